From an optimization exercise on the open Yosys and OpenROAD flow, aimed at small area, a short achievable clock period and few clock cycles per item; shortcuts taken in it are not production practice.
RTL that was checked went through simulation tests only; none was proved equivalent to the original.
Runs are listed by start time; runs that overlapped did not see each other's results, and the first one shown may already differ from the original design.
Some runs may be left out. An edit can pass the tests and still lose a function that they never use.
Function not checked in runs 12 to 17: the RTL went through the layout flow alone.
Power and IR drop assume default switching activity.

File: constraint.sdc
create_clock -name core_clock -period 20.0 [get_ports {clk}]
set_input_delay 4.0000 -clock core_clock [delete_from_list [all_inputs] [get_ports {clk}]]
set_output_delay 4.0000 -clock core_clock [all_outputs]
set_load 0.01 [all_outputs]
File: design.v
module fsk_goertzel_demod (
    input  wire        clk,
    input  wire        rst,
    input  wire        in_valid,
    output wire        in_ready,
    input  wire [1:0]  in_cmd,
    input  wire [15:0] in_data,
    input  wire [15:0] cfg_spb,
    input  wire [15:0] cfg_coeff0,
    input  wire [15:0] cfg_coeff1,
    output reg         out_valid,
    output reg  [7:0]  out_byte
);
    localparam CMD_SAMPLE = 2'd0;
    localparam CMD_START  = 2'd1;
    localparam CMD_END    = 2'd2;
    reg        active;
    reg        fin;           
    reg [15:0] spb;
    reg [15:0] coeff0, coeff1;
    reg [19:0] skip;          
    reg [15:0] wcnt;          
    reg [6:0]  bsr;           
    reg [2:0]  bcnt;          
    reg signed [23:0] s1_0, s2_0, s1_1, s2_1;
    assign in_ready = !fin;
    wire accept = in_valid && in_ready;
    wire signed [39:0] m0 = $signed(coeff0) * s1_0;
    wire signed [39:0] m1 = $signed(coeff1) * s1_1;
    wire signed [23:0] t0 = m0[37:14];
    wire signed [23:0] t1 = m1[37:14];
    wire signed [23:0] x = {{8{in_data[15]}}, in_data};
    wire signed [23:0] s0_0 = x + t0 - s2_0;
    wire signed [23:0] s0_1 = x + t1 - s2_1;
    wire signed [49:0] p0 = s1_0 * s1_0 + s2_0 * s2_0 - t0 * s2_0;
    wire signed [49:0] p1 = s1_1 * s1_1 + s2_1 * s2_1 - t1 * s2_1;
    wire bit_dec = p1 > p0;
    always @(posedge clk) begin
        if (rst) begin
            active    <= 1'b0;
            fin       <= 1'b0;
            spb       <= 16'd0;
            coeff0    <= 16'd0;
            coeff1    <= 16'd0;
            skip      <= 20'd0;
            wcnt      <= 16'd0;
            bsr       <= 7'd0;
            bcnt      <= 3'd0;
            s1_0      <= 24'sd0;
            s2_0      <= 24'sd0;
            s1_1      <= 24'sd0;
            s2_1      <= 24'sd0;
            out_valid <= 1'b0;
            out_byte  <= 8'd0;
        end else begin
            out_valid <= 1'b0;
            if (fin) begin
                fin  <= 1'b0;
                s1_0 <= 24'sd0;
                s2_0 <= 24'sd0;
                s1_1 <= 24'sd0;
                s2_1 <= 24'sd0;
                if (bcnt == 3'd7) begin
                    out_valid <= 1'b1;
                    out_byte  <= {bsr, bit_dec};
                    bsr       <= 7'd0;
                    bcnt      <= 3'd0;
                end else begin
                    bsr  <= {bsr[5:0], bit_dec};
                    bcnt <= bcnt + 3'd1;
                end
            end else if (accept) begin
                case (in_cmd)
                    CMD_START: begin
                        if (!active && cfg_spb != 16'd0) begin
                            active <= 1'b1;
                            spb    <= cfg_spb;
                            coeff0 <= cfg_coeff0;
                            coeff1 <= cfg_coeff1;
                            skip   <= {cfg_spb, 4'd0};
                            wcnt   <= 16'd0;
                            bsr    <= 7'd0;
                            bcnt   <= 3'd0;
                            s1_0   <= 24'sd0;
                            s2_0   <= 24'sd0;
                            s1_1   <= 24'sd0;
                            s2_1   <= 24'sd0;
                        end
                    end
                    CMD_END: begin
                        if (active) begin
                            active <= 1'b0;
                            skip   <= 20'd0;
                            wcnt   <= 16'd0;
                            bsr    <= 7'd0;
                            bcnt   <= 3'd0;
                            s1_0   <= 24'sd0;
                            s2_0   <= 24'sd0;
                            s1_1   <= 24'sd0;
                            s2_1   <= 24'sd0;
                        end
                    end
                    CMD_SAMPLE: begin
                        if (active) begin
                            if (skip != 20'd0) begin
                                skip <= skip - 20'd1;
                            end else begin
                                s1_0 <= s0_0;
                                s2_0 <= s1_0;
                                s1_1 <= s0_1;
                                s2_1 <= s1_1;
                                if (wcnt == spb - 16'd1) begin
                                    wcnt <= 16'd0;
                                    fin  <= 1'b1;
                                end else begin
                                    wcnt <= wcnt + 16'd1;
                                end
                            end
                        end
                    end
                    default: ;
                endcase
            end
        end
    end
endmodule
File: run.sh
#!/bin/bash
# synth_recipe.tcl (not shown) runs the flow's synth.tcl, then flattens the netlist and writes it again
# the make line also repeats each setting of config.mk as NAME=value (left out here)
make -C /OpenROAD-flow-scripts/flow DESIGN_CONFIG=/design/flow/config.mk WORK_HOME=/design/flow/orfs CLKGATE_MAP_FILE= SYNTH_SCRIPT=/design/flow/synth_recipe.tcl finish
File: config.mk
export PLATFORM = sky130hd
export DESIGN_NAME = fsk_goertzel_demod
export DESIGN_NICKNAME = fsk_goertzel_demod
export VERILOG_FILES = /design/flow/design.v
export SDC_FILE = /design/flow/constraint.sdc
export NUM_CORES = 4
export LEC_CHECK = 0
export CAP_MARGIN = 20
export CORE_MARGIN = 2
export CORE_UTILIZATION = 40
export SLEW_MARGIN = 20
==> results.yml, run 1 <==
drt:
  routedWlPerCell_um: 20.8
  drt_first_iter_violations: 7205
  drtPass1Iterations: 7
  drc_errors: 0
  totalWireLength_mm: 453
  antenna_left: 0
  via_per_inst: 4.93
  num_vias: 107000
setup_path:
  required_ns: 20.54
  end_kind: "flop"
  cp_slowest_cell: "mux2i_2"
  critPathKind: "flop to flop"
  crit_fanout: 17
  max_stage_delay_ns: 0.96
  arrival_ns: 19.57
  worstRegToRegCells: 64
  cp_common_cell: "fa_1"
  critPathLaunchType: "flop"
clock_tree:
  cts-root-buf: "clkbuf_16"
  cts_buffers: 34
  clock_sinks: 201
  post_cts_buffers: 0
  cts_tree: "built"
  cts_resized: 0
  htree_levels: 2
  path_clk_slew_ns: 0.07
  clock_latency_ns: 0.67
  cts_buffer_depth: 3
  hold_buffers: 0
grt:
  grt_pass1_vias: 120000
  antenna_found_initial: 19
  grtUsageTotal: 0.238
  grt_max_degree: 74
  grt_overflow_total: 0
  grt_pass1_wl_mm: 721
placement:
  dp_hpwl_mm: 374
  place_area_um2: 166000
  pre_cts_slack_ns: 1.35
  portBuffers: 78
  gp_congestion: 0.935
die:
  chipWidth_um: 634
  boundaryPins: 79
  core_um2: 395000
  dieHeight_um: 634
  placementRows: 231
  start_util: 0.401
  die_area_um2: 402000
finish:
  drive_above_1_share: 0.0308
  nNetsFinal: 22200
  most-common-layout-cells: "inv_1, fa_1, nand2_1"
  final_util: 0.422
  final_common_cell: "inv_1"
  area_delta_synth_final_pct: 5.23
  final_area_um2: 167000
  fill_cells: 39100
timing:
  setup_violations: 0
  clock.fmax_mhz: 52.6
  setup_ws_ns: 0.972
  finalCritPeriodShare: 0.951
  slew_viol_final: 0
  tns_ns: 0
  hold_viol_final: 0
  min_period_ns: 19.03
  rsz0062_at_grt: "no"
  fin_skew_ns: 0.0777
  slew_headroom: 0.205
  worst_pin_slew_ns: 1.17
logic_synthesis:
  syn_area_per_cell_um2: 9.45
  synth_edf_count: 0
  synth_seq_cells: 201
  async_reset_ff_frac: 0
  synth.cell_area_um2: 159000
  synthCells: 16800
  yosys_warnings: 1
  synthFlopType: "dfxtp_1"
  synth_seq_area_share: 0.0254
  yosysUniqueCellTypes: 105
power:
  peakVddDrop_v: 0.000189
  p_per_area_nw_per_um2: 30.1
  p_total_uw: 5030
  p_leak_uw: 0.0810
hold_path:
  hold_depth: 2
  hp-class: "flop to flop"
run_status:
  status: "no timing/DRC/antenna violations"
flow_run:
  timing.max_cap.violations: 0
power by group:
part           switching [uW]  internal [uW]
Clock                     304            384
Sequential               30.1            407
Combinational            2370           1530
final timing paths:
kind	start	endpoint	slack (ns)
worst max-delay path	coeff0[15]	bsr[0]	0.97
worst min-delay path	coeff1[8]	coeff1[8]	0.46
worst max register to register	coeff0[15]	bsr[0]	0.97
worst min register to register	coeff1[8]	coeff1[8]	0.46
layer usage:
metal | track usage | vias up | share of wire
li1 | - | 46700 | -
met1 | 0.320 | 56500 | 0.41
met2 | 0.389 | 3482 | 0.47
met3 | 0.0420 | 621 | 0.076
met4 | 0.0803 | 6 | 0.042
met5 | 0 | - | 0.000088
Yosys cell counts, drive strengths merged (55+ instances only):
library cell,count,area share
nand2,1797,0.043
buf,63,0.0018
nand2b,55,0.0022
ha,1018,0.080
a22oi,87,0.0041
xor2,115,0.0064
nor2,673,0.016
nor3,73,0.0024
xnor2,257,0.014
a21oi,290,0.0093
nor2b,116,0.0046
fa,4636,0.58
a21o,112,0.0053
o21ai,137,0.0044
and2,1037,0.041
dfxtp,201,0.025
inv,5048,0.12
clkbuf,632,0.015
stage by stage:
stage / hold slack (ns) / std cells
6_report: 0.456 / 21700
5_1_grt: 0.477 / 21700
4_1_cts: 0.458 / 21700
3_5_place_dp: 0.450 / 21700
3_3_place_gp: 0.444 / 21700
2_1_floorplan: 0.432 / 16800
flip-flops by register name, indices dropped and copies added, names as in the netlist:
| register | count |
|---|---|
| s2_0 | 24 |
| fin | 1 |
| out_byte | 8 |
| coeff1 | 16 |
| wcnt | 16 |
| bcnt | 3 |
| out_valid | 1 |
| active | 1 |
| coeff0 | 16 |
| skip | 20 |
| s1_0 | 24 |
| spb | 16 |
| bsr | 7 |
| s2_1 | 24 |
| s1_1 | 24 |
logic make-up (layout without fill, tap and decap cells):
logic type                 after synthesis  count (layout)  share of synthesized area
adders and majority gates             5654            5654                      0.665
muxes                                    6               6                   0.000418
and+or+nand+nor                       3943            3943                      0.116
buffers and inverters                 5766            5463                      0.137
AOI/OAI and AO/OA                      845             845                     0.0351
other                                    1              10                  0.0000236
xor gates and xnor gates               372             372                     0.0207
DFF                                    201             201                     0.0254
worst max-delay path: cells and delay by family, from the launching register on:
kind                     cells  cell delay [ns]
AND/OR/NAND/NOR             13             2.04
flip-flops                   1             0.71
adder cells (fa/ha/maj)     19             8.78
buffers and inverters       12             1.56
XOR/XNOR                     1             0.13
multiplexers                 1             0.96
AO/OA/AOI/OAI               18             4.67
cell type report:
type	instances	area [um2]	share of cell area
well taps	5242	6560	0.0393
repair buffers	334	2710	0.0162
clock inverters	15	211	0.00127
clock buffers	43	965	0.00578
flip-flops and latches	201	4090	0.0245
diodes	8	20.0	0.000120
inverters	5071	19000	0.114
multi-input cells	10800	133000	0.799
Testbench counts, summed over its fixed seeds: cycles 146,504, items 384.
==> run 2: changes to the inputs <==
==> design.v (replaced) <==
module fsk_goertzel_demod (
    input  wire        clk,
    input  wire        rst,
    input  wire        in_valid,
    output wire        in_ready,
    input  wire [1:0]  in_cmd,
    input  wire [15:0] in_data,
    input  wire [15:0] cfg_spb,
    input  wire [15:0] cfg_coeff0,
    input  wire [15:0] cfg_coeff1,
    output reg         out_valid,
    output reg  [7:0]  out_byte
);
    reg        rdy;
    reg        v0;
    reg [1:0]  c0;
    reg [15:0] xr;
    assign in_ready = rdy;
    reg        active, pre, wl, cm2, wl2;
    reg [3:0]  pcnt;
    reg [15:0] wcnt, spb;
    reg [15:0] ca, cb;
    reg        ida, idb, fra, frb;
    reg [23:0] s1a, s2a, s1b, s2b;
    reg [23:0] r1;
    wire [23:0] r1_d;
    wire [23:0] r2;
    reg [5:0]  ec;
    reg [1:0]  ej;
    reg [24:0] m0, m1, m2;
    reg [25:0] d0, d1, d2;
    reg [29:0] acc;
    reg        sticky, last8, kill, eida;
    reg [2:0]  bcnt;
    wire st_start = v0 && c0 == 2'd1;
    wire st_end   = v0 && c0 == 2'd2;
    wire st_smp   = v0 && c0 == 2'd0;
    wire do_start = st_start && !active && spb != 16'd0;
    wire do_end   = st_end && active;
    wire do_smp   = st_smp && active;
    wire do_pre   = do_smp && pre;
    wire do_data  = do_smp && !pre;
    wire trig     = do_data && wl;           
    wire clr      = do_start || do_end;
    wire        active_n = do_start ? 1'b1 : do_end ? 1'b0 : active;
    wire        pre_n    = do_start ? 1'b1 : (do_pre && wl && pcnt == 4'd15) ? 1'b0 : pre;
    wire [15:0] wcnt_n   = clr ? 16'd0 : do_smp ? (wl ? 16'd0 : wcnt + 16'd1) : wcnt;
    wire        wl_n     = wcnt_n == spb - 16'd1;
    wire        dm_n     = active_n && !pre_n;      
    wire        ld_cfg   = !active_n;
    wire [3:0]  pcnt_n   = do_start ? 4'd0 : (do_pre && wl) ? pcnt + 4'd1 : pcnt;
    wire        pe_n     = active_n && pre_n && pcnt_n == 4'd15 && wl_n && spb == 16'd1;
    wire [5:0]  ec_n = trig ? 6'd1 : (ec == 6'd0 || ec == 6'd46) ? 6'd0 : ec + 6'd1;
    wire        rdy_n = !((in_valid && rdy && in_cmd == 2'd0 && dm_n) || trig ||
                          (ec_n != 6'd0 && ((wl_n && dm_n) || pe_n)));
    wire        commit  = do_data || cm2;
    wire        wlast_c = do_data ? wl : wl2;
    wire [15:0] xe  = frb ? 16'd0 : xr;
    wire [23:0] s2e = frb ? 24'd0 : s2b;
wire p1_n0 = ca[1] & ~(ca[0] & 1'b0);
wire p1_o0 = ca[0] ^ 1'b0;
wire p1_t0 = (ca[1] & ~ca[0] & ~1'b0) | (~ca[1] & ca[0] & 1'b0);
wire [23:0] p1_y0 = s1a ^ {24{p1_n0}};
wire p1_pp0_0 = ((p1_o0 & p1_y0[0]) | (p1_t0 & p1_n0));
wire p1_pp0_1 = ((p1_o0 & p1_y0[1]) | (p1_t0 & p1_y0[0]));
wire p1_pp0_2 = ((p1_o0 & p1_y0[2]) | (p1_t0 & p1_y0[1]));
wire p1_pp0_3 = ((p1_o0 & p1_y0[3]) | (p1_t0 & p1_y0[2]));
wire p1_pp0_4 = ((p1_o0 & p1_y0[4]) | (p1_t0 & p1_y0[3]));
wire p1_pp0_5 = ((p1_o0 & p1_y0[5]) | (p1_t0 & p1_y0[4]));
wire p1_pp0_6 = ((p1_o0 & p1_y0[6]) | (p1_t0 & p1_y0[5]));
wire p1_pp0_7 = ((p1_o0 & p1_y0[7]) | (p1_t0 & p1_y0[6]));
wire p1_pp0_8 = ((p1_o0 & p1_y0[8]) | (p1_t0 & p1_y0[7]));
wire p1_pp0_9 = ((p1_o0 & p1_y0[9]) | (p1_t0 & p1_y0[8]));
wire p1_pp0_10 = ((p1_o0 & p1_y0[10]) | (p1_t0 & p1_y0[9]));
wire p1_pp0_11 = ((p1_o0 & p1_y0[11]) | (p1_t0 & p1_y0[10]));
wire p1_pp0_12 = ((p1_o0 & p1_y0[12]) | (p1_t0 & p1_y0[11]));
wire p1_pp0_13 = ((p1_o0 & p1_y0[13]) | (p1_t0 & p1_y0[12]));
wire p1_pp0_14 = ((p1_o0 & p1_y0[14]) | (p1_t0 & p1_y0[13]));
wire p1_pp0_15 = ((p1_o0 & p1_y0[15]) | (p1_t0 & p1_y0[14]));
wire p1_pp0_16 = ((p1_o0 & p1_y0[16]) | (p1_t0 & p1_y0[15]));
wire p1_pp0_17 = ((p1_o0 & p1_y0[17]) | (p1_t0 & p1_y0[16]));
wire p1_pp0_18 = ((p1_o0 & p1_y0[18]) | (p1_t0 & p1_y0[17]));
wire p1_pp0_19 = ((p1_o0 & p1_y0[19]) | (p1_t0 & p1_y0[18]));
wire p1_pp0_20 = ((p1_o0 & p1_y0[20]) | (p1_t0 & p1_y0[19]));
wire p1_pp0_21 = ((p1_o0 & p1_y0[21]) | (p1_t0 & p1_y0[20]));
wire p1_pp0_22 = ((p1_o0 & p1_y0[22]) | (p1_t0 & p1_y0[21]));
wire p1_pp0_23 = ((p1_o0 & p1_y0[23]) | (p1_t0 & p1_y0[22]));
wire p1_pp0_24 = ~((p1_o0 & p1_y0[23]) | (p1_t0 & p1_y0[23]));
wire p1_n1 = ca[3] & ~(ca[2] & ca[1]);
wire p1_o1 = ca[2] ^ ca[1];
wire p1_t1 = (ca[3] & ~ca[2] & ~ca[1]) | (~ca[3] & ca[2] & ca[1]);
wire [23:0] p1_y1 = s1a ^ {24{p1_n1}};
wire p1_pp1_0 = ((p1_o1 & p1_y1[0]) | (p1_t1 & p1_n1));
wire p1_pp1_1 = ((p1_o1 & p1_y1[1]) | (p1_t1 & p1_y1[0]));
wire p1_pp1_2 = ((p1_o1 & p1_y1[2]) | (p1_t1 & p1_y1[1]));
wire p1_pp1_3 = ((p1_o1 & p1_y1[3]) | (p1_t1 & p1_y1[2]));
wire p1_pp1_4 = ((p1_o1 & p1_y1[4]) | (p1_t1 & p1_y1[3]));
wire p1_pp1_5 = ((p1_o1 & p1_y1[5]) | (p1_t1 & p1_y1[4]));
wire p1_pp1_6 = ((p1_o1 & p1_y1[6]) | (p1_t1 & p1_y1[5]));
wire p1_pp1_7 = ((p1_o1 & p1_y1[7]) | (p1_t1 & p1_y1[6]));
wire p1_pp1_8 = ((p1_o1 & p1_y1[8]) | (p1_t1 & p1_y1[7]));
wire p1_pp1_9 = ((p1_o1 & p1_y1[9]) | (p1_t1 & p1_y1[8]));
wire p1_pp1_10 = ((p1_o1 & p1_y1[10]) | (p1_t1 & p1_y1[9]));
wire p1_pp1_11 = ((p1_o1 & p1_y1[11]) | (p1_t1 & p1_y1[10]));
wire p1_pp1_12 = ((p1_o1 & p1_y1[12]) | (p1_t1 & p1_y1[11]));
wire p1_pp1_13 = ((p1_o1 & p1_y1[13]) | (p1_t1 & p1_y1[12]));
wire p1_pp1_14 = ((p1_o1 & p1_y1[14]) | (p1_t1 & p1_y1[13]));
wire p1_pp1_15 = ((p1_o1 & p1_y1[15]) | (p1_t1 & p1_y1[14]));
wire p1_pp1_16 = ((p1_o1 & p1_y1[16]) | (p1_t1 & p1_y1[15]));
wire p1_pp1_17 = ((p1_o1 & p1_y1[17]) | (p1_t1 & p1_y1[16]));
wire p1_pp1_18 = ((p1_o1 & p1_y1[18]) | (p1_t1 & p1_y1[17]));
wire p1_pp1_19 = ((p1_o1 & p1_y1[19]) | (p1_t1 & p1_y1[18]));
wire p1_pp1_20 = ((p1_o1 & p1_y1[20]) | (p1_t1 & p1_y1[19]));
wire p1_pp1_21 = ((p1_o1 & p1_y1[21]) | (p1_t1 & p1_y1[20]));
wire p1_pp1_22 = ((p1_o1 & p1_y1[22]) | (p1_t1 & p1_y1[21]));
wire p1_pp1_23 = ((p1_o1 & p1_y1[23]) | (p1_t1 & p1_y1[22]));
wire p1_pp1_24 = ~((p1_o1 & p1_y1[23]) | (p1_t1 & p1_y1[23]));
wire p1_n2 = ca[5] & ~(ca[4] & ca[3]);
wire p1_o2 = ca[4] ^ ca[3];
wire p1_t2 = (ca[5] & ~ca[4] & ~ca[3]) | (~ca[5] & ca[4] & ca[3]);
wire [23:0] p1_y2 = s1a ^ {24{p1_n2}};
wire p1_pp2_0 = ((p1_o2 & p1_y2[0]) | (p1_t2 & p1_n2));
wire p1_pp2_1 = ((p1_o2 & p1_y2[1]) | (p1_t2 & p1_y2[0]));
wire p1_pp2_2 = ((p1_o2 & p1_y2[2]) | (p1_t2 & p1_y2[1]));
wire p1_pp2_3 = ((p1_o2 & p1_y2[3]) | (p1_t2 & p1_y2[2]));
wire p1_pp2_4 = ((p1_o2 & p1_y2[4]) | (p1_t2 & p1_y2[3]));
wire p1_pp2_5 = ((p1_o2 & p1_y2[5]) | (p1_t2 & p1_y2[4]));
wire p1_pp2_6 = ((p1_o2 & p1_y2[6]) | (p1_t2 & p1_y2[5]));
wire p1_pp2_7 = ((p1_o2 & p1_y2[7]) | (p1_t2 & p1_y2[6]));
wire p1_pp2_8 = ((p1_o2 & p1_y2[8]) | (p1_t2 & p1_y2[7]));
wire p1_pp2_9 = ((p1_o2 & p1_y2[9]) | (p1_t2 & p1_y2[8]));
wire p1_pp2_10 = ((p1_o2 & p1_y2[10]) | (p1_t2 & p1_y2[9]));
wire p1_pp2_11 = ((p1_o2 & p1_y2[11]) | (p1_t2 & p1_y2[10]));
wire p1_pp2_12 = ((p1_o2 & p1_y2[12]) | (p1_t2 & p1_y2[11]));
wire p1_pp2_13 = ((p1_o2 & p1_y2[13]) | (p1_t2 & p1_y2[12]));
wire p1_pp2_14 = ((p1_o2 & p1_y2[14]) | (p1_t2 & p1_y2[13]));
wire p1_pp2_15 = ((p1_o2 & p1_y2[15]) | (p1_t2 & p1_y2[14]));
wire p1_pp2_16 = ((p1_o2 & p1_y2[16]) | (p1_t2 & p1_y2[15]));
wire p1_pp2_17 = ((p1_o2 & p1_y2[17]) | (p1_t2 & p1_y2[16]));
wire p1_pp2_18 = ((p1_o2 & p1_y2[18]) | (p1_t2 & p1_y2[17]));
wire p1_pp2_19 = ((p1_o2 & p1_y2[19]) | (p1_t2 & p1_y2[18]));
wire p1_pp2_20 = ((p1_o2 & p1_y2[20]) | (p1_t2 & p1_y2[19]));
wire p1_pp2_21 = ((p1_o2 & p1_y2[21]) | (p1_t2 & p1_y2[20]));
wire p1_pp2_22 = ((p1_o2 & p1_y2[22]) | (p1_t2 & p1_y2[21]));
wire p1_pp2_23 = ((p1_o2 & p1_y2[23]) | (p1_t2 & p1_y2[22]));
wire p1_pp2_24 = ~((p1_o2 & p1_y2[23]) | (p1_t2 & p1_y2[23]));
wire p1_n3 = ca[7] & ~(ca[6] & ca[5]);
wire p1_o3 = ca[6] ^ ca[5];
wire p1_t3 = (ca[7] & ~ca[6] & ~ca[5]) | (~ca[7] & ca[6] & ca[5]);
wire [23:0] p1_y3 = s1a ^ {24{p1_n3}};
wire p1_pp3_0 = ((p1_o3 & p1_y3[0]) | (p1_t3 & p1_n3));
wire p1_pp3_1 = ((p1_o3 & p1_y3[1]) | (p1_t3 & p1_y3[0]));
wire p1_pp3_2 = ((p1_o3 & p1_y3[2]) | (p1_t3 & p1_y3[1]));
wire p1_pp3_3 = ((p1_o3 & p1_y3[3]) | (p1_t3 & p1_y3[2]));
wire p1_pp3_4 = ((p1_o3 & p1_y3[4]) | (p1_t3 & p1_y3[3]));
wire p1_pp3_5 = ((p1_o3 & p1_y3[5]) | (p1_t3 & p1_y3[4]));
wire p1_pp3_6 = ((p1_o3 & p1_y3[6]) | (p1_t3 & p1_y3[5]));
wire p1_pp3_7 = ((p1_o3 & p1_y3[7]) | (p1_t3 & p1_y3[6]));
wire p1_pp3_8 = ((p1_o3 & p1_y3[8]) | (p1_t3 & p1_y3[7]));
wire p1_pp3_9 = ((p1_o3 & p1_y3[9]) | (p1_t3 & p1_y3[8]));
wire p1_pp3_10 = ((p1_o3 & p1_y3[10]) | (p1_t3 & p1_y3[9]));
wire p1_pp3_11 = ((p1_o3 & p1_y3[11]) | (p1_t3 & p1_y3[10]));
wire p1_pp3_12 = ((p1_o3 & p1_y3[12]) | (p1_t3 & p1_y3[11]));
wire p1_pp3_13 = ((p1_o3 & p1_y3[13]) | (p1_t3 & p1_y3[12]));
wire p1_pp3_14 = ((p1_o3 & p1_y3[14]) | (p1_t3 & p1_y3[13]));
wire p1_pp3_15 = ((p1_o3 & p1_y3[15]) | (p1_t3 & p1_y3[14]));
wire p1_pp3_16 = ((p1_o3 & p1_y3[16]) | (p1_t3 & p1_y3[15]));
wire p1_pp3_17 = ((p1_o3 & p1_y3[17]) | (p1_t3 & p1_y3[16]));
wire p1_pp3_18 = ((p1_o3 & p1_y3[18]) | (p1_t3 & p1_y3[17]));
wire p1_pp3_19 = ((p1_o3 & p1_y3[19]) | (p1_t3 & p1_y3[18]));
wire p1_pp3_20 = ((p1_o3 & p1_y3[20]) | (p1_t3 & p1_y3[19]));
wire p1_pp3_21 = ((p1_o3 & p1_y3[21]) | (p1_t3 & p1_y3[20]));
wire p1_pp3_22 = ((p1_o3 & p1_y3[22]) | (p1_t3 & p1_y3[21]));
wire p1_pp3_23 = ((p1_o3 & p1_y3[23]) | (p1_t3 & p1_y3[22]));
wire p1_pp3_24 = ~((p1_o3 & p1_y3[23]) | (p1_t3 & p1_y3[23]));
wire p1_n4 = ca[9] & ~(ca[8] & ca[7]);
wire p1_o4 = ca[8] ^ ca[7];
wire p1_t4 = (ca[9] & ~ca[8] & ~ca[7]) | (~ca[9] & ca[8] & ca[7]);
wire [23:0] p1_y4 = s1a ^ {24{p1_n4}};
wire p1_pp4_0 = ((p1_o4 & p1_y4[0]) | (p1_t4 & p1_n4));
wire p1_pp4_1 = ((p1_o4 & p1_y4[1]) | (p1_t4 & p1_y4[0]));
wire p1_pp4_2 = ((p1_o4 & p1_y4[2]) | (p1_t4 & p1_y4[1]));
wire p1_pp4_3 = ((p1_o4 & p1_y4[3]) | (p1_t4 & p1_y4[2]));
wire p1_pp4_4 = ((p1_o4 & p1_y4[4]) | (p1_t4 & p1_y4[3]));
wire p1_pp4_5 = ((p1_o4 & p1_y4[5]) | (p1_t4 & p1_y4[4]));
wire p1_pp4_6 = ((p1_o4 & p1_y4[6]) | (p1_t4 & p1_y4[5]));
wire p1_pp4_7 = ((p1_o4 & p1_y4[7]) | (p1_t4 & p1_y4[6]));
wire p1_pp4_8 = ((p1_o4 & p1_y4[8]) | (p1_t4 & p1_y4[7]));
wire p1_pp4_9 = ((p1_o4 & p1_y4[9]) | (p1_t4 & p1_y4[8]));
wire p1_pp4_10 = ((p1_o4 & p1_y4[10]) | (p1_t4 & p1_y4[9]));
wire p1_pp4_11 = ((p1_o4 & p1_y4[11]) | (p1_t4 & p1_y4[10]));
wire p1_pp4_12 = ((p1_o4 & p1_y4[12]) | (p1_t4 & p1_y4[11]));
wire p1_pp4_13 = ((p1_o4 & p1_y4[13]) | (p1_t4 & p1_y4[12]));
wire p1_pp4_14 = ((p1_o4 & p1_y4[14]) | (p1_t4 & p1_y4[13]));
wire p1_pp4_15 = ((p1_o4 & p1_y4[15]) | (p1_t4 & p1_y4[14]));
wire p1_pp4_16 = ((p1_o4 & p1_y4[16]) | (p1_t4 & p1_y4[15]));
wire p1_pp4_17 = ((p1_o4 & p1_y4[17]) | (p1_t4 & p1_y4[16]));
wire p1_pp4_18 = ((p1_o4 & p1_y4[18]) | (p1_t4 & p1_y4[17]));
wire p1_pp4_19 = ((p1_o4 & p1_y4[19]) | (p1_t4 & p1_y4[18]));
wire p1_pp4_20 = ((p1_o4 & p1_y4[20]) | (p1_t4 & p1_y4[19]));
wire p1_pp4_21 = ((p1_o4 & p1_y4[21]) | (p1_t4 & p1_y4[20]));
wire p1_pp4_22 = ((p1_o4 & p1_y4[22]) | (p1_t4 & p1_y4[21]));
wire p1_pp4_23 = ((p1_o4 & p1_y4[23]) | (p1_t4 & p1_y4[22]));
wire p1_pp4_24 = ~((p1_o4 & p1_y4[23]) | (p1_t4 & p1_y4[23]));
wire p1_w1 = p1_pp0_6 ^ p1_pp1_4;
wire p1_w2 = p1_pp0_6 & p1_pp1_4;
wire p1_w3 = p1_pp0_7 ^ p1_pp1_5;
wire p1_w4 = p1_pp0_7 & p1_pp1_5;
wire p1_w5 = p1_pp0_8 ^ p1_pp1_6 ^ p1_pp2_4;
wire p1_w6 = (p1_pp0_8 & p1_pp1_6) | (p1_pp0_8 & p1_pp2_4) | (p1_pp1_6 & p1_pp2_4);
wire p1_w7 = p1_pp3_2 ^ p1_pp4_0;
wire p1_w8 = p1_pp3_2 & p1_pp4_0;
wire p1_w9 = p1_pp0_9 ^ p1_pp1_7 ^ p1_pp2_5;
wire p1_w10 = (p1_pp0_9 & p1_pp1_7) | (p1_pp0_9 & p1_pp2_5) | (p1_pp1_7 & p1_pp2_5);
wire p1_w11 = p1_pp3_3 ^ p1_pp4_1;
wire p1_w12 = p1_pp3_3 & p1_pp4_1;
wire p1_w13 = p1_pp0_10 ^ p1_pp1_8 ^ p1_pp2_6;
wire p1_w14 = (p1_pp0_10 & p1_pp1_8) | (p1_pp0_10 & p1_pp2_6) | (p1_pp1_8 & p1_pp2_6);
wire p1_w15 = p1_pp3_4 ^ p1_pp4_2;
wire p1_w16 = p1_pp3_4 & p1_pp4_2;
wire p1_w17 = p1_pp0_11 ^ p1_pp1_9 ^ p1_pp2_7;
wire p1_w18 = (p1_pp0_11 & p1_pp1_9) | (p1_pp0_11 & p1_pp2_7) | (p1_pp1_9 & p1_pp2_7);
wire p1_w19 = p1_pp3_5 ^ p1_pp4_3;
wire p1_w20 = p1_pp3_5 & p1_pp4_3;
wire p1_w21 = p1_pp0_12 ^ p1_pp1_10 ^ p1_pp2_8;
wire p1_w22 = (p1_pp0_12 & p1_pp1_10) | (p1_pp0_12 & p1_pp2_8) | (p1_pp1_10 & p1_pp2_8);
wire p1_w23 = p1_pp3_6 ^ p1_pp4_4;
wire p1_w24 = p1_pp3_6 & p1_pp4_4;
wire p1_w25 = p1_pp0_13 ^ p1_pp1_11 ^ p1_pp2_9;
wire p1_w26 = (p1_pp0_13 & p1_pp1_11) | (p1_pp0_13 & p1_pp2_9) | (p1_pp1_11 & p1_pp2_9);
wire p1_w27 = p1_pp3_7 ^ p1_pp4_5;
wire p1_w28 = p1_pp3_7 & p1_pp4_5;
wire p1_w29 = p1_pp0_14 ^ p1_pp1_12 ^ p1_pp2_10;
wire p1_w30 = (p1_pp0_14 & p1_pp1_12) | (p1_pp0_14 & p1_pp2_10) | (p1_pp1_12 & p1_pp2_10);
wire p1_w31 = p1_pp3_8 ^ p1_pp4_6;
wire p1_w32 = p1_pp3_8 & p1_pp4_6;
wire p1_w33 = p1_pp0_15 ^ p1_pp1_13 ^ p1_pp2_11;
wire p1_w34 = (p1_pp0_15 & p1_pp1_13) | (p1_pp0_15 & p1_pp2_11) | (p1_pp1_13 & p1_pp2_11);
wire p1_w35 = p1_pp3_9 ^ p1_pp4_7;
wire p1_w36 = p1_pp3_9 & p1_pp4_7;
wire p1_w37 = p1_pp0_16 ^ p1_pp1_14 ^ p1_pp2_12;
wire p1_w38 = (p1_pp0_16 & p1_pp1_14) | (p1_pp0_16 & p1_pp2_12) | (p1_pp1_14 & p1_pp2_12);
wire p1_w39 = p1_pp3_10 ^ p1_pp4_8;
wire p1_w40 = p1_pp3_10 & p1_pp4_8;
wire p1_w41 = p1_pp0_17 ^ p1_pp1_15 ^ p1_pp2_13;
wire p1_w42 = (p1_pp0_17 & p1_pp1_15) | (p1_pp0_17 & p1_pp2_13) | (p1_pp1_15 & p1_pp2_13);
wire p1_w43 = p1_pp3_11 ^ p1_pp4_9;
wire p1_w44 = p1_pp3_11 & p1_pp4_9;
wire p1_w45 = p1_pp0_18 ^ p1_pp1_16 ^ p1_pp2_14;
wire p1_w46 = (p1_pp0_18 & p1_pp1_16) | (p1_pp0_18 & p1_pp2_14) | (p1_pp1_16 & p1_pp2_14);
wire p1_w47 = p1_pp3_12 ^ p1_pp4_10;
wire p1_w48 = p1_pp3_12 & p1_pp4_10;
wire p1_w49 = p1_pp0_19 ^ p1_pp1_17 ^ p1_pp2_15;
wire p1_w50 = (p1_pp0_19 & p1_pp1_17) | (p1_pp0_19 & p1_pp2_15) | (p1_pp1_17 & p1_pp2_15);
wire p1_w51 = p1_pp3_13 ^ p1_pp4_11;
wire p1_w52 = p1_pp3_13 & p1_pp4_11;
wire p1_w53 = p1_pp0_20 ^ p1_pp1_18 ^ p1_pp2_16;
wire p1_w54 = (p1_pp0_20 & p1_pp1_18) | (p1_pp0_20 & p1_pp2_16) | (p1_pp1_18 & p1_pp2_16);
wire p1_w55 = p1_pp3_14 ^ p1_pp4_12;
wire p1_w56 = p1_pp3_14 & p1_pp4_12;
wire p1_w57 = p1_pp0_21 ^ p1_pp1_19 ^ p1_pp2_17;
wire p1_w58 = (p1_pp0_21 & p1_pp1_19) | (p1_pp0_21 & p1_pp2_17) | (p1_pp1_19 & p1_pp2_17);
wire p1_w59 = p1_pp3_15 ^ p1_pp4_13;
wire p1_w60 = p1_pp3_15 & p1_pp4_13;
wire p1_w61 = p1_pp0_22 ^ p1_pp1_20 ^ p1_pp2_18;
wire p1_w62 = (p1_pp0_22 & p1_pp1_20) | (p1_pp0_22 & p1_pp2_18) | (p1_pp1_20 & p1_pp2_18);
wire p1_w63 = p1_pp3_16 ^ p1_pp4_14;
wire p1_w64 = p1_pp3_16 & p1_pp4_14;
wire p1_w65 = p1_pp0_23 ^ p1_pp1_21 ^ p1_pp2_19;
wire p1_w66 = (p1_pp0_23 & p1_pp1_21) | (p1_pp0_23 & p1_pp2_19) | (p1_pp1_21 & p1_pp2_19);
wire p1_w67 = p1_pp3_17 ^ p1_pp4_15;
wire p1_w68 = p1_pp3_17 & p1_pp4_15;
wire p1_w69 = 1'b1 ^ p1_pp0_24 ^ p1_pp1_22;
wire p1_w70 = (1'b1 & p1_pp0_24) | (1'b1 & p1_pp1_22) | (p1_pp0_24 & p1_pp1_22);
wire p1_w71 = p1_pp2_20 ^ p1_pp3_18 ^ p1_pp4_16;
wire p1_w72 = (p1_pp2_20 & p1_pp3_18) | (p1_pp2_20 & p1_pp4_16) | (p1_pp3_18 & p1_pp4_16);
wire p1_w73 = 1'b1 ^ p1_pp1_23 ^ p1_pp2_21;
wire p1_w74 = (1'b1 & p1_pp1_23) | (1'b1 & p1_pp2_21) | (p1_pp1_23 & p1_pp2_21);
wire p1_w75 = p1_pp3_19 ^ p1_pp4_17;
wire p1_w76 = p1_pp3_19 & p1_pp4_17;
wire p1_w77 = p1_pp1_24 ^ p1_pp2_22 ^ p1_pp3_20;
wire p1_w78 = (p1_pp1_24 & p1_pp2_22) | (p1_pp1_24 & p1_pp3_20) | (p1_pp2_22 & p1_pp3_20);
wire p1_w79 = 1'b1 ^ p1_pp2_23;
wire p1_w80 = 1'b1 & p1_pp2_23;
wire p1_w81 = p1_pp0_4 ^ p1_pp1_2;
wire p1_w82 = p1_pp0_4 & p1_pp1_2;
wire p1_w83 = p1_pp0_5 ^ p1_pp1_3;
wire p1_w84 = p1_pp0_5 & p1_pp1_3;
wire p1_w85 = p1_pp2_2 ^ p1_pp3_0 ^ p1_n3;
wire p1_w86 = (p1_pp2_2 & p1_pp3_0) | (p1_pp2_2 & p1_n3) | (p1_pp3_0 & p1_n3);
wire p1_w87 = p1_pp2_3 ^ p1_pp3_1 ^ p1_w2;
wire p1_w88 = (p1_pp2_3 & p1_pp3_1) | (p1_pp2_3 & p1_w2) | (p1_pp3_1 & p1_w2);
wire p1_w89 = p1_n4 ^ p1_w4 ^ p1_w5;
wire p1_w90 = (p1_n4 & p1_w4) | (p1_n4 & p1_w5) | (p1_w4 & p1_w5);
wire p1_w91 = p1_w6 ^ p1_w8 ^ p1_w9;
wire p1_w92 = (p1_w6 & p1_w8) | (p1_w6 & p1_w9) | (p1_w8 & p1_w9);
wire p1_w93 = p1_w10 ^ p1_w12 ^ p1_w13;
wire p1_w94 = (p1_w10 & p1_w12) | (p1_w10 & p1_w13) | (p1_w12 & p1_w13);
wire p1_w95 = p1_w14 ^ p1_w16 ^ p1_w17;
wire p1_w96 = (p1_w14 & p1_w16) | (p1_w14 & p1_w17) | (p1_w16 & p1_w17);
wire p1_w97 = p1_w18 ^ p1_w20 ^ p1_w21;
wire p1_w98 = (p1_w18 & p1_w20) | (p1_w18 & p1_w21) | (p1_w20 & p1_w21);
wire p1_w99 = p1_w22 ^ p1_w24 ^ p1_w25;
wire p1_w100 = (p1_w22 & p1_w24) | (p1_w22 & p1_w25) | (p1_w24 & p1_w25);
wire p1_w101 = p1_w26 ^ p1_w28 ^ p1_w29;
wire p1_w102 = (p1_w26 & p1_w28) | (p1_w26 & p1_w29) | (p1_w28 & p1_w29);
wire p1_w103 = p1_w30 ^ p1_w32 ^ p1_w33;
wire p1_w104 = (p1_w30 & p1_w32) | (p1_w30 & p1_w33) | (p1_w32 & p1_w33);
wire p1_w105 = p1_w34 ^ p1_w36 ^ p1_w37;
wire p1_w106 = (p1_w34 & p1_w36) | (p1_w34 & p1_w37) | (p1_w36 & p1_w37);
wire p1_w107 = p1_w38 ^ p1_w40 ^ p1_w41;
wire p1_w108 = (p1_w38 & p1_w40) | (p1_w38 & p1_w41) | (p1_w40 & p1_w41);
wire p1_w109 = p1_w42 ^ p1_w44 ^ p1_w45;
wire p1_w110 = (p1_w42 & p1_w44) | (p1_w42 & p1_w45) | (p1_w44 & p1_w45);
wire p1_w111 = p1_w46 ^ p1_w48 ^ p1_w49;
wire p1_w112 = (p1_w46 & p1_w48) | (p1_w46 & p1_w49) | (p1_w48 & p1_w49);
wire p1_w113 = p1_w50 ^ p1_w52 ^ p1_w53;
wire p1_w114 = (p1_w50 & p1_w52) | (p1_w50 & p1_w53) | (p1_w52 & p1_w53);
wire p1_w115 = p1_w54 ^ p1_w56 ^ p1_w57;
wire p1_w116 = (p1_w54 & p1_w56) | (p1_w54 & p1_w57) | (p1_w56 & p1_w57);
wire p1_w117 = p1_w58 ^ p1_w60 ^ p1_w61;
wire p1_w118 = (p1_w58 & p1_w60) | (p1_w58 & p1_w61) | (p1_w60 & p1_w61);
wire p1_w119 = p1_w62 ^ p1_w64 ^ p1_w65;
wire p1_w120 = (p1_w62 & p1_w64) | (p1_w62 & p1_w65) | (p1_w64 & p1_w65);
wire p1_w121 = p1_w66 ^ p1_w68 ^ p1_w69;
wire p1_w122 = (p1_w66 & p1_w68) | (p1_w66 & p1_w69) | (p1_w68 & p1_w69);
wire p1_w123 = p1_w70 ^ p1_w72 ^ p1_w73;
wire p1_w124 = (p1_w70 & p1_w72) | (p1_w70 & p1_w73) | (p1_w72 & p1_w73);
wire p1_w125 = p1_pp4_18 ^ p1_w74 ^ p1_w76;
wire p1_w126 = (p1_pp4_18 & p1_w74) | (p1_pp4_18 & p1_w76) | (p1_w74 & p1_w76);
wire p1_w127 = p1_pp3_21 ^ p1_pp4_19 ^ p1_w78;
wire p1_w128 = (p1_pp3_21 & p1_pp4_19) | (p1_pp3_21 & p1_w78) | (p1_pp4_19 & p1_w78);
wire p1_w129 = p1_pp2_24 ^ p1_pp3_22 ^ p1_pp4_20;
wire p1_w130 = (p1_pp2_24 & p1_pp3_22) | (p1_pp2_24 & p1_pp4_20) | (p1_pp3_22 & p1_pp4_20);
wire p1_w131 = 1'b1 ^ p1_pp3_23;
wire p1_w132 = 1'b1 & p1_pp3_23;
wire p1_w133 = p1_pp0_2 ^ p1_pp1_0;
wire p1_w134 = p1_pp0_2 & p1_pp1_0;
wire p1_w135 = p1_pp0_3 ^ p1_pp1_1;
wire p1_w136 = p1_pp0_3 & p1_pp1_1;
wire p1_w137 = p1_pp2_0 ^ p1_n2 ^ p1_w81;
wire p1_w138 = (p1_pp2_0 & p1_n2) | (p1_pp2_0 & p1_w81) | (p1_n2 & p1_w81);
wire p1_w139 = p1_pp2_1 ^ p1_w82 ^ p1_w83;
wire p1_w140 = (p1_pp2_1 & p1_w82) | (p1_pp2_1 & p1_w83) | (p1_w82 & p1_w83);
wire p1_w141 = p1_w84 ^ p1_w85 ^ p1_w1;
wire p1_w142 = (p1_w84 & p1_w85) | (p1_w84 & p1_w1) | (p1_w85 & p1_w1);
wire p1_w143 = p1_w86 ^ p1_w3 ^ p1_w87;
wire p1_w144 = (p1_w86 & p1_w3) | (p1_w86 & p1_w87) | (p1_w3 & p1_w87);
wire p1_w145 = p1_w7 ^ p1_w88 ^ p1_w89;
wire p1_w146 = (p1_w7 & p1_w88) | (p1_w7 & p1_w89) | (p1_w88 & p1_w89);
wire p1_w147 = p1_w11 ^ p1_w90 ^ p1_w91;
wire p1_w148 = (p1_w11 & p1_w90) | (p1_w11 & p1_w91) | (p1_w90 & p1_w91);
wire p1_w149 = p1_w15 ^ p1_w92 ^ p1_w93;
wire p1_w150 = (p1_w15 & p1_w92) | (p1_w15 & p1_w93) | (p1_w92 & p1_w93);
wire p1_w151 = p1_w19 ^ p1_w94 ^ p1_w95;
wire p1_w152 = (p1_w19 & p1_w94) | (p1_w19 & p1_w95) | (p1_w94 & p1_w95);
wire p1_w153 = p1_w23 ^ p1_w96 ^ p1_w97;
wire p1_w154 = (p1_w23 & p1_w96) | (p1_w23 & p1_w97) | (p1_w96 & p1_w97);
wire p1_w155 = p1_w27 ^ p1_w98 ^ p1_w99;
wire p1_w156 = (p1_w27 & p1_w98) | (p1_w27 & p1_w99) | (p1_w98 & p1_w99);
wire p1_w157 = p1_w31 ^ p1_w100 ^ p1_w101;
wire p1_w158 = (p1_w31 & p1_w100) | (p1_w31 & p1_w101) | (p1_w100 & p1_w101);
wire p1_w159 = p1_w35 ^ p1_w102 ^ p1_w103;
wire p1_w160 = (p1_w35 & p1_w102) | (p1_w35 & p1_w103) | (p1_w102 & p1_w103);
wire p1_w161 = p1_w39 ^ p1_w104 ^ p1_w105;
wire p1_w162 = (p1_w39 & p1_w104) | (p1_w39 & p1_w105) | (p1_w104 & p1_w105);
wire p1_w163 = p1_w43 ^ p1_w106 ^ p1_w107;
wire p1_w164 = (p1_w43 & p1_w106) | (p1_w43 & p1_w107) | (p1_w106 & p1_w107);
wire p1_w165 = p1_w47 ^ p1_w108 ^ p1_w109;
wire p1_w166 = (p1_w47 & p1_w108) | (p1_w47 & p1_w109) | (p1_w108 & p1_w109);
wire p1_w167 = p1_w51 ^ p1_w110 ^ p1_w111;
wire p1_w168 = (p1_w51 & p1_w110) | (p1_w51 & p1_w111) | (p1_w110 & p1_w111);
wire p1_w169 = p1_w55 ^ p1_w112 ^ p1_w113;
wire p1_w170 = (p1_w55 & p1_w112) | (p1_w55 & p1_w113) | (p1_w112 & p1_w113);
wire p1_w171 = p1_w59 ^ p1_w114 ^ p1_w115;
wire p1_w172 = (p1_w59 & p1_w114) | (p1_w59 & p1_w115) | (p1_w114 & p1_w115);
wire p1_w173 = p1_w63 ^ p1_w116 ^ p1_w117;
wire p1_w174 = (p1_w63 & p1_w116) | (p1_w63 & p1_w117) | (p1_w116 & p1_w117);
wire p1_w175 = p1_w67 ^ p1_w118 ^ p1_w119;
wire p1_w176 = (p1_w67 & p1_w118) | (p1_w67 & p1_w119) | (p1_w118 & p1_w119);
wire p1_w177 = p1_w71 ^ p1_w120 ^ p1_w121;
wire p1_w178 = (p1_w71 & p1_w120) | (p1_w71 & p1_w121) | (p1_w120 & p1_w121);
wire p1_w179 = p1_w75 ^ p1_w122 ^ p1_w123;
wire p1_w180 = (p1_w75 & p1_w122) | (p1_w75 & p1_w123) | (p1_w122 & p1_w123);
wire p1_w181 = p1_w77 ^ p1_w124 ^ p1_w125;
wire p1_w182 = (p1_w77 & p1_w124) | (p1_w77 & p1_w125) | (p1_w124 & p1_w125);
wire p1_w183 = p1_w79 ^ p1_w126 ^ p1_w127;
wire p1_w184 = (p1_w79 & p1_w126) | (p1_w79 & p1_w127) | (p1_w126 & p1_w127);
wire p1_w185 = p1_w129 ^ p1_w80 ^ p1_w128;
wire p1_w186 = (p1_w129 & p1_w80) | (p1_w129 & p1_w128) | (p1_w80 & p1_w128);
wire p1_w187 = p1_pp4_21 ^ p1_w130 ^ p1_w131;
wire p1_w188 = (p1_pp4_21 & p1_w130) | (p1_pp4_21 & p1_w131) | (p1_w130 & p1_w131);
wire p1_w189 = p1_pp3_24 ^ p1_pp4_22 ^ p1_w132;
wire p1_w190 = (p1_pp3_24 & p1_pp4_22) | (p1_pp3_24 & p1_w132) | (p1_pp4_22 & p1_w132);
wire p1_w191 = 1'b1 ^ p1_pp4_23;
wire p1_w192 = 1'b1 & p1_pp4_23;
wire [33:0] p1_sum = {1'b1, p1_pp4_24, p1_w191, p1_w188, p1_w187, p1_w184, p1_w182, p1_w180, p1_w178, p1_w176, p1_w174, p1_w172, p1_w170, p1_w168, p1_w166, p1_w164, p1_w162, p1_w160, p1_w158, p1_w156, p1_w154, p1_w152, p1_w150, p1_w148, p1_w146, p1_w144, p1_w142, p1_w140, p1_w138, p1_w136, p1_w134, p1_n1, p1_pp0_1, p1_pp0_0} + {1'b0, p1_w192, p1_w190, p1_w189, p1_w186, p1_w185, p1_w183, p1_w181, p1_w179, p1_w177, p1_w175, p1_w173, p1_w171, p1_w169, p1_w167, p1_w165, p1_w163, p1_w161, p1_w159, p1_w157, p1_w155, p1_w153, p1_w151, p1_w149, p1_w147, p1_w145, p1_w143, p1_w141, p1_w139, p1_w137, p1_w135, p1_w133, 1'b0, p1_n0};
assign r1_d = p1_sum[33:10];
wire p2_n5 = cb[11] & ~(cb[10] & cb[9]);
wire p2_o5 = cb[10] ^ cb[9];
wire p2_t5 = (cb[11] & ~cb[10] & ~cb[9]) | (~cb[11] & cb[10] & cb[9]);
wire [23:0] p2_y5 = s1b ^ {24{p2_n5}};
wire p2_pp5_0 = ((p2_o5 & p2_y5[0]) | (p2_t5 & p2_n5));
wire p2_pp5_1 = ((p2_o5 & p2_y5[1]) | (p2_t5 & p2_y5[0]));
wire p2_pp5_2 = ((p2_o5 & p2_y5[2]) | (p2_t5 & p2_y5[1]));
wire p2_pp5_3 = ((p2_o5 & p2_y5[3]) | (p2_t5 & p2_y5[2]));
wire p2_pp5_4 = ((p2_o5 & p2_y5[4]) | (p2_t5 & p2_y5[3]));
wire p2_pp5_5 = ((p2_o5 & p2_y5[5]) | (p2_t5 & p2_y5[4]));
wire p2_pp5_6 = ((p2_o5 & p2_y5[6]) | (p2_t5 & p2_y5[5]));
wire p2_pp5_7 = ((p2_o5 & p2_y5[7]) | (p2_t5 & p2_y5[6]));
wire p2_pp5_8 = ((p2_o5 & p2_y5[8]) | (p2_t5 & p2_y5[7]));
wire p2_pp5_9 = ((p2_o5 & p2_y5[9]) | (p2_t5 & p2_y5[8]));
wire p2_pp5_10 = ((p2_o5 & p2_y5[10]) | (p2_t5 & p2_y5[9]));
wire p2_pp5_11 = ((p2_o5 & p2_y5[11]) | (p2_t5 & p2_y5[10]));
wire p2_pp5_12 = ((p2_o5 & p2_y5[12]) | (p2_t5 & p2_y5[11]));
wire p2_pp5_13 = ((p2_o5 & p2_y5[13]) | (p2_t5 & p2_y5[12]));
wire p2_pp5_14 = ((p2_o5 & p2_y5[14]) | (p2_t5 & p2_y5[13]));
wire p2_pp5_15 = ((p2_o5 & p2_y5[15]) | (p2_t5 & p2_y5[14]));
wire p2_pp5_16 = ((p2_o5 & p2_y5[16]) | (p2_t5 & p2_y5[15]));
wire p2_pp5_17 = ((p2_o5 & p2_y5[17]) | (p2_t5 & p2_y5[16]));
wire p2_pp5_18 = ((p2_o5 & p2_y5[18]) | (p2_t5 & p2_y5[17]));
wire p2_pp5_19 = ((p2_o5 & p2_y5[19]) | (p2_t5 & p2_y5[18]));
wire p2_pp5_20 = ((p2_o5 & p2_y5[20]) | (p2_t5 & p2_y5[19]));
wire p2_pp5_21 = ((p2_o5 & p2_y5[21]) | (p2_t5 & p2_y5[20]));
wire p2_pp5_22 = ((p2_o5 & p2_y5[22]) | (p2_t5 & p2_y5[21]));
wire p2_pp5_23 = ((p2_o5 & p2_y5[23]) | (p2_t5 & p2_y5[22]));
wire p2_pp5_24 = ~((p2_o5 & p2_y5[23]) | (p2_t5 & p2_y5[23]));
wire p2_n6 = cb[13] & ~(cb[12] & cb[11]);
wire p2_o6 = cb[12] ^ cb[11];
wire p2_t6 = (cb[13] & ~cb[12] & ~cb[11]) | (~cb[13] & cb[12] & cb[11]);
wire [23:0] p2_y6 = s1b ^ {24{p2_n6}};
wire p2_pp6_0 = ((p2_o6 & p2_y6[0]) | (p2_t6 & p2_n6));
wire p2_pp6_1 = ((p2_o6 & p2_y6[1]) | (p2_t6 & p2_y6[0]));
wire p2_pp6_2 = ((p2_o6 & p2_y6[2]) | (p2_t6 & p2_y6[1]));
wire p2_pp6_3 = ((p2_o6 & p2_y6[3]) | (p2_t6 & p2_y6[2]));
wire p2_pp6_4 = ((p2_o6 & p2_y6[4]) | (p2_t6 & p2_y6[3]));
wire p2_pp6_5 = ((p2_o6 & p2_y6[5]) | (p2_t6 & p2_y6[4]));
wire p2_pp6_6 = ((p2_o6 & p2_y6[6]) | (p2_t6 & p2_y6[5]));
wire p2_pp6_7 = ((p2_o6 & p2_y6[7]) | (p2_t6 & p2_y6[6]));
wire p2_pp6_8 = ((p2_o6 & p2_y6[8]) | (p2_t6 & p2_y6[7]));
wire p2_pp6_9 = ((p2_o6 & p2_y6[9]) | (p2_t6 & p2_y6[8]));
wire p2_pp6_10 = ((p2_o6 & p2_y6[10]) | (p2_t6 & p2_y6[9]));
wire p2_pp6_11 = ((p2_o6 & p2_y6[11]) | (p2_t6 & p2_y6[10]));
wire p2_pp6_12 = ((p2_o6 & p2_y6[12]) | (p2_t6 & p2_y6[11]));
wire p2_pp6_13 = ((p2_o6 & p2_y6[13]) | (p2_t6 & p2_y6[12]));
wire p2_pp6_14 = ((p2_o6 & p2_y6[14]) | (p2_t6 & p2_y6[13]));
wire p2_pp6_15 = ((p2_o6 & p2_y6[15]) | (p2_t6 & p2_y6[14]));
wire p2_pp6_16 = ((p2_o6 & p2_y6[16]) | (p2_t6 & p2_y6[15]));
wire p2_pp6_17 = ((p2_o6 & p2_y6[17]) | (p2_t6 & p2_y6[16]));
wire p2_pp6_18 = ((p2_o6 & p2_y6[18]) | (p2_t6 & p2_y6[17]));
wire p2_pp6_19 = ((p2_o6 & p2_y6[19]) | (p2_t6 & p2_y6[18]));
wire p2_pp6_20 = ((p2_o6 & p2_y6[20]) | (p2_t6 & p2_y6[19]));
wire p2_pp6_21 = ((p2_o6 & p2_y6[21]) | (p2_t6 & p2_y6[20]));
wire p2_pp6_22 = ((p2_o6 & p2_y6[22]) | (p2_t6 & p2_y6[21]));
wire p2_pp6_23 = ((p2_o6 & p2_y6[23]) | (p2_t6 & p2_y6[22]));
wire p2_pp6_24 = ~((p2_o6 & p2_y6[23]) | (p2_t6 & p2_y6[23]));
wire p2_n7 = cb[15] & ~(cb[14] & cb[13]);
wire p2_o7 = cb[14] ^ cb[13];
wire p2_t7 = (cb[15] & ~cb[14] & ~cb[13]) | (~cb[15] & cb[14] & cb[13]);
wire [23:0] p2_y7 = s1b ^ {24{p2_n7}};
wire p2_pp7_0 = ((p2_o7 & p2_y7[0]) | (p2_t7 & p2_n7));
wire p2_pp7_1 = ((p2_o7 & p2_y7[1]) | (p2_t7 & p2_y7[0]));
wire p2_pp7_2 = ((p2_o7 & p2_y7[2]) | (p2_t7 & p2_y7[1]));
wire p2_pp7_3 = ((p2_o7 & p2_y7[3]) | (p2_t7 & p2_y7[2]));
wire p2_pp7_4 = ((p2_o7 & p2_y7[4]) | (p2_t7 & p2_y7[3]));
wire p2_pp7_5 = ((p2_o7 & p2_y7[5]) | (p2_t7 & p2_y7[4]));
wire p2_pp7_6 = ((p2_o7 & p2_y7[6]) | (p2_t7 & p2_y7[5]));
wire p2_pp7_7 = ((p2_o7 & p2_y7[7]) | (p2_t7 & p2_y7[6]));
wire p2_pp7_8 = ((p2_o7 & p2_y7[8]) | (p2_t7 & p2_y7[7]));
wire p2_pp7_9 = ((p2_o7 & p2_y7[9]) | (p2_t7 & p2_y7[8]));
wire p2_pp7_10 = ((p2_o7 & p2_y7[10]) | (p2_t7 & p2_y7[9]));
wire p2_pp7_11 = ((p2_o7 & p2_y7[11]) | (p2_t7 & p2_y7[10]));
wire p2_pp7_12 = ((p2_o7 & p2_y7[12]) | (p2_t7 & p2_y7[11]));
wire p2_pp7_13 = ((p2_o7 & p2_y7[13]) | (p2_t7 & p2_y7[12]));
wire p2_pp7_14 = ((p2_o7 & p2_y7[14]) | (p2_t7 & p2_y7[13]));
wire p2_pp7_15 = ((p2_o7 & p2_y7[15]) | (p2_t7 & p2_y7[14]));
wire p2_pp7_16 = ((p2_o7 & p2_y7[16]) | (p2_t7 & p2_y7[15]));
wire p2_pp7_17 = ((p2_o7 & p2_y7[17]) | (p2_t7 & p2_y7[16]));
wire p2_pp7_18 = ((p2_o7 & p2_y7[18]) | (p2_t7 & p2_y7[17]));
wire p2_pp7_19 = ((p2_o7 & p2_y7[19]) | (p2_t7 & p2_y7[18]));
wire p2_pp7_20 = ((p2_o7 & p2_y7[20]) | (p2_t7 & p2_y7[19]));
wire p2_pp7_21 = ((p2_o7 & p2_y7[21]) | (p2_t7 & p2_y7[20]));
wire p2_pp7_22 = ((p2_o7 & p2_y7[22]) | (p2_t7 & p2_y7[21]));
wire p2_pp7_23 = ((p2_o7 & p2_y7[23]) | (p2_t7 & p2_y7[22]));
wire p2_pp7_24 = ~((p2_o7 & p2_y7[23]) | (p2_t7 & p2_y7[23]));
wire p2_w1 = 1'b1 ^ r1[4] ^ xe[0];
wire p2_w2 = (1'b1 & r1[4]) | (1'b1 & xe[0]) | (r1[4] & xe[0]);
wire p2_w3 = r1[5] ^ xe[1];
wire p2_w4 = r1[5] & xe[1];
wire p2_w5 = r1[6] ^ xe[2];
wire p2_w6 = r1[6] & xe[2];
wire p2_w7 = r1[7] ^ xe[3];
wire p2_w8 = r1[7] & xe[3];
wire p2_w9 = r1[8] ^ xe[4];
wire p2_w10 = r1[8] & xe[4];
wire p2_w11 = r1[9] ^ xe[5];
wire p2_w12 = r1[9] & xe[5];
wire p2_w13 = r1[10] ^ xe[6];
wire p2_w14 = r1[10] & xe[6];
wire p2_w15 = r1[11] ^ xe[7];
wire p2_w16 = r1[11] & xe[7];
wire p2_w17 = r1[12] ^ xe[8];
wire p2_w18 = r1[12] & xe[8];
wire p2_w19 = r1[13] ^ xe[9];
wire p2_w20 = r1[13] & xe[9];
wire p2_w21 = r1[14] ^ xe[10];
wire p2_w22 = r1[14] & xe[10];
wire p2_w23 = r1[15] ^ xe[11];
wire p2_w24 = r1[15] & xe[11];
wire p2_w25 = r1[16] ^ xe[12];
wire p2_w26 = r1[16] & xe[12];
wire p2_w27 = r1[17] ^ xe[13];
wire p2_w28 = r1[17] & xe[13];
wire p2_w29 = r1[18] ^ xe[14];
wire p2_w30 = r1[18] & xe[14];
wire p2_w31 = 1'b1 ^ r1[19] ^ ~xe[15];
wire p2_w32 = (1'b1 & r1[19]) | (1'b1 & ~xe[15]) | (r1[19] & ~xe[15]);
wire p2_w33 = 1'b1 ^ r1[20];
wire p2_w34 = 1'b1 & r1[20];
wire p2_w35 = 1'b1 ^ r1[21];
wire p2_w36 = 1'b1 & r1[21];
wire p2_w37 = 1'b1 ^ r1[22];
wire p2_w38 = 1'b1 & r1[22];
wire p2_w39 = ~s2e[0] ^ p2_w1 ^ p2_pp5_4;
wire p2_w40 = (~s2e[0] & p2_w1) | (~s2e[0] & p2_pp5_4) | (p2_w1 & p2_pp5_4);
wire p2_w41 = ~s2e[1] ^ p2_w2 ^ p2_w3;
wire p2_w42 = (~s2e[1] & p2_w2) | (~s2e[1] & p2_w3) | (p2_w2 & p2_w3);
wire p2_w43 = p2_pp5_5 ^ p2_pp6_3;
wire p2_w44 = p2_pp5_5 & p2_pp6_3;
wire p2_w45 = ~s2e[2] ^ p2_w4 ^ p2_w5;
wire p2_w46 = (~s2e[2] & p2_w4) | (~s2e[2] & p2_w5) | (p2_w4 & p2_w5);
wire p2_w47 = p2_pp5_6 ^ p2_pp6_4 ^ p2_pp7_2;
wire p2_w48 = (p2_pp5_6 & p2_pp6_4) | (p2_pp5_6 & p2_pp7_2) | (p2_pp6_4 & p2_pp7_2);
wire p2_w49 = ~s2e[3] ^ p2_w6 ^ p2_w7;
wire p2_w50 = (~s2e[3] & p2_w6) | (~s2e[3] & p2_w7) | (p2_w6 & p2_w7);
wire p2_w51 = p2_pp5_7 ^ p2_pp6_5 ^ p2_pp7_3;
wire p2_w52 = (p2_pp5_7 & p2_pp6_5) | (p2_pp5_7 & p2_pp7_3) | (p2_pp6_5 & p2_pp7_3);
wire p2_w53 = ~s2e[4] ^ p2_w8 ^ p2_w9;
wire p2_w54 = (~s2e[4] & p2_w8) | (~s2e[4] & p2_w9) | (p2_w8 & p2_w9);
wire p2_w55 = p2_pp5_8 ^ p2_pp6_6 ^ p2_pp7_4;
wire p2_w56 = (p2_pp5_8 & p2_pp6_6) | (p2_pp5_8 & p2_pp7_4) | (p2_pp6_6 & p2_pp7_4);
wire p2_w57 = ~s2e[5] ^ p2_w10 ^ p2_w11;
wire p2_w58 = (~s2e[5] & p2_w10) | (~s2e[5] & p2_w11) | (p2_w10 & p2_w11);
wire p2_w59 = p2_pp5_9 ^ p2_pp6_7 ^ p2_pp7_5;
wire p2_w60 = (p2_pp5_9 & p2_pp6_7) | (p2_pp5_9 & p2_pp7_5) | (p2_pp6_7 & p2_pp7_5);
wire p2_w61 = ~s2e[6] ^ p2_w12 ^ p2_w13;
wire p2_w62 = (~s2e[6] & p2_w12) | (~s2e[6] & p2_w13) | (p2_w12 & p2_w13);
wire p2_w63 = p2_pp5_10 ^ p2_pp6_8 ^ p2_pp7_6;
wire p2_w64 = (p2_pp5_10 & p2_pp6_8) | (p2_pp5_10 & p2_pp7_6) | (p2_pp6_8 & p2_pp7_6);
wire p2_w65 = ~s2e[7] ^ p2_w14 ^ p2_w15;
wire p2_w66 = (~s2e[7] & p2_w14) | (~s2e[7] & p2_w15) | (p2_w14 & p2_w15);
wire p2_w67 = p2_pp5_11 ^ p2_pp6_9 ^ p2_pp7_7;
wire p2_w68 = (p2_pp5_11 & p2_pp6_9) | (p2_pp5_11 & p2_pp7_7) | (p2_pp6_9 & p2_pp7_7);
wire p2_w69 = ~s2e[8] ^ p2_w16 ^ p2_w17;
wire p2_w70 = (~s2e[8] & p2_w16) | (~s2e[8] & p2_w17) | (p2_w16 & p2_w17);
wire p2_w71 = p2_pp5_12 ^ p2_pp6_10 ^ p2_pp7_8;
wire p2_w72 = (p2_pp5_12 & p2_pp6_10) | (p2_pp5_12 & p2_pp7_8) | (p2_pp6_10 & p2_pp7_8);
wire p2_w73 = ~s2e[9] ^ p2_w18 ^ p2_w19;
wire p2_w74 = (~s2e[9] & p2_w18) | (~s2e[9] & p2_w19) | (p2_w18 & p2_w19);
wire p2_w75 = p2_pp5_13 ^ p2_pp6_11 ^ p2_pp7_9;
wire p2_w76 = (p2_pp5_13 & p2_pp6_11) | (p2_pp5_13 & p2_pp7_9) | (p2_pp6_11 & p2_pp7_9);
wire p2_w77 = ~s2e[10] ^ p2_w20 ^ p2_w21;
wire p2_w78 = (~s2e[10] & p2_w20) | (~s2e[10] & p2_w21) | (p2_w20 & p2_w21);
wire p2_w79 = p2_pp5_14 ^ p2_pp6_12 ^ p2_pp7_10;
wire p2_w80 = (p2_pp5_14 & p2_pp6_12) | (p2_pp5_14 & p2_pp7_10) | (p2_pp6_12 & p2_pp7_10);
wire p2_w81 = ~s2e[11] ^ p2_w22 ^ p2_w23;
wire p2_w82 = (~s2e[11] & p2_w22) | (~s2e[11] & p2_w23) | (p2_w22 & p2_w23);
wire p2_w83 = p2_pp5_15 ^ p2_pp6_13 ^ p2_pp7_11;
wire p2_w84 = (p2_pp5_15 & p2_pp6_13) | (p2_pp5_15 & p2_pp7_11) | (p2_pp6_13 & p2_pp7_11);
wire p2_w85 = ~s2e[12] ^ p2_w24 ^ p2_w25;
wire p2_w86 = (~s2e[12] & p2_w24) | (~s2e[12] & p2_w25) | (p2_w24 & p2_w25);
wire p2_w87 = p2_pp5_16 ^ p2_pp6_14 ^ p2_pp7_12;
wire p2_w88 = (p2_pp5_16 & p2_pp6_14) | (p2_pp5_16 & p2_pp7_12) | (p2_pp6_14 & p2_pp7_12);
wire p2_w89 = ~s2e[13] ^ p2_w26 ^ p2_w27;
wire p2_w90 = (~s2e[13] & p2_w26) | (~s2e[13] & p2_w27) | (p2_w26 & p2_w27);
wire p2_w91 = p2_pp5_17 ^ p2_pp6_15 ^ p2_pp7_13;
wire p2_w92 = (p2_pp5_17 & p2_pp6_15) | (p2_pp5_17 & p2_pp7_13) | (p2_pp6_15 & p2_pp7_13);
wire p2_w93 = ~s2e[14] ^ p2_w28 ^ p2_w29;
wire p2_w94 = (~s2e[14] & p2_w28) | (~s2e[14] & p2_w29) | (p2_w28 & p2_w29);
wire p2_w95 = p2_pp5_18 ^ p2_pp6_16 ^ p2_pp7_14;
wire p2_w96 = (p2_pp5_18 & p2_pp6_16) | (p2_pp5_18 & p2_pp7_14) | (p2_pp6_16 & p2_pp7_14);
wire p2_w97 = ~s2e[15] ^ p2_w30 ^ p2_w31;
wire p2_w98 = (~s2e[15] & p2_w30) | (~s2e[15] & p2_w31) | (p2_w30 & p2_w31);
wire p2_w99 = p2_pp5_19 ^ p2_pp6_17 ^ p2_pp7_15;
wire p2_w100 = (p2_pp5_19 & p2_pp6_17) | (p2_pp5_19 & p2_pp7_15) | (p2_pp6_17 & p2_pp7_15);
wire p2_w101 = ~s2e[16] ^ p2_w32 ^ p2_w33;
wire p2_w102 = (~s2e[16] & p2_w32) | (~s2e[16] & p2_w33) | (p2_w32 & p2_w33);
wire p2_w103 = p2_pp5_20 ^ p2_pp6_18 ^ p2_pp7_16;
wire p2_w104 = (p2_pp5_20 & p2_pp6_18) | (p2_pp5_20 & p2_pp7_16) | (p2_pp6_18 & p2_pp7_16);
wire p2_w105 = ~s2e[17] ^ p2_w34 ^ p2_w35;
wire p2_w106 = (~s2e[17] & p2_w34) | (~s2e[17] & p2_w35) | (p2_w34 & p2_w35);
wire p2_w107 = p2_pp5_21 ^ p2_pp6_19 ^ p2_pp7_17;
wire p2_w108 = (p2_pp5_21 & p2_pp6_19) | (p2_pp5_21 & p2_pp7_17) | (p2_pp6_19 & p2_pp7_17);
wire p2_w109 = ~s2e[18] ^ p2_w36 ^ p2_w37;
wire p2_w110 = (~s2e[18] & p2_w36) | (~s2e[18] & p2_w37) | (p2_w36 & p2_w37);
wire p2_w111 = p2_pp5_22 ^ p2_pp6_20 ^ p2_pp7_18;
wire p2_w112 = (p2_pp5_22 & p2_pp6_20) | (p2_pp5_22 & p2_pp7_18) | (p2_pp6_20 & p2_pp7_18);
wire p2_w113 = ~r1[23] ^ ~s2e[19] ^ p2_w38;
wire p2_w114 = (~r1[23] & ~s2e[19]) | (~r1[23] & p2_w38) | (~s2e[19] & p2_w38);
wire p2_w115 = p2_pp5_23 ^ p2_pp6_21 ^ p2_pp7_19;
wire p2_w116 = (p2_pp5_23 & p2_pp6_21) | (p2_pp5_23 & p2_pp7_19) | (p2_pp6_21 & p2_pp7_19);
wire p2_w117 = ~s2e[20] ^ p2_pp5_24 ^ p2_pp6_22;
wire p2_w118 = (~s2e[20] & p2_pp5_24) | (~s2e[20] & p2_pp6_22) | (p2_pp5_24 & p2_pp6_22);
wire p2_w119 = 1'b1 ^ ~s2e[21];
wire p2_w120 = 1'b1 & ~s2e[21];
wire p2_w121 = r1[2] ^ p2_pp5_2;
wire p2_w122 = r1[2] & p2_pp5_2;
wire p2_w123 = r1[3] ^ p2_pp5_3;
wire p2_w124 = r1[3] & p2_pp5_3;
wire p2_w125 = p2_pp6_2 ^ p2_pp7_0 ^ p2_n7;
wire p2_w126 = (p2_pp6_2 & p2_pp7_0) | (p2_pp6_2 & p2_n7) | (p2_pp7_0 & p2_n7);
wire p2_w127 = p2_pp7_1 ^ p2_w40 ^ p2_w41;
wire p2_w128 = (p2_pp7_1 & p2_w40) | (p2_pp7_1 & p2_w41) | (p2_w40 & p2_w41);
wire p2_w129 = p2_w42 ^ p2_w44 ^ p2_w45;
wire p2_w130 = (p2_w42 & p2_w44) | (p2_w42 & p2_w45) | (p2_w44 & p2_w45);
wire p2_w131 = p2_w46 ^ p2_w48 ^ p2_w49;
wire p2_w132 = (p2_w46 & p2_w48) | (p2_w46 & p2_w49) | (p2_w48 & p2_w49);
wire p2_w133 = p2_w50 ^ p2_w52 ^ p2_w53;
wire p2_w134 = (p2_w50 & p2_w52) | (p2_w50 & p2_w53) | (p2_w52 & p2_w53);
wire p2_w135 = p2_w54 ^ p2_w56 ^ p2_w57;
wire p2_w136 = (p2_w54 & p2_w56) | (p2_w54 & p2_w57) | (p2_w56 & p2_w57);
wire p2_w137 = p2_w58 ^ p2_w60 ^ p2_w61;
wire p2_w138 = (p2_w58 & p2_w60) | (p2_w58 & p2_w61) | (p2_w60 & p2_w61);
wire p2_w139 = p2_w62 ^ p2_w64 ^ p2_w65;
wire p2_w140 = (p2_w62 & p2_w64) | (p2_w62 & p2_w65) | (p2_w64 & p2_w65);
wire p2_w141 = p2_w66 ^ p2_w68 ^ p2_w69;
wire p2_w142 = (p2_w66 & p2_w68) | (p2_w66 & p2_w69) | (p2_w68 & p2_w69);
wire p2_w143 = p2_w70 ^ p2_w72 ^ p2_w73;
wire p2_w144 = (p2_w70 & p2_w72) | (p2_w70 & p2_w73) | (p2_w72 & p2_w73);
wire p2_w145 = p2_w74 ^ p2_w76 ^ p2_w77;
wire p2_w146 = (p2_w74 & p2_w76) | (p2_w74 & p2_w77) | (p2_w76 & p2_w77);
wire p2_w147 = p2_w78 ^ p2_w80 ^ p2_w81;
wire p2_w148 = (p2_w78 & p2_w80) | (p2_w78 & p2_w81) | (p2_w80 & p2_w81);
wire p2_w149 = p2_w82 ^ p2_w84 ^ p2_w85;
wire p2_w150 = (p2_w82 & p2_w84) | (p2_w82 & p2_w85) | (p2_w84 & p2_w85);
wire p2_w151 = p2_w86 ^ p2_w88 ^ p2_w89;
wire p2_w152 = (p2_w86 & p2_w88) | (p2_w86 & p2_w89) | (p2_w88 & p2_w89);
wire p2_w153 = p2_w90 ^ p2_w92 ^ p2_w93;
wire p2_w154 = (p2_w90 & p2_w92) | (p2_w90 & p2_w93) | (p2_w92 & p2_w93);
wire p2_w155 = p2_w94 ^ p2_w96 ^ p2_w97;
wire p2_w156 = (p2_w94 & p2_w96) | (p2_w94 & p2_w97) | (p2_w96 & p2_w97);
wire p2_w157 = p2_w98 ^ p2_w100 ^ p2_w101;
wire p2_w158 = (p2_w98 & p2_w100) | (p2_w98 & p2_w101) | (p2_w100 & p2_w101);
wire p2_w159 = p2_w102 ^ p2_w104 ^ p2_w105;
wire p2_w160 = (p2_w102 & p2_w104) | (p2_w102 & p2_w105) | (p2_w104 & p2_w105);
wire p2_w161 = p2_w106 ^ p2_w108 ^ p2_w109;
wire p2_w162 = (p2_w106 & p2_w108) | (p2_w106 & p2_w109) | (p2_w108 & p2_w109);
wire p2_w163 = p2_w110 ^ p2_w112 ^ p2_w113;
wire p2_w164 = (p2_w110 & p2_w112) | (p2_w110 & p2_w113) | (p2_w112 & p2_w113);
wire p2_w165 = p2_pp7_20 ^ p2_w114 ^ p2_w116;
wire p2_w166 = (p2_pp7_20 & p2_w114) | (p2_pp7_20 & p2_w116) | (p2_w114 & p2_w116);
wire p2_w167 = p2_w119 ^ p2_pp6_23 ^ p2_pp7_21;
wire p2_w168 = (p2_w119 & p2_pp6_23) | (p2_w119 & p2_pp7_21) | (p2_pp6_23 & p2_pp7_21);
wire p2_w169 = ~s2e[22] ^ p2_w120 ^ p2_pp6_24;
wire p2_w170 = (~s2e[22] & p2_w120) | (~s2e[22] & p2_pp6_24) | (p2_w120 & p2_pp6_24);
wire p2_w171 = r1[0] ^ p2_pp5_0;
wire p2_w172 = r1[0] & p2_pp5_0;
wire p2_w173 = r1[1] ^ p2_pp5_1;
wire p2_w174 = r1[1] & p2_pp5_1;
wire p2_w175 = p2_pp6_0 ^ p2_n6 ^ p2_w121;
wire p2_w176 = (p2_pp6_0 & p2_n6) | (p2_pp6_0 & p2_w121) | (p2_n6 & p2_w121);
wire p2_w177 = p2_pp6_1 ^ p2_w122 ^ p2_w123;
wire p2_w178 = (p2_pp6_1 & p2_w122) | (p2_pp6_1 & p2_w123) | (p2_w122 & p2_w123);
wire p2_w179 = p2_w124 ^ p2_w125 ^ p2_w39;
wire p2_w180 = (p2_w124 & p2_w125) | (p2_w124 & p2_w39) | (p2_w125 & p2_w39);
wire p2_w181 = p2_w126 ^ p2_w43 ^ p2_w127;
wire p2_w182 = (p2_w126 & p2_w43) | (p2_w126 & p2_w127) | (p2_w43 & p2_w127);
wire p2_w183 = p2_w47 ^ p2_w128 ^ p2_w129;
wire p2_w184 = (p2_w47 & p2_w128) | (p2_w47 & p2_w129) | (p2_w128 & p2_w129);
wire p2_w185 = p2_w51 ^ p2_w130 ^ p2_w131;
wire p2_w186 = (p2_w51 & p2_w130) | (p2_w51 & p2_w131) | (p2_w130 & p2_w131);
wire p2_w187 = p2_w55 ^ p2_w132 ^ p2_w133;
wire p2_w188 = (p2_w55 & p2_w132) | (p2_w55 & p2_w133) | (p2_w132 & p2_w133);
wire p2_w189 = p2_w59 ^ p2_w134 ^ p2_w135;
wire p2_w190 = (p2_w59 & p2_w134) | (p2_w59 & p2_w135) | (p2_w134 & p2_w135);
wire p2_w191 = p2_w63 ^ p2_w136 ^ p2_w137;
wire p2_w192 = (p2_w63 & p2_w136) | (p2_w63 & p2_w137) | (p2_w136 & p2_w137);
wire p2_w193 = p2_w67 ^ p2_w138 ^ p2_w139;
wire p2_w194 = (p2_w67 & p2_w138) | (p2_w67 & p2_w139) | (p2_w138 & p2_w139);
wire p2_w195 = p2_w71 ^ p2_w140 ^ p2_w141;
wire p2_w196 = (p2_w71 & p2_w140) | (p2_w71 & p2_w141) | (p2_w140 & p2_w141);
wire p2_w197 = p2_w75 ^ p2_w142 ^ p2_w143;
wire p2_w198 = (p2_w75 & p2_w142) | (p2_w75 & p2_w143) | (p2_w142 & p2_w143);
wire p2_w199 = p2_w79 ^ p2_w144 ^ p2_w145;
wire p2_w200 = (p2_w79 & p2_w144) | (p2_w79 & p2_w145) | (p2_w144 & p2_w145);
wire p2_w201 = p2_w83 ^ p2_w146 ^ p2_w147;
wire p2_w202 = (p2_w83 & p2_w146) | (p2_w83 & p2_w147) | (p2_w146 & p2_w147);
wire p2_w203 = p2_w87 ^ p2_w148 ^ p2_w149;
wire p2_w204 = (p2_w87 & p2_w148) | (p2_w87 & p2_w149) | (p2_w148 & p2_w149);
wire p2_w205 = p2_w91 ^ p2_w150 ^ p2_w151;
wire p2_w206 = (p2_w91 & p2_w150) | (p2_w91 & p2_w151) | (p2_w150 & p2_w151);
wire p2_w207 = p2_w95 ^ p2_w152 ^ p2_w153;
wire p2_w208 = (p2_w95 & p2_w152) | (p2_w95 & p2_w153) | (p2_w152 & p2_w153);
wire p2_w209 = p2_w99 ^ p2_w154 ^ p2_w155;
wire p2_w210 = (p2_w99 & p2_w154) | (p2_w99 & p2_w155) | (p2_w154 & p2_w155);
wire p2_w211 = p2_w103 ^ p2_w156 ^ p2_w157;
wire p2_w212 = (p2_w103 & p2_w156) | (p2_w103 & p2_w157) | (p2_w156 & p2_w157);
wire p2_w213 = p2_w107 ^ p2_w158 ^ p2_w159;
wire p2_w214 = (p2_w107 & p2_w158) | (p2_w107 & p2_w159) | (p2_w158 & p2_w159);
wire p2_w215 = p2_w111 ^ p2_w160 ^ p2_w161;
wire p2_w216 = (p2_w111 & p2_w160) | (p2_w111 & p2_w161) | (p2_w160 & p2_w161);
wire p2_w217 = p2_w115 ^ p2_w162 ^ p2_w163;
wire p2_w218 = (p2_w115 & p2_w162) | (p2_w115 & p2_w163) | (p2_w162 & p2_w163);
wire p2_w219 = p2_w117 ^ p2_w164 ^ p2_w165;
wire p2_w220 = (p2_w117 & p2_w164) | (p2_w117 & p2_w165) | (p2_w164 & p2_w165);
wire p2_w221 = p2_w167 ^ p2_w118 ^ p2_w166;
wire p2_w222 = (p2_w167 & p2_w118) | (p2_w167 & p2_w166) | (p2_w118 & p2_w166);
wire p2_w223 = p2_pp7_22 ^ p2_w168 ^ p2_w169;
wire p2_w224 = (p2_pp7_22 & p2_w168) | (p2_pp7_22 & p2_w169) | (p2_w168 & p2_w169);
wire p2_w225 = s2e[23] ^ p2_pp7_23 ^ p2_w170;
wire p2_w226 = (s2e[23] & p2_pp7_23) | (s2e[23] & p2_w170) | (p2_pp7_23 & p2_w170);
wire [37:0] p2_sum = {p2_w224, p2_w223, p2_w220, p2_w218, p2_w216, p2_w214, p2_w212, p2_w210, p2_w208, p2_w206, p2_w204, p2_w202, p2_w200, p2_w198, p2_w196, p2_w194, p2_w192, p2_w190, p2_w188, p2_w186, p2_w184, p2_w182, p2_w180, p2_w178, p2_w176, p2_w174, p2_w172, p2_n5, 1'b0, 1'b0, 1'b0, 1'b0, 1'b0, 1'b0, 1'b0, 1'b0, 1'b0, 1'b0} + {p2_w225, p2_w222, p2_w221, p2_w219, p2_w217, p2_w215, p2_w213, p2_w211, p2_w209, p2_w207, p2_w205, p2_w203, p2_w201, p2_w199, p2_w197, p2_w195, p2_w193, p2_w191, p2_w189, p2_w187, p2_w185, p2_w183, p2_w181, p2_w179, p2_w177, p2_w175, p2_w173, p2_w171, 1'b0, 1'b0, 1'b0, 1'b0, 1'b0, 1'b0, 1'b0, 1'b0, 1'b0, 1'b0};
assign r2 = p2_sum[37:14];
    wire        pre_op = ec >= 6'd2 && ec <= 6'd6;
    wire [29:0] pin = (ec == 6'd2 || ec == 6'd7) ? 30'd0 :
                      (ec == 6'd5 || ec == 6'd6) ? {{5{d0[25]}}, d0[25:1]} :
                      (ec >= 6'd8 && ej == 2'd0) ? {{2{acc[29]}}, acc[29:2]} : acc;
    wire [24:0] mc  = (ec >= 6'd2 && ec <= 6'd4) ? {s1b[23], s1b} : m0;
    wire        bb2 = d0[2], bb1 = d0[1], bb0 = d0[0];
    wire        q_one = pre_op ? (ec != 6'd4) : (bb1 ^ bb0);
    wire        q_two = pre_op ? (ec == 6'd4) : ((bb2 & ~bb1 & ~bb0) | (~bb2 & bb1 & bb0));
    wire        q_neg = pre_op ? (ec >= 6'd4) : (bb2 ^ (ej == 2'd2));
    wire [29:0] mcx = {{5{mc[24]}}, mc};
    wire [29:0] qsel = q_one ? mcx : q_two ? {mcx[28:0], 1'b0} : 30'd0;
    wire [29:0] sum = pin + (qsel ^ {30{q_neg}}) + {29'd0, q_neg};
    wire        d_neg = acc[29];
    wire        d_pos = !acc[29] && (acc != 30'd0 || sticky);
    wire        bit_dec = eida ? d_neg : d_pos;       
    wire        kill_e = kill || (do_end && !last8);
    always @(posedge clk) begin
        s1b <= s1a;
        s2b <= s2a;
        frb <= clr ? 1'b1 : fra;
        s1a <= commit ? (frb ? {{8{xr[15]}}, xr} : r2) : s1b;
        s2a <= commit ? (frb ? 24'd0 : s1b) : s2b;
        fra <= clr ? 1'b1 : commit ? wlast_c : frb;
        ca  <= ld_cfg ? cfg_coeff0 : cb;
        cb  <= ld_cfg ? cfg_coeff1 : ca;
        ida <= ld_cfg ? 1'b0 : idb;
        idb <= ld_cfg ? 1'b1 : ida;
        r1  <= r1_d;
        if (ld_cfg) spb <= cfg_spb;
        if (rdy) xr <= in_data;
        c0  <= in_cmd;
        wcnt <= wcnt_n;
        wl   <= wl_n;
        pcnt <= pcnt_n;
        wl2  <= trig;
        m0 <= m1;
        m1 <= m2;
        m2 <= (ec == 6'd2 || ec == 6'd3) ? {s2b[23], s2b} : (ec == 6'd4) ? acc[24:0] : m0;
        d0 <= d1;
        d1 <= d2;
        d2 <= (ec == 6'd2 || ec == 6'd3) ? {r2[23], r2, 1'b0} :
              (ec >= 6'd4 && ec <= 6'd6) ? {sum[24:0], 1'b0} :
              {d0[25], d0[25], d0[25:3], d0[2]};
        acc <= sum;
        ej  <= (ec == 6'd6 || ej == 2'd2) ? 2'd0 : ej + 2'd1;
        if (ec == 6'd7) sticky <= 1'b0;
        else if (ec >= 6'd8 && ej == 2'd0 && acc[1:0] != 2'd0) sticky <= 1'b1;
        if (trig) begin
            eida  <= idb;
            last8 <= bcnt == 3'd7;
        end
        if (rst) begin
            rdy       <= 1'b1;
            v0        <= 1'b0;
            active    <= 1'b0;
            pre       <= 1'b1;
            cm2       <= 1'b0;
            ec        <= 6'd0;
            kill      <= 1'b0;
            bcnt      <= 3'd0;
            out_valid <= 1'b0;
        end else begin
            rdy    <= rdy_n;
            v0     <= in_valid && rdy;
            active <= active_n;
            pre    <= pre_n;
            cm2    <= do_data;
            ec     <= ec_n;
            kill   <= trig ? 1'b0 : (do_end && ec != 6'd0 && !last8) ? 1'b1 : kill;
            out_valid <= 1'b0;
            if (clr) bcnt <= 3'd0;
            if (ec == 6'd46 && !kill_e) begin
                out_byte <= {out_byte[6:0], bit_dec};
                if (!clr) bcnt <= last8 ? 3'd0 : bcnt + 3'd1;
                out_valid <= last8;
            end
        end
    end
endmodule
==> results.yml, run 2 <==
logic_synthesis:
  synthCells: 2939
  yosysUniqueCellTypes: 86
  yosys_warnings: 1
  synth_seq_area_share: 0.337
  synth_area_leaders: "dfxtp_1, fa_1, ha_1"
  synth.most_common_cell: "nand2_1"
  synth_seq_cells: 424
  synth.cell_area_um2: 26400
  async_reset_ff_frac: 0
  syn_area_per_cell_um2: 8.99
  synth_largest_area_cell: "dfxtp_1"
  synth_common_cells: "nand2_1, dfxtp_1, inv_1"
  synth_edf_count: 42
  post-synth-top-area-fraction: 0.289
  synthFlopType: "dfxtp_1"
run_status:
  status: "no timing/DRC/antenna violations"
timing:
  finalCritPeriodShare: 0.302
  hold_viol_final: 0
  setup_violations: 0
  clock.fmax_mhz: 166
  slew_viol_final: 0
  worst_pin_slew_ns: 1.08
  tns_ns: 0
  fin_skew_ns: 0.0243
  rsz0062_at_grt: "no"
  min_period_ns: 6.04
  slew_headroom: 0.276
die:
  start_util: 0.403
  placementRows: 94
  chipWidth_um: 261
  dieHeight_um: 261
  core_um2: 65600
  boundaryPins: 79
  die_area_um2: 68100
drt:
  drtPass1Iterations: 5
  routedWlPerCell_um: 19.1
  via_per_inst: 5.39
  num_vias: 20600
  totalWireLength_mm: 72.7
  drc_errors: 0
  drt_first_iter_violations: 1345
  antenna_left: 0
finish:
  antennaDiodeCount: 0
  nNetsFinal: 3287
  final_common_cell: "nand2_1"
  most-common-layout-cells: "nand2_1, dfxtp_1, inv_1"
  fill_cells: 6368
  largest_reg_flops: 30
  drive_above_1_share: 0.0522
  top_register: "acc"
  area_delta_synth_final_pct: 11.4
clock_tree:
  clock_latency_ns: 0.61
  cts_tree: "built"
  cts_buffers: 46
  cts_buffer_depth: 3
  htree_levels: 2
  post_cts_buffers: 0
  path_clk_slew_ns: 0.06
  cts_resized: 0
  hold_buffers: 0
  cts-root-buf: "clkbuf_16"
  clock_sinks: 424
placement:
  dp_hpwl_mm: 55.9
  portBuffers: 78
  gp_congestion: 0.921
setup_path:
  critPathKind: "flop to flop"
  arrival_ns: 6.52
  critPathLaunchType: "flop"
  end_kind: "flop"
  crit_fanout: 26
  required_ns: 20.49
grt:
  grt_overflow_total: 0
  grt_pass1_wl_mm: 115
  grt_pass1_vias: 20800
  grt_max_degree: 73
  grtUsageTotal: 0.214
  antenna_found_initial: 1
flow_run:
  timing.max_cap.violations: 0
hold_path:
  hp-class: "flop to flop"
[run 2: cell count changes in the layout (fill, tap and decap cells not counted), moves of 81 or more]
cell / delta
and2_1: -1017
buf_4: -220
nor2_1: -499
dfxtp_1: +234
a21oi_1: -175
ha_1: -868
o22ai_1: +114
nand2_1: -1394
a21o_1: -84
nor2b_1: -81
fa_1: -4480
inv_1: -4806
[run 2: worst max-delay path, stage by stage, from the launching register on]
cell and delay, ns:
dfxtp_1 0.38, ha_1 0.24, nor2b_2 0.11, buf_4 0.39, xor2_1 0.25, a22oi_1 0.16
fa_1 0.45, inv_1 0.09, fa_1 0.44, fa_1 0.45, ha_1 0.35, a21oi_1 0.14
o21ai_0 0.10, a211oi_1 0.62, o31a_1 0.30, o21ai_0 0.14, a211oi_1 0.51, o21bai_1 0.15
xnor2_1 0.37, nor2_1 0.07, o22a_1 0.20
[run 2: worst paths after layout]
kind | startpoint | end | slack, ns | cells after the start
max | cb[11] | s1a[22] | 13.96 | 20
min | d2[20] | d1[20] | 0.32 | 0
max reg2reg | cb[11] | s1a[22] | 13.96 | 20
min reg2reg | d2[20] | d1[20] | 0.32 | 0
[run 2: cells by family after synthesis]
kind of cell               after synthesis  share of synthesized area
and+or+nand+nor                        822                      0.141
AOI/OAI and AO/OA                      606                      0.150
DFF                                    424                      0.337
buffers and inverters                  422                     0.0607
xor gates and xnor gates               310                      0.103
adders and majority gates              306                      0.189
muxes                                   49                     0.0190
[run 2: metal layers]
layer | up-vias | routed length, um | global-route usage
li1 | 9883 | - | -
met1 | 10000 | 33500 | 0.292
met2 | 521 | 32600 | 0.344
met3 | 138 | 3950 | 0.0335
met4 | 2 | 2600 | 0.0780
met5 | - | 7 | 0
[run 2: final cells by class]
type	instances	area [um2]	area share
inverter	234	878	0.0298
clock buffer	57	1230	0.0419
tap	864	1080	0.0367
multi-input combinational	2093	16000	0.543
clock inverter	28	308	0.0105
timing repair buffer	113	1050	0.0357
sequential	424	8910	0.303
[run 2: stage by stage]
step / cell area [um2] / worst slack, ns / utilization / cells / hold WS (ns)
after floorplan: 26400 / 14.63 / - / 2939 / 0.310
after global placement: 27900 / 14.16 / 0.425 / 3727 / 0.310
after detailed placement: 27900 / 14.02 / 0.425 / 3728 / 0.312
after CTS: 29400 / 13.99 / 0.448 / 3813 / 0.320
after global routing: 29400 / 13.68 / 0.448 / 3813 / 0.326
final: 29400 / 13.96 / 0.448 / 3813 / 0.319
Testbench counts for the RTL of run 2, summed over its fixed seeds: cycles 269,736, items 384.
Power of run 2 is not shown: the default activity estimate is doubtful for this run.
==> run 3: changes to the inputs <==
--- a/config.mk
+++ b/config.mk
@@ -7,5 +7,5 @@
 export LEC_CHECK = 0
 export CAP_MARGIN = 20
 export CORE_MARGIN = 2
-export CORE_UTILIZATION = 40
+export CORE_UTILIZATION = 65
 export SLEW_MARGIN = 20
==> results.yml, run 3 <==
run_status:
  status: "no timing/DRC/antenna violations"
clock_tree:
  hold_buffers: 0
  path_clk_slew_ns: 0.07
  cts-root-buf: "clkbuf_16"
  cts_buffer_depth: 3
  cts_tree: "built"
  clock_sinks: 424
  cts_buffers: 44
  cts_resized: 0
  post_cts_buffers: 0
  htree_levels: 2
  clock_latency_ns: 0.61
logic_synthesis:
  yosys_warnings: 1
  synthFlopType: "dfxtp_1"
  yosysUniqueCellTypes: 86
  synth_common_cells: "nand2_1, dfxtp_1, inv_1"
  synth_edf_count: 42
  synth_seq_area_share: 0.337
  post-synth-top-area-fraction: 0.289
  async_reset_ff_frac: 0
  synthCells: 2939
  syn_area_per_cell_um2: 8.99
  synth.cell_area_um2: 26400
  synth_largest_area_cell: "dfxtp_1"
  synth.most_common_cell: "nand2_1"
  synth_area_leaders: "dfxtp_1, fa_1, ha_1"
  synth_seq_cells: 424
finish:
  fill_cells: 2992
  multi_input_area_um2: 16000
  area_delta_synth_final_pct: 9.43
  nNetsFinal: 3280
  ff_latch_area_um2: 8910
  drive_above_1_share: 0.0507
  top_register: "acc"
  final_util: 0.724
  most-common-layout-cells: "nand2_1, dfxtp_1, inv_1"
  antennaDiodeCount: 0
  largest_reg_flops: 30
  final_common_cell: "nand2_1"
setup_path:
  startpoint: "frb"
  critPathLaunchType: "flop"
  crit_fanout: 61
  path_cells: "buf_4 > inv_2 > nand2_1 > ha_1 > inv_1 > fa_1 > fa_1 > fa_1 > ha_1 > a21oi_1 > o21ai_0 > a211oi_1 > o21bai_1 > a21oi_1 > nor3_1 > a2111oi_0 > xor2_1 > o211ai_1 > o21a_1"
  cp_slowest_cell: "inv_2"
  critPathKind: "flop to flop"
  end_kind: "flop"
  max_stage_delay_ns: 0.67
  cp_common_cell: "fa_1"
  arrival_ns: 6.58
  r2r-start: "frb"
  worstRegToRegCells: 19
  required_ns: 20.48
die:
  boundaryPins: 79
  die_area_um2: 42300
  placementRows: 73
  core_um2: 39900
  chipWidth_um: 206
  start_util: 0.662
  dieHeight_um: 206
timing:
  worst_pin_slew_ns: 1.12
  setup_violations: 0
  slew_headroom: 0.253
  clock.fmax_mhz: 164
  hold_viol_final: 0
  finalCritPeriodShare: 0.305
  tns_ns: 0
  rsz0062_at_grt: "no"
  slew_viol_final: 0
  fin_skew_ns: 0.0335
  min_period_ns: 6.10
hold_path:
  hold_depth: 0
  hold_start: "m1[24]"
  hp-class: "flop to flop"
grt:
  grt-busiest-layer: "met2"
  grt_overflow_total: 0
  grtUsageMet3: 0.0483
  grt_pass1_wl_mm: 110
  grt_max_degree: 73
  grt_pass1_vias: 20700
  antenna_found_initial: 1
  grtUsageMet1: 0.460
  use_met2: 0.535
  grtUsageTotal: 0.332
drt:
  drt_first_iter_violations: 1491
  routedWlPerCell_um: 19.9
  totalWireLength_mm: 68.9
  drtPass1Iterations: 5
  num_vias: 20800
  via_per_inst: 6.01
  antenna_left: 0
  drc_errors: 0
placement:
  gp_congestion: 0.939
  portBuffers: 78
  dp_hpwl_mm: 52.3
flow_run:
  timing.max_cap.violations: 0
[run 3: through the flow]
stage	hold slack [ns]	setup slack (ns)	std cells	cell area, um2
after global routing	0.306	13.48	3465	28900
after CTS	0.301	13.89	3465	28900
after global placement	0.310	14.01	3384	27400
after detailed placement	0.312	13.92	3384	27400
after floorplan	0.310	14.63	2939	26400
final	0.300	13.90	3465	28900
[run 3: final cells by class]
class	count	share of cell area
clock inverter	27	0.00956
sequential	424	0.308
timing repair buffer	108	0.0348
tap	525	0.0227
inverter	234	0.0304
clock buffer	54	0.0419
multi-input combinational	2093	0.553
[run 3: path summary, 6_finish.rpt]
kind,end,slack [ns]
worst max-delay path,s1a[13],13.90
worst min register to register,m0[24],0.30
worst max register to register,s1a[13],13.90
worst min-delay path,m0[24],0.30
[run 3: metal layers]
metal | vias up | share of wire
met5 | - | 0
met4 | 0 | 0.028
met3 | 123 | 0.075
met2 | 751 | 0.46
met1 | 10000 | 0.44
li1 | 9891 | -
[run 3: worst max-delay path: cells and delay by family (launching register included)]
| family | cells | cell delay, ns |
|---|---|---|
| adders and majority gates | 5 | 1.97 |
| AOI/OAI and AO/OA | 8 | 2.23 |
| xor gates and xnor gates | 1 | 0.25 |
| and+or+nand+nor | 2 | 0.20 |
| DFF | 1 | 0.31 |
| buffers and inverters | 3 | 1.02 |
[run 3: cell families (layout without fill, tap and decap cells)]
group / count (synthesis) / count (layout) / share of synthesized area
buffers and inverters: 422 / 423 / 0.0607
muxes: 49 / 49 / 0.0190
adders and majority gates: 306 / 306 / 0.189
AOI/OAI and AO/OA: 606 / 606 / 0.150
DFF: 424 / 424 / 0.337
and+or+nand+nor: 822 / 822 / 0.141
xor gates and xnor gates: 310 / 310 / 0.103
Power of run 3 is not shown: the default activity estimate is doubtful for this run.
==> run 4: changes to the inputs <==
--- a/config.mk
+++ b/config.mk
@@ -5,6 +5,7 @@
 export SDC_FILE = /design/flow/constraint.sdc
 export NUM_CORES = 4
 export LEC_CHECK = 0
+export ABC_AREA = 1
 export CAP_MARGIN = 20
 export CORE_MARGIN = 2
 export CORE_UTILIZATION = 65
==> results.yml, run 4 <==
run_status:
  status: "no timing/DRC/antenna violations"
logic_synthesis:
  post-synth-top-area-fraction: 0.273
  synth.most_common_cell: "inv_1"
  synth_edf_count: 42
  syn_area_per_cell_um2: 7.89
  yosys_warnings: 1
  synth.cell_area_um2: 28000
  synth_seq_cells: 424
  synthCells: 3549
  synth_largest_area_cell: "dfxtp_1"
  async_reset_ff_frac: 0
  yosysUniqueCellTypes: 56
  synthFlopType: "dfxtp_1"
  synth_area_leaders: "dfxtp_1, fa_1, inv_1"
  synth_common_cells: "inv_1, nand2_1, dfxtp_1"
  synth_seq_area_share: 0.318
clock_tree:
  cts-root-buf: "clkbuf_16"
  cts_buffer_depth: 3
  post_cts_buffers: 0
  clock_sinks: 424
  cts_buffers: 45
  cts_tree: "built"
  htree_levels: 2
  path_clk_slew_ns: 0.07
  cts_resized: 0
  clock_latency_ns: 0.59
  hold_buffers: 0
setup_path:
  crit_fanout: 17
  required_ns: 16.00
  end_kind: "output port"
  critPathKind: "flop to output port"
  arrival_ns: 1.89
  critPathLaunchType: "flop"
timing:
  setup_ws_ns: 14.11
  fin_skew_ns: 0.0248
  setup_violations: 0
  clock.fmax_mhz: 170
  tns_ns: 0
  slew_viol_final: 0
  hold_viol_final: 0
  finalCritPeriodShare: 0.295
  slew_headroom: 0.259
  worst_pin_slew_ns: 1.11
  min_period_ns: 5.89
  rsz0062_at_grt: "no"
drt:
  antenna_left: 0
  drc_errors: 0
  via_per_inst: 5.89
  totalWireLength_mm: 82.4
  num_vias: 24400
  drtPass1Iterations: 6
  routedWlPerCell_um: 19.9
  drt_first_iter_violations: 2296
die:
  placementRows: 76
  boundaryPins: 79
  start_util: 0.654
  chipWidth_um: 212
  die_area_um2: 44800
  dieHeight_um: 212
  core_um2: 42800
finish:
  fill_cells: 3400
  final_common_cell: "inv_1"
  most-common-layout-cells: "inv_1, nand2_1, dfxtp_1"
  largest_reg_flops: 30
  drive_above_1_share: 0.0428
  ff_latch_area_um2: 8910
  stdcell_count: 4146
  nNetsFinal: 3933
  top_register: "acc"
  multi_input_area_um2: 16300
  area_delta_synth_final_pct: 9.39
grt:
  grt_pass1_wl_mm: 130
  antenna_found_initial: 5
  grt_max_degree: 76
  grt_overflow_total: 0
  grtUsageTotal: 0.374
  grt_pass1_vias: 24400
placement:
  gp_congestion: 0.987
  post-place-cells: 4057
  pre_cts_slack_ns: 14.39
  portBuffers: 78
  dp_hpwl_mm: 63.1
hold_path:
  hp-class: "flop to flop"
flow_run:
  timing.max_cap.violations: 0
-- run 4: changes by cell type after synthesis, moves of 57 or more --
cell / previous run / this run
inv_1: 232 / 602
o22ai_1: 123 / 180
nand3_1: 47 / 151
nand2_1: 399 / 587
xnor2_1: 184 / 73
xor2_1: 126 / 214
clkbuf_1: 160 / 95
o21ai_0: 103 / 224
a21oi_1: 109 / 166
-- run 4: worst paths after layout --
kind	slack, ns	cells after the start	start	end
setup / recovery	14.11	2	rdy	in_ready
setup reg to reg	14.27	20	ca[0]	r1[17]
hold / removal	0.30	0	m2[3]	m1[3]
hold reg to reg	0.30	0	m2[3]	m1[3]
-- run 4: final cells by class --
cell class,instances,area share
diodes,5,0.000408
clock buffers,59,0.0404
clock inverters,25,0.00899
inverters,612,0.0750
multi-input cells,2379,0.532
flip-flops and latches,424,0.291
well taps,546,0.0223
repair buffers,96,0.0299
-- run 4: logic make-up (layout without fill, tap and decap cells) --
logic type	count (synthesis)	in the layout	synth area share
muxes	4	4	0.00143
adders and majority gates	306	306	0.179
xor gates and xnor gates	287	287	0.0898
other	0	5	0
AOI/OAI and AO/OA	726	726	0.151
buffers and inverters	746	792	0.101
and+or+nand+nor	1056	1056	0.160
DFF	424	424	0.318
-- run 4: critical path, cell delays in order (launching register included) --
cell	delay, ns
dfxtp_1	0.37
buf_4	0.30
clkdlybuf4s50_1	0.60
-- run 4: layer usage --
layer  GRT usage  routed length [um]
met1       0.485               34200
met2       0.591               36400
met3      0.0800                7380
met4       0.191                4390
met5           0                   0
-- run 4: through the flow --
step / hold WS, ns / util / instance area, um2
6_report: 0.304 / 0.716 / 30600
5_1_grt: 0.311 / 0.716 / 30600
4_1_cts: 0.300 / 0.716 / 30600
3_5_place_dp: 0.312 / 0.680 / 29100
3_3_place_gp: 0.310 / 0.680 / 29100
2_1_floorplan: 0.310 / - / 28000
Power of run 4 is left out: the tool's default activity adds up to more than one toggle a clock period on the data nets, which glitch-free logic cannot reach.
==> run 5: changes to the inputs <==
--- a/design.v
+++ b/design.v
@@ -31,6 +31,8 @@
     reg [25:0] d0, d1, d2;
     reg [29:0] acc;
     reg        sticky, last8, kill, eida;
+    reg        f_ld, f_l4, f_v, f_pz, f_pd, f_ps, f_mc, f_pre, f_dec, f_e2, f_st, f_cl;
+    reg        bq_one, bq_two, bq_neg;
     reg [2:0]  bcnt;
     wire st_start = v0 && c0 == 2'd1;
     wire st_end   = v0 && c0 == 2'd2;
@@ -50,13 +52,14 @@
     wire        ld_cfg   = !active_n;
     wire [3:0]  pcnt_n   = do_start ? 4'd0 : (do_pre && wl) ? pcnt + 4'd1 : pcnt;
     wire        pe_n     = active_n && pre_n && pcnt_n == 4'd15 && wl_n && spb == 16'd1;
-    wire [5:0]  ec_n = trig ? 6'd1 : (ec == 6'd0 || ec == 6'd46) ? 6'd0 : ec + 6'd1;
+    wire [5:0]  ec_n = rst ? 6'd0 : trig ? 6'd1 : (ec == 6'd0 || ec == 6'd46) ? 6'd0 : ec + 6'd1;
     wire        rdy_n = !((in_valid && rdy && in_cmd == 2'd0 && dm_n) || trig ||
                           (ec_n != 6'd0 && ((wl_n && dm_n) || pe_n)));
     wire        commit  = do_data || cm2;
     wire        wlast_c = do_data ? wl : wl2;
     wire [15:0] xe  = frb ? 16'd0 : xr;
-    wire [23:0] s2e = frb ? 24'd0 : s2b;
+    wire [23:0] s2e = frb ? 24'd0 : s2b;       
+    wire [23:0] s2m = fra ? 24'd0 : s2a;       
 wire p1_n0 = ca[1] & ~(ca[0] & 1'b0);
 wire p1_o0 = ca[0] ^ 1'b0;
 wire p1_t0 = (ca[1] & ~ca[0] & ~1'b0) | (~ca[1] & ca[0] & 1'b0);
@@ -711,15 +714,14 @@
 wire p2_w226 = (s2e[23] & p2_pp7_23) | (s2e[23] & p2_w170) | (p2_pp7_23 & p2_w170);
 wire [37:0] p2_sum = {p2_w224, p2_w223, p2_w220, p2_w218, p2_w216, p2_w214, p2_w212, p2_w210, p2_w208, p2_w206, p2_w204, p2_w202, p2_w200, p2_w198, p2_w196, p2_w194, p2_w192, p2_w190, p2_w188, p2_w186, p2_w184, p2_w182, p2_w180, p2_w178, p2_w176, p2_w174, p2_w172, p2_n5, 1'b0, 1'b0, 1'b0, 1'b0, 1'b0, 1'b0, 1'b0, 1'b0, 1'b0, 1'b0} + {p2_w225, p2_w222, p2_w221, p2_w219, p2_w217, p2_w215, p2_w213, p2_w211, p2_w209, p2_w207, p2_w205, p2_w203, p2_w201, p2_w199, p2_w197, p2_w195, p2_w193, p2_w191, p2_w189, p2_w187, p2_w185, p2_w183, p2_w181, p2_w179, p2_w177, p2_w175, p2_w173, p2_w171, 1'b0, 1'b0, 1'b0, 1'b0, 1'b0, 1'b0, 1'b0, 1'b0, 1'b0, 1'b0};
 assign r2 = p2_sum[37:14];
-    wire        pre_op = ec >= 6'd2 && ec <= 6'd6;
-    wire [29:0] pin = (ec == 6'd2 || ec == 6'd7) ? 30'd0 :
-                      (ec == 6'd5 || ec == 6'd6) ? {{5{d0[25]}}, d0[25:1]} :
-                      (ec >= 6'd8 && ej == 2'd0) ? {{2{acc[29]}}, acc[29:2]} : acc;
-    wire [24:0] mc  = (ec >= 6'd2 && ec <= 6'd4) ? {s1b[23], s1b} : m0;
-    wire        bb2 = d0[2], bb1 = d0[1], bb0 = d0[0];
-    wire        q_one = pre_op ? (ec != 6'd4) : (bb1 ^ bb0);
-    wire        q_two = pre_op ? (ec == 6'd4) : ((bb2 & ~bb1 & ~bb0) | (~bb2 & bb1 & bb0));
-    wire        q_neg = pre_op ? (ec >= 6'd4) : (bb2 ^ (ej == 2'd2));
+    wire [1:0]  ej_n = (ec == 6'd6 || ej == 2'd2) ? 2'd0 : ej + 2'd1;
+    wire [29:0] pin = f_pz ? 30'd0 :
+                      f_pd ? {{5{d0[25]}}, d0[25:1]} :
+                      f_ps ? {{2{acc[29]}}, acc[29:2]} : acc;
+    wire [24:0] mc  = f_mc ? {s1b[23], s1b} : m0;
+    wire        q_one = f_pre ? !f_l4 : bq_one;
+    wire        q_two = f_pre ? f_l4 : bq_two;
+    wire        q_neg = f_pre ? (f_l4 | f_v) : (bq_neg ^ f_e2);
     wire [29:0] mcx = {{5{mc[24]}}, mc};
     wire [29:0] qsel = q_one ? mcx : q_two ? {mcx[28:0], 1'b0} : 30'd0;
     wire [29:0] sum = pin + (qsel ^ {30{q_neg}}) + {29'd0, q_neg};
@@ -748,16 +750,32 @@
         wl2  <= trig;
         m0 <= m1;
         m1 <= m2;
-        m2 <= (ec == 6'd2 || ec == 6'd3) ? {s2b[23], s2b} : (ec == 6'd4) ? acc[24:0] : m0;
+        m2 <= f_ld ? {s2b[23], s2b} : f_l4 ? acc[24:0] : m0;
         d0 <= d1;
         d1 <= d2;
-        d2 <= (ec == 6'd2 || ec == 6'd3) ? {r2[23], r2, 1'b0} :
-              (ec >= 6'd4 && ec <= 6'd6) ? {sum[24:0], 1'b0} :
+        d2 <= f_ld ? {r2[23], r2, 1'b0} :
+              (f_l4 || f_v) ? {sum[24:0], 1'b0} :
               {d0[25], d0[25], d0[25:3], d0[2]};
         acc <= sum;
-        ej  <= (ec == 6'd6 || ej == 2'd2) ? 2'd0 : ej + 2'd1;
-        if (ec == 6'd7) sticky <= 1'b0;
-        else if (ec >= 6'd8 && ej == 2'd0 && acc[1:0] != 2'd0) sticky <= 1'b1;
+        ec  <= ec_n;
+        ej  <= ej_n;
+        if (f_cl) sticky <= 1'b0;
+        else if (f_st && acc[1:0] != 2'd0) sticky <= 1'b1;
+        f_ld  <= ec_n == 6'd2 || ec_n == 6'd3;
+        f_l4  <= ec_n == 6'd4;
+        f_v   <= ec_n == 6'd5 || ec_n == 6'd6;
+        f_pz  <= ec_n == 6'd2 || ec_n == 6'd7;
+        f_pd  <= ec_n == 6'd5 || ec_n == 6'd6;
+        f_ps  <= ec_n >= 6'd8 && ej_n == 2'd0;
+        f_st  <= ec_n >= 6'd8 && ej_n == 2'd0;
+        f_cl  <= ec_n == 6'd7;
+        f_mc  <= ec_n >= 6'd2 && ec_n <= 6'd4;
+        f_pre <= ec_n >= 6'd2 && ec_n <= 6'd6;
+        f_e2  <= ej_n == 2'd2;
+        f_dec <= ec_n == 6'd46;
+        bq_one <= d1[1] ^ d1[0];
+        bq_two <= (d1[2] & ~d1[1] & ~d1[0]) | (~d1[2] & d1[1] & d1[0]);
+        bq_neg <= d1[2];
         if (trig) begin
             eida  <= idb;
             last8 <= bcnt == 3'd7;
@@ -768,7 +786,6 @@
             active    <= 1'b0;
             pre       <= 1'b1;
             cm2       <= 1'b0;
-            ec        <= 6'd0;
             kill      <= 1'b0;
             bcnt      <= 3'd0;
             out_valid <= 1'b0;
@@ -778,15 +795,15 @@
             active <= active_n;
             pre    <= pre_n;
             cm2    <= do_data;
-            ec     <= ec_n;
             kill   <= trig ? 1'b0 : (do_end && ec != 6'd0 && !last8) ? 1'b1 : kill;
             out_valid <= 1'b0;
             if (clr) bcnt <= 3'd0;
-            if (ec == 6'd46 && !kill_e) begin
-                out_byte <= {out_byte[6:0], bit_dec};
+            if (f_dec && !kill_e) begin
                 if (!clr) bcnt <= last8 ? 3'd0 : bcnt + 3'd1;
                 out_valid <= last8;
             end
         end
     end
+    always @(posedge clk)
+        if (f_dec && !kill_e) out_byte <= {out_byte[6:0], bit_dec};
 endmodule
--- a/config.mk
+++ b/config.mk
@@ -5,8 +5,7 @@
 export SDC_FILE = /design/flow/constraint.sdc
 export NUM_CORES = 4
 export LEC_CHECK = 0
-export ABC_AREA = 1
 export CAP_MARGIN = 20
 export CORE_MARGIN = 2
-export CORE_UTILIZATION = 65
+export CORE_UTILIZATION = 40
 export SLEW_MARGIN = 20
==> results.yml, run 5 <==
run_status:
  status: "no timing/DRC/antenna violations"
logic_synthesis:
  async_reset_ff_frac: 0
  syn_area_per_cell_um2: 9.03
  synth.most_common_cell: "dfxtp_1"
  post-synth-top-area-fraction: 0.292
  synthFlopType: "dfxtp_1"
  synth_area_leaders: "dfxtp_1, fa_1, ha_1"
  synth_largest_area_cell: "dfxtp_1"
  synth_common_cells: "dfxtp_1, nand2_1, inv_1"
  synth_edf_count: 42
  synthCells: 2985
  synth_seq_cells: 435
  synth_seq_area_share: 0.339
  synth.cell_area_um2: 27000
  yosysUniqueCellTypes: 80
  yosys_warnings: 1
finish:
  drive_above_1_share: 0.0546
  final_common_cell: "dfxtp_1"
  fill_cells: 6339
  antennaDiodeCount: 0
  top_register: "acc"
  area_delta_synth_final_pct: 11.7
  nNetsFinal: 3338
  reg.largest.list: "acc (30), d1 (26), d2 (26)"
  largest_reg_flops: 30
  most-common-layout-cells: "dfxtp_1, nand2_1, inv_1"
timing:
  worst_pin_slew_ns: 1.06
  tns_ns: 0
  fin_skew_ns: 0.0176
  rsz0062_at_grt: "no"
  slew_headroom: 0.293
  setup_violations: 0
  clock.fmax_mhz: 159
  slew_viol_final: 0
  min_period_ns: 6.29
  hold_viol_final: 0
  finalCritPeriodShare: 0.314
drt:
  drtPass1Iterations: 5
  drt_first_iter_violations: 1453
  antenna_left: 0
  totalWireLength_mm: 73.8
  routedWlPerCell_um: 19.0
  via_per_inst: 5.42
  num_vias: 21000
  drc_errors: 0
die:
  boundaryPins: 79
  chipWidth_um: 264
  die_area_um2: 69500
  core_um2: 66900
  dieHeight_um: 264
  placementRows: 95
  start_util: 0.403
clock_tree:
  clock_sinks: 435
  cts_resized: 0
  cts_buffer_depth: 3
  hold_buffers: 0
  path_clk_slew_ns: 0.06
  post_cts_buffers: 0
  cts-root-buf: "clkbuf_16"
  clock_latency_ns: 0.60
  cts_tree: "built"
  cts_buffers: 48
  htree_levels: 2
hold_path:
  hold_depth: 0
  min_to: "s2b[12]"
  hp-class: "flop to flop"
  hold_start: "s2a[12]"
setup_path:
  rrSetupSlack_ns: 13.71
  r2r-start: "ca[1]"
  required_ns: 20.53
  worstRegToRegCells: 18
  critPathLaunchType: "flop"
  crit_fanout: 45
  arrival_ns: 6.81
  r2r-end: "r1[18]"
  critPathKind: "flop to flop"
  end_kind: "flop"
flow_run:
  timing.max_cap.violations: 0
grt:
  grt-busiest-layer: "met2"
  use_met2: 0.366
  grt_max_degree: 74
  grtUsageTotal: 0.212
  antenna_found_initial: 0
  grt_pass1_vias: 21600
  grtUsageMet3: 0.0304
  grt_pass1_wl_mm: 117
  grt_overflow_total: 0
  grtUsageMet1: 0.274
placement:
  dp_hpwl_mm: 55.7
  portBuffers: 78
  gp_congestion: 0.894
## run 5: cell count changes after synthesis, moves of 93 or more
cell	previous run	this run
inv_1	602	247
o21ai_0	224	131
nand2_1	587	307
xnor2_1	73	192
nand3_1	151	45
xor2_1	214	119
## run 5: area by class of cell
type | count | area, um2 | area share
multi-input combinational | 2119 | 16200 | 0.539
sequential | 435 | 9140 | 0.303
clock buffer | 63 | 1390 | 0.0462
tap | 873 | 1090 | 0.0363
timing repair buffer | 112 | 1040 | 0.0344
inverter | 249 | 935 | 0.0310
clock inverter | 24 | 280 | 0.00931
## run 5: cells by family after synthesis
| kind of cell | share of synthesized area |
|---|---|
| AND/OR/NAND/NOR | 0.134 |
| adder cells (fa/ha/maj) | 0.185 |
| AO/OA/AOI/OAI | 0.145 |
| flip-flops | 0.339 |
| multiplexers | 0.0367 |
| buffers and inverters | 0.0601 |
| XOR/XNOR | 0.101 |
## run 5: metrics by stage
step                instance area, um2  hold WS, ns  worst slack (ns)  instances  utilization
floorplan                        27000        0.310             14.70       2985            -
global placement                 28400        0.310             13.82       3788        0.425
CTS                              30100        0.322             13.71       3875        0.450
detailed placement               28400        0.312             13.76       3788        0.425
global route                     30100        0.324             13.29       3875        0.450
finish                           30100        0.319             13.71       3875        0.450
## run 5: critical path, stage by stage, from the launching register on
cell and delay [ns]:
dfxtp_1 0.31, buf_4 0.35, ha_1 0.35, inv_1 0.51, o22ai_1 0.23, fa_1 0.51
fa_1 0.53, inv_1 0.05, fa_1 0.48, inv_1 0.04, ha_1 0.30, and3_1 0.20
nand3_1 0.11, nor4_1 0.78, nor2_1 0.21, o21ai_0 0.55, a2111oi_0 0.22, nor3_1 0.29
xor2_1 0.18
## run 5: layer usage
metal | vias up | wire [um]
met1 | 10200 | 32400
met3 | 129 | 4010
li1 | 10100 | -
met5 | - | 0
met4 | 0 | 1780
met2 | 564 | 35500
## run 5: worst max-delay path by stage
stage | slack (ns) | start | to | cells after the start
after floorplan | 14.70 | ca[2] | r1[18] | 21
after global placement | 13.82 | ca[1] | r1[18] | 18
after detailed placement | 13.76 | ca[1] | r1[18] | 18
after CTS | 13.71 | ca[1] | r1[18] | 18
after global routing | 13.29 | ca[1] | r1[10] | 18
final | 13.71 | ca[1] | r1[18] | 18
Testbench counts for the RTL of run 5, summed over its fixed seeds: cycles 269,736, items 384.
Power of run 5 is not shown: the default activity estimate is doubtful for this run.
==> run 6: changes to the inputs <==
==> flow/run.sh (new file) <==
#!/bin/bash
# Own layout flow: the standard ORFS flow, with the port buffers chosen as
# buf_2 cells and timing repair aiming at a setup slack well above the 20 ns
# clock's (the clock period and all constraints are unchanged).
set -euo pipefail
export BUFFER_PORTS_ARGS="-buffer_cell sky130_fd_sc_hd__buf_2"
export SETUP_SLACK_MARGIN=14.5
bash standard.sh synth > synth.log 2>&1
bash standard.sh > layout.log 2>&1
==> standard.sh (new file) <==
#!/bin/bash
# synth_recipe.tcl (not shown) runs the flow's synth.tcl, then flattens the netlist and writes it again
# the make line also repeats each setting of config.mk as NAME=value (left out here)
make -C /OpenROAD-flow-scripts/flow DESIGN_CONFIG=/design/flow/config.mk WORK_HOME=/design/flow/orfs CLKGATE_MAP_FILE= SYNTH_SCRIPT=/design/flow/synth_recipe.tcl "${@:-finish}"
removed: run.sh
==> results.yml, run 6 <==
grt:
  grt_pass1_vias: 20700
  grtUsageTotal: 0.206
  grt_max_degree: 74
  grt_pass1_wl_mm: 114
  grt_overflow_total: 0
  antenna_found_initial: 0
timing:
  whs_ns: 0.321
  rsz0062_at_grt: "no"
  slew_headroom: 0.281
  clock.fmax_mhz: 187
  hold_viol_final: 0
  setup_violations: 0
  slew_viol_final: 0
  min_period_ns: 5.36
  worst_pin_slew_ns: 1.08
  fin_skew_ns: 0.0147
  tns_ns: 0
  finalCritPeriodShare: 0.268
finish:
  largest_reg_flops: 30
  area_delta_synth_final_pct: 11.3
  final_common_cell: "dfxtp_1"
  antennaDiodeCount: 0
  most-common-layout-cells: "dfxtp_1, nand2_1, inv_1"
  top_register: "acc"
  nNetsFinal: 3346
  drive_above_1_share: 0.0940
  reg.largest.list: "acc (30), d1 (26), d2 (26)"
logic_synthesis:
  async_reset_ff_frac: 0
  syn_area_per_cell_um2: 9.03
  yosys_warnings: 1
  yosys.area_share.adder: 0.185
  synthCells: 2985
  synth_edf_count: 42
  synth.most_common_cell: "dfxtp_1"
  synth_common_cells: "dfxtp_1, nand2_1, inv_1"
  synth_mux_area_frac: 0.0367
  synth_seq_area_share: 0.339
  synth_comb_area_leader: "adder cells"
  yosysUniqueCellTypes: 80
  yosys.area_share.simple: 0.134
  synth_xor_xnor_area_share: 0.101
  synth_compound_area_frac: 0.145
  synth_area_leaders: "dfxtp_1, fa_1, ha_1"
  post-synth-top-area-fraction: 0.292
  synth.cell_area_um2: 27000
  synth_seq_cells: 435
  synth_largest_area_cell: "dfxtp_1"
  synthFlopType: "dfxtp_1"
drt:
  drt_first_iter_violations: 1158
  num_vias: 20600
  routedWlPerCell_um: 18.5
  via_per_inst: 5.30
  drtPass1Iterations: 5
  totalWireLength_mm: 71.8
  antenna_left: 0
  drc_errors: 0
setup_path:
  critPathKind: "flop to output port"
  rrSetupSlack_ns: 14.69
  startpoint: "rdy"
  critPathLaunchType: "flop"
  required_ns: 16.00
  max_stage_delay_ns: 0.33
  r2r-end: "r1[21]"
  end_kind: "output port"
  r2r-start: "ca[3]"
  worstRegToRegCells: 19
  path_cells: "buf_6 > buf_2"
  cp_slowest_cell: "dfxtp_1"
  crit_fanout: 18
  endpoint: "in_ready"
  arrival_ns: 1.36
die:
  core_um2: 66900
  chipWidth_um: 264
  start_util: 0.403
  boundaryPins: 79
  placementRows: 95
  die_area_um2: 69500
  dieHeight_um: 264
hold_path:
  hold_start: "d2[9]"
  hp-class: "flop to flop"
  hold_depth: 0
clock_tree:
  htree_levels: 2
  cts_buffer_depth: 3
  cts-root-buf: "clkbuf_16"
  path_clk_slew_ns: 0.07
  cts_tree: "built"
  cts_buffers: 47
  clock_latency_ns: 0.59
  clock_sinks: 435
placement:
  gp_congestion: 0.861
  portBuffers: 78
  dp_hpwl_mm: 53.5
flow_run:
  timing.max_cap.violations: 0
run_status:
  status: "no timing/DRC/antenna violations"
run 6: kinds of logic after synthesis:
logic type | after synthesis
simple gates | 778
compound gates | 628
flops | 435
buf+inv | 431
xor+xnor | 311
fa+ha+maj | 304
mux | 98
run 6: area by class of cell:
class | instances | area [um2]
Clock buffer | 65 | 1420
Clock inverter | 22 | 211
Fill cell | 6601 | 36900
Inverter | 249 | 947
Multi-Input combinational cell | 2120 | 16400
Sequential cell | 435 | 9140
Tap cell | 873 | 1090
Timing Repair Buffer | 118 | 761
Timing Repair inverter | 2 | 12.5
run 6: worst min-delay path by stage:
stage              to  slack, ns
4_1_cts         d0[8]       0.32
3_3_place_gp   d0[13]       0.31
5_1_grt        s2b[1]       0.32
6_report        d1[9]       0.32
3_5_place_dp    d0[8]       0.31
2_1_floorplan  d0[10]       0.31
run 6: through the flow:
step	worst slack, ns	utilization	instance area (um2)	cells
after global placement	13.98	0.419	28100	3786
after global routing	14.43	0.448	30000	3884
final	14.64	0.448	30000	3884
after detailed placement	13.92	0.419	28100	3786
after floorplan	14.70	-	27000	2985
after CTS	14.51	0.445	29800	3878
run 6: critical path, delay by kind of cell, from the launching register on:
family | cells | cell delay (ns)
DFF | 1 | 0.33
buffers and inverters | 2 | 0.42
run 6: routing by layer:
layer,vias to the layer above,global-route usage,share of wire
li1,10100,-,-
met1,9980,0.279,0.47
met2,405,0.348,0.47
met3,104,0.0239,0.042
met4,0,0.0559,0.025
met5,-,0,0
run 6: timing repair:
action | 4_1_cts | 5_1_grt
pin swaps | 0 | 2
setup endpoints to repair | 44 | 42
setup buffers | 3 | 5
gates resized for setup | 14 | 37
hold buffers | 0 | 0
gates cloned | 2 | 1
Power of run 6 is not shown: the default activity estimate is doubtful for this run.
==> run 7: changes to the inputs <==
--- a/design.v
+++ b/design.v
@@ -29,7 +29,7 @@
     reg [1:0]  ej;
     reg [24:0] m0, m1, m2;
     reg [25:0] d0, d1, d2;
-    reg [29:0] acc;
+    reg [27:0] acc;
     reg        sticky, last8, kill, eida;
     reg        f_ld, f_l4, f_v, f_pz, f_pd, f_ps, f_mc, f_pre, f_dec, f_e2, f_st, f_cl;
     reg        bq_one, bq_two, bq_neg;
@@ -715,18 +715,18 @@
 wire [37:0] p2_sum = {p2_w224, p2_w223, p2_w220, p2_w218, p2_w216, p2_w214, p2_w212, p2_w210, p2_w208, p2_w206, p2_w204, p2_w202, p2_w200, p2_w198, p2_w196, p2_w194, p2_w192, p2_w190, p2_w188, p2_w186, p2_w184, p2_w182, p2_w180, p2_w178, p2_w176, p2_w174, p2_w172, p2_n5, 1'b0, 1'b0, 1'b0, 1'b0, 1'b0, 1'b0, 1'b0, 1'b0, 1'b0, 1'b0} + {p2_w225, p2_w222, p2_w221, p2_w219, p2_w217, p2_w215, p2_w213, p2_w211, p2_w209, p2_w207, p2_w205, p2_w203, p2_w201, p2_w199, p2_w197, p2_w195, p2_w193, p2_w191, p2_w189, p2_w187, p2_w185, p2_w183, p2_w181, p2_w179, p2_w177, p2_w175, p2_w173, p2_w171, 1'b0, 1'b0, 1'b0, 1'b0, 1'b0, 1'b0, 1'b0, 1'b0, 1'b0, 1'b0};
 assign r2 = p2_sum[37:14];
     wire [1:0]  ej_n = (ec == 6'd6 || ej == 2'd2) ? 2'd0 : ej + 2'd1;
-    wire [29:0] pin = f_pz ? 30'd0 :
-                      f_pd ? {{5{d0[25]}}, d0[25:1]} :
-                      f_ps ? {{2{acc[29]}}, acc[29:2]} : acc;
+    wire [27:0] pin = f_pz ? 28'd0 :
+                      f_pd ? {{3{d0[25]}}, d0[25:1]} :
+                      f_ps ? {{2{acc[27]}}, acc[27:2]} : acc;
     wire [24:0] mc  = f_mc ? {s1b[23], s1b} : m0;
     wire        q_one = f_pre ? !f_l4 : bq_one;
     wire        q_two = f_pre ? f_l4 : bq_two;
     wire        q_neg = f_pre ? (f_l4 | f_v) : (bq_neg ^ f_e2);
-    wire [29:0] mcx = {{5{mc[24]}}, mc};
-    wire [29:0] qsel = q_one ? mcx : q_two ? {mcx[28:0], 1'b0} : 30'd0;
-    wire [29:0] sum = pin + (qsel ^ {30{q_neg}}) + {29'd0, q_neg};
-    wire        d_neg = acc[29];
-    wire        d_pos = !acc[29] && (acc != 30'd0 || sticky);
+    wire [27:0] mcx = {{3{mc[24]}}, mc};
+    wire [27:0] qsel = q_one ? mcx : q_two ? {mcx[26:0], 1'b0} : 28'd0;
+    wire [27:0] sum = pin + (qsel ^ {28{q_neg}}) + {27'd0, q_neg};
+    wire        d_neg = acc[27];
+    wire        d_pos = !acc[27] && (acc != 28'd0 || sticky);
     wire        bit_dec = eida ? d_neg : d_pos;       
     wire        kill_e = kill || (do_end && !last8);
     always @(posedge clk) begin
--- a/flow/run.sh
+++ b/flow/run.sh
@@ -4,6 +4,6 @@
 # clock's (the clock period and all constraints are unchanged).
 set -euo pipefail
 export BUFFER_PORTS_ARGS="-buffer_cell sky130_fd_sc_hd__buf_2"
-export SETUP_SLACK_MARGIN=14.5
+export SETUP_SLACK_MARGIN=15.5
 bash standard.sh synth > synth.log 2>&1
 bash standard.sh > layout.log 2>&1
==> results.yml, run 7 <==
drt:
  num_vias: 21700
  via_per_inst: 5.41
  drt_first_iter_violations: 1269
  antenna_left: 0
  drc_errors: 0
  totalWireLength_mm: 79.1
  drtPass1Iterations: 5
  routedWlPerCell_um: 19.7
setup_path:
  cp_slowest_cell: "edfxtp_1"
  crit_fanout: 2
  arrival_ns: 1.13
  r2r-start: "ca[4]"
  max_stage_delay_ns: 0.38
  cp_num_buf_inv: 1
  critPathLaunchType: "flop"
  path_delay_family: "flip-flops"
  worstRegToRegCells: 20
  rrSetupSlack_ns: 14.95
  r2r-end: "r1[22]"
  critPathKind: "flop to output port"
  end_kind: "output port"
  required_ns: 16.00
  path_cells: "buf_2"
die:
  boundaryPins: 79
  die_area_um2: 69800
  start_util: 0.404
  dieHeight_um: 264
  chipWidth_um: 264
  core_um2: 67000
  placementRows: 95
timing:
  setup_violations: 0
  finalCritPeriodShare: 0.256
  hold_viol_final: 0
  tns_ns: 0
  slew_viol_final: 0
  worst_pin_slew_ns: 0.774
  min_period_ns: 5.13
  fin_skew_ns: 0.0287
  clock.fmax_mhz: 195
  rsz0062_at_grt: "yes"
  slew_headroom: 0.482
clock_tree:
  clock_latency_ns: 0.60
  htree_levels: 2
  path_clk_slew_ns: 0.06
  cts_buffers: 48
  cts_tree: "built"
  cts_buffer_depth: 3
  cts-root-buf: "clkbuf_16"
  hold_buffers: 0
  clock_sinks: 433
placement:
  portBuffers: 78
  gp_congestion: 0.879
  dp_hpwl_mm: 55.6
finish:
  nNetsFinal: 3467
  fill_cells: 6031
  top_register: "acc"
  area_delta_synth_final_pct: 24.6
  antennaDiodeCount: 0
  reg.largest.list: "acc (28), d1 (26), d2 (26)"
  largest_reg_flops: 28
  most-common-layout-cells: "dfxtp_1, nand2_1, inv_1"
  drive_above_1_share: 0.218
  final_common_cell: "dfxtp_1"
run_status:
  status: "no timing/DRC/antenna violations"
logic_synthesis:
  yosys_warnings: 1
  synth.cell_area_um2: 27100
  synth_largest_area_cell: "dfxtp_1"
  synth_seq_area_share: 0.336
  synthCells: 2970
  post-synth-top-area-fraction: 0.289
  async_reset_ff_frac: 0
  synth_edf_count: 42
  synth_common_cells: "dfxtp_1, nand2_1, inv_1"
  syn_area_per_cell_um2: 9.12
  synth_seq_cells: 433
  synthFlopType: "dfxtp_1"
  synth_area_leaders: "dfxtp_1, fa_1, ha_1"
  yosysUniqueCellTypes: 83
  synth.most_common_cell: "dfxtp_1"
hold_path:
  hold_depth: 0
  hp-class: "flop to flop"
  min_to: "s2b[5]"
  hold_start: "s2a[5]"
grt:
  grtUsageTotal: 0.221
  grt_pass1_wl_mm: 122
  grt_max_degree: 71
  antenna_found_initial: 0
  grt_overflow_total: 0
  grt_pass1_vias: 22000
flow_run:
  timing.max_cap.violations: 0
run 7: worst register-to-register path, stage by stage (launching register included):
cell       delay (ns)
dfxtp_4          0.36
ha_4             0.16
nor2b_4          0.19
buf_12           0.17
xnor2_2          0.15
o22ai_2          0.14
fa_1             0.52
fa_1             0.54
inv_1            0.05
fa_1             0.53
inv_1            0.06
ha_4             0.24
a21o_1           0.19
a21o_1           0.21
a21o_1           0.23
o2bb2ai_4        0.16
o2111ai_2        0.18
and3_4           0.23
or3b_4           0.38
a211oi_2         0.18
nor2_1           0.05
run 7: how the worst max path moves through the flow:
stage / start / cells past startpoint / slack, ns / endpoint
2_1_floorplan: rst / 4 / 14.96 / f_l4
3_3_place_gp: ca[1] / 19 / 14.39 / r1[22]
3_5_place_dp: ca[1] / 19 / 14.30 / r1[22]
4_1_cts: rdy / 1 / 14.82 / in_ready
5_1_grt: ca[4] / 20 / 14.80 / r1[22]
6_report: out_byte[6] / 1 / 14.87 / out_byte[6]
run 7: layout make-up:
class | instances | area [um2] | area share
multi-input combinational | 2117 | 18600 | 0.550
sequential | 433 | 9140 | 0.271
timing repair buffer | 255 | 2340 | 0.0693
clock buffer | 65 | 1400 | 0.0414
tap | 873 | 1090 | 0.0324
inverter | 237 | 905 | 0.0268
clock inverter | 24 | 295 | 0.00875
timing repair inverter | 4 | 25.0 | 0.000741
run 7: cell families (layout without fill, tap and decap cells):
group / count (synthesis) / in the layout / share of synthesized area
AND/OR/NAND/NOR: 786 / 789 / 0.140
adder cells (fa/ha/maj): 302 / 302 / 0.183
flip-flops: 433 / 433 / 0.336
buffers and inverters: 425 / 585 / 0.0598
AO/OA/AOI/OAI: 610 / 612 / 0.143
multiplexers: 105 / 105 / 0.0391
XOR/XNOR: 309 / 309 / 0.0999
run 7: timing repair:
action                     CTS  global route
pin swaps                   72           109
resized for setup          273           165
setup endpoints to repair   86            73
cloned                      15             1
setup buffers               91            49
run 7: per-stage QoR:
stage          instances   util  hold WS (ns)  worst slack [ns]  cell area [um2]
2_1_floorplan       2970      -         0.310             14.96            27600
3_3_place_gp        3763  0.423         0.310             14.39            28400
3_5_place_dp        3763  0.423         0.312             14.30            28400
4_1_cts             3958  0.485         0.318             14.82            32500
5_1_grt             4008  0.503         0.327             14.80            33700
6_report            4008  0.503         0.321             14.87            33700
run 7: layer usage:
layer / vias up / global-route usage / part of all wire
li1: 10300 / - / -
met3: 148 / 0.0350 / 0.055
met2: 658 / 0.363 / 0.46
met4: 0 / 0.0737 / 0.032
met5: - / 0 / 0
met1: 10600 / 0.296 / 0.45
Testbench counts for the RTL of run 7, summed over its fixed seeds: cycles 269,736, items 384.
Power of run 7 is not shown: the default activity estimate is doubtful for this run.
==> run 8: changes to the inputs <==
--- a/flow/run.sh
+++ b/flow/run.sh
@@ -4,6 +4,6 @@
 # clock's (the clock period and all constraints are unchanged).
 set -euo pipefail
 export BUFFER_PORTS_ARGS="-buffer_cell sky130_fd_sc_hd__buf_2"
-export SETUP_SLACK_MARGIN=15.5
+export SETUP_SLACK_MARGIN=15
 bash standard.sh synth > synth.log 2>&1
 bash standard.sh > layout.log 2>&1
==> results.yml, run 8 <==
setup_path:
  crit_fanout: 2
  required_ns: 16.00
  max_stage_delay_ns: 0.35
  rrSetupSlack_ns: 14.96
  cp_slowest_cell: "dfxtp_4"
  endpoint: "in_ready"
  r2r-start: "ca[1]"
  end_kind: "output port"
  r2r-end: "r1[22]"
  path_delay_family: "flip-flops"
  worstRegToRegCells: 20
  startpoint: "rdy"
  critPathKind: "flop to output port"
  critPathLaunchType: "flop"
  arrival_ns: 1.20
  cp_num_cells: 2
  cp_num_buf_inv: 2
  path_cells: "buf_12 > buf_6"
die:
  start_util: 0.404
  core_um2: 67000
  placementRows: 95
  dieHeight_um: 264
  die_area_um2: 69800
  boundaryPins: 79
  chipWidth_um: 264
timing:
  finalCritPeriodShare: 0.260
  slew_viol_final: 0
  hold_viol_final: 0
  slew_headroom: 0.317
  worst_pin_slew_ns: 1.01
  setup_violations: 0
  whs_ns: 0.310
  fin_skew_ns: 0.0208
  min_period_ns: 5.20
  clock.fmax_mhz: 192
  tns_ns: 0
  rsz0062_at_grt: "yes"
grt:
  grt_overflow_total: 0
  grtUsageTotal: 0.211
  antenna_found_initial: 2
  grt_pass1_vias: 21100
  grt_max_degree: 71
  grt_pass1_wl_mm: 117
logic_synthesis:
  synth_largest_area_cell: "dfxtp_1"
  synth_seq_area_share: 0.336
  post-synth-top-area-fraction: 0.289
  synth_area_leaders: "dfxtp_1, fa_1, ha_1"
  syn_area_per_cell_um2: 9.12
  synthCells: 2970
  synth_seq_cells: 433
  synth_edf_count: 42
  synth.most_common_cell: "dfxtp_1"
  async_reset_ff_frac: 0
  yosysUniqueCellTypes: 83
  yosys_warnings: 1
  synth.cell_area_um2: 27100
  synthFlopType: "dfxtp_1"
  synth_common_cells: "dfxtp_1, nand2_1, inv_1"
drt:
  num_vias: 21100
  drtPass1Iterations: 5
  totalWireLength_mm: 75.4
  antenna_left: 0
  drc_errors: 0
  routedWlPerCell_um: 19.3
  drt_first_iter_violations: 1320
  via_per_inst: 5.39
flow_run:
  timing.max_cap.violations: 0
placement:
  post-place-cells: 3768
  place_area_um2: 28200
  dp_hpwl_mm: 54.9
  gp_congestion: 0.938
  portBuffers: 78
finish:
  largest_reg_flops: 28
  final_area_um2: 31600
  area_delta_synth_final_pct: 16.7
  nNetsFinal: 3376
  antennaDiodeCount: 0
  stdcell_count: 3915
  most-common-layout-cells: "dfxtp_1, nand2_1, inv_1"
  top_register: "acc"
  drive_above_1_share: 0.143
  reg.largest.list: "acc (28), d1 (26), d2 (26)"
  final_common_cell: "dfxtp_1"
clock_tree:
  cts_buffers: 47
  cts-root-buf: "clkbuf_16"
  clock_sinks: 433
  cts_buffer_depth: 3
  path_clk_slew_ns: 0.06
  clock_latency_ns: 0.60
  htree_levels: 2
  hold_buffers: 0
  cts_tree: "built"
run_status:
  status: "no timing/DRC/antenna violations"
hold_path:
  hp-class: "flop to flop"
## run 8: final cells by class
class | count | area [um2]
clock inverter | 19 | 288
fill | 6303 | 35400
sequential | 433 | 9120
timing repair inverter | 4 | 25.0
clock buffer | 67 | 1390
multi-input combinational | 2112 | 17400
tap | 873 | 1090
inverter | 237 | 905
timing repair buffer | 170 | 1440
## run 8: worst min path at each step
| stage | start | end | cells past startpoint |
|---|---|---|---|
| CTS | s2a[16] | s2b[16] | 0 |
| detailed placement | m1[24] | m0[24] | 0 |
| floorplan | d1[10] | d0[10] | 0 |
| global placement | s2a[0] | s2b[0] | 0 |
| finish | s2a[16] | s2b[16] | 0 |
| global route | s2a[8] | s2b[8] | 0 |
## run 8: metrics by stage
stage | utilization | setup WS [ns]
3_3_place_gp | 0.420 | 14.40
2_1_floorplan | - | 14.95
3_5_place_dp | 0.420 | 14.37
4_1_cts | 0.459 | 14.77
5_1_grt | 0.472 | 14.78
6_report | 0.472 | 14.80
## run 8: cell families after synthesis
group,after synthesis,share of synthesized area
DFF,433,0.336
and+or+nand+nor,786,0.140
AOI/OAI and AO/OA,610,0.143
muxes,105,0.0391
buffers and inverters,425,0.0598
xor gates and xnor gates,309,0.0999
adders and majority gates,302,0.183
## run 8: per-layer routing
layer | routed length (um) | GRT usage | up-vias
met5 | 0 | 0 | -
met4 | 2790 | 0.0792 | 0
met3 | 3580 | 0.0273 | 155
met2 | 35300 | 0.349 | 588
met1 | 33700 | 0.280 | 10200
li1 | - | - | 10100
## run 8: worst reg2reg max path, stage by stage, from the launching register on
cell	delay (ns)
dfxtp_4	0.36
ha_4	0.16
nor2b_4	0.20
buf_12	0.18
xnor2_1	0.18
o22ai_2	0.14
fa_1	0.49
fa_1	0.55
inv_1	0.06
fa_1	0.52
inv_1	0.06
ha_4	0.23
a21o_1	0.18
a21o_1	0.20
a21o_1	0.21
o2bb2ai_4	0.16
o2111ai_1	0.19
and3_1	0.23
or3b_1	0.37
a211oi_2	0.19
nor2_1	0.06
## run 8: timing repair
item,CTS,global route
pin swaps,28,34
cloned,12,3
setup buffers,23,23
setup endpoints to repair,64,58
gates resized for setup,106,119
Power of run 8 is not shown: the default activity estimate is doubtful for this run.
==> run 9: changes to the inputs <==
--- a/flow/run.sh
+++ b/flow/run.sh
@@ -4,6 +4,6 @@
 # clock's (the clock period and all constraints are unchanged).
 set -euo pipefail
 export BUFFER_PORTS_ARGS="-buffer_cell sky130_fd_sc_hd__buf_2"
-export SETUP_SLACK_MARGIN=15
+export SETUP_SLACK_MARGIN=14.5
 bash standard.sh synth > synth.log 2>&1
 bash standard.sh > layout.log 2>&1
==> results.yml, run 9 <==
setup_path:
  path_cells: "buf_6 > buf_2"
  crit_fanout: 18
  cp_num_buf_inv: 2
  cp_slowest_cell: "dfxtp_1"
  arrival_ns: 1.40
  critPathLaunchType: "flop"
  end_kind: "output port"
  max_stage_delay_ns: 0.34
  required_ns: 16.00
  critPathKind: "flop to output port"
  path_delay_family: "buffers and inverters"
clock_tree:
  cts-root-buf: "clkbuf_16"
  cts_tree: "built"
  htree_levels: 2
  path_clk_slew_ns: 0.06
  clock_latency_ns: 0.61
  clock_sinks: 433
  cts_buffers: 48
  cts_buffer_depth: 3
  hold_buffers: 0
timing:
  clock.fmax_mhz: 185
  worst_pin_slew_ns: 0.717
  rsz0062_at_grt: "yes"
  slew_viol_final: 0
  hold_viol_final: 0
  slew_headroom: 0.518
  fin_skew_ns: 0.0223
  tns_ns: 0
  finalCritPeriodShare: 0.270
  min_period_ns: 5.40
  setup_violations: 0
die:
  placementRows: 95
  boundaryPins: 79
  core_um2: 67000
  dieHeight_um: 264
  chipWidth_um: 264
  start_util: 0.404
  die_area_um2: 69800
drt:
  drc_errors: 0
  num_vias: 20700
  via_per_inst: 5.36
  drt_first_iter_violations: 1211
  drtPass1Iterations: 5
  antenna_left: 0
  totalWireLength_mm: 71.8
  routedWlPerCell_um: 18.6
logic_synthesis:
  yosysUniqueCellTypes: 83
  synth.cell_area_um2: 27100
  yosys_warnings: 1
  synth.most_common_cell: "dfxtp_1"
  post-synth-top-area-fraction: 0.289
  synthFlopType: "dfxtp_1"
  synth_seq_area_share: 0.336
  async_reset_ff_frac: 0
  synth_area_leaders: "dfxtp_1, fa_1, ha_1"
  synth_common_cells: "dfxtp_1, nand2_1, inv_1"
  synthCells: 2970
  syn_area_per_cell_um2: 9.12
  synth_seq_cells: 433
  synth_edf_count: 42
  synth_largest_area_cell: "dfxtp_1"
grt:
  grt_max_degree: 67
  grtUsageTotal: 0.205
  grt_pass1_vias: 21100
  antenna_found_initial: 3
  grt_pass1_wl_mm: 114
  grt_overflow_total: 0
finish:
  largest_reg_flops: 28
  top_register: "acc"
  nNetsFinal: 3323
  drive_above_1_share: 0.0876
  reg.largest.list: "acc (28), d1 (26), d2 (26)"
  area_delta_synth_final_pct: 11.6
  final_common_cell: "dfxtp_1"
  fill_cells: 6428
  multi_input_area_um2: 16500
  ff_latch_area_um2: 9100
  most-common-layout-cells: "dfxtp_1, nand2_1, inv_1"
run_status:
  status: "no timing/DRC/antenna violations"
placement:
  portBuffers: 78
  dp_hpwl_mm: 54.9
  gp_congestion: 0.936
hold_path:
  hp-class: "flop to flop"
flow_run:
  timing.max_cap.violations: 0
-- run 9: changes by cell type in the layout (fill, tap and decap cells not counted), moves of 11 or more --
cell and delta:
buf_4 -34, xnor2_1 +23, xnor2_2 -21, ha_1 +18
ha_4 -16, a21oi_1 +13, xor2_1 +13, a21oi_2 -11
fa_1 +11, fa_2 -11
-- run 9: cells by family (layout without fill, tap and decap cells) --
logic type / Yosys count / after routing / share of synthesized area
adder cells (fa/ha/maj): 302 / 302 / 0.183
flip-flops: 433 / 433 / 0.336
AND/OR/NAND/NOR: 786 / 786 / 0.140
XOR/XNOR: 309 / 309 / 0.0999
AO/OA/AOI/OAI: 610 / 610 / 0.143
buffers and inverters: 425 / 445 / 0.0598
multiplexers: 105 / 105 / 0.0391
other: 0 / 1 / 0
-- run 9: area by class of cell --
class                   count  area share
diodes                      1   0.0000828
clock buffers              59      0.0459
clock inverters            29      0.0163
inverters                 237      0.0299
multi-input cells        2112       0.545
flip-flops and latches    433       0.301
well taps                 873      0.0361
repair buffers            118      0.0255
repair inverters            2    0.000331
-- run 9: routing by layer --
layer | part of all wire | track usage
met5 | 0.00017 | 0
met4 | 0.039 | 0.0846
met1 | 0.46 | 0.277
met2 | 0.45 | 0.330
met3 | 0.048 | 0.0262
-- run 9: final timing paths --
check | endpoint | slack (ns) | from | cells past startpoint
min | d0[3] | 0.32 | d1[3] | 0
max reg2reg | r1[22] | 14.71 | ca[3] | 20
min reg2reg | d0[3] | 0.32 | d1[3] | 0
max | in_ready | 14.60 | rdy | 2
-- run 9: timing repair --
action                                  in CTS  in global routing
setup buffers                                0                  4
cloned                                       1                  2
endpoints found under the setup margin      14                 34
gates resized for setup                      7                 36
-- run 9: stage by stage --
stage	area [um2]	hold WS, ns	instances	setup WS, ns	util
5_1_grt	30200	0.328	3863	14.50	0.451
4_1_cts	30000	0.322	3857	14.52	0.448
3_3_place_gp	28100	0.310	3768	14.39	0.420
3_5_place_dp	28100	0.312	3768	14.35	0.420
6_report	30200	0.320	3864	14.60	0.451
2_1_floorplan	27100	0.310	2970	14.54	-
Power of run 9 is not shown: the default activity estimate is doubtful for this run.
==> run 10: changes to the inputs <==
--- a/flow/run.sh
+++ b/flow/run.sh
@@ -4,6 +4,6 @@
 # clock's (the clock period and all constraints are unchanged).
 set -euo pipefail
 export BUFFER_PORTS_ARGS="-buffer_cell sky130_fd_sc_hd__buf_2"
-export SETUP_SLACK_MARGIN=14.5
+export SETUP_SLACK_MARGIN=14
 bash standard.sh synth > synth.log 2>&1
 bash standard.sh > layout.log 2>&1
==> results.yml, run 10 <==
clock_tree:
  post_cts_buffers: 0
  cts_resized: 0
  cts_buffer_depth: 3
  cts-root-buf: "clkbuf_16"
  cts_buffers: 47
  hold_buffers: 0
  cts_tree: "built"
  clock_sinks: 433
  clock_latency_ns: 0.61
  htree_levels: 2
  path_clk_slew_ns: 0.06
die:
  dieHeight_um: 264
  die_area_um2: 69800
  start_util: 0.404
  boundaryPins: 79
  chipWidth_um: 264
  placementRows: 95
  core_um2: 67000
timing:
  slew_viol_final: 0
  clock.fmax_mhz: 178
  setup_ws_ns: 14.38
  hold_viol_final: 0
  finalCritPeriodShare: 0.281
  rsz0062_at_grt: "no"
  tns_ns: 0
  slew_headroom: 0.451
  fin_skew_ns: 0.0277
  worst_pin_slew_ns: 0.823
  setup_violations: 0
  min_period_ns: 5.62
finish:
  drive_above_1_share: 0.0768
  nNetsFinal: 3315
  largest_reg_flops: 28
  area_delta_synth_final_pct: 9.87
  top_register: "acc"
  final_common_cell: "dfxtp_1"
  most-common-layout-cells: "dfxtp_1, nand2_1, inv_1"
  fill_cells: 6459
  reg.largest.list: "acc (28), d1 (26), d2 (26)"
logic_synthesis:
  yosysUniqueCellTypes: 83
  synth_edf_count: 42
  syn_area_per_cell_um2: 9.12
  async_reset_ff_frac: 0
  post-synth-top-area-fraction: 0.289
  synth_seq_cells: 433
  synth_area_leaders: "dfxtp_1, fa_1, ha_1"
  synth_common_cells: "dfxtp_1, nand2_1, inv_1"
  synthFlopType: "dfxtp_1"
  synthCells: 2970
  synth_seq_area_share: 0.336
  yosys_warnings: 1
  synth.most_common_cell: "dfxtp_1"
  synth.cell_area_um2: 27100
  synth_largest_area_cell: "dfxtp_1"
setup_path:
  crit_fanout: 22
  critPathKind: "flop to flop"
  critPathLaunchType: "flop"
  arrival_ns: 6.09
  rrSetupSlack_ns: 14.38
  end_kind: "flop"
  required_ns: 20.47
drt:
  drtPass1Iterations: 5
  totalWireLength_mm: 70.7
  antenna_left: 0
  routedWlPerCell_um: 18.3
  num_vias: 20500
  via_per_inst: 5.32
  drc_errors: 0
  drt_first_iter_violations: 1178
grt:
  grt_pass1_vias: 20800
  grtUsageTotal: 0.202
  grt_pass1_wl_mm: 113
  grt_max_degree: 65
  grt_overflow_total: 0
  antenna_found_initial: 1
flow_run:
  timing.max_cap.violations: 0
placement:
  pre_cts_slack_ns: 14.37
  gp_congestion: 0.938
  portBuffers: 78
  dp_hpwl_mm: 54.7
hold_path:
  hp-class: "flop to flop"
run_status:
  status: "no timing/DRC/antenna violations"
run 10: cell counts after synthesis:
Identical to the previous run, type by type.
run 10: worst paths after layout:
kind / end / startpoint / depth (start not counted)
setup / recovery: r1[19] / ca[3] / 18
hold / removal: s2b[17] / s2a[17] / 0
setup reg to reg: r1[19] / ca[3] / 18
hold reg to reg: s2b[17] / s2a[17] / 0
run 10: cell type report:
type                            count  area (um2)  share of cell area
Multi-Input combinational cell   2112       16400               0.551
Sequential cell                   433        9100               0.306
Clock buffer                       64        1340              0.0451
Clock inverter                     22         277             0.00929
Tap cell                          873        1090              0.0367
Antenna cell                        1        2.50           0.0000841
Timing Repair Buffer              113         653              0.0220
Inverter                          237         890              0.0299
run 10: cells by family after synthesis:
logic type / share of synthesized area
and+or+nand+nor: 0.140
AOI/OAI and AO/OA: 0.143
DFF: 0.336
buffers and inverters: 0.0598
xor gates and xnor gates: 0.0999
adders and majority gates: 0.183
muxes: 0.0391
run 10: worst max-delay path, cell delays in order (launching register included):
cell      delay [ns]
dfxtp_1         0.42
ha_1            0.33
inv_1           0.54
o22ai_1         0.24
fa_1            0.56
inv_1           0.05
fa_1            0.50
fa_1            0.55
inv_1           0.04
ha_1            0.28
and3_1          0.18
o211ai_1        0.11
o211a_1         0.28
a211oi_1        0.66
nor2_1          0.08
o21bai_1        0.26
a21bo_2         0.20
a21oi_1         0.08
xnor2_1         0.13
run 10: routing by layer:
metal	vias up	global-route usage	routed length (um)
met3	122	0.0288	3530
li1	10000	-	-
met4	0	0.0716	2280
met5	-	0	0
met1	9941	0.275	32600
met2	431	0.328	32300
run 10: per-stage QoR:
stage	util	hold WS [ns]	instance area, um2	std cells
after detailed placement	0.420	0.312	28100	3768
after CTS	0.444	0.307	29700	3854
final	0.444	0.302	29800	3855
after global placement	0.420	0.309	28100	3768
after floorplan	-	0.310	27100	2970
after global routing	0.444	0.305	29700	3854
Power of run 10 is not shown: the default activity estimate is doubtful for this run.
==> run 11: changes to the inputs <==
--- a/flow/run.sh
+++ b/flow/run.sh
@@ -4,6 +4,6 @@
 # clock's (the clock period and all constraints are unchanged).
 set -euo pipefail
 export BUFFER_PORTS_ARGS="-buffer_cell sky130_fd_sc_hd__buf_2"
-export SETUP_SLACK_MARGIN=14
+export SETUP_SLACK_MARGIN=14.25
 bash standard.sh synth > synth.log 2>&1
 bash standard.sh > layout.log 2>&1
==> results.yml, run 11 <==
finish:
  largest_reg_flops: 28
  drive_above_1_share: 0.0795
  fill_cells: 6456
  antennaDiodeCount: 0
  area_delta_synth_final_pct: 10.0
  most-common-layout-cells: "dfxtp_1, nand2_1, inv_1"
  top_register: "acc"
  nNetsFinal: 3316
  final_common_cell: "dfxtp_1"
  reg.largest.list: "acc (28), d1 (26), d2 (26)"
drt:
  num_vias: 20600
  totalWireLength_mm: 70.8
  routedWlPerCell_um: 18.4
  drc_errors: 0
  via_per_inst: 5.33
  drtPass1Iterations: 6
  antenna_left: 0
  drt_first_iter_violations: 1108
timing:
  slew_viol_final: 0
  hold_viol_final: 0
  rsz0062_at_grt: "yes"
  tns_ns: 0
  slew_headroom: 0.453
  fin_skew_ns: 0.0278
  setup_violations: 0
  whs_ns: 0.302
  finalCritPeriodShare: 0.273
  min_period_ns: 5.45
  worst_pin_slew_ns: 0.821
  clock.fmax_mhz: 183
logic_synthesis:
  synth_largest_area_cell: "dfxtp_1"
  syn_area_per_cell_um2: 9.12
  async_reset_ff_frac: 0
  synthFlopType: "dfxtp_1"
  synth_seq_cells: 433
  synth.cell_area_um2: 27100
  yosys_warnings: 1
  synth.most_common_cell: "dfxtp_1"
  yosysUniqueCellTypes: 83
  synth_area_leaders: "dfxtp_1, fa_1, ha_1"
  synthCells: 2970
  synth_seq_area_share: 0.336
  synth_common_cells: "dfxtp_1, nand2_1, inv_1"
  post-synth-top-area-fraction: 0.289
  synth_edf_count: 42
clock_tree:
  cts-root-buf: "clkbuf_16"
  path_clk_slew_ns: 0.06
  cts_tree: "built"
  cts_buffer_depth: 3
  hold_buffers: 0
  htree_levels: 2
  cts_buffers: 47
  clock_sinks: 433
  clock_latency_ns: 0.61
grt:
  grt_overflow_total: 0
  use_met2: 0.328
  grt-busiest-layer: "met2"
  grt_pass1_vias: 20800
  antenna_found_initial: 1
  grt_max_degree: 65
  grtUsageMet3: 0.0288
  grtUsageTotal: 0.202
  grtUsageMet1: 0.275
  grt_pass1_wl_mm: 113
die:
  dieHeight_um: 264
  start_util: 0.404
  boundaryPins: 79
  die_area_um2: 69800
  core_um2: 67000
  placementRows: 95
  chipWidth_um: 264
setup_path:
  max_stage_delay_ns: 0.32
  path_delay_family: "buffers and inverters"
  arrival_ns: 1.45
  end_kind: "output port"
  path_cells: "buf_4 > buf_2"
  critPathKind: "flop to output port"
  crit_fanout: 18
  critPathLaunchType: "flop"
  required_ns: 16.00
  cp_slowest_cell: "buf_4"
  cp_num_buf_inv: 2
flow_run:
  timing.max_cap.violations: 0
placement:
  portBuffers: 78
  dp_hpwl_mm: 54.7
  gp_congestion: 0.938
hold_path:
  hp-class: "flop to flop"
run_status:
  status: "no timing/DRC/antenna violations"
[run 11: cell counts after synthesis]
Identical to the previous run, type by type.
[run 11: path summary, 6_finish.rpt]
path	startpoint	to	slack [ns]	cells past startpoint
min	s2a[17]	s2b[17]	0.30	0
max reg2reg	frb	d2[23]	14.58	16
max	rdy	in_ready	14.55	2
min reg2reg	s2a[17]	s2b[17]	0.30	0
[run 11: area by class of cell]
class,count,area (um2),share of cell area
clock buffer,64,1340,0.0450
clock inverter,22,277,0.00928
inverter,237,897,0.0301
multi-input combinational,2112,16400,0.551
sequential,433,9100,0.305
tap,873,1090,0.0367
timing repair buffer,113,661,0.0222
timing repair inverter,1,5.00,0.000168
[run 11: kinds of logic after synthesis]
group / after synthesis / synth area share
buf+inv: 425 / 0.0598
compound gates: 610 / 0.143
flops: 433 / 0.336
simple gates: 786 / 0.140
xor+xnor: 309 / 0.0999
fa+ha+maj: 302 / 0.183
mux: 105 / 0.0391
[run 11: repair_timing]
action,CTS,global route
endpoints found under the setup margin,0,31
resized for setup,0,10
setup buffers,0,0
[run 11: per-layer routing]
metal	wire length, um	vias up	share of wire
li1	-	10000	-
met2	32300	465	0.46
met3	3480	126	0.049
met4	2320	0	0.033
met5	0	-	0
met1	32600	9952	0.46
[run 11: through the flow]
stage	instances	instance area (um2)	utilization	setup slack [ns]
after floorplan	2970	27100	-	14.49
after global placement	3768	28100	0.420	14.40
after detailed placement	3768	28100	0.420	14.37
after CTS	3854	29700	0.444	14.36
after global routing	3855	29800	0.444	14.22
final	3855	29800	0.444	14.55
Power of run 11 is not shown: the default activity estimate is doubtful for this run.
==> run 12: changes to the inputs <==
--- a/design.v
+++ b/design.v
@@ -11,16 +11,16 @@
     output reg         out_valid,
     output reg  [7:0]  out_byte
 );
-    reg        rdy;
+    reg        rdy, rdy_o;     
     reg        v0;
     reg [1:0]  c0;
     reg [15:0] xr;
-    assign in_ready = rdy;
+    assign in_ready = rdy_o;
     reg        active, pre, wl, cm2, wl2;
     reg [3:0]  pcnt;
     reg [15:0] wcnt, spb;
     reg [15:0] ca, cb;
-    reg        ida, idb, fra, frb;
+    reg        ida, idb, fra, frb, frm;    
     reg [23:0] s1a, s2a, s1b, s2b;
     reg [23:0] r1;
     wire [23:0] r1_d;
@@ -46,19 +46,20 @@
     wire clr      = do_start || do_end;
     wire        active_n = do_start ? 1'b1 : do_end ? 1'b0 : active;
     wire        pre_n    = do_start ? 1'b1 : (do_pre && wl && pcnt == 4'd15) ? 1'b0 : pre;
-    wire [15:0] wcnt_n   = clr ? 16'd0 : do_smp ? (wl ? 16'd0 : wcnt + 16'd1) : wcnt;
-    wire        wl_n     = wcnt_n == spb - 16'd1;
+    wire [15:0] wcnt_n   = (clr || (do_smp && wl)) ? spb : do_smp ? wcnt - 16'd1 : wcnt;
+    wire        wl_n     = wcnt_n == 16'd1;
     wire        dm_n     = active_n && !pre_n;      
     wire        ld_cfg   = !active_n;
     wire [3:0]  pcnt_n   = do_start ? 4'd0 : (do_pre && wl) ? pcnt + 4'd1 : pcnt;
     wire        pe_n     = active_n && pre_n && pcnt_n == 4'd15 && wl_n && spb == 16'd1;
     wire [5:0]  ec_n = rst ? 6'd0 : trig ? 6'd1 : (ec == 6'd0 || ec == 6'd46) ? 6'd0 : ec + 6'd1;
-    wire        rdy_n = !((in_valid && rdy && in_cmd == 2'd0 && dm_n) || trig ||
-                          (ec_n != 6'd0 && ((wl_n && dm_n) || pe_n)));
+    wire        stall_n = trig || (ec_n != 6'd0 && ((wl_n && dm_n) || pe_n));
+    wire        rdy_n   = !((in_valid && rdy && in_cmd == 2'd0 && dm_n) || stall_n);
+    wire        rdy_o_n = !(stall_n || (in_valid && rdy_o && in_cmd == 2'd0 && dm_n));
     wire        commit  = do_data || cm2;
     wire        wlast_c = do_data ? wl : wl2;
-    wire [15:0] xe  = frb ? 16'd0 : xr;
-    wire [23:0] s2e = frb ? 24'd0 : s2b;       
+    wire [15:0] xe  = frm ? 16'd0 : xr;
+    wire [23:0] s2e = frm ? 24'd0 : s2b;       
     wire [23:0] s2m = fra ? 24'd0 : s2a;       
 wire p1_n0 = ca[1] & ~(ca[0] & 1'b0);
 wire p1_o0 = ca[0] ^ 1'b0;
@@ -733,6 +734,7 @@
         s1b <= s1a;
         s2b <= s2a;
         frb <= clr ? 1'b1 : fra;
+        frm <= fra || clr;
         s1a <= commit ? (frb ? {{8{xr[15]}}, xr} : r2) : s1b;
         s2a <= commit ? (frb ? 24'd0 : s1b) : s2b;
         fra <= clr ? 1'b1 : commit ? wlast_c : frb;
@@ -782,6 +784,7 @@
         end
         if (rst) begin
             rdy       <= 1'b1;
+            rdy_o     <= 1'b1;
             v0        <= 1'b0;
             active    <= 1'b0;
             pre       <= 1'b1;
@@ -791,6 +794,7 @@
             out_valid <= 1'b0;
         end else begin
             rdy    <= rdy_n;
+            rdy_o  <= rdy_o_n;
             v0     <= in_valid && rdy;
             active <= active_n;
             pre    <= pre_n;
--- a/flow/run.sh
+++ b/flow/run.sh
@@ -4,6 +4,6 @@
 # clock's (the clock period and all constraints are unchanged).
 set -euo pipefail
 export BUFFER_PORTS_ARGS="-buffer_cell sky130_fd_sc_hd__buf_2"
-export SETUP_SLACK_MARGIN=14.25
+export SETUP_SLACK_MARGIN=15
 bash standard.sh synth > synth.log 2>&1
 bash standard.sh > layout.log 2>&1
==> results.yml, run 12 <==
finish:
  antennaDiodeCount: 0
  largest_reg_flops: 28
  nNetsFinal: 3290
  final_area_um2: 31400
  final_common_cell: "dfxtp_1"
  fill_cells: 6118
  most-common-layout-cells: "dfxtp_1, nand2_1, inv_1"
  area_delta_synth_final_pct: 18.9
  top_register: "acc"
  reg.largest.list: "acc (28), d1 (26), d2 (26)"
  drive_above_1_share: 0.172
setup_path:
  critPathLaunchType: "flop"
  crit_fanout: 2
  required_ns: 16.00
  rrSetupSlack_ns: 14.90
  cp_num_buf_inv: 1
  path_cells: "buf_6"
  end_kind: "output port"
  path_delay_family: "flip-flops"
  worstRegToRegCells: 21
  max_stage_delay_ns: 0.42
  arrival_ns: 1.14
  cp_slowest_cell: "edfxtp_1"
  critPathKind: "flop to output port"
  cp_num_cells: 1
logic_synthesis:
  synth_seq_area_share: 0.346
  synthCells: 2863
  synth_seq_cells: 435
  async_reset_ff_frac: 0
  yosys_warnings: 1
  yosysUniqueCellTypes: 78
  synth.cell_area_um2: 26400
  synth.most_common_cell: "dfxtp_1"
  syn_area_per_cell_um2: 9.23
  synth_edf_count: 42
  synthFlopType: "dfxtp_1"
  synth_area_leaders: "dfxtp_1, fa_1, ha_1"
  synth_largest_area_cell: "dfxtp_1"
  synth_common_cells: "dfxtp_1, nand2_1, inv_1"
  post-synth-top-area-fraction: 0.298
grt:
  antenna_found_initial: 0
  grt_overflow_total: 0
  grt_pass1_wl_mm: 116
  grt_pass1_vias: 20800
  grt_max_degree: 96
  grtUsageTotal: 0.217
hold_path:
  hold_depth: 0
  hp-class: "flop to flop"
die:
  core_um2: 65600
  placementRows: 94
  dieHeight_um: 261
  boundaryPins: 79
  start_util: 0.403
  chipWidth_um: 261
  die_area_um2: 68100
timing:
  fin_skew_ns: 0.0307
  slew_headroom: 0.275
  finalCritPeriodShare: 0.257
  tns_ns: 0
  rsz0062_at_grt: "yes"
  clock.fmax_mhz: 194
  min_period_ns: 5.14
  slew_viol_final: 0
  setup_violations: 0
  worst_pin_slew_ns: 1.09
  hold_viol_final: 0
clock_tree:
  cts-root-buf: "clkbuf_16"
  clock_sinks: 435
  cts_buffer_depth: 3
  path_clk_slew_ns: 0.06
  hold_buffers: 0
  cts_buffers: 45
  cts_tree: "built"
  clock_latency_ns: 0.59
  htree_levels: 2
drt:
  drt_first_iter_violations: 1258
  antenna_left: 0
  drc_errors: 0
  num_vias: 20600
  totalWireLength_mm: 74.8
  via_per_inst: 5.38
  drtPass1Iterations: 7
  routedWlPerCell_um: 19.6
placement:
  gp_congestion: 0.940
  dp_hpwl_mm: 55.0
  portBuffers: 78
  place_area_um2: 27600
flow_run:
  timing.max_cap.violations: 0
run_status:
  status: "no timing/DRC/antenna violations"
## run 12: area by class of cell
class / instances / area (um2) / share of cell area
clock buffers: 60 / 1310 / 0.0416
clock inverters: 22 / 240 / 0.00765
inverters: 230 / 882 / 0.0281
multi-input cells: 2011 / 17000 / 0.542
flip-flops and latches: 435 / 9160 / 0.292
well taps: 864 / 1080 / 0.0344
repair buffers: 194 / 1680 / 0.0535
repair inverters: 4 / 25.0 / 0.000797
## run 12: final timing paths
check,start,to
worst max-delay path,out_byte[2],out_byte[2]
worst min-delay path,s2a[21],s2b[21]
worst max register to register,ca[1],r1[21]
worst min register to register,s2a[21],s2b[21]
## run 12: timing repair
action / 4_1_cts / 5_1_grt
pin swaps: 68 / 45
gates cloned: 13 / 1
setup buffers: 54 / 19
setup endpoints to repair: 59 / 49
gates resized for setup: 181 / 95
## run 12: through the flow
| step | hold slack [ns] | utilization | cells | setup WS [ns] |
|---|---|---|---|---|
| 2_1_floorplan | 0.310 | - | 2863 | 15.00 |
| 3_3_place_gp | 0.310 | 0.420 | 3651 | 14.32 |
| 3_5_place_dp | 0.312 | 0.420 | 3651 | 14.21 |
| 4_1_cts | 0.322 | 0.468 | 3800 | 14.80 |
| 5_1_grt | 0.325 | 0.478 | 3820 | 14.66 |
| 6_report | 0.321 | 0.478 | 3820 | 14.86 |
## run 12: cell families after synthesis
family | Yosys count | synth area share
fa+ha+maj | 300 | 0.186
buf+inv | 417 | 0.0598
simple gates | 715 | 0.129
mux | 102 | 0.0393
compound gates | 609 | 0.145
flops | 435 | 0.346
xor+xnor | 285 | 0.0945
## run 12: per-layer routing
metal,part of all wire,GRT usage
met5,0,0
met4,0.038,0.0819
met3,0.056,0.0294
met2,0.47,0.361
met1,0.44,0.287
Power of run 12 is not shown: the default activity estimate is doubtful for this run.
==> run 13: changes to the inputs <==
--- a/flow/run.sh
+++ b/flow/run.sh
@@ -4,6 +4,6 @@
 # clock's (the clock period and all constraints are unchanged).
 set -euo pipefail
 export BUFFER_PORTS_ARGS="-buffer_cell sky130_fd_sc_hd__buf_2"
-export SETUP_SLACK_MARGIN=15
+export SETUP_SLACK_MARGIN=14.5
 bash standard.sh synth > synth.log 2>&1
 bash standard.sh > layout.log 2>&1
==> results.yml, run 13 <==
logic_synthesis:
  synth_seq_area_share: 0.346
  synth_seq_cells: 435
  yosys_warnings: 1
  synth_edf_count: 42
  synthFlopType: "dfxtp_1"
  synth_common_cells: "dfxtp_1, nand2_1, inv_1"
  synth.cell_area_um2: 26400
  synth_area_leaders: "dfxtp_1, fa_1, ha_1"
  post-synth-top-area-fraction: 0.298
  synthCells: 2863
  async_reset_ff_frac: 0
  yosysUniqueCellTypes: 78
  synth.most_common_cell: "dfxtp_1"
  syn_area_per_cell_um2: 9.23
  synth_largest_area_cell: "dfxtp_1"
grt:
  grtUsageTotal: 0.208
  grtUsageMet3: 0.0272
  grtUsageMet1: 0.279
  grt_pass1_vias: 20300
  grt_pass1_wl_mm: 111
  antenna_found_initial: 2
  use_met2: 0.348
  grt-busiest-layer: "met2"
  grt_max_degree: 96
  grt_overflow_total: 0
hold_path:
  min_to: "m1[15]"
  hold_depth: 0
  hold_start: "m2[15]"
  hp-class: "flop to flop"
setup_path:
  arrival_ns: 5.83
  crit_fanout: 13
  rrSetupSlack_ns: 14.60
  required_ns: 20.44
  critPathKind: "flop to flop"
  critPathLaunchType: "flop"
  end_kind: "flop"
  r2r-start: "cb[9]"
  worstRegToRegCells: 20
  r2r-end: "s1a[22]"
timing:
  worst_pin_slew_ns: 1.07
  slew_viol_final: 0
  min_period_ns: 5.40
  slew_headroom: 0.288
  clock.fmax_mhz: 185
  finalCritPeriodShare: 0.270
  setup_violations: 0
  hold_viol_final: 0
  rsz0062_at_grt: "yes"
  fin_skew_ns: 0.0709
  tns_ns: 0
flow_run:
  timing.max_cap.violations: 0
die:
  boundaryPins: 79
  start_util: 0.403
  placementRows: 94
  core_um2: 65600
  die_area_um2: 68100
  chipWidth_um: 261
  dieHeight_um: 261
finish:
  area_delta_synth_final_pct: 13.7
  largest_reg_flops: 28
  top_register: "acc"
  most-common-layout-cells: "dfxtp_1, nand2_1, inv_1"
  drive_above_1_share: 0.116
  nNetsFinal: 3238
  reg.largest.list: "acc (28), d1 (26), d2 (26)"
  final_common_cell: "dfxtp_1"
  fill_cells: 6252
clock_tree:
  cts_buffer_depth: 3
  cts-root-buf: "clkbuf_16"
  cts_tree: "built"
  path_clk_slew_ns: 0.06
  clock_sinks: 435
  cts_buffers: 47
  htree_levels: 2
  hold_buffers: 0
  clock_latency_ns: 0.62
drt:
  drc_errors: 0
  via_per_inst: 5.35
  num_vias: 20200
  drtPass1Iterations: 5
  drt_first_iter_violations: 1096
  antenna_left: 0
  routedWlPerCell_um: 19.1
  totalWireLength_mm: 72.2
placement:
  portBuffers: 78
  dp_hpwl_mm: 54.0
  gp_congestion: 0.938
run_status:
  status: "no timing/DRC/antenna violations"
## run 13: logic make-up (layout without fill, tap and decap cells)
kind of cell,after synthesis,after routing,share of synthesized area
compound gates,609,609,0.145
xor+xnor,285,285,0.0945
fa+ha+maj,300,300,0.186
buf+inv,417,461,0.0598
flops,435,435,0.346
mux,102,102,0.0393
other cells,0,1,0
simple gates,715,715,0.129
## run 13: worst max path at each step
stage               start  endpoint  slack, ns  cells after the start
CTS                 cb[9]   s1a[22]      14.49                     20
detailed placement  ca[1]    r1[20]      13.83                     20
global placement    ca[1]    r1[20]      14.06                     19
finish              cb[9]   s1a[22]      14.60                     20
floorplan           ca[3]    r1[20]      14.58                     22
global route        cb[9]   s1a[22]      14.44                     20
## run 13: per-stage QoR
stage | worst slack, ns | util | area [um2] | hold WS, ns | cells
after CTS | 14.49 | 0.448 | 29400 | 0.325 | 3746
after global routing | 14.44 | 0.458 | 30000 | 0.329 | 3772
after detailed placement | 13.83 | 0.418 | 27400 | 0.312 | 3650
final | 14.60 | 0.458 | 30000 | 0.323 | 3772
after floorplan | 14.58 | - | 26400 | 0.310 | 2863
after global placement | 14.06 | 0.418 | 27400 | 0.310 | 3650
## run 13: per-layer routing
layer	part of all wire	wire length (um)
met1	0.45	32300
met2	0.47	34100
met3	0.049	3560
met4	0.030	2160
met5	0.00015	11
## run 13: layout make-up
cell class	instances	area, um2	area share
multi-input combinational	2011	16100	0.538
sequential	435	9150	0.305
clock buffer	57	1310	0.0435
tap	864	1080	0.0360
timing repair buffer	140	1060	0.0354
inverter	230	878	0.0293
clock inverter	30	377	0.0125
timing repair inverter	4	25.0	0.000833
antenna	1	2.50	0.0000833
## run 13: what timing repair did
| action | CTS | global route |
|---|---|---|
| gates resized for setup | 44 | 65 |
| setup buffers | 5 | 18 |
| endpoints found under the setup margin | 23 | 33 |
| cloned | 4 | 7 |
| pin swaps | 4 | 21 |
## run 13: worst max-delay path: stages, from the launching register on
cell and delay (ns):
dfxtp_1 0.35, ha_2 0.22, nor2b_4 0.16, buf_12 0.18
xor2_1 0.23, a22oi_1 0.15, fa_1 0.45, inv_1 0.09
fa_1 0.43, fa_1 0.49, ha_4 0.31, and4_2 0.28
nand2_1 0.07, a211o_1 0.33, nand4_1 0.14, nand3b_1 0.24
a211oi_2 0.38, nand2b_1 0.20, xnor2_2 0.14, o21ai_0 0.10
mux2_2 0.28
Power of run 13 is not shown: the default activity estimate is doubtful for this run.
==> run 14: changes to the inputs <==
==> design.v (replaced) <==
module fsk_goertzel_demod (
    input  wire        clk,
    input  wire        rst,
    input  wire        in_valid,
    output wire        in_ready,
    input  wire [1:0]  in_cmd,
    input  wire [15:0] in_data,
    input  wire [15:0] cfg_spb,
    input  wire [15:0] cfg_coeff0,
    input  wire [15:0] cfg_coeff1,
    output reg         out_valid,
    output reg  [7:0]  out_byte
);
    reg        rdy, rdy_o;     
    reg        v0;
    reg [1:0]  c0;
    reg [15:0] xr;
    assign in_ready = rdy_o;
    reg        active, pre, wl, cm2, wl2;
    reg [3:0]  pcnt;
    reg [15:0] wcnt, spb;
    reg [15:0] ca, cb;
    reg        ida, idb, fra, frb, frm;    
    reg [23:0] s1a, s2a, s1b, s2b;
    reg [23:0] r1s, r1t;
    reg         r1c;
    wire [23:0] r1s_d, r1t_d;
    wire        r1c_d;
    wire [23:0] r2;
    reg [5:0]  ec;
    reg [1:0]  ej;
    reg [24:0] m0, m1, m2;
    reg [25:0] d0, d1, d2;
    reg [27:0] acc;
    reg        sticky, last8, kill, eida;
    reg        f_ld, f_l4, f_v, f_pz, f_pd, f_ps, f_mc, f_pre, f_dec, f_e2, f_st, f_cl;
    reg        bq_one, bq_two, bq_neg;
    reg [2:0]  bcnt;
    wire st_start = v0 && c0 == 2'd1;
    wire st_end   = v0 && c0 == 2'd2;
    wire st_smp   = v0 && c0 == 2'd0;
    wire do_start = st_start && !active && spb != 16'd0;
    wire do_end   = st_end && active;
    wire do_smp   = st_smp && active;
    wire do_pre   = do_smp && pre;
    wire do_data  = do_smp && !pre;
    wire trig     = do_data && wl;           
    wire clr      = do_start || do_end;
    wire        active_n = do_start ? 1'b1 : do_end ? 1'b0 : active;
    wire        pre_n    = do_start ? 1'b1 : (do_pre && wl && pcnt == 4'd15) ? 1'b0 : pre;
    wire [15:0] wcnt_n   = (clr || (do_smp && wl)) ? spb : do_smp ? wcnt - 16'd1 : wcnt;
    wire        wl_n     = wcnt_n == 16'd1;
    wire        dm_n     = active_n && !pre_n;      
    wire        ld_cfg   = !active_n;
    wire [3:0]  pcnt_n   = do_start ? 4'd0 : (do_pre && wl) ? pcnt + 4'd1 : pcnt;
    wire        pe_n     = active_n && pre_n && pcnt_n == 4'd15 && wl_n && spb == 16'd1;
    wire [5:0]  ec_n = rst ? 6'd0 : trig ? 6'd1 : (ec == 6'd0 || ec == 6'd46) ? 6'd0 : ec + 6'd1;
    wire        stall_n = trig || (ec_n != 6'd0 && ((wl_n && dm_n) || pe_n));
    wire        rdy_n   = !((in_valid && rdy && in_cmd == 2'd0 && dm_n) || stall_n);
    wire        rdy_o_n = !(stall_n || (in_valid && rdy_o && in_cmd == 2'd0 && dm_n));
    wire        commit  = do_data || cm2;
    wire        wlast_c = do_data ? wl : wl2;
    wire [15:0] xe  = frm ? 16'd0 : xr;
    wire [23:0] s2e = frm ? 24'd0 : s2b;       
    wire [23:0] s2m = fra ? 24'd0 : s2a;       
wire p1_n0 = ca[1] & ~(ca[0] & 1'b0);
wire p1_o0 = ca[0] ^ 1'b0;
wire p1_t0 = (ca[1] & ~ca[0] & ~1'b0) | (~ca[1] & ca[0] & 1'b0);
wire [23:0] p1_y0 = s1a ^ {24{p1_n0}};
wire p1_pp0_0 = ((p1_o0 & p1_y0[0]) | (p1_t0 & p1_n0));
wire p1_pp0_1 = ((p1_o0 & p1_y0[1]) | (p1_t0 & p1_y0[0]));
wire p1_pp0_2 = ((p1_o0 & p1_y0[2]) | (p1_t0 & p1_y0[1]));
wire p1_pp0_3 = ((p1_o0 & p1_y0[3]) | (p1_t0 & p1_y0[2]));
wire p1_pp0_4 = ((p1_o0 & p1_y0[4]) | (p1_t0 & p1_y0[3]));
wire p1_pp0_5 = ((p1_o0 & p1_y0[5]) | (p1_t0 & p1_y0[4]));
wire p1_pp0_6 = ((p1_o0 & p1_y0[6]) | (p1_t0 & p1_y0[5]));
wire p1_pp0_7 = ((p1_o0 & p1_y0[7]) | (p1_t0 & p1_y0[6]));
wire p1_pp0_8 = ((p1_o0 & p1_y0[8]) | (p1_t0 & p1_y0[7]));
wire p1_pp0_9 = ((p1_o0 & p1_y0[9]) | (p1_t0 & p1_y0[8]));
wire p1_pp0_10 = ((p1_o0 & p1_y0[10]) | (p1_t0 & p1_y0[9]));
wire p1_pp0_11 = ((p1_o0 & p1_y0[11]) | (p1_t0 & p1_y0[10]));
wire p1_pp0_12 = ((p1_o0 & p1_y0[12]) | (p1_t0 & p1_y0[11]));
wire p1_pp0_13 = ((p1_o0 & p1_y0[13]) | (p1_t0 & p1_y0[12]));
wire p1_pp0_14 = ((p1_o0 & p1_y0[14]) | (p1_t0 & p1_y0[13]));
wire p1_pp0_15 = ((p1_o0 & p1_y0[15]) | (p1_t0 & p1_y0[14]));
wire p1_pp0_16 = ((p1_o0 & p1_y0[16]) | (p1_t0 & p1_y0[15]));
wire p1_pp0_17 = ((p1_o0 & p1_y0[17]) | (p1_t0 & p1_y0[16]));
wire p1_pp0_18 = ((p1_o0 & p1_y0[18]) | (p1_t0 & p1_y0[17]));
wire p1_pp0_19 = ((p1_o0 & p1_y0[19]) | (p1_t0 & p1_y0[18]));
wire p1_pp0_20 = ((p1_o0 & p1_y0[20]) | (p1_t0 & p1_y0[19]));
wire p1_pp0_21 = ((p1_o0 & p1_y0[21]) | (p1_t0 & p1_y0[20]));
wire p1_pp0_22 = ((p1_o0 & p1_y0[22]) | (p1_t0 & p1_y0[21]));
wire p1_pp0_23 = ((p1_o0 & p1_y0[23]) | (p1_t0 & p1_y0[22]));
wire p1_pp0_24 = ~((p1_o0 & p1_y0[23]) | (p1_t0 & p1_y0[23]));
wire p1_n1 = ca[3] & ~(ca[2] & ca[1]);
wire p1_o1 = ca[2] ^ ca[1];
wire p1_t1 = (ca[3] & ~ca[2] & ~ca[1]) | (~ca[3] & ca[2] & ca[1]);
wire [23:0] p1_y1 = s1a ^ {24{p1_n1}};
wire p1_pp1_0 = ((p1_o1 & p1_y1[0]) | (p1_t1 & p1_n1));
wire p1_pp1_1 = ((p1_o1 & p1_y1[1]) | (p1_t1 & p1_y1[0]));
wire p1_pp1_2 = ((p1_o1 & p1_y1[2]) | (p1_t1 & p1_y1[1]));
wire p1_pp1_3 = ((p1_o1 & p1_y1[3]) | (p1_t1 & p1_y1[2]));
wire p1_pp1_4 = ((p1_o1 & p1_y1[4]) | (p1_t1 & p1_y1[3]));
wire p1_pp1_5 = ((p1_o1 & p1_y1[5]) | (p1_t1 & p1_y1[4]));
wire p1_pp1_6 = ((p1_o1 & p1_y1[6]) | (p1_t1 & p1_y1[5]));
wire p1_pp1_7 = ((p1_o1 & p1_y1[7]) | (p1_t1 & p1_y1[6]));
wire p1_pp1_8 = ((p1_o1 & p1_y1[8]) | (p1_t1 & p1_y1[7]));
wire p1_pp1_9 = ((p1_o1 & p1_y1[9]) | (p1_t1 & p1_y1[8]));
wire p1_pp1_10 = ((p1_o1 & p1_y1[10]) | (p1_t1 & p1_y1[9]));
wire p1_pp1_11 = ((p1_o1 & p1_y1[11]) | (p1_t1 & p1_y1[10]));
wire p1_pp1_12 = ((p1_o1 & p1_y1[12]) | (p1_t1 & p1_y1[11]));
wire p1_pp1_13 = ((p1_o1 & p1_y1[13]) | (p1_t1 & p1_y1[12]));
wire p1_pp1_14 = ((p1_o1 & p1_y1[14]) | (p1_t1 & p1_y1[13]));
wire p1_pp1_15 = ((p1_o1 & p1_y1[15]) | (p1_t1 & p1_y1[14]));
wire p1_pp1_16 = ((p1_o1 & p1_y1[16]) | (p1_t1 & p1_y1[15]));
wire p1_pp1_17 = ((p1_o1 & p1_y1[17]) | (p1_t1 & p1_y1[16]));
wire p1_pp1_18 = ((p1_o1 & p1_y1[18]) | (p1_t1 & p1_y1[17]));
wire p1_pp1_19 = ((p1_o1 & p1_y1[19]) | (p1_t1 & p1_y1[18]));
wire p1_pp1_20 = ((p1_o1 & p1_y1[20]) | (p1_t1 & p1_y1[19]));
wire p1_pp1_21 = ((p1_o1 & p1_y1[21]) | (p1_t1 & p1_y1[20]));
wire p1_pp1_22 = ((p1_o1 & p1_y1[22]) | (p1_t1 & p1_y1[21]));
wire p1_pp1_23 = ((p1_o1 & p1_y1[23]) | (p1_t1 & p1_y1[22]));
wire p1_pp1_24 = ~((p1_o1 & p1_y1[23]) | (p1_t1 & p1_y1[23]));
wire p1_n2 = ca[5] & ~(ca[4] & ca[3]);
wire p1_o2 = ca[4] ^ ca[3];
wire p1_t2 = (ca[5] & ~ca[4] & ~ca[3]) | (~ca[5] & ca[4] & ca[3]);
wire [23:0] p1_y2 = s1a ^ {24{p1_n2}};
wire p1_pp2_0 = ((p1_o2 & p1_y2[0]) | (p1_t2 & p1_n2));
wire p1_pp2_1 = ((p1_o2 & p1_y2[1]) | (p1_t2 & p1_y2[0]));
wire p1_pp2_2 = ((p1_o2 & p1_y2[2]) | (p1_t2 & p1_y2[1]));
wire p1_pp2_3 = ((p1_o2 & p1_y2[3]) | (p1_t2 & p1_y2[2]));
wire p1_pp2_4 = ((p1_o2 & p1_y2[4]) | (p1_t2 & p1_y2[3]));
wire p1_pp2_5 = ((p1_o2 & p1_y2[5]) | (p1_t2 & p1_y2[4]));
wire p1_pp2_6 = ((p1_o2 & p1_y2[6]) | (p1_t2 & p1_y2[5]));
wire p1_pp2_7 = ((p1_o2 & p1_y2[7]) | (p1_t2 & p1_y2[6]));
wire p1_pp2_8 = ((p1_o2 & p1_y2[8]) | (p1_t2 & p1_y2[7]));
wire p1_pp2_9 = ((p1_o2 & p1_y2[9]) | (p1_t2 & p1_y2[8]));
wire p1_pp2_10 = ((p1_o2 & p1_y2[10]) | (p1_t2 & p1_y2[9]));
wire p1_pp2_11 = ((p1_o2 & p1_y2[11]) | (p1_t2 & p1_y2[10]));
wire p1_pp2_12 = ((p1_o2 & p1_y2[12]) | (p1_t2 & p1_y2[11]));
wire p1_pp2_13 = ((p1_o2 & p1_y2[13]) | (p1_t2 & p1_y2[12]));
wire p1_pp2_14 = ((p1_o2 & p1_y2[14]) | (p1_t2 & p1_y2[13]));
wire p1_pp2_15 = ((p1_o2 & p1_y2[15]) | (p1_t2 & p1_y2[14]));
wire p1_pp2_16 = ((p1_o2 & p1_y2[16]) | (p1_t2 & p1_y2[15]));
wire p1_pp2_17 = ((p1_o2 & p1_y2[17]) | (p1_t2 & p1_y2[16]));
wire p1_pp2_18 = ((p1_o2 & p1_y2[18]) | (p1_t2 & p1_y2[17]));
wire p1_pp2_19 = ((p1_o2 & p1_y2[19]) | (p1_t2 & p1_y2[18]));
wire p1_pp2_20 = ((p1_o2 & p1_y2[20]) | (p1_t2 & p1_y2[19]));
wire p1_pp2_21 = ((p1_o2 & p1_y2[21]) | (p1_t2 & p1_y2[20]));
wire p1_pp2_22 = ((p1_o2 & p1_y2[22]) | (p1_t2 & p1_y2[21]));
wire p1_pp2_23 = ((p1_o2 & p1_y2[23]) | (p1_t2 & p1_y2[22]));
wire p1_pp2_24 = ~((p1_o2 & p1_y2[23]) | (p1_t2 & p1_y2[23]));
wire p1_n3 = ca[7] & ~(ca[6] & ca[5]);
wire p1_o3 = ca[6] ^ ca[5];
wire p1_t3 = (ca[7] & ~ca[6] & ~ca[5]) | (~ca[7] & ca[6] & ca[5]);
wire [23:0] p1_y3 = s1a ^ {24{p1_n3}};
wire p1_pp3_0 = ((p1_o3 & p1_y3[0]) | (p1_t3 & p1_n3));
wire p1_pp3_1 = ((p1_o3 & p1_y3[1]) | (p1_t3 & p1_y3[0]));
wire p1_pp3_2 = ((p1_o3 & p1_y3[2]) | (p1_t3 & p1_y3[1]));
wire p1_pp3_3 = ((p1_o3 & p1_y3[3]) | (p1_t3 & p1_y3[2]));
wire p1_pp3_4 = ((p1_o3 & p1_y3[4]) | (p1_t3 & p1_y3[3]));
wire p1_pp3_5 = ((p1_o3 & p1_y3[5]) | (p1_t3 & p1_y3[4]));
wire p1_pp3_6 = ((p1_o3 & p1_y3[6]) | (p1_t3 & p1_y3[5]));
wire p1_pp3_7 = ((p1_o3 & p1_y3[7]) | (p1_t3 & p1_y3[6]));
wire p1_pp3_8 = ((p1_o3 & p1_y3[8]) | (p1_t3 & p1_y3[7]));
wire p1_pp3_9 = ((p1_o3 & p1_y3[9]) | (p1_t3 & p1_y3[8]));
wire p1_pp3_10 = ((p1_o3 & p1_y3[10]) | (p1_t3 & p1_y3[9]));
wire p1_pp3_11 = ((p1_o3 & p1_y3[11]) | (p1_t3 & p1_y3[10]));
wire p1_pp3_12 = ((p1_o3 & p1_y3[12]) | (p1_t3 & p1_y3[11]));
wire p1_pp3_13 = ((p1_o3 & p1_y3[13]) | (p1_t3 & p1_y3[12]));
wire p1_pp3_14 = ((p1_o3 & p1_y3[14]) | (p1_t3 & p1_y3[13]));
wire p1_pp3_15 = ((p1_o3 & p1_y3[15]) | (p1_t3 & p1_y3[14]));
wire p1_pp3_16 = ((p1_o3 & p1_y3[16]) | (p1_t3 & p1_y3[15]));
wire p1_pp3_17 = ((p1_o3 & p1_y3[17]) | (p1_t3 & p1_y3[16]));
wire p1_pp3_18 = ((p1_o3 & p1_y3[18]) | (p1_t3 & p1_y3[17]));
wire p1_pp3_19 = ((p1_o3 & p1_y3[19]) | (p1_t3 & p1_y3[18]));
wire p1_pp3_20 = ((p1_o3 & p1_y3[20]) | (p1_t3 & p1_y3[19]));
wire p1_pp3_21 = ((p1_o3 & p1_y3[21]) | (p1_t3 & p1_y3[20]));
wire p1_pp3_22 = ((p1_o3 & p1_y3[22]) | (p1_t3 & p1_y3[21]));
wire p1_pp3_23 = ((p1_o3 & p1_y3[23]) | (p1_t3 & p1_y3[22]));
wire p1_pp3_24 = ~((p1_o3 & p1_y3[23]) | (p1_t3 & p1_y3[23]));
wire p1_n4 = ca[9] & ~(ca[8] & ca[7]);
wire p1_o4 = ca[8] ^ ca[7];
wire p1_t4 = (ca[9] & ~ca[8] & ~ca[7]) | (~ca[9] & ca[8] & ca[7]);
wire [23:0] p1_y4 = s1a ^ {24{p1_n4}};
wire p1_pp4_0 = ((p1_o4 & p1_y4[0]) | (p1_t4 & p1_n4));
wire p1_pp4_1 = ((p1_o4 & p1_y4[1]) | (p1_t4 & p1_y4[0]));
wire p1_pp4_2 = ((p1_o4 & p1_y4[2]) | (p1_t4 & p1_y4[1]));
wire p1_pp4_3 = ((p1_o4 & p1_y4[3]) | (p1_t4 & p1_y4[2]));
wire p1_pp4_4 = ((p1_o4 & p1_y4[4]) | (p1_t4 & p1_y4[3]));
wire p1_pp4_5 = ((p1_o4 & p1_y4[5]) | (p1_t4 & p1_y4[4]));
wire p1_pp4_6 = ((p1_o4 & p1_y4[6]) | (p1_t4 & p1_y4[5]));
wire p1_pp4_7 = ((p1_o4 & p1_y4[7]) | (p1_t4 & p1_y4[6]));
wire p1_pp4_8 = ((p1_o4 & p1_y4[8]) | (p1_t4 & p1_y4[7]));
wire p1_pp4_9 = ((p1_o4 & p1_y4[9]) | (p1_t4 & p1_y4[8]));
wire p1_pp4_10 = ((p1_o4 & p1_y4[10]) | (p1_t4 & p1_y4[9]));
wire p1_pp4_11 = ((p1_o4 & p1_y4[11]) | (p1_t4 & p1_y4[10]));
wire p1_pp4_12 = ((p1_o4 & p1_y4[12]) | (p1_t4 & p1_y4[11]));
wire p1_pp4_13 = ((p1_o4 & p1_y4[13]) | (p1_t4 & p1_y4[12]));
wire p1_pp4_14 = ((p1_o4 & p1_y4[14]) | (p1_t4 & p1_y4[13]));
wire p1_pp4_15 = ((p1_o4 & p1_y4[15]) | (p1_t4 & p1_y4[14]));
wire p1_pp4_16 = ((p1_o4 & p1_y4[16]) | (p1_t4 & p1_y4[15]));
wire p1_pp4_17 = ((p1_o4 & p1_y4[17]) | (p1_t4 & p1_y4[16]));
wire p1_pp4_18 = ((p1_o4 & p1_y4[18]) | (p1_t4 & p1_y4[17]));
wire p1_pp4_19 = ((p1_o4 & p1_y4[19]) | (p1_t4 & p1_y4[18]));
wire p1_pp4_20 = ((p1_o4 & p1_y4[20]) | (p1_t4 & p1_y4[19]));
wire p1_pp4_21 = ((p1_o4 & p1_y4[21]) | (p1_t4 & p1_y4[20]));
wire p1_pp4_22 = ((p1_o4 & p1_y4[22]) | (p1_t4 & p1_y4[21]));
wire p1_pp4_23 = ((p1_o4 & p1_y4[23]) | (p1_t4 & p1_y4[22]));
wire p1_pp4_24 = ~((p1_o4 & p1_y4[23]) | (p1_t4 & p1_y4[23]));
wire p1_n5 = ca[11] & ~(ca[10] & ca[9]);
wire p1_o5 = ca[10] ^ ca[9];
wire p1_t5 = (ca[11] & ~ca[10] & ~ca[9]) | (~ca[11] & ca[10] & ca[9]);
wire [23:0] p1_y5 = s1a ^ {24{p1_n5}};
wire p1_pp5_0 = ((p1_o5 & p1_y5[0]) | (p1_t5 & p1_n5));
wire p1_pp5_1 = ((p1_o5 & p1_y5[1]) | (p1_t5 & p1_y5[0]));
wire p1_pp5_2 = ((p1_o5 & p1_y5[2]) | (p1_t5 & p1_y5[1]));
wire p1_pp5_3 = ((p1_o5 & p1_y5[3]) | (p1_t5 & p1_y5[2]));
wire p1_pp5_4 = ((p1_o5 & p1_y5[4]) | (p1_t5 & p1_y5[3]));
wire p1_pp5_5 = ((p1_o5 & p1_y5[5]) | (p1_t5 & p1_y5[4]));
wire p1_pp5_6 = ((p1_o5 & p1_y5[6]) | (p1_t5 & p1_y5[5]));
wire p1_pp5_7 = ((p1_o5 & p1_y5[7]) | (p1_t5 & p1_y5[6]));
wire p1_pp5_8 = ((p1_o5 & p1_y5[8]) | (p1_t5 & p1_y5[7]));
wire p1_pp5_9 = ((p1_o5 & p1_y5[9]) | (p1_t5 & p1_y5[8]));
wire p1_pp5_10 = ((p1_o5 & p1_y5[10]) | (p1_t5 & p1_y5[9]));
wire p1_pp5_11 = ((p1_o5 & p1_y5[11]) | (p1_t5 & p1_y5[10]));
wire p1_pp5_12 = ((p1_o5 & p1_y5[12]) | (p1_t5 & p1_y5[11]));
wire p1_pp5_13 = ((p1_o5 & p1_y5[13]) | (p1_t5 & p1_y5[12]));
wire p1_pp5_14 = ((p1_o5 & p1_y5[14]) | (p1_t5 & p1_y5[13]));
wire p1_pp5_15 = ((p1_o5 & p1_y5[15]) | (p1_t5 & p1_y5[14]));
wire p1_pp5_16 = ((p1_o5 & p1_y5[16]) | (p1_t5 & p1_y5[15]));
wire p1_pp5_17 = ((p1_o5 & p1_y5[17]) | (p1_t5 & p1_y5[16]));
wire p1_pp5_18 = ((p1_o5 & p1_y5[18]) | (p1_t5 & p1_y5[17]));
wire p1_pp5_19 = ((p1_o5 & p1_y5[19]) | (p1_t5 & p1_y5[18]));
wire p1_pp5_20 = ((p1_o5 & p1_y5[20]) | (p1_t5 & p1_y5[19]));
wire p1_pp5_21 = ((p1_o5 & p1_y5[21]) | (p1_t5 & p1_y5[20]));
wire p1_pp5_22 = ((p1_o5 & p1_y5[22]) | (p1_t5 & p1_y5[21]));
wire p1_pp5_23 = ((p1_o5 & p1_y5[23]) | (p1_t5 & p1_y5[22]));
wire p1_pp5_24 = ~((p1_o5 & p1_y5[23]) | (p1_t5 & p1_y5[23]));
wire p1_n6 = ca[13] & ~(ca[12] & ca[11]);
wire p1_o6 = ca[12] ^ ca[11];
wire p1_t6 = (ca[13] & ~ca[12] & ~ca[11]) | (~ca[13] & ca[12] & ca[11]);
wire [23:0] p1_y6 = s1a ^ {24{p1_n6}};
wire p1_pp6_0 = ((p1_o6 & p1_y6[0]) | (p1_t6 & p1_n6));
wire p1_pp6_1 = ((p1_o6 & p1_y6[1]) | (p1_t6 & p1_y6[0]));
wire p1_pp6_2 = ((p1_o6 & p1_y6[2]) | (p1_t6 & p1_y6[1]));
wire p1_pp6_3 = ((p1_o6 & p1_y6[3]) | (p1_t6 & p1_y6[2]));
wire p1_pp6_4 = ((p1_o6 & p1_y6[4]) | (p1_t6 & p1_y6[3]));
wire p1_pp6_5 = ((p1_o6 & p1_y6[5]) | (p1_t6 & p1_y6[4]));
wire p1_pp6_6 = ((p1_o6 & p1_y6[6]) | (p1_t6 & p1_y6[5]));
wire p1_pp6_7 = ((p1_o6 & p1_y6[7]) | (p1_t6 & p1_y6[6]));
wire p1_pp6_8 = ((p1_o6 & p1_y6[8]) | (p1_t6 & p1_y6[7]));
wire p1_pp6_9 = ((p1_o6 & p1_y6[9]) | (p1_t6 & p1_y6[8]));
wire p1_pp6_10 = ((p1_o6 & p1_y6[10]) | (p1_t6 & p1_y6[9]));
wire p1_pp6_11 = ((p1_o6 & p1_y6[11]) | (p1_t6 & p1_y6[10]));
wire p1_pp6_12 = ((p1_o6 & p1_y6[12]) | (p1_t6 & p1_y6[11]));
wire p1_pp6_13 = ((p1_o6 & p1_y6[13]) | (p1_t6 & p1_y6[12]));
wire p1_pp6_14 = ((p1_o6 & p1_y6[14]) | (p1_t6 & p1_y6[13]));
wire p1_pp6_15 = ((p1_o6 & p1_y6[15]) | (p1_t6 & p1_y6[14]));
wire p1_pp6_16 = ((p1_o6 & p1_y6[16]) | (p1_t6 & p1_y6[15]));
wire p1_pp6_17 = ((p1_o6 & p1_y6[17]) | (p1_t6 & p1_y6[16]));
wire p1_pp6_18 = ((p1_o6 & p1_y6[18]) | (p1_t6 & p1_y6[17]));
wire p1_pp6_19 = ((p1_o6 & p1_y6[19]) | (p1_t6 & p1_y6[18]));
wire p1_pp6_20 = ((p1_o6 & p1_y6[20]) | (p1_t6 & p1_y6[19]));
wire p1_pp6_21 = ((p1_o6 & p1_y6[21]) | (p1_t6 & p1_y6[20]));
wire p1_pp6_22 = ((p1_o6 & p1_y6[22]) | (p1_t6 & p1_y6[21]));
wire p1_pp6_23 = ((p1_o6 & p1_y6[23]) | (p1_t6 & p1_y6[22]));
wire p1_pp6_24 = ~((p1_o6 & p1_y6[23]) | (p1_t6 & p1_y6[23]));
wire p1_w1 = p1_pp0_10 ^ p1_pp1_8;
wire p1_w2 = p1_pp0_10 & p1_pp1_8;
wire p1_w3 = p1_pp0_11 ^ p1_pp1_9;
wire p1_w4 = p1_pp0_11 & p1_pp1_9;
wire p1_w5 = p1_pp0_12 ^ p1_pp1_10 ^ p1_pp2_8;
wire p1_w6 = (p1_pp0_12 & p1_pp1_10) | (p1_pp0_12 & p1_pp2_8) | (p1_pp1_10 & p1_pp2_8);
wire p1_w7 = p1_pp3_6 ^ p1_pp4_4;
wire p1_w8 = p1_pp3_6 & p1_pp4_4;
wire p1_w9 = p1_pp0_13 ^ p1_pp1_11 ^ p1_pp2_9;
wire p1_w10 = (p1_pp0_13 & p1_pp1_11) | (p1_pp0_13 & p1_pp2_9) | (p1_pp1_11 & p1_pp2_9);
wire p1_w11 = p1_pp3_7 ^ p1_pp4_5;
wire p1_w12 = p1_pp3_7 & p1_pp4_5;
wire p1_w13 = p1_pp0_14 ^ p1_pp1_12 ^ p1_pp2_10;
wire p1_w14 = (p1_pp0_14 & p1_pp1_12) | (p1_pp0_14 & p1_pp2_10) | (p1_pp1_12 & p1_pp2_10);
wire p1_w15 = p1_pp3_8 ^ p1_pp4_6;
wire p1_w16 = p1_pp3_8 & p1_pp4_6;
wire p1_w17 = p1_pp0_15 ^ p1_pp1_13 ^ p1_pp2_11;
wire p1_w18 = (p1_pp0_15 & p1_pp1_13) | (p1_pp0_15 & p1_pp2_11) | (p1_pp1_13 & p1_pp2_11);
wire p1_w19 = p1_pp3_9 ^ p1_pp4_7;
wire p1_w20 = p1_pp3_9 & p1_pp4_7;
wire p1_w21 = p1_pp0_16 ^ p1_pp1_14 ^ p1_pp2_12;
wire p1_w22 = (p1_pp0_16 & p1_pp1_14) | (p1_pp0_16 & p1_pp2_12) | (p1_pp1_14 & p1_pp2_12);
wire p1_w23 = p1_pp3_10 ^ p1_pp4_8;
wire p1_w24 = p1_pp3_10 & p1_pp4_8;
wire p1_w25 = p1_pp0_17 ^ p1_pp1_15 ^ p1_pp2_13;
wire p1_w26 = (p1_pp0_17 & p1_pp1_15) | (p1_pp0_17 & p1_pp2_13) | (p1_pp1_15 & p1_pp2_13);
wire p1_w27 = p1_pp3_11 ^ p1_pp4_9;
wire p1_w28 = p1_pp3_11 & p1_pp4_9;
wire p1_w29 = p1_pp0_18 ^ p1_pp1_16 ^ p1_pp2_14;
wire p1_w30 = (p1_pp0_18 & p1_pp1_16) | (p1_pp0_18 & p1_pp2_14) | (p1_pp1_16 & p1_pp2_14);
wire p1_w31 = p1_pp3_12 ^ p1_pp4_10;
wire p1_w32 = p1_pp3_12 & p1_pp4_10;
wire p1_w33 = p1_pp0_19 ^ p1_pp1_17 ^ p1_pp2_15;
wire p1_w34 = (p1_pp0_19 & p1_pp1_17) | (p1_pp0_19 & p1_pp2_15) | (p1_pp1_17 & p1_pp2_15);
wire p1_w35 = p1_pp3_13 ^ p1_pp4_11;
wire p1_w36 = p1_pp3_13 & p1_pp4_11;
wire p1_w37 = p1_pp0_20 ^ p1_pp1_18 ^ p1_pp2_16;
wire p1_w38 = (p1_pp0_20 & p1_pp1_18) | (p1_pp0_20 & p1_pp2_16) | (p1_pp1_18 & p1_pp2_16);
wire p1_w39 = p1_pp3_14 ^ p1_pp4_12;
wire p1_w40 = p1_pp3_14 & p1_pp4_12;
wire p1_w41 = p1_pp0_21 ^ p1_pp1_19 ^ p1_pp2_17;
wire p1_w42 = (p1_pp0_21 & p1_pp1_19) | (p1_pp0_21 & p1_pp2_17) | (p1_pp1_19 & p1_pp2_17);
wire p1_w43 = p1_pp3_15 ^ p1_pp4_13;
wire p1_w44 = p1_pp3_15 & p1_pp4_13;
wire p1_w45 = p1_pp0_22 ^ p1_pp1_20 ^ p1_pp2_18;
wire p1_w46 = (p1_pp0_22 & p1_pp1_20) | (p1_pp0_22 & p1_pp2_18) | (p1_pp1_20 & p1_pp2_18);
wire p1_w47 = p1_pp3_16 ^ p1_pp4_14;
wire p1_w48 = p1_pp3_16 & p1_pp4_14;
wire p1_w49 = p1_pp0_23 ^ p1_pp1_21 ^ p1_pp2_19;
wire p1_w50 = (p1_pp0_23 & p1_pp1_21) | (p1_pp0_23 & p1_pp2_19) | (p1_pp1_21 & p1_pp2_19);
wire p1_w51 = p1_pp3_17 ^ p1_pp4_15;
wire p1_w52 = p1_pp3_17 & p1_pp4_15;
wire p1_w53 = 1'b1 ^ p1_pp0_24 ^ p1_pp1_22;
wire p1_w54 = (1'b1 & p1_pp0_24) | (1'b1 & p1_pp1_22) | (p1_pp0_24 & p1_pp1_22);
wire p1_w55 = p1_pp2_20 ^ p1_pp3_18 ^ p1_pp4_16;
wire p1_w56 = (p1_pp2_20 & p1_pp3_18) | (p1_pp2_20 & p1_pp4_16) | (p1_pp3_18 & p1_pp4_16);
wire p1_w57 = 1'b1 ^ p1_pp1_23 ^ p1_pp2_21;
wire p1_w58 = (1'b1 & p1_pp1_23) | (1'b1 & p1_pp2_21) | (p1_pp1_23 & p1_pp2_21);
wire p1_w59 = p1_pp3_19 ^ p1_pp4_17;
wire p1_w60 = p1_pp3_19 & p1_pp4_17;
wire p1_w61 = p1_pp1_24 ^ p1_pp2_22 ^ p1_pp3_20;
wire p1_w62 = (p1_pp1_24 & p1_pp2_22) | (p1_pp1_24 & p1_pp3_20) | (p1_pp2_22 & p1_pp3_20);
wire p1_w63 = 1'b1 ^ p1_pp2_23;
wire p1_w64 = 1'b1 & p1_pp2_23;
wire p1_w65 = p1_pp0_6 ^ p1_pp1_4;
wire p1_w66 = p1_pp0_6 & p1_pp1_4;
wire p1_w67 = p1_pp0_7 ^ p1_pp1_5;
wire p1_w68 = p1_pp0_7 & p1_pp1_5;
wire p1_w69 = p1_pp0_8 ^ p1_pp1_6 ^ p1_pp2_4;
wire p1_w70 = (p1_pp0_8 & p1_pp1_6) | (p1_pp0_8 & p1_pp2_4) | (p1_pp1_6 & p1_pp2_4);
wire p1_w71 = p1_pp3_2 ^ p1_pp4_0;
wire p1_w72 = p1_pp3_2 & p1_pp4_0;
wire p1_w73 = p1_pp0_9 ^ p1_pp1_7 ^ p1_pp2_5;
wire p1_w74 = (p1_pp0_9 & p1_pp1_7) | (p1_pp0_9 & p1_pp2_5) | (p1_pp1_7 & p1_pp2_5);
wire p1_w75 = p1_pp3_3 ^ p1_pp4_1;
wire p1_w76 = p1_pp3_3 & p1_pp4_1;
wire p1_w77 = p1_pp2_6 ^ p1_pp3_4 ^ p1_pp4_2;
wire p1_w78 = (p1_pp2_6 & p1_pp3_4) | (p1_pp2_6 & p1_pp4_2) | (p1_pp3_4 & p1_pp4_2);
wire p1_w79 = p1_pp5_0 ^ p1_n5 ^ p1_w1;
wire p1_w80 = (p1_pp5_0 & p1_n5) | (p1_pp5_0 & p1_w1) | (p1_n5 & p1_w1);
wire p1_w81 = p1_pp2_7 ^ p1_pp3_5 ^ p1_pp4_3;
wire p1_w82 = (p1_pp2_7 & p1_pp3_5) | (p1_pp2_7 & p1_pp4_3) | (p1_pp3_5 & p1_pp4_3);
wire p1_w83 = p1_pp5_1 ^ p1_w2 ^ p1_w3;
wire p1_w84 = (p1_pp5_1 & p1_w2) | (p1_pp5_1 & p1_w3) | (p1_w2 & p1_w3);
wire p1_w85 = p1_pp5_2 ^ p1_pp6_0 ^ p1_n6;
wire p1_w86 = (p1_pp5_2 & p1_pp6_0) | (p1_pp5_2 & p1_n6) | (p1_pp6_0 & p1_n6);
wire p1_w87 = p1_w4 ^ p1_w5 ^ p1_w7;
wire p1_w88 = (p1_w4 & p1_w5) | (p1_w4 & p1_w7) | (p1_w5 & p1_w7);
wire p1_w89 = p1_pp5_3 ^ p1_pp6_1 ^ p1_w6;
wire p1_w90 = (p1_pp5_3 & p1_pp6_1) | (p1_pp5_3 & p1_w6) | (p1_pp6_1 & p1_w6);
wire p1_w91 = p1_w8 ^ p1_w9 ^ p1_w11;
wire p1_w92 = (p1_w8 & p1_w9) | (p1_w8 & p1_w11) | (p1_w9 & p1_w11);
wire p1_w93 = p1_pp5_4 ^ p1_pp6_2 ^ p1_w10;
wire p1_w94 = (p1_pp5_4 & p1_pp6_2) | (p1_pp5_4 & p1_w10) | (p1_pp6_2 & p1_w10);
wire p1_w95 = p1_w12 ^ p1_w13 ^ p1_w15;
wire p1_w96 = (p1_w12 & p1_w13) | (p1_w12 & p1_w15) | (p1_w13 & p1_w15);
wire p1_w97 = p1_pp5_5 ^ p1_pp6_3 ^ p1_w14;
wire p1_w98 = (p1_pp5_5 & p1_pp6_3) | (p1_pp5_5 & p1_w14) | (p1_pp6_3 & p1_w14);
wire p1_w99 = p1_w16 ^ p1_w17 ^ p1_w19;
wire p1_w100 = (p1_w16 & p1_w17) | (p1_w16 & p1_w19) | (p1_w17 & p1_w19);
wire p1_w101 = p1_pp5_6 ^ p1_pp6_4 ^ p1_w18;
wire p1_w102 = (p1_pp5_6 & p1_pp6_4) | (p1_pp5_6 & p1_w18) | (p1_pp6_4 & p1_w18);
wire p1_w103 = p1_w20 ^ p1_w21 ^ p1_w23;
wire p1_w104 = (p1_w20 & p1_w21) | (p1_w20 & p1_w23) | (p1_w21 & p1_w23);
wire p1_w105 = p1_pp5_7 ^ p1_pp6_5 ^ p1_w22;
wire p1_w106 = (p1_pp5_7 & p1_pp6_5) | (p1_pp5_7 & p1_w22) | (p1_pp6_5 & p1_w22);
wire p1_w107 = p1_w24 ^ p1_w25 ^ p1_w27;
wire p1_w108 = (p1_w24 & p1_w25) | (p1_w24 & p1_w27) | (p1_w25 & p1_w27);
wire p1_w109 = p1_pp5_8 ^ p1_pp6_6 ^ p1_w26;
wire p1_w110 = (p1_pp5_8 & p1_pp6_6) | (p1_pp5_8 & p1_w26) | (p1_pp6_6 & p1_w26);
wire p1_w111 = p1_w28 ^ p1_w29 ^ p1_w31;
wire p1_w112 = (p1_w28 & p1_w29) | (p1_w28 & p1_w31) | (p1_w29 & p1_w31);
wire p1_w113 = p1_pp5_9 ^ p1_pp6_7 ^ p1_w30;
wire p1_w114 = (p1_pp5_9 & p1_pp6_7) | (p1_pp5_9 & p1_w30) | (p1_pp6_7 & p1_w30);
wire p1_w115 = p1_w32 ^ p1_w33 ^ p1_w35;
wire p1_w116 = (p1_w32 & p1_w33) | (p1_w32 & p1_w35) | (p1_w33 & p1_w35);
wire p1_w117 = p1_pp5_10 ^ p1_pp6_8 ^ p1_w34;
wire p1_w118 = (p1_pp5_10 & p1_pp6_8) | (p1_pp5_10 & p1_w34) | (p1_pp6_8 & p1_w34);
wire p1_w119 = p1_w36 ^ p1_w37 ^ p1_w39;
wire p1_w120 = (p1_w36 & p1_w37) | (p1_w36 & p1_w39) | (p1_w37 & p1_w39);
wire p1_w121 = p1_pp5_11 ^ p1_pp6_9 ^ p1_w38;
wire p1_w122 = (p1_pp5_11 & p1_pp6_9) | (p1_pp5_11 & p1_w38) | (p1_pp6_9 & p1_w38);
wire p1_w123 = p1_w40 ^ p1_w41 ^ p1_w43;
wire p1_w124 = (p1_w40 & p1_w41) | (p1_w40 & p1_w43) | (p1_w41 & p1_w43);
wire p1_w125 = p1_pp5_12 ^ p1_pp6_10 ^ p1_w42;
wire p1_w126 = (p1_pp5_12 & p1_pp6_10) | (p1_pp5_12 & p1_w42) | (p1_pp6_10 & p1_w42);
wire p1_w127 = p1_w44 ^ p1_w45 ^ p1_w47;
wire p1_w128 = (p1_w44 & p1_w45) | (p1_w44 & p1_w47) | (p1_w45 & p1_w47);
wire p1_w129 = p1_pp5_13 ^ p1_pp6_11 ^ p1_w46;
wire p1_w130 = (p1_pp5_13 & p1_pp6_11) | (p1_pp5_13 & p1_w46) | (p1_pp6_11 & p1_w46);
wire p1_w131 = p1_w48 ^ p1_w49 ^ p1_w51;
wire p1_w132 = (p1_w48 & p1_w49) | (p1_w48 & p1_w51) | (p1_w49 & p1_w51);
wire p1_w133 = p1_pp5_14 ^ p1_pp6_12 ^ p1_w50;
wire p1_w134 = (p1_pp5_14 & p1_pp6_12) | (p1_pp5_14 & p1_w50) | (p1_pp6_12 & p1_w50);
wire p1_w135 = p1_w52 ^ p1_w53 ^ p1_w55;
wire p1_w136 = (p1_w52 & p1_w53) | (p1_w52 & p1_w55) | (p1_w53 & p1_w55);
wire p1_w137 = p1_pp5_15 ^ p1_pp6_13 ^ p1_w54;
wire p1_w138 = (p1_pp5_15 & p1_pp6_13) | (p1_pp5_15 & p1_w54) | (p1_pp6_13 & p1_w54);
wire p1_w139 = p1_w56 ^ p1_w57 ^ p1_w59;
wire p1_w140 = (p1_w56 & p1_w57) | (p1_w56 & p1_w59) | (p1_w57 & p1_w59);
wire p1_w141 = p1_pp4_18 ^ p1_pp5_16 ^ p1_pp6_14;
wire p1_w142 = (p1_pp4_18 & p1_pp5_16) | (p1_pp4_18 & p1_pp6_14) | (p1_pp5_16 & p1_pp6_14);
wire p1_w143 = p1_w58 ^ p1_w60 ^ p1_w61;
wire p1_w144 = (p1_w58 & p1_w60) | (p1_w58 & p1_w61) | (p1_w60 & p1_w61);
wire p1_w145 = p1_pp3_21 ^ p1_pp4_19 ^ p1_pp5_17;
wire p1_w146 = (p1_pp3_21 & p1_pp4_19) | (p1_pp3_21 & p1_pp5_17) | (p1_pp4_19 & p1_pp5_17);
wire p1_w147 = p1_pp6_15 ^ p1_w62 ^ p1_w63;
wire p1_w148 = (p1_pp6_15 & p1_w62) | (p1_pp6_15 & p1_w63) | (p1_w62 & p1_w63);
wire p1_w149 = p1_pp2_24 ^ p1_pp3_22 ^ p1_pp4_20;
wire p1_w150 = (p1_pp2_24 & p1_pp3_22) | (p1_pp2_24 & p1_pp4_20) | (p1_pp3_22 & p1_pp4_20);
wire p1_w151 = p1_pp5_18 ^ p1_pp6_16 ^ p1_w64;
wire p1_w152 = (p1_pp5_18 & p1_pp6_16) | (p1_pp5_18 & p1_w64) | (p1_pp6_16 & p1_w64);
wire p1_w153 = 1'b1 ^ p1_pp3_23 ^ p1_pp4_21;
wire p1_w154 = (1'b1 & p1_pp3_23) | (1'b1 & p1_pp4_21) | (p1_pp3_23 & p1_pp4_21);
wire p1_w155 = p1_pp5_19 ^ p1_pp6_17;
wire p1_w156 = p1_pp5_19 & p1_pp6_17;
wire p1_w157 = p1_pp3_24 ^ p1_pp4_22 ^ p1_pp5_20;
wire p1_w158 = (p1_pp3_24 & p1_pp4_22) | (p1_pp3_24 & p1_pp5_20) | (p1_pp4_22 & p1_pp5_20);
wire p1_w159 = 1'b1 ^ p1_pp4_23;
wire p1_w160 = 1'b1 & p1_pp4_23;
wire p1_w161 = p1_pp0_4 ^ p1_pp1_2;
wire p1_w162 = p1_pp0_4 & p1_pp1_2;
wire p1_w163 = p1_pp0_5 ^ p1_pp1_3;
wire p1_w164 = p1_pp0_5 & p1_pp1_3;
wire p1_w165 = p1_pp2_2 ^ p1_pp3_0 ^ p1_n3;
wire p1_w166 = (p1_pp2_2 & p1_pp3_0) | (p1_pp2_2 & p1_n3) | (p1_pp3_0 & p1_n3);
wire p1_w167 = p1_pp2_3 ^ p1_pp3_1 ^ p1_w66;
wire p1_w168 = (p1_pp2_3 & p1_pp3_1) | (p1_pp2_3 & p1_w66) | (p1_pp3_1 & p1_w66);
wire p1_w169 = p1_n4 ^ p1_w68 ^ p1_w69;
wire p1_w170 = (p1_n4 & p1_w68) | (p1_n4 & p1_w69) | (p1_w68 & p1_w69);
wire p1_w171 = p1_w70 ^ p1_w72 ^ p1_w73;
wire p1_w172 = (p1_w70 & p1_w72) | (p1_w70 & p1_w73) | (p1_w72 & p1_w73);
wire p1_w173 = p1_w74 ^ p1_w76 ^ p1_w77;
wire p1_w174 = (p1_w74 & p1_w76) | (p1_w74 & p1_w77) | (p1_w76 & p1_w77);
wire p1_w175 = p1_w78 ^ p1_w81 ^ p1_w80;
wire p1_w176 = (p1_w78 & p1_w81) | (p1_w78 & p1_w80) | (p1_w81 & p1_w80);
wire p1_w177 = p1_w82 ^ p1_w85 ^ p1_w84;
wire p1_w178 = (p1_w82 & p1_w85) | (p1_w82 & p1_w84) | (p1_w85 & p1_w84);
wire p1_w179 = p1_w86 ^ p1_w88 ^ p1_w89;
wire p1_w180 = (p1_w86 & p1_w88) | (p1_w86 & p1_w89) | (p1_w88 & p1_w89);
wire p1_w181 = p1_w90 ^ p1_w92 ^ p1_w93;
wire p1_w182 = (p1_w90 & p1_w92) | (p1_w90 & p1_w93) | (p1_w92 & p1_w93);
wire p1_w183 = p1_w94 ^ p1_w96 ^ p1_w97;
wire p1_w184 = (p1_w94 & p1_w96) | (p1_w94 & p1_w97) | (p1_w96 & p1_w97);
wire p1_w185 = p1_w98 ^ p1_w100 ^ p1_w101;
wire p1_w186 = (p1_w98 & p1_w100) | (p1_w98 & p1_w101) | (p1_w100 & p1_w101);
wire p1_w187 = p1_w102 ^ p1_w104 ^ p1_w105;
wire p1_w188 = (p1_w102 & p1_w104) | (p1_w102 & p1_w105) | (p1_w104 & p1_w105);
wire p1_w189 = p1_w106 ^ p1_w108 ^ p1_w109;
wire p1_w190 = (p1_w106 & p1_w108) | (p1_w106 & p1_w109) | (p1_w108 & p1_w109);
wire p1_w191 = p1_w110 ^ p1_w112 ^ p1_w113;
wire p1_w192 = (p1_w110 & p1_w112) | (p1_w110 & p1_w113) | (p1_w112 & p1_w113);
wire p1_w193 = p1_w114 ^ p1_w116 ^ p1_w117;
wire p1_w194 = (p1_w114 & p1_w116) | (p1_w114 & p1_w117) | (p1_w116 & p1_w117);
wire p1_w195 = p1_w118 ^ p1_w120 ^ p1_w121;
wire p1_w196 = (p1_w118 & p1_w120) | (p1_w118 & p1_w121) | (p1_w120 & p1_w121);
wire p1_w197 = p1_w122 ^ p1_w124 ^ p1_w125;
wire p1_w198 = (p1_w122 & p1_w124) | (p1_w122 & p1_w125) | (p1_w124 & p1_w125);
wire p1_w199 = p1_w126 ^ p1_w128 ^ p1_w129;
wire p1_w200 = (p1_w126 & p1_w128) | (p1_w126 & p1_w129) | (p1_w128 & p1_w129);
wire p1_w201 = p1_w130 ^ p1_w132 ^ p1_w133;
wire p1_w202 = (p1_w130 & p1_w132) | (p1_w130 & p1_w133) | (p1_w132 & p1_w133);
wire p1_w203 = p1_w134 ^ p1_w136 ^ p1_w137;
wire p1_w204 = (p1_w134 & p1_w136) | (p1_w134 & p1_w137) | (p1_w136 & p1_w137);
wire p1_w205 = p1_w141 ^ p1_w138 ^ p1_w140;
wire p1_w206 = (p1_w141 & p1_w138) | (p1_w141 & p1_w140) | (p1_w138 & p1_w140);
wire p1_w207 = p1_w142 ^ p1_w145 ^ p1_w144;
wire p1_w208 = (p1_w142 & p1_w145) | (p1_w142 & p1_w144) | (p1_w145 & p1_w144);
wire p1_w209 = p1_w146 ^ p1_w149 ^ p1_w148;
wire p1_w210 = (p1_w146 & p1_w149) | (p1_w146 & p1_w148) | (p1_w149 & p1_w148);
wire p1_w211 = p1_w150 ^ p1_w153 ^ p1_w155;
wire p1_w212 = (p1_w150 & p1_w153) | (p1_w150 & p1_w155) | (p1_w153 & p1_w155);
wire p1_w213 = p1_pp6_18 ^ p1_w154 ^ p1_w156;
wire p1_w214 = (p1_pp6_18 & p1_w154) | (p1_pp6_18 & p1_w156) | (p1_w154 & p1_w156);
wire p1_w215 = p1_pp5_21 ^ p1_pp6_19 ^ p1_w158;
wire p1_w216 = (p1_pp5_21 & p1_pp6_19) | (p1_pp5_21 & p1_w158) | (p1_pp6_19 & p1_w158);
wire p1_w217 = p1_pp4_24 ^ p1_pp5_22 ^ p1_pp6_20;
wire p1_w218 = (p1_pp4_24 & p1_pp5_22) | (p1_pp4_24 & p1_pp6_20) | (p1_pp5_22 & p1_pp6_20);
wire p1_w219 = 1'b1 ^ p1_pp5_23;
wire p1_w220 = 1'b1 & p1_pp5_23;
wire p1_w221 = p1_pp0_2 ^ p1_pp1_0;
wire p1_w222 = p1_pp0_2 & p1_pp1_0;
wire p1_w223 = p1_pp0_3 ^ p1_pp1_1;
wire p1_w224 = p1_pp0_3 & p1_pp1_1;
wire p1_w225 = p1_pp2_0 ^ p1_n2 ^ p1_w161;
wire p1_w226 = (p1_pp2_0 & p1_n2) | (p1_pp2_0 & p1_w161) | (p1_n2 & p1_w161);
wire p1_w227 = p1_pp2_1 ^ p1_w162 ^ p1_w163;
wire p1_w228 = (p1_pp2_1 & p1_w162) | (p1_pp2_1 & p1_w163) | (p1_w162 & p1_w163);
wire p1_w229 = p1_w164 ^ p1_w165 ^ p1_w65;
wire p1_w230 = (p1_w164 & p1_w165) | (p1_w164 & p1_w65) | (p1_w165 & p1_w65);
wire p1_w231 = p1_w166 ^ p1_w67 ^ p1_w167;
wire p1_w232 = (p1_w166 & p1_w67) | (p1_w166 & p1_w167) | (p1_w67 & p1_w167);
wire p1_w233 = p1_w71 ^ p1_w168 ^ p1_w169;
wire p1_w234 = (p1_w71 & p1_w168) | (p1_w71 & p1_w169) | (p1_w168 & p1_w169);
wire p1_w235 = p1_w75 ^ p1_w170 ^ p1_w171;
wire p1_w236 = (p1_w75 & p1_w170) | (p1_w75 & p1_w171) | (p1_w170 & p1_w171);
wire p1_w237 = p1_w172 ^ p1_w173 ^ p1_w79;
wire p1_w238 = (p1_w172 & p1_w173) | (p1_w172 & p1_w79) | (p1_w173 & p1_w79);
wire p1_w239 = p1_w174 ^ p1_w83 ^ p1_w175;
wire p1_w240 = (p1_w174 & p1_w83) | (p1_w174 & p1_w175) | (p1_w83 & p1_w175);
wire p1_w241 = p1_w87 ^ p1_w176 ^ p1_w177;
wire p1_w242 = (p1_w87 & p1_w176) | (p1_w87 & p1_w177) | (p1_w176 & p1_w177);
wire p1_w243 = p1_w91 ^ p1_w178 ^ p1_w179;
wire p1_w244 = (p1_w91 & p1_w178) | (p1_w91 & p1_w179) | (p1_w178 & p1_w179);
wire p1_w245 = p1_w95 ^ p1_w180 ^ p1_w181;
wire p1_w246 = (p1_w95 & p1_w180) | (p1_w95 & p1_w181) | (p1_w180 & p1_w181);
wire p1_w247 = p1_w99 ^ p1_w182 ^ p1_w183;
wire p1_w248 = (p1_w99 & p1_w182) | (p1_w99 & p1_w183) | (p1_w182 & p1_w183);
wire p1_w249 = p1_w103 ^ p1_w184 ^ p1_w185;
wire p1_w250 = (p1_w103 & p1_w184) | (p1_w103 & p1_w185) | (p1_w184 & p1_w185);
wire p1_w251 = p1_w107 ^ p1_w186 ^ p1_w187;
wire p1_w252 = (p1_w107 & p1_w186) | (p1_w107 & p1_w187) | (p1_w186 & p1_w187);
wire p1_w253 = p1_w111 ^ p1_w188 ^ p1_w189;
wire p1_w254 = (p1_w111 & p1_w188) | (p1_w111 & p1_w189) | (p1_w188 & p1_w189);
wire p1_w255 = p1_w115 ^ p1_w190 ^ p1_w191;
wire p1_w256 = (p1_w115 & p1_w190) | (p1_w115 & p1_w191) | (p1_w190 & p1_w191);
wire p1_w257 = p1_w119 ^ p1_w192 ^ p1_w193;
wire p1_w258 = (p1_w119 & p1_w192) | (p1_w119 & p1_w193) | (p1_w192 & p1_w193);
wire p1_w259 = p1_w123 ^ p1_w194 ^ p1_w195;
wire p1_w260 = (p1_w123 & p1_w194) | (p1_w123 & p1_w195) | (p1_w194 & p1_w195);
wire p1_w261 = p1_w127 ^ p1_w196 ^ p1_w197;
wire p1_w262 = (p1_w127 & p1_w196) | (p1_w127 & p1_w197) | (p1_w196 & p1_w197);
wire p1_w263 = p1_w131 ^ p1_w198 ^ p1_w199;
wire p1_w264 = (p1_w131 & p1_w198) | (p1_w131 & p1_w199) | (p1_w198 & p1_w199);
wire p1_w265 = p1_w135 ^ p1_w200 ^ p1_w201;
wire p1_w266 = (p1_w135 & p1_w200) | (p1_w135 & p1_w201) | (p1_w200 & p1_w201);
wire p1_w267 = p1_w139 ^ p1_w202 ^ p1_w203;
wire p1_w268 = (p1_w139 & p1_w202) | (p1_w139 & p1_w203) | (p1_w202 & p1_w203);
wire p1_w269 = p1_w143 ^ p1_w204 ^ p1_w205;
wire p1_w270 = (p1_w143 & p1_w204) | (p1_w143 & p1_w205) | (p1_w204 & p1_w205);
wire p1_w271 = p1_w147 ^ p1_w206 ^ p1_w207;
wire p1_w272 = (p1_w147 & p1_w206) | (p1_w147 & p1_w207) | (p1_w206 & p1_w207);
wire p1_w273 = p1_w151 ^ p1_w208 ^ p1_w209;
wire p1_w274 = (p1_w151 & p1_w208) | (p1_w151 & p1_w209) | (p1_w208 & p1_w209);
wire p1_w275 = p1_w211 ^ p1_w152 ^ p1_w210;
wire p1_w276 = (p1_w211 & p1_w152) | (p1_w211 & p1_w210) | (p1_w152 & p1_w210);
wire p1_w277 = p1_w157 ^ p1_w212 ^ p1_w213;
wire p1_w278 = (p1_w157 & p1_w212) | (p1_w157 & p1_w213) | (p1_w212 & p1_w213);
wire p1_w279 = p1_w159 ^ p1_w214 ^ p1_w215;
wire p1_w280 = (p1_w159 & p1_w214) | (p1_w159 & p1_w215) | (p1_w214 & p1_w215);
wire p1_w281 = p1_w217 ^ p1_w160 ^ p1_w216;
wire p1_w282 = (p1_w217 & p1_w160) | (p1_w217 & p1_w216) | (p1_w160 & p1_w216);
wire p1_w283 = p1_pp6_21 ^ p1_w218 ^ p1_w219;
wire p1_w284 = (p1_pp6_21 & p1_w218) | (p1_pp6_21 & p1_w219) | (p1_w218 & p1_w219);
wire p1_w285 = p1_pp5_24 ^ p1_pp6_22 ^ p1_w220;
wire p1_w286 = (p1_pp5_24 & p1_pp6_22) | (p1_pp5_24 & p1_w220) | (p1_pp6_22 & p1_w220);
wire p1_w287 = 1'b1 ^ p1_pp6_23;
wire p1_w288 = 1'b1 & p1_pp6_23;
wire [37:0] p1_a = {1'b1, p1_pp6_24, p1_w287, p1_w284, p1_w283, p1_w280, p1_w278, p1_w277, p1_w274, p1_w272, p1_w270, p1_w268, p1_w266, p1_w264, p1_w262, p1_w260, p1_w258, p1_w256, p1_w254, p1_w252, p1_w250, p1_w248, p1_w246, p1_w244, p1_w242, p1_w240, p1_w238, p1_w236, p1_w234, p1_w232, p1_w230, p1_w228, p1_w226, p1_w224, p1_w222, p1_n1, p1_pp0_1, p1_pp0_0};
wire [37:0] p1_b = {1'b0, p1_w288, p1_w286, p1_w285, p1_w282, p1_w281, p1_w279, p1_w276, p1_w275, p1_w273, p1_w271, p1_w269, p1_w267, p1_w265, p1_w263, p1_w261, p1_w259, p1_w257, p1_w255, p1_w253, p1_w251, p1_w249, p1_w247, p1_w245, p1_w243, p1_w241, p1_w239, p1_w237, p1_w235, p1_w233, p1_w231, p1_w229, p1_w227, p1_w225, p1_w223, p1_w221, 1'b0, p1_n0};
wire [14:0] p1_lo = {1'b0, p1_a[13:0]} + {1'b0, p1_b[13:0]};
assign r1s_d = p1_a[37:14];
assign r1t_d = p1_b[37:14];
assign r1c_d = p1_lo[14];
wire p2_n7 = cb[15] & ~(cb[14] & cb[13]);
wire p2_o7 = cb[14] ^ cb[13];
wire p2_t7 = (cb[15] & ~cb[14] & ~cb[13]) | (~cb[15] & cb[14] & cb[13]);
wire [23:0] p2_y7 = s1b ^ {24{p2_n7}};
wire p2_pp7_0 = ((p2_o7 & p2_y7[0]) | (p2_t7 & p2_n7));
wire p2_pp7_1 = ((p2_o7 & p2_y7[1]) | (p2_t7 & p2_y7[0]));
wire p2_pp7_2 = ((p2_o7 & p2_y7[2]) | (p2_t7 & p2_y7[1]));
wire p2_pp7_3 = ((p2_o7 & p2_y7[3]) | (p2_t7 & p2_y7[2]));
wire p2_pp7_4 = ((p2_o7 & p2_y7[4]) | (p2_t7 & p2_y7[3]));
wire p2_pp7_5 = ((p2_o7 & p2_y7[5]) | (p2_t7 & p2_y7[4]));
wire p2_pp7_6 = ((p2_o7 & p2_y7[6]) | (p2_t7 & p2_y7[5]));
wire p2_pp7_7 = ((p2_o7 & p2_y7[7]) | (p2_t7 & p2_y7[6]));
wire p2_pp7_8 = ((p2_o7 & p2_y7[8]) | (p2_t7 & p2_y7[7]));
wire p2_pp7_9 = ((p2_o7 & p2_y7[9]) | (p2_t7 & p2_y7[8]));
wire p2_pp7_10 = ((p2_o7 & p2_y7[10]) | (p2_t7 & p2_y7[9]));
wire p2_pp7_11 = ((p2_o7 & p2_y7[11]) | (p2_t7 & p2_y7[10]));
wire p2_pp7_12 = ((p2_o7 & p2_y7[12]) | (p2_t7 & p2_y7[11]));
wire p2_pp7_13 = ((p2_o7 & p2_y7[13]) | (p2_t7 & p2_y7[12]));
wire p2_pp7_14 = ((p2_o7 & p2_y7[14]) | (p2_t7 & p2_y7[13]));
wire p2_pp7_15 = ((p2_o7 & p2_y7[15]) | (p2_t7 & p2_y7[14]));
wire p2_pp7_16 = ((p2_o7 & p2_y7[16]) | (p2_t7 & p2_y7[15]));
wire p2_pp7_17 = ((p2_o7 & p2_y7[17]) | (p2_t7 & p2_y7[16]));
wire p2_pp7_18 = ((p2_o7 & p2_y7[18]) | (p2_t7 & p2_y7[17]));
wire p2_pp7_19 = ((p2_o7 & p2_y7[19]) | (p2_t7 & p2_y7[18]));
wire p2_pp7_20 = ((p2_o7 & p2_y7[20]) | (p2_t7 & p2_y7[19]));
wire p2_pp7_21 = ((p2_o7 & p2_y7[21]) | (p2_t7 & p2_y7[20]));
wire p2_pp7_22 = ((p2_o7 & p2_y7[22]) | (p2_t7 & p2_y7[21]));
wire p2_pp7_23 = ((p2_o7 & p2_y7[23]) | (p2_t7 & p2_y7[22]));
wire p2_pp7_24 = ~((p2_o7 & p2_y7[23]) | (p2_t7 & p2_y7[23]));
wire p2_w1 = 1'b1 ^ r1s[0] ^ r1t[0];
wire p2_w2 = (1'b1 & r1s[0]) | (1'b1 & r1t[0]) | (r1s[0] & r1t[0]);
wire p2_w3 = r1c ^ xe[0] ^ ~s2e[0];
wire p2_w4 = (r1c & xe[0]) | (r1c & ~s2e[0]) | (xe[0] & ~s2e[0]);
wire p2_w5 = r1s[1] ^ r1t[1] ^ xe[1];
wire p2_w6 = (r1s[1] & r1t[1]) | (r1s[1] & xe[1]) | (r1t[1] & xe[1]);
wire p2_w7 = ~s2e[1] ^ p2_w2;
wire p2_w8 = ~s2e[1] & p2_w2;
wire p2_w9 = r1s[2] ^ r1t[2] ^ xe[2];
wire p2_w10 = (r1s[2] & r1t[2]) | (r1s[2] & xe[2]) | (r1t[2] & xe[2]);
wire p2_w11 = ~s2e[2] ^ p2_pp7_2;
wire p2_w12 = ~s2e[2] & p2_pp7_2;
wire p2_w13 = r1s[3] ^ r1t[3] ^ xe[3];
wire p2_w14 = (r1s[3] & r1t[3]) | (r1s[3] & xe[3]) | (r1t[3] & xe[3]);
wire p2_w15 = ~s2e[3] ^ p2_pp7_3;
wire p2_w16 = ~s2e[3] & p2_pp7_3;
wire p2_w17 = r1s[4] ^ r1t[4] ^ xe[4];
wire p2_w18 = (r1s[4] & r1t[4]) | (r1s[4] & xe[4]) | (r1t[4] & xe[4]);
wire p2_w19 = ~s2e[4] ^ p2_pp7_4;
wire p2_w20 = ~s2e[4] & p2_pp7_4;
wire p2_w21 = r1s[5] ^ r1t[5] ^ xe[5];
wire p2_w22 = (r1s[5] & r1t[5]) | (r1s[5] & xe[5]) | (r1t[5] & xe[5]);
wire p2_w23 = ~s2e[5] ^ p2_pp7_5;
wire p2_w24 = ~s2e[5] & p2_pp7_5;
wire p2_w25 = r1s[6] ^ r1t[6] ^ xe[6];
wire p2_w26 = (r1s[6] & r1t[6]) | (r1s[6] & xe[6]) | (r1t[6] & xe[6]);
wire p2_w27 = ~s2e[6] ^ p2_pp7_6;
wire p2_w28 = ~s2e[6] & p2_pp7_6;
wire p2_w29 = r1s[7] ^ r1t[7] ^ xe[7];
wire p2_w30 = (r1s[7] & r1t[7]) | (r1s[7] & xe[7]) | (r1t[7] & xe[7]);
wire p2_w31 = ~s2e[7] ^ p2_pp7_7;
wire p2_w32 = ~s2e[7] & p2_pp7_7;
wire p2_w33 = r1s[8] ^ r1t[8] ^ xe[8];
wire p2_w34 = (r1s[8] & r1t[8]) | (r1s[8] & xe[8]) | (r1t[8] & xe[8]);
wire p2_w35 = ~s2e[8] ^ p2_pp7_8;
wire p2_w36 = ~s2e[8] & p2_pp7_8;
wire p2_w37 = r1s[9] ^ r1t[9] ^ xe[9];
wire p2_w38 = (r1s[9] & r1t[9]) | (r1s[9] & xe[9]) | (r1t[9] & xe[9]);
wire p2_w39 = ~s2e[9] ^ p2_pp7_9;
wire p2_w40 = ~s2e[9] & p2_pp7_9;
wire p2_w41 = r1s[10] ^ r1t[10] ^ xe[10];
wire p2_w42 = (r1s[10] & r1t[10]) | (r1s[10] & xe[10]) | (r1t[10] & xe[10]);
wire p2_w43 = ~s2e[10] ^ p2_pp7_10;
wire p2_w44 = ~s2e[10] & p2_pp7_10;
wire p2_w45 = r1s[11] ^ r1t[11] ^ xe[11];
wire p2_w46 = (r1s[11] & r1t[11]) | (r1s[11] & xe[11]) | (r1t[11] & xe[11]);
wire p2_w47 = ~s2e[11] ^ p2_pp7_11;
wire p2_w48 = ~s2e[11] & p2_pp7_11;
wire p2_w49 = r1s[12] ^ r1t[12] ^ xe[12];
wire p2_w50 = (r1s[12] & r1t[12]) | (r1s[12] & xe[12]) | (r1t[12] & xe[12]);
wire p2_w51 = ~s2e[12] ^ p2_pp7_12;
wire p2_w52 = ~s2e[12] & p2_pp7_12;
wire p2_w53 = r1s[13] ^ r1t[13] ^ xe[13];
wire p2_w54 = (r1s[13] & r1t[13]) | (r1s[13] & xe[13]) | (r1t[13] & xe[13]);
wire p2_w55 = ~s2e[13] ^ p2_pp7_13;
wire p2_w56 = ~s2e[13] & p2_pp7_13;
wire p2_w57 = r1s[14] ^ r1t[14] ^ xe[14];
wire p2_w58 = (r1s[14] & r1t[14]) | (r1s[14] & xe[14]) | (r1t[14] & xe[14]);
wire p2_w59 = ~s2e[14] ^ p2_pp7_14;
wire p2_w60 = ~s2e[14] & p2_pp7_14;
wire p2_w61 = 1'b1 ^ r1s[15] ^ r1t[15];
wire p2_w62 = (1'b1 & r1s[15]) | (1'b1 & r1t[15]) | (r1s[15] & r1t[15]);
wire p2_w63 = ~xe[15] ^ ~s2e[15] ^ p2_pp7_15;
wire p2_w64 = (~xe[15] & ~s2e[15]) | (~xe[15] & p2_pp7_15) | (~s2e[15] & p2_pp7_15);
wire p2_w65 = 1'b1 ^ r1s[16] ^ r1t[16];
wire p2_w66 = (1'b1 & r1s[16]) | (1'b1 & r1t[16]) | (r1s[16] & r1t[16]);
wire p2_w67 = ~s2e[16] ^ p2_pp7_16;
wire p2_w68 = ~s2e[16] & p2_pp7_16;
wire p2_w69 = 1'b1 ^ r1s[17] ^ r1t[17];
wire p2_w70 = (1'b1 & r1s[17]) | (1'b1 & r1t[17]) | (r1s[17] & r1t[17]);
wire p2_w71 = ~s2e[17] ^ p2_pp7_17;
wire p2_w72 = ~s2e[17] & p2_pp7_17;
wire p2_w73 = 1'b1 ^ r1s[18] ^ r1t[18];
wire p2_w74 = (1'b1 & r1s[18]) | (1'b1 & r1t[18]) | (r1s[18] & r1t[18]);
wire p2_w75 = ~s2e[18] ^ p2_pp7_18;
wire p2_w76 = ~s2e[18] & p2_pp7_18;
wire p2_w77 = 1'b1 ^ r1s[19] ^ r1t[19];
wire p2_w78 = (1'b1 & r1s[19]) | (1'b1 & r1t[19]) | (r1s[19] & r1t[19]);
wire p2_w79 = ~s2e[19] ^ p2_pp7_19;
wire p2_w80 = ~s2e[19] & p2_pp7_19;
wire p2_w81 = 1'b1 ^ r1s[20] ^ r1t[20];
wire p2_w82 = (1'b1 & r1s[20]) | (1'b1 & r1t[20]) | (r1s[20] & r1t[20]);
wire p2_w83 = ~s2e[20] ^ p2_pp7_20;
wire p2_w84 = ~s2e[20] & p2_pp7_20;
wire p2_w85 = 1'b1 ^ r1s[21] ^ r1t[21];
wire p2_w86 = (1'b1 & r1s[21]) | (1'b1 & r1t[21]) | (r1s[21] & r1t[21]);
wire p2_w87 = ~s2e[21] ^ p2_pp7_21;
wire p2_w88 = ~s2e[21] & p2_pp7_21;
wire p2_w89 = 1'b1 ^ r1s[22] ^ r1t[22];
wire p2_w90 = (1'b1 & r1s[22]) | (1'b1 & r1t[22]) | (r1s[22] & r1t[22]);
wire p2_w91 = ~s2e[22] ^ p2_pp7_22;
wire p2_w92 = ~s2e[22] & p2_pp7_22;
wire p2_w93 = r1s[23] ^ r1t[23] ^ s2e[23];
wire p2_w94 = (r1s[23] & r1t[23]) | (r1s[23] & s2e[23]) | (r1t[23] & s2e[23]);
wire p2_w95 = p2_w3 ^ p2_w1;
wire p2_w96 = p2_w3 & p2_w1;
wire p2_w97 = p2_w4 ^ p2_w5 ^ p2_pp7_1;
wire p2_w98 = (p2_w4 & p2_w5) | (p2_w4 & p2_pp7_1) | (p2_w5 & p2_pp7_1);
wire p2_w99 = p2_w6 ^ p2_w9 ^ p2_w8;
wire p2_w100 = (p2_w6 & p2_w9) | (p2_w6 & p2_w8) | (p2_w9 & p2_w8);
wire p2_w101 = p2_w10 ^ p2_w13 ^ p2_w12;
wire p2_w102 = (p2_w10 & p2_w13) | (p2_w10 & p2_w12) | (p2_w13 & p2_w12);
wire p2_w103 = p2_w14 ^ p2_w17 ^ p2_w16;
wire p2_w104 = (p2_w14 & p2_w17) | (p2_w14 & p2_w16) | (p2_w17 & p2_w16);
wire p2_w105 = p2_w18 ^ p2_w21 ^ p2_w20;
wire p2_w106 = (p2_w18 & p2_w21) | (p2_w18 & p2_w20) | (p2_w21 & p2_w20);
wire p2_w107 = p2_w22 ^ p2_w25 ^ p2_w24;
wire p2_w108 = (p2_w22 & p2_w25) | (p2_w22 & p2_w24) | (p2_w25 & p2_w24);
wire p2_w109 = p2_w26 ^ p2_w29 ^ p2_w28;
wire p2_w110 = (p2_w26 & p2_w29) | (p2_w26 & p2_w28) | (p2_w29 & p2_w28);
wire p2_w111 = p2_w30 ^ p2_w33 ^ p2_w32;
wire p2_w112 = (p2_w30 & p2_w33) | (p2_w30 & p2_w32) | (p2_w33 & p2_w32);
wire p2_w113 = p2_w34 ^ p2_w37 ^ p2_w36;
wire p2_w114 = (p2_w34 & p2_w37) | (p2_w34 & p2_w36) | (p2_w37 & p2_w36);
wire p2_w115 = p2_w38 ^ p2_w41 ^ p2_w40;
wire p2_w116 = (p2_w38 & p2_w41) | (p2_w38 & p2_w40) | (p2_w41 & p2_w40);
wire p2_w117 = p2_w42 ^ p2_w45 ^ p2_w44;
wire p2_w118 = (p2_w42 & p2_w45) | (p2_w42 & p2_w44) | (p2_w45 & p2_w44);
wire p2_w119 = p2_w46 ^ p2_w49 ^ p2_w48;
wire p2_w120 = (p2_w46 & p2_w49) | (p2_w46 & p2_w48) | (p2_w49 & p2_w48);
wire p2_w121 = p2_w50 ^ p2_w53 ^ p2_w52;
wire p2_w122 = (p2_w50 & p2_w53) | (p2_w50 & p2_w52) | (p2_w53 & p2_w52);
wire p2_w123 = p2_w54 ^ p2_w57 ^ p2_w56;
wire p2_w124 = (p2_w54 & p2_w57) | (p2_w54 & p2_w56) | (p2_w57 & p2_w56);
wire p2_w125 = p2_w58 ^ p2_w61 ^ p2_w60;
wire p2_w126 = (p2_w58 & p2_w61) | (p2_w58 & p2_w60) | (p2_w61 & p2_w60);
wire p2_w127 = p2_w62 ^ p2_w65 ^ p2_w64;
wire p2_w128 = (p2_w62 & p2_w65) | (p2_w62 & p2_w64) | (p2_w65 & p2_w64);
wire p2_w129 = p2_w66 ^ p2_w69 ^ p2_w68;
wire p2_w130 = (p2_w66 & p2_w69) | (p2_w66 & p2_w68) | (p2_w69 & p2_w68);
wire p2_w131 = p2_w70 ^ p2_w73 ^ p2_w72;
wire p2_w132 = (p2_w70 & p2_w73) | (p2_w70 & p2_w72) | (p2_w73 & p2_w72);
wire p2_w133 = p2_w74 ^ p2_w77 ^ p2_w76;
wire p2_w134 = (p2_w74 & p2_w77) | (p2_w74 & p2_w76) | (p2_w77 & p2_w76);
wire p2_w135 = p2_w78 ^ p2_w81 ^ p2_w80;
wire p2_w136 = (p2_w78 & p2_w81) | (p2_w78 & p2_w80) | (p2_w81 & p2_w80);
wire p2_w137 = p2_w82 ^ p2_w85 ^ p2_w84;
wire p2_w138 = (p2_w82 & p2_w85) | (p2_w82 & p2_w84) | (p2_w85 & p2_w84);
wire p2_w139 = p2_w86 ^ p2_w89 ^ p2_w88;
wire p2_w140 = (p2_w86 & p2_w89) | (p2_w86 & p2_w88) | (p2_w89 & p2_w88);
wire p2_w141 = p2_w90 ^ p2_w93 ^ p2_pp7_23;
wire p2_w142 = (p2_w90 & p2_w93) | (p2_w90 & p2_pp7_23) | (p2_w93 & p2_pp7_23);
wire p2_w143 = p2_pp7_0 ^ p2_n7;
wire p2_w144 = p2_pp7_0 & p2_n7;
wire p2_w145 = p2_w96 ^ p2_w97 ^ p2_w7;
wire p2_w146 = (p2_w96 & p2_w97) | (p2_w96 & p2_w7) | (p2_w97 & p2_w7);
wire p2_w147 = p2_w98 ^ p2_w11 ^ p2_w99;
wire p2_w148 = (p2_w98 & p2_w11) | (p2_w98 & p2_w99) | (p2_w11 & p2_w99);
wire p2_w149 = p2_w15 ^ p2_w100 ^ p2_w101;
wire p2_w150 = (p2_w15 & p2_w100) | (p2_w15 & p2_w101) | (p2_w100 & p2_w101);
wire p2_w151 = p2_w19 ^ p2_w102 ^ p2_w103;
wire p2_w152 = (p2_w19 & p2_w102) | (p2_w19 & p2_w103) | (p2_w102 & p2_w103);
wire p2_w153 = p2_w23 ^ p2_w104 ^ p2_w105;
wire p2_w154 = (p2_w23 & p2_w104) | (p2_w23 & p2_w105) | (p2_w104 & p2_w105);
wire p2_w155 = p2_w27 ^ p2_w106 ^ p2_w107;
wire p2_w156 = (p2_w27 & p2_w106) | (p2_w27 & p2_w107) | (p2_w106 & p2_w107);
wire p2_w157 = p2_w31 ^ p2_w108 ^ p2_w109;
wire p2_w158 = (p2_w31 & p2_w108) | (p2_w31 & p2_w109) | (p2_w108 & p2_w109);
wire p2_w159 = p2_w35 ^ p2_w110 ^ p2_w111;
wire p2_w160 = (p2_w35 & p2_w110) | (p2_w35 & p2_w111) | (p2_w110 & p2_w111);
wire p2_w161 = p2_w39 ^ p2_w112 ^ p2_w113;
wire p2_w162 = (p2_w39 & p2_w112) | (p2_w39 & p2_w113) | (p2_w112 & p2_w113);
wire p2_w163 = p2_w43 ^ p2_w114 ^ p2_w115;
wire p2_w164 = (p2_w43 & p2_w114) | (p2_w43 & p2_w115) | (p2_w114 & p2_w115);
wire p2_w165 = p2_w47 ^ p2_w116 ^ p2_w117;
wire p2_w166 = (p2_w47 & p2_w116) | (p2_w47 & p2_w117) | (p2_w116 & p2_w117);
wire p2_w167 = p2_w51 ^ p2_w118 ^ p2_w119;
wire p2_w168 = (p2_w51 & p2_w118) | (p2_w51 & p2_w119) | (p2_w118 & p2_w119);
wire p2_w169 = p2_w55 ^ p2_w120 ^ p2_w121;
wire p2_w170 = (p2_w55 & p2_w120) | (p2_w55 & p2_w121) | (p2_w120 & p2_w121);
wire p2_w171 = p2_w59 ^ p2_w122 ^ p2_w123;
wire p2_w172 = (p2_w59 & p2_w122) | (p2_w59 & p2_w123) | (p2_w122 & p2_w123);
wire p2_w173 = p2_w63 ^ p2_w124 ^ p2_w125;
wire p2_w174 = (p2_w63 & p2_w124) | (p2_w63 & p2_w125) | (p2_w124 & p2_w125);
wire p2_w175 = p2_w67 ^ p2_w126 ^ p2_w127;
wire p2_w176 = (p2_w67 & p2_w126) | (p2_w67 & p2_w127) | (p2_w126 & p2_w127);
wire p2_w177 = p2_w71 ^ p2_w128 ^ p2_w129;
wire p2_w178 = (p2_w71 & p2_w128) | (p2_w71 & p2_w129) | (p2_w128 & p2_w129);
wire p2_w179 = p2_w75 ^ p2_w130 ^ p2_w131;
wire p2_w180 = (p2_w75 & p2_w130) | (p2_w75 & p2_w131) | (p2_w130 & p2_w131);
wire p2_w181 = p2_w79 ^ p2_w132 ^ p2_w133;
wire p2_w182 = (p2_w79 & p2_w132) | (p2_w79 & p2_w133) | (p2_w132 & p2_w133);
wire p2_w183 = p2_w83 ^ p2_w134 ^ p2_w135;
wire p2_w184 = (p2_w83 & p2_w134) | (p2_w83 & p2_w135) | (p2_w134 & p2_w135);
wire p2_w185 = p2_w87 ^ p2_w136 ^ p2_w137;
wire p2_w186 = (p2_w87 & p2_w136) | (p2_w87 & p2_w137) | (p2_w136 & p2_w137);
wire p2_w187 = p2_w91 ^ p2_w138 ^ p2_w139;
wire p2_w188 = (p2_w91 & p2_w138) | (p2_w91 & p2_w139) | (p2_w138 & p2_w139);
wire p2_w189 = p2_w141 ^ p2_w92 ^ p2_w140;
wire p2_w190 = (p2_w141 & p2_w92) | (p2_w141 & p2_w140) | (p2_w92 & p2_w140);
wire [37:0] p2_sum = {p2_w188, p2_w186, p2_w184, p2_w182, p2_w180, p2_w178, p2_w176, p2_w174, p2_w172, p2_w170, p2_w168, p2_w166, p2_w164, p2_w162, p2_w160, p2_w158, p2_w156, p2_w154, p2_w152, p2_w150, p2_w148, p2_w146, p2_w144, p2_w143, 1'b0, 1'b0, 1'b0, 1'b0, 1'b0, 1'b0, 1'b0, 1'b0, 1'b0, 1'b0, 1'b0, 1'b0, 1'b0, 1'b0} + {p2_w189, p2_w187, p2_w185, p2_w183, p2_w181, p2_w179, p2_w177, p2_w175, p2_w173, p2_w171, p2_w169, p2_w167, p2_w165, p2_w163, p2_w161, p2_w159, p2_w157, p2_w155, p2_w153, p2_w151, p2_w149, p2_w147, p2_w145, p2_w95, 1'b0, 1'b0, 1'b0, 1'b0, 1'b0, 1'b0, 1'b0, 1'b0, 1'b0, 1'b0, 1'b0, 1'b0, 1'b0, 1'b0};
assign r2 = p2_sum[37:14];
    wire [1:0]  ej_n = (ec == 6'd6 || ej == 2'd2) ? 2'd0 : ej + 2'd1;
    wire [27:0] pin = f_pz ? 28'd0 :
                      f_pd ? {{3{d0[25]}}, d0[25:1]} :
                      f_ps ? {{2{acc[27]}}, acc[27:2]} : acc;
    wire [24:0] mc  = f_mc ? {s1b[23], s1b} : m0;
    wire        q_one = f_pre ? !f_l4 : bq_one;
    wire        q_two = f_pre ? f_l4 : bq_two;
    wire        q_neg = f_pre ? (f_l4 | f_v) : (bq_neg ^ f_e2);
    wire [27:0] mcx = {{3{mc[24]}}, mc};
    wire [27:0] qsel = q_one ? mcx : q_two ? {mcx[26:0], 1'b0} : 28'd0;
    wire [27:0] sum = pin + (qsel ^ {28{q_neg}}) + {27'd0, q_neg};
    wire        d_neg = acc[27];
    wire        d_pos = !acc[27] && (acc != 28'd0 || sticky);
    wire        bit_dec = eida ? d_neg : d_pos;       
    wire        kill_e = kill || (do_end && !last8);
    always @(posedge clk) begin
        s1b <= s1a;
        s2b <= s2a;
        frb <= clr ? 1'b1 : fra;
        frm <= fra || clr;
        s1a <= commit ? (frb ? {{8{xr[15]}}, xr} : r2) : s1b;
        s2a <= commit ? (frb ? 24'd0 : s1b) : s2b;
        fra <= clr ? 1'b1 : commit ? wlast_c : frb;
        ca  <= ld_cfg ? cfg_coeff0 : cb;
        cb  <= ld_cfg ? cfg_coeff1 : ca;
        ida <= ld_cfg ? 1'b0 : idb;
        idb <= ld_cfg ? 1'b1 : ida;
        r1s <= r1s_d;
        r1t <= r1t_d;
        r1c <= r1c_d;
        if (ld_cfg) spb <= cfg_spb;
        if (rdy) xr <= in_data;
        c0  <= in_cmd;
        wcnt <= wcnt_n;
        wl   <= wl_n;
        pcnt <= pcnt_n;
        wl2  <= trig;
        m0 <= m1;
        m1 <= m2;
        m2 <= f_ld ? {s2b[23], s2b} : f_l4 ? acc[24:0] : m0;
        d0 <= d1;
        d1 <= d2;
        d2 <= f_ld ? {r2[23], r2, 1'b0} :
              (f_l4 || f_v) ? {sum[24:0], 1'b0} :
              {d0[25], d0[25], d0[25:3], d0[2]};
        acc <= sum;
        ec  <= ec_n;
        ej  <= ej_n;
        if (f_cl) sticky <= 1'b0;
        else if (f_st && acc[1:0] != 2'd0) sticky <= 1'b1;
        f_ld  <= ec_n == 6'd2 || ec_n == 6'd3;
        f_l4  <= ec_n == 6'd4;
        f_v   <= ec_n == 6'd5 || ec_n == 6'd6;
        f_pz  <= ec_n == 6'd2 || ec_n == 6'd7;
        f_pd  <= ec_n == 6'd5 || ec_n == 6'd6;
        f_ps  <= ec_n >= 6'd8 && ej_n == 2'd0;
        f_st  <= ec_n >= 6'd8 && ej_n == 2'd0;
        f_cl  <= ec_n == 6'd7;
        f_mc  <= ec_n >= 6'd2 && ec_n <= 6'd4;
        f_pre <= ec_n >= 6'd2 && ec_n <= 6'd6;
        f_e2  <= ej_n == 2'd2;
        f_dec <= ec_n == 6'd46;
        bq_one <= d1[1] ^ d1[0];
        bq_two <= (d1[2] & ~d1[1] & ~d1[0]) | (~d1[2] & d1[1] & d1[0]);
        bq_neg <= d1[2];
        if (trig) begin
            eida  <= idb;
            last8 <= bcnt == 3'd7;
        end
        if (rst) begin
            rdy       <= 1'b1;
            rdy_o     <= 1'b1;
            v0        <= 1'b0;
            active    <= 1'b0;
            pre       <= 1'b1;
            cm2       <= 1'b0;
            kill      <= 1'b0;
            bcnt      <= 3'd0;
            out_valid <= 1'b0;
        end else begin
            rdy    <= rdy_n;
            rdy_o  <= rdy_o_n;
            v0     <= in_valid && rdy;
            active <= active_n;
            pre    <= pre_n;
            cm2    <= do_data;
            kill   <= trig ? 1'b0 : (do_end && ec != 6'd0 && !last8) ? 1'b1 : kill;
            out_valid <= 1'b0;
            if (clr) bcnt <= 3'd0;
            if (f_dec && !kill_e) begin
                if (!clr) bcnt <= last8 ? 3'd0 : bcnt + 3'd1;
                out_valid <= last8;
            end
        end
    end
    always @(posedge clk)
        if (f_dec && !kill_e) out_byte <= {out_byte[6:0], bit_dec};
endmodule
--- a/flow/run.sh
+++ b/flow/run.sh
@@ -4,6 +4,6 @@
 # clock's (the clock period and all constraints are unchanged).
 set -euo pipefail
 export BUFFER_PORTS_ARGS="-buffer_cell sky130_fd_sc_hd__buf_2"
-export SETUP_SLACK_MARGIN=14.5
+export SETUP_SLACK_MARGIN=15
 bash standard.sh synth > synth.log 2>&1
 bash standard.sh > layout.log 2>&1
==> results.yml, run 14 <==
clock_tree:
  path_clk_slew_ns: 0.06
  clock_latency_ns: 0.60
  htree_levels: 2
  cts-root-buf: "clkbuf_16"
  cts_buffers: 48
  clock_sinks: 458
  cts_buffer_depth: 3
  cts_tree: "built"
placement:
  portBuffers: 78
  dp_hpwl_mm: 51.7
  gp_congestion: 0.862
  pre_cts_slack_ns: 14.42
drt:
  via_per_inst: 5.19
  drt_first_iter_violations: 1150
  num_vias: 19900
  drtPass1Iterations: 5
  drc_errors: 0
  routedWlPerCell_um: 17.6
  totalWireLength_mm: 67.3
  antenna_left: 0
setup_path:
  arrival_ns: 1.13
  critPathKind: "flop to output port"
  critPathLaunchType: "flop"
  cp_num_buf_inv: 1
  path_cells: "buf_2"
  required_ns: 16.00
  path_delay_family: "flip-flops"
  end_kind: "output port"
  cp_slowest_cell: "edfxtp_1"
  max_stage_delay_ns: 0.39
  crit_fanout: 2
run_status:
  status: "no timing/DRC/antenna violations"
timing:
  fin_skew_ns: 0.0364
  worst_pin_slew_ns: 1.05
  setup_ws_ns: 14.87
  clock.fmax_mhz: 195
  rsz0062_at_grt: "yes"
  slew_viol_final: 0
  min_period_ns: 5.13
  finalCritPeriodShare: 0.257
  setup_violations: 0
  tns_ns: 0
  whs_ns: 0.314
  slew_headroom: 0.302
  hold_viol_final: 0
die:
  dieHeight_um: 263
  die_area_um2: 69400
  core_um2: 66900
  placementRows: 95
  start_util: 0.402
  boundaryPins: 79
  chipWidth_um: 263
finish:
  top_register: "acc"
  nNetsFinal: 3296
  most-common-layout-cells: "dfxtp_1, inv_1, nand2_1"
  final_common_cell: "dfxtp_1"
  multi_input_area_um2: 15600
  fill_cells: 6335
  reg.largest.list: "acc (28), d1 (26), d2 (26)"
  largest_reg_flops: 28
  ff_latch_area_um2: 9610
  area_delta_synth_final_pct: 11.2
  antennaDiodeCount: 0
  drive_above_1_share: 0.0906
grt:
  grt_max_degree: 90
  grt_overflow_total: 0
  grt_pass1_vias: 20300
  antenna_found_initial: 0
  grt_pass1_wl_mm: 108
  grtUsageTotal: 0.193
hold_path:
  hp-class: "flop to flop"
logic_synthesis:
  synth.most_common_cell: "dfxtp_1"
  synthFlopType: "dfxtp_1"
  synth_common_cells: "dfxtp_1, inv_1, nand2_1"
  syn_area_per_cell_um2: 9.25
  synth_area_leaders: "dfxtp_1, fa_1, ha_1"
  synth_seq_area_share: 0.356
  post-synth-top-area-fraction: 0.309
  yosysUniqueCellTypes: 82
  synthCells: 2909
  synth.cell_area_um2: 26900
  synth_largest_area_cell: "dfxtp_1"
  synth_edf_count: 42
  yosys_warnings: 1
  async_reset_ff_frac: 0
  synth_seq_cells: 458
flow_run:
  timing.max_cap.violations: 0
==> run 14: changes by cell type after synthesis, sizes merged, moves of 19 or more <==
cell,before,now
buf,26,47
clkbuf,161,118
dfxtp,393,416
fa,156,175
inv,229,309
mux2i,92,111
nand2,249,292
nand2b,73,47
nor2b,55,34
==> run 14: final timing paths <==
| kind | from | to | slack, ns | depth (start not counted) |
|---|---|---|---|---|
| worst max-delay path | out_byte[6] | out_byte[6] | 14.87 | 1 |
| worst min-delay path | d2[10] | d1[10] | 0.31 | 0 |
| worst max register to register | cb[14] | d2[24] | 15.24 | 18 |
| worst min register to register | d2[10] | d1[10] | 0.31 | 0 |
==> run 14: cells by family (layout without fill, tap and decap cells) <==
logic type	after synthesis	count (layout)	synth area share
mux	115	115	0.0429
compound gates	582	582	0.134
xor+xnor	269	269	0.0875
flops	458	458	0.356
simple gates	695	696	0.118
fa+ha+maj	310	310	0.193
buf+inv	480	527	0.0680
==> run 14: timing repair <==
item,4_1_cts,5_1_grt
hold buffers,0,0
resized for setup,15,17
setup buffers,10,2
pin swaps,1,2
cloned,2,0
setup endpoints to repair,33,22
hold endpoints to repair,0,0
==> run 14: final cells by class <==
class / instances / share of cell area
Inverter: 315 / 0.0397
Sequential cell: 458 / 0.321
Timing Repair Buffer: 121 / 0.0252
Clock inverter: 17 / 0.00694
Clock buffer: 73 / 0.0484
Timing Repair inverter: 1 / 0.000251
Multi-Input combinational cell: 1972 / 0.522
Tap cell: 873 / 0.0365
==> run 14: metal layers <==
| layer | global-route usage | part of all wire | wire length [um] |
|---|---|---|---|
| met1 | 0.258 | 0.46 | 31000 |
| met2 | 0.320 | 0.46 | 31300 |
| met3 | 0.0234 | 0.043 | 2930 |
| met4 | 0.0700 | 0.032 | 2150 |
| met5 | 0 | 0 | 0 |
==> run 14: stage by stage <==
stage | cells | instance area (um2) | util
final | 3830 | 29900 | 0.447
after global routing | 3830 | 29900 | 0.447
after CTS | 3827 | 29800 | 0.446
after detailed placement | 3725 | 28000 | 0.419
after global placement | 3725 | 28000 | 0.419
after floorplan | 2909 | 26900 | -
Power of run 14 is not shown: the default activity estimate is doubtful for this run.
==> run 15: changes to the inputs <==
--- a/config.mk
+++ b/config.mk
@@ -7,5 +7,5 @@
 export LEC_CHECK = 0
 export CAP_MARGIN = 20
 export CORE_MARGIN = 2
-export CORE_UTILIZATION = 40
+export CORE_UTILIZATION = 60
 export SLEW_MARGIN = 20
==> results.yml, run 15 <==
setup_path:
  cp_num_buf_inv: 1
  critPathLaunchType: "flop"
  required_ns: 16.00
  max_stage_delay_ns: 0.41
  crit_fanout: 2
  critPathKind: "flop to output port"
  cp_slowest_cell: "edfxtp_1"
  end_kind: "output port"
  arrival_ns: 1.15
  path_delay_family: "flip-flops"
  path_cells: "buf_2"
clock_tree:
  clock_sinks: 458
  htree_levels: 2
  cts_buffers: 48
  hold_buffers: 0
  path_clk_slew_ns: 0.06
  cts-root-buf: "clkbuf_16"
  clock_latency_ns: 0.59
  cts_tree: "built"
  cts_buffer_depth: 3
finish:
  nNetsFinal: 3296
  top_register: "acc"
  fill_cells: 3594
  area_delta_synth_final_pct: 9.55
  largest_reg_flops: 28
  final_common_cell: "dfxtp_1"
  drive_above_1_share: 0.0877
  ff_latch_area_um2: 9600
  multi_input_area_um2: 15600
  reg.largest.list: "acc (28), d1 (26), d2 (26)"
  most-common-layout-cells: "dfxtp_1, inv_1, nand2_1"
die:
  core_um2: 44200
  chipWidth_um: 216
  dieHeight_um: 216
  die_area_um2: 46600
  boundaryPins: 79
  placementRows: 77
  start_util: 0.609
timing:
  min_period_ns: 5.15
  setup_ws_ns: 14.85
  worst_pin_slew_ns: 1.14
  hold_viol_final: 0
  finalCritPeriodShare: 0.257
  tns_ns: 0
  setup_violations: 0
  slew_headroom: 0.241
  clock.fmax_mhz: 194
  slew_viol_final: 0
  rsz0062_at_grt: "yes"
  fin_skew_ns: 0.0258
  whs_ns: 0.321
drt:
  totalWireLength_mm: 67.3
  via_per_inst: 5.67
  routedWlPerCell_um: 19.0
  antenna_left: 0
  num_vias: 20100
  drt_first_iter_violations: 1450
  drc_errors: 0
  drtPass1Iterations: 5
logic_synthesis:
  post-synth-top-area-fraction: 0.309
  synth_seq_cells: 458
  synth_edf_count: 42
  async_reset_ff_frac: 0
  synth_common_cells: "dfxtp_1, inv_1, nand2_1"
  synth.most_common_cell: "dfxtp_1"
  yosys_warnings: 1
  synthCells: 2909
  synth_largest_area_cell: "dfxtp_1"
  synth_area_leaders: "dfxtp_1, fa_1, ha_1"
  synth.cell_area_um2: 26900
  yosysUniqueCellTypes: 82
  synthFlopType: "dfxtp_1"
  syn_area_per_cell_um2: 9.25
  synth_seq_area_share: 0.356
placement:
  pre_cts_slack_ns: 14.53
  dp_hpwl_mm: 50.4
  portBuffers: 78
  gp_congestion: 0.968
flow_run:
  timing.max_cap.violations: 0
grt:
  grt_pass1_wl_mm: 108
  grt_pass1_vias: 20300
  grtUsageTotal: 0.293
  grt_max_degree: 90
  antenna_found_initial: 4
  grt_overflow_total: 0
run_status:
  status: "no timing/DRC/antenna violations"
hold_path:
  hp-class: "flop to flop"
run 15: cell counts after synthesis:
No cell type changed its count.
run 15: final timing paths:
kind | startpoint | endpoint | slack, ns | depth (start not counted)
min | m1[9] | m0[9] | 0.32 | 0
min reg2reg | m1[9] | m0[9] | 0.32 | 0
max | out_byte[5] | out_byte[5] | 14.85 | 1
max reg2reg | cb[13] | d2[24] | 15.13 | 21
run 15: routing by layer:
metal / vias up / GRT usage / routed length (um)
met2: 652 / 0.467 / 30000
met3: 171 / 0.0392 / 3950
li1: 9696 / - / -
met1: 9604 / 0.402 / 30400
met5: - / 0 / 0
met4: 0 / 0.122 / 2820
run 15: cell type report:
class,count,share of cell area
Sequential cell,458,0.325
Antenna cell,3,0.000255
Inverter,315,0.0403
Clock buffer,70,0.0473
Timing Repair inverter,1,0.000255
Tap cell,592,0.0251
Multi-Input combinational cell,1973,0.531
Timing Repair Buffer,120,0.0252
Clock inverter,17,0.00556
run 15: cell families (layout without fill, tap and decap cells):
logic type / Yosys count / after routing / synth area share
muxes: 115 / 115 / 0.0429
and+or+nand+nor: 695 / 696 / 0.118
DFF: 458 / 458 / 0.356
xor gates and xnor gates: 269 / 269 / 0.0875
buffers and inverters: 480 / 523 / 0.0680
adders and majority gates: 310 / 310 / 0.193
other: 0 / 3 / 0
AOI/OAI and AO/OA: 582 / 583 / 0.134
run 15: timing repair:
item / in CTS / in global routing
cloned: 3 / 0
endpoints found under the setup margin: 29 / 31
pin swaps: 1 / 1
endpoints found under the hold margin: 0 / 0
setup buffers: 6 / 4
gates resized for setup: 12 / 14
run 15: metrics by stage:
stage / instance area (um2) / instances / utilization
finish: 29500 / 3549 / 0.667
global route: 29500 / 3547 / 0.667
CTS: 29400 / 3542 / 0.665
detailed placement: 27700 / 3446 / 0.627
global placement: 27700 / 3446 / 0.627
floorplan: 26900 / 2909 / -
Power of run 15 is not shown: the default activity estimate is doubtful for this run.
==> run 16: changes to the inputs <==
--- a/design.v
+++ b/design.v
@@ -36,6 +36,7 @@
     reg        f_ld, f_l4, f_v, f_pz, f_pd, f_ps, f_mc, f_pre, f_dec, f_e2, f_st, f_cl;
     reg        bq_one, bq_two, bq_neg;
     reg [2:0]  bcnt;
+    reg [6:0]  sh;           
     wire st_start = v0 && c0 == 2'd1;
     wire st_end   = v0 && c0 == 2'd2;
     wire st_smp   = v0 && c0 == 2'd0;
@@ -54,7 +55,7 @@
     wire        ld_cfg   = !active_n;
     wire [3:0]  pcnt_n   = do_start ? 4'd0 : (do_pre && wl) ? pcnt + 4'd1 : pcnt;
     wire        pe_n     = active_n && pre_n && pcnt_n == 4'd15 && wl_n && spb == 16'd1;
-    wire [5:0]  ec_n = rst ? 6'd0 : trig ? 6'd1 : (ec == 6'd0 || ec == 6'd46) ? 6'd0 : ec + 6'd1;
+    wire [5:0]  ec_n = trig ? 6'd1 : (ec == 6'd0 || ec == 6'd46) ? 6'd0 : ec + 6'd1;
     wire        stall_n = trig || (ec_n != 6'd0 && ((wl_n && dm_n) || pe_n));
     wire        rdy_n   = !((in_valid && rdy && in_cmd == 2'd0 && dm_n) || stall_n);
     wire        rdy_o_n = !(stall_n || (in_valid && rdy_o && in_cmd == 2'd0 && dm_n));
@@ -827,7 +828,7 @@
               (f_l4 || f_v) ? {sum[24:0], 1'b0} :
               {d0[25], d0[25], d0[25:3], d0[2]};
         acc <= sum;
-        ec  <= ec_n;
+        ec  <= rst ? 6'd0 : ec_n;
         ej  <= ej_n;
         if (f_cl) sticky <= 1'b0;
         else if (f_st && acc[1:0] != 2'd0) sticky <= 1'b1;
@@ -842,7 +843,7 @@
         f_mc  <= ec_n >= 6'd2 && ec_n <= 6'd4;
         f_pre <= ec_n >= 6'd2 && ec_n <= 6'd6;
         f_e2  <= ej_n == 2'd2;
-        f_dec <= ec_n == 6'd46;
+        f_dec <= ec_n == 6'd46 && !rst;
         bq_one <= d1[1] ^ d1[0];
         bq_two <= (d1[2] & ~d1[1] & ~d1[0]) | (~d1[2] & d1[1] & d1[0]);
         bq_neg <= d1[2];
@@ -876,6 +877,8 @@
             end
         end
     end
-    always @(posedge clk)
-        if (f_dec && !kill_e) out_byte <= {out_byte[6:0], bit_dec};
+    always @(posedge clk) begin
+        if (f_dec && !kill_e) sh <= {sh[5:0], bit_dec};
+        if (f_dec && last8) out_byte <= {sh, bit_dec};
+    end
 endmodule
--- a/config.mk
+++ b/config.mk
@@ -7,5 +7,5 @@
 export LEC_CHECK = 0
 export CAP_MARGIN = 20
 export CORE_MARGIN = 2
-export CORE_UTILIZATION = 60
+export CORE_UTILIZATION = 40
 export SLEW_MARGIN = 20
==> results.yml, run 16 <==
logic_synthesis:
  synth_common_cells: "dfxtp_1, inv_1, nand2_1"
  synthCells: 2950
  yosys_warnings: 1
  synthFlopType: "dfxtp_1"
  synth_area_leaders: "dfxtp_1, fa_1, ha_1"
  async_reset_ff_frac: 0
  syn_area_per_cell_um2: 9.22
  synth_comb_area_leader: "adder cells"
  synth_edf_count: 49
  synth_seq_cells: 465
  synth.cell_area_um2: 27200
  synth_seq_area_share: 0.360
  yosysUniqueCellTypes: 72
  synth_largest_area_cell: "dfxtp_1"
  synth.most_common_cell: "dfxtp_1"
  synth_mux_area_frac: 0.0383
  post-synth-top-area-fraction: 0.306
  yosys.area_share.simple: 0.124
  synth_xor_xnor_area_share: 0.0841
  synth_compound_area_frac: 0.134
  yosys.area_share.adder: 0.191
setup_path:
  critPathLaunchType: "flop"
  arrival_ns: 1.12
  critPathKind: "flop to output port"
  end_kind: "output port"
  cp_num_buf_inv: 1
  r2r-end: "s1a[20]"
  path_cells: "buf_2"
  cp_slowest_cell: "edfxtp_1"
  path_delay_family: "flip-flops"
  worstRegToRegCells: 20
  r2r-start: "cb[13]"
  crit_fanout: 1
  max_stage_delay_ns: 0.37
  rrSetupSlack_ns: 15.15
  required_ns: 16.00
clock_tree:
  htree_levels: 2
  cts-root-buf: "clkbuf_16"
  cts_buffers: 51
  clock_latency_ns: 0.61
  path_clk_slew_ns: 0.06
  clock_sinks: 465
  cts_tree: "built"
  cts_buffer_depth: 3
grt:
  antenna_found_initial: 1
  grtUsageTotal: 0.199
  grt_pass1_vias: 20700
  grt_overflow_total: 0
  grt_max_degree: 63
  grt_pass1_wl_mm: 112
hold_path:
  hold_depth: 0
  hp-class: "flop to flop"
  hold_start: "d2[22]"
  min_to: "d1[22]"
finish:
  reg.largest.list: "acc (28), d1 (26), d2 (26)"
  final_common_cell: "dfxtp_1"
  largest_reg_flops: 28
  nNetsFinal: 3332
  top_register: "acc"
  most-common-layout-cells: "dfxtp_1, inv_1, nand2_1"
  drive_above_1_share: 0.0825
  area_delta_synth_final_pct: 11.4
timing:
  min_period_ns: 5.12
  rsz0062_at_grt: "yes"
  worst_pin_slew_ns: 0.979
  slew_viol_final: 0
  hold_viol_final: 0
  fin_skew_ns: 0.0277
  slew_headroom: 0.346
  tns_ns: 0
  finalCritPeriodShare: 0.256
  clock.fmax_mhz: 195
  setup_violations: 0
die:
  boundaryPins: 79
  dieHeight_um: 265
  die_area_um2: 70100
  chipWidth_um: 265
  core_um2: 67300
  placementRows: 95
  start_util: 0.404
flow_run:
  timing.max_cap.violations: 0
placement:
  gp_congestion: 0.914
  portBuffers: 78
  dp_hpwl_mm: 53.5
run_status:
  status: "no timing/DRC/antenna violations"
drt:
  drc_errors: 0
  drtPass1Iterations: 6
  routedWlPerCell_um: 18.2
  num_vias: 20400
  via_per_inst: 5.27
  antenna_left: 0
  drt_first_iter_violations: 1210
  totalWireLength_mm: 70.5
run 16: cell type report:
class	count	area [um2]
diodes	1	2.50
inverters	323	1220
flip-flops and latches	465	9810
multi-input cells	1995	15700
clock inverters	27	355
fillers	6453	37000
well taps	873	1090
clock buffers	67	1450
repair inverters	1	5.00
repair buffers	116	706
run 16: how the worst max path moves through the flow:
stage             endpoint  depth (start not counted)  slack [ns]   startpoint
6_report       out_byte[2]                          1       14.88  out_byte[2]
5_1_grt        out_byte[0]                          1       14.82  out_byte[0]
4_1_cts        out_byte[2]                          1       14.83  out_byte[2]
3_5_place_dp        d2[22]                         18       14.50       cb[13]
3_3_place_gp        d2[20]                         19       14.60       cb[13]
2_1_floorplan      s1a[20]                         21       15.03       cb[13]
run 16: cell families after synthesis:
kind of cell | after synthesis
compound gates | 589
xor+xnor | 261
fa+ha+maj | 310
buf+inv | 491
flops | 465
mux | 104
simple gates | 730
run 16: layer usage:
layer | share of wire | vias to the layer above | wire length (um) | GRT usage
met3 | 0.042 | 137 | 2990 | 0.0230
met2 | 0.47 | 503 | 32900 | 0.332
met4 | 0.035 | 0 | 2440 | 0.0722
li1 | - | 9857 | - | -
met5 | 0 | - | 0 | 0
met1 | 0.46 | 9882 | 32200 | 0.268
run 16: timing repair:
action,4_1_cts,5_1_grt
pin swaps,0,2
gates cloned,1,1
setup endpoints to repair,37,26
hold endpoints to repair,0,0
hold buffers,0,0
setup buffers,2,4
resized for setup,9,15
run 16: through the flow:
step,util,hold WS [ns],instances,setup WS (ns),instance area [um2]
after global placement,0.421,0.310,3764,14.60,28300
after detailed placement,0.421,0.312,3764,14.50,28300
final,0.450,0.313,3868,14.88,30300
after CTS,0.449,0.308,3861,14.83,30200
after global routing,0.450,0.326,3868,14.82,30300
after floorplan,-,0.310,2950,15.03,27200
Power of run 16 is not shown: the default activity estimate is doubtful for this run.
==> run 17: changes to the inputs <==
--- a/flow/run.sh
+++ b/flow/run.sh
@@ -4,6 +4,6 @@
 # clock's (the clock period and all constraints are unchanged).
 set -euo pipefail
 export BUFFER_PORTS_ARGS="-buffer_cell sky130_fd_sc_hd__buf_2"
-export SETUP_SLACK_MARGIN=15
+export SETUP_SLACK_MARGIN=14.8
 bash standard.sh synth > synth.log 2>&1
 bash standard.sh > layout.log 2>&1
==> results.yml, run 17 <==
setup_path:
  arrival_ns: 1.12
  end_kind: "output port"
  cp_num_buf_inv: 1
  crit_fanout: 1
  path_cells: "buf_2"
  cp_slowest_cell: "edfxtp_1"
  path_delay_family: "flip-flops"
  critPathKind: "flop to output port"
  max_stage_delay_ns: 0.37
  critPathLaunchType: "flop"
  required_ns: 16.00
timing:
  hold_viol_final: 0
  slew_viol_final: 0
  fin_skew_ns: 0.0265
  setup_violations: 0
  min_period_ns: 5.12
  slew_headroom: 0.352
  rsz0062_at_grt: "no"
  tns_ns: 0
  finalCritPeriodShare: 0.256
  clock.fmax_mhz: 195
  worst_pin_slew_ns: 0.970
clock_tree:
  htree_levels: 2
  cts_tree: "built"
  cts-root-buf: "clkbuf_16"
  cts_buffers: 51
  clock_sinks: 465
  clock_latency_ns: 0.60
  cts_buffer_depth: 3
  hold_buffers: 0
  path_clk_slew_ns: 0.06
die:
  start_util: 0.404
  placementRows: 95
  die_area_um2: 70100
  boundaryPins: 79
  chipWidth_um: 265
  core_um2: 67300
  dieHeight_um: 265
logic_synthesis:
  synth_seq_area_share: 0.360
  synth_seq_cells: 465
  synth_largest_area_cell: "dfxtp_1"
  post-synth-top-area-fraction: 0.306
  synth_edf_count: 49
  synth.cell_area_um2: 27200
  async_reset_ff_frac: 0
  synth_area_leaders: "dfxtp_1, fa_1, ha_1"
  synthFlopType: "dfxtp_1"
  yosysUniqueCellTypes: 72
  yosys_warnings: 1
  syn_area_per_cell_um2: 9.22
  synth.most_common_cell: "dfxtp_1"
  synthCells: 2950
  synth_common_cells: "dfxtp_1, inv_1, nand2_1"
grt:
  grtUsageTotal: 0.199
  grt_pass1_wl_mm: 112
  grt_max_degree: 63
  grt_overflow_total: 0
  antenna_found_initial: 1
  grt_pass1_vias: 20700
drt:
  drc_errors: 0
  drt_first_iter_violations: 1246
  antenna_left: 0
  via_per_inst: 5.24
  totalWireLength_mm: 70.1
  routedWlPerCell_um: 18.1
  num_vias: 20200
  drtPass1Iterations: 6
run_status:
  status: "no timing/DRC/antenna violations"
finish:
  most-common-layout-cells: "dfxtp_1, inv_1, nand2_1"
  top_register: "acc"
  drive_above_1_share: 0.0795
  nNetsFinal: 3330
  final_common_cell: "dfxtp_1"
  area_delta_synth_final_pct: 11.2
  largest_reg_flops: 28
  reg.largest.list: "acc (28), d1 (26), d2 (26)"
placement:
  dp_hpwl_mm: 53.5
  gp_congestion: 0.914
  portBuffers: 78
hold_path:
  hp-class: "flop to flop"
flow_run:
  timing.max_cap.violations: 0
-- run 17: cell type report --
cell class	instances	area (um2)
Multi-Input combinational cell	1995	15600
Antenna cell	1	2.50
Sequential cell	465	9810
Fill cell	6453	37000
Inverter	323	1220
Tap cell	873	1090
Timing Repair Buffer	115	679
Clock buffer	67	1450
Clock inverter	27	355
-- run 17: timing repair --
item	CTS	global route
setup buffers	2	3
endpoints found under the setup margin	23	18
cloned	1	0
gates resized for setup	2	9
-- run 17: kinds of logic (layout without fill, tap and decap cells) --
group	count (synthesis)	after routing	share of synthesized area
AO/OA/AOI/OAI	589	589	0.134
XOR/XNOR	261	261	0.0841
adder cells (fa/ha/maj)	310	310	0.191
buffers and inverters	491	532	0.0680
AND/OR/NAND/NOR	730	731	0.124
other	0	1	0
multiplexers	104	104	0.0383
flip-flops	465	465	0.360
-- run 17: per-stage QoR --
stage | hold slack, ns | worst slack, ns | cell area (um2) | cells | utilization
2_1_floorplan | 0.310 | 15.03 | 27200 | 2950 | -
3_3_place_gp | 0.310 | 14.60 | 28300 | 3764 | 0.421
3_5_place_dp | 0.312 | 14.50 | 28300 | 3764 | 0.421
4_1_cts | 0.308 | 14.83 | 30200 | 3861 | 0.448
5_1_grt | 0.326 | 14.80 | 30200 | 3866 | 0.449
6_report | 0.310 | 14.88 | 30200 | 3866 | 0.449
-- run 17: layer usage --
layer	routed length, um	global-route usage
met5	0	0
met4	2390	0.0722
met3	2690	0.0230
met2	32600	0.332
met1	32400	0.268
-- run 17: worst paths after layout --
kind	start	to	slack, ns	cells past startpoint
min	d2[22]	d1[22]	0.31	0
max	out_byte[2]	out_byte[2]	14.88	1
max reg2reg	cb[13]	d2[21]	15.08	16
min reg2reg	d2[22]	d1[22]	0.31	0
Power of run 17 is not shown: the default activity estimate is doubtful for this run.
==> run 18: changes to the inputs <==
--- a/design.v
+++ b/design.v
@@ -879,6 +879,6 @@
     end
     always @(posedge clk) begin
         if (f_dec && !kill_e) sh <= {sh[5:0], bit_dec};
-        if (f_dec && last8) out_byte <= {sh, bit_dec};
+        out_byte <= {sh, bit_dec};    
     end
 endmodule
--- a/flow/run.sh
+++ b/flow/run.sh
@@ -4,6 +4,6 @@
 # clock's (the clock period and all constraints are unchanged).
 set -euo pipefail
 export BUFFER_PORTS_ARGS="-buffer_cell sky130_fd_sc_hd__buf_2"
-export SETUP_SLACK_MARGIN=14.8
+export SETUP_SLACK_MARGIN=14.9
 bash standard.sh synth > synth.log 2>&1
 bash standard.sh > layout.log 2>&1
==> results.yml, run 18 <==
setup_path:
  cp_num_buf_inv: 1
  path_cells: "buf_6"
  max_stage_delay_ns: 0.33
  path_delay_family: "flip-flops"
  arrival_ns: 1.04
  worstRegToRegCells: 20
  cp_slowest_cell: "dfxtp_2"
  crit_fanout: 2
  startpoint: "rdy_o"
  rrSetupSlack_ns: 15.04
  r2r-end: "s1a[22]"
  critPathLaunchType: "flop"
  r2r-start: "cb[15]"
  end_kind: "output port"
  required_ns: 16.00
  critPathKind: "flop to output port"
timing:
  tns_ns: 0
  hold_viol_final: 0
  worst_pin_slew_ns: 0.871
  slew_headroom: 0.416
  fin_skew_ns: 0.0194
  min_period_ns: 5.04
  finalCritPeriodShare: 0.252
  rsz0062_at_grt: "yes"
  setup_violations: 0
  slew_viol_final: 0
  clock.fmax_mhz: 198
die:
  chipWidth_um: 264
  core_um2: 67000
  boundaryPins: 79
  placementRows: 95
  die_area_um2: 69700
  dieHeight_um: 264
  start_util: 0.404
flow_run:
  timing.max_cap.violations: 0
drt:
  drt_first_iter_violations: 1173
  via_per_inst: 5.25
  num_vias: 20200
  totalWireLength_mm: 69.6
  antenna_left: 0
  routedWlPerCell_um: 18.1
  drc_errors: 0
  drtPass1Iterations: 7
logic_synthesis:
  synth_seq_cells: 465
  syn_area_per_cell_um2: 9.28
  synthCells: 2916
  post-synth-top-area-fraction: 0.314
  async_reset_ff_frac: 0
  yosys_warnings: 1
  yosysUniqueCellTypes: 68
  synth_seq_area_share: 0.359
  synth_edf_count: 41
  synthFlopType: "dfxtp_1"
  synth.cell_area_um2: 27100
  synth_area_leaders: "dfxtp_1, fa_1, ha_1"
  synth_largest_area_cell: "dfxtp_1"
  synth.most_common_cell: "dfxtp_1"
  synth_common_cells: "dfxtp_1, inv_1, nand2_1"
finish:
  final_common_cell: "dfxtp_1"
  area_delta_synth_final_pct: 11.7
  stdcell_count: 3849
  nNetsFinal: 3313
  multi_input_area_um2: 15700
  top_register: "acc"
  most-common-layout-cells: "dfxtp_1, inv_1, nand2_1"
  fill_cells: 6435
  ff_latch_area_um2: 9730
  drive_above_1_share: 0.0968
  reg.largest.list: "acc (28), d1 (26), d2 (26)"
  antennaDiodeCount: 0
  largest_reg_flops: 28
placement:
  dp_hpwl_mm: 52.6
  post-place-cells: 3734
  gp_congestion: 0.874
  portBuffers: 78
grt:
  antenna_found_initial: 0
  grt_pass1_vias: 20400
  grt_pass1_wl_mm: 110
  grt_max_degree: 86
  grt_overflow_total: 0
  grtUsageTotal: 0.195
clock_tree:
  path_clk_slew_ns: 0.06
  cts_buffer_depth: 3
  cts_tree: "built"
  htree_levels: 2
  clock_sinks: 465
  cts_buffers: 50
  hold_buffers: 0
  clock_latency_ns: 0.60
  cts-root-buf: "clkbuf_16"
hold_path:
  hold_start: "s2a[6]"
  hp-class: "flop to flop"
  min_to: "s2b[6]"
  hold_depth: 0
run_status:
  status: "no timing/DRC/antenna violations"
## run 18: cell count changes in the layout (fill, tap and decap cells not counted), sizes merged, moves of 9 or more
cell    delta
nor2      -13
a211oi    -11
nand2b    +20
mux2       +9
nor3       -9
o21ai     +15
buf       +12
nand2     -20
## run 18: timing repair
action | 4_1_cts | 5_1_grt
endpoints found under the setup margin | 32 | 27
pin swaps | 2 | 4
setup buffers | 6 | 12
gates cloned | 1 | 2
resized for setup | 13 | 29
## run 18: final cells by class
type / instances / share of cell area
Tap cell: 873 / 0.0361
Clock buffer: 63 / 0.0447
Timing Repair Buffer: 128 / 0.0272
Multi-Input combinational cell: 1970 / 0.519
Inverter: 318 / 0.0396
Clock inverter: 31 / 0.0106
Timing Repair inverter: 1 / 0.000248
Sequential cell: 465 / 0.322
## run 18: worst max-delay path by stage
stage          cells after the start       end  slack, ns
2_1_floorplan                     22   s1a[21]      15.01
3_3_place_gp                      19   s1a[18]      14.34
3_5_place_dp                      19   s1a[18]      14.19
4_1_cts                           18   s1a[18]      14.83
5_1_grt                           18   s1a[18]      14.85
6_report                           1  in_ready      14.96
## run 18: logic make-up after synthesis
family,share of synthesized area
AO/OA/AOI/OAI,0.130
XOR/XNOR,0.0871
adder cells (fa/ha/maj),0.192
buffers and inverters,0.0672
flip-flops,0.359
multiplexers,0.0438
AND/OR/NAND/NOR,0.121
## run 18: per-layer routing
layer  global-route usage  wire [um]  up-vias
met5                    0          0        -
met4               0.0617       2040        0
li1                     -          -     9763
met3               0.0238       3200      129
met2                0.327      32600      547
met1                0.261      31700     9757
## run 18: stage by stage
step	utilization	setup slack [ns]	hold slack, ns	area, um2
3_3_place_gp	0.421	14.34	0.310	28200
5_1_grt	0.451	14.85	0.326	30200
3_5_place_dp	0.421	14.19	0.312	28200
2_1_floorplan	-	15.01	0.310	27100
4_1_cts	0.447	14.83	0.313	30000
6_report	0.451	14.96	0.310	30200
Testbench counts for the RTL of run 18, summed over its fixed seeds: cycles 269,736, items 384.
Power of run 18 is not shown: the default activity estimate is doubtful for this run.
==> run 19: changes to the inputs <==
--- a/flow/run.sh
+++ b/flow/run.sh
@@ -4,6 +4,6 @@
 # clock's (the clock period and all constraints are unchanged).
 set -euo pipefail
 export BUFFER_PORTS_ARGS="-buffer_cell sky130_fd_sc_hd__buf_2"
-export SETUP_SLACK_MARGIN=14.9
+export SETUP_SLACK_MARGIN=15.1
 bash standard.sh synth > synth.log 2>&1
 bash standard.sh > layout.log 2>&1
--- a/config.mk
+++ b/config.mk
@@ -8,4 +8,5 @@
 export CAP_MARGIN = 20
 export CORE_MARGIN = 2
 export CORE_UTILIZATION = 40
+export CTS_CLUSTER_SIZE = 25
 export SLEW_MARGIN = 20
==> results.yml, run 19 <==
timing:
  hold_viol_final: 0
  slew_headroom: 0.427
  slew_viol_final: 0
  worst_pin_slew_ns: 0.854
  whs_ns: 0.312
  setup_violations: 0
  tns_ns: 0
  clock.fmax_mhz: 198
  fin_skew_ns: 0.0523
  rsz0062_at_grt: "yes"
  finalCritPeriodShare: 0.253
  min_period_ns: 5.05
logic_synthesis:
  synth_seq_area_share: 0.359
  synthFlopType: "dfxtp_1"
  yosysUniqueCellTypes: 68
  async_reset_ff_frac: 0
  yosys.area_share.simple: 0.121
  synth_common_cells: "dfxtp_1, inv_1, nand2_1"
  synth.most_common_cell: "dfxtp_1"
  post-synth-top-area-fraction: 0.314
  synth_compound_area_frac: 0.130
  synth_largest_area_cell: "dfxtp_1"
  synth_seq_cells: 465
  synth_xor_xnor_area_share: 0.0871
  synth_edf_count: 41
  syn_area_per_cell_um2: 9.28
  synth.cell_area_um2: 27100
  synth_mux_area_frac: 0.0438
  synth_area_leaders: "dfxtp_1, fa_1, ha_1"
  yosys_warnings: 1
  synthCells: 2916
  synth_comb_area_leader: "adder cells"
  yosys.area_share.adder: 0.192
setup_path:
  cp_slowest_cell: "dfxtp_2"
  arrival_ns: 1.05
  crit_fanout: 2
  critPathKind: "flop to output port"
  worstRegToRegCells: 18
  startpoint: "rdy_o"
  critPathLaunchType: "flop"
  end_kind: "output port"
  path_cells: "buf_6"
  required_ns: 16.00
  cp_num_cells: 1
  r2r-start: "frm"
  cp_num_buf_inv: 1
  max_stage_delay_ns: 0.32
  path_delay_family: "flip-flops"
grt:
  grt_overflow_total: 0
  grtUsageTotal: 0.197
  grt_pass1_wl_mm: 110
  grt_max_degree: 86
  antenna_found_initial: 0
  grt_pass1_vias: 20500
finish:
  stdcell_count: 3851
  top_register: "acc"
  most-common-layout-cells: "dfxtp_1, inv_1, nand2_1"
  largest_reg_flops: 28
  final_area_um2: 30600
  reg.largest.list: "acc (28), d1 (26), d2 (26)"
  drive_above_1_share: 0.107
  final_common_cell: "dfxtp_1"
  area_delta_synth_final_pct: 12.9
  nNetsFinal: 3315
  antennaDiodeCount: 0
drt:
  drtPass1Iterations: 6
  drt_first_iter_violations: 1254
  drc_errors: 0
  antenna_left: 0
  via_per_inst: 5.22
  num_vias: 20100
  routedWlPerCell_um: 18.1
  totalWireLength_mm: 69.7
clock_tree:
  hold_buffers: 0
  cts_buffers: 50
  path_clk_slew_ns: 0.06
  cts_tree: "built"
  cts-root-buf: "clkbuf_16"
  htree_levels: 2
  clock_sinks: 465
  cts_buffer_depth: 3
  clock_latency_ns: 0.61
placement:
  place_area_um2: 28200
  gp_congestion: 0.881
  portBuffers: 78
  dp_hpwl_mm: 52.5
  post-place-cells: 3735
die:
  start_util: 0.404
  chipWidth_um: 264
  placementRows: 95
  dieHeight_um: 264
  boundaryPins: 79
  die_area_um2: 69700
  core_um2: 67000
run_status:
  status: "no timing/DRC/antenna violations"
hold_path:
  hold_depth: 0
  hp-class: "flop to flop"
  hold_start: "d1[23]"
flow_run:
  timing.max_cap.violations: 0
run 19: cell count changes in the layout (fill, tap and decap cells not counted), sizes merged, moves of 2 or more:
cell / change
clkbuf: +3
buf: +2
inv: -4
clkinv: -4
bufinv: +3
run 19: kinds of logic (layout without fill, tap and decap cells):
| kind of cell | count (synthesis) | in the layout |
|---|---|---|
| flops | 465 | 465 |
| buf+inv | 482 | 543 |
| compound gates | 577 | 577 |
| mux | 117 | 117 |
| xor+xnor | 269 | 269 |
| simple gates | 696 | 697 |
| fa+ha+maj | 310 | 310 |
run 19: layer usage:
layer  GRT usage  wire (um)  up-vias  part of all wire
li1            -          -     9744                 -
met1       0.262      32000     9683              0.46
met2       0.320      31600      521              0.45
met3      0.0269       3070      154             0.044
met4      0.0889       2980        0             0.043
met5           0          0        -                 0
run 19: repair_timing:
item / in CTS / in global routing
cloned: 3 / 0
pin swaps: 6 / 21
resized for setup: 31 / 46
endpoints found under the setup margin: 42 / 39
setup buffers: 8 / 11
run 19: path summary, 6_finish.rpt:
kind | endpoint | slack, ns
min reg2reg | d0[23] | 0.31
min | d0[23] | 0.31
max reg2reg | s1a[18] | 15.17
max | in_ready | 14.95
run 19: worst register-to-register path: cells and delay by family, from the launching register on:
family	cells	cell delay, ns
DFF	1	0.38
buffers and inverters	3	0.30
AOI/OAI and AO/OA	7	1.37
and+or+nand+nor	4	0.71
adders and majority gates	4	1.92
run 19: cell type report:
type                    count  area [um2]
multi-input cells        1970       15800
clock inverters            27         370
inverters                 318        1200
repair inverters            1        7.51
clock buffers              67        1450
well taps                 873        1090
flip-flops and latches    465        9740
repair buffers            130         860
fillers                  6435       36500
run 19: metrics by stage:
stage | setup WS, ns | util
final | 14.95 | 0.456
after global placement | 14.33 | 0.421
after CTS | 14.90 | 0.451
after global routing | 14.90 | 0.456
after floorplan | 15.02 | -
after detailed placement | 14.20 | 0.421
Power of run 19 is not shown: the default activity estimate is doubtful for this run.
==> run 20: changes to the inputs <==
--- a/config.mk
+++ b/config.mk
@@ -8,5 +8,5 @@
 export CAP_MARGIN = 20
 export CORE_MARGIN = 2
 export CORE_UTILIZATION = 40
-export CTS_CLUSTER_SIZE = 25
+export CTS_CLUSTER_SIZE = 40
 export SLEW_MARGIN = 20
==> results.yml, run 20 <==
run_status:
  status: "no timing/DRC/antenna violations"
flow_run:
  timing.max_cap.violations: 0
timing:
  fin_skew_ns: 0.0523
  finalCritPeriodShare: 0.253
  setup_violations: 0
  hold_viol_final: 0
  setup_ws_ns: 14.95
  tns_ns: 0
  min_period_ns: 5.05
  slew_viol_final: 0
  worst_pin_slew_ns: 0.854
  clock.fmax_mhz: 198
  slew_headroom: 0.427
  whs_ns: 0.312
  rsz0062_at_grt: "yes"
logic_synthesis:
  yosysUniqueCellTypes: 68
  synth.cell_area_um2: 27100
  synth_seq_cells: 465
  synth_area_leaders: "dfxtp_1, fa_1, ha_1"
  post-synth-top-area-fraction: 0.314
  synth_edf_count: 41
  synthCells: 2916
  async_reset_ff_frac: 0
  syn_area_per_cell_um2: 9.28
  synth.most_common_cell: "dfxtp_1"
  yosys_warnings: 1
  synth_seq_area_share: 0.359
  synthFlopType: "dfxtp_1"
  synth_largest_area_cell: "dfxtp_1"
  synth_common_cells: "dfxtp_1, inv_1, nand2_1"
die:
  placementRows: 95
  dieHeight_um: 264
  die_area_um2: 69700
  start_util: 0.404
  core_um2: 67000
  chipWidth_um: 264
  boundaryPins: 79
clock_tree:
  path_clk_slew_ns: 0.06
  clock_sinks: 465
  cts_buffers: 50
  cts-root-buf: "clkbuf_16"
  hold_buffers: 0
  htree_levels: 2
  clock_latency_ns: 0.61
  cts_tree: "built"
  cts_buffer_depth: 3
drt:
  drt_first_iter_violations: 1254
  via_per_inst: 5.22
  drtPass1Iterations: 6
  antenna_left: 0
  totalWireLength_mm: 69.7
  num_vias: 20100
  routedWlPerCell_um: 18.1
  drc_errors: 0
setup_path:
  end_kind: "output port"
  path_cells: "buf_6"
  cp_num_buf_inv: 1
  required_ns: 16.00
  cp_slowest_cell: "dfxtp_2"
  arrival_ns: 1.05
  crit_fanout: 2
  worstRegToRegCells: 18
  critPathLaunchType: "flop"
  path_delay_family: "flip-flops"
  r2r-start: "frm"
  r2r-end: "s1a[18]"
  rrSetupSlack_ns: 15.17
  max_stage_delay_ns: 0.32
  critPathKind: "flop to output port"
grt:
  grt_overflow_total: 0
  grtUsageTotal: 0.197
  grt_pass1_vias: 20500
  antenna_found_initial: 0
  grt_pass1_wl_mm: 110
  grt_max_degree: 86
finish:
  nNetsFinal: 3315
  final_area_um2: 30600
  most-common-layout-cells: "dfxtp_1, inv_1, nand2_1"
  antennaDiodeCount: 0
  largest_reg_flops: 28
  top_register: "acc"
  final_common_cell: "dfxtp_1"
  drive_above_1_share: 0.107
  reg.largest.list: "acc (28), d1 (26), d2 (26)"
  area_delta_synth_final_pct: 12.9
hold_path:
  hold_start: "d1[23]"
  hold_depth: 0
  min_to: "d0[23]"
  hp-class: "flop to flop"
placement:
  place_area_um2: 28200
  gp_congestion: 0.881
  portBuffers: 78
  pre_cts_slack_ns: 14.20
  dp_hpwl_mm: 52.5
run 20: kinds of logic (layout without fill, tap and decap cells):
| kind of cell | count (synthesis) | in the layout | share of synthesized area |
|---|---|---|---|
| simple gates | 696 | 697 | 0.121 |
| compound gates | 577 | 577 | 0.130 |
| buf+inv | 482 | 543 | 0.0672 |
| flops | 465 | 465 | 0.359 |
| fa+ha+maj | 310 | 310 | 0.192 |
| xor+xnor | 269 | 269 | 0.0871 |
| mux | 117 | 117 | 0.0438 |
run 20: how the worst max path moves through the flow:
stage | startpoint | endpoint | slack [ns] | depth (start not counted)
6_report | rdy_o | in_ready | 14.95 | 1
5_1_grt | out_valid | out_valid | 14.90 | 1
4_1_cts | out_byte[7] | out_byte[7] | 14.90 | 1
3_5_place_dp | cb[13] | s1a[21] | 14.20 | 19
3_3_place_gp | cb[13] | s1a[18] | 14.33 | 19
2_1_floorplan | cb[13] | s1a[18] | 15.02 | 21
run 20: metal layers:
layer	part of all wire	global-route usage	vias to the layer above	wire length, um
met5	0	0	-	0
met1	0.46	0.262	9683	32000
li1	-	-	9744	-
met3	0.044	0.0269	154	3070
met2	0.45	0.320	521	31600
met4	0.043	0.0889	0	2980
run 20: layout make-up:
type                    count  area, um2
repair buffers            130        860
fillers                  6435      36500
clock buffers              67       1450
multi-input cells        1970      15800
clock inverters            27        370
inverters                 318       1200
flip-flops and latches    465       9740
well taps                 873       1090
repair inverters            1       7.51
run 20: through the flow:
stage,instances,utilization
2_1_floorplan,2916,-
3_3_place_gp,3735,0.421
3_5_place_dp,3735,0.421
4_1_cts,3840,0.451
5_1_grt,3851,0.456
6_report,3851,0.456
run 20: timing repair:
item                       CTS  global route
resized for setup           31            46
setup buffers                8            11
cloned                       3             0
pin swaps                    6            21
setup endpoints to repair   42            39
run 20: worst reg2reg max path: stages, from the launching register on:
cell and delay, ns:
dfxtp_4 0.38, buf_12 0.16, nor2b_2 0.15, fa_1 0.46, fa_1 0.51, inv_1 0.05, fa_1 0.49, inv_1 0.09
fa_1 0.46, a21o_1 0.21, a21boi_2 0.18, o21ai_1 0.12, a21oi_2 0.22, nor3_2 0.11, o31ai_2 0.33, o21ai_2 0.11
a21boi_2 0.20, nor4_1 0.07, or3_1 0.38
Power of run 20 is not shown: the default activity estimate is doubtful for this run.
==> run 21: changes to the inputs <==
==> design.v (replaced) <==
module fsk_goertzel_demod (
    input  wire        clk,
    input  wire        rst,
    input  wire        in_valid,
    output wire        in_ready,
    input  wire [1:0]  in_cmd,
    input  wire [15:0] in_data,
    input  wire [15:0] cfg_spb,
    input  wire [15:0] cfg_coeff0,
    input  wire [15:0] cfg_coeff1,
    output reg         out_valid,
    output reg  [7:0]  out_byte
);
    reg        rdy, rdy_o;     
    reg        v0;
    reg [1:0]  c0;
    reg [15:0] xr;
    assign in_ready = rdy_o;
    reg        active, pre, wl, cm2, wl2;
    reg [3:0]  pcnt;
    reg [15:0] wcnt, spb;
    reg [15:0] ca, cb;
    reg        ida, idb, fra, frb, frm;    
    reg [23:0] s1a, s2a, s1b, s2b;
    reg [23:0] r1s, r1t;
    reg         r1c;
    wire [23:0] r1s_d, r1t_d;
    wire        r1c_d;
    wire [23:0] r2;
    reg [5:0]  ec;
    reg [1:0]  ej;
    reg [24:0] m0, m1, m2;
    reg [25:0] d0, d1, d2;
    reg [27:0] acc;
    reg        sticky, last8, kill, eida;
    reg        f_ld, f_l4, f_v, f_pz, f_pd, f_ps, f_mc, f_pre, f_dec, f_e2, f_st, f_cl;
    reg        bq_one, bq_two, bq_neg;
    reg [2:0]  bcnt;
    reg [6:0]  sh;           
    wire st_start = v0 && c0 == 2'd1;
    wire st_end   = v0 && c0 == 2'd2;
    wire st_smp   = v0 && c0 == 2'd0;
    wire do_start = st_start && !active && spb != 16'd0;
    wire do_end   = st_end && active;
    wire do_smp   = st_smp && active;
    wire do_pre   = do_smp && pre;
    wire do_data  = do_smp && !pre;
    wire trig     = do_data && wl;           
    wire clr      = do_start || do_end;
    wire        active_n = do_start ? 1'b1 : do_end ? 1'b0 : active;
    wire        pre_n    = do_start ? 1'b1 : (do_pre && wl && pcnt == 4'd15) ? 1'b0 : pre;
    wire [15:0] wcnt_n   = (clr || (do_smp && wl)) ? spb : do_smp ? wcnt - 16'd1 : wcnt;
    wire        wl_n     = wcnt_n == 16'd1;
    wire        dm_n     = active_n && !pre_n;      
    wire        ld_cfg   = !active_n;
    wire [3:0]  pcnt_n   = do_start ? 4'd0 : (do_pre && wl) ? pcnt + 4'd1 : pcnt;
    wire        pe_n     = active_n && pre_n && pcnt_n == 4'd15 && wl_n && spb == 16'd1;
    wire [5:0]  ec_n = trig ? 6'd1 : (ec == 6'd0 || ec == 6'd46) ? 6'd0 : ec + 6'd1;
    wire        stall_n = trig || (ec_n != 6'd0 && ((wl_n && dm_n) || pe_n));
    wire        rdy_n   = !((in_valid && rdy && in_cmd == 2'd0 && dm_n) || stall_n);
    wire        rdy_o_n = !(stall_n || (in_valid && rdy_o && in_cmd == 2'd0 && dm_n));
    wire        commit  = do_data || cm2;
    wire        wlast_c = do_data ? wl : wl2;
    wire [15:0] xe  = frm ? 16'd0 : xr;
    wire [23:0] s2e = frm ? 24'd0 : s2b;       
    wire [23:0] s2m = fra ? 24'd0 : s2a;       
wire p1_n0 = ca[1] & ~(ca[0] & 1'b0);
wire p1_o0 = ca[0] ^ 1'b0;
wire p1_t0 = (ca[1] & ~ca[0] & ~1'b0) | (~ca[1] & ca[0] & 1'b0);
wire [23:0] p1_y0 = s1a ^ {24{p1_n0}};
wire p1_pp0_0 = ((p1_o0 & p1_y0[0]) | (p1_t0 & p1_n0));
wire p1_pp0_1 = ((p1_o0 & p1_y0[1]) | (p1_t0 & p1_y0[0]));
wire p1_pp0_2 = ((p1_o0 & p1_y0[2]) | (p1_t0 & p1_y0[1]));
wire p1_pp0_3 = ((p1_o0 & p1_y0[3]) | (p1_t0 & p1_y0[2]));
wire p1_pp0_4 = ((p1_o0 & p1_y0[4]) | (p1_t0 & p1_y0[3]));
wire p1_pp0_5 = ((p1_o0 & p1_y0[5]) | (p1_t0 & p1_y0[4]));
wire p1_pp0_6 = ((p1_o0 & p1_y0[6]) | (p1_t0 & p1_y0[5]));
wire p1_pp0_7 = ((p1_o0 & p1_y0[7]) | (p1_t0 & p1_y0[6]));
wire p1_pp0_8 = ((p1_o0 & p1_y0[8]) | (p1_t0 & p1_y0[7]));
wire p1_pp0_9 = ((p1_o0 & p1_y0[9]) | (p1_t0 & p1_y0[8]));
wire p1_pp0_10 = ((p1_o0 & p1_y0[10]) | (p1_t0 & p1_y0[9]));
wire p1_pp0_11 = ((p1_o0 & p1_y0[11]) | (p1_t0 & p1_y0[10]));
wire p1_pp0_12 = ((p1_o0 & p1_y0[12]) | (p1_t0 & p1_y0[11]));
wire p1_pp0_13 = ((p1_o0 & p1_y0[13]) | (p1_t0 & p1_y0[12]));
wire p1_pp0_14 = ((p1_o0 & p1_y0[14]) | (p1_t0 & p1_y0[13]));
wire p1_pp0_15 = ((p1_o0 & p1_y0[15]) | (p1_t0 & p1_y0[14]));
wire p1_pp0_16 = ((p1_o0 & p1_y0[16]) | (p1_t0 & p1_y0[15]));
wire p1_pp0_17 = ((p1_o0 & p1_y0[17]) | (p1_t0 & p1_y0[16]));
wire p1_pp0_18 = ((p1_o0 & p1_y0[18]) | (p1_t0 & p1_y0[17]));
wire p1_pp0_19 = ((p1_o0 & p1_y0[19]) | (p1_t0 & p1_y0[18]));
wire p1_pp0_20 = ((p1_o0 & p1_y0[20]) | (p1_t0 & p1_y0[19]));
wire p1_pp0_21 = ((p1_o0 & p1_y0[21]) | (p1_t0 & p1_y0[20]));
wire p1_pp0_22 = ((p1_o0 & p1_y0[22]) | (p1_t0 & p1_y0[21]));
wire p1_pp0_23 = ((p1_o0 & p1_y0[23]) | (p1_t0 & p1_y0[22]));
wire p1_pp0_24 = ~((p1_o0 & p1_y0[23]) | (p1_t0 & p1_y0[23]));
wire p1_n1 = ca[3] & ~(ca[2] & ca[1]);
wire p1_o1 = ca[2] ^ ca[1];
wire p1_t1 = (ca[3] & ~ca[2] & ~ca[1]) | (~ca[3] & ca[2] & ca[1]);
wire [23:0] p1_y1 = s1a ^ {24{p1_n1}};
wire p1_pp1_0 = ((p1_o1 & p1_y1[0]) | (p1_t1 & p1_n1));
wire p1_pp1_1 = ((p1_o1 & p1_y1[1]) | (p1_t1 & p1_y1[0]));
wire p1_pp1_2 = ((p1_o1 & p1_y1[2]) | (p1_t1 & p1_y1[1]));
wire p1_pp1_3 = ((p1_o1 & p1_y1[3]) | (p1_t1 & p1_y1[2]));
wire p1_pp1_4 = ((p1_o1 & p1_y1[4]) | (p1_t1 & p1_y1[3]));
wire p1_pp1_5 = ((p1_o1 & p1_y1[5]) | (p1_t1 & p1_y1[4]));
wire p1_pp1_6 = ((p1_o1 & p1_y1[6]) | (p1_t1 & p1_y1[5]));
wire p1_pp1_7 = ((p1_o1 & p1_y1[7]) | (p1_t1 & p1_y1[6]));
wire p1_pp1_8 = ((p1_o1 & p1_y1[8]) | (p1_t1 & p1_y1[7]));
wire p1_pp1_9 = ((p1_o1 & p1_y1[9]) | (p1_t1 & p1_y1[8]));
wire p1_pp1_10 = ((p1_o1 & p1_y1[10]) | (p1_t1 & p1_y1[9]));
wire p1_pp1_11 = ((p1_o1 & p1_y1[11]) | (p1_t1 & p1_y1[10]));
wire p1_pp1_12 = ((p1_o1 & p1_y1[12]) | (p1_t1 & p1_y1[11]));
wire p1_pp1_13 = ((p1_o1 & p1_y1[13]) | (p1_t1 & p1_y1[12]));
wire p1_pp1_14 = ((p1_o1 & p1_y1[14]) | (p1_t1 & p1_y1[13]));
wire p1_pp1_15 = ((p1_o1 & p1_y1[15]) | (p1_t1 & p1_y1[14]));
wire p1_pp1_16 = ((p1_o1 & p1_y1[16]) | (p1_t1 & p1_y1[15]));
wire p1_pp1_17 = ((p1_o1 & p1_y1[17]) | (p1_t1 & p1_y1[16]));
wire p1_pp1_18 = ((p1_o1 & p1_y1[18]) | (p1_t1 & p1_y1[17]));
wire p1_pp1_19 = ((p1_o1 & p1_y1[19]) | (p1_t1 & p1_y1[18]));
wire p1_pp1_20 = ((p1_o1 & p1_y1[20]) | (p1_t1 & p1_y1[19]));
wire p1_pp1_21 = ((p1_o1 & p1_y1[21]) | (p1_t1 & p1_y1[20]));
wire p1_pp1_22 = ((p1_o1 & p1_y1[22]) | (p1_t1 & p1_y1[21]));
wire p1_pp1_23 = ((p1_o1 & p1_y1[23]) | (p1_t1 & p1_y1[22]));
wire p1_pp1_24 = ~((p1_o1 & p1_y1[23]) | (p1_t1 & p1_y1[23]));
wire p1_n2 = ca[5] & ~(ca[4] & ca[3]);
wire p1_o2 = ca[4] ^ ca[3];
wire p1_t2 = (ca[5] & ~ca[4] & ~ca[3]) | (~ca[5] & ca[4] & ca[3]);
wire [23:0] p1_y2 = s1a ^ {24{p1_n2}};
wire p1_pp2_0 = ((p1_o2 & p1_y2[0]) | (p1_t2 & p1_n2));
wire p1_pp2_1 = ((p1_o2 & p1_y2[1]) | (p1_t2 & p1_y2[0]));
wire p1_pp2_2 = ((p1_o2 & p1_y2[2]) | (p1_t2 & p1_y2[1]));
wire p1_pp2_3 = ((p1_o2 & p1_y2[3]) | (p1_t2 & p1_y2[2]));
wire p1_pp2_4 = ((p1_o2 & p1_y2[4]) | (p1_t2 & p1_y2[3]));
wire p1_pp2_5 = ((p1_o2 & p1_y2[5]) | (p1_t2 & p1_y2[4]));
wire p1_pp2_6 = ((p1_o2 & p1_y2[6]) | (p1_t2 & p1_y2[5]));
wire p1_pp2_7 = ((p1_o2 & p1_y2[7]) | (p1_t2 & p1_y2[6]));
wire p1_pp2_8 = ((p1_o2 & p1_y2[8]) | (p1_t2 & p1_y2[7]));
wire p1_pp2_9 = ((p1_o2 & p1_y2[9]) | (p1_t2 & p1_y2[8]));
wire p1_pp2_10 = ((p1_o2 & p1_y2[10]) | (p1_t2 & p1_y2[9]));
wire p1_pp2_11 = ((p1_o2 & p1_y2[11]) | (p1_t2 & p1_y2[10]));
wire p1_pp2_12 = ((p1_o2 & p1_y2[12]) | (p1_t2 & p1_y2[11]));
wire p1_pp2_13 = ((p1_o2 & p1_y2[13]) | (p1_t2 & p1_y2[12]));
wire p1_pp2_14 = ((p1_o2 & p1_y2[14]) | (p1_t2 & p1_y2[13]));
wire p1_pp2_15 = ((p1_o2 & p1_y2[15]) | (p1_t2 & p1_y2[14]));
wire p1_pp2_16 = ((p1_o2 & p1_y2[16]) | (p1_t2 & p1_y2[15]));
wire p1_pp2_17 = ((p1_o2 & p1_y2[17]) | (p1_t2 & p1_y2[16]));
wire p1_pp2_18 = ((p1_o2 & p1_y2[18]) | (p1_t2 & p1_y2[17]));
wire p1_pp2_19 = ((p1_o2 & p1_y2[19]) | (p1_t2 & p1_y2[18]));
wire p1_pp2_20 = ((p1_o2 & p1_y2[20]) | (p1_t2 & p1_y2[19]));
wire p1_pp2_21 = ((p1_o2 & p1_y2[21]) | (p1_t2 & p1_y2[20]));
wire p1_pp2_22 = ((p1_o2 & p1_y2[22]) | (p1_t2 & p1_y2[21]));
wire p1_pp2_23 = ((p1_o2 & p1_y2[23]) | (p1_t2 & p1_y2[22]));
wire p1_pp2_24 = ~((p1_o2 & p1_y2[23]) | (p1_t2 & p1_y2[23]));
wire p1_n3 = ca[7] & ~(ca[6] & ca[5]);
wire p1_o3 = ca[6] ^ ca[5];
wire p1_t3 = (ca[7] & ~ca[6] & ~ca[5]) | (~ca[7] & ca[6] & ca[5]);
wire [23:0] p1_y3 = s1a ^ {24{p1_n3}};
wire p1_pp3_0 = ((p1_o3 & p1_y3[0]) | (p1_t3 & p1_n3));
wire p1_pp3_1 = ((p1_o3 & p1_y3[1]) | (p1_t3 & p1_y3[0]));
wire p1_pp3_2 = ((p1_o3 & p1_y3[2]) | (p1_t3 & p1_y3[1]));
wire p1_pp3_3 = ((p1_o3 & p1_y3[3]) | (p1_t3 & p1_y3[2]));
wire p1_pp3_4 = ((p1_o3 & p1_y3[4]) | (p1_t3 & p1_y3[3]));
wire p1_pp3_5 = ((p1_o3 & p1_y3[5]) | (p1_t3 & p1_y3[4]));
wire p1_pp3_6 = ((p1_o3 & p1_y3[6]) | (p1_t3 & p1_y3[5]));
wire p1_pp3_7 = ((p1_o3 & p1_y3[7]) | (p1_t3 & p1_y3[6]));
wire p1_pp3_8 = ((p1_o3 & p1_y3[8]) | (p1_t3 & p1_y3[7]));
wire p1_pp3_9 = ((p1_o3 & p1_y3[9]) | (p1_t3 & p1_y3[8]));
wire p1_pp3_10 = ((p1_o3 & p1_y3[10]) | (p1_t3 & p1_y3[9]));
wire p1_pp3_11 = ((p1_o3 & p1_y3[11]) | (p1_t3 & p1_y3[10]));
wire p1_pp3_12 = ((p1_o3 & p1_y3[12]) | (p1_t3 & p1_y3[11]));
wire p1_pp3_13 = ((p1_o3 & p1_y3[13]) | (p1_t3 & p1_y3[12]));
wire p1_pp3_14 = ((p1_o3 & p1_y3[14]) | (p1_t3 & p1_y3[13]));
wire p1_pp3_15 = ((p1_o3 & p1_y3[15]) | (p1_t3 & p1_y3[14]));
wire p1_pp3_16 = ((p1_o3 & p1_y3[16]) | (p1_t3 & p1_y3[15]));
wire p1_pp3_17 = ((p1_o3 & p1_y3[17]) | (p1_t3 & p1_y3[16]));
wire p1_pp3_18 = ((p1_o3 & p1_y3[18]) | (p1_t3 & p1_y3[17]));
wire p1_pp3_19 = ((p1_o3 & p1_y3[19]) | (p1_t3 & p1_y3[18]));
wire p1_pp3_20 = ((p1_o3 & p1_y3[20]) | (p1_t3 & p1_y3[19]));
wire p1_pp3_21 = ((p1_o3 & p1_y3[21]) | (p1_t3 & p1_y3[20]));
wire p1_pp3_22 = ((p1_o3 & p1_y3[22]) | (p1_t3 & p1_y3[21]));
wire p1_pp3_23 = ((p1_o3 & p1_y3[23]) | (p1_t3 & p1_y3[22]));
wire p1_pp3_24 = ~((p1_o3 & p1_y3[23]) | (p1_t3 & p1_y3[23]));
wire p1_n4 = ca[9] & ~(ca[8] & ca[7]);
wire p1_o4 = ca[8] ^ ca[7];
wire p1_t4 = (ca[9] & ~ca[8] & ~ca[7]) | (~ca[9] & ca[8] & ca[7]);
wire [23:0] p1_y4 = s1a ^ {24{p1_n4}};
wire p1_pp4_0 = ((p1_o4 & p1_y4[0]) | (p1_t4 & p1_n4));
wire p1_pp4_1 = ((p1_o4 & p1_y4[1]) | (p1_t4 & p1_y4[0]));
wire p1_pp4_2 = ((p1_o4 & p1_y4[2]) | (p1_t4 & p1_y4[1]));
wire p1_pp4_3 = ((p1_o4 & p1_y4[3]) | (p1_t4 & p1_y4[2]));
wire p1_pp4_4 = ((p1_o4 & p1_y4[4]) | (p1_t4 & p1_y4[3]));
wire p1_pp4_5 = ((p1_o4 & p1_y4[5]) | (p1_t4 & p1_y4[4]));
wire p1_pp4_6 = ((p1_o4 & p1_y4[6]) | (p1_t4 & p1_y4[5]));
wire p1_pp4_7 = ((p1_o4 & p1_y4[7]) | (p1_t4 & p1_y4[6]));
wire p1_pp4_8 = ((p1_o4 & p1_y4[8]) | (p1_t4 & p1_y4[7]));
wire p1_pp4_9 = ((p1_o4 & p1_y4[9]) | (p1_t4 & p1_y4[8]));
wire p1_pp4_10 = ((p1_o4 & p1_y4[10]) | (p1_t4 & p1_y4[9]));
wire p1_pp4_11 = ((p1_o4 & p1_y4[11]) | (p1_t4 & p1_y4[10]));
wire p1_pp4_12 = ((p1_o4 & p1_y4[12]) | (p1_t4 & p1_y4[11]));
wire p1_pp4_13 = ((p1_o4 & p1_y4[13]) | (p1_t4 & p1_y4[12]));
wire p1_pp4_14 = ((p1_o4 & p1_y4[14]) | (p1_t4 & p1_y4[13]));
wire p1_pp4_15 = ((p1_o4 & p1_y4[15]) | (p1_t4 & p1_y4[14]));
wire p1_pp4_16 = ((p1_o4 & p1_y4[16]) | (p1_t4 & p1_y4[15]));
wire p1_pp4_17 = ((p1_o4 & p1_y4[17]) | (p1_t4 & p1_y4[16]));
wire p1_pp4_18 = ((p1_o4 & p1_y4[18]) | (p1_t4 & p1_y4[17]));
wire p1_pp4_19 = ((p1_o4 & p1_y4[19]) | (p1_t4 & p1_y4[18]));
wire p1_pp4_20 = ((p1_o4 & p1_y4[20]) | (p1_t4 & p1_y4[19]));
wire p1_pp4_21 = ((p1_o4 & p1_y4[21]) | (p1_t4 & p1_y4[20]));
wire p1_pp4_22 = ((p1_o4 & p1_y4[22]) | (p1_t4 & p1_y4[21]));
wire p1_pp4_23 = ((p1_o4 & p1_y4[23]) | (p1_t4 & p1_y4[22]));
wire p1_pp4_24 = ~((p1_o4 & p1_y4[23]) | (p1_t4 & p1_y4[23]));
wire p1_n5 = ca[11] & ~(ca[10] & ca[9]);
wire p1_o5 = ca[10] ^ ca[9];
wire p1_t5 = (ca[11] & ~ca[10] & ~ca[9]) | (~ca[11] & ca[10] & ca[9]);
wire [23:0] p1_y5 = s1a ^ {24{p1_n5}};
wire p1_pp5_0 = ((p1_o5 & p1_y5[0]) | (p1_t5 & p1_n5));
wire p1_pp5_1 = ((p1_o5 & p1_y5[1]) | (p1_t5 & p1_y5[0]));
wire p1_pp5_2 = ((p1_o5 & p1_y5[2]) | (p1_t5 & p1_y5[1]));
wire p1_pp5_3 = ((p1_o5 & p1_y5[3]) | (p1_t5 & p1_y5[2]));
wire p1_pp5_4 = ((p1_o5 & p1_y5[4]) | (p1_t5 & p1_y5[3]));
wire p1_pp5_5 = ((p1_o5 & p1_y5[5]) | (p1_t5 & p1_y5[4]));
wire p1_pp5_6 = ((p1_o5 & p1_y5[6]) | (p1_t5 & p1_y5[5]));
wire p1_pp5_7 = ((p1_o5 & p1_y5[7]) | (p1_t5 & p1_y5[6]));
wire p1_pp5_8 = ((p1_o5 & p1_y5[8]) | (p1_t5 & p1_y5[7]));
wire p1_pp5_9 = ((p1_o5 & p1_y5[9]) | (p1_t5 & p1_y5[8]));
wire p1_pp5_10 = ((p1_o5 & p1_y5[10]) | (p1_t5 & p1_y5[9]));
wire p1_pp5_11 = ((p1_o5 & p1_y5[11]) | (p1_t5 & p1_y5[10]));
wire p1_pp5_12 = ((p1_o5 & p1_y5[12]) | (p1_t5 & p1_y5[11]));
wire p1_pp5_13 = ((p1_o5 & p1_y5[13]) | (p1_t5 & p1_y5[12]));
wire p1_pp5_14 = ((p1_o5 & p1_y5[14]) | (p1_t5 & p1_y5[13]));
wire p1_pp5_15 = ((p1_o5 & p1_y5[15]) | (p1_t5 & p1_y5[14]));
wire p1_pp5_16 = ((p1_o5 & p1_y5[16]) | (p1_t5 & p1_y5[15]));
wire p1_pp5_17 = ((p1_o5 & p1_y5[17]) | (p1_t5 & p1_y5[16]));
wire p1_pp5_18 = ((p1_o5 & p1_y5[18]) | (p1_t5 & p1_y5[17]));
wire p1_pp5_19 = ((p1_o5 & p1_y5[19]) | (p1_t5 & p1_y5[18]));
wire p1_pp5_20 = ((p1_o5 & p1_y5[20]) | (p1_t5 & p1_y5[19]));
wire p1_pp5_21 = ((p1_o5 & p1_y5[21]) | (p1_t5 & p1_y5[20]));
wire p1_pp5_22 = ((p1_o5 & p1_y5[22]) | (p1_t5 & p1_y5[21]));
wire p1_pp5_23 = ((p1_o5 & p1_y5[23]) | (p1_t5 & p1_y5[22]));
wire p1_pp5_24 = ~((p1_o5 & p1_y5[23]) | (p1_t5 & p1_y5[23]));
wire p1_n6 = ca[13] & ~(ca[12] & ca[11]);
wire p1_o6 = ca[12] ^ ca[11];
wire p1_t6 = (ca[13] & ~ca[12] & ~ca[11]) | (~ca[13] & ca[12] & ca[11]);
wire [23:0] p1_y6 = s1a ^ {24{p1_n6}};
wire p1_pp6_0 = ((p1_o6 & p1_y6[0]) | (p1_t6 & p1_n6));
wire p1_pp6_1 = ((p1_o6 & p1_y6[1]) | (p1_t6 & p1_y6[0]));
wire p1_pp6_2 = ((p1_o6 & p1_y6[2]) | (p1_t6 & p1_y6[1]));
wire p1_pp6_3 = ((p1_o6 & p1_y6[3]) | (p1_t6 & p1_y6[2]));
wire p1_pp6_4 = ((p1_o6 & p1_y6[4]) | (p1_t6 & p1_y6[3]));
wire p1_pp6_5 = ((p1_o6 & p1_y6[5]) | (p1_t6 & p1_y6[4]));
wire p1_pp6_6 = ((p1_o6 & p1_y6[6]) | (p1_t6 & p1_y6[5]));
wire p1_pp6_7 = ((p1_o6 & p1_y6[7]) | (p1_t6 & p1_y6[6]));
wire p1_pp6_8 = ((p1_o6 & p1_y6[8]) | (p1_t6 & p1_y6[7]));
wire p1_pp6_9 = ((p1_o6 & p1_y6[9]) | (p1_t6 & p1_y6[8]));
wire p1_pp6_10 = ((p1_o6 & p1_y6[10]) | (p1_t6 & p1_y6[9]));
wire p1_pp6_11 = ((p1_o6 & p1_y6[11]) | (p1_t6 & p1_y6[10]));
wire p1_pp6_12 = ((p1_o6 & p1_y6[12]) | (p1_t6 & p1_y6[11]));
wire p1_pp6_13 = ((p1_o6 & p1_y6[13]) | (p1_t6 & p1_y6[12]));
wire p1_pp6_14 = ((p1_o6 & p1_y6[14]) | (p1_t6 & p1_y6[13]));
wire p1_pp6_15 = ((p1_o6 & p1_y6[15]) | (p1_t6 & p1_y6[14]));
wire p1_pp6_16 = ((p1_o6 & p1_y6[16]) | (p1_t6 & p1_y6[15]));
wire p1_pp6_17 = ((p1_o6 & p1_y6[17]) | (p1_t6 & p1_y6[16]));
wire p1_pp6_18 = ((p1_o6 & p1_y6[18]) | (p1_t6 & p1_y6[17]));
wire p1_pp6_19 = ((p1_o6 & p1_y6[19]) | (p1_t6 & p1_y6[18]));
wire p1_pp6_20 = ((p1_o6 & p1_y6[20]) | (p1_t6 & p1_y6[19]));
wire p1_pp6_21 = ((p1_o6 & p1_y6[21]) | (p1_t6 & p1_y6[20]));
wire p1_pp6_22 = ((p1_o6 & p1_y6[22]) | (p1_t6 & p1_y6[21]));
wire p1_pp6_23 = ((p1_o6 & p1_y6[23]) | (p1_t6 & p1_y6[22]));
wire p1_pp6_24 = ~((p1_o6 & p1_y6[23]) | (p1_t6 & p1_y6[23]));
wire p1_n7 = ca[15] & ~(ca[14] & ca[13]);
wire p1_o7 = ca[14] ^ ca[13];
wire p1_t7 = (ca[15] & ~ca[14] & ~ca[13]) | (~ca[15] & ca[14] & ca[13]);
wire [23:0] p1_y7 = s1a ^ {24{p1_n7}};
wire p1_pp7_0 = ((p1_o7 & p1_y7[0]) | (p1_t7 & p1_n7));
wire p1_pp7_1 = ((p1_o7 & p1_y7[1]) | (p1_t7 & p1_y7[0]));
wire p1_pp7_2 = ((p1_o7 & p1_y7[2]) | (p1_t7 & p1_y7[1]));
wire p1_pp7_3 = ((p1_o7 & p1_y7[3]) | (p1_t7 & p1_y7[2]));
wire p1_pp7_4 = ((p1_o7 & p1_y7[4]) | (p1_t7 & p1_y7[3]));
wire p1_pp7_5 = ((p1_o7 & p1_y7[5]) | (p1_t7 & p1_y7[4]));
wire p1_pp7_6 = ((p1_o7 & p1_y7[6]) | (p1_t7 & p1_y7[5]));
wire p1_pp7_7 = ((p1_o7 & p1_y7[7]) | (p1_t7 & p1_y7[6]));
wire p1_pp7_8 = ((p1_o7 & p1_y7[8]) | (p1_t7 & p1_y7[7]));
wire p1_pp7_9 = ((p1_o7 & p1_y7[9]) | (p1_t7 & p1_y7[8]));
wire p1_pp7_10 = ((p1_o7 & p1_y7[10]) | (p1_t7 & p1_y7[9]));
wire p1_pp7_11 = ((p1_o7 & p1_y7[11]) | (p1_t7 & p1_y7[10]));
wire p1_pp7_12 = ((p1_o7 & p1_y7[12]) | (p1_t7 & p1_y7[11]));
wire p1_pp7_13 = ((p1_o7 & p1_y7[13]) | (p1_t7 & p1_y7[12]));
wire p1_pp7_14 = ((p1_o7 & p1_y7[14]) | (p1_t7 & p1_y7[13]));
wire p1_pp7_15 = ((p1_o7 & p1_y7[15]) | (p1_t7 & p1_y7[14]));
wire p1_pp7_16 = ((p1_o7 & p1_y7[16]) | (p1_t7 & p1_y7[15]));
wire p1_pp7_17 = ((p1_o7 & p1_y7[17]) | (p1_t7 & p1_y7[16]));
wire p1_pp7_18 = ((p1_o7 & p1_y7[18]) | (p1_t7 & p1_y7[17]));
wire p1_pp7_19 = ((p1_o7 & p1_y7[19]) | (p1_t7 & p1_y7[18]));
wire p1_pp7_20 = ((p1_o7 & p1_y7[20]) | (p1_t7 & p1_y7[19]));
wire p1_pp7_21 = ((p1_o7 & p1_y7[21]) | (p1_t7 & p1_y7[20]));
wire p1_pp7_22 = ((p1_o7 & p1_y7[22]) | (p1_t7 & p1_y7[21]));
wire p1_pp7_23 = ((p1_o7 & p1_y7[23]) | (p1_t7 & p1_y7[22]));
wire p1_pp7_24 = ~((p1_o7 & p1_y7[23]) | (p1_t7 & p1_y7[23]));
wire p1_w1 = p1_pp0_10 ^ p1_pp1_8;
wire p1_w2 = p1_pp0_10 & p1_pp1_8;
wire p1_w3 = p1_pp0_11 ^ p1_pp1_9;
wire p1_w4 = p1_pp0_11 & p1_pp1_9;
wire p1_w5 = p1_pp0_12 ^ p1_pp1_10 ^ p1_pp2_8;
wire p1_w6 = (p1_pp0_12 & p1_pp1_10) | (p1_pp0_12 & p1_pp2_8) | (p1_pp1_10 & p1_pp2_8);
wire p1_w7 = p1_pp3_6 ^ p1_pp4_4;
wire p1_w8 = p1_pp3_6 & p1_pp4_4;
wire p1_w9 = p1_pp0_13 ^ p1_pp1_11 ^ p1_pp2_9;
wire p1_w10 = (p1_pp0_13 & p1_pp1_11) | (p1_pp0_13 & p1_pp2_9) | (p1_pp1_11 & p1_pp2_9);
wire p1_w11 = p1_pp3_7 ^ p1_pp4_5;
wire p1_w12 = p1_pp3_7 & p1_pp4_5;
wire p1_w13 = p1_pp0_14 ^ p1_pp1_12 ^ p1_pp2_10;
wire p1_w14 = (p1_pp0_14 & p1_pp1_12) | (p1_pp0_14 & p1_pp2_10) | (p1_pp1_12 & p1_pp2_10);
wire p1_w15 = p1_pp3_8 ^ p1_pp4_6 ^ p1_pp5_4;
wire p1_w16 = (p1_pp3_8 & p1_pp4_6) | (p1_pp3_8 & p1_pp5_4) | (p1_pp4_6 & p1_pp5_4);
wire p1_w17 = p1_pp6_2 ^ p1_pp7_0;
wire p1_w18 = p1_pp6_2 & p1_pp7_0;
wire p1_w19 = p1_pp0_15 ^ p1_pp1_13 ^ p1_pp2_11;
wire p1_w20 = (p1_pp0_15 & p1_pp1_13) | (p1_pp0_15 & p1_pp2_11) | (p1_pp1_13 & p1_pp2_11);
wire p1_w21 = p1_pp3_9 ^ p1_pp4_7 ^ p1_pp5_5;
wire p1_w22 = (p1_pp3_9 & p1_pp4_7) | (p1_pp3_9 & p1_pp5_5) | (p1_pp4_7 & p1_pp5_5);
wire p1_w23 = p1_pp6_3 ^ p1_pp7_1;
wire p1_w24 = p1_pp6_3 & p1_pp7_1;
wire p1_w25 = p1_pp0_16 ^ p1_pp1_14 ^ p1_pp2_12;
wire p1_w26 = (p1_pp0_16 & p1_pp1_14) | (p1_pp0_16 & p1_pp2_12) | (p1_pp1_14 & p1_pp2_12);
wire p1_w27 = p1_pp3_10 ^ p1_pp4_8 ^ p1_pp5_6;
wire p1_w28 = (p1_pp3_10 & p1_pp4_8) | (p1_pp3_10 & p1_pp5_6) | (p1_pp4_8 & p1_pp5_6);
wire p1_w29 = p1_pp6_4 ^ p1_pp7_2;
wire p1_w30 = p1_pp6_4 & p1_pp7_2;
wire p1_w31 = p1_pp0_17 ^ p1_pp1_15 ^ p1_pp2_13;
wire p1_w32 = (p1_pp0_17 & p1_pp1_15) | (p1_pp0_17 & p1_pp2_13) | (p1_pp1_15 & p1_pp2_13);
wire p1_w33 = p1_pp3_11 ^ p1_pp4_9 ^ p1_pp5_7;
wire p1_w34 = (p1_pp3_11 & p1_pp4_9) | (p1_pp3_11 & p1_pp5_7) | (p1_pp4_9 & p1_pp5_7);
wire p1_w35 = p1_pp6_5 ^ p1_pp7_3;
wire p1_w36 = p1_pp6_5 & p1_pp7_3;
wire p1_w37 = p1_pp0_18 ^ p1_pp1_16 ^ p1_pp2_14;
wire p1_w38 = (p1_pp0_18 & p1_pp1_16) | (p1_pp0_18 & p1_pp2_14) | (p1_pp1_16 & p1_pp2_14);
wire p1_w39 = p1_pp3_12 ^ p1_pp4_10 ^ p1_pp5_8;
wire p1_w40 = (p1_pp3_12 & p1_pp4_10) | (p1_pp3_12 & p1_pp5_8) | (p1_pp4_10 & p1_pp5_8);
wire p1_w41 = p1_pp6_6 ^ p1_pp7_4;
wire p1_w42 = p1_pp6_6 & p1_pp7_4;
wire p1_w43 = p1_pp0_19 ^ p1_pp1_17 ^ p1_pp2_15;
wire p1_w44 = (p1_pp0_19 & p1_pp1_17) | (p1_pp0_19 & p1_pp2_15) | (p1_pp1_17 & p1_pp2_15);
wire p1_w45 = p1_pp3_13 ^ p1_pp4_11 ^ p1_pp5_9;
wire p1_w46 = (p1_pp3_13 & p1_pp4_11) | (p1_pp3_13 & p1_pp5_9) | (p1_pp4_11 & p1_pp5_9);
wire p1_w47 = p1_pp6_7 ^ p1_pp7_5;
wire p1_w48 = p1_pp6_7 & p1_pp7_5;
wire p1_w49 = p1_pp0_20 ^ p1_pp1_18 ^ p1_pp2_16;
wire p1_w50 = (p1_pp0_20 & p1_pp1_18) | (p1_pp0_20 & p1_pp2_16) | (p1_pp1_18 & p1_pp2_16);
wire p1_w51 = p1_pp3_14 ^ p1_pp4_12 ^ p1_pp5_10;
wire p1_w52 = (p1_pp3_14 & p1_pp4_12) | (p1_pp3_14 & p1_pp5_10) | (p1_pp4_12 & p1_pp5_10);
wire p1_w53 = p1_pp6_8 ^ p1_pp7_6;
wire p1_w54 = p1_pp6_8 & p1_pp7_6;
wire p1_w55 = p1_pp0_21 ^ p1_pp1_19 ^ p1_pp2_17;
wire p1_w56 = (p1_pp0_21 & p1_pp1_19) | (p1_pp0_21 & p1_pp2_17) | (p1_pp1_19 & p1_pp2_17);
wire p1_w57 = p1_pp3_15 ^ p1_pp4_13 ^ p1_pp5_11;
wire p1_w58 = (p1_pp3_15 & p1_pp4_13) | (p1_pp3_15 & p1_pp5_11) | (p1_pp4_13 & p1_pp5_11);
wire p1_w59 = p1_pp6_9 ^ p1_pp7_7;
wire p1_w60 = p1_pp6_9 & p1_pp7_7;
wire p1_w61 = p1_pp0_22 ^ p1_pp1_20 ^ p1_pp2_18;
wire p1_w62 = (p1_pp0_22 & p1_pp1_20) | (p1_pp0_22 & p1_pp2_18) | (p1_pp1_20 & p1_pp2_18);
wire p1_w63 = p1_pp3_16 ^ p1_pp4_14 ^ p1_pp5_12;
wire p1_w64 = (p1_pp3_16 & p1_pp4_14) | (p1_pp3_16 & p1_pp5_12) | (p1_pp4_14 & p1_pp5_12);
wire p1_w65 = p1_pp6_10 ^ p1_pp7_8;
wire p1_w66 = p1_pp6_10 & p1_pp7_8;
wire p1_w67 = p1_pp0_23 ^ p1_pp1_21 ^ p1_pp2_19;
wire p1_w68 = (p1_pp0_23 & p1_pp1_21) | (p1_pp0_23 & p1_pp2_19) | (p1_pp1_21 & p1_pp2_19);
wire p1_w69 = p1_pp3_17 ^ p1_pp4_15 ^ p1_pp5_13;
wire p1_w70 = (p1_pp3_17 & p1_pp4_15) | (p1_pp3_17 & p1_pp5_13) | (p1_pp4_15 & p1_pp5_13);
wire p1_w71 = p1_pp6_11 ^ p1_pp7_9;
wire p1_w72 = p1_pp6_11 & p1_pp7_9;
wire p1_w73 = 1'b1 ^ p1_pp0_24 ^ p1_pp1_22;
wire p1_w74 = (1'b1 & p1_pp0_24) | (1'b1 & p1_pp1_22) | (p1_pp0_24 & p1_pp1_22);
wire p1_w75 = p1_pp2_20 ^ p1_pp3_18 ^ p1_pp4_16;
wire p1_w76 = (p1_pp2_20 & p1_pp3_18) | (p1_pp2_20 & p1_pp4_16) | (p1_pp3_18 & p1_pp4_16);
wire p1_w77 = p1_pp5_14 ^ p1_pp6_12 ^ p1_pp7_10;
wire p1_w78 = (p1_pp5_14 & p1_pp6_12) | (p1_pp5_14 & p1_pp7_10) | (p1_pp6_12 & p1_pp7_10);
wire p1_w79 = 1'b1 ^ p1_pp1_23 ^ p1_pp2_21;
wire p1_w80 = (1'b1 & p1_pp1_23) | (1'b1 & p1_pp2_21) | (p1_pp1_23 & p1_pp2_21);
wire p1_w81 = p1_pp3_19 ^ p1_pp4_17 ^ p1_pp5_15;
wire p1_w82 = (p1_pp3_19 & p1_pp4_17) | (p1_pp3_19 & p1_pp5_15) | (p1_pp4_17 & p1_pp5_15);
wire p1_w83 = p1_pp6_13 ^ p1_pp7_11;
wire p1_w84 = p1_pp6_13 & p1_pp7_11;
wire p1_w85 = p1_pp1_24 ^ p1_pp2_22 ^ p1_pp3_20;
wire p1_w86 = (p1_pp1_24 & p1_pp2_22) | (p1_pp1_24 & p1_pp3_20) | (p1_pp2_22 & p1_pp3_20);
wire p1_w87 = p1_pp4_18 ^ p1_pp5_16 ^ p1_pp6_14;
wire p1_w88 = (p1_pp4_18 & p1_pp5_16) | (p1_pp4_18 & p1_pp6_14) | (p1_pp5_16 & p1_pp6_14);
wire p1_w89 = 1'b1 ^ p1_pp2_23 ^ p1_pp3_21;
wire p1_w90 = (1'b1 & p1_pp2_23) | (1'b1 & p1_pp3_21) | (p1_pp2_23 & p1_pp3_21);
wire p1_w91 = p1_pp4_19 ^ p1_pp5_17;
wire p1_w92 = p1_pp4_19 & p1_pp5_17;
wire p1_w93 = p1_pp2_24 ^ p1_pp3_22 ^ p1_pp4_20;
wire p1_w94 = (p1_pp2_24 & p1_pp3_22) | (p1_pp2_24 & p1_pp4_20) | (p1_pp3_22 & p1_pp4_20);
wire p1_w95 = 1'b1 ^ p1_pp3_23;
wire p1_w96 = 1'b1 & p1_pp3_23;
wire p1_w97 = p1_pp0_6 ^ p1_pp1_4;
wire p1_w98 = p1_pp0_6 & p1_pp1_4;
wire p1_w99 = p1_pp0_7 ^ p1_pp1_5;
wire p1_w100 = p1_pp0_7 & p1_pp1_5;
wire p1_w101 = p1_pp0_8 ^ p1_pp1_6 ^ p1_pp2_4;
wire p1_w102 = (p1_pp0_8 & p1_pp1_6) | (p1_pp0_8 & p1_pp2_4) | (p1_pp1_6 & p1_pp2_4);
wire p1_w103 = p1_pp3_2 ^ p1_pp4_0;
wire p1_w104 = p1_pp3_2 & p1_pp4_0;
wire p1_w105 = p1_pp0_9 ^ p1_pp1_7 ^ p1_pp2_5;
wire p1_w106 = (p1_pp0_9 & p1_pp1_7) | (p1_pp0_9 & p1_pp2_5) | (p1_pp1_7 & p1_pp2_5);
wire p1_w107 = p1_pp3_3 ^ p1_pp4_1;
wire p1_w108 = p1_pp3_3 & p1_pp4_1;
wire p1_w109 = p1_pp2_6 ^ p1_pp3_4 ^ p1_pp4_2;
wire p1_w110 = (p1_pp2_6 & p1_pp3_4) | (p1_pp2_6 & p1_pp4_2) | (p1_pp3_4 & p1_pp4_2);
wire p1_w111 = p1_pp5_0 ^ p1_n5 ^ p1_w1;
wire p1_w112 = (p1_pp5_0 & p1_n5) | (p1_pp5_0 & p1_w1) | (p1_n5 & p1_w1);
wire p1_w113 = p1_pp2_7 ^ p1_pp3_5 ^ p1_pp4_3;
wire p1_w114 = (p1_pp2_7 & p1_pp3_5) | (p1_pp2_7 & p1_pp4_3) | (p1_pp3_5 & p1_pp4_3);
wire p1_w115 = p1_pp5_1 ^ p1_w2 ^ p1_w3;
wire p1_w116 = (p1_pp5_1 & p1_w2) | (p1_pp5_1 & p1_w3) | (p1_w2 & p1_w3);
wire p1_w117 = p1_pp5_2 ^ p1_pp6_0 ^ p1_n6;
wire p1_w118 = (p1_pp5_2 & p1_pp6_0) | (p1_pp5_2 & p1_n6) | (p1_pp6_0 & p1_n6);
wire p1_w119 = p1_w4 ^ p1_w5 ^ p1_w7;
wire p1_w120 = (p1_w4 & p1_w5) | (p1_w4 & p1_w7) | (p1_w5 & p1_w7);
wire p1_w121 = p1_pp5_3 ^ p1_pp6_1 ^ p1_w6;
wire p1_w122 = (p1_pp5_3 & p1_pp6_1) | (p1_pp5_3 & p1_w6) | (p1_pp6_1 & p1_w6);
wire p1_w123 = p1_w8 ^ p1_w9 ^ p1_w11;
wire p1_w124 = (p1_w8 & p1_w9) | (p1_w8 & p1_w11) | (p1_w9 & p1_w11);
wire p1_w125 = p1_n7 ^ p1_w10 ^ p1_w12;
wire p1_w126 = (p1_n7 & p1_w10) | (p1_n7 & p1_w12) | (p1_w10 & p1_w12);
wire p1_w127 = p1_w13 ^ p1_w15 ^ p1_w17;
wire p1_w128 = (p1_w13 & p1_w15) | (p1_w13 & p1_w17) | (p1_w15 & p1_w17);
wire p1_w129 = p1_w14 ^ p1_w16 ^ p1_w18;
wire p1_w130 = (p1_w14 & p1_w16) | (p1_w14 & p1_w18) | (p1_w16 & p1_w18);
wire p1_w131 = p1_w19 ^ p1_w21 ^ p1_w23;
wire p1_w132 = (p1_w19 & p1_w21) | (p1_w19 & p1_w23) | (p1_w21 & p1_w23);
wire p1_w133 = p1_w20 ^ p1_w22 ^ p1_w24;
wire p1_w134 = (p1_w20 & p1_w22) | (p1_w20 & p1_w24) | (p1_w22 & p1_w24);
wire p1_w135 = p1_w25 ^ p1_w27 ^ p1_w29;
wire p1_w136 = (p1_w25 & p1_w27) | (p1_w25 & p1_w29) | (p1_w27 & p1_w29);
wire p1_w137 = p1_w26 ^ p1_w28 ^ p1_w30;
wire p1_w138 = (p1_w26 & p1_w28) | (p1_w26 & p1_w30) | (p1_w28 & p1_w30);
wire p1_w139 = p1_w31 ^ p1_w33 ^ p1_w35;
wire p1_w140 = (p1_w31 & p1_w33) | (p1_w31 & p1_w35) | (p1_w33 & p1_w35);
wire p1_w141 = p1_w32 ^ p1_w34 ^ p1_w36;
wire p1_w142 = (p1_w32 & p1_w34) | (p1_w32 & p1_w36) | (p1_w34 & p1_w36);
wire p1_w143 = p1_w37 ^ p1_w39 ^ p1_w41;
wire p1_w144 = (p1_w37 & p1_w39) | (p1_w37 & p1_w41) | (p1_w39 & p1_w41);
wire p1_w145 = p1_w38 ^ p1_w40 ^ p1_w42;
wire p1_w146 = (p1_w38 & p1_w40) | (p1_w38 & p1_w42) | (p1_w40 & p1_w42);
wire p1_w147 = p1_w43 ^ p1_w45 ^ p1_w47;
wire p1_w148 = (p1_w43 & p1_w45) | (p1_w43 & p1_w47) | (p1_w45 & p1_w47);
wire p1_w149 = p1_w44 ^ p1_w46 ^ p1_w48;
wire p1_w150 = (p1_w44 & p1_w46) | (p1_w44 & p1_w48) | (p1_w46 & p1_w48);
wire p1_w151 = p1_w49 ^ p1_w51 ^ p1_w53;
wire p1_w152 = (p1_w49 & p1_w51) | (p1_w49 & p1_w53) | (p1_w51 & p1_w53);
wire p1_w153 = p1_w50 ^ p1_w52 ^ p1_w54;
wire p1_w154 = (p1_w50 & p1_w52) | (p1_w50 & p1_w54) | (p1_w52 & p1_w54);
wire p1_w155 = p1_w55 ^ p1_w57 ^ p1_w59;
wire p1_w156 = (p1_w55 & p1_w57) | (p1_w55 & p1_w59) | (p1_w57 & p1_w59);
wire p1_w157 = p1_w56 ^ p1_w58 ^ p1_w60;
wire p1_w158 = (p1_w56 & p1_w58) | (p1_w56 & p1_w60) | (p1_w58 & p1_w60);
wire p1_w159 = p1_w61 ^ p1_w63 ^ p1_w65;
wire p1_w160 = (p1_w61 & p1_w63) | (p1_w61 & p1_w65) | (p1_w63 & p1_w65);
wire p1_w161 = p1_w62 ^ p1_w64 ^ p1_w66;
wire p1_w162 = (p1_w62 & p1_w64) | (p1_w62 & p1_w66) | (p1_w64 & p1_w66);
wire p1_w163 = p1_w67 ^ p1_w69 ^ p1_w71;
wire p1_w164 = (p1_w67 & p1_w69) | (p1_w67 & p1_w71) | (p1_w69 & p1_w71);
wire p1_w165 = p1_w68 ^ p1_w70 ^ p1_w72;
wire p1_w166 = (p1_w68 & p1_w70) | (p1_w68 & p1_w72) | (p1_w70 & p1_w72);
wire p1_w167 = p1_w73 ^ p1_w75 ^ p1_w77;
wire p1_w168 = (p1_w73 & p1_w75) | (p1_w73 & p1_w77) | (p1_w75 & p1_w77);
wire p1_w169 = p1_w74 ^ p1_w76 ^ p1_w78;
wire p1_w170 = (p1_w74 & p1_w76) | (p1_w74 & p1_w78) | (p1_w76 & p1_w78);
wire p1_w171 = p1_w79 ^ p1_w81 ^ p1_w83;
wire p1_w172 = (p1_w79 & p1_w81) | (p1_w79 & p1_w83) | (p1_w81 & p1_w83);
wire p1_w173 = p1_pp7_12 ^ p1_w80 ^ p1_w82;
wire p1_w174 = (p1_pp7_12 & p1_w80) | (p1_pp7_12 & p1_w82) | (p1_w80 & p1_w82);
wire p1_w175 = p1_w84 ^ p1_w85 ^ p1_w87;
wire p1_w176 = (p1_w84 & p1_w85) | (p1_w84 & p1_w87) | (p1_w85 & p1_w87);
wire p1_w177 = p1_pp6_15 ^ p1_pp7_13 ^ p1_w86;
wire p1_w178 = (p1_pp6_15 & p1_pp7_13) | (p1_pp6_15 & p1_w86) | (p1_pp7_13 & p1_w86);
wire p1_w179 = p1_w88 ^ p1_w89 ^ p1_w91;
wire p1_w180 = (p1_w88 & p1_w89) | (p1_w88 & p1_w91) | (p1_w89 & p1_w91);
wire p1_w181 = p1_pp5_18 ^ p1_pp6_16 ^ p1_pp7_14;
wire p1_w182 = (p1_pp5_18 & p1_pp6_16) | (p1_pp5_18 & p1_pp7_14) | (p1_pp6_16 & p1_pp7_14);
wire p1_w183 = p1_w90 ^ p1_w92 ^ p1_w93;
wire p1_w184 = (p1_w90 & p1_w92) | (p1_w90 & p1_w93) | (p1_w92 & p1_w93);
wire p1_w185 = p1_pp4_21 ^ p1_pp5_19 ^ p1_pp6_17;
wire p1_w186 = (p1_pp4_21 & p1_pp5_19) | (p1_pp4_21 & p1_pp6_17) | (p1_pp5_19 & p1_pp6_17);
wire p1_w187 = p1_pp7_15 ^ p1_w94 ^ p1_w95;
wire p1_w188 = (p1_pp7_15 & p1_w94) | (p1_pp7_15 & p1_w95) | (p1_w94 & p1_w95);
wire p1_w189 = p1_pp3_24 ^ p1_pp4_22 ^ p1_pp5_20;
wire p1_w190 = (p1_pp3_24 & p1_pp4_22) | (p1_pp3_24 & p1_pp5_20) | (p1_pp4_22 & p1_pp5_20);
wire p1_w191 = p1_pp6_18 ^ p1_pp7_16 ^ p1_w96;
wire p1_w192 = (p1_pp6_18 & p1_pp7_16) | (p1_pp6_18 & p1_w96) | (p1_pp7_16 & p1_w96);
wire p1_w193 = 1'b1 ^ p1_pp4_23 ^ p1_pp5_21;
wire p1_w194 = (1'b1 & p1_pp4_23) | (1'b1 & p1_pp5_21) | (p1_pp4_23 & p1_pp5_21);
wire p1_w195 = p1_pp6_19 ^ p1_pp7_17;
wire p1_w196 = p1_pp6_19 & p1_pp7_17;
wire p1_w197 = p1_pp4_24 ^ p1_pp5_22 ^ p1_pp6_20;
wire p1_w198 = (p1_pp4_24 & p1_pp5_22) | (p1_pp4_24 & p1_pp6_20) | (p1_pp5_22 & p1_pp6_20);
wire p1_w199 = 1'b1 ^ p1_pp5_23;
wire p1_w200 = 1'b1 & p1_pp5_23;
wire p1_w201 = p1_pp0_4 ^ p1_pp1_2;
wire p1_w202 = p1_pp0_4 & p1_pp1_2;
wire p1_w203 = p1_pp0_5 ^ p1_pp1_3;
wire p1_w204 = p1_pp0_5 & p1_pp1_3;
wire p1_w205 = p1_pp2_2 ^ p1_pp3_0 ^ p1_n3;
wire p1_w206 = (p1_pp2_2 & p1_pp3_0) | (p1_pp2_2 & p1_n3) | (p1_pp3_0 & p1_n3);
wire p1_w207 = p1_pp2_3 ^ p1_pp3_1 ^ p1_w98;
wire p1_w208 = (p1_pp2_3 & p1_pp3_1) | (p1_pp2_3 & p1_w98) | (p1_pp3_1 & p1_w98);
wire p1_w209 = p1_n4 ^ p1_w100 ^ p1_w101;
wire p1_w210 = (p1_n4 & p1_w100) | (p1_n4 & p1_w101) | (p1_w100 & p1_w101);
wire p1_w211 = p1_w102 ^ p1_w104 ^ p1_w105;
wire p1_w212 = (p1_w102 & p1_w104) | (p1_w102 & p1_w105) | (p1_w104 & p1_w105);
wire p1_w213 = p1_w106 ^ p1_w108 ^ p1_w109;
wire p1_w214 = (p1_w106 & p1_w108) | (p1_w106 & p1_w109) | (p1_w108 & p1_w109);
wire p1_w215 = p1_w110 ^ p1_w113 ^ p1_w112;
wire p1_w216 = (p1_w110 & p1_w113) | (p1_w110 & p1_w112) | (p1_w113 & p1_w112);
wire p1_w217 = p1_w114 ^ p1_w117 ^ p1_w116;
wire p1_w218 = (p1_w114 & p1_w117) | (p1_w114 & p1_w116) | (p1_w117 & p1_w116);
wire p1_w219 = p1_w118 ^ p1_w120 ^ p1_w121;
wire p1_w220 = (p1_w118 & p1_w120) | (p1_w118 & p1_w121) | (p1_w120 & p1_w121);
wire p1_w221 = p1_w122 ^ p1_w124 ^ p1_w125;
wire p1_w222 = (p1_w122 & p1_w124) | (p1_w122 & p1_w125) | (p1_w124 & p1_w125);
wire p1_w223 = p1_w126 ^ p1_w128 ^ p1_w129;
wire p1_w224 = (p1_w126 & p1_w128) | (p1_w126 & p1_w129) | (p1_w128 & p1_w129);
wire p1_w225 = p1_w130 ^ p1_w132 ^ p1_w133;
wire p1_w226 = (p1_w130 & p1_w132) | (p1_w130 & p1_w133) | (p1_w132 & p1_w133);
wire p1_w227 = p1_w134 ^ p1_w136 ^ p1_w137;
wire p1_w228 = (p1_w134 & p1_w136) | (p1_w134 & p1_w137) | (p1_w136 & p1_w137);
wire p1_w229 = p1_w138 ^ p1_w140 ^ p1_w141;
wire p1_w230 = (p1_w138 & p1_w140) | (p1_w138 & p1_w141) | (p1_w140 & p1_w141);
wire p1_w231 = p1_w142 ^ p1_w144 ^ p1_w145;
wire p1_w232 = (p1_w142 & p1_w144) | (p1_w142 & p1_w145) | (p1_w144 & p1_w145);
wire p1_w233 = p1_w146 ^ p1_w148 ^ p1_w149;
wire p1_w234 = (p1_w146 & p1_w148) | (p1_w146 & p1_w149) | (p1_w148 & p1_w149);
wire p1_w235 = p1_w150 ^ p1_w152 ^ p1_w153;
wire p1_w236 = (p1_w150 & p1_w152) | (p1_w150 & p1_w153) | (p1_w152 & p1_w153);
wire p1_w237 = p1_w154 ^ p1_w156 ^ p1_w157;
wire p1_w238 = (p1_w154 & p1_w156) | (p1_w154 & p1_w157) | (p1_w156 & p1_w157);
wire p1_w239 = p1_w158 ^ p1_w160 ^ p1_w161;
wire p1_w240 = (p1_w158 & p1_w160) | (p1_w158 & p1_w161) | (p1_w160 & p1_w161);
wire p1_w241 = p1_w162 ^ p1_w164 ^ p1_w165;
wire p1_w242 = (p1_w162 & p1_w164) | (p1_w162 & p1_w165) | (p1_w164 & p1_w165);
wire p1_w243 = p1_w166 ^ p1_w168 ^ p1_w169;
wire p1_w244 = (p1_w166 & p1_w168) | (p1_w166 & p1_w169) | (p1_w168 & p1_w169);
wire p1_w245 = p1_w170 ^ p1_w172 ^ p1_w173;
wire p1_w246 = (p1_w170 & p1_w172) | (p1_w170 & p1_w173) | (p1_w172 & p1_w173);
wire p1_w247 = p1_w174 ^ p1_w176 ^ p1_w177;
wire p1_w248 = (p1_w174 & p1_w176) | (p1_w174 & p1_w177) | (p1_w176 & p1_w177);
wire p1_w249 = p1_w181 ^ p1_w178 ^ p1_w180;
wire p1_w250 = (p1_w181 & p1_w178) | (p1_w181 & p1_w180) | (p1_w178 & p1_w180);
wire p1_w251 = p1_w182 ^ p1_w185 ^ p1_w184;
wire p1_w252 = (p1_w182 & p1_w185) | (p1_w182 & p1_w184) | (p1_w185 & p1_w184);
wire p1_w253 = p1_w186 ^ p1_w189 ^ p1_w188;
wire p1_w254 = (p1_w186 & p1_w189) | (p1_w186 & p1_w188) | (p1_w189 & p1_w188);
wire p1_w255 = p1_w190 ^ p1_w193 ^ p1_w195;
wire p1_w256 = (p1_w190 & p1_w193) | (p1_w190 & p1_w195) | (p1_w193 & p1_w195);
wire p1_w257 = p1_pp7_18 ^ p1_w194 ^ p1_w196;
wire p1_w258 = (p1_pp7_18 & p1_w194) | (p1_pp7_18 & p1_w196) | (p1_w194 & p1_w196);
wire p1_w259 = p1_pp6_21 ^ p1_pp7_19 ^ p1_w198;
wire p1_w260 = (p1_pp6_21 & p1_pp7_19) | (p1_pp6_21 & p1_w198) | (p1_pp7_19 & p1_w198);
wire p1_w261 = p1_pp5_24 ^ p1_pp6_22 ^ p1_pp7_20;
wire p1_w262 = (p1_pp5_24 & p1_pp6_22) | (p1_pp5_24 & p1_pp7_20) | (p1_pp6_22 & p1_pp7_20);
wire p1_w263 = 1'b1 ^ p1_pp6_23;
wire p1_w264 = 1'b1 & p1_pp6_23;
wire p1_w265 = p1_pp0_2 ^ p1_pp1_0;
wire p1_w266 = p1_pp0_2 & p1_pp1_0;
wire p1_w267 = p1_pp0_3 ^ p1_pp1_1;
wire p1_w268 = p1_pp0_3 & p1_pp1_1;
wire p1_w269 = p1_pp2_0 ^ p1_n2 ^ p1_w201;
wire p1_w270 = (p1_pp2_0 & p1_n2) | (p1_pp2_0 & p1_w201) | (p1_n2 & p1_w201);
wire p1_w271 = p1_pp2_1 ^ p1_w202 ^ p1_w203;
wire p1_w272 = (p1_pp2_1 & p1_w202) | (p1_pp2_1 & p1_w203) | (p1_w202 & p1_w203);
wire p1_w273 = p1_w204 ^ p1_w205 ^ p1_w97;
wire p1_w274 = (p1_w204 & p1_w205) | (p1_w204 & p1_w97) | (p1_w205 & p1_w97);
wire p1_w275 = p1_w206 ^ p1_w99 ^ p1_w207;
wire p1_w276 = (p1_w206 & p1_w99) | (p1_w206 & p1_w207) | (p1_w99 & p1_w207);
wire p1_w277 = p1_w103 ^ p1_w208 ^ p1_w209;
wire p1_w278 = (p1_w103 & p1_w208) | (p1_w103 & p1_w209) | (p1_w208 & p1_w209);
wire p1_w279 = p1_w107 ^ p1_w210 ^ p1_w211;
wire p1_w280 = (p1_w107 & p1_w210) | (p1_w107 & p1_w211) | (p1_w210 & p1_w211);
wire p1_w281 = p1_w212 ^ p1_w213 ^ p1_w111;
wire p1_w282 = (p1_w212 & p1_w213) | (p1_w212 & p1_w111) | (p1_w213 & p1_w111);
wire p1_w283 = p1_w214 ^ p1_w115 ^ p1_w215;
wire p1_w284 = (p1_w214 & p1_w115) | (p1_w214 & p1_w215) | (p1_w115 & p1_w215);
wire p1_w285 = p1_w119 ^ p1_w216 ^ p1_w217;
wire p1_w286 = (p1_w119 & p1_w216) | (p1_w119 & p1_w217) | (p1_w216 & p1_w217);
wire p1_w287 = p1_w123 ^ p1_w218 ^ p1_w219;
wire p1_w288 = (p1_w123 & p1_w218) | (p1_w123 & p1_w219) | (p1_w218 & p1_w219);
wire p1_w289 = p1_w127 ^ p1_w220 ^ p1_w221;
wire p1_w290 = (p1_w127 & p1_w220) | (p1_w127 & p1_w221) | (p1_w220 & p1_w221);
wire p1_w291 = p1_w131 ^ p1_w222 ^ p1_w223;
wire p1_w292 = (p1_w131 & p1_w222) | (p1_w131 & p1_w223) | (p1_w222 & p1_w223);
wire p1_w293 = p1_w135 ^ p1_w224 ^ p1_w225;
wire p1_w294 = (p1_w135 & p1_w224) | (p1_w135 & p1_w225) | (p1_w224 & p1_w225);
wire p1_w295 = p1_w139 ^ p1_w226 ^ p1_w227;
wire p1_w296 = (p1_w139 & p1_w226) | (p1_w139 & p1_w227) | (p1_w226 & p1_w227);
wire p1_w297 = p1_w143 ^ p1_w228 ^ p1_w229;
wire p1_w298 = (p1_w143 & p1_w228) | (p1_w143 & p1_w229) | (p1_w228 & p1_w229);
wire p1_w299 = p1_w147 ^ p1_w230 ^ p1_w231;
wire p1_w300 = (p1_w147 & p1_w230) | (p1_w147 & p1_w231) | (p1_w230 & p1_w231);
wire p1_w301 = p1_w151 ^ p1_w232 ^ p1_w233;
wire p1_w302 = (p1_w151 & p1_w232) | (p1_w151 & p1_w233) | (p1_w232 & p1_w233);
wire p1_w303 = p1_w155 ^ p1_w234 ^ p1_w235;
wire p1_w304 = (p1_w155 & p1_w234) | (p1_w155 & p1_w235) | (p1_w234 & p1_w235);
wire p1_w305 = p1_w159 ^ p1_w236 ^ p1_w237;
wire p1_w306 = (p1_w159 & p1_w236) | (p1_w159 & p1_w237) | (p1_w236 & p1_w237);
wire p1_w307 = p1_w163 ^ p1_w238 ^ p1_w239;
wire p1_w308 = (p1_w163 & p1_w238) | (p1_w163 & p1_w239) | (p1_w238 & p1_w239);
wire p1_w309 = p1_w167 ^ p1_w240 ^ p1_w241;
wire p1_w310 = (p1_w167 & p1_w240) | (p1_w167 & p1_w241) | (p1_w240 & p1_w241);
wire p1_w311 = p1_w171 ^ p1_w242 ^ p1_w243;
wire p1_w312 = (p1_w171 & p1_w242) | (p1_w171 & p1_w243) | (p1_w242 & p1_w243);
wire p1_w313 = p1_w175 ^ p1_w244 ^ p1_w245;
wire p1_w314 = (p1_w175 & p1_w244) | (p1_w175 & p1_w245) | (p1_w244 & p1_w245);
wire p1_w315 = p1_w179 ^ p1_w246 ^ p1_w247;
wire p1_w316 = (p1_w179 & p1_w246) | (p1_w179 & p1_w247) | (p1_w246 & p1_w247);
wire p1_w317 = p1_w183 ^ p1_w248 ^ p1_w249;
wire p1_w318 = (p1_w183 & p1_w248) | (p1_w183 & p1_w249) | (p1_w248 & p1_w249);
wire p1_w319 = p1_w187 ^ p1_w250 ^ p1_w251;
wire p1_w320 = (p1_w187 & p1_w250) | (p1_w187 & p1_w251) | (p1_w250 & p1_w251);
wire p1_w321 = p1_w191 ^ p1_w252 ^ p1_w253;
wire p1_w322 = (p1_w191 & p1_w252) | (p1_w191 & p1_w253) | (p1_w252 & p1_w253);
wire p1_w323 = p1_w255 ^ p1_w192 ^ p1_w254;
wire p1_w324 = (p1_w255 & p1_w192) | (p1_w255 & p1_w254) | (p1_w192 & p1_w254);
wire p1_w325 = p1_w197 ^ p1_w256 ^ p1_w257;
wire p1_w326 = (p1_w197 & p1_w256) | (p1_w197 & p1_w257) | (p1_w256 & p1_w257);
wire p1_w327 = p1_w199 ^ p1_w258 ^ p1_w259;
wire p1_w328 = (p1_w199 & p1_w258) | (p1_w199 & p1_w259) | (p1_w258 & p1_w259);
wire p1_w329 = p1_w261 ^ p1_w200 ^ p1_w260;
wire p1_w330 = (p1_w261 & p1_w200) | (p1_w261 & p1_w260) | (p1_w200 & p1_w260);
wire p1_w331 = p1_pp7_21 ^ p1_w262 ^ p1_w263;
wire p1_w332 = (p1_pp7_21 & p1_w262) | (p1_pp7_21 & p1_w263) | (p1_w262 & p1_w263);
wire p1_w333 = p1_pp6_24 ^ p1_pp7_22 ^ p1_w264;
wire p1_w334 = (p1_pp6_24 & p1_pp7_22) | (p1_pp6_24 & p1_w264) | (p1_pp7_22 & p1_w264);
wire p1_w335 = 1'b1 ^ p1_pp7_23;
wire p1_w336 = 1'b1 & p1_pp7_23;
wire [37:0] p1_a = {p1_w335, p1_w332, p1_w331, p1_w328, p1_w326, p1_w325, p1_w322, p1_w320, p1_w318, p1_w316, p1_w314, p1_w312, p1_w310, p1_w308, p1_w306, p1_w304, p1_w302, p1_w300, p1_w298, p1_w296, p1_w294, p1_w292, p1_w290, p1_w288, p1_w286, p1_w284, p1_w282, p1_w280, p1_w278, p1_w276, p1_w274, p1_w272, p1_w270, p1_w268, p1_w266, p1_n1, p1_pp0_1, p1_pp0_0};
wire [37:0] p1_b = {p1_w334, p1_w333, p1_w330, p1_w329, p1_w327, p1_w324, p1_w323, p1_w321, p1_w319, p1_w317, p1_w315, p1_w313, p1_w311, p1_w309, p1_w307, p1_w305, p1_w303, p1_w301, p1_w299, p1_w297, p1_w295, p1_w293, p1_w291, p1_w289, p1_w287, p1_w285, p1_w283, p1_w281, p1_w279, p1_w277, p1_w275, p1_w273, p1_w271, p1_w269, p1_w267, p1_w265, 1'b0, p1_n0};
wire [14:0] p1_lo = {1'b0, p1_a[13:0]} + {1'b0, p1_b[13:0]};
assign r1s_d = p1_a[37:14];
assign r1t_d = p1_b[37:14];
assign r1c_d = p1_lo[14];
wire p2_w1 = 1'b1 ^ r1s[0] ^ r1t[0];
wire p2_w2 = (1'b1 & r1s[0]) | (1'b1 & r1t[0]) | (r1s[0] & r1t[0]);
wire p2_w3 = r1s[1] ^ r1t[1];
wire p2_w4 = r1s[1] & r1t[1];
wire p2_w5 = r1s[2] ^ r1t[2];
wire p2_w6 = r1s[2] & r1t[2];
wire p2_w7 = r1s[3] ^ r1t[3];
wire p2_w8 = r1s[3] & r1t[3];
wire p2_w9 = r1s[4] ^ r1t[4];
wire p2_w10 = r1s[4] & r1t[4];
wire p2_w11 = r1s[5] ^ r1t[5];
wire p2_w12 = r1s[5] & r1t[5];
wire p2_w13 = r1s[6] ^ r1t[6];
wire p2_w14 = r1s[6] & r1t[6];
wire p2_w15 = r1s[7] ^ r1t[7];
wire p2_w16 = r1s[7] & r1t[7];
wire p2_w17 = r1s[8] ^ r1t[8];
wire p2_w18 = r1s[8] & r1t[8];
wire p2_w19 = r1s[9] ^ r1t[9];
wire p2_w20 = r1s[9] & r1t[9];
wire p2_w21 = r1s[10] ^ r1t[10];
wire p2_w22 = r1s[10] & r1t[10];
wire p2_w23 = r1s[11] ^ r1t[11];
wire p2_w24 = r1s[11] & r1t[11];
wire p2_w25 = r1s[12] ^ r1t[12];
wire p2_w26 = r1s[12] & r1t[12];
wire p2_w27 = r1s[13] ^ r1t[13];
wire p2_w28 = r1s[13] & r1t[13];
wire p2_w29 = r1s[14] ^ r1t[14];
wire p2_w30 = r1s[14] & r1t[14];
wire p2_w31 = 1'b1 ^ r1s[15] ^ r1t[15];
wire p2_w32 = (1'b1 & r1s[15]) | (1'b1 & r1t[15]) | (r1s[15] & r1t[15]);
wire p2_w33 = 1'b1 ^ r1s[16];
wire p2_w34 = 1'b1 & r1s[16];
wire p2_w35 = 1'b1 ^ r1s[17];
wire p2_w36 = 1'b1 & r1s[17];
wire p2_w37 = 1'b1 ^ r1s[18];
wire p2_w38 = 1'b1 & r1s[18];
wire p2_w39 = 1'b1 ^ r1s[19];
wire p2_w40 = 1'b1 & r1s[19];
wire p2_w41 = 1'b1 ^ r1s[20];
wire p2_w42 = 1'b1 & r1s[20];
wire p2_w43 = 1'b1 ^ r1s[21];
wire p2_w44 = 1'b1 & r1s[21];
wire p2_w45 = 1'b1 ^ r1s[22];
wire p2_w46 = 1'b1 & r1s[22];
wire p2_w47 = r1c ^ xe[0];
wire p2_w48 = r1c & xe[0];
wire p2_w49 = xe[1] ^ ~s2e[1] ^ p2_w2;
wire p2_w50 = (xe[1] & ~s2e[1]) | (xe[1] & p2_w2) | (~s2e[1] & p2_w2);
wire p2_w51 = xe[2] ^ ~s2e[2] ^ p2_w4;
wire p2_w52 = (xe[2] & ~s2e[2]) | (xe[2] & p2_w4) | (~s2e[2] & p2_w4);
wire p2_w53 = xe[3] ^ ~s2e[3] ^ p2_w6;
wire p2_w54 = (xe[3] & ~s2e[3]) | (xe[3] & p2_w6) | (~s2e[3] & p2_w6);
wire p2_w55 = xe[4] ^ ~s2e[4] ^ p2_w8;
wire p2_w56 = (xe[4] & ~s2e[4]) | (xe[4] & p2_w8) | (~s2e[4] & p2_w8);
wire p2_w57 = xe[5] ^ ~s2e[5] ^ p2_w10;
wire p2_w58 = (xe[5] & ~s2e[5]) | (xe[5] & p2_w10) | (~s2e[5] & p2_w10);
wire p2_w59 = xe[6] ^ ~s2e[6] ^ p2_w12;
wire p2_w60 = (xe[6] & ~s2e[6]) | (xe[6] & p2_w12) | (~s2e[6] & p2_w12);
wire p2_w61 = xe[7] ^ ~s2e[7] ^ p2_w14;
wire p2_w62 = (xe[7] & ~s2e[7]) | (xe[7] & p2_w14) | (~s2e[7] & p2_w14);
wire p2_w63 = xe[8] ^ ~s2e[8] ^ p2_w16;
wire p2_w64 = (xe[8] & ~s2e[8]) | (xe[8] & p2_w16) | (~s2e[8] & p2_w16);
wire p2_w65 = xe[9] ^ ~s2e[9] ^ p2_w18;
wire p2_w66 = (xe[9] & ~s2e[9]) | (xe[9] & p2_w18) | (~s2e[9] & p2_w18);
wire p2_w67 = xe[10] ^ ~s2e[10] ^ p2_w20;
wire p2_w68 = (xe[10] & ~s2e[10]) | (xe[10] & p2_w20) | (~s2e[10] & p2_w20);
wire p2_w69 = xe[11] ^ ~s2e[11] ^ p2_w22;
wire p2_w70 = (xe[11] & ~s2e[11]) | (xe[11] & p2_w22) | (~s2e[11] & p2_w22);
wire p2_w71 = xe[12] ^ ~s2e[12] ^ p2_w24;
wire p2_w72 = (xe[12] & ~s2e[12]) | (xe[12] & p2_w24) | (~s2e[12] & p2_w24);
wire p2_w73 = xe[13] ^ ~s2e[13] ^ p2_w26;
wire p2_w74 = (xe[13] & ~s2e[13]) | (xe[13] & p2_w26) | (~s2e[13] & p2_w26);
wire p2_w75 = xe[14] ^ ~s2e[14] ^ p2_w28;
wire p2_w76 = (xe[14] & ~s2e[14]) | (xe[14] & p2_w28) | (~s2e[14] & p2_w28);
wire p2_w77 = ~xe[15] ^ ~s2e[15] ^ p2_w30;
wire p2_w78 = (~xe[15] & ~s2e[15]) | (~xe[15] & p2_w30) | (~s2e[15] & p2_w30);
wire p2_w79 = r1t[16] ^ ~s2e[16] ^ p2_w32;
wire p2_w80 = (r1t[16] & ~s2e[16]) | (r1t[16] & p2_w32) | (~s2e[16] & p2_w32);
wire p2_w81 = r1t[17] ^ ~s2e[17] ^ p2_w34;
wire p2_w82 = (r1t[17] & ~s2e[17]) | (r1t[17] & p2_w34) | (~s2e[17] & p2_w34);
wire p2_w83 = r1t[18] ^ ~s2e[18] ^ p2_w36;
wire p2_w84 = (r1t[18] & ~s2e[18]) | (r1t[18] & p2_w36) | (~s2e[18] & p2_w36);
wire p2_w85 = r1t[19] ^ ~s2e[19] ^ p2_w38;
wire p2_w86 = (r1t[19] & ~s2e[19]) | (r1t[19] & p2_w38) | (~s2e[19] & p2_w38);
wire p2_w87 = r1t[20] ^ ~s2e[20] ^ p2_w40;
wire p2_w88 = (r1t[20] & ~s2e[20]) | (r1t[20] & p2_w40) | (~s2e[20] & p2_w40);
wire p2_w89 = r1t[21] ^ ~s2e[21] ^ p2_w42;
wire p2_w90 = (r1t[21] & ~s2e[21]) | (r1t[21] & p2_w42) | (~s2e[21] & p2_w42);
wire p2_w91 = r1t[22] ^ ~s2e[22] ^ p2_w44;
wire p2_w92 = (r1t[22] & ~s2e[22]) | (r1t[22] & p2_w44) | (~s2e[22] & p2_w44);
wire p2_w93 = r1s[23] ^ r1t[23] ^ s2e[23];
wire p2_w94 = (r1s[23] & r1t[23]) | (r1s[23] & s2e[23]) | (r1t[23] & s2e[23]);
wire p2_w95 = ~s2e[0] ^ p2_w47;
wire p2_w96 = ~s2e[0] & p2_w47;
wire p2_w97 = p2_w48 ^ p2_w3 ^ p2_w49;
wire p2_w98 = (p2_w48 & p2_w3) | (p2_w48 & p2_w49) | (p2_w3 & p2_w49);
wire p2_w99 = p2_w5 ^ p2_w50 ^ p2_w51;
wire p2_w100 = (p2_w5 & p2_w50) | (p2_w5 & p2_w51) | (p2_w50 & p2_w51);
wire p2_w101 = p2_w7 ^ p2_w52 ^ p2_w53;
wire p2_w102 = (p2_w7 & p2_w52) | (p2_w7 & p2_w53) | (p2_w52 & p2_w53);
wire p2_w103 = p2_w9 ^ p2_w54 ^ p2_w55;
wire p2_w104 = (p2_w9 & p2_w54) | (p2_w9 & p2_w55) | (p2_w54 & p2_w55);
wire p2_w105 = p2_w11 ^ p2_w56 ^ p2_w57;
wire p2_w106 = (p2_w11 & p2_w56) | (p2_w11 & p2_w57) | (p2_w56 & p2_w57);
wire p2_w107 = p2_w13 ^ p2_w58 ^ p2_w59;
wire p2_w108 = (p2_w13 & p2_w58) | (p2_w13 & p2_w59) | (p2_w58 & p2_w59);
wire p2_w109 = p2_w15 ^ p2_w60 ^ p2_w61;
wire p2_w110 = (p2_w15 & p2_w60) | (p2_w15 & p2_w61) | (p2_w60 & p2_w61);
wire p2_w111 = p2_w17 ^ p2_w62 ^ p2_w63;
wire p2_w112 = (p2_w17 & p2_w62) | (p2_w17 & p2_w63) | (p2_w62 & p2_w63);
wire p2_w113 = p2_w19 ^ p2_w64 ^ p2_w65;
wire p2_w114 = (p2_w19 & p2_w64) | (p2_w19 & p2_w65) | (p2_w64 & p2_w65);
wire p2_w115 = p2_w21 ^ p2_w66 ^ p2_w67;
wire p2_w116 = (p2_w21 & p2_w66) | (p2_w21 & p2_w67) | (p2_w66 & p2_w67);
wire p2_w117 = p2_w23 ^ p2_w68 ^ p2_w69;
wire p2_w118 = (p2_w23 & p2_w68) | (p2_w23 & p2_w69) | (p2_w68 & p2_w69);
wire p2_w119 = p2_w25 ^ p2_w70 ^ p2_w71;
wire p2_w120 = (p2_w25 & p2_w70) | (p2_w25 & p2_w71) | (p2_w70 & p2_w71);
wire p2_w121 = p2_w27 ^ p2_w72 ^ p2_w73;
wire p2_w122 = (p2_w27 & p2_w72) | (p2_w27 & p2_w73) | (p2_w72 & p2_w73);
wire p2_w123 = p2_w29 ^ p2_w74 ^ p2_w75;
wire p2_w124 = (p2_w29 & p2_w74) | (p2_w29 & p2_w75) | (p2_w74 & p2_w75);
wire p2_w125 = p2_w31 ^ p2_w76 ^ p2_w77;
wire p2_w126 = (p2_w31 & p2_w76) | (p2_w31 & p2_w77) | (p2_w76 & p2_w77);
wire p2_w127 = p2_w33 ^ p2_w78 ^ p2_w79;
wire p2_w128 = (p2_w33 & p2_w78) | (p2_w33 & p2_w79) | (p2_w78 & p2_w79);
wire p2_w129 = p2_w35 ^ p2_w80 ^ p2_w81;
wire p2_w130 = (p2_w35 & p2_w80) | (p2_w35 & p2_w81) | (p2_w80 & p2_w81);
wire p2_w131 = p2_w37 ^ p2_w82 ^ p2_w83;
wire p2_w132 = (p2_w37 & p2_w82) | (p2_w37 & p2_w83) | (p2_w82 & p2_w83);
wire p2_w133 = p2_w39 ^ p2_w84 ^ p2_w85;
wire p2_w134 = (p2_w39 & p2_w84) | (p2_w39 & p2_w85) | (p2_w84 & p2_w85);
wire p2_w135 = p2_w41 ^ p2_w86 ^ p2_w87;
wire p2_w136 = (p2_w41 & p2_w86) | (p2_w41 & p2_w87) | (p2_w86 & p2_w87);
wire p2_w137 = p2_w43 ^ p2_w88 ^ p2_w89;
wire p2_w138 = (p2_w43 & p2_w88) | (p2_w43 & p2_w89) | (p2_w88 & p2_w89);
wire p2_w139 = p2_w45 ^ p2_w90 ^ p2_w91;
wire p2_w140 = (p2_w45 & p2_w90) | (p2_w45 & p2_w91) | (p2_w90 & p2_w91);
wire p2_w141 = p2_w93 ^ p2_w46 ^ p2_w92;
wire p2_w142 = (p2_w93 & p2_w46) | (p2_w93 & p2_w92) | (p2_w46 & p2_w92);
wire [37:0] p2_sum = {p2_w140, p2_w138, p2_w136, p2_w134, p2_w132, p2_w130, p2_w128, p2_w126, p2_w124, p2_w122, p2_w120, p2_w118, p2_w116, p2_w114, p2_w112, p2_w110, p2_w108, p2_w106, p2_w104, p2_w102, p2_w100, p2_w98, p2_w96, p2_w1, 1'b0, 1'b0, 1'b0, 1'b0, 1'b0, 1'b0, 1'b0, 1'b0, 1'b0, 1'b0, 1'b0, 1'b0, 1'b0, 1'b0} + {p2_w141, p2_w139, p2_w137, p2_w135, p2_w133, p2_w131, p2_w129, p2_w127, p2_w125, p2_w123, p2_w121, p2_w119, p2_w117, p2_w115, p2_w113, p2_w111, p2_w109, p2_w107, p2_w105, p2_w103, p2_w101, p2_w99, p2_w97, p2_w95, 1'b0, 1'b0, 1'b0, 1'b0, 1'b0, 1'b0, 1'b0, 1'b0, 1'b0, 1'b0, 1'b0, 1'b0, 1'b0, 1'b0};
assign r2 = p2_sum[37:14];
    wire [1:0]  ej_n = (ec == 6'd6 || ej == 2'd2) ? 2'd0 : ej + 2'd1;
    wire [27:0] pin = f_pz ? 28'd0 :
                      f_pd ? {{3{d0[25]}}, d0[25:1]} :
                      f_ps ? {{2{acc[27]}}, acc[27:2]} : acc;
    wire [24:0] mc  = f_mc ? {s1b[23], s1b} : m0;
    wire        q_one = f_pre ? !f_l4 : bq_one;
    wire        q_two = f_pre ? f_l4 : bq_two;
    wire        q_neg = f_pre ? (f_l4 | f_v) : (bq_neg ^ f_e2);
    wire [27:0] mcx = {{3{mc[24]}}, mc};
    wire [27:0] qsel = q_one ? mcx : q_two ? {mcx[26:0], 1'b0} : 28'd0;
    wire [27:0] sum = pin + (qsel ^ {28{q_neg}}) + {27'd0, q_neg};
    wire        d_neg = acc[27];
    wire        d_pos = !acc[27] && (acc != 28'd0 || sticky);
    wire        bit_dec = eida ? d_neg : d_pos;       
    wire        kill_e = kill || (do_end && !last8);
    always @(posedge clk) begin
        s1b <= s1a;
        s2b <= s2a;
        frb <= clr ? 1'b1 : fra;
        frm <= fra || clr;
        s1a <= commit ? (frb ? {{8{xr[15]}}, xr} : r2) : s1b;
        s2a <= commit ? (frb ? 24'd0 : s1b) : s2b;
        fra <= clr ? 1'b1 : commit ? wlast_c : frb;
        ca  <= ld_cfg ? cfg_coeff0 : cb;
        cb  <= ld_cfg ? cfg_coeff1 : ca;
        ida <= ld_cfg ? 1'b0 : idb;
        idb <= ld_cfg ? 1'b1 : ida;
        r1s <= r1s_d;
        r1t <= r1t_d;
        r1c <= r1c_d;
        if (ld_cfg) spb <= cfg_spb;
        if (rdy) xr <= in_data;
        c0  <= in_cmd;
        wcnt <= wcnt_n;
        wl   <= wl_n;
        pcnt <= pcnt_n;
        wl2  <= trig;
        m0 <= m1;
        m1 <= m2;
        m2 <= f_ld ? {s2b[23], s2b} : f_l4 ? acc[24:0] : m0;
        d0 <= d1;
        d1 <= d2;
        d2 <= f_ld ? {r2[23], r2, 1'b0} :
              (f_l4 || f_v) ? {sum[24:0], 1'b0} :
              {d0[25], d0[25], d0[25:3], d0[2]};
        acc <= sum;
        ec  <= rst ? 6'd0 : ec_n;
        ej  <= ej_n;
        if (f_cl) sticky <= 1'b0;
        else if (f_st && acc[1:0] != 2'd0) sticky <= 1'b1;
        f_ld  <= ec_n == 6'd2 || ec_n == 6'd3;
        f_l4  <= ec_n == 6'd4;
        f_v   <= ec_n == 6'd5 || ec_n == 6'd6;
        f_pz  <= ec_n == 6'd2 || ec_n == 6'd7;
        f_pd  <= ec_n == 6'd5 || ec_n == 6'd6;
        f_ps  <= ec_n >= 6'd8 && ej_n == 2'd0;
        f_st  <= ec_n >= 6'd8 && ej_n == 2'd0;
        f_cl  <= ec_n == 6'd7;
        f_mc  <= ec_n >= 6'd2 && ec_n <= 6'd4;
        f_pre <= ec_n >= 6'd2 && ec_n <= 6'd6;
        f_e2  <= ej_n == 2'd2;
        f_dec <= ec_n == 6'd46 && !rst;
        bq_one <= d1[1] ^ d1[0];
        bq_two <= (d1[2] & ~d1[1] & ~d1[0]) | (~d1[2] & d1[1] & d1[0]);
        bq_neg <= d1[2];
        if (trig) begin
            eida  <= idb;
            last8 <= bcnt == 3'd7;
        end
        if (rst) begin
            rdy       <= 1'b1;
            rdy_o     <= 1'b1;
            v0        <= 1'b0;
            active    <= 1'b0;
            pre       <= 1'b1;
            cm2       <= 1'b0;
            kill      <= 1'b0;
            bcnt      <= 3'd0;
            out_valid <= 1'b0;
        end else begin
            rdy    <= rdy_n;
            rdy_o  <= rdy_o_n;
            v0     <= in_valid && rdy;
            active <= active_n;
            pre    <= pre_n;
            cm2    <= do_data;
            kill   <= trig ? 1'b0 : (do_end && ec != 6'd0 && !last8) ? 1'b1 : kill;
            out_valid <= 1'b0;
            if (clr) bcnt <= 3'd0;
            if (f_dec && !kill_e) begin
                if (!clr) bcnt <= last8 ? 3'd0 : bcnt + 3'd1;
                out_valid <= last8;
            end
        end
    end
    always @(posedge clk) begin
        if (f_dec && !kill_e) sh <= {sh[5:0], bit_dec};
        out_byte <= {sh, bit_dec};    
    end
endmodule
--- a/flow/run.sh
+++ b/flow/run.sh
@@ -4,6 +4,6 @@
 # clock's (the clock period and all constraints are unchanged).
 set -euo pipefail
 export BUFFER_PORTS_ARGS="-buffer_cell sky130_fd_sc_hd__buf_2"
-export SETUP_SLACK_MARGIN=15.1
+export SETUP_SLACK_MARGIN=14.6
 bash standard.sh synth > synth.log 2>&1
 bash standard.sh > layout.log 2>&1
--- a/config.mk
+++ b/config.mk
@@ -8,5 +8,4 @@
 export CAP_MARGIN = 20
 export CORE_MARGIN = 2
 export CORE_UTILIZATION = 40
-export CTS_CLUSTER_SIZE = 40
 export SLEW_MARGIN = 20
==> results.yml, run 21 <==
run_status:
  status: "no timing/DRC/antenna violations"
drt:
  drc_errors: 0
  antenna_left: 0
  via_per_inst: 5.27
  totalWireLength_mm: 68.9
  routedWlPerCell_um: 18.1
  drt_first_iter_violations: 1323
  num_vias: 20100
  drtPass1Iterations: 6
finish:
  final_util: 0.445
  multi_input_area_um2: 15700
  reg.largest.list: "acc (28), d1 (26), d2 (26)"
  area_delta_synth_final_pct: 10.3
  antennaDiodeCount: 0
  final_area_um2: 29800
  most-common-layout-cells: "dfxtp_1, nand2_1, inv_1"
  final_common_cell: "dfxtp_1"
  ff_latch_area_um2: 9760
  nNetsFinal: 3278
  largest_reg_flops: 28
  drive_above_1_share: 0.0771
  top_register: "acc"
  fill_cells: 6469
timing:
  setup_violations: 0
  tns_ns: 0
  clock.fmax_mhz: 198
  worst_pin_slew_ns: 0.997
  slew_viol_final: 0
  rsz0062_at_grt: "no"
  hold_viol_final: 0
  finalCritPeriodShare: 0.253
  fin_skew_ns: 0.0571
  min_period_ns: 5.06
  slew_headroom: 0.331
clock_tree:
  clock_sinks: 467
  cts_buffers: 50
  cts_resized: 0
  cts_buffer_depth: 3
  hold_buffers: 0
  clock_latency_ns: 0.61
  post_cts_buffers: 0
  cts_tree: "built"
  path_clk_slew_ns: 0.06
  htree_levels: 2
  cts-root-buf: "clkbuf_16"
logic_synthesis:
  synth_seq_cells: 467
  synth_seq_area_share: 0.361
  synth.most_common_cell: "dfxtp_1"
  yosys.area_share.adder: 0.191
  synth_xor_xnor_area_share: 0.0939
  synth.cell_area_um2: 27100
  post-synth-top-area-fraction: 0.315
  synth_compound_area_frac: 0.136
  yosys_warnings: 1
  synthFlopType: "dfxtp_1"
  synth_area_leaders: "dfxtp_1, fa_1, xnor2_1"
  synth_comb_area_leader: "adder cells"
  yosys.area_share.simple: 0.121
  async_reset_ff_frac: 0
  yosysUniqueCellTypes: 80
  synth_edf_count: 41
  synthCells: 2909
  synth_common_cells: "dfxtp_1, nand2_1, inv_1"
  synth_largest_area_cell: "dfxtp_1"
  synth_mux_area_frac: 0.0356
  syn_area_per_cell_um2: 9.30
placement:
  place_area_um2: 28200
  dp_hpwl_mm: 52.7
  gp_congestion: 0.915
  portBuffers: 78
setup_path:
  startpoint: "rdy_o"
  cp_slowest_cell: "dfxtp_1"
  crit_fanout: 2
  cp_num_buf_inv: 1
  arrival_ns: 1.06
  worstRegToRegCells: 14
  r2r-start: "frm"
  path_delay_family: "flip-flops"
  end_kind: "output port"
  critPathLaunchType: "flop"
  r2r-end: "s1a[23]"
  max_stage_delay_ns: 0.33
  critPathKind: "flop to output port"
  path_cells: "buf_2"
  required_ns: 16.00
  rrSetupSlack_ns: 15.23
die:
  placementRows: 95
  die_area_um2: 69800
  dieHeight_um: 264
  boundaryPins: 79
  start_util: 0.404
  chipWidth_um: 264
  core_um2: 67000
grt:
  grtUsageTotal: 0.197
  grt-busiest-layer: "met2"
  grt_max_degree: 83
  grt_pass1_wl_mm: 110
  use_met2: 0.328
  grt_pass1_vias: 20400
  grtUsageMet3: 0.0191
  grt_overflow_total: 0
  grtUsageMet1: 0.267
  antenna_found_initial: 0
hold_path:
  min_to: "m1[9]"
  hold_start: "m2[9]"
  hp-class: "flop to flop"
  hold_depth: 0
flow_run:
  timing.max_cap.violations: 0
[run 21: how the worst max path moves through the flow]
stage,end,slack (ns),depth (start not counted)
6_report,in_ready,14.94,1
3_3_place_gp,rdy,15.05,4
2_1_floorplan,rdy,15.22,4
4_1_cts,in_ready,14.90,1
5_1_grt,in_ready,14.90,1
3_5_place_dp,rdy,15.06,4
[run 21: stage by stage]
step           hold WS (ns)  std cells  setup WS [ns]
6_report              0.286       3818          14.94
5_1_grt               0.288       3818          14.90
2_1_floorplan         0.310       2909          15.22
3_5_place_dp          0.312       3726          15.06
3_3_place_gp          0.310       3726          15.05
4_1_cts               0.277       3818          14.90
[run 21: kinds of logic after synthesis]
family | after synthesis
AND/OR/NAND/NOR | 711
AO/OA/AOI/OAI | 598
buffers and inverters | 443
multiplexers | 96
XOR/XNOR | 290
adder cells (fa/ha/maj) | 304
flip-flops | 467
[run 21: area by class of cell]
| class | count | share of cell area |
|---|---|---|
| clock buffers | 65 | 0.0462 |
| clock inverters | 27 | 0.00859 |
| inverters | 274 | 0.0345 |
| multi-input cells | 1999 | 0.525 |
| flip-flops and latches | 467 | 0.327 |
| well taps | 873 | 0.0366 |
| repair buffers | 113 | 0.0219 |
[run 21: metal layers]
layer	up-vias	routed length (um)
li1	9752	-
met1	9764	32000
met2	467	32000
met3	125	2900
met4	0	2060
met5	-	0
Testbench counts for the RTL of run 21, summed over its fixed seeds: cycles 269,736, items 384.
Power of run 21 is not shown: the default activity estimate is doubtful for this run.
==> run 22: changes to the inputs <==
--- a/flow/run.sh
+++ b/flow/run.sh
@@ -4,6 +4,6 @@
 # clock's (the clock period and all constraints are unchanged).
 set -euo pipefail
 export BUFFER_PORTS_ARGS="-buffer_cell sky130_fd_sc_hd__buf_2"
-export SETUP_SLACK_MARGIN=14.6
+export SETUP_SLACK_MARGIN=14.9
 bash standard.sh synth > synth.log 2>&1
 bash standard.sh > layout.log 2>&1
==> results.yml, run 22 <==
run_status:
  status: "no timing/DRC/antenna violations"
flow_run:
  timing.max_cap.violations: 0
timing:
  finalCritPeriodShare: 0.252
  tns_ns: 0
  setup_violations: 0
  min_period_ns: 5.04
  worst_pin_slew_ns: 1.00
  slew_headroom: 0.328
  rsz0062_at_grt: "no"
  slew_viol_final: 0
  clock.fmax_mhz: 198
  fin_skew_ns: 0.0572
  hold_viol_final: 0
finish:
  stdcell_count: 3818
  area_delta_synth_final_pct: 10.3
  reg.largest.list: "acc (28), d1 (26), d2 (26)"
  nNetsFinal: 3278
  final_common_cell: "dfxtp_1"
  most-common-layout-cells: "dfxtp_1, nand2_1, inv_1"
  top_register: "acc"
  largest_reg_flops: 28
  antennaDiodeCount: 0
  drive_above_1_share: 0.0778
placement:
  dp_hpwl_mm: 52.7
  gp_congestion: 0.915
  portBuffers: 78
  post-place-cells: 3726
logic_synthesis:
  yosysUniqueCellTypes: 80
  synth_seq_cells: 467
  synth.most_common_cell: "dfxtp_1"
  synth.cell_area_um2: 27100
  post-synth-top-area-fraction: 0.315
  synth_seq_area_share: 0.361
  yosys_warnings: 1
  synth_largest_area_cell: "dfxtp_1"
  synthCells: 2909
  synth_area_leaders: "dfxtp_1, fa_1, xnor2_1"
  synthFlopType: "dfxtp_1"
  synth_edf_count: 41
  syn_area_per_cell_um2: 9.30
  synth_common_cells: "dfxtp_1, nand2_1, inv_1"
  async_reset_ff_frac: 0
die:
  die_area_um2: 69800
  boundaryPins: 79
  placementRows: 95
  dieHeight_um: 264
  core_um2: 67000
  start_util: 0.404
  chipWidth_um: 264
drt:
  totalWireLength_mm: 68.9
  antenna_left: 0
  via_per_inst: 5.28
  drt_first_iter_violations: 1321
  routedWlPerCell_um: 18.0
  drc_errors: 0
  drtPass1Iterations: 5
  num_vias: 20100
clock_tree:
  post_cts_buffers: 0
  cts_tree: "built"
  cts_buffer_depth: 3
  cts_buffers: 50
  path_clk_slew_ns: 0.06
  clock_latency_ns: 0.61
  clock_sinks: 467
  cts_resized: 0
  hold_buffers: 0
  htree_levels: 2
  cts-root-buf: "clkbuf_16"
setup_path:
  cp_slowest_cell: "dfxtp_2"
  path_cells: "buf_2"
  end_kind: "output port"
  crit_fanout: 2
  critPathKind: "flop to output port"
  critPathLaunchType: "flop"
  path_delay_family: "flip-flops"
  max_stage_delay_ns: 0.32
  required_ns: 16.00
  cp_num_buf_inv: 1
  arrival_ns: 1.04
hold_path:
  hp-class: "flop to flop"
grt:
  grt_max_degree: 83
  grt_pass1_wl_mm: 110
  grt_pass1_vias: 20400
  antenna_found_initial: 0
  grt_overflow_total: 0
  grtUsageTotal: 0.197
## run 22: per-stage QoR
step | hold slack (ns) | cell area (um2) | setup slack [ns] | util
2_1_floorplan | 0.310 | 27100 | 15.22 | -
3_3_place_gp | 0.310 | 28200 | 15.05 | 0.421
3_5_place_dp | 0.312 | 28200 | 15.06 | 0.421
4_1_cts | 0.277 | 29800 | 14.90 | 0.445
5_1_grt | 0.288 | 29900 | 14.91 | 0.445
6_report | 0.286 | 29900 | 14.96 | 0.445
## run 22: final cells by class
type / instances / area [um2]
Multi-Input combinational cell: 1999 / 15700
Clock inverter: 27 / 256
Sequential cell: 467 / 9770
Inverter: 274 / 1030
Clock buffer: 65 / 1380
Timing Repair Buffer: 113 / 653
Tap cell: 873 / 1090
Fill cell: 6472 / 37200
## run 22: kinds of logic after synthesis
family	count (synthesis)	synth area share
AND/OR/NAND/NOR	711	0.121
AO/OA/AOI/OAI	598	0.136
flip-flops	467	0.361
buffers and inverters	443	0.0617
adder cells (fa/ha/maj)	304	0.191
XOR/XNOR	290	0.0939
multiplexers	96	0.0356
## run 22: path summary, 6_finish.rpt
check         from  endpoint  slack, ns  cells after the start
max          rdy_o  in_ready      14.96                      1
max reg2reg    frm   s1a[23]      15.24                     14
min          m2[9]     m1[9]       0.29                      0
min reg2reg  m2[9]     m1[9]       0.29                      0
## run 22: routing by layer
metal  up-vias  track usage  routed length, um
li1       9757            -                  -
met1      9790        0.267              31900
met2       469        0.328              32000
met3       126       0.0191               2870
met4         0       0.0679               2070
met5         -            0                  0
Power of run 22 is not shown: the default activity estimate is doubtful for this run.
==> run 23: changes to the inputs <==
--- a/config.mk
+++ b/config.mk
@@ -8,4 +8,6 @@
 export CAP_MARGIN = 20
 export CORE_MARGIN = 2
 export CORE_UTILIZATION = 40
+export CTS_CLUSTER_DIAMETER = 50
+export CTS_CLUSTER_SIZE = 20
 export SLEW_MARGIN = 20
==> results.yml, run 23 <==
timing:
  min_period_ns: 5.06
  setup_ws_ns: 14.94
  clock.fmax_mhz: 198
  fin_skew_ns: 0.0909
  hold_viol_final: 0
  setup_violations: 0
  slew_headroom: 0.334
  worst_pin_slew_ns: 0.993
  slew_viol_final: 0
  tns_ns: 0
  rsz0062_at_grt: "no"
  finalCritPeriodShare: 0.253
clock_tree:
  post_cts_buffers: 0
  cts-root-buf: "clkbuf_16"
  cts_tree: "built"
  cts_buffers: 47
  path_clk_slew_ns: 0.08
  clock_latency_ns: 0.63
  cts_buffer_depth: 3
  hold_buffers: 0
  htree_levels: 2
  clock_sinks: 467
die:
  placementRows: 95
  boundaryPins: 79
  chipWidth_um: 264
  die_area_um2: 69800
  start_util: 0.404
  core_um2: 67000
  dieHeight_um: 264
drt:
  routedWlPerCell_um: 18.0
  drtPass1Iterations: 7
  drt_first_iter_violations: 1309
  top_layer: "met4"
  num_vias: 20100
  totalWireLength_mm: 68.7
  drt-met1-wl_mm: 31.9
  antenna_left: 0
  wl_met2_mm: 32.0
  drc_errors: 0
  wl_met3_mm: 2.76
  via_per_inst: 5.28
finish:
  final_common_cell: "dfxtp_1"
  antennaDiodeCount: 0
  top_register: "acc"
  largest_reg_flops: 28
  nNetsFinal: 3275
  drive_above_1_share: 0.0785
  most-common-layout-cells: "dfxtp_1, nand2_1, inv_1"
  reg.largest.list: "acc (28), d1 (26), d2 (26)"
  area_delta_synth_final_pct: 11.0
hold_path:
  hp-class: "flop to flop"
  hold_depth: 0
  hold_start: "d2[11]"
  min_to: "d1[11]"
setup_path:
  rrSetupSlack_ns: 15.28
  path_cells: "buf_2"
  r2r-start: "frm"
  arrival_ns: 1.06
  critPathKind: "flop to output port"
  critPathLaunchType: "flop"
  cp_num_buf_inv: 1
  path_delay_family: "flip-flops"
  worstRegToRegCells: 14
  cp_slowest_cell: "dfxtp_2"
  crit_fanout: 2
  r2r-end: "d2[23]"
  end_kind: "output port"
  max_stage_delay_ns: 0.32
  required_ns: 16.00
logic_synthesis:
  synth_seq_area_share: 0.361
  synthFlopType: "dfxtp_1"
  synth_seq_cells: 467
  yosys_warnings: 1
  syn_area_per_cell_um2: 9.30
  synth_common_cells: "dfxtp_1, nand2_1, inv_1"
  synth_edf_count: 41
  synth.most_common_cell: "dfxtp_1"
  synth_largest_area_cell: "dfxtp_1"
  async_reset_ff_frac: 0
  post-synth-top-area-fraction: 0.315
  yosysUniqueCellTypes: 80
  synthCells: 2909
  synth.cell_area_um2: 27100
  synth_area_leaders: "dfxtp_1, fa_1, xnor2_1"
grt:
  grt_max_degree: 83
  grt_pass1_vias: 20500
  grt_pass1_wl_mm: 110
  antenna_found_initial: 0
  grt_overflow_total: 0
  grtUsageTotal: 0.196
flow_run:
  timing.max_cap.violations: 0
placement:
  portBuffers: 78
  gp_congestion: 0.915
  dp_hpwl_mm: 52.7
  pre_cts_slack_ns: 15.06
run_status:
  status: "no timing/DRC/antenna violations"
==> run 23: kinds of logic (layout without fill, tap and decap cells) <==
logic type               after synthesis  after routing  synth area share
XOR/XNOR                             290            290            0.0939
flip-flops                           467            467             0.361
AO/OA/AOI/OAI                        598            598             0.136
multiplexers                          96             96            0.0356
buffers and inverters                443            475            0.0617
AND/OR/NAND/NOR                      711            711             0.121
adder cells (fa/ha/maj)              304            304             0.191
==> run 23: area by class of cell <==
class                      instances  area, um2
multi-input combinational       1999      15700
clock buffer                      52       1230
fill                            6446      37000
tap                              873       1090
clock inverter                    36        587
sequential                       467       9770
timing repair buffer             113        653
inverter                         274       1030
==> run 23: through the flow <==
| step | hold WS [ns] | instance area (um2) | utilization | cells |
|---|---|---|---|---|
| floorplan | 0.310 | 27100 | - | 2909 |
| global placement | 0.310 | 28200 | 0.421 | 3726 |
| detailed placement | 0.312 | 28200 | 0.421 | 3726 |
| CTS | 0.239 | 30000 | 0.448 | 3814 |
| global route | 0.234 | 30000 | 0.448 | 3814 |
| finish | 0.250 | 30000 | 0.448 | 3814 |
==> run 23: worst max-delay path by stage <==
stage                            from     endpoint  slack (ns)  cells past startpoint
after floorplan                   rst          rdy       15.22                      4
after global placement            rst          rdy       15.05                      4
after detailed placement          rst          rdy       15.06                      4
after CTS                       rdy_o     in_ready       14.91                      1
after global routing      out_byte[2]  out_byte[2]       14.90                      1
final                           rdy_o     in_ready       14.94                      1
==> run 23: timing repair <==
item,CTS,global route
setup endpoints to repair,1,1
resized for setup,1,1
pin swaps,0,0
endpoints found under the hold margin,0,0
==> run 23: metal layers <==
layer  vias to the layer above  track usage
met4                         0       0.0656
met2                       447        0.329
li1                       9754            -
met1                      9793        0.265
met3                       132       0.0197
met5                         -            0
Power of run 23 is not shown: the default activity estimate is doubtful for this run.
==> run 24: changes to the inputs <==
==> flow/run.sh (replaced) <==
#!/bin/bash
# Own layout flow: the standard ORFS flow, with the port buffers chosen as
# buf_4 cells and timing repair aiming at a setup slack well above the 20 ns
# clock's (the clock period and all constraints are unchanged).
set -euo pipefail
export BUFFER_PORTS_ARGS="-buffer_cell sky130_fd_sc_hd__buf_4"
export SETUP_SLACK_MARGIN=14.9
bash standard.sh synth > synth.log 2>&1
bash standard.sh > layout.log 2>&1
--- a/config.mk
+++ b/config.mk
@@ -8,6 +8,4 @@
 export CAP_MARGIN = 20
 export CORE_MARGIN = 2
 export CORE_UTILIZATION = 40
-export CTS_CLUSTER_DIAMETER = 50
-export CTS_CLUSTER_SIZE = 20
 export SLEW_MARGIN = 20
==> results.yml, run 24 <==
logic_synthesis:
  synth_seq_cells: 467
  synth.cell_area_um2: 27100
  yosys_warnings: 1
  async_reset_ff_frac: 0
  syn_area_per_cell_um2: 9.30
  synthCells: 2909
  post-synth-top-area-fraction: 0.315
  synth_area_leaders: "dfxtp_1, fa_1, xnor2_1"
  synth_seq_area_share: 0.361
  synth_edf_count: 41
  yosysUniqueCellTypes: 80
  synth.most_common_cell: "dfxtp_1"
  synth_largest_area_cell: "dfxtp_1"
  synth_common_cells: "dfxtp_1, nand2_1, inv_1"
  synthFlopType: "dfxtp_1"
grt:
  grt_pass1_vias: 20200
  grtUsageTotal: 0.195
  antenna_found_initial: 1
  grt_overflow_total: 0
  grt_max_degree: 83
  grt_pass1_wl_mm: 110
hold_path:
  min_to: "m1[10]"
  hp-class: "flop to flop"
  hold_start: "m2[10]"
  hold_depth: 0
setup_path:
  critPathKind: "flop to output port"
  arrival_ns: 1.05
  cp_slowest_cell: "dfxtp_1"
  r2r-end: "s1a[23]"
  r2r-start: "frm"
  max_stage_delay_ns: 0.34
  end_kind: "output port"
  path_cells: "buf_4"
  rrSetupSlack_ns: 15.23
  crit_fanout: 2
  path_delay_family: "flip-flops"
  cp_num_buf_inv: 1
  required_ns: 16.00
  worstRegToRegCells: 14
  critPathLaunchType: "flop"
timing:
  min_period_ns: 5.05
  slew_viol_final: 0
  tns_ns: 0
  slew_headroom: 0.346
  hold_viol_final: 0
  worst_pin_slew_ns: 0.975
  fin_skew_ns: 0.0246
  rsz0062_at_grt: "no"
  finalCritPeriodShare: 0.252
  setup_ws_ns: 14.95
  setup_violations: 0
  clock.fmax_mhz: 198
flow_run:
  timing.max_cap.violations: 0
finish:
  final_area_um2: 30000
  nNetsFinal: 3277
  antennaDiodeCount: 0
  largest_reg_flops: 28
  reg.largest.list: "acc (28), d1 (26), d2 (26)"
  drive_above_1_share: 0.0744
  most-common-layout-cells: "dfxtp_1, nand2_1, inv_1"
  top_register: "acc"
  final_util: 0.447
  final_common_cell: "dfxtp_1"
  area_delta_synth_final_pct: 10.8
die:
  dieHeight_um: 264
  boundaryPins: 79
  placementRows: 95
  die_area_um2: 69800
  start_util: 0.404
  chipWidth_um: 264
  core_um2: 67000
clock_tree:
  cts_resized: 0
  cts-root-buf: "clkbuf_16"
  htree_levels: 2
  clock_sinks: 467
  clock_latency_ns: 0.59
  cts_buffers: 48
  hold_buffers: 0
  path_clk_slew_ns: 0.06
  post_cts_buffers: 0
  cts_buffer_depth: 3
  cts_tree: "built"
drt:
  via_per_inst: 5.29
  routedWlPerCell_um: 18.0
  antenna_left: 0
  drc_errors: 0
  drtPass1Iterations: 5
  totalWireLength_mm: 68.5
  drt_first_iter_violations: 1331
  num_vias: 20200
placement:
  dp_hpwl_mm: 52.8
  portBuffers: 78
  place_area_um2: 28400
  pre_cts_slack_ns: 15.13
  gp_congestion: 0.893
run_status:
  status: "no timing/DRC/antenna violations"
run 24: changes by cell type in the layout (fill, tap and decap cells not counted), moves of 7 or more:
cell / previous run / this run
buf_2: 78 / 0
buf_4: 35 / 114
clkbuf_1: 3 / 15
clkbuf_8: 1 / 8
clkinv_8: 12 / 1
run 24: kinds of logic after synthesis:
kind of cell | synth area share
muxes | 0.0356
adders and majority gates | 0.191
xor gates and xnor gates | 0.0939
DFF | 0.361
AOI/OAI and AO/OA | 0.136
buffers and inverters | 0.0617
and+or+nand+nor | 0.121
run 24: layout make-up:
cell class | count | area (um2)
timing repair buffer | 114 | 856
fill | 6398 | 37000
tap | 873 | 1090
multi-input combinational | 1999 | 15700
clock inverter | 18 | 210
inverter | 274 | 1030
sequential | 467 | 9760
clock buffer | 71 | 1370
run 24: per-stage QoR:
stage	cells	hold slack, ns
2_1_floorplan	2909	0.310
3_3_place_gp	3727	0.310
3_5_place_dp	3727	0.312
4_1_cts	3816	0.315
5_1_grt	3816	0.327
6_report	3816	0.315
run 24: layer usage:
layer / routed length [um] / part of all wire / GRT usage
met3: 3350 / 0.049 / 0.0206
met4: 2150 / 0.031 / 0.0668
met1: 31300 / 0.46 / 0.266
met2: 31700 / 0.46 / 0.322
met5: 0 / 0 / 0
run 24: worst max-delay path by stage:
| stage | from | endpoint | slack (ns) | depth (start not counted) |
|---|---|---|---|---|
| detailed placement | rst | rdy | 15.13 | 4 |
| global route | rdy_o | in_ready | 14.91 | 1 |
| CTS | rdy_o | in_ready | 14.92 | 1 |
| floorplan | rst | rdy | 15.22 | 4 |
| global placement | rst | rdy | 15.14 | 4 |
| finish | rdy_o | in_ready | 14.95 | 1 |
Power of run 24 is not shown: the default activity estimate is doubtful for this run.
==> run 25: changes to the inputs <==
==> flow/run.sh (replaced) <==
#!/bin/bash
# Own layout flow: the standard ORFS flow, with the port buffers chosen as
# buf_6 cells and timing repair aiming at a setup slack well above the 20 ns
# clock's (the clock period and all constraints are unchanged).
set -euo pipefail
export BUFFER_PORTS_ARGS="-buffer_cell sky130_fd_sc_hd__buf_6"
export SETUP_SLACK_MARGIN=14.9
bash standard.sh synth > synth.log 2>&1
bash standard.sh > layout.log 2>&1
==> results.yml, run 25 <==
clock_tree:
  clock_latency_ns: 0.61
  cts_tree: "built"
  cts_buffers: 49
  clock_sinks: 467
  cts-root-buf: "clkbuf_16"
  path_clk_slew_ns: 0.06
  htree_levels: 2
  post_cts_buffers: 0
  cts_buffer_depth: 3
  hold_buffers: 0
setup_path:
  arrival_ns: 1.06
  max_stage_delay_ns: 0.35
  cp_slowest_cell: "dfxtp_2"
  path_delay_family: "flip-flops"
  required_ns: 16.00
  critPathLaunchType: "flop"
  path_cells: "buf_6"
  cp_num_buf_inv: 1
  crit_fanout: 2
  critPathKind: "flop to output port"
  end_kind: "output port"
logic_synthesis:
  synth.cell_area_um2: 27100
  syn_area_per_cell_um2: 9.30
  synth_seq_cells: 467
  synthCells: 2909
  post-synth-top-area-fraction: 0.315
  synth_area_leaders: "dfxtp_1, fa_1, xnor2_1"
  synth_largest_area_cell: "dfxtp_1"
  async_reset_ff_frac: 0
  synth.most_common_cell: "dfxtp_1"
  synth_seq_area_share: 0.361
  yosys_warnings: 1
  yosysUniqueCellTypes: 80
  synth_edf_count: 41
  synth_common_cells: "dfxtp_1, nand2_1, inv_1"
  synthFlopType: "dfxtp_1"
die:
  boundaryPins: 79
  die_area_um2: 69800
  core_um2: 67000
  dieHeight_um: 264
  start_util: 0.404
  placementRows: 95
  chipWidth_um: 264
drt:
  antenna_left: 0
  drt_first_iter_violations: 1222
  drtPass1Iterations: 5
  drc_errors: 0
  num_vias: 20300
  totalWireLength_mm: 68.9
  routedWlPerCell_um: 18.0
  via_per_inst: 5.31
timing:
  worst_pin_slew_ns: 0.970
  tns_ns: 0
  min_period_ns: 5.06
  setup_violations: 0
  clock.fmax_mhz: 198
  finalCritPeriodShare: 0.253
  rsz0062_at_grt: "no"
  fin_skew_ns: 0.0445
  slew_viol_final: 0
  hold_viol_final: 0
  slew_headroom: 0.349
grt:
  grt_max_degree: 83
  antenna_found_initial: 0
  grtUsageMet3: 0.0240
  grt-busiest-layer: "met2"
  grt_pass1_vias: 20600
  use_met2: 0.326
  grt_pass1_wl_mm: 111
  grtUsageTotal: 0.198
  grt_overflow_total: 0
  grtUsageMet1: 0.266
placement:
  dp_hpwl_mm: 53.0
  portBuffers: 78
  gp_congestion: 0.902
run_status:
  status: "no timing/DRC/antenna violations"
finish:
  antennaDiodeCount: 0
  most-common-layout-cells: "dfxtp_1, nand2_1, inv_1"
  nNetsFinal: 3280
  top_register: "acc"
  final_common_cell: "dfxtp_1"
  reg.largest.list: "acc (28), d1 (26), d2 (26)"
  area_delta_synth_final_pct: 12.7
  drive_above_1_share: 0.0807
  largest_reg_flops: 28
hold_path:
  hp-class: "flop to flop"
flow_run:
  timing.max_cap.violations: 0
[run 25: cell counts after synthesis]
Identical to the previous run, type by type.
[run 25: kinds of logic after synthesis]
group / synth area share
xor gates and xnor gates: 0.0939
AOI/OAI and AO/OA: 0.136
muxes: 0.0356
buffers and inverters: 0.0617
DFF: 0.361
and+or+nand+nor: 0.121
adders and majority gates: 0.191
[run 25: worst paths after layout]
kind              slack, ns  depth (start not counted)  endpoint   from
setup / recovery      14.94                          1  in_ready  rdy_o
hold / removal         0.32                          0     m0[2]  m1[2]
setup reg to reg      15.24                         14   s1a[23]    frm
hold reg to reg        0.32                          0     m0[2]  m1[2]
[run 25: per-stage QoR]
stage               setup WS [ns]  hold WS [ns]   util  area [um2]  cells
floorplan                   15.22         0.310      -       27100   2909
global placement            15.19         0.310  0.428       28700   3729
detailed placement          15.17         0.312  0.428       28700   3729
CTS                         14.92         0.320  0.455       30500   3821
global route                14.91         0.321  0.455       30500   3821
finish                      14.94         0.318  0.455       30500   3821
[run 25: cell type report]
type | count | area (um2)
fill | 6414 | 36600
multi-input combinational | 1999 | 15700
tap | 873 | 1090
clock inverter | 35 | 419
clock buffer | 57 | 1350
timing repair buffer | 116 | 1160
sequential | 467 | 9760
inverter | 274 | 1030
[run 25: repair_timing]
action                                  CTS  global route
resized for setup                         1             1
hold endpoints to repair                  0             0
endpoints found under the setup margin    1             1
gates cloned                              0             0
[run 25: per-layer routing]
metal / vias to the layer above / wire, um
met5: - / 0
met4: 0 / 2310
met3: 150 / 3010
met2: 529 / 31800
met1: 9863 / 31800
li1: 9752 / -
Power of run 25 is not shown: the default activity estimate is doubtful for this run.
==> run 26: changes to the inputs <==
==> flow/run.sh (replaced) <==
#!/bin/bash
# Own layout flow: the standard ORFS flow, with the port buffers chosen as
# buf_2 cells and timing repair aiming at a setup slack well above the 20 ns
# clock's (the clock period and all constraints are unchanged).
set -euo pipefail
export BUFFER_PORTS_ARGS="-buffer_cell sky130_fd_sc_hd__buf_2"
export SETUP_SLACK_MARGIN=14.9
bash standard.sh synth > synth.log 2>&1
bash standard.sh > layout.log 2>&1
--- a/config.mk
+++ b/config.mk
@@ -5,6 +5,7 @@
 export SDC_FILE = /design/flow/constraint.sdc
 export NUM_CORES = 4
 export LEC_CHECK = 0
+export ABC_AREA = 1
 export CAP_MARGIN = 20
 export CORE_MARGIN = 2
 export CORE_UTILIZATION = 40
==> results.yml, run 26 <==
setup_path:
  startpoint: "rdy_o"
  max_stage_delay_ns: 0.32
  r2r-start: "ca[1]"
  crit_fanout: 2
  endpoint: "in_ready"
  path_delay_family: "flip-flops"
  r2r-end: "r1c"
  rrSetupSlack_ns: 15.49
  critPathLaunchType: "flop"
  required_ns: 16.00
  end_kind: "output port"
  cp_slowest_cell: "dfxtp_2"
  cp_num_buf_inv: 1
  arrival_ns: 1.04
  critPathKind: "flop to output port"
  cp_num_cells: 1
  worstRegToRegCells: 15
  path_cells: "buf_6"
finish:
  final_common_cell: "inv_1"
  nNetsFinal: 3661
  top_register: "acc"
  multi_input_area_um2: 15100
  area_delta_synth_final_pct: 10.1
  largest_reg_flops: 28
  reg.largest.list: "acc (28), d1 (26), d2 (26)"
  fill_cells: 6836
  drive_above_1_share: 0.0695
  ff_latch_area_um2: 9760
  most-common-layout-cells: "inv_1, nand2_1, dfxtp_1"
grt:
  antenna_found_initial: 0
  grtUsageTotal: 0.204
  grt_max_degree: 78
  grt_pass1_vias: 21100
  grt_overflow_total: 0
  grt_pass1_wl_mm: 114
timing:
  min_period_ns: 5.04
  clock.fmax_mhz: 198
  slew_headroom: 0.302
  worst_pin_slew_ns: 1.05
  rsz0062_at_grt: "no"
  fin_skew_ns: 0.0334
  setup_violations: 0
  finalCritPeriodShare: 0.252
  tns_ns: 0
  hold_viol_final: 0
  slew_viol_final: 0
die:
  die_area_um2: 70900
  dieHeight_um: 266
  chipWidth_um: 266
  start_util: 0.402
  placementRows: 96
  boundaryPins: 79
  core_um2: 68300
logic_synthesis:
  synth_edf_count: 41
  synth_seq_cells: 467
  synth_comb_area_leader: "adder cells"
  synth_area_leaders: "dfxtp_1, fa_1, inv_1"
  yosys.area_share.adder: 0.188
  synth_mux_area_frac: 0.00842
  async_reset_ff_frac: 0
  synth_common_cells: "inv_1, nand2_1, dfxtp_1"
  synth_seq_area_share: 0.355
  syn_area_per_cell_um2: 8.38
  post-synth-top-area-fraction: 0.310
  yosys.area_share.simple: 0.133
  synthCells: 3283
  yosysUniqueCellTypes: 57
  synth_xor_xnor_area_share: 0.0847
  synth_largest_area_cell: "dfxtp_1"
  synth.cell_area_um2: 27500
  synth_compound_area_frac: 0.133
  yosys_warnings: 1
  synth.most_common_cell: "inv_1"
  synthFlopType: "dfxtp_1"
clock_tree:
  clock_latency_ns: 0.61
  path_clk_slew_ns: 0.06
  cts_buffer_depth: 3
  post_cts_buffers: 0
  clock_sinks: 467
  htree_levels: 2
  cts-root-buf: "clkbuf_16"
  cts_tree: "built"
  cts_buffers: 48
  hold_buffers: 0
placement:
  portBuffers: 78
  dp_hpwl_mm: 56.2
  gp_congestion: 0.933
drt:
  drt_first_iter_violations: 1366
  drc_errors: 0
  via_per_inst: 5.05
  routedWlPerCell_um: 17.0
  totalWireLength_mm: 71.7
  drtPass1Iterations: 5
  antenna_left: 0
  num_vias: 21300
run_status:
  status: "no timing/DRC/antenna violations"
hold_path:
  hp-class: "flop to flop"
flow_run:
  timing.max_cap.violations: 0
## run 26: changes by cell type in the layout (fill, tap and decap cells not counted), moves of 35 or more
cell / delta
buf_2: +77
mux2i_1: -72
xor2_1: +77
o22ai_1: +78
buf_6: -77
xnor2_1: -101
nor2b_1: -42
inv_1: +261
nand2_1: +197
nor3_1: -35
o21ai_0: +97
nand3_1: +84
## run 26: how the worst min path moves through the flow
stage,slack [ns],to,startpoint,cells past startpoint
detailed placement,0.31,d0[11],d1[11],0
global placement,0.31,s2b[18],s2a[18],0
finish,0.30,m0[9],m1[9],0
CTS,0.30,m0[9],m1[9],0
floorplan,0.31,d0[10],d1[10],0
global route,0.30,m0[9],m1[9],0
## run 26: area by class of cell
class | instances | area share
Sequential cell | 467 | 0.323
Tap cell | 882 | 0.0365
Multi-Input combinational cell | 2118 | 0.498
Clock buffer | 61 | 0.0440
Timing Repair Buffer | 99 | 0.0183
Clock inverter | 27 | 0.0115
Inverter | 554 | 0.0689
Antenna cell | 1 | 0.0000827
## run 26: logic make-up (layout without fill, tap and decap cells)
kind of cell,count (synthesis),count (layout)
xor gates and xnor gates,266,266
muxes,23,23
other,0,1
adders and majority gates,304,304
and+or+nand+nor,874,874
DFF,467,467
AOI/OAI and AO/OA,651,651
buffers and inverters,698,741
## run 26: what timing repair did
item                       in CTS  in global routing
gates resized for setup         1                  1
cloned                          0                  0
setup endpoints to repair       1                  1
pin swaps                       0                  0
## run 26: stage by stage
step	hold WS (ns)	instances	area (um2)	setup WS, ns	utilization
2_1_floorplan	0.310	3283	27500	15.33	-
3_3_place_gp	0.310	4120	28600	15.24	0.418
3_5_place_dp	0.312	4120	28600	15.26	0.418
4_1_cts	0.299	4208	30300	14.91	0.443
5_1_grt	0.300	4208	30300	14.91	0.443
6_report	0.303	4209	30300	14.96	0.443
## run 26: routing by layer
| layer | wire length, um | vias up | global-route usage |
|---|---|---|---|
| met5 | 0 | - | 0 |
| met4 | 1930 | 0 | 0.0607 |
| met2 | 32100 | 468 | 0.329 |
| li1 | - | 10600 | - |
| met1 | 34500 | 10100 | 0.286 |
| met3 | 3210 | 109 | 0.0238 |
Power of run 26 is not shown: the default activity estimate is doubtful for this run.
==> run 27: changes to the inputs <==
--- a/design.v
+++ b/design.v
@@ -20,7 +20,7 @@
     reg [3:0]  pcnt;
     reg [15:0] wcnt, spb;
     reg [15:0] ca, cb;
-    reg        ida, idb, fra, frb, frm;    
+    reg        ida, fra, frb, frm;         
     reg [23:0] s1a, s2a, s1b, s2b;
     reg [23:0] r1s, r1t;
     reg         r1c;
@@ -63,7 +63,6 @@
     wire        wlast_c = do_data ? wl : wl2;
     wire [15:0] xe  = frm ? 16'd0 : xr;
     wire [23:0] s2e = frm ? 24'd0 : s2b;       
-    wire [23:0] s2m = fra ? 24'd0 : s2a;       
 wire p1_n0 = ca[1] & ~(ca[0] & 1'b0);
 wire p1_o0 = ca[0] ^ 1'b0;
 wire p1_t0 = (ca[1] & ~ca[0] & ~1'b0) | (~ca[1] & ca[0] & 1'b0);
@@ -807,8 +806,7 @@
         fra <= clr ? 1'b1 : commit ? wlast_c : frb;
         ca  <= ld_cfg ? cfg_coeff0 : cb;
         cb  <= ld_cfg ? cfg_coeff1 : ca;
-        ida <= ld_cfg ? 1'b0 : idb;
-        idb <= ld_cfg ? 1'b1 : ida;
+        ida <= ld_cfg ? 1'b0 : !ida;
         r1s <= r1s_d;
         r1t <= r1t_d;
         r1c <= r1c_d;
@@ -848,7 +846,7 @@
         bq_two <= (d1[2] & ~d1[1] & ~d1[0]) | (~d1[2] & d1[1] & d1[0]);
         bq_neg <= d1[2];
         if (trig) begin
-            eida  <= idb;
+            eida  <= !ida;
             last8 <= bcnt == 3'd7;
         end
         if (rst) begin
==> flow/run.sh (replaced) <==
#!/bin/bash
# Own layout flow: the standard ORFS flow (standard.sh, with its standard
# synthesis unchanged), with two changes in how the layout is made:
#  - the port buffers that buffer_ports inserts are buf_2 cells;
#  - timing repair (after CTS and after global routing) aims at a setup slack
#    of 14.9 ns on the unchanged 20 ns clock, so it sizes the critical paths.
# The clock period, the SDC and all other constraints are the standard flow's.
# Each step's full output: synth.log and layout.log here, and the per-tool logs
# that ORFS writes under orfs/logs/.
set -euo pipefail
export BUFFER_PORTS_ARGS="-buffer_cell sky130_fd_sc_hd__buf_2"
export SETUP_SLACK_MARGIN=14.9
bash standard.sh synth > synth.log 2>&1
bash standard.sh > layout.log 2>&1
--- a/config.mk
+++ b/config.mk
@@ -5,7 +5,6 @@
 export SDC_FILE = /design/flow/constraint.sdc
 export NUM_CORES = 4
 export LEC_CHECK = 0
-export ABC_AREA = 1
 export CAP_MARGIN = 20
 export CORE_MARGIN = 2
 export CORE_UTILIZATION = 40
==> results.yml, run 27 <==
timing:
  finalCritPeriodShare: 0.252
  worst_pin_slew_ns: 1.02
  clock.fmax_mhz: 199
  tns_ns: 0
  fin_skew_ns: 0.0214
  rsz0062_at_grt: "yes"
  slew_headroom: 0.316
  slew_viol_final: 0
  setup_ws_ns: 14.96
  hold_viol_final: 0
  min_period_ns: 5.04
  setup_violations: 0
  whs_ns: 0.321
grt:
  grt_overflow_total: 0
  grtUsageTotal: 0.195
  grt_pass1_vias: 20500
  grt_pass1_wl_mm: 110
  grt_max_degree: 85
  antenna_found_initial: 0
drt:
  routedWlPerCell_um: 17.8
  via_per_inst: 5.28
  antenna_left: 0
  num_vias: 20100
  drt_first_iter_violations: 1173
  totalWireLength_mm: 68.0
  drc_errors: 0
  drtPass1Iterations: 6
logic_synthesis:
  synth_comb_area_leader: "adder cells"
  synth_seq_area_share: 0.359
  synth.most_common_cell: "dfxtp_1"
  post-synth-top-area-fraction: 0.314
  yosysUniqueCellTypes: 89
  synth_seq_cells: 466
  synth_compound_area_frac: 0.134
  synth_xor_xnor_area_share: 0.0930
  yosys.area_share.simple: 0.122
  synth_area_leaders: "dfxtp_1, fa_1, xnor2_1"
  synth_common_cells: "dfxtp_1, nand2_1, inv_1"
  syn_area_per_cell_um2: 9.35
  yosys.area_share.adder: 0.190
  yosys_warnings: 1
  synthCells: 2901
  synth_edf_count: 41
  synthFlopType: "dfxtp_1"
  synth_mux_area_frac: 0.0378
  synth_largest_area_cell: "dfxtp_1"
  async_reset_ff_frac: 0
  synth.cell_area_um2: 27100
clock_tree:
  cts-root-buf: "clkbuf_16"
  path_clk_slew_ns: 0.06
  cts_buffers: 51
  hold_buffers: 0
  clock_latency_ns: 0.59
  htree_levels: 2
  clock_sinks: 466
  cts_tree: "built"
  cts_buffer_depth: 3
setup_path:
  r2r-start: "ca[1]"
  r2r-end: "r1c"
  end_kind: "output port"
  critPathKind: "flop to output port"
  startpoint: "rdy_o"
  critPathLaunchType: "flop"
  crit_fanout: 2
  cp_num_buf_inv: 1
  required_ns: 16.00
  path_delay_family: "flip-flops"
  cp_slowest_cell: "dfxtp_1"
  worstRegToRegCells: 19
  max_stage_delay_ns: 0.32
  arrival_ns: 1.04
  path_cells: "buf_2"
  rrSetupSlack_ns: 15.20
finish:
  largest_reg_flops: 28
  top_register: "acc"
  final_common_cell: "dfxtp_1"
  most-common-layout-cells: "dfxtp_1, nand2_1, inv_1"
  drive_above_1_share: 0.0858
  area_delta_synth_final_pct: 10.7
  final_util: 0.447
  nNetsFinal: 3269
  reg.largest.list: "acc (28), d1 (26), d2 (26)"
die:
  start_util: 0.404
  die_area_um2: 69900
  chipWidth_um: 264
  boundaryPins: 79
  dieHeight_um: 264
  placementRows: 95
  core_um2: 67200
run_status:
  status: "no timing/DRC/antenna violations"
hold_path:
  min_to: "d0[25]"
  hold_start: "d1[25]"
  hp-class: "flop to flop"
  hold_depth: 0
placement:
  pre_cts_slack_ns: 14.93
  gp_congestion: 0.919
  dp_hpwl_mm: 52.3
  portBuffers: 78
flow_run:
  timing.max_cap.violations: 0
==> run 27: repair_timing <==
action | 4_1_cts | 5_1_grt
resized for setup | 0 | 2
setup endpoints to repair | 0 | 4
setup buffers | 0 | 0
==> run 27: stage by stage <==
step | std cells | cell area (um2)
6_report | 3812 | 30000
3_5_place_dp | 3716 | 28200
5_1_grt | 3811 | 30000
3_3_place_gp | 3716 | 28200
4_1_cts | 3811 | 30000
2_1_floorplan | 2901 | 27100
==> run 27: logic make-up after synthesis <==
kind of cell               count (synthesis)
AOI/OAI and AO/OA                        582
xor gates and xnor gates                 288
adders and majority gates                304
buffers and inverters                    449
DFF                                      466
muxes                                    102
and+or+nand+nor                          710
==> run 27: worst max path at each step <==
stage | end | cells after the start | slack (ns)
after floorplan | f_dec | 3 | 15.19
after global placement | f_dec | 3 | 15.01
after detailed placement | r1c | 19 | 14.93
after CTS | in_ready | 1 | 14.93
after global routing | r1c | 19 | 14.87
final | in_ready | 1 | 14.96
==> run 27: final cells by class <==
class / count / area [um2]
Clock buffer: 68 / 1440
Multi-Input combinational cell: 1986 / 15700
Timing Repair Buffer: 113 / 653
Sequential cell: 466 / 9740
Fill cell: 6371 / 37100
Clock inverter: 27 / 334
Tap cell: 873 / 1090
Inverter: 278 / 1040
Antenna cell: 1 / 2.50
==> run 27: routing by layer <==
| layer | share of wire | wire, um | vias up | global-route usage |
|---|---|---|---|---|
| met4 | 0.040 | 2690 | 0 | 0.0795 |
| li1 | - | - | 9717 | - |
| met3 | 0.046 | 3120 | 161 | 0.0276 |
| met2 | 0.45 | 30900 | 524 | 0.316 |
| met1 | 0.46 | 31300 | 9732 | 0.261 |
| met5 | 0 | 0 | - | 0 |
Testbench counts for the RTL of run 27, summed over its fixed seeds: cycles 269,736, items 384.
Power of run 27 is not shown: the default activity estimate is doubtful for this run.
==> run 28: changes to the inputs <==
--- a/config.mk
+++ b/config.mk
@@ -8,4 +8,5 @@
 export CAP_MARGIN = 20
 export CORE_MARGIN = 2
 export CORE_UTILIZATION = 40
+export CTS_BUF_LIST = sky130_fd_sc_hd__clkbuf_8
 export SLEW_MARGIN = 20
==> results.yml, run 28 <==
logic_synthesis:
  synth.cell_area_um2: 27100
  synth.most_common_cell: "dfxtp_1"
  synth_seq_cells: 466
  synthCells: 2901
  post-synth-top-area-fraction: 0.314
  yosys_warnings: 1
  async_reset_ff_frac: 0
  synth_edf_count: 41
  synth_largest_area_cell: "dfxtp_1"
  syn_area_per_cell_um2: 9.35
  synth_area_leaders: "dfxtp_1, fa_1, xnor2_1"
  synthFlopType: "dfxtp_1"
  yosysUniqueCellTypes: 89
  synth_seq_area_share: 0.359
  synth_common_cells: "dfxtp_1, nand2_1, inv_1"
setup_path:
  arrival_ns: 1.10
  worstRegToRegCells: 19
  rrSetupSlack_ns: 15.19
  critPathKind: "flop to output port"
  critPathLaunchType: "flop"
  required_ns: 16.00
  crit_fanout: 2
  path_cells: "buf_6"
  end_kind: "output port"
  cp_num_cells: 1
  cp_num_buf_inv: 1
  cp_slowest_cell: "dfxtp_2"
  path_delay_family: "flip-flops"
  max_stage_delay_ns: 0.32
run_status:
  status: "no timing/DRC/antenna violations"
timing:
  slew_headroom: 0.327
  slew_viol_final: 0
  worst_pin_slew_ns: 1.00
  setup_violations: 0
  clock.fmax_mhz: 196
  fin_skew_ns: 0.0323
  whs_ns: 0.317
  tns_ns: 0
  hold_viol_final: 0
  min_period_ns: 5.10
  rsz0062_at_grt: "yes"
  finalCritPeriodShare: 0.255
finish:
  reg.largest.list: "acc (28), d1 (26), d2 (26)"
  top_register: "acc"
  drive_above_1_share: 0.0939
  final_common_cell: "dfxtp_1"
  nNetsFinal: 3298
  largest_reg_flops: 28
  area_delta_synth_final_pct: 10.2
  fill_cells: 6429
  most-common-layout-cells: "dfxtp_1, inv_1, nand2_1"
  stdcell_count: 3857
clock_tree:
  clock_sinks: 466
  clock_latency_ns: 0.67
  cts_tree: "built"
  path_clk_slew_ns: 0.06
  cts-root-buf: "clkbuf_8"
  cts_buffer_depth: 3
  post_cts_buffers: 0
  cts_buffers: 80
  htree_levels: 3
placement:
  portBuffers: 78
  gp_congestion: 0.919
  dp_hpwl_mm: 52.3
  post-place-cells: 3716
die:
  boundaryPins: 79
  die_area_um2: 69900
  placementRows: 95
  dieHeight_um: 264
  start_util: 0.404
  chipWidth_um: 264
  core_um2: 67200
drt:
  drt_first_iter_violations: 1221
  antenna_left: 0
  via_per_inst: 5.28
  num_vias: 20400
  drtPass1Iterations: 5
  routedWlPerCell_um: 17.8
  drc_errors: 0
  totalWireLength_mm: 68.5
grt:
  grt_max_degree: 85
  grtUsageTotal: 0.196
  grt_pass1_vias: 20700
  grt_pass1_wl_mm: 110
  grt_overflow_total: 0
  antenna_found_initial: 1
flow_run:
  timing.max_cap.violations: 0
hold_path:
  hp-class: "flop to flop"
  hold_depth: 0
run 28: cell counts after synthesis:
Identical to the previous run, type by type.
run 28: final timing paths:
kind,startpoint,to
max reg2reg,ca[1],r1c
max,rdy_o,in_ready
min,d1[18],d0[18]
min reg2reg,d1[18],d0[18]
run 28: cell families after synthesis:
group	count (synthesis)	share of synthesized area
AO/OA/AOI/OAI	582	0.134
XOR/XNOR	288	0.0930
adder cells (fa/ha/maj)	304	0.190
buffers and inverters	449	0.0631
flip-flops	466	0.359
multiplexers	102	0.0378
AND/OR/NAND/NOR	710	0.122
run 28: area by class of cell:
type / instances / area [um2] / share of cell area
timing repair buffer: 113 / 666 / 0.0223
clock inverter: 43 / 297 / 0.00992
tap: 873 / 1090 / 0.0366
antenna: 3 / 7.51 / 0.000251
sequential: 466 / 9740 / 0.326
clock buffer: 95 / 1310 / 0.0438
multi-input combinational: 1986 / 15700 / 0.526
inverter: 278 / 1040 / 0.0349
run 28: routing by layer:
layer,track usage,vias up,wire [um]
met5,0,-,0
met4,0.0840,0,2670
met3,0.0309,160,3480
met2,0.318,587,31200
met1,0.261,9834,31100
li1,-,9784,-
run 28: timing repair:
action,in CTS,in global routing
hold buffers,0,0
endpoints found under the setup margin,10,14
pin swaps,0,0
gates resized for setup,2,4
run 28: stage by stage:
stage          area (um2)   util  worst slack (ns)
4_1_cts             29900  0.445             14.85
6_report            29900  0.445             14.90
3_5_place_dp        28200  0.421             14.93
5_1_grt             29900  0.445             14.85
2_1_floorplan       27100      -             15.19
3_3_place_gp        28200  0.421             15.01
Power of run 28 is not shown: the default activity estimate is doubtful for this run.
==> run 29: changes to the inputs <==
--- a/config.mk
+++ b/config.mk
@@ -8,5 +8,5 @@
 export CAP_MARGIN = 20
 export CORE_MARGIN = 2
 export CORE_UTILIZATION = 40
-export CTS_BUF_LIST = sky130_fd_sc_hd__clkbuf_8
+export CTS_BUF_LIST = sky130_fd_sc_hd__clkbuf_4 sky130_fd_sc_hd__clkbuf_16
 export SLEW_MARGIN = 20
==> results.yml, run 29 <==
die:
  dieHeight_um: 264
  start_util: 0.404
  chipWidth_um: 264
  boundaryPins: 79
  die_area_um2: 69900
  core_um2: 67200
  placementRows: 95
logic_synthesis:
  yosysUniqueCellTypes: 89
  synth_area_leaders: "dfxtp_1, fa_1, xnor2_1"
  post-synth-top-area-fraction: 0.314
  synth.cell_area_um2: 27100
  synthCells: 2901
  yosys_warnings: 1
  synth_seq_cells: 466
  syn_area_per_cell_um2: 9.35
  async_reset_ff_frac: 0
  synth_largest_area_cell: "dfxtp_1"
  synthFlopType: "dfxtp_1"
  synth.most_common_cell: "dfxtp_1"
  synth_seq_area_share: 0.359
  synth_edf_count: 41
  synth_common_cells: "dfxtp_1, nand2_1, inv_1"
grt:
  grtUsageTotal: 0.195
  antenna_found_initial: 0
  grt_pass1_vias: 20500
  grt_overflow_total: 0
  grt_pass1_wl_mm: 110
  grt_max_degree: 85
drt:
  routedWlPerCell_um: 17.9
  drtPass1Iterations: 6
  antenna_left: 0
  wl_met3_mm: 3.35
  drt-met1-wl_mm: 31.1
  drc_errors: 0
  totalWireLength_mm: 68.1
  wl_met2_mm: 31.1
  top_layer: "met4"
  num_vias: 20200
  drt_first_iter_violations: 1256
  via_per_inst: 5.30
clock_tree:
  cts_buffers: 51
  htree_levels: 2
  cts_tree: "built"
  cts_buffer_depth: 3
  clock_latency_ns: 0.60
  cts-root-buf: "clkbuf_16"
  post_cts_buffers: 0
  path_clk_slew_ns: 0.06
  clock_sinks: 466
timing:
  min_period_ns: 5.03
  clock.fmax_mhz: 199
  setup_ws_ns: 14.97
  setup_violations: 0
  tns_ns: 0
  fin_skew_ns: 0.0208
  slew_viol_final: 0
  hold_viol_final: 0
  slew_headroom: 0.326
  worst_pin_slew_ns: 1.00
  finalCritPeriodShare: 0.252
  rsz0062_at_grt: "yes"
setup_path:
  end_kind: "output port"
  cp_num_buf_inv: 1
  max_stage_delay_ns: 0.32
  arrival_ns: 1.03
  critPathLaunchType: "flop"
  crit_fanout: 2
  cp_slowest_cell: "dfxtp_1"
  required_ns: 16.00
  critPathKind: "flop to output port"
  path_cells: "buf_2"
  path_delay_family: "flip-flops"
finish:
  final_common_cell: "dfxtp_1"
  stdcell_count: 3811
  final_util: 0.446
  area_delta_synth_final_pct: 10.5
  antennaDiodeCount: 0
  nNetsFinal: 3269
  reg.largest.list: "acc (28), d1 (26), d2 (26)"
  most-common-layout-cells: "dfxtp_1, nand2_1, inv_1"
  largest_reg_flops: 28
  top_register: "acc"
  drive_above_1_share: 0.0851
placement:
  pre_cts_slack_ns: 14.93
  post-place-cells: 3716
  dp_hpwl_mm: 52.3
  portBuffers: 78
  gp_congestion: 0.919
run_status:
  status: "no timing/DRC/antenna violations"
flow_run:
  timing.max_cap.violations: 0
hold_path:
  hp-class: "flop to flop"
## run 29: cell counts after synthesis
Identical to the previous run, type by type.
## run 29: final cells by class
cell class / count / area, um2
fill: 6385 / 37200
multi-input combinational: 1986 / 15700
sequential: 466 / 9740
clock buffer: 58 / 1330
tap: 873 / 1090
inverter: 278 / 1040
timing repair buffer: 113 / 653
clock inverter: 37 / 372
## run 29: metrics by stage
| stage | hold slack [ns] | instance area (um2) |
|---|---|---|
| 2_1_floorplan | 0.310 | 27100 |
| 3_3_place_gp | 0.310 | 28200 |
| 3_5_place_dp | 0.312 | 28200 |
| 4_1_cts | 0.320 | 29900 |
| 5_1_grt | 0.319 | 30000 |
| 6_report | 0.320 | 30000 |
## run 29: repair_timing
action	in CTS	in global routing
setup endpoints to repair	0	4
endpoints found under the hold margin	0	0
resized for setup	0	2
hold buffers	0	0
## run 29: final timing paths
path | slack (ns) | end | startpoint | cells past startpoint
setup / recovery | 14.97 | in_ready | rdy_o | 1
hold / removal | 0.32 | d0[25] | d1[25] | 0
setup reg to reg | 15.20 | r1c | ca[1] | 19
hold reg to reg | 0.32 | d0[25] | d1[25] | 0
## run 29: routing by layer
| layer | vias up | track usage |
|---|---|---|
| li1 | 9708 | - |
| met1 | 9784 | 0.261 |
| met2 | 569 | 0.317 |
| met3 | 149 | 0.0276 |
| met4 | 0 | 0.0795 |
| met5 | - | 0 |
## run 29: cells by family after synthesis
kind of cell / synth area share
fa+ha+maj: 0.190
xor+xnor: 0.0930
mux: 0.0378
flops: 0.359
compound gates: 0.134
buf+inv: 0.0631
simple gates: 0.122
Power of run 29 is not shown: the default activity estimate is doubtful for this run.

==> static timing again, ports no longer ideal <==
How much do the figures lean on ideal ports? The routed layouts below were timed once more, with nothing changed but the port constraints.
Step 1: set_driving_cell puts a clkbuf_16 on clk and a buf_2 on each other input, an assumption about the parent block.
Step 2 also shifts input and output timing later by t, the mid clock arrival at the registers, as if the neighbouring blocks saw the same clock.
a / b / c = no drivers / after step 1 / after step 2; a / b = the first two.
| run | shift t [ns] | setup WS [ns] | hold slack, ns | slew at the worst register clock pin (ns) | pins driven straight from the clock port |
|---|---|---|---|---|---|
| run 1 | 0.713 | 0.972 / 0.972 / 0.972 | 0.456 / 0.456 / 0.456 | 0.08 / 0.08 | 1 |
| run 2 | 0.655 | 13.962 / 13.962 / 13.962 | 0.319 / 0.319 / 0.319 | 0.07 / 0.07 | 1 |
| run 3 | 0.657 | 13.898 / 13.898 / 13.898 | 0.300 / 0.300 / 0.300 | 0.07 / 0.07 | 1 |
| run 4 | 0.639 | 14.110 / 14.049 / 14.267 | 0.304 / 0.304 / 0.304 | 0.07 / 0.07 | 1 |
| run 5 | 0.653 | 13.712 / 13.712 / 13.712 | 0.319 / 0.319 / 0.319 | 0.07 / 0.07 | 1 |
| run 6 | 0.637 | 14.644 / 14.589 / 14.684 | 0.321 / 0.321 / 0.321 | 0.07 / 0.07 | 1 |
| run 7 | 0.647 | 14.871 / 14.812 / 14.839 | 0.321 / 0.321 / 0.321 | 0.07 / 0.07 | 1 |
| run 8 | 0.649 | 14.803 / 14.746 / 14.635 | 0.310 / 0.310 / 0.310 | 0.07 / 0.07 | 1 |
| run 9 | 0.652 | 14.597 / 14.539 / 14.522 | 0.320 / 0.320 / 0.320 | 0.07 / 0.07 | 1 |
| run 10 | 0.649 | 14.379 / 14.379 / 14.379 | 0.302 / 0.302 / 0.302 | 0.07 / 0.07 | 1 |
| run 11 | 0.650 | 14.548 / 14.492 / 14.542 | 0.302 / 0.302 / 0.302 | 0.06 / 0.06 | 1 |
| run 12 | 0.633 | 14.857 / 14.797 / 14.598 | 0.321 / 0.321 / 0.321 | 0.07 / 0.07 | 1 |
| run 13 | 0.643 | 14.604 / 14.604 / 14.604 | 0.323 / 0.323 / 0.323 | 0.07 / 0.07 | 1 |
| run 14 | 0.642 | 14.866 / 14.809 / 14.568 | 0.314 / 0.314 / 0.314 | 0.07 / 0.07 | 1 |
| run 15 | 0.640 | 14.852 / 14.794 / 14.590 | 0.321 / 0.321 / 0.321 | 0.06 / 0.06 | 1 |
| run 16 | 0.653 | 14.877 / 14.817 / 15.068 | 0.313 / 0.313 / 0.313 | 0.07 / 0.07 | 1 |
| run 17 | 0.653 | 14.878 / 14.817 / 15.069 | 0.310 / 0.310 / 0.310 | 0.07 / 0.07 | 1 |
| run 18 | 0.643 | 14.957 / 14.902 / 15.002 | 0.310 / 0.310 / 0.310 | 0.06 / 0.06 | 1 |
| run 19 | 0.647 | 14.948 / 14.890 / 14.980 | 0.312 / 0.312 / 0.312 | 0.07 / 0.07 | 1 |
| run 20 | 0.647 | 14.948 / 14.890 / 14.980 | 0.312 / 0.312 / 0.312 | 0.07 / 0.07 | 1 |
| run 21 | 0.641 | 14.944 / 14.889 / 15.043 | 0.286 / 0.286 / 0.286 | 0.07 / 0.07 | 1 |
| run 22 | 0.640 | 14.960 / 14.905 / 15.046 | 0.286 / 0.286 / 0.286 | 0.07 / 0.07 | 1 |
| run 23 | 0.637 | 14.942 / 14.888 / 15.091 | 0.250 / 0.250 / 0.250 | 0.08 / 0.08 | 1 |
| run 24 | 0.633 | 14.953 / 14.902 / 15.128 | 0.315 / 0.315 / 0.315 | 0.07 / 0.07 | 1 |
| run 25 | 0.649 | 14.945 / 14.888 / 15.165 | 0.318 / 0.318 / 0.318 | 0.07 / 0.07 | 1 |
| run 26 | 0.651 | 14.956 / 14.901 / 15.270 | 0.303 / 0.303 / 0.303 | 0.07 / 0.07 | 1 |
| run 27 | 0.647 | 14.964 / 14.903 / 14.980 | 0.321 / 0.321 / 0.321 | 0.07 / 0.07 | 1 |
| run 28 | 0.717 | 14.898 / 14.840 / 14.978 | 0.317 / 0.317 / 0.317 | 0.07 / 0.07 | 1 |
| run 29 | 0.646 | 14.965 / 14.905 / 14.976 | 0.320 / 0.320 / 0.320 | 0.07 / 0.07 | 1 |
After both steps every run listed still meets setup and hold. The setup slack of run 14, which loses most, moves by -0.057 ns with the drivers and by -0.298 ns with both steps.
